From an optimization exercise on the open Yosys and OpenROAD flow, aimed at small area, a short achievable clock period and few clock cycles per item; shortcuts taken in it are not production practice.
RTL that was checked went through simulation tests only; none was proved equivalent to the original.
Runs are listed by start time; runs that overlapped did not see each other's results, and the first one shown may already differ from the original design.
Some runs may be left out. An edit can pass the tests and still lose a function that they never use.
The RTL of run 27 was laid out without a check of its function.
No activity file was given, so power comes from the tool's default toggle rates.

$ cat design.v
module lbm_trad_table (
    input  wire [7:0] idx,
    output reg  [3:0] val
);
    always @(*) begin
        case (idx)
            8'd0: val = 4'd12;
            8'd1: val = 4'd11;
            8'd2: val = 4'd11;
            8'd3: val = 4'd11;
            8'd4: val = 4'd11;
            8'd5: val = 4'd10;
            8'd6: val = 4'd10;
            8'd7: val = 4'd10;
            8'd8: val = 4'd10;
            8'd9: val = 4'd10;
            8'd10: val = 4'd9;
            8'd11: val = 4'd9;
            8'd12: val = 4'd9;
            8'd13: val = 4'd9;
            8'd14: val = 4'd9;
            8'd15: val = 4'd9;
            8'd16: val = 4'd9;
            8'd17: val = 4'd9;
            8'd18: val = 4'd8;
            8'd19: val = 4'd8;
            8'd20: val = 4'd8;
            8'd21: val = 4'd8;
            8'd22: val = 4'd8;
            8'd23: val = 4'd8;
            8'd24: val = 4'd8;
            8'd25: val = 4'd8;
            8'd26: val = 4'd7;
            8'd27: val = 4'd7;
            8'd28: val = 4'd7;
            8'd29: val = 4'd7;
            8'd30: val = 4'd7;
            8'd31: val = 4'd7;
            8'd32: val = 4'd7;
            8'd33: val = 4'd7;
            8'd34: val = 4'd7;
            8'd35: val = 4'd7;
            8'd36: val = 4'd7;
            8'd37: val = 4'd6;
            8'd38: val = 4'd6;
            8'd39: val = 4'd6;
            8'd40: val = 4'd6;
            8'd41: val = 4'd6;
            8'd42: val = 4'd6;
            8'd43: val = 4'd6;
            8'd44: val = 4'd6;
            8'd45: val = 4'd6;
            8'd46: val = 4'd6;
            8'd47: val = 4'd6;
            8'd48: val = 4'd5;
            8'd49: val = 4'd5;
            8'd50: val = 4'd5;
            8'd51: val = 4'd5;
            8'd52: val = 4'd5;
            8'd53: val = 4'd5;
            8'd54: val = 4'd5;
            8'd55: val = 4'd5;
            8'd56: val = 4'd5;
            8'd57: val = 4'd5;
            8'd58: val = 4'd5;
            8'd59: val = 4'd5;
            8'd60: val = 4'd5;
            8'd61: val = 4'd4;
            8'd62: val = 4'd4;
            8'd63: val = 4'd4;
            8'd64: val = 4'd4;
            8'd65: val = 4'd4;
            8'd66: val = 4'd4;
            8'd67: val = 4'd4;
            8'd68: val = 4'd4;
            8'd69: val = 4'd4;
            8'd70: val = 4'd4;
            8'd71: val = 4'd4;
            8'd72: val = 4'd4;
            8'd73: val = 4'd4;
            8'd74: val = 4'd4;
            8'd75: val = 4'd3;
            8'd76: val = 4'd3;
            8'd77: val = 4'd3;
            8'd78: val = 4'd3;
            8'd79: val = 4'd3;
            8'd80: val = 4'd3;
            8'd81: val = 4'd3;
            8'd82: val = 4'd3;
            8'd83: val = 4'd3;
            8'd84: val = 4'd3;
            8'd85: val = 4'd3;
            8'd86: val = 4'd3;
            8'd87: val = 4'd3;
            8'd88: val = 4'd3;
            8'd89: val = 4'd3;
            8'd90: val = 4'd3;
            8'd91: val = 4'd2;
            8'd92: val = 4'd2;
            8'd93: val = 4'd2;
            8'd94: val = 4'd2;
            8'd95: val = 4'd2;
            8'd96: val = 4'd2;
            8'd97: val = 4'd2;
            8'd98: val = 4'd2;
            8'd99: val = 4'd2;
            8'd100: val = 4'd2;
            8'd101: val = 4'd2;
            8'd102: val = 4'd2;
            8'd103: val = 4'd2;
            8'd104: val = 4'd2;
            8'd105: val = 4'd2;
            8'd106: val = 4'd2;
            8'd107: val = 4'd1;
            8'd108: val = 4'd1;
            8'd109: val = 4'd1;
            8'd110: val = 4'd1;
            8'd111: val = 4'd1;
            8'd112: val = 4'd1;
            8'd113: val = 4'd1;
            8'd114: val = 4'd1;
            8'd115: val = 4'd1;
            8'd116: val = 4'd1;
            8'd117: val = 4'd1;
            8'd118: val = 4'd1;
            8'd119: val = 4'd1;
            8'd120: val = 4'd1;
            8'd121: val = 4'd1;
            8'd122: val = 4'd1;
            8'd123: val = 4'd1;
            8'd124: val = 4'd0;
            8'd125: val = 4'd0;
            8'd126: val = 4'd0;
            8'd127: val = 4'd0;
            8'd128: val = 4'd0;
            8'd129: val = 4'd0;
            8'd130: val = 4'd0;
            8'd131: val = 4'd0;
            8'd132: val = 4'd0;
            8'd133: val = 4'd0;
            default: val = 4'd0;
        endcase
    end
endmodule
module lbm_log_table (
    input  wire [6:0] idx,
    output reg  [7:0] val
);
    always @(*) begin
        case (idx)
            7'd0: val = 8'd3;
            7'd1: val = 8'd3;
            7'd2: val = 8'd3;
            7'd3: val = 8'd3;
            7'd4: val = 8'd3;
            7'd5: val = 8'd3;
            7'd6: val = 8'd3;
            7'd7: val = 8'd3;
            7'd8: val = 8'd3;
            7'd9: val = 8'd4;
            7'd10: val = 8'd4;
            7'd11: val = 8'd4;
            7'd12: val = 8'd4;
            7'd13: val = 8'd4;
            7'd14: val = 8'd4;
            7'd15: val = 8'd4;
            7'd16: val = 8'd5;
            7'd17: val = 8'd5;
            7'd18: val = 8'd5;
            7'd19: val = 8'd5;
            7'd20: val = 8'd5;
            7'd21: val = 8'd5;
            7'd22: val = 8'd6;
            7'd23: val = 8'd6;
            7'd24: val = 8'd6;
            7'd25: val = 8'd6;
            7'd26: val = 8'd7;
            7'd27: val = 8'd7;
            7'd28: val = 8'd7;
            7'd29: val = 8'd7;
            7'd30: val = 8'd8;
            7'd31: val = 8'd8;
            7'd32: val = 8'd8;
            7'd33: val = 8'd8;
            7'd34: val = 8'd9;
            7'd35: val = 8'd9;
            7'd36: val = 8'd9;
            7'd37: val = 8'd10;
            7'd38: val = 8'd10;
            7'd39: val = 8'd10;
            7'd40: val = 8'd11;
            7'd41: val = 8'd11;
            7'd42: val = 8'd12;
            7'd43: val = 8'd12;
            7'd44: val = 8'd13;
            7'd45: val = 8'd13;
            7'd46: val = 8'd14;
            7'd47: val = 8'd14;
            7'd48: val = 8'd15;
            7'd49: val = 8'd15;
            7'd50: val = 8'd16;
            7'd51: val = 8'd16;
            7'd52: val = 8'd17;
            7'd53: val = 8'd17;
            7'd54: val = 8'd18;
            7'd55: val = 8'd19;
            7'd56: val = 8'd19;
            7'd57: val = 8'd20;
            7'd58: val = 8'd21;
            7'd59: val = 8'd22;
            7'd60: val = 8'd22;
            7'd61: val = 8'd23;
            7'd62: val = 8'd24;
            7'd63: val = 8'd25;
            7'd64: val = 8'd26;
            7'd65: val = 8'd27;
            7'd66: val = 8'd28;
            7'd67: val = 8'd29;
            7'd68: val = 8'd30;
            7'd69: val = 8'd31;
            7'd70: val = 8'd32;
            7'd71: val = 8'd33;
            7'd72: val = 8'd35;
            7'd73: val = 8'd36;
            7'd74: val = 8'd37;
            7'd75: val = 8'd39;
            7'd76: val = 8'd40;
            7'd77: val = 8'd42;
            7'd78: val = 8'd43;
            7'd79: val = 8'd45;
            7'd80: val = 8'd46;
            7'd81: val = 8'd48;
            7'd82: val = 8'd50;
            7'd83: val = 8'd52;
            7'd84: val = 8'd54;
            7'd85: val = 8'd56;
            7'd86: val = 8'd58;
            7'd87: val = 8'd60;
            7'd88: val = 8'd62;
            7'd89: val = 8'd64;
            7'd90: val = 8'd67;
            7'd91: val = 8'd69;
            7'd92: val = 8'd72;
            7'd93: val = 8'd74;
            7'd94: val = 8'd77;
            7'd95: val = 8'd80;
            7'd96: val = 8'd83;
            7'd97: val = 8'd86;
            7'd98: val = 8'd89;
            7'd99: val = 8'd92;
            7'd100: val = 8'd96;
            7'd101: val = 8'd99;
            7'd102: val = 8'd103;
            7'd103: val = 8'd107;
            7'd104: val = 8'd111;
            7'd105: val = 8'd115;
            7'd106: val = 8'd119;
            7'd107: val = 8'd123;
            7'd108: val = 8'd128;
            7'd109: val = 8'd133;
            7'd110: val = 8'd138;
            7'd111: val = 8'd143;
            7'd112: val = 8'd148;
            7'd113: val = 8'd153;
            7'd114: val = 8'd159;
            7'd115: val = 8'd165;
            7'd116: val = 8'd171;
            7'd117: val = 8'd177;
            7'd118: val = 8'd184;
            7'd119: val = 8'd191;
            7'd120: val = 8'd198;
            7'd121: val = 8'd205;
            7'd122: val = 8'd213;
            7'd123: val = 8'd221;
            7'd124: val = 8'd229;
            7'd125: val = 8'd237;
            7'd126: val = 8'd246;
            7'd127: val = 8'd255;
        endcase
    end
endmodule
module lbm_curve (
    input  wire [7:0] raw,
    input  wire       mode,
    output reg  [6:0] target
);
    wire [15:0] num = raw * 8'd255;            
    wire [7:0]  den = 8'd255 - raw;            
    wire [15:0] quo = num / den;
    wire [7:0]  lpv = (quo > 16'd255) ? 8'd255 : quo[7:0];
    wire [11:0] lo_prod = (lpv - 8'd6) * 4'd14;         
    wire [11:0] hi_prod = (lpv - 8'd192) * 6'd34;       
    wire [6:0]  lo_t    = lo_prod / 8'd192;
    wire [6:0]  hi_t    = 7'd14 + hi_prod / 8'd44;
    reg  [6:0]  dwm;
    always @(*) begin
        if (lpv < 8'd6)
            dwm = 7'd0;
        else if (lpv > 8'd236)
            dwm = 7'd64;
        else if (lpv <= 8'd192)
            dwm = lo_t;
        else
            dwm = hi_t;
    end
    wire [7:0] r_idx = 8'd133 - ((raw < 8'd133) ? raw : 8'd133);
    wire [3:0] trad;
    lbm_trad_table u_trad (.idx(r_idx), .val(trad));
    always @(*) begin
        if (raw > 8'd224)
            target = 7'd0;
        else if (mode == 1'b0)
            target = dwm;
        else
            target = {3'd0, trad};
    end
endmodule
module lbm_peak (
    input  wire [159:0] audio,      
    output reg  [7:0]   peak        
);
    integer  j;
    reg [7:0] s;
    reg [7:0] d;
    always @(*) begin
        peak = 8'd0;
        for (j = 0; j < 20; j = j + 1) begin
            s = audio[8*j +: 8];
            d = (s >= 8'd128) ? (s - 8'd128) : (8'd128 - s);
            if (d > peak)
                peak = d;
        end
    end
endmodule
module lbm_vu_color (
    input  wire [15:0] v,
    output reg  [7:0]  r,
    output reg  [7:0]  g,
    output reg  [7:0]  b
);
    wire [16:0] rounded = {1'b0, v} + 17'd128;
    wire [8:0]  idx_full = rounded[16:8];
    wire [6:0]  idx = (idx_full > 9'd127) ? 7'd127 : idx_full[6:0];
    wire [7:0] bright;
    lbm_log_table u_log (.idx(idx), .val(bright));
    wire [7:0]  yel_off = bright - 8'd192;    
    wire [7:0]  red_off = bright - 8'd224;    
    wire [13:0] g1_prod = bright * 6'd33;
    wire [12:0] r2_prod = yel_off * 6'd50;
    wire [10:0] g2_prod = yel_off * 3'd7;
    wire [12:0] r3_prod = red_off * 8'd155;
    always @(*) begin
        b = 8'd0;
        if (bright <= 8'd191) begin
            r = 8'd0;
            g = g1_prod / 8'd191;
        end else if (bright <= 8'd223) begin
            r = r2_prod / 5'd31;
            g = 8'd33 + g2_prod / 5'd31;
        end else begin
            r = 8'd100 + r3_prod / 5'd31;
            g = 8'd0;
        end
    end
endmodule
module lbm_dsp (
    input  wire         clk,
    input  wire         rst,
    input  wire         in_valid,
    output wire         in_ready,
    input  wire [1:0]   in_op,        
    input  wire         in_mode,      
    input  wire [7:0]   in_raw,       
    input  wire [159:0] in_audio,     
    output reg          out_valid,
    output reg  [6:0]   out_target,
    output reg  [15:0]  out_vu,
    output reg  [7:0]   out_r,
    output reg  [7:0]   out_g,
    output reg  [7:0]   out_b
);
    localparam OP_TARGET = 2'd0;
    localparam OP_VUSAMP = 2'd1;
    localparam OP_VUMAX  = 2'd2;
    localparam OP_VUSHOW = 2'd3;
    assign in_ready = 1'b1;
    wire accept = in_valid & in_ready;
    reg [15:0] vu_state;
    reg [7:0]  vu_win [0:3];
    reg [1:0]  vu_wp;
    wire [6:0] target;
    lbm_curve u_curve (.raw(in_raw), .mode(in_mode), .target(target));
    wire [7:0] peak;
    lbm_peak u_peak (.audio(in_audio), .peak(peak));
    reg [7:0] w0, w1, w2, w3;
    always @(*) begin
        w0 = (vu_wp == 2'd0) ? peak : vu_win[0];
        w1 = (vu_wp == 2'd1) ? peak : vu_win[1];
        w2 = (vu_wp == 2'd2) ? peak : vu_win[2];
        w3 = (vu_wp == 2'd3) ? peak : vu_win[3];
    end
    wire [7:0] m01 = (w0 > w1) ? w0 : w1;
    wire [7:0] m23 = (w2 > w3) ? w2 : w3;
    wire [7:0] sig = (m01 > m23) ? m01 : m23;
    wire [15:0] attack = {sig, 8'd0};
    wire [19:0] decay  = (vu_state * 5'd15) >> 4;
    reg  [15:0] smoothed;
    always @(*) begin
        if (attack >= vu_state)
            smoothed = attack;
        else if (decay < 20'd256)
            smoothed = 16'd0;
        else
            smoothed = decay[15:0];
    end
    reg [15:0] next_vu;
    always @(*) begin
        case (in_op)
            OP_VUSAMP: next_vu = smoothed;
            OP_VUMAX:  next_vu = 16'hFFFF;
            default:   next_vu = vu_state;
        endcase
    end
    wire [7:0] col_r, col_g, col_b;
    lbm_vu_color u_color (.v(next_vu), .r(col_r), .g(col_g), .b(col_b));
    integer i;
    always @(posedge clk) begin
        if (rst) begin
            vu_state  <= 16'd0;
            vu_wp     <= 2'd0;
            for (i = 0; i < 4; i = i + 1)
                vu_win[i] <= 8'd0;
            out_valid <= 1'b0;
        end else begin
            out_valid <= accept;
            if (accept) begin
                vu_state   <= next_vu;
                if (in_op == OP_VUSAMP) begin
                    vu_win[vu_wp] <= peak;
                    vu_wp         <= vu_wp + 2'd1;
                end
                out_target <= (in_op == OP_TARGET) ? target : 7'd0;
                out_vu     <= next_vu;
                out_r      <= col_r;
                out_g      <= col_g;
                out_b      <= col_b;
            end
        end
    end
endmodule
$ cat run.sh
#!/bin/bash
# synth_recipe.tcl (not shown) runs the flow's synth.tcl, then flattens the netlist and writes it again
# the make line also repeats each setting of config.mk as NAME=value (left out here)
make -C /OpenROAD-flow-scripts/flow DESIGN_CONFIG=/design/flow/config.mk WORK_HOME=/design/flow/orfs CLKGATE_MAP_FILE= SYNTH_SCRIPT=/design/flow/synth_recipe.tcl finish
$ cat config.mk
export PLATFORM = sky130hd
export DESIGN_NAME = lbm_dsp
export DESIGN_NICKNAME = lbm_dsp
export VERILOG_FILES = /design/flow/design.v
export SDC_FILE = /design/flow/constraint.sdc
export NUM_CORES = 4
export LEC_CHECK = 0
export CAP_MARGIN = 20
export CORE_MARGIN = 2
export CORE_UTILIZATION = 40
export SLEW_MARGIN = 20
$ cat constraint.sdc
create_clock -name core_clock -period 70.0 [get_ports {clk}]
set_input_delay 14.0000 -clock core_clock [delete_from_list [all_inputs] [get_ports {clk}]]
set_output_delay 14.0000 -clock core_clock [all_outputs]
set_load 0.01 [all_outputs]
==> flow_metrics.env, run 1 <==
export IMPL_status="timing/DRC/antenna clean"
export IMPL_clk_pin_slew_ns=0.09
export IMPL_timing_final_crit_share_pct=95.8
export IMPL_synthMuxAreaShare_pct=4.82
export IMPL_post_place_ws_ns=-2.12
export IMPL_nNetsFinal=6000
export IMPL_antenna_found_initial=3
export IMPL_first_pass_iters=6
export IMPL_dieArea_um2=93200
export IMPL_synthAdderAreaFrac_pct=21.6
export IMPL_clk_path_buf_depth=2
export IMPL_cts_tree="built"
export IMPL_layout_commonest_cell="ha_1"
export IMPL_worst_pin_slew_ns=1.04
export IMPL_finalSetupViolations=0
export IMPL_crit_fanout=13
export IMPL_ys_types=146
export IMPL_viasPerCell=5.85
export IMPL_worstSetupPathType="primary input to register"
export IMPL_die_w_um=305
export IMPL_post_dp_hpwl_um=91200
export IMPL_fin_ws_ns=2.92
export IMPL_cts_sinks=90
export IMPL_grt_max_degree=27
export IMPL_drc=0
export IMPL_start_kind="primary input"
export IMPL_syn_area_per_cell_um2=7.36
export IMPL_core_area_um2=90000
export IMPL_fin_area_um2=42700
export IMPL_root_buffer="clkbuf_16"
export IMPL_hold_depth=2
export IMPL_hold_viol=0
export IMPL_synth_compound_area_share_pct=28.7
export IMPL_synth_area_um2=36300
export IMPL_seq_area_um2=2510
export IMPL_hold_path_class="register to register"
export IMPL_cts_hold_buf=0
export IMPL_port_buffers=213
export IMPL_fin_worst_skew_ns=0.0285
export IMPL_grt_use_total_pct=23.2
export IMPL_synthCells=4932
export IMPL_yosysSeqAreaShare_pct=6.92
export IMPL_overflow=0
export IMPL_syn_to_final_growth_pct=17.7
export IMPL_crit_arrival_ns=67.24
export IMPL_drive_gt1_share_pct=13.1
export IMPL_fp_row_count=110
export IMPL_drt_wl_total_um=114000
export IMPL_clock_fmax_mhz=14.9
export IMPL_htreeDepth=3
export IMPL_critPathMaxStageDelay_ns=0.58
export IMPL_wl_per_cell_um=17.8
export IMPL_gp_congestion=0.949
export IMPL_dr_first_iter_drc_count=2702
export IMPL_maxSlewViolCount=0
export IMPL_clk_latency_ns=0.40
export IMPL_synth_comb_area_leader="compound AO/OA/AOI/OAI gates"
export IMPL_cap_violations=0
export IMPL_vias=37683
export IMPL_ant_nets=0
export IMPL_start_util_pct=40.3
export IMPL_period_minus_slack_ns=67.08
export IMPL_max_slew_margin_rel_pct=30.1
export IMPL_yosysWarnings=6
export IMPL_ios=223
export IMPL_synth_xor_area_share_pct=8.44
export IMPL_synth_seq_cells=90
export IMPL_yosys_area_share_simple_pct=23.7
export IMPL_final_util_pct=47.5
export IMPL_synth_edf_count=71
export IMPL_cts_buffers=9
export IMPL_synth_ff_type="edfxtp_1"
export IMPL_reg2reg_depth=88
export IMPL_grt_first_pass_wirelength_um=182000
export IMPL_die_y_um=305
export IMPL_layout_common_cells="ha_1, nor2_1, nand2_1"
export IMPL_fill_cells=8995
export IMPL_cp_common_cell="ha_1"
export IMPL_multiInputGateArea_um2=33000
export IMPL_async_flop_share_pct=0
export IMPL_cpMaxStageDelayCell="or4_4"
export IMPL_required_ns=70.16
export IMPL_placed_cell_area_um2=40400
export IMPL_end_kind="register"
export IMPL_first_global_vias=35505
-- layout make-up --
cell class              instances  share of cell area [%]
multi-input cells            4326                    77.3
repair buffers                458                    9.36
flip-flops and latches         90                    5.88
well taps                    1176                    3.44
inverters                     369                    3.28
clock buffers                   9                   0.527
clock inverters                 7                   0.179
repair inverters                1                  0.0117
diodes                          1                 0.00586
-- metrics by stage --
stage / setup TNS (ns) / std cells / hold slack [ns]
after floorplan: 0 / 4940 / 0.494
after global placement: -2.64 / 6313 / 0.522
after detailed placement: -13.68 / 6313 / 0.538
after CTS: 0 / 6340 / 0.552
after global routing: -1.36 / 6436 / 0.595
final: 0 / 6437 / 0.546
-- flip-flops by register name (all words and copies together) (netlist names) --
name and count:
vu_win 32, out_vu 16, vu_state 16, out_g 8, out_r 8, out_target 7
vu_wp 2, out_valid 1
-- routing by layer --
metal / track usage [%] / vias up / part of all wire, %
met5: 0 / - / 0.014
met4: 4.49 / 2 / 1.6
met3: 2.39 / 136 / 4.6
met2: 40.2 / 962 / 47
met1: 31.2 / 17717 / 46
li1: - / 18866 / -
-- cell usage after synthesis (14+ instances only) --
cell       number  area share, %
ha_1          484             17
nor2_1        483            5.0
nand2_1       397            4.1
inv_1         359            3.7
a21oi_1       335            4.6
xnor2_1       227            5.5
o21ai_0       217            3.0
nor3_1        207            2.9
xor2_1        118            2.8
mux2i_1       108            3.0
nand3_1       106            1.5
a21o_1        101            2.1
clkbuf_1      100            1.0
o21a_1        100            2.1
fa_1           87            4.8
a31oi_1        85            1.5
o31ai_1        77            1.6
nand2b_1       72            1.2
edfxtp_1       71            5.9
and2_1         70            1.2
nor2b_1        65            1.1
mux2_2         56            1.7
nor4_1         55           0.95
nand4_1        52           0.90
o211ai_1       51            1.1
and3_1         50           0.86
o21ai_1        41           0.57
a211oi_1       38           0.79
o21bai_1       36           0.74
or2_2          34           0.59
buf_2          30           0.41
o22ai_1        30           0.52
and4_1         25           0.60
or3_1          24           0.41
o2111ai_1      23           0.55
a211o_1        21           0.51
a31o_2         19           0.46
dfxtp_1        19            1.0
o31a_1         18           0.43
or4_1          18           0.37
buf_4          16           0.33
o211a_1        15           0.41
a311oi_1       14           0.34
-- logic make-up (layout without fill, tap and decap cells) --
group / count (synthesis) / in the layout
buf+inv: 531 / 844
xor+xnor: 347 / 347
flops: 90 / 90
fa+ha+maj: 577 / 577
compound gates: 1483 / 1488
other cells: 2 / 11
mux: 167 / 167
simple gates: 1735 / 1737
-- path summary, 6_finish.rpt --
check	slack [ns]	endpoint	startpoint
setup / recovery	2.92	out_r[1]	in_audio[10]
hold / removal	0.55	vu_wp[1]	vu_wp[1]
setup reg to reg	51.33	out_r[1]	vu_wp[0]
hold reg to reg	0.55	vu_wp[1]	vu_wp[1]
-- critical path, delay by kind of cell --
kind,cells,cell delay (ns)
AOI/OAI and AO/OA,125,22.32
and+or+nand+nor,89,15.38
adders and majority gates,28,8.25
muxes,14,3.80
buffers and inverters,20,3.18
xor gates and xnor gates,1,0.16
-- repair_timing --
item | CTS | global route
setup endpoints to repair | 13 | 15
gates resized for setup | 20 | 284
setup buffers | 10 | 88
cloned | 1 | 8
pin swaps | 7 | 54
Testbench counts, summed over its fixed seeds: cycles 16,008, items 16,000.
Power of run 1 is not shown: default switching activity piles up to over one toggle a cycle in this logic, so the estimate is an artifact.
==> run 2: changes to the inputs <==
==> design.v (replaced) <==
module lbm_trad_table (
    input  wire [7:0] raw,
    input  wire       mode,
    output reg  [6:0] target
);
    always @(*) begin
        case ({mode, raw})
            9'd0: target = 7'd0;
            9'd1: target = 7'd0;
            9'd2: target = 7'd0;
            9'd3: target = 7'd0;
            9'd4: target = 7'd0;
            9'd5: target = 7'd0;
            9'd6: target = 7'd0;
            9'd7: target = 7'd0;
            9'd8: target = 7'd0;
            9'd9: target = 7'd0;
            9'd10: target = 7'd0;
            9'd11: target = 7'd0;
            9'd12: target = 7'd0;
            9'd13: target = 7'd0;
            9'd14: target = 7'd0;
            9'd15: target = 7'd0;
            9'd16: target = 7'd0;
            9'd17: target = 7'd0;
            9'd18: target = 7'd0;
            9'd19: target = 7'd1;
            9'd20: target = 7'd1;
            9'd21: target = 7'd1;
            9'd22: target = 7'd1;
            9'd23: target = 7'd1;
            9'd24: target = 7'd1;
            9'd25: target = 7'd1;
            9'd26: target = 7'd1;
            9'd27: target = 7'd1;
            9'd28: target = 7'd1;
            9'd29: target = 7'd1;
            9'd30: target = 7'd2;
            9'd31: target = 7'd2;
            9'd32: target = 7'd2;
            9'd33: target = 7'd2;
            9'd34: target = 7'd2;
            9'd35: target = 7'd2;
            9'd36: target = 7'd2;
            9'd37: target = 7'd2;
            9'd38: target = 7'd2;
            9'd39: target = 7'd2;
            9'd40: target = 7'd2;
            9'd41: target = 7'd3;
            9'd42: target = 7'd3;
            9'd43: target = 7'd3;
            9'd44: target = 7'd3;
            9'd45: target = 7'd3;
            9'd46: target = 7'd3;
            9'd47: target = 7'd3;
            9'd48: target = 7'd3;
            9'd49: target = 7'd3;
            9'd50: target = 7'd4;
            9'd51: target = 7'd4;
            9'd52: target = 7'd4;
            9'd53: target = 7'd4;
            9'd54: target = 7'd4;
            9'd55: target = 7'd4;
            9'd56: target = 7'd4;
            9'd57: target = 7'd4;
            9'd58: target = 7'd5;
            9'd59: target = 7'd5;
            9'd60: target = 7'd5;
            9'd61: target = 7'd5;
            9'd62: target = 7'd5;
            9'd63: target = 7'd5;
            9'd64: target = 7'd5;
            9'd65: target = 7'd5;
            9'd66: target = 7'd6;
            9'd67: target = 7'd6;
            9'd68: target = 7'd6;
            9'd69: target = 7'd6;
            9'd70: target = 7'd6;
            9'd71: target = 7'd6;
            9'd72: target = 7'd6;
            9'd73: target = 7'd7;
            9'd74: target = 7'd7;
            9'd75: target = 7'd7;
            9'd76: target = 7'd7;
            9'd77: target = 7'd7;
            9'd78: target = 7'd7;
            9'd79: target = 7'd7;
            9'd80: target = 7'd8;
            9'd81: target = 7'd8;
            9'd82: target = 7'd8;
            9'd83: target = 7'd8;
            9'd84: target = 7'd8;
            9'd85: target = 7'd8;
            9'd86: target = 7'd8;
            9'd87: target = 7'd9;
            9'd88: target = 7'd9;
            9'd89: target = 7'd9;
            9'd90: target = 7'd9;
            9'd91: target = 7'd9;
            9'd92: target = 7'd9;
            9'd93: target = 7'd10;
            9'd94: target = 7'd10;
            9'd95: target = 7'd10;
            9'd96: target = 7'd10;
            9'd97: target = 7'd10;
            9'd98: target = 7'd11;
            9'd99: target = 7'd11;
            9'd100: target = 7'd11;
            9'd101: target = 7'd11;
            9'd102: target = 7'd11;
            9'd103: target = 7'd12;
            9'd104: target = 7'd12;
            9'd105: target = 7'd12;
            9'd106: target = 7'd12;
            9'd107: target = 7'd12;
            9'd108: target = 7'd13;
            9'd109: target = 7'd13;
            9'd110: target = 7'd14;
            9'd111: target = 7'd17;
            9'd112: target = 7'd19;
            9'd113: target = 7'd21;
            9'd114: target = 7'd24;
            9'd115: target = 7'd27;
            9'd116: target = 7'd29;
            9'd117: target = 7'd32;
            9'd118: target = 7'd34;
            9'd119: target = 7'd37;
            9'd120: target = 7'd40;
            9'd121: target = 7'd43;
            9'd122: target = 7'd45;
            9'd123: target = 7'd64;
            9'd124: target = 7'd64;
            9'd125: target = 7'd64;
            9'd126: target = 7'd64;
            9'd127: target = 7'd64;
            9'd128: target = 7'd64;
            9'd129: target = 7'd64;
            9'd130: target = 7'd64;
            9'd131: target = 7'd64;
            9'd132: target = 7'd64;
            9'd133: target = 7'd64;
            9'd134: target = 7'd64;
            9'd135: target = 7'd64;
            9'd136: target = 7'd64;
            9'd137: target = 7'd64;
            9'd138: target = 7'd64;
            9'd139: target = 7'd64;
            9'd140: target = 7'd64;
            9'd141: target = 7'd64;
            9'd142: target = 7'd64;
            9'd143: target = 7'd64;
            9'd144: target = 7'd64;
            9'd145: target = 7'd64;
            9'd146: target = 7'd64;
            9'd147: target = 7'd64;
            9'd148: target = 7'd64;
            9'd149: target = 7'd64;
            9'd150: target = 7'd64;
            9'd151: target = 7'd64;
            9'd152: target = 7'd64;
            9'd153: target = 7'd64;
            9'd154: target = 7'd64;
            9'd155: target = 7'd64;
            9'd156: target = 7'd64;
            9'd157: target = 7'd64;
            9'd158: target = 7'd64;
            9'd159: target = 7'd64;
            9'd160: target = 7'd64;
            9'd161: target = 7'd64;
            9'd162: target = 7'd64;
            9'd163: target = 7'd64;
            9'd164: target = 7'd64;
            9'd165: target = 7'd64;
            9'd166: target = 7'd64;
            9'd167: target = 7'd64;
            9'd168: target = 7'd64;
            9'd169: target = 7'd64;
            9'd170: target = 7'd64;
            9'd171: target = 7'd64;
            9'd172: target = 7'd64;
            9'd173: target = 7'd64;
            9'd174: target = 7'd64;
            9'd175: target = 7'd64;
            9'd176: target = 7'd64;
            9'd177: target = 7'd64;
            9'd178: target = 7'd64;
            9'd179: target = 7'd64;
            9'd180: target = 7'd64;
            9'd181: target = 7'd64;
            9'd182: target = 7'd64;
            9'd183: target = 7'd64;
            9'd184: target = 7'd64;
            9'd185: target = 7'd64;
            9'd186: target = 7'd64;
            9'd187: target = 7'd64;
            9'd188: target = 7'd64;
            9'd189: target = 7'd64;
            9'd190: target = 7'd64;
            9'd191: target = 7'd64;
            9'd192: target = 7'd64;
            9'd193: target = 7'd64;
            9'd194: target = 7'd64;
            9'd195: target = 7'd64;
            9'd196: target = 7'd64;
            9'd197: target = 7'd64;
            9'd198: target = 7'd64;
            9'd199: target = 7'd64;
            9'd200: target = 7'd64;
            9'd201: target = 7'd64;
            9'd202: target = 7'd64;
            9'd203: target = 7'd64;
            9'd204: target = 7'd64;
            9'd205: target = 7'd64;
            9'd206: target = 7'd64;
            9'd207: target = 7'd64;
            9'd208: target = 7'd64;
            9'd209: target = 7'd64;
            9'd210: target = 7'd64;
            9'd211: target = 7'd64;
            9'd212: target = 7'd64;
            9'd213: target = 7'd64;
            9'd214: target = 7'd64;
            9'd215: target = 7'd64;
            9'd216: target = 7'd64;
            9'd217: target = 7'd64;
            9'd218: target = 7'd64;
            9'd219: target = 7'd64;
            9'd220: target = 7'd64;
            9'd221: target = 7'd64;
            9'd222: target = 7'd64;
            9'd223: target = 7'd64;
            9'd224: target = 7'd64;
            9'd225: target = 7'd0;
            9'd226: target = 7'd0;
            9'd227: target = 7'd0;
            9'd228: target = 7'd0;
            9'd229: target = 7'd0;
            9'd230: target = 7'd0;
            9'd231: target = 7'd0;
            9'd232: target = 7'd0;
            9'd233: target = 7'd0;
            9'd234: target = 7'd0;
            9'd235: target = 7'd0;
            9'd236: target = 7'd0;
            9'd237: target = 7'd0;
            9'd238: target = 7'd0;
            9'd239: target = 7'd0;
            9'd240: target = 7'd0;
            9'd241: target = 7'd0;
            9'd242: target = 7'd0;
            9'd243: target = 7'd0;
            9'd244: target = 7'd0;
            9'd245: target = 7'd0;
            9'd246: target = 7'd0;
            9'd247: target = 7'd0;
            9'd248: target = 7'd0;
            9'd249: target = 7'd0;
            9'd250: target = 7'd0;
            9'd251: target = 7'd0;
            9'd252: target = 7'd0;
            9'd253: target = 7'd0;
            9'd254: target = 7'd0;
            9'd255: target = 7'd0;
            9'd256: target = 7'd0;
            9'd257: target = 7'd0;
            9'd258: target = 7'd0;
            9'd259: target = 7'd0;
            9'd260: target = 7'd0;
            9'd261: target = 7'd0;
            9'd262: target = 7'd0;
            9'd263: target = 7'd0;
            9'd264: target = 7'd0;
            9'd265: target = 7'd0;
            9'd266: target = 7'd1;
            9'd267: target = 7'd1;
            9'd268: target = 7'd1;
            9'd269: target = 7'd1;
            9'd270: target = 7'd1;
            9'd271: target = 7'd1;
            9'd272: target = 7'd1;
            9'd273: target = 7'd1;
            9'd274: target = 7'd1;
            9'd275: target = 7'd1;
            9'd276: target = 7'd1;
            9'd277: target = 7'd1;
            9'd278: target = 7'd1;
            9'd279: target = 7'd1;
            9'd280: target = 7'd1;
            9'd281: target = 7'd1;
            9'd282: target = 7'd1;
            9'd283: target = 7'd2;
            9'd284: target = 7'd2;
            9'd285: target = 7'd2;
            9'd286: target = 7'd2;
            9'd287: target = 7'd2;
            9'd288: target = 7'd2;
            9'd289: target = 7'd2;
            9'd290: target = 7'd2;
            9'd291: target = 7'd2;
            9'd292: target = 7'd2;
            9'd293: target = 7'd2;
            9'd294: target = 7'd2;
            9'd295: target = 7'd2;
            9'd296: target = 7'd2;
            9'd297: target = 7'd2;
            9'd298: target = 7'd2;
            9'd299: target = 7'd3;
            9'd300: target = 7'd3;
            9'd301: target = 7'd3;
            9'd302: target = 7'd3;
            9'd303: target = 7'd3;
            9'd304: target = 7'd3;
            9'd305: target = 7'd3;
            9'd306: target = 7'd3;
            9'd307: target = 7'd3;
            9'd308: target = 7'd3;
            9'd309: target = 7'd3;
            9'd310: target = 7'd3;
            9'd311: target = 7'd3;
            9'd312: target = 7'd3;
            9'd313: target = 7'd3;
            9'd314: target = 7'd3;
            9'd315: target = 7'd4;
            9'd316: target = 7'd4;
            9'd317: target = 7'd4;
            9'd318: target = 7'd4;
            9'd319: target = 7'd4;
            9'd320: target = 7'd4;
            9'd321: target = 7'd4;
            9'd322: target = 7'd4;
            9'd323: target = 7'd4;
            9'd324: target = 7'd4;
            9'd325: target = 7'd4;
            9'd326: target = 7'd4;
            9'd327: target = 7'd4;
            9'd328: target = 7'd4;
            9'd329: target = 7'd5;
            9'd330: target = 7'd5;
            9'd331: target = 7'd5;
            9'd332: target = 7'd5;
            9'd333: target = 7'd5;
            9'd334: target = 7'd5;
            9'd335: target = 7'd5;
            9'd336: target = 7'd5;
            9'd337: target = 7'd5;
            9'd338: target = 7'd5;
            9'd339: target = 7'd5;
            9'd340: target = 7'd5;
            9'd341: target = 7'd5;
            9'd342: target = 7'd6;
            9'd343: target = 7'd6;
            9'd344: target = 7'd6;
            9'd345: target = 7'd6;
            9'd346: target = 7'd6;
            9'd347: target = 7'd6;
            9'd348: target = 7'd6;
            9'd349: target = 7'd6;
            9'd350: target = 7'd6;
            9'd351: target = 7'd6;
            9'd352: target = 7'd6;
            9'd353: target = 7'd7;
            9'd354: target = 7'd7;
            9'd355: target = 7'd7;
            9'd356: target = 7'd7;
            9'd357: target = 7'd7;
            9'd358: target = 7'd7;
            9'd359: target = 7'd7;
            9'd360: target = 7'd7;
            9'd361: target = 7'd7;
            9'd362: target = 7'd7;
            9'd363: target = 7'd7;
            9'd364: target = 7'd8;
            9'd365: target = 7'd8;
            9'd366: target = 7'd8;
            9'd367: target = 7'd8;
            9'd368: target = 7'd8;
            9'd369: target = 7'd8;
            9'd370: target = 7'd8;
            9'd371: target = 7'd8;
            9'd372: target = 7'd9;
            9'd373: target = 7'd9;
            9'd374: target = 7'd9;
            9'd375: target = 7'd9;
            9'd376: target = 7'd9;
            9'd377: target = 7'd9;
            9'd378: target = 7'd9;
            9'd379: target = 7'd9;
            9'd380: target = 7'd10;
            9'd381: target = 7'd10;
            9'd382: target = 7'd10;
            9'd383: target = 7'd10;
            9'd384: target = 7'd10;
            9'd385: target = 7'd11;
            9'd386: target = 7'd11;
            9'd387: target = 7'd11;
            9'd388: target = 7'd11;
            9'd389: target = 7'd12;
            9'd390: target = 7'd12;
            9'd391: target = 7'd12;
            9'd392: target = 7'd12;
            9'd393: target = 7'd12;
            9'd394: target = 7'd12;
            9'd395: target = 7'd12;
            9'd396: target = 7'd12;
            9'd397: target = 7'd12;
            9'd398: target = 7'd12;
            9'd399: target = 7'd12;
            9'd400: target = 7'd12;
            9'd401: target = 7'd12;
            9'd402: target = 7'd12;
            9'd403: target = 7'd12;
            9'd404: target = 7'd12;
            9'd405: target = 7'd12;
            9'd406: target = 7'd12;
            9'd407: target = 7'd12;
            9'd408: target = 7'd12;
            9'd409: target = 7'd12;
            9'd410: target = 7'd12;
            9'd411: target = 7'd12;
            9'd412: target = 7'd12;
            9'd413: target = 7'd12;
            9'd414: target = 7'd12;
            9'd415: target = 7'd12;
            9'd416: target = 7'd12;
            9'd417: target = 7'd12;
            9'd418: target = 7'd12;
            9'd419: target = 7'd12;
            9'd420: target = 7'd12;
            9'd421: target = 7'd12;
            9'd422: target = 7'd12;
            9'd423: target = 7'd12;
            9'd424: target = 7'd12;
            9'd425: target = 7'd12;
            9'd426: target = 7'd12;
            9'd427: target = 7'd12;
            9'd428: target = 7'd12;
            9'd429: target = 7'd12;
            9'd430: target = 7'd12;
            9'd431: target = 7'd12;
            9'd432: target = 7'd12;
            9'd433: target = 7'd12;
            9'd434: target = 7'd12;
            9'd435: target = 7'd12;
            9'd436: target = 7'd12;
            9'd437: target = 7'd12;
            9'd438: target = 7'd12;
            9'd439: target = 7'd12;
            9'd440: target = 7'd12;
            9'd441: target = 7'd12;
            9'd442: target = 7'd12;
            9'd443: target = 7'd12;
            9'd444: target = 7'd12;
            9'd445: target = 7'd12;
            9'd446: target = 7'd12;
            9'd447: target = 7'd12;
            9'd448: target = 7'd12;
            9'd449: target = 7'd12;
            9'd450: target = 7'd12;
            9'd451: target = 7'd12;
            9'd452: target = 7'd12;
            9'd453: target = 7'd12;
            9'd454: target = 7'd12;
            9'd455: target = 7'd12;
            9'd456: target = 7'd12;
            9'd457: target = 7'd12;
            9'd458: target = 7'd12;
            9'd459: target = 7'd12;
            9'd460: target = 7'd12;
            9'd461: target = 7'd12;
            9'd462: target = 7'd12;
            9'd463: target = 7'd12;
            9'd464: target = 7'd12;
            9'd465: target = 7'd12;
            9'd466: target = 7'd12;
            9'd467: target = 7'd12;
            9'd468: target = 7'd12;
            9'd469: target = 7'd12;
            9'd470: target = 7'd12;
            9'd471: target = 7'd12;
            9'd472: target = 7'd12;
            9'd473: target = 7'd12;
            9'd474: target = 7'd12;
            9'd475: target = 7'd12;
            9'd476: target = 7'd12;
            9'd477: target = 7'd12;
            9'd478: target = 7'd12;
            9'd479: target = 7'd12;
            9'd480: target = 7'd12;
            9'd481: target = 7'd0;
            9'd482: target = 7'd0;
            9'd483: target = 7'd0;
            9'd484: target = 7'd0;
            9'd485: target = 7'd0;
            9'd486: target = 7'd0;
            9'd487: target = 7'd0;
            9'd488: target = 7'd0;
            9'd489: target = 7'd0;
            9'd490: target = 7'd0;
            9'd491: target = 7'd0;
            9'd492: target = 7'd0;
            9'd493: target = 7'd0;
            9'd494: target = 7'd0;
            9'd495: target = 7'd0;
            9'd496: target = 7'd0;
            9'd497: target = 7'd0;
            9'd498: target = 7'd0;
            9'd499: target = 7'd0;
            9'd500: target = 7'd0;
            9'd501: target = 7'd0;
            9'd502: target = 7'd0;
            9'd503: target = 7'd0;
            9'd504: target = 7'd0;
            9'd505: target = 7'd0;
            9'd506: target = 7'd0;
            9'd507: target = 7'd0;
            9'd508: target = 7'd0;
            9'd509: target = 7'd0;
            9'd510: target = 7'd0;
            9'd511: target = 7'd0;
            default: target = 7'd0;
        endcase
    end
endmodule
module lbm_log_table (
    input  wire [6:0] idx,
    output reg  [7:0] r,
    output reg  [5:0] g
);
    always @(*) begin
        case (idx)
            7'd0: begin r = 8'd0; g = 6'd0; end
            7'd1: begin r = 8'd0; g = 6'd0; end
            7'd2: begin r = 8'd0; g = 6'd0; end
            7'd3: begin r = 8'd0; g = 6'd0; end
            7'd4: begin r = 8'd0; g = 6'd0; end
            7'd5: begin r = 8'd0; g = 6'd0; end
            7'd6: begin r = 8'd0; g = 6'd0; end
            7'd7: begin r = 8'd0; g = 6'd0; end
            7'd8: begin r = 8'd0; g = 6'd0; end
            7'd9: begin r = 8'd0; g = 6'd0; end
            7'd10: begin r = 8'd0; g = 6'd0; end
            7'd11: begin r = 8'd0; g = 6'd0; end
            7'd12: begin r = 8'd0; g = 6'd0; end
            7'd13: begin r = 8'd0; g = 6'd0; end
            7'd14: begin r = 8'd0; g = 6'd0; end
            7'd15: begin r = 8'd0; g = 6'd0; end
            7'd16: begin r = 8'd0; g = 6'd0; end
            7'd17: begin r = 8'd0; g = 6'd0; end
            7'd18: begin r = 8'd0; g = 6'd0; end
            7'd19: begin r = 8'd0; g = 6'd0; end
            7'd20: begin r = 8'd0; g = 6'd0; end
            7'd21: begin r = 8'd0; g = 6'd0; end
            7'd22: begin r = 8'd0; g = 6'd1; end
            7'd23: begin r = 8'd0; g = 6'd1; end
            7'd24: begin r = 8'd0; g = 6'd1; end
            7'd25: begin r = 8'd0; g = 6'd1; end
            7'd26: begin r = 8'd0; g = 6'd1; end
            7'd27: begin r = 8'd0; g = 6'd1; end
            7'd28: begin r = 8'd0; g = 6'd1; end
            7'd29: begin r = 8'd0; g = 6'd1; end
            7'd30: begin r = 8'd0; g = 6'd1; end
            7'd31: begin r = 8'd0; g = 6'd1; end
            7'd32: begin r = 8'd0; g = 6'd1; end
            7'd33: begin r = 8'd0; g = 6'd1; end
            7'd34: begin r = 8'd0; g = 6'd1; end
            7'd35: begin r = 8'd0; g = 6'd1; end
            7'd36: begin r = 8'd0; g = 6'd1; end
            7'd37: begin r = 8'd0; g = 6'd1; end
            7'd38: begin r = 8'd0; g = 6'd1; end
            7'd39: begin r = 8'd0; g = 6'd1; end
            7'd40: begin r = 8'd0; g = 6'd1; end
            7'd41: begin r = 8'd0; g = 6'd1; end
            7'd42: begin r = 8'd0; g = 6'd2; end
            7'd43: begin r = 8'd0; g = 6'd2; end
            7'd44: begin r = 8'd0; g = 6'd2; end
            7'd45: begin r = 8'd0; g = 6'd2; end
            7'd46: begin r = 8'd0; g = 6'd2; end
            7'd47: begin r = 8'd0; g = 6'd2; end
            7'd48: begin r = 8'd0; g = 6'd2; end
            7'd49: begin r = 8'd0; g = 6'd2; end
            7'd50: begin r = 8'd0; g = 6'd2; end
            7'd51: begin r = 8'd0; g = 6'd2; end
            7'd52: begin r = 8'd0; g = 6'd2; end
            7'd53: begin r = 8'd0; g = 6'd2; end
            7'd54: begin r = 8'd0; g = 6'd3; end
            7'd55: begin r = 8'd0; g = 6'd3; end
            7'd56: begin r = 8'd0; g = 6'd3; end
            7'd57: begin r = 8'd0; g = 6'd3; end
            7'd58: begin r = 8'd0; g = 6'd3; end
            7'd59: begin r = 8'd0; g = 6'd3; end
            7'd60: begin r = 8'd0; g = 6'd3; end
            7'd61: begin r = 8'd0; g = 6'd3; end
            7'd62: begin r = 8'd0; g = 6'd4; end
            7'd63: begin r = 8'd0; g = 6'd4; end
            7'd64: begin r = 8'd0; g = 6'd4; end
            7'd65: begin r = 8'd0; g = 6'd4; end
            7'd66: begin r = 8'd0; g = 6'd4; end
            7'd67: begin r = 8'd0; g = 6'd5; end
            7'd68: begin r = 8'd0; g = 6'd5; end
            7'd69: begin r = 8'd0; g = 6'd5; end
            7'd70: begin r = 8'd0; g = 6'd5; end
            7'd71: begin r = 8'd0; g = 6'd5; end
            7'd72: begin r = 8'd0; g = 6'd6; end
            7'd73: begin r = 8'd0; g = 6'd6; end
            7'd74: begin r = 8'd0; g = 6'd6; end
            7'd75: begin r = 8'd0; g = 6'd6; end
            7'd76: begin r = 8'd0; g = 6'd6; end
            7'd77: begin r = 8'd0; g = 6'd7; end
            7'd78: begin r = 8'd0; g = 6'd7; end
            7'd79: begin r = 8'd0; g = 6'd7; end
            7'd80: begin r = 8'd0; g = 6'd7; end
            7'd81: begin r = 8'd0; g = 6'd8; end
            7'd82: begin r = 8'd0; g = 6'd8; end
            7'd83: begin r = 8'd0; g = 6'd8; end
            7'd84: begin r = 8'd0; g = 6'd9; end
            7'd85: begin r = 8'd0; g = 6'd9; end
            7'd86: begin r = 8'd0; g = 6'd10; end
            7'd87: begin r = 8'd0; g = 6'd10; end
            7'd88: begin r = 8'd0; g = 6'd10; end
            7'd89: begin r = 8'd0; g = 6'd11; end
            7'd90: begin r = 8'd0; g = 6'd11; end
            7'd91: begin r = 8'd0; g = 6'd11; end
            7'd92: begin r = 8'd0; g = 6'd12; end
            7'd93: begin r = 8'd0; g = 6'd12; end
            7'd94: begin r = 8'd0; g = 6'd13; end
            7'd95: begin r = 8'd0; g = 6'd13; end
            7'd96: begin r = 8'd0; g = 6'd14; end
            7'd97: begin r = 8'd0; g = 6'd14; end
            7'd98: begin r = 8'd0; g = 6'd15; end
            7'd99: begin r = 8'd0; g = 6'd15; end
            7'd100: begin r = 8'd0; g = 6'd16; end
            7'd101: begin r = 8'd0; g = 6'd17; end
            7'd102: begin r = 8'd0; g = 6'd17; end
            7'd103: begin r = 8'd0; g = 6'd18; end
            7'd104: begin r = 8'd0; g = 6'd19; end
            7'd105: begin r = 8'd0; g = 6'd19; end
            7'd106: begin r = 8'd0; g = 6'd20; end
            7'd107: begin r = 8'd0; g = 6'd21; end
            7'd108: begin r = 8'd0; g = 6'd22; end
            7'd109: begin r = 8'd0; g = 6'd22; end
            7'd110: begin r = 8'd0; g = 6'd23; end
            7'd111: begin r = 8'd0; g = 6'd24; end
            7'd112: begin r = 8'd0; g = 6'd25; end
            7'd113: begin r = 8'd0; g = 6'd26; end
            7'd114: begin r = 8'd0; g = 6'd27; end
            7'd115: begin r = 8'd0; g = 6'd28; end
            7'd116: begin r = 8'd0; g = 6'd29; end
            7'd117: begin r = 8'd0; g = 6'd30; end
            7'd118: begin r = 8'd0; g = 6'd31; end
            7'd119: begin r = 8'd0; g = 6'd33; end
            7'd120: begin r = 8'd9; g = 6'd34; end
            7'd121: begin r = 8'd20; g = 6'd35; end
            7'd122: begin r = 8'd33; g = 6'd37; end
            7'd123: begin r = 8'd46; g = 6'd39; end
            7'd124: begin r = 8'd125; g = 6'd0; end
            7'd125: begin r = 8'd165; g = 6'd0; end
            7'd126: begin r = 8'd210; g = 6'd0; end
            7'd127: begin r = 8'd255; g = 6'd0; end
            default: begin r = 8'd0; g = 6'd0; end
        endcase
    end
endmodule
module lbm_curve (
    input  wire [7:0] raw,
    input  wire       mode,
    output wire [6:0] target
);
    lbm_trad_table u_tab (.raw(raw), .mode(mode), .target(target));
endmodule
module lbm_peak (
    input  wire [159:0] audio,      
    output wire [7:0]   pkey        
);
    wire [7:0] k [0:19];
    genvar j, b;
    generate
        for (j = 0; j < 20; j = j + 1) begin : g_key
            assign k[j] = {audio[8*j +: 7] ^ {7{~audio[8*j+7]}}, ~audio[8*j+7]};
        end
    endgenerate
    wire [19:0] alive [0:8];
    assign alive[8] = 20'hFFFFF;
    generate
        for (b = 7; b >= 0; b = b - 1) begin : g_bit
            wire [19:0] hit;
            for (j = 0; j < 20; j = j + 1) begin : g_j
                assign hit[j] = alive[b+1][j] & k[j][b];
            end
            assign pkey[b]  = |hit;
            assign alive[b] = pkey[b] ? hit : alive[b+1];
        end
    endgenerate
endmodule
module lbm_vu_color (
    input  wire [6:0] idx,
    output wire [7:0] r,
    output wire [5:0] g
);
    lbm_log_table u_tab (.idx(idx), .r(r), .g(g));
endmodule
module lbm_dsp (
    input  wire         clk,
    input  wire         rst,
    input  wire         in_valid,
    output wire         in_ready,
    input  wire [1:0]   in_op,        
    input  wire         in_mode,      
    input  wire [7:0]   in_raw,       
    input  wire [159:0] in_audio,     
    output reg          out_valid,
    output reg  [6:0]   out_target,
    output wire [15:0]  out_vu,
    output wire [7:0]   out_r,
    output wire [7:0]   out_g,
    output wire [7:0]   out_b
);
    localparam OP_TARGET = 2'd0;
    localparam OP_VUSAMP = 2'd1;
    localparam OP_VUMAX  = 2'd2;
    assign in_ready = 1'b1;
    reg         c_valid;
    reg [1:0]   c_op;
    reg         c_mode;
    reg [7:0]   c_raw;
    reg [159:0] c_audio;
    always @(posedge clk) begin
        c_valid <= in_valid & ~rst;
        c_op    <= in_op;
        c_mode  <= in_mode;
        c_raw   <= in_raw;
        c_audio <= in_audio;
    end
    reg [15:0] vu_state;
    reg [7:0]  win0, win1, win2;    
    reg [7:0]  col_r;
    reg [5:0]  col_g;
    wire [6:0] target;
    lbm_curve u_curve (.raw(c_raw), .mode(c_mode), .target(target));
    wire [7:0] pkey;
    lbm_peak u_peak (.audio(c_audio), .pkey(pkey));
    wire [7:0] m01  = (pkey > win0) ? pkey : win0;
    wire [7:0] m23  = (win1 > win2) ? win1 : win2;
    wire [7:0] skey = (m01 > m23) ? m01 : m23;
    wire [7:0] sig  = {1'b0, skey[7:1]} + {7'd0, skey[0]};    
    wire [15:0] decay  = vu_state + {4'hF, ~vu_state[15:4]} + {15'd0, ~|vu_state[3:0]};
    wire        attack = ({sig, 8'd0} >= vu_state);
    wire        dzero  = (decay[15:8] == 8'd0);
    wire samp = c_valid & (c_op == OP_VUSAMP);
    wire vmax = c_valid & (c_op == OP_VUMAX);
    wire [8:0] didx = {1'b0, decay[15:8]} + {8'd0, decay[7]};
    reg  [6:0] idx;
    always @(*) begin
        if (vmax)
            idx = 7'd127;
        else if (attack)
            idx = sig[7] ? 7'd127 : sig[6:0];
        else if (dzero)
            idx = 7'd0;
        else
            idx = (didx[8] | didx[7]) ? 7'd127 : didx[6:0];
    end
    wire [7:0] nr;
    wire [5:0] ng;
    lbm_vu_color u_color (.idx(idx), .r(nr), .g(ng));
    always @(posedge clk) begin
        if (rst) begin
            vu_state <= 16'd0;
            win0 <= 8'd0; win1 <= 8'd0; win2 <= 8'd0;
            col_r <= 8'd0;
            col_g <= 6'd0;
            out_valid <= 1'b0;
        end else begin
            out_valid <= c_valid;
            if (samp) begin
                vu_state <= attack ? {sig, 8'd0} : dzero ? 16'd0 : decay;
                win0 <= pkey; win1 <= win0; win2 <= win1;
            end else if (vmax) begin
                vu_state <= 16'hFFFF;
            end
            if (samp | vmax) begin
                col_r <= nr;
                col_g <= ng;
            end
        end
        out_target <= (c_op == OP_TARGET) ? target : 7'd0;
    end
    assign out_vu = vu_state;
    assign out_r  = col_r;
    assign out_g  = {2'd0, col_g};
    assign out_b  = 8'd0;
endmodule
--- a/config.mk
+++ b/config.mk
@@ -7,2 +7,3 @@
 export LEC_CHECK = 0
+export ABC_AREA = 1
 export CAP_MARGIN = 20
==> run 2 against run 1 <==
Compared with the run above:
- via count is 67% lower
- worst setup slack improved by 51 ns
- maximum frequency rose to 4.3 times the previous value
- critical path type is now register to register
- largest cell class unchanged
==> flow_metrics.env, run 2 <==
export IMPL_required_ns=70.47
export IMPL_cp_common_cell="nand2_1"
export IMPL_dp_cells=2461
export IMPL_p_int_mw=0.349
export IMPL_top_register="c_audio"
export IMPL_worstSetupPathType="register to register"
export IMPL_p_sw_share_pct=46.2
export IMPL_crit_fanout=21
export IMPL_clk_pin_slew_ns=0.06
export IMPL_status="timing/DRC/antenna clean"
export IMPL_drc=0
export IMPL_yosysSeqAreaShare_pct=34.9
export IMPL_rsz0062_at_grt="false"
export IMPL_max_slew_margin_rel_pct=28.7
export IMPL_cap_violations=0
export IMPL_yosysWarnings=4
export IMPL_maxSlewViolCount=0
export IMPL_syn_to_final_growth_pct=23.8
export IMPL_ant_nets=0
export IMPL_die_y_um=187
export IMPL_overflow=0
export IMPL_hold_path_class="register to register"
export IMPL_grt_first_pass_wirelength_um=63000
export IMPL_seqPwrFrac_pct=23.1
export IMPL_fp_row_count=67
export IMPL_synth_largest_area_cell="dfxtp_1"
export IMPL_ys_top_cells_by_count="nand2_1, dfxtp_1, inv_1, nand3_1, xnor2_1"
export IMPL_critPathMaxStageDelay_ns=0.85
export IMPL_hold_viol=0
export IMPL_cts_sinks=234
export IMPL_synth_area_um2=13400
export IMPL_crit_arrival_ns=16.19
export IMPL_gp_congestion=0.915
export IMPL_start_kind="register"
export IMPL_p_clk_share_pct=23.5
export IMPL_viasPerCell=4.95
export IMPL_fin_area_um2=16600
export IMPL_first_global_vias=12152
export IMPL_syn_area_per_cell_um2=7.21
export IMPL_cts_buffers=26
export IMPL_dieArea_um2=35100
export IMPL_drt_wl_total_um=39400
export IMPL_cts_setup_buffers=0
export IMPL_synth_seq_cells=234
export IMPL_largest_reg_flops=160
export IMPL_antenna_found_initial=3
export IMPL_placed_cell_area_um2=15700
export IMPL_grt_use_total_pct=22.2
export IMPL_drive_gt1_share_pct=6.65
export IMPL_final_cells=2512
export IMPL_port_buffers=211
export IMPL_synth_edf_count=0
export IMPL_top_regs="c_audio: 160 flops, vu_state: 16 flops"
export IMPL_timing_final_crit_share_pct=22.5
export IMPL_fin_worst_skew_ns=0.0261
export IMPL_fin_setup_tns_ns=0
export IMPL_async_flop_share_pct=0
export IMPL_clk_latency_ns=0.56
export IMPL_ios=223
export IMPL_ir_drop_mv=0.0236
export IMPL_die_w_um=187
export IMPL_ys_types=51
export IMPL_yosysMostFrequentCell="nand2_1"
export IMPL_powerDensity_nw_per_um2=39.0
export IMPL_end_kind="register"
export IMPL_cpMaxStageDelayCell="o31ai_1"
export IMPL_final_util_pct=50.0
export IMPL_layout_common_cells="nand2_1, dfxtp_1, clkdlybuf4s50_1"
export IMPL_synthTopCellsByArea="dfxtp_1, nand2_1, xnor2_1"
export IMPL_root_buffer="clkbuf_16"
export IMPL_nNetsFinal=2281
export IMPL_grt_max_degree=40
export IMPL_layout_commonest_cell="nand2_1"
export IMPL_clock_fmax_mhz=63.6
export IMPL_p_comb_share_pct=53.4
export IMPL_synthCells=1864
export IMPL_worst_pin_slew_ns=1.06
export IMPL_dr_first_iter_drc_count=949
export IMPL_cts_tree="built"
export IMPL_p_sw_mw=0.299
export IMPL_first_pass_iters=8
export IMPL_cts_hold_buf=0
export IMPL_post_dp_hpwl_um=31300
export IMPL_wl_per_cell_um=15.7
export IMPL_cts_resized=0
export IMPL_clk_path_buf_depth=3
export IMPL_htreeDepth=1
export IMPL_core_area_um2=33300
export IMPL_p_leak_nw=7.82
export IMPL_synth_ff_type="dfxtp_1"
export IMPL_start_util_pct=40.4
export IMPL_vias=12444
export IMPL_synth_top_area_share_pct=34.9
export IMPL_period_minus_slack_ns=15.72
export IMPL_finalSetupViolations=0
run 2: cell types whose count changed after synthesis, sizes merged, moves of 167 or more:
cell / change
ha: -420
nor2: -351
a21oi: -257
dfxtp: +215
nor3: -199
inv: -167
run 2: final timing paths:
| check | from | end | slack, ns | depth (start not counted) |
|---|---|---|---|---|
| max | c_audio[63] | col_g[0] | 54.28 | 92 |
| min | col_r[2] | col_r[2] | 0.46 | 2 |
| max reg2reg | c_audio[63] | col_g[0] | 54.28 | 92 |
| min reg2reg | col_r[2] | col_r[2] | 0.46 | 2 |
run 2: layout make-up:
cell class	count	area, um2
fillers	3367	16600
multi-input cells	1362	7520
diodes	4	10.0
clock inverters	20	293
inverters	200	756
flip-flops and latches	234	4680
clock buffers	27	664
repair buffers	217	2160
well taps	448	561
run 2: per-stage QoR:
| stage | hold WS [ns] | power [mW] | setup slack, ns |
|---|---|---|---|
| after floorplan | 0.430 | 0.413 | 55.22 |
| after global placement | 0.454 | 0.492 | 54.17 |
| after detailed placement | 0.459 | 0.494 | 54.14 |
| after CTS | 0.469 | 0.649 | 54.14 |
| after global routing | 0.496 | 0.706 | 52.39 |
| final | 0.463 | 0.648 | 54.28 |
run 2: power by group through the flow:
stage | Sequential (mW) | Clock (mW) | Combinational [mW]
floorplan | 0.150 | 0 | 0.263
global placement | 0.153 | 0 | 0.340
detailed placement | 0.153 | 0 | 0.341
CTS | 0.150 | 0.156 | 0.343
global route | 0.151 | 0.161 | 0.394
finish | 0.150 | 0.152 | 0.346
run 2: cell families after synthesis:
family	count (synthesis)	synth area share [%]
flops	234	34.9
fa+ha+maj	66	6.26
compound gates	261	10.8
other cells	2	0.0559
xor+xnor	143	9.32
buf+inv	277	9.56
simple gates	881	29.1
run 2: worst max-delay path, delay by kind of cell (launching register included):
family | cells | cell delay (ns)
compound gates | 5 | 1.98
buf+inv | 11 | 1.87
simple gates | 69 | 9.53
xor+xnor | 1 | 0.13
fa+ha+maj | 6 | 1.40
flops | 1 | 0.70
run 2: metal layers:
| layer | up-vias | track usage, % | part of all wire [%] |
|---|---|---|---|
| met4 | 0 | 7.30 | 2.9 |
| met2 | 397 | 38.5 | 46 |
| met5 | - | 0 | 0 |
| met1 | 5638 | 28.4 | 45 |
| li1 | 6342 | - | - |
| met3 | 67 | 3.04 | 5.9 |
Testbench counts for the RTL of run 2, summed over its fixed seeds: cycles 16,016, items 16,000.
==> run 3: changes to the inputs <==
--- a/design.v
+++ b/design.v
@@ -732,6 +732,2 @@
     end
-    reg [15:0] vu_state;
-    reg [7:0]  win0, win1, win2;    
-    reg [7:0]  col_r;
-    reg [5:0]  col_g;
     wire [6:0] target;
@@ -740,3 +736,17 @@
     lbm_peak u_peak (.audio(c_audio), .pkey(pkey));
-    wire [7:0] m01  = (pkey > win0) ? pkey : win0;
+    reg       d_samp, d_vmax, d_valid;
+    reg [7:0] d_pkey;
+    reg [6:0] d_target;
+    always @(posedge clk) begin
+        d_valid  <= c_valid & ~rst;
+        d_samp   <= c_valid & ~rst & (c_op == OP_VUSAMP);
+        d_vmax   <= c_valid & ~rst & (c_op == OP_VUMAX);
+        d_pkey   <= pkey;
+        d_target <= (c_op == OP_TARGET) ? target : 7'd0;
+    end
+    reg [15:0] vu_state;
+    reg [7:0]  win0, win1, win2;    
+    reg [7:0]  col_r;
+    reg [5:0]  col_g;
+    wire [7:0] m01  = (d_pkey > win0) ? d_pkey : win0;
     wire [7:0] m23  = (win1 > win2) ? win1 : win2;
@@ -747,4 +757,2 @@
     wire        dzero  = (decay[15:8] == 8'd0);
-    wire samp = c_valid & (c_op == OP_VUSAMP);
-    wire vmax = c_valid & (c_op == OP_VUMAX);
     wire [8:0] didx = {1'b0, decay[15:8]} + {8'd0, decay[7]};
@@ -752,3 +760,3 @@
     always @(*) begin
-        if (vmax)
+        if (d_vmax)
             idx = 7'd127;
@@ -772,10 +780,10 @@
         end else begin
-            out_valid <= c_valid;
-            if (samp) begin
+            out_valid <= d_valid;
+            if (d_samp) begin
                 vu_state <= attack ? {sig, 8'd0} : dzero ? 16'd0 : decay;
-                win0 <= pkey; win1 <= win0; win2 <= win1;
-            end else if (vmax) begin
+                win0 <= d_pkey; win1 <= win0; win2 <= win1;
+            end else if (d_vmax) begin
                 vu_state <= 16'hFFFF;
             end
-            if (samp | vmax) begin
+            if (d_samp | d_vmax) begin
                 col_r <= nr;
@@ -784,3 +792,3 @@
         end
-        out_target <= (c_op == OP_TARGET) ? target : 7'd0;
+        out_target <= d_target;
     end
==> run 3 against run 2 <==
Compared with the run above:
- sequential cell count increased by 18
- clock skew is 0.016 ns lower
- first-iteration DRC count down 19%
- total power shrank 10%
- critical path type is now register to output port
- largest power group unchanged
- worst hold slack worse by 0.14 ns
- routed wire length fell by 0.31%
==> flow_metrics.env, run 3 <==
export IMPL_status="timing/DRC/antenna clean"
export IMPL_post_dp_hpwl_um=31400
export IMPL_p_int_mw=0.339
export IMPL_dp_cells=2466
export IMPL_grt_use_met2_pct=37.1
export IMPL_vias=12290
export IMPL_p_sw_mw=0.243
export IMPL_cp_top_family="buffers and inverters"
export IMPL_met1_usage_pct=27.5
export IMPL_crit_chain="clkdlybuf4s50_1"
export IMPL_placed_cell_area_um2=16000
export IMPL_end_kind="output port"
export IMPL_start_kind="register"
export IMPL_top_regs="c_audio: 160 flops, vu_state: 16 flops"
export IMPL_p_leak_nw=7.96
export IMPL_grt_max_degree=43
export IMPL_cts_buffers=28
export IMPL_layout_commonest_cell="nand2_1"
export IMPL_synth_xor_area_share_pct=9.33
export IMPL_worstSetupPathType="register to output port"
export IMPL_powerDensity_nw_per_um2=34.2
export IMPL_crit_fanout=6
export IMPL_p_sw_share_pct=41.8
export IMPL_r2r_setup_slack_ns=61.66
export IMPL_cts_setup_buffers=0
export IMPL_ir_drop_mv=0.0226
export IMPL_synth_largest_area_cell="dfxtp_1"
export IMPL_cp_num_buf_inv=1
export IMPL_synth_area_um2=13800
export IMPL_port_buffers=211
export IMPL_synthMuxAreaShare_pct=0
export IMPL_synthAdderAreaFrac_pct=6.02
export IMPL_yosysMostFrequentCell="nand2_1"
export IMPL_ant_nets=0
export IMPL_cts_hold_buf=0
export IMPL_synth_compound_area_share_pct=11.7
export IMPL_synth_top_area_share_pct=36.6
export IMPL_nNetsFinal=2287
export IMPL_grt_busiest_layer="met2"
export IMPL_rsz0062_at_grt="false"
export IMPL_hold_path_class="register to register"
export IMPL_fill_cells=3382
export IMPL_drive_gt1_share_pct=6.86
export IMPL_timing_final_crit_share_pct=22.3
export IMPL_max_slew_margin_rel_pct=36.4
export IMPL_top_register="c_audio"
export IMPL_grtUsageMet3_pct=2.59
export IMPL_holdWs_ns=0.325
export IMPL_cap_violations=0
export IMPL_fin_ws_ns=54.42
export IMPL_synthCells=1866
export IMPL_seqPwrFrac_pct=27.4
export IMPL_layout_common_cells="nand2_1, dfxtp_1, clkdlybuf4s50_1"
export IMPL_syn_area_per_cell_um2=7.38
export IMPL_worst_pin_slew_ns=0.952
export IMPL_synthTopCellsByArea="dfxtp_1, nand2_1, xnor2_1"
export IMPL_clk_path_buf_depth=3
export IMPL_gp_congestion=0.895
export IMPL_drc=0
export IMPL_fp_row_count=67
export IMPL_p_comb_share_pct=44.7
export IMPL_grt_use_total_pct=21.4
export IMPL_root_buffer="clkbuf_16"
export IMPL_dieArea_um2=35900
export IMPL_synth_seq_cells=252
export IMPL_final_cells=2523
export IMPL_ios=223
export IMPL_final_util_pct=50.6
export IMPL_die_y_um=190
export IMPL_period_minus_slack_ns=15.58
export IMPL_dr_first_iter_drc_count=767
export IMPL_synth_comb_area_leader="simple AND/OR/NAND/NOR gates"
export IMPL_hold_depth=0
export IMPL_core_area_um2=33700
export IMPL_viasPerCell=4.87
export IMPL_wl_per_cell_um=15.6
export IMPL_finalSetupViolations=0
export IMPL_fin_setup_tns_ns=0
export IMPL_clk_pin_slew_ns=0.06
export IMPL_start_util_pct=40.9
export IMPL_reg2reg_depth=42
export IMPL_total_power_mw=0.583
export IMPL_required_ns=56.00
export IMPL_ys_top_cells_by_count="nand2_1, dfxtp_1, inv_1, nor2_1, xnor2_1"
export IMPL_syn_to_final_growth_pct=23.8
export IMPL_cts_tree="built"
export IMPL_crit_cells=1
export IMPL_crit_arrival_ns=1.58
export IMPL_p_clk_share_pct=28.0
export IMPL_critPathMaxStageDelay_ns=0.58
export IMPL_synth_edf_count=0
export IMPL_first_global_vias=11760
export IMPL_antenna_found_initial=5
export IMPL_clk_latency_ns=0.55
export IMPL_post_place_ws_ns=54.04
export IMPL_maxSlewViolCount=0
export IMPL_async_flop_share_pct=0
export IMPL_cts_resized=0
export IMPL_clock_fmax_mhz=64.2
export IMPL_htreeDepth=1
export IMPL_cts_sinks=252
export IMPL_drt_wl_total_um=39300
export IMPL_grt_first_pass_wirelength_um=61200
export IMPL_hold_viol=0
export IMPL_synth_ff_type="dfxtp_1"
export IMPL_cpMaxStageDelayCell="clkdlybuf4s50_1"
export IMPL_yosysWarnings=4
export IMPL_yosysSeqAreaShare_pct=36.6
export IMPL_ys_types=53
export IMPL_first_pass_iters=5
export IMPL_fin_area_um2=17000
export IMPL_overflow=0
export IMPL_die_w_um=190
export IMPL_yosys_area_share_simple_pct=26.6
export IMPL_largest_reg_flops=160
export IMPL_fin_worst_skew_ns=0.0103
## run 3: changes by cell type in the layout (fill, tap and decap cells not counted), moves of 6 or more
cell,previous run,this run
o21ai_0,98,109
nand4_1,19,10
nand2_1,514,489
nor2_1,112,136
a21oi_1,82,92
dfxtp_1,234,252
inv_1,173,189
nand3_1,151,113
nand3_2,10,16
## run 3: area by class of cell
type | count | area, um2 | area share [%]
Sequential cell | 252 | 5040 | 29.6
Timing Repair Buffer | 216 | 2150 | 12.6
Clock buffer | 37 | 816 | 4.79
Tap cell | 448 | 561 | 3.29
Clock inverter | 15 | 221 | 1.30
Antenna cell | 5 | 12.5 | 0.0734
Inverter | 214 | 808 | 4.74
Multi-Input combinational cell | 1336 | 7430 | 43.6
## run 3: worst paths after layout
| check | startpoint | end |
|---|---|---|
| worst min register to register | d_target[4] | out_target[4] |
| worst min-delay path | d_target[4] | out_target[4] |
| worst max register to register | win0[7] | col_g[2] |
| worst max-delay path | vu_state[12] | out_vu[12] |
## run 3: metal layers
| layer | vias to the layer above | part of all wire [%] |
|---|---|---|
| met5 | - | 0 |
| met4 | 0 | 3.2 |
| met3 | 70 | 4.6 |
| met2 | 341 | 48 |
| met1 | 5567 | 45 |
| li1 | 6312 | - |
## run 3: cells by family (layout without fill, tap and decap cells)
logic type	after synthesis	count (layout)
buffers and inverters	287	482
and+or+nand+nor	831	831
DFF	252	252
other	2	16
AOI/OAI and AO/OA	284	284
xor gates and xnor gates	145	145
adders and majority gates	65	65
## run 3: power by group through the flow
stage	Combinational (mW)	Clock, mW	Sequential (mW)
after floorplan	0.195	0	0.159
after global placement	0.256	0	0.163
after detailed placement	0.255	0	0.163
after CTS	0.257	0.167	0.160
after global routing	0.292	0.172	0.160
final	0.260	0.163	0.159
Testbench counts for the RTL of run 3, summed over its fixed seeds: cycles 16,024, items 16,000.
==> run 4: changes to the inputs <==
--- a/design.v
+++ b/design.v
@@ -669,20 +669,29 @@
 endmodule
-module lbm_peak (
+module lbm_pair (
     input  wire [159:0] audio,      
-    output wire [7:0]   pkey        
+    output wire [79:0]  pkeys       
 );
-    wire [7:0] k [0:19];
-    genvar j, b;
+    genvar j;
     generate
-        for (j = 0; j < 20; j = j + 1) begin : g_key
-            assign k[j] = {audio[8*j +: 7] ^ {7{~audio[8*j+7]}}, ~audio[8*j+7]};
+        for (j = 0; j < 10; j = j + 1) begin : g_pair
+            wire [7:0] s0 = audio[16*j +: 8];
+            wire [7:0] s1 = audio[16*j+8 +: 8];
+            wire [7:0] k0 = {s0[6:0] ^ {7{~s0[7]}}, ~s0[7]};
+            wire [7:0] k1 = {s1[6:0] ^ {7{~s1[7]}}, ~s1[7]};
+            assign pkeys[8*j +: 8] = (k0 > k1) ? k0 : k1;
         end
     endgenerate
-    wire [19:0] alive [0:8];
-    assign alive[8] = 20'hFFFFF;
+endmodule
+module lbm_peak (
+    input  wire [79:0] keys,
+    output wire [7:0]  pkey
+);
+    wire [9:0] alive [0:8];
+    assign alive[8] = 10'h3FF;
+    genvar j, b;
     generate
         for (b = 7; b >= 0; b = b - 1) begin : g_bit
-            wire [19:0] hit;
-            for (j = 0; j < 20; j = j + 1) begin : g_j
-                assign hit[j] = alive[b+1][j] & k[j][b];
+            wire [9:0] hit;
+            for (j = 0; j < 10; j = j + 1) begin : g_j
+                assign hit[j] = alive[b+1][j] & keys[8*j+b];
             end
@@ -724,3 +733,5 @@
     reg [7:0]   c_raw;
-    reg [159:0] c_audio;
+    reg [79:0]  c_pair;      
+    wire [79:0] pair;
+    lbm_pair u_pair (.audio(in_audio), .pkeys(pair));
     always @(posedge clk) begin
@@ -730,3 +741,3 @@
         c_raw   <= in_raw;
-        c_audio <= in_audio;
+        c_pair  <= pair;
     end
@@ -735,3 +746,3 @@
     wire [7:0] pkey;
-    lbm_peak u_peak (.audio(c_audio), .pkey(pkey));
+    lbm_peak u_peak (.keys(c_pair), .pkey(pkey));
     reg       d_samp, d_vmax, d_valid;
==> run 4 against run 3 <==
Compared with the run above:
- still clean on timing, DRC and antenna
- total power increased by 20%
- non-clock buffer count down 1
- routed wire length decreased by 11%
- sequential share of layout area down 7.8 points
- sequential cell count down 80
- global-route usage decreased by 0.48 points
- cell area decreased by 7.2%
- synthesized cell count shrank 3.2%
- die area shrank 6.2%
- critical path type is now primary input to register
- largest power group unchanged
==> flow_metrics.env, run 4 <==
export IMPL_grtUsageMet3_pct=2.91
export IMPL_yosysSeqAreaShare_pct=26.7
export IMPL_start_kind="primary input"
export IMPL_clk_path_buf_depth=2
export IMPL_overflow=0
export IMPL_seq_area_um2=3440
export IMPL_hold_viol=0
export IMPL_fill_cells=3150
export IMPL_timing_final_crit_share_pct=22.9
export IMPL_drt_wl_total_um=35000
export IMPL_synth_area_um2=12900
export IMPL_worstSetupPathType="primary input to register"
export IMPL_placed_cell_area_um2=15200
export IMPL_nNetsFinal=2294
export IMPL_yosysMostFrequentCell="nand2_1"
export IMPL_layout_commonest_cell="nand2_1"
export IMPL_root_buffer="clkbuf_16"
export IMPL_gp_congestion=0.894
export IMPL_viasPerCell=5.13
export IMPL_status="timing/DRC/antenna clean"
export IMPL_cts_buffers=17
export IMPL_post_dp_hpwl_um=27800
export IMPL_top_regs="c_pair: 80 flops, vu_state: 16 flops"
export IMPL_fin_area_um2=15800
export IMPL_cts_setup_buffers=0
export IMPL_ant_nets=0
export IMPL_synthTopCellsByArea="dfxtp_1, ha_1, nand2_1"
export IMPL_async_flop_share_pct=0
export IMPL_syn_to_final_growth_pct=22.6
export IMPL_largest_reg_flops=80
export IMPL_clock_fmax_mhz=62.3
export IMPL_fin_worst_skew_ns=0.00940
export IMPL_finalSetupViolations=0
export IMPL_cp_top_family="buffers and inverters"
export IMPL_worst_pin_slew_ns=1.00
export IMPL_fin_setup_tns_ns=0
export IMPL_cts_hold_buf=0
export IMPL_cts_sinks=172
export IMPL_die_y_um=184
export IMPL_fin_ws_ns=53.96
export IMPL_cpMaxStageDelayCell="clkdlybuf4s50_1"
export IMPL_final_util_pct=50.0
export IMPL_p_leak_nw=7.18
export IMPL_cts_tree="built"
export IMPL_maxSlewViolCount=0
export IMPL_synth_ff_type="dfxtp_1"
export IMPL_port_buffers=211
export IMPL_cap_violations=0
export IMPL_critPathMaxStageDelay_ns=0.78
export IMPL_grt_use_total_pct=21.0
export IMPL_start_util_pct=40.8
export IMPL_post_place_ws_ns=53.51
export IMPL_core_area_um2=31600
export IMPL_wl_per_cell_um=14.6
export IMPL_max_slew_margin_rel_pct=33.0
export IMPL_met1_usage_pct=28.4
export IMPL_first_pass_iters=5
export IMPL_multiInputGateArea_um2=8410
export IMPL_clk_latency_ns=0.44
export IMPL_dr_first_iter_drc_count=715
export IMPL_cts_resized=0
export IMPL_syn_area_per_cell_um2=7.14
export IMPL_required_ns=70.34
export IMPL_synth_top_area_share_pct=26.7
export IMPL_hold_path_class="register to register"
export IMPL_ys_types=50
export IMPL_grt_max_degree=35
export IMPL_yosysWarnings=4
export IMPL_holdWs_ns=0.331
export IMPL_first_global_vias=11937
export IMPL_period_minus_slack_ns=16.04
export IMPL_synth_largest_area_cell="dfxtp_1"
export IMPL_antenna_found_initial=2
export IMPL_vias=12277
export IMPL_synth_edf_count=0
export IMPL_synth_seq_cells=172
export IMPL_crit_arrival_ns=16.38
export IMPL_powerDensity_nw_per_um2=44.4
export IMPL_fp_row_count=65
export IMPL_crit_fanout=14
export IMPL_drive_gt1_share_pct=3.47
export IMPL_ir_drop_mv=0.0351
export IMPL_drc=0
export IMPL_top_register="c_pair"
export IMPL_end_kind="register"
export IMPL_grt_first_pass_wirelength_um=57700
export IMPL_ys_top_cells_by_count="nand2_1, o21ai_0, inv_1, dfxtp_1, ha_1"
export IMPL_layout_common_cells="nand2_1, clkdlybuf4s50_1, o21ai_0"
export IMPL_grt_use_met2_pct=34.6
export IMPL_clk_pin_slew_ns=0.07
export IMPL_synthCells=1807
export IMPL_htreeDepth=4
export IMPL_ios=223
export IMPL_r2r_setup_slack_ns=60.95
export IMPL_die_w_um=184
export IMPL_rsz0062_at_grt="false"
export IMPL_grt_busiest_layer="met2"
export IMPL_cp_num_buf_inv=3
export IMPL_dieArea_um2=33700
export IMPL_crit_chain="clkdlybuf4s50_1 > xnor2_1 > ha_1 > nand2_1 > inv_1 > a221oi_1 > o221ai_1 > nand2_1 > inv_1 > o21ai_0"
## run 4: power by group
group	switching (mW)	total, mW	internal, mW	leakage (nW)
Combinational	0.328	0.480	0.152	5.46
Sequential	0.0103	0.127	0.116	1.43
Clock	0.0467	0.0949	0.0482	0.292
## run 4: worst paths after layout
check,from,to,depth (start not counted)
max,in_audio[119],c_pair[60],10
min,d_target[5],out_target[5],0
max reg2reg,win0[7],col_g[0],43
min reg2reg,d_target[5],out_target[5],0
## run 4: layout make-up
class / count / share of cell area, %
multi-input cells: 1380 / 53.2
flip-flops and latches: 172 / 21.8
repair buffers: 215 / 13.5
inverters: 189 / 4.49
well taps: 402 / 3.18
clock buffers: 17 / 2.69
clock inverters: 15 / 1.06
diodes: 2 / 0.0317
## run 4: logic make-up after synthesis
group           count (synthesis)  share of synthesized area [%]
simple gates                  655                           22.1
xor+xnor                      162                           11.0
other cells                     2                         0.0582
compound gates                407                           17.6
buf+inv                       264                           8.35
fa+ha+maj                     145                           14.2
flops                         172                           26.7
## run 4: per-stage QoR
step	total power [mW]	std cells
floorplan	0.494	1816
global placement	0.593	2358
detailed placement	0.598	2358
CTS	0.697	2390
global route	0.771	2391
finish	0.702	2392
## run 4: per-layer routing
metal,routed length [um],part of all wire [%]
met1,16700,48
met2,15600,45
met3,1920,5.5
met4,706,2.0
met5,0,0
Testbench counts for the RTL of run 4, summed over its fixed seeds: cycles 16,024, items 16,000.
==> run 5: changes to the inputs <==
--- a/design.v
+++ b/design.v
@@ -669,29 +669,20 @@
 endmodule
-module lbm_pair (
+module lbm_peak (
     input  wire [159:0] audio,      
-    output wire [79:0]  pkeys       
+    output wire [7:0]   pkey        
 );
-    genvar j;
+    wire [7:0] k [0:19];
+    genvar j, b;
     generate
-        for (j = 0; j < 10; j = j + 1) begin : g_pair
-            wire [7:0] s0 = audio[16*j +: 8];
-            wire [7:0] s1 = audio[16*j+8 +: 8];
-            wire [7:0] k0 = {s0[6:0] ^ {7{~s0[7]}}, ~s0[7]};
-            wire [7:0] k1 = {s1[6:0] ^ {7{~s1[7]}}, ~s1[7]};
-            assign pkeys[8*j +: 8] = (k0 > k1) ? k0 : k1;
+        for (j = 0; j < 20; j = j + 1) begin : g_key
+            assign k[j] = {audio[8*j +: 7] ^ {7{~audio[8*j+7]}}, ~audio[8*j+7]};
         end
     endgenerate
-endmodule
-module lbm_peak (
-    input  wire [79:0] keys,
-    output wire [7:0]  pkey
-);
-    wire [9:0] alive [0:8];
-    assign alive[8] = 10'h3FF;
-    genvar j, b;
+    wire [19:0] alive [0:8];
+    assign alive[8] = 20'hFFFFF;
     generate
         for (b = 7; b >= 0; b = b - 1) begin : g_bit
-            wire [9:0] hit;
-            for (j = 0; j < 10; j = j + 1) begin : g_j
-                assign hit[j] = alive[b+1][j] & keys[8*j+b];
+            wire [19:0] hit;
+            for (j = 0; j < 20; j = j + 1) begin : g_j
+                assign hit[j] = alive[b+1][j] & k[j][b];
             end
@@ -733,5 +724,3 @@
     reg [7:0]   c_raw;
-    reg [79:0]  c_pair;      
-    wire [79:0] pair;
-    lbm_pair u_pair (.audio(in_audio), .pkeys(pair));
+    reg [159:0] c_audio;
     always @(posedge clk) begin
@@ -741,3 +730,3 @@
         c_raw   <= in_raw;
-        c_pair  <= pair;
+        c_audio <= in_audio;
     end
@@ -746,3 +735,3 @@
     wire [7:0] pkey;
-    lbm_peak u_peak (.keys(c_pair), .pkey(pkey));
+    lbm_peak u_peak (.audio(c_audio), .pkey(pkey));
     reg       d_samp, d_vmax, d_valid;
==> flow/run.sh (new file) <==
#!/bin/bash
# The standard layout, with two changes to how it is built:
#  - port buffers are sky130_fd_sc_hd__buf_1 (buffer_ports -buffer_cell)
#    instead of the cell buffer_ports picks by itself;
#  - clock tree synthesis adds no dummy loads.
# Every tool's output goes to the ORFS logs under orfs/logs; make's own
# output goes to standard.log here.
set -euo pipefail
export BUFFER_PORTS_ARGS="-buffer_cell sky130_fd_sc_hd__buf_1"
export CTS_ARGS="-sink_clustering_enable -repair_clock_nets -dont_use_dummy_load"
bash standard.sh finish > standard.log 2>&1
==> standard.sh (new file) <==
#!/bin/bash
# synth_recipe.tcl (not shown) runs the flow's synth.tcl, then flattens the netlist and writes it again
# the make line also repeats each setting of config.mk as NAME=value (left out here)
make -C /OpenROAD-flow-scripts/flow DESIGN_CONFIG=/design/flow/config.mk WORK_HOME=/design/flow/orfs CLKGATE_MAP_FILE= SYNTH_SCRIPT=/design/flow/synth_recipe.tcl "${@:-finish}"
removed: run.sh
==> run 5 against run 4 <==
Compared with the run above:
- global-route usage decreased by 0.54 points
- non-clock buffer count down 1
- highest routed layer unchanged
- combinational power down 48%
- area after synthesis grew 6.7%
- critical path type is now register to output port
- core utilization fell by 4.5 points
- die area increased by 6.6%
- first-iteration DRC count rose by 1.7%
- clock-buffer cell count rose by 10
- largest power group unchanged
==> flow_metrics.env, run 5 <==
export IMPL_status="timing/DRC/antenna clean"
export IMPL_clk_path_buf_depth=3
export IMPL_layout_commonest_cell="nand2_1"
export IMPL_clk_pin_slew_ns=0.06
export IMPL_cts_sinks=252
export IMPL_top_register="c_audio"
export IMPL_yosysMostFrequentCell="nand2_1"
export IMPL_hold_path_class="register to register"
export IMPL_synth_comb_area_leader="simple AND/OR/NAND/NOR gates"
export IMPL_layout_common_cells="nand2_1, dfxtp_1, buf_1"
export IMPL_die_y_um=190
export IMPL_final_util_pct=45.5
export IMPL_root_buffer="clkbuf_16"
export IMPL_reg2reg_depth=43
export IMPL_seqPwrFrac_pct=30.3
export IMPL_synth_edf_count=0
export IMPL_ant_nets=0
export IMPL_top_regs="c_audio: 160 flops, vu_state: 16 flops"
export IMPL_worst_pin_slew_ns=0.995
export IMPL_viasPerCell=4.88
export IMPL_ios=223
export IMPL_crit_arrival_ns=1.15
export IMPL_dieArea_um2=35900
export IMPL_cp_num_buf_inv=1
export IMPL_synth_area_um2=13800
export IMPL_grt_max_degree=43
export IMPL_cts_tree="built"
export IMPL_maxSlewViolCount=0
export IMPL_timing_final_crit_share_pct=21.6
export IMPL_p_leak_nw=7.21
export IMPL_synth_top_area_share_pct=36.6
export IMPL_synth_xor_area_share_pct=9.33
export IMPL_port_buffers=211
export IMPL_p_comb_share_pct=47.1
export IMPL_synthTopCellsByArea="dfxtp_1, nand2_1, xnor2_1"
export IMPL_finalSetupViolations=0
export IMPL_ys_top_cells_by_count="nand2_1, dfxtp_1, inv_1, nor2_1, xnor2_1"
export IMPL_vias=12154
export IMPL_htreeDepth=1
export IMPL_wl_met1_um=16600
export IMPL_p_int_mw=0.298
export IMPL_clock_fmax_mhz=66.0
export IMPL_fp_row_count=67
export IMPL_yosysWarnings=4
export IMPL_fin_worst_skew_ns=0.0159
export IMPL_met3_length_um=1830
export IMPL_period_minus_slack_ns=15.15
export IMPL_hold_end="out_target[1]"
export IMPL_grt_first_pass_wirelength_um=58900
export IMPL_crit_chain="buf_1"
export IMPL_p_clk_share_pct=22.6
export IMPL_core_area_um2=33700
export IMPL_worstSetupPathType="register to output port"
export IMPL_r2r_end="col_g[2]"
export IMPL_critPathMaxStageDelay_ns=0.40
export IMPL_first_pass_iters=5
export IMPL_largest_reg_flops=160
export IMPL_start_util_pct=40.9
export IMPL_cts_setup_buffers=0
export IMPL_required_ns=56.00
export IMPL_die_w_um=190
export IMPL_cts_resized=0
export IMPL_wl_per_cell_um=15.0
export IMPL_antenna_found_initial=1
export IMPL_hold_depth=0
export IMPL_cts_buffers=27
export IMPL_top_layer="met4"
export IMPL_fin_setup_tns_ns=0
export IMPL_synthCells=1866
export IMPL_max_slew_margin_rel_pct=33.2
export IMPL_nNetsFinal=2284
export IMPL_overflow=0
export IMPL_drt_wl_total_um=37500
export IMPL_synthMuxAreaShare_pct=0
export IMPL_r2r_start="win0[7]"
export IMPL_drc=0
export IMPL_post_dp_hpwl_um=29700
export IMPL_syn_to_final_growth_pct=11.4
export IMPL_p_sw_mw=0.229
export IMPL_first_global_vias=11667
export IMPL_ys_types=53
export IMPL_synth_largest_area_cell="dfxtp_1"
export IMPL_grt_use_total_pct=20.4
export IMPL_r2r_setup_slack_ns=61.78
export IMPL_cp_top_family="flip-flops"
export IMPL_synth_seq_cells=252
export IMPL_syn_area_per_cell_um2=7.38
export IMPL_p_sw_share_pct=43.4
export IMPL_synth_compound_area_share_pct=11.7
export IMPL_drive_gt1_share_pct=5.73
export IMPL_wl_met2_um=17800
export IMPL_total_power_mw=0.527
export IMPL_yosys_area_share_simple_pct=26.6
export IMPL_yosysSeqAreaShare_pct=36.6
export IMPL_end_kind="output port"
export IMPL_async_flop_share_pct=0
export IMPL_ir_drop_mv=0.0180
export IMPL_cap_violations=0
export IMPL_powerDensity_nw_per_um2=34.3
export IMPL_start_kind="register"
export IMPL_synthAdderAreaFrac_pct=6.02
export IMPL_hold_viol=0
export IMPL_cpMaxStageDelayCell="dfxtp_1"
export IMPL_crit_fanout=4
export IMPL_dr_first_iter_drc_count=727
export IMPL_synth_ff_type="dfxtp_1"
export IMPL_hold_start="d_target[1]"
export IMPL_gp_congestion=0.907
export IMPL_cts_hold_buf=0
export IMPL_clk_latency_ns=0.53
export IMPL_rsz0062_at_grt="false"
run 5: cell types whose count changed in the layout (fill, tap and decap cells not counted), sizes merged, moves of 40 or more:
| cell | previous run | this run |
|---|---|---|
| dfxtp | 172 | 252 |
| nand4 | 57 | 10 |
| clkdlybuf4s50 | 211 | 0 |
| nor2 | 111 | 158 |
| nand3 | 70 | 131 |
| buf | 4 | 214 |
| xor2 | 86 | 29 |
| ha | 143 | 63 |
| o21ai | 207 | 132 |
| nand2 | 391 | 503 |
| xnor2 | 76 | 116 |
run 5: logic make-up (layout without fill, tap and decap cells):
family          Yosys count  after routing
simple gates            831            831
buf+inv                 287            455
compound gates          284            284
flops                   252            252
xor+xnor                145            145
fa+ha+maj                65             65
other cells               2             12
run 5: layout make-up:
type / count / area, um2
Sequential cell: 252 / 5040
Timing Repair Buffer: 214 / 815
Multi-Input combinational cell: 1336 / 7430
Antenna cell: 1 / 2.50
Tap cell: 448 / 561
Fill cell: 3505 / 18400
Inverter: 214 / 808
Clock buffer: 27 / 676
run 5: per-stage QoR:
| step | cells | worst slack, ns | hold WS (ns) | cell area [um2] |
|---|---|---|---|---|
| finish | 2492 | 54.85 | 0.324 | 15300 |
| global route | 2492 | 54.73 | 0.328 | 15300 |
| CTS | 2491 | 54.79 | 0.325 | 15300 |
| detailed placement | 2464 | 54.40 | 0.312 | 14700 |
| global placement | 2464 | 54.08 | 0.313 | 14700 |
| floorplan | 1875 | 55.19 | 0.310 | 13800 |
run 5: worst max path at each step:
stage | from | to | slack, ns | cells past startpoint
2_1_floorplan | rst | vu_state[15] | 55.19 | 5
3_3_place_gp | rst | vu_state[14] | 54.08 | 4
3_5_place_dp | rst | win0[5] | 54.40 | 4
4_1_cts | vu_state[2] | out_vu[2] | 54.79 | 1
5_1_grt | rst | win0[2] | 54.73 | 4
6_report | vu_state[2] | out_vu[2] | 54.85 | 1
run 5: per-layer routing:
| layer | GRT usage, % | vias to the layer above |
|---|---|---|
| met5 | 0 | - |
| met4 | 7.07 | 0 |
| met3 | 2.54 | 86 |
| met2 | 35.7 | 354 |
| met1 | 25.8 | 5428 |
| li1 | - | 6286 |
run 5: power by group through the flow:
stage               logic [mW]  registers, mW  clock network (mW)
global route             0.280          0.161               0.128
detailed placement       0.244          0.163                   0
finish                   0.248          0.160               0.119
CTS                      0.246          0.160               0.122
floorplan                0.195          0.159                   0
global placement         0.246          0.163                   0
run 5: worst reg2reg max path, delay by kind of cell (launching register included):
kind / cells / cell delay (ns)
and+or+nand+nor: 20 / 2.30
xor gates and xnor gates: 1 / 0.23
DFF: 1 / 0.30
adders and majority gates: 5 / 1.27
AOI/OAI and AO/OA: 9 / 2.51
buffers and inverters: 8 / 1.47
Testbench counts for the RTL of run 5, summed over its fixed seeds: cycles 16,024, items 16,000.
==> run 6: changes to the inputs <==
--- a/design.v
+++ b/design.v
@@ -669,20 +669,29 @@
 endmodule
-module lbm_peak (
+module lbm_pair (
     input  wire [159:0] audio,      
-    output wire [7:0]   pkey        
+    output wire [79:0]  pkeys       
 );
-    wire [7:0] k [0:19];
-    genvar j, b;
+    genvar j;
     generate
-        for (j = 0; j < 20; j = j + 1) begin : g_key
-            assign k[j] = {audio[8*j +: 7] ^ {7{~audio[8*j+7]}}, ~audio[8*j+7]};
+        for (j = 0; j < 10; j = j + 1) begin : g_pair
+            wire [7:0] s0 = audio[16*j +: 8];
+            wire [7:0] s1 = audio[16*j+8 +: 8];
+            wire [7:0] k0 = {s0[6:0] ^ {7{~s0[7]}}, ~s0[7]};
+            wire [7:0] k1 = {s1[6:0] ^ {7{~s1[7]}}, ~s1[7]};
+            assign pkeys[8*j +: 8] = (k0 > k1) ? k0 : k1;
         end
     endgenerate
-    wire [19:0] alive [0:8];
-    assign alive[8] = 20'hFFFFF;
+endmodule
+module lbm_peak (
+    input  wire [79:0] keys,
+    output wire [7:0]  pkey
+);
+    wire [9:0] alive [0:8];
+    assign alive[8] = 10'h3FF;
+    genvar j, b;
     generate
         for (b = 7; b >= 0; b = b - 1) begin : g_bit
-            wire [19:0] hit;
-            for (j = 0; j < 20; j = j + 1) begin : g_j
-                assign hit[j] = alive[b+1][j] & k[j][b];
+            wire [9:0] hit;
+            for (j = 0; j < 10; j = j + 1) begin : g_j
+                assign hit[j] = alive[b+1][j] & keys[8*j+b];
             end
@@ -724,3 +733,5 @@
     reg [7:0]   c_raw;
-    reg [159:0] c_audio;
+    reg [79:0]  c_pair;      
+    wire [79:0] pair;
+    lbm_pair u_pair (.audio(in_audio), .pkeys(pair));
     always @(posedge clk) begin
@@ -730,3 +741,3 @@
         c_raw   <= in_raw;
-        c_audio <= in_audio;
+        c_pair  <= pair;
     end
@@ -735,3 +746,3 @@
     wire [7:0] pkey;
-    lbm_peak u_peak (.audio(c_audio), .pkey(pkey));
+    lbm_peak u_peak (.keys(c_pair), .pkey(pkey));
     reg       d_samp, d_vmax, d_valid;
==> run 6 against run 5 <==
Compared with the run above:
- synthesized cell count decreased by 3.2%
- routed wire length fell by 9.0%
- register-to-register slack got worse by 0.77 ns
- area after synthesis shrank 6.3%
- maximum frequency decreased by 3.5%
- worst setup slack got worse by 0.55 ns
- critical path depth up 10
- clock skew rose by 0.0095 ns
- largest cell class unchanged
==> flow_metrics.env, run 6 <==
export IMPL_end_kind="register"
export IMPL_start_kind="primary input"
export IMPL_drive_gt1_share_pct=2.74
export IMPL_synth_comb_area_leader="simple AND/OR/NAND/NOR gates"
export IMPL_clock_fmax_mhz=63.7
export IMPL_clk_pin_slew_ns=0.07
export IMPL_cts_buffers=17
export IMPL_dp_cells=2358
export IMPL_syn_to_final_growth_pct=11.0
export IMPL_htreeDepth=4
export IMPL_final_cells=2375
export IMPL_gp_congestion=0.899
export IMPL_ios=223
export IMPL_synth_seq_cells=172
export IMPL_synth_xor_area_share_pct=11.0
export IMPL_worst_pin_slew_ns=1.04
export IMPL_dr_first_iter_drc_count=753
export IMPL_final_util_pct=45.3
export IMPL_vias=12341
export IMPL_grt_use_total_pct=20.6
export IMPL_layout_commonest_cell="nand2_1"
export IMPL_fin_worst_skew_ns=0.0255
export IMPL_start_util_pct=40.8
export IMPL_maxSlewViolCount=0
export IMPL_yosysMostFrequentCell="nand2_1"
export IMPL_yosysWarnings=4
export IMPL_required_ns=70.29
export IMPL_core_area_um2=31600
export IMPL_finalSetupViolations=0
export IMPL_cts_resized=0
export IMPL_period_minus_slack_ns=15.70
export IMPL_layout_common_cells="nand2_1, buf_1, o21ai_0"
export IMPL_antenna_cells=0
export IMPL_synthMuxAreaShare_pct=0
export IMPL_crit_fanout=14
export IMPL_largest_reg_flops=80
export IMPL_cp_endpoint="c_pair[61]"
export IMPL_synth_ff_type="dfxtp_1"
export IMPL_top_register="c_pair"
export IMPL_status="timing/DRC/antenna clean"
export IMPL_drc=0
export IMPL_drt_wl_total_um=34100
export IMPL_synth_edf_count=0
export IMPL_seq_area_um2=3440
export IMPL_synthAdderAreaFrac_pct=14.2
export IMPL_max_slew_margin_rel_pct=30.3
export IMPL_clk_path_buf_depth=2
export IMPL_synth_largest_area_cell="dfxtp_1"
export IMPL_timing_final_crit_share_pct=22.4
export IMPL_reg2reg_depth=43
export IMPL_rsz0062_at_grt="false"
export IMPL_syn_area_per_cell_um2=7.14
export IMPL_synthTopCellsByArea="dfxtp_1, ha_1, nand2_1"
export IMPL_cts_tree="built"
export IMPL_r2r_end="col_g[0]"
export IMPL_post_dp_hpwl_um=27000
export IMPL_port_buffers=211
export IMPL_cts_sinks=172
export IMPL_crit_arrival_ns=15.99
export IMPL_synth_area_um2=12900
export IMPL_die_y_um=184
export IMPL_worstSetupPathType="primary input to register"
export IMPL_fin_setup_tns_ns=0
export IMPL_grt_first_pass_wirelength_um=56600
export IMPL_viasPerCell=5.20
export IMPL_multiInputGateArea_um2=8410
export IMPL_overflow=0
export IMPL_hold_viol=0
export IMPL_root_buffer="clkbuf_16"
export IMPL_yosysSeqAreaShare_pct=26.7
export IMPL_die_w_um=184
export IMPL_synthCells=1807
export IMPL_cap_violations=0
export IMPL_first_pass_iters=7
export IMPL_grt_max_degree=35
export IMPL_hold_path_class="register to register"
export IMPL_ys_top_cells_by_count="nand2_1, o21ai_0, inv_1, dfxtp_1, ha_1"
export IMPL_cts_setup_buffers=0
export IMPL_clk_latency_ns=0.44
export IMPL_async_flop_share_pct=0
export IMPL_fp_row_count=65
export IMPL_r2r_setup_slack_ns=61.01
export IMPL_cts_hold_buf=0
export IMPL_first_global_vias=11854
export IMPL_holdWs_ns=0.323
export IMPL_dieArea_um2=33700
export IMPL_ant_nets=0
export IMPL_yosys_area_share_simple_pct=22.1
export IMPL_wl_per_cell_um=14.3
export IMPL_fill_cells=3192
export IMPL_ys_types=50
export IMPL_synth_top_area_share_pct=26.7
export IMPL_nNetsFinal=2294
export IMPL_top_regs="c_pair: 80 flops, vu_state: 16 flops"
export IMPL_r2r_start="win0[7]"
export IMPL_crit_start="in_audio[119]"
export IMPL_synth_compound_area_share_pct=17.6
export IMPL_antenna_found_initial=1
-- run 6: worst min-delay path by stage --
| stage | startpoint | end | slack (ns) | cells after the start |
|---|---|---|---|---|
| floorplan | d_target[0] | out_target[0] | 0.31 | 0 |
| global placement | d_target[5] | out_target[5] | 0.31 | 0 |
| detailed placement | d_target[4] | out_target[4] | 0.31 | 0 |
| CTS | d_target[3] | out_target[3] | 0.33 | 0 |
| global route | d_target[3] | out_target[3] | 0.33 | 0 |
| finish | d_target[3] | out_target[3] | 0.32 | 0 |
-- run 6: logic make-up (layout without fill, tap and decap cells) --
logic type	Yosys count	after routing
DFF	172	172
adders and majority gates	145	145
AOI/OAI and AO/OA	407	407
xor gates and xnor gates	162	162
other	2	11
buffers and inverters	264	421
and+or+nand+nor	655	655
-- run 6: critical path: stages --
cell      delay, ns
buf_1          0.47
xnor2_1        0.19
ha_1           0.34
nand2_1        0.07
inv_1          0.04
a221oi_1       0.25
o221ai_1       0.14
nand2_1        0.11
inv_1          0.18
nand2_1        0.10
o21ai_0        0.09
-- run 6: layer usage --
metal / GRT usage, % / vias up / wire length, um
met2: 33.7 / 367 / 15300
met4: 6.78 / 2 / 769
met1: 27.6 / 5565 / 16200
met5: 0 / - / 9
li1: - / 6351 / -
met3: 3.15 / 56 / 1790
-- run 6: final cells by class --
cell class,count,share of cell area [%]
repair buffers,215,5.74
flip-flops and latches,172,24.0
well taps,402,3.51
clock buffers,17,2.97
inverters,189,4.95
multi-input cells,1380,58.8
-- run 6: per-stage QoR --
step	area, um2	worst slack (ns)
finish	14300	54.30
global route	14300	54.01
CTS	14300	54.29
detailed placement	13900	53.87
global placement	13900	53.88
floorplan	12900	54.16
Testbench counts for the RTL of run 6, summed over its fixed seeds: cycles 16,024, items 16,000.
Power of run 6 is not shown: the default activity estimate is doubtful for this run.
==> run 7: changes to the inputs <==
==> design.v (replaced) <==
module lbm_trad_table (
    input  wire [7:0] raw,
    input  wire       mode,
    output reg  [6:0] target
);
    always @(*) begin
        if (raw > 8'd224)
            target = 7'd0;
        else if (mode) begin
            target = 7'd0;
            if (raw >= 8'd10) target = 7'd1;
            if (raw >= 8'd27) target = 7'd2;
            if (raw >= 8'd43) target = 7'd3;
            if (raw >= 8'd59) target = 7'd4;
            if (raw >= 8'd73) target = 7'd5;
            if (raw >= 8'd86) target = 7'd6;
            if (raw >= 8'd97) target = 7'd7;
            if (raw >= 8'd108) target = 7'd8;
            if (raw >= 8'd116) target = 7'd9;
            if (raw >= 8'd124) target = 7'd10;
            if (raw >= 8'd129) target = 7'd11;
            if (raw >= 8'd133) target = 7'd12;
        end
        else begin
            target = 7'd0;
            if (raw >= 8'd19) target = 7'd1;
            if (raw >= 8'd30) target = 7'd2;
            if (raw >= 8'd41) target = 7'd3;
            if (raw >= 8'd50) target = 7'd4;
            if (raw >= 8'd58) target = 7'd5;
            if (raw >= 8'd66) target = 7'd6;
            if (raw >= 8'd73) target = 7'd7;
            if (raw >= 8'd80) target = 7'd8;
            if (raw >= 8'd87) target = 7'd9;
            if (raw >= 8'd93) target = 7'd10;
            if (raw >= 8'd98) target = 7'd11;
            if (raw >= 8'd103) target = 7'd12;
            if (raw >= 8'd108) target = 7'd13;
            if (raw >= 8'd110) target = 7'd14;
            if (raw >= 8'd111) target = 7'd17;
            if (raw >= 8'd112) target = 7'd19;
            if (raw >= 8'd113) target = 7'd21;
            if (raw >= 8'd114) target = 7'd24;
            if (raw >= 8'd115) target = 7'd27;
            if (raw >= 8'd116) target = 7'd29;
            if (raw >= 8'd117) target = 7'd32;
            if (raw >= 8'd118) target = 7'd34;
            if (raw >= 8'd119) target = 7'd37;
            if (raw >= 8'd120) target = 7'd40;
            if (raw >= 8'd121) target = 7'd43;
            if (raw >= 8'd122) target = 7'd45;
            if (raw >= 8'd123) target = 7'd64;
        end
    end
endmodule
module lbm_log_table (
    input  wire [6:0] idx,
    output reg  [7:0] r,
    output reg  [5:0] g
);
    always @(*) begin
        case (idx)
            7'd0: begin r = 8'd0; g = 6'd0; end
            7'd1: begin r = 8'd0; g = 6'd0; end
            7'd2: begin r = 8'd0; g = 6'd0; end
            7'd3: begin r = 8'd0; g = 6'd0; end
            7'd4: begin r = 8'd0; g = 6'd0; end
            7'd5: begin r = 8'd0; g = 6'd0; end
            7'd6: begin r = 8'd0; g = 6'd0; end
            7'd7: begin r = 8'd0; g = 6'd0; end
            7'd8: begin r = 8'd0; g = 6'd0; end
            7'd9: begin r = 8'd0; g = 6'd0; end
            7'd10: begin r = 8'd0; g = 6'd0; end
            7'd11: begin r = 8'd0; g = 6'd0; end
            7'd12: begin r = 8'd0; g = 6'd0; end
            7'd13: begin r = 8'd0; g = 6'd0; end
            7'd14: begin r = 8'd0; g = 6'd0; end
            7'd15: begin r = 8'd0; g = 6'd0; end
            7'd16: begin r = 8'd0; g = 6'd0; end
            7'd17: begin r = 8'd0; g = 6'd0; end
            7'd18: begin r = 8'd0; g = 6'd0; end
            7'd19: begin r = 8'd0; g = 6'd0; end
            7'd20: begin r = 8'd0; g = 6'd0; end
            7'd21: begin r = 8'd0; g = 6'd0; end
            7'd22: begin r = 8'd0; g = 6'd1; end
            7'd23: begin r = 8'd0; g = 6'd1; end
            7'd24: begin r = 8'd0; g = 6'd1; end
            7'd25: begin r = 8'd0; g = 6'd1; end
            7'd26: begin r = 8'd0; g = 6'd1; end
            7'd27: begin r = 8'd0; g = 6'd1; end
            7'd28: begin r = 8'd0; g = 6'd1; end
            7'd29: begin r = 8'd0; g = 6'd1; end
            7'd30: begin r = 8'd0; g = 6'd1; end
            7'd31: begin r = 8'd0; g = 6'd1; end
            7'd32: begin r = 8'd0; g = 6'd1; end
            7'd33: begin r = 8'd0; g = 6'd1; end
            7'd34: begin r = 8'd0; g = 6'd1; end
            7'd35: begin r = 8'd0; g = 6'd1; end
            7'd36: begin r = 8'd0; g = 6'd1; end
            7'd37: begin r = 8'd0; g = 6'd1; end
            7'd38: begin r = 8'd0; g = 6'd1; end
            7'd39: begin r = 8'd0; g = 6'd1; end
            7'd40: begin r = 8'd0; g = 6'd1; end
            7'd41: begin r = 8'd0; g = 6'd1; end
            7'd42: begin r = 8'd0; g = 6'd2; end
            7'd43: begin r = 8'd0; g = 6'd2; end
            7'd44: begin r = 8'd0; g = 6'd2; end
            7'd45: begin r = 8'd0; g = 6'd2; end
            7'd46: begin r = 8'd0; g = 6'd2; end
            7'd47: begin r = 8'd0; g = 6'd2; end
            7'd48: begin r = 8'd0; g = 6'd2; end
            7'd49: begin r = 8'd0; g = 6'd2; end
            7'd50: begin r = 8'd0; g = 6'd2; end
            7'd51: begin r = 8'd0; g = 6'd2; end
            7'd52: begin r = 8'd0; g = 6'd2; end
            7'd53: begin r = 8'd0; g = 6'd2; end
            7'd54: begin r = 8'd0; g = 6'd3; end
            7'd55: begin r = 8'd0; g = 6'd3; end
            7'd56: begin r = 8'd0; g = 6'd3; end
            7'd57: begin r = 8'd0; g = 6'd3; end
            7'd58: begin r = 8'd0; g = 6'd3; end
            7'd59: begin r = 8'd0; g = 6'd3; end
            7'd60: begin r = 8'd0; g = 6'd3; end
            7'd61: begin r = 8'd0; g = 6'd3; end
            7'd62: begin r = 8'd0; g = 6'd4; end
            7'd63: begin r = 8'd0; g = 6'd4; end
            7'd64: begin r = 8'd0; g = 6'd4; end
            7'd65: begin r = 8'd0; g = 6'd4; end
            7'd66: begin r = 8'd0; g = 6'd4; end
            7'd67: begin r = 8'd0; g = 6'd5; end
            7'd68: begin r = 8'd0; g = 6'd5; end
            7'd69: begin r = 8'd0; g = 6'd5; end
            7'd70: begin r = 8'd0; g = 6'd5; end
            7'd71: begin r = 8'd0; g = 6'd5; end
            7'd72: begin r = 8'd0; g = 6'd6; end
            7'd73: begin r = 8'd0; g = 6'd6; end
            7'd74: begin r = 8'd0; g = 6'd6; end
            7'd75: begin r = 8'd0; g = 6'd6; end
            7'd76: begin r = 8'd0; g = 6'd6; end
            7'd77: begin r = 8'd0; g = 6'd7; end
            7'd78: begin r = 8'd0; g = 6'd7; end
            7'd79: begin r = 8'd0; g = 6'd7; end
            7'd80: begin r = 8'd0; g = 6'd7; end
            7'd81: begin r = 8'd0; g = 6'd8; end
            7'd82: begin r = 8'd0; g = 6'd8; end
            7'd83: begin r = 8'd0; g = 6'd8; end
            7'd84: begin r = 8'd0; g = 6'd9; end
            7'd85: begin r = 8'd0; g = 6'd9; end
            7'd86: begin r = 8'd0; g = 6'd10; end
            7'd87: begin r = 8'd0; g = 6'd10; end
            7'd88: begin r = 8'd0; g = 6'd10; end
            7'd89: begin r = 8'd0; g = 6'd11; end
            7'd90: begin r = 8'd0; g = 6'd11; end
            7'd91: begin r = 8'd0; g = 6'd11; end
            7'd92: begin r = 8'd0; g = 6'd12; end
            7'd93: begin r = 8'd0; g = 6'd12; end
            7'd94: begin r = 8'd0; g = 6'd13; end
            7'd95: begin r = 8'd0; g = 6'd13; end
            7'd96: begin r = 8'd0; g = 6'd14; end
            7'd97: begin r = 8'd0; g = 6'd14; end
            7'd98: begin r = 8'd0; g = 6'd15; end
            7'd99: begin r = 8'd0; g = 6'd15; end
            7'd100: begin r = 8'd0; g = 6'd16; end
            7'd101: begin r = 8'd0; g = 6'd17; end
            7'd102: begin r = 8'd0; g = 6'd17; end
            7'd103: begin r = 8'd0; g = 6'd18; end
            7'd104: begin r = 8'd0; g = 6'd19; end
            7'd105: begin r = 8'd0; g = 6'd19; end
            7'd106: begin r = 8'd0; g = 6'd20; end
            7'd107: begin r = 8'd0; g = 6'd21; end
            7'd108: begin r = 8'd0; g = 6'd22; end
            7'd109: begin r = 8'd0; g = 6'd22; end
            7'd110: begin r = 8'd0; g = 6'd23; end
            7'd111: begin r = 8'd0; g = 6'd24; end
            7'd112: begin r = 8'd0; g = 6'd25; end
            7'd113: begin r = 8'd0; g = 6'd26; end
            7'd114: begin r = 8'd0; g = 6'd27; end
            7'd115: begin r = 8'd0; g = 6'd28; end
            7'd116: begin r = 8'd0; g = 6'd29; end
            7'd117: begin r = 8'd0; g = 6'd30; end
            7'd118: begin r = 8'd0; g = 6'd31; end
            7'd119: begin r = 8'd0; g = 6'd33; end
            7'd120: begin r = 8'd9; g = 6'd34; end
            7'd121: begin r = 8'd20; g = 6'd35; end
            7'd122: begin r = 8'd33; g = 6'd37; end
            7'd123: begin r = 8'd46; g = 6'd39; end
            7'd124: begin r = 8'd125; g = 6'd0; end
            7'd125: begin r = 8'd165; g = 6'd0; end
            7'd126: begin r = 8'd210; g = 6'd0; end
            7'd127: begin r = 8'd255; g = 6'd0; end
            default: begin r = 8'd0; g = 6'd0; end
        endcase
    end
endmodule
module lbm_curve (
    input  wire [7:0] raw,
    input  wire       mode,
    output wire [6:0] target
);
    lbm_trad_table u_tab (.raw(raw), .mode(mode), .target(target));
endmodule
module lbm_pair (
    input  wire [159:0] audio,      
    output wire [79:0]  pkeys       
);
    function gt8(input [7:0] a, input [7:0] b);
        integer i;
        reg g;
        begin
            g = 1'b0;
            for (i = 0; i < 8; i = i + 1)
                g = (a[i] & ~b[i]) | (~(a[i] ^ b[i]) & g);
            gt8 = g;
        end
    endfunction
    genvar j;
    generate
        for (j = 0; j < 10; j = j + 1) begin : g_pair
            wire [7:0] s0 = audio[16*j +: 8];
            wire [7:0] s1 = audio[16*j+8 +: 8];
            wire [7:0] k0 = {s0[6:0] ^ {7{~s0[7]}}, ~s0[7]};
            wire [7:0] k1 = {s1[6:0] ^ {7{~s1[7]}}, ~s1[7]};
            assign pkeys[8*j +: 8] = gt8(k0, k1) ? k0 : k1;
        end
    endgenerate
endmodule
module lbm_peak (
    input  wire [79:0] keys,
    output wire [7:0]  pkey
);
    wire [9:0] alive [0:8];
    assign alive[8] = 10'h3FF;
    genvar j, b;
    generate
        for (b = 7; b >= 0; b = b - 1) begin : g_bit
            wire [9:0] hit;
            for (j = 0; j < 10; j = j + 1) begin : g_j
                assign hit[j] = alive[b+1][j] & keys[8*j+b];
            end
            assign pkey[b]  = |hit;
            assign alive[b] = pkey[b] ? hit : alive[b+1];
        end
    endgenerate
endmodule
module lbm_vu_color (
    input  wire [6:0] idx,
    output wire [7:0] r,
    output wire [5:0] g
);
    lbm_log_table u_tab (.idx(idx), .r(r), .g(g));
endmodule
module lbm_dsp (
    input  wire         clk,
    input  wire         rst,
    input  wire         in_valid,
    output wire         in_ready,
    input  wire [1:0]   in_op,        
    input  wire         in_mode,      
    input  wire [7:0]   in_raw,       
    input  wire [159:0] in_audio,     
    output reg          out_valid,
    output reg  [6:0]   out_target,
    output wire [15:0]  out_vu,
    output wire [7:0]   out_r,
    output wire [7:0]   out_g,
    output wire [7:0]   out_b
);
    localparam OP_TARGET = 2'd0;
    localparam OP_VUSAMP = 2'd1;
    localparam OP_VUMAX  = 2'd2;
    assign in_ready = 1'b1;
    reg         c_valid;
    reg [1:0]   c_op;
    reg         c_mode;
    reg [7:0]   c_raw;
    reg [79:0]  c_pair;      
    wire [79:0] pair;
    lbm_pair u_pair (.audio(in_audio), .pkeys(pair));
    always @(posedge clk) begin
        c_valid <= in_valid & ~rst;
        c_op    <= in_op;
        c_mode  <= in_mode;
        c_raw   <= in_raw;
        c_pair  <= pair;
    end
    wire [6:0] target;
    lbm_curve u_curve (.raw(c_raw), .mode(c_mode), .target(target));
    wire [7:0] pkey;
    lbm_peak u_peak (.keys(c_pair), .pkey(pkey));
    reg       d_samp, d_vmax, d_valid;
    reg [7:0] d_pkey;
    reg [6:0] d_target;
    always @(posedge clk) begin
        d_valid  <= c_valid & ~rst;
        d_samp   <= c_valid & ~rst & (c_op == OP_VUSAMP);
        d_vmax   <= c_valid & ~rst & (c_op == OP_VUMAX);
        d_pkey   <= pkey;
        d_target <= (c_op == OP_TARGET) ? target : 7'd0;
    end
    reg [15:0] vu_state;
    reg [7:0]  win0, win1, win2;    
    reg [7:0]  col_r;
    reg [5:0]  col_g;
    wire [7:0] m01  = (d_pkey > win0) ? d_pkey : win0;
    wire [7:0] m23  = (win1 > win2) ? win1 : win2;
    wire [7:0] skey = (m01 > m23) ? m01 : m23;
    wire [7:0] sig  = {1'b0, skey[7:1]} + {7'd0, skey[0]};    
    wire [15:0] decay  = vu_state + {4'hF, ~vu_state[15:4]} + {15'd0, ~|vu_state[3:0]};
    wire        attack = ({sig, 8'd0} >= vu_state);
    wire        dzero  = (decay[15:8] == 8'd0);
    wire [8:0] didx = {1'b0, decay[15:8]} + {8'd0, decay[7]};
    reg  [6:0] idx;
    always @(*) begin
        if (d_vmax)
            idx = 7'd127;
        else if (attack)
            idx = sig[7] ? 7'd127 : sig[6:0];
        else if (dzero)
            idx = 7'd0;
        else
            idx = (didx[8] | didx[7]) ? 7'd127 : didx[6:0];
    end
    wire [7:0] nr;
    wire [5:0] ng;
    lbm_vu_color u_color (.idx(idx), .r(nr), .g(ng));
    always @(posedge clk) begin
        if (rst) begin
            vu_state <= 16'd0;
            win0 <= 8'd0; win1 <= 8'd0; win2 <= 8'd0;
            col_r <= 8'd0;
            col_g <= 6'd0;
            out_valid <= 1'b0;
        end else begin
            out_valid <= d_valid;
            if (d_samp) begin
                vu_state <= attack ? {sig, 8'd0} : dzero ? 16'd0 : decay;
                win0 <= d_pkey; win1 <= win0; win2 <= win1;
            end else if (d_vmax) begin
                vu_state <= 16'hFFFF;
            end
            if (d_samp | d_vmax) begin
                col_r <= nr;
                col_g <= ng;
            end
        end
        out_target <= d_target;
    end
    assign out_vu = vu_state;
    assign out_r  = col_r;
    assign out_g  = {2'd0, col_g};
    assign out_b  = 8'd0;
endmodule
==> run 7 against run 6 <==
Compared with the run above:
- first-iteration DRC count decreased by 12%
- highest routed layer is now met4
- non-clock buffer count decreased by 1
- die area decreased by 1.5%
- still clean on timing, DRC and antenna
==> flow_metrics.env, run 7 <==
export IMPL_status="timing/DRC/antenna clean"
export IMPL_ios=223
export IMPL_grt_first_pass_wirelength_um=53700
export IMPL_cts_setup_buffers=0
export IMPL_cts_sinks=172
export IMPL_p_leak_nw=6.50
export IMPL_vias=11834
export IMPL_grt_use_total_pct=19.5
export IMPL_synth_ff_type="dfxtp_1"
export IMPL_required_ns=70.23
export IMPL_yosysMostFrequentCell="nand2_1"
export IMPL_port_buffers=211
export IMPL_layout_common_cells="nand2_1, buf_1, inv_1"
export IMPL_top_register="c_pair"
export IMPL_dieArea_um2=33200
export IMPL_htreeDepth=4
export IMPL_worst_pin_slew_ns=0.981
export IMPL_rsz0062_at_grt="false"
export IMPL_drt_wl_total_um=32200
export IMPL_cts_hold_buf=0
export IMPL_drive_gt1_share_pct=3.65
export IMPL_cts_buffers=17
export IMPL_p_int_mw=0.269
export IMPL_synth_edf_count=0
export IMPL_syn_to_final_growth_pct=11.3
export IMPL_p_sw_share_pct=50.7
export IMPL_reg2reg_depth=39
export IMPL_r2r_end="col_g[0]"
export IMPL_worstSetupPathType="primary input to register"
export IMPL_seqPwrFrac_pct=22.3
export IMPL_nNetsFinal=2229
export IMPL_first_pass_iters=5
export IMPL_overflow=0
export IMPL_async_flop_share_pct=0
export IMPL_synth_seq_cells=172
export IMPL_hold_end="out_target[0]"
export IMPL_synth_area_um2=12700
export IMPL_cap_violations=0
export IMPL_fin_area_um2=14100
export IMPL_fp_row_count=65
export IMPL_antenna_found_initial=4
export IMPL_clk_latency_ns=0.43
export IMPL_fin_setup_tns_ns=0
export IMPL_yosysWarnings=5
export IMPL_powerDensity_nw_per_um2=38.6
export IMPL_syn_area_per_cell_um2=7.25
export IMPL_viasPerCell=5.09
export IMPL_gp_congestion=0.959
export IMPL_end_kind="register"
export IMPL_timing_final_crit_share_pct=23.1
export IMPL_largest_reg_flops=80
export IMPL_hold_depth=0
export IMPL_p_clk_share_pct=14.1
export IMPL_wl_per_cell_um=13.8
export IMPL_start_kind="primary input"
export IMPL_die_y_um=182
export IMPL_dr_first_iter_drc_count=659
export IMPL_cts_tree="built"
export IMPL_fin_worst_skew_ns=0.0267
export IMPL_drc=0
export IMPL_period_minus_slack_ns=16.18
export IMPL_cts_resized=0
export IMPL_clk_path_buf_depth=2
export IMPL_yosysSeqAreaShare_pct=27.1
export IMPL_grt_max_degree=38
export IMPL_synth_top_area_share_pct=27.1
export IMPL_finalSetupViolations=0
export IMPL_top_regs="c_pair: 80 flops, vu_state: 16 flops"
export IMPL_first_global_vias=11546
export IMPL_ir_drop_mv=0.0325
export IMPL_hold_start="d_target[0]"
export IMPL_synthCells=1751
export IMPL_maxSlewViolCount=0
export IMPL_layout_commonest_cell="nand2_1"
export IMPL_root_buffer="clkbuf_16"
export IMPL_crit_arrival_ns=16.41
export IMPL_hold_viol=0
export IMPL_synthTopCellsByArea="dfxtp_1, ha_1, nand2_1"
export IMPL_start_util_pct=40.5
export IMPL_r2r_start="win0[7]"
export IMPL_ys_top_cells_by_count="nand2_1, inv_1, dfxtp_1, o21ai_0, ha_1"
export IMPL_ant_nets=0
export IMPL_p_sw_mw=0.277
export IMPL_synth_largest_area_cell="dfxtp_1"
export IMPL_placed_cell_area_um2=13700
export IMPL_clk_pin_slew_ns=0.07
export IMPL_p_comb_share_pct=63.6
export IMPL_ys_types=54
export IMPL_max_slew_margin_rel_pct=34.2
export IMPL_post_dp_hpwl_um=25700
export IMPL_hold_path_class="register to register"
export IMPL_clock_fmax_mhz=61.8
export IMPL_die_w_um=182
export IMPL_core_area_um2=31400
export IMPL_crit_fanout=14
export IMPL_r2r_setup_slack_ns=62.12
-- run 7: changes by cell type in the layout (fill, tap and decap cells not counted), moves of 10 or more --
cell / before / now
nand2_1: 390 / 348
o21ai_0: 193 / 171
ha_1: 143 / 133
nor2_1: 99 / 87
o21bai_1: 10 / 24
a21o_1: 0 / 20
nand4_1: 57 / 43
-- run 7: kinds of logic after synthesis --
logic type | after synthesis | synth area share (%)
and+or+nand+nor | 599 | 21.0
AOI/OAI and AO/OA | 422 | 19.0
buffers and inverters | 262 | 8.42
DFF | 172 | 27.1
xor gates and xnor gates | 159 | 11.0
adders and majority gates | 135 | 13.4
other | 2 | 0.0591
-- run 7: how the worst max path moves through the flow --
stage,from,end,slack (ns),depth (start not counted)
after floorplan,in_audio[31],c_pair[12],53.86,13
final,in_audio[143],c_pair[66],53.82,11
after detailed placement,in_audio[47],c_pair[21],53.43,11
after global routing,in_audio[31],c_pair[12],53.51,11
after CTS,in_audio[47],c_pair[21],53.87,11
after global placement,in_audio[143],c_pair[66],53.50,11
-- run 7: cell type report --
class	instances	area [um2]
antenna	4	10.0
clock buffer	17	425
fill	3290	17300
inverter	189	709
multi-input combinational	1326	8220
sequential	172	3440
tap	402	503
timing repair buffer	214	815
-- run 7: critical path, stage by stage --
cell and delay (ns):
buf_1 0.42, xor2_1 0.17, ha_1 0.30, a31o_2 0.14, a21o_1 0.10, a21oi_1 0.05
o21bai_1 0.14, a21o_1 0.13, a21oi_1 0.06, o21bai_1 0.61, o21ai_0 0.29
-- run 7: power by group through the flow --
stage	clock, mW	combinational (mW)	sequential [mW]
after floorplan	0	0.279	0.120
after global placement	0	0.341	0.125
after detailed placement	0	0.343	0.124
after CTS	0.0791	0.345	0.122
after global routing	0.0827	0.396	0.123
final	0.0767	0.347	0.122
-- run 7: routing by layer --
metal / up-vias / routed length, um / global-route usage [%]
met5: - / 0 / 0
li1: 6168 / - / -
met4: 0 / 602 / 6.26
met1: 5328 / 14700 / 24.1
met2: 298 / 15700 / 35.2
met3: 40 / 1210 / 2.24
-- run 7: per-stage QoR --
stage                     hold slack, ns  worst slack (ns)  util, %  cells  power (mW)
after floorplan                    0.310             53.86        -   1760       0.399
after global placement             0.312             53.50     43.6   2303       0.466
after detailed placement           0.313             53.43     43.6   2303       0.468
after CTS                          0.317             53.87     45.0   2320       0.546
after global routing               0.321             53.51     45.0   2324       0.603
final                              0.318             53.82     45.0   2324       0.546
Testbench counts for the RTL of run 7, summed over its fixed seeds: cycles 16,024, items 16,000.
==> run 8: changes to the inputs <==
--- a/design.v
+++ b/design.v
@@ -211,3 +211,3 @@
             for (i = 0; i < 8; i = i + 1)
-                g = (a[i] & ~b[i]) | (~(a[i] ^ b[i]) & g);
+                g = a[i] ? (~b[i] | g) : (~b[i] & g);
             gt8 = g;
@@ -289,12 +289,7 @@
     lbm_peak u_peak (.keys(c_pair), .pkey(pkey));
-    reg       d_samp, d_vmax, d_valid;
-    reg [7:0] d_pkey;
-    reg [6:0] d_target;
-    always @(posedge clk) begin
-        d_valid  <= c_valid & ~rst;
-        d_samp   <= c_valid & ~rst & (c_op == OP_VUSAMP);
-        d_vmax   <= c_valid & ~rst & (c_op == OP_VUMAX);
-        d_pkey   <= pkey;
-        d_target <= (c_op == OP_TARGET) ? target : 7'd0;
-    end
+    wire       d_valid  = c_valid;
+    wire       d_samp   = c_valid & (c_op == OP_VUSAMP);
+    wire       d_vmax   = c_valid & (c_op == OP_VUMAX);
+    wire [7:0] d_pkey   = pkey;
+    wire [6:0] d_target = (c_op == OP_TARGET) ? target : 7'd0;
     reg [15:0] vu_state;
@@ -303,9 +298,28 @@
     reg [5:0]  col_g;
-    wire [7:0] m01  = (d_pkey > win0) ? d_pkey : win0;
-    wire [7:0] m23  = (win1 > win2) ? win1 : win2;
-    wire [7:0] skey = (m01 > m23) ? m01 : m23;
+    wire [31:0] wkeys = {win2, win1, win0, d_pkey};
+    wire [3:0]  walive [0:8];
+    wire [7:0]  skey;
+    assign walive[8] = 4'hF;
+    genvar wb, wj;
+    generate
+        for (wb = 7; wb >= 0; wb = wb - 1) begin : g_wbit
+            wire [3:0] hit;
+            for (wj = 0; wj < 4; wj = wj + 1) begin : g_wj
+                assign hit[wj] = walive[wb+1][wj] & wkeys[8*wj+wb];
+            end
+            assign skey[wb]   = |hit;
+            assign walive[wb] = skey[wb] ? hit : walive[wb+1];
+        end
+    endgenerate
     wire [7:0] sig  = {1'b0, skey[7:1]} + {7'd0, skey[0]};    
     wire [15:0] decay  = vu_state + {4'hF, ~vu_state[15:4]} + {15'd0, ~|vu_state[3:0]};
-    wire        attack = ({sig, 8'd0} >= vu_state);
-    wire        dzero  = (decay[15:8] == 8'd0);
+    reg         hi_gt;
+    integer     ai;
+    always @(*) begin
+        hi_gt = 1'b0;
+        for (ai = 8; ai < 16; ai = ai + 1)
+            hi_gt = (sig[ai-8] & ~vu_state[ai]) | (~(sig[ai-8] ^ vu_state[ai]) & hi_gt);
+    end
+    wire        attack = hi_gt | ((sig == vu_state[15:8]) & (vu_state[7:0] == 8'd0));
+    wire        dzero  = (vu_state <= 16'd273);    
     wire [8:0] didx = {1'b0, decay[15:8]} + {8'd0, decay[7]};
==> flow/run.sh (replaced) <==
#!/bin/bash
# The standard layout, with two changes to how it is built:
#  - port buffers are sky130_fd_sc_hd__buf_1 (buffer_ports -buffer_cell)
#    instead of the cell buffer_ports picks by itself;
#  - clock tree synthesis adds no dummy loads and builds the tree of
#    sky130_fd_sc_hd__clkbuf_8 only.
# Every tool's output goes to the ORFS logs under orfs/logs; make's own
# output goes to standard.log here.
set -euo pipefail
export BUFFER_PORTS_ARGS="-buffer_cell sky130_fd_sc_hd__buf_1"
export CTS_ARGS="-sink_clustering_enable -repair_clock_nets -dont_use_dummy_load -buf_list sky130_fd_sc_hd__clkbuf_8"
bash standard.sh finish > standard.log 2>&1
==> run 8 against run 7 <==
Compared with the run above:
- worst setup slack got worse by 0.61 ns
- worst hold slack improved by 0.15 ns
- still clean
- register-to-register slack got worse by 3.8 ns
- largest cell class unchanged
- area after synthesis fell by 8.6%
- sequential cell count fell by 18
- sequential share of layout area fell by 0.31 points
==> flow_metrics.env, run 8 <==
export IMPL_post_dp_hpwl_um=25000
export IMPL_root_buffer="clkbuf_8"
export IMPL_multiInputGateArea_um2=7420
export IMPL_fp_row_count=62
export IMPL_cts_tree="built"
export IMPL_dr_first_iter_drc_count=716
export IMPL_end_kind="register"
export IMPL_ys_top_cells_by_count="nand2_1, inv_1, o21ai_0, dfxtp_1, xor2_1"
export IMPL_clk_latency_ns=0.47
export IMPL_syn_area_per_cell_um2=6.65
export IMPL_timing_final_crit_share_pct=24.0
export IMPL_reg2reg_depth=63
export IMPL_rsz0062_at_grt="false"
export IMPL_worst_pin_slew_ns=0.997
export IMPL_yosys_area_share_simple_pct=28.3
export IMPL_cts_buffers=17
export IMPL_max_slew_margin_rel_pct=33.2
export IMPL_wl_per_cell_um=13.6
export IMPL_fin_ws_ns=53.21
export IMPL_hold_end="col_r[6]"
export IMPL_cts_sinks=154
export IMPL_top_regs="c_pair: 80 flops, vu_state: 16 flops"
export IMPL_synthAdderAreaFrac_pct=4.27
export IMPL_fin_worst_skew_ns=0.0316
export IMPL_hold_start="col_r[6]"
export IMPL_r2r_setup_slack_ns=58.37
export IMPL_port_buffers=211
export IMPL_synth_edf_count=0
export IMPL_nNetsFinal=2124
export IMPL_die_y_um=174
export IMPL_crit_arrival_ns=17.14
export IMPL_synth_largest_area_cell="dfxtp_1"
export IMPL_synthMuxAreaShare_pct=0
export IMPL_hold_path_class="register to register"
export IMPL_clk_pin_slew_ns=0.10
export IMPL_yosysWarnings=5
export IMPL_layout_commonest_cell="nand2_1"
export IMPL_crit_fanout=14
export IMPL_start_util_pct=40.6
export IMPL_cts_resized=0
export IMPL_critPathMaxStageDelay_ns=0.51
export IMPL_drive_gt1_share_pct=4.80
export IMPL_ios=223
export IMPL_synth_xor_area_share_pct=12.1
export IMPL_ant_nets=0
export IMPL_drc=0
export IMPL_synthTopCellsByArea="dfxtp_1, nand2_1, xor2_1"
export IMPL_async_flop_share_pct=0
export IMPL_largest_reg_flops=80
export IMPL_htreeDepth=4
export IMPL_clock_fmax_mhz=59.6
export IMPL_fin_setup_tns_ns=0
export IMPL_layout_common_cells="nand2_1, buf_1, inv_1"
export IMPL_synth_comb_area_leader="simple AND/OR/NAND/NOR gates"
export IMPL_grt_use_total_pct=20.3
export IMPL_die_w_um=174
export IMPL_dieArea_um2=30400
export IMPL_r2r_start="c_pair[79]"
export IMPL_cap_violations=0
export IMPL_hold_depth=2
export IMPL_core_area_um2=28600
export IMPL_grt_max_degree=41
export IMPL_period_minus_slack_ns=16.79
export IMPL_synth_compound_area_share_pct=18.8
export IMPL_ys_types=56
export IMPL_gp_congestion=0.903
export IMPL_cp_common_cell="maj3_1"
export IMPL_synth_ff_type="dfxtp_1"
export IMPL_hold_viol=0
export IMPL_maxSlewViolCount=0
export IMPL_synth_top_area_share_pct=26.6
export IMPL_synth_seq_cells=154
export IMPL_synthCells=1746
export IMPL_overflow=0
export IMPL_yosysMostFrequentCell="nand2_1"
export IMPL_vias=11577
export IMPL_cpMaxStageDelayCell="maj3_1"
export IMPL_worstSetupPathType="primary input to register"
export IMPL_crit_chain="buf_1 > inv_1 > nor2_1 > nand2_1 > a21boi_0 > maj3_1 > maj3_1 > maj3_1 > maj3_1 > maj3_1 > maj3_1 > nand2_1 > o21ai_0"
export IMPL_grt_first_pass_wirelength_um=51200
export IMPL_first_pass_iters=5
export IMPL_yosysSeqAreaShare_pct=26.6
export IMPL_synth_area_um2=11600
export IMPL_fill_cells=3076
export IMPL_post_place_ws_ns=52.71
export IMPL_seq_area_um2=3080
export IMPL_drt_wl_total_um=31400
export IMPL_syn_to_final_growth_pct=10.3
export IMPL_r2r_end="col_g[0]"
export IMPL_viasPerCell=5.03
export IMPL_cts_hold_buf=0
export IMPL_antenna_found_initial=1
export IMPL_finalSetupViolations=0
export IMPL_required_ns=70.35
export IMPL_status="timing/DRC/antenna clean"
export IMPL_top_register="c_pair"
export IMPL_first_global_vias=10783
export IMPL_clk_path_buf_depth=2
export IMPL_cts_setup_buffers=0
export IMPL_start_kind="primary input"
==> run 8: changes by cell type in the layout (fill, tap and decap cells not counted), sizes merged, moves of 15 or more <==
cell	change
nand2	+90
dfxtp	-18
nand3	+25
xnor2	-60
ha	-103
a21o	-20
nor2	+38
xor2	+62
inv	+15
a21oi	-26
==> run 8: layout make-up <==
type	instances	share of cell area (%)
antenna	1	0.0195
clock buffer	17	1.83
inverter	206	6.04
multi-input combinational	1325	57.9
sequential	154	24.1
tap	384	3.75
timing repair buffer	214	6.36
==> run 8: per-stage QoR <==
stage | hold WS, ns | cell area [um2] | utilization (%) | cells
after floorplan | 0.430 | 11600 | - | 1755
after global placement | 0.444 | 12600 | 43.9 | 2283
after detailed placement | 0.455 | 12600 | 43.9 | 2283
after CTS | 0.465 | 12800 | 44.8 | 2300
after global routing | 0.485 | 12800 | 44.8 | 2300
final | 0.464 | 12800 | 44.8 | 2301
==> run 8: worst max-delay path by stage <==
stage | cells past startpoint | slack, ns | start | end
floorplan | 14 | 52.90 | in_audio[127] | c_pair[60]
global placement | 13 | 52.80 | in_audio[127] | c_pair[57]
detailed placement | 13 | 52.71 | in_audio[127] | c_pair[58]
CTS | 13 | 53.23 | in_audio[127] | c_pair[58]
global route | 12 | 53.01 | in_audio[127] | c_pair[58]
finish | 13 | 53.21 | in_audio[127] | c_pair[58]
==> run 8: kinds of logic after synthesis <==
logic type | after synthesis
buf+inv | 276
other cells | 2
flops | 154
fa+ha+maj | 40
xor+xnor | 161
compound gates | 378
simple gates | 735
==> run 8: per-layer routing <==
layer | routed length (um) | global-route usage (%) | vias up
met2 | 15400 | 36.0 | 299
met5 | 0 | 0 | -
li1 | - | - | 6043
met3 | 1380 | 2.65 | 38
met1 | 14100 | 25.6 | 5197
met4 | 493 | 5.88 | 0
==> run 8: worst max-delay path: cells and delay by family <==
family,cells,cell delay (ns)
simple gates,3,0.26
compound gates,2,0.21
fa+ha+maj,6,2.18
buf+inv,2,0.47
Testbench counts for the RTL of run 8, summed over its fixed seeds: cycles 16,016, items 16,000.
Power of run 8 is left out: the tool's default activity adds up to more than one toggle a clock period on the data nets, which glitch-free logic cannot reach.
==> run 9: changes to the inputs <==
==> flow/run.sh (replaced) <==
#!/bin/bash
# The standard layout, with two changes to how it is built:
#  - port buffers are sky130_fd_sc_hd__buf_1 (buffer_ports -buffer_cell)
#    instead of the cell buffer_ports picks by itself;
#  - clock tree synthesis adds no dummy loads.
# Every tool's output goes to the ORFS logs under orfs/logs; make's own
# output goes to standard.log here.
set -euo pipefail
export BUFFER_PORTS_ARGS="-buffer_cell sky130_fd_sc_hd__buf_1"
export CTS_ARGS="-sink_clustering_enable -repair_clock_nets -dont_use_dummy_load"
bash standard.sh finish > standard.log 2>&1
==> run 9 against run 8 <==
Compared with the run above:
- critical endpoint unchanged
- first-iteration DRC count shrank 2.8%
- maximum frequency shrank 0.24%
- sequential cell count is the same
- cell area grew 1.5%
- non-clock buffer count is the same
- highest routed layer unchanged
==> flow_metrics.env, run 9 <==
export IMPL_status="timing/DRC/antenna clean"
export IMPL_timing_final_crit_share_pct=24.0
export IMPL_cp_top_family="adder cells"
export IMPL_maxSlewViolCount=0
export IMPL_clk_latency_ns=0.44
export IMPL_first_global_vias=10805
export IMPL_fill_cells=3048
export IMPL_top_register="c_pair"
export IMPL_syn_area_per_cell_um2=6.65
export IMPL_first_pass_iters=6
export IMPL_cp_common_cell="maj3_1"
export IMPL_fin_worst_skew_ns=0.0225
export IMPL_wl_per_cell_um=13.7
export IMPL_die_y_um=174
export IMPL_crit_fanout=14
export IMPL_required_ns=70.31
export IMPL_gp_congestion=0.903
export IMPL_ios=223
export IMPL_antenna_found_initial=1
export IMPL_grt_first_pass_wirelength_um=51400
export IMPL_dieArea_um2=30400
export IMPL_grt_use_total_pct=20.4
export IMPL_final_cells=2301
export IMPL_synth_ff_type="dfxtp_1"
export IMPL_largest_reg_flops=80
export IMPL_period_minus_slack_ns=16.83
export IMPL_cap_violations=0
export IMPL_dr_first_iter_drc_count=696
export IMPL_layout_commonest_cell="nand2_1"
export IMPL_critPathMaxStageDelay_ns=0.51
export IMPL_cts_resized=0
export IMPL_worstSetupPathType="primary input to register"
export IMPL_layout_common_cells="nand2_1, buf_1, inv_1"
export IMPL_nNetsFinal=2124
export IMPL_synthTopCellsByArea="dfxtp_1, nand2_1, xor2_1"
export IMPL_cts_tree="built"
export IMPL_worst_pin_slew_ns=0.985
export IMPL_clk_pin_slew_ns=0.07
export IMPL_synth_edf_count=0
export IMPL_top_regs="c_pair: 80 flops, vu_state: 16 flops"
export IMPL_cts_buffers=17
export IMPL_end_kind="register"
export IMPL_grt_max_degree=41
export IMPL_hold_viol=0
export IMPL_crit_chain="buf_1 > inv_1 > nor2_1 > nand2_1 > a21boi_0 > maj3_1 > maj3_1 > maj3_1 > maj3_1 > maj3_1 > maj3_1 > nand2_1 > o21ai_0"
export IMPL_htreeDepth=4
export IMPL_dp_cells=2283
export IMPL_die_w_um=174
export IMPL_cts_setup_buffers=0
export IMPL_yosysSeqAreaShare_pct=26.6
export IMPL_drc=0
export IMPL_viasPerCell=5.05
export IMPL_crit_arrival_ns=17.14
export IMPL_finalSetupViolations=0
export IMPL_cts_sinks=154
export IMPL_cpMaxStageDelayCell="maj3_1"
export IMPL_ys_top_cells_by_count="nand2_1, inv_1, o21ai_0, dfxtp_1, xor2_1"
export IMPL_clk_path_buf_depth=2
export IMPL_vias=11619
export IMPL_drive_gt1_share_pct=4.80
export IMPL_start_util_pct=40.6
export IMPL_overflow=0
export IMPL_fin_setup_tns_ns=0
export IMPL_synth_area_um2=11600
export IMPL_start_kind="primary input"
export IMPL_post_dp_hpwl_um=25000
export IMPL_cp_num_buf_inv=2
export IMPL_syn_to_final_growth_pct=12.0
export IMPL_core_area_um2=28600
export IMPL_synth_seq_cells=154
export IMPL_yosysWarnings=5
export IMPL_max_slew_margin_rel_pct=34.0
export IMPL_port_buffers=211
export IMPL_ant_nets=0
export IMPL_multiInputGateArea_um2=7420
export IMPL_rsz0062_at_grt="false"
export IMPL_synth_top_area_share_pct=26.6
export IMPL_clock_fmax_mhz=59.4
export IMPL_synthCells=1746
export IMPL_root_buffer="clkbuf_16"
export IMPL_synth_largest_area_cell="dfxtp_1"
export IMPL_ys_types=56
export IMPL_drt_wl_total_um=31500
export IMPL_seq_area_um2=3080
export IMPL_fp_row_count=62
export IMPL_hold_path_class="register to register"
export IMPL_cts_hold_buf=0
export IMPL_yosysMostFrequentCell="nand2_1"
export IMPL_async_flop_share_pct=0
[run 9: cell counts after synthesis]
No cell type changed its count.
[run 9: layout make-up]
type                    instances  area share (%)
well taps                     384            3.69
multi-input cells            1325            57.1
clock buffers                  17            3.27
diodes                          1          0.0192
inverters                     206            5.95
flip-flops and latches        154            23.7
repair buffers                214            6.26
[run 9: cell families after synthesis]
group	after synthesis	synth area share [%]
and+or+nand+nor	735	28.3
AOI/OAI and AO/OA	378	18.8
buffers and inverters	276	9.84
xor gates and xnor gates	161	12.1
DFF	154	26.6
adders and majority gates	40	4.27
other	2	0.0647
[run 9: worst reg2reg max path: cells and delay by family, from the launching register on]
| kind | cells | cell delay, ns |
|---|---|---|
| compound gates | 11 | 2.55 |
| simple gates | 43 | 6.97 |
| fa+ha+maj | 3 | 0.73 |
| xor+xnor | 1 | 0.25 |
| flops | 1 | 0.43 |
| buf+inv | 5 | 0.59 |
[run 9: per-layer routing]
metal | GRT usage [%] | up-vias | wire length, um
met5 | 0 | - | 0
met4 | 5.64 | 0 | 441
met3 | 2.71 | 48 | 1350
met2 | 36.2 | 302 | 15500
met1 | 25.7 | 5229 | 14200
li1 | - | 6040 | -
[run 9: worst paths after layout]
check                                    from  depth (start not counted)    endpoint  slack, ns
worst max-delay path            in_audio[127]                         13  c_pair[58]      53.17
worst min-delay path                 col_r[6]                          2    col_r[6]       0.46
worst min register to register       col_r[6]                          2    col_r[6]       0.46
worst max register to register     c_pair[79]                         63    col_g[0]      58.40
[run 9: metrics by stage]
stage | setup slack (ns) | cell area (um2) | hold slack, ns | utilization [%]
floorplan | 52.90 | 11600 | 0.430 | -
global placement | 52.80 | 12600 | 0.444 | 43.9
detailed placement | 52.71 | 12600 | 0.455 | 43.9
CTS | 53.17 | 13000 | 0.463 | 45.4
global route | 52.96 | 13000 | 0.482 | 45.4
finish | 53.17 | 13000 | 0.462 | 45.4
Power of run 9 is left out for the same reason.
==> run 10: changes to the inputs <==
--- a/design.v
+++ b/design.v
@@ -207,7 +207,9 @@
         integer i;
-        reg g;
+        reg g, n;
         begin
-            g = 1'b0;
-            for (i = 0; i < 8; i = i + 1)
-                g = a[i] ? (~b[i] | g) : (~b[i] & g);
+            g = 1'b0; n = 1'b1;
+            for (i = 7; i >= 0; i = i - 1) begin
+                g = g | (n & a[i] & ~b[i]);
+                n = n & (a[i] | ~b[i]);
+            end
             gt8 = g;
==> flow/run.sh (replaced) <==
#!/bin/bash
# The standard layout, with two changes to how it is built:
#  - port buffers are sky130_fd_sc_hd__buf_1 (buffer_ports -buffer_cell)
#    instead of the cell buffer_ports picks by itself;
#  - clock tree synthesis adds no dummy loads and builds the tree of
#    sky130_fd_sc_hd__clkbuf_8 only.
# Every tool's output goes to the ORFS logs under orfs/logs; make's own
# output goes to standard.log here.
set -euo pipefail
export BUFFER_PORTS_ARGS="-buffer_cell sky130_fd_sc_hd__buf_1"
export CTS_ARGS="-sink_clustering_enable -repair_clock_nets -dont_use_dummy_load -buf_list sky130_fd_sc_hd__clkbuf_8"
bash standard.sh finish > standard.log 2>&1
==> run 10 against run 9 <==
Compared with the run above:
- still clean on timing, DRC and antenna
- critical path depth decreased by 2
- worst hold slack worse by 0.0029 ns
- sequential share of layout area increased by 0.27 points
- largest cell class unchanged
==> flow_metrics.env, run 10 <==
export IMPL_status="timing/DRC/antenna clean"
export IMPL_viasPerCell=5.00
export IMPL_yosysWarnings=5
export IMPL_first_pass_iters=5
export IMPL_clk_latency_ns=0.45
export IMPL_cts_hold_buf=0
export IMPL_cts_tree="built"
export IMPL_top_regs="c_pair: 80 flops, vu_state: 16 flops"
export IMPL_nNetsFinal=2157
export IMPL_start_kind="primary input"
export IMPL_yosysSeqAreaShare_pct=26.5
export IMPL_port_buffers=211
export IMPL_fin_setup_tns_ns=0
export IMPL_reg2reg_depth=70
export IMPL_grt_first_pass_wirelength_um=50800
export IMPL_ys_types=52
export IMPL_root_buffer="clkbuf_8"
export IMPL_r2r_end="col_g[0]"
export IMPL_ios=223
export IMPL_async_flop_share_pct=0
export IMPL_vias=11672
export IMPL_cts_sinks=154
export IMPL_synth_seq_cells=154
export IMPL_antenna_found_initial=0
export IMPL_fp_row_count=62
export IMPL_synth_largest_area_cell="dfxtp_1"
export IMPL_start_util_pct=40.6
export IMPL_drive_gt1_share_pct=4.82
export IMPL_ys_top_cells_by_count="nand2_1, inv_1, o21ai_0, dfxtp_1, xor2_1"
export IMPL_r2r_setup_slack_ns=58.78
export IMPL_synth_ff_type="dfxtp_1"
export IMPL_period_minus_slack_ns=15.91
export IMPL_worstSetupPathType="primary input to register"
export IMPL_layout_common_cells="nand2_1, buf_1, inv_1"
export IMPL_synthCells=1777
export IMPL_synth_area_um2=11600
export IMPL_grt_use_total_pct=20.0
export IMPL_synth_top_area_share_pct=26.5
export IMPL_overflow=0
export IMPL_ant_nets=0
export IMPL_crit_arrival_ns=16.20
export IMPL_max_slew_margin_rel_pct=34.5
export IMPL_gp_congestion=0.877
export IMPL_htreeDepth=4
export IMPL_die_w_um=175
export IMPL_hold_start="win2[4]"
export IMPL_rsz0062_at_grt="false"
export IMPL_required_ns=70.29
export IMPL_cts_resized=0
export IMPL_syn_area_per_cell_um2=6.55
export IMPL_drc=0
export IMPL_cap_violations=0
export IMPL_end_kind="register"
export IMPL_fin_worst_skew_ns=0.0281
export IMPL_cts_setup_buffers=0
export IMPL_first_global_vias=10904
export IMPL_yosysMostFrequentCell="nand2_1"
export IMPL_crit_fanout=14
export IMPL_layout_commonest_cell="nand2_1"
export IMPL_clk_pin_slew_ns=0.08
export IMPL_hold_depth=2
export IMPL_synthTopCellsByArea="dfxtp_1, nand2_1, xor2_1"
export IMPL_top_register="c_pair"
export IMPL_drt_wl_total_um=30900
export IMPL_dr_first_iter_drc_count=767
export IMPL_syn_to_final_growth_pct=10.4
export IMPL_synth_edf_count=0
export IMPL_clk_path_buf_depth=2
export IMPL_timing_final_crit_share_pct=22.7
export IMPL_maxSlewViolCount=0
export IMPL_largest_reg_flops=80
export IMPL_clock_fmax_mhz=62.9
export IMPL_cts_buffers=17
export IMPL_hold_path_class="register to register"
export IMPL_grt_max_degree=41
export IMPL_hold_viol=0
export IMPL_dieArea_um2=30500
export IMPL_worst_pin_slew_ns=0.982
export IMPL_core_area_um2=28700
export IMPL_hold_end="win2[4]"
export IMPL_r2r_start="c_pair[71]"
export IMPL_finalSetupViolations=0
export IMPL_die_y_um=175
export IMPL_antenna_cells=0
export IMPL_post_dp_hpwl_um=24500
export IMPL_wl_per_cell_um=13.2
[run 10: cell count changes after synthesis, moves of 7 or more]
cell      previous run  this run
o21ai_0            170       187
o211ai_1            11        23
xor2_1             149       137
o221ai_1            14         3
xnor2_1             12        23
nand2_1            421       430
a31oi_1              4        12
maj3_1               8         0
inv_1              193       200
[run 10: how the worst max path moves through the flow]
stage / from / end / slack [ns] / cells past startpoint
floorplan: in_audio[39] / c_pair[22] / 53.92 / 12
global placement: in_audio[39] / c_pair[21] / 53.77 / 11
detailed placement: in_audio[135] / c_pair[69] / 53.64 / 11
CTS: in_audio[135] / c_pair[69] / 54.13 / 11
global route: in_audio[135] / c_pair[64] / 53.84 / 11
finish: in_audio[135] / c_pair[69] / 54.09 / 11
[run 10: layer usage]
layer	vias up	GRT usage, %	routed length, um
met2	317	34.1	14400
met1	5190	26.7	14900
met5	-	0	0
met3	32	2.33	1180
li1	6133	-	-
met4	0	5.52	443
[run 10: kinds of logic after synthesis]
logic type                 share of synthesized area, %
and+or+nand+nor                                    28.4
xor gates and xnor gates                           12.0
DFF                                                26.5
other                                            0.0645
buffers and inverters                              9.95
muxes                                            0.0967
adders and majority gates                          3.57
AOI/OAI and AO/OA                                  19.4
[run 10: final cells by class]
cell class	instances	area [um2]
inverters	212	796
clock buffers	17	234
multi-input cells	1351	7440
fillers	3094	15800
well taps	384	480
flip-flops and latches	154	3080
repair buffers	215	822
[run 10: metrics by stage]
step,hold slack [ns],setup WS [ns],area [um2],util (%),instances
final,0.459,54.09,12900,44.8,2333
after global routing,0.485,53.84,12900,44.8,2333
after CTS,0.460,54.13,12900,44.8,2333
after detailed placement,0.450,53.64,12600,44.0,2316
after global placement,0.443,53.77,12600,44.0,2316
after floorplan,0.430,53.92,11700,-,1786
[run 10: critical path, cell delays in order]
cell	delay, ns
buf_1	0.37
xor2_1	0.20
inv_1	0.08
or2_2	0.26
and3_1	0.14
a221oi_1	0.25
o211ai_1	0.12
a221oi_1	0.25
o22ai_1	0.29
nor2_1	0.17
a21oi_1	0.06
Testbench counts for the RTL of run 10, summed over its fixed seeds: cycles 16,016, items 16,000.
Power of run 10 is left out for the same reason.
==> run 11: changes to the inputs <==
--- a/config.mk
+++ b/config.mk
@@ -10,3 +10,3 @@
 export CORE_MARGIN = 2
-export CORE_UTILIZATION = 40
+export CORE_UTILIZATION = 55
 export SLEW_MARGIN = 20
==> run 11 against run 10 <==
Compared with the run above:
- register-to-register slack worse by 0.04 ns
- global-route usage up 6.5 points
- synthesized cell count unchanged
- sequential share of layout area grew 0.27 points
- core utilization rose by 16 points
- still clean on timing, DRC and antenna
- worst hold slack got worse by 0.0058 ns
- clock-buffer cell count is the same
==> flow_metrics.env, run 11 <==
export IMPL_r2r_start="c_pair[79]"
export IMPL_cts_buffers=17
export IMPL_dieArea_um2=22400
export IMPL_cp_endpoint="c_pair[65]"
export IMPL_holdWs_ns=0.453
export IMPL_htreeDepth=4
export IMPL_port_buffers=211
export IMPL_fin_worst_skew_ns=0.0237
export IMPL_clk_pin_slew_ns=0.08
export IMPL_cts_tree="built"
export IMPL_ant_nets=0
export IMPL_drive_gt1_share_pct=4.77
export IMPL_yosysWarnings=5
export IMPL_syn_area_per_cell_um2=6.55
export IMPL_seq_area_um2=3080
export IMPL_maxSlewViolCount=0
export IMPL_max_slew_margin_rel_pct=34.9
export IMPL_end_kind="register"
export IMPL_yosysMostFrequentCell="nand2_1"
export IMPL_worst_pin_slew_ns=0.975
export IMPL_multiInputGateArea_um2=7440
export IMPL_die_w_um=150
export IMPL_period_minus_slack_ns=15.86
export IMPL_reg2reg_depth=67
export IMPL_dr_first_iter_drc_count=549
export IMPL_synth_edf_count=0
export IMPL_cts_setup_buffers=0
export IMPL_placed_cell_area_um2=12500
export IMPL_hold_path_class="register to register"
export IMPL_synth_area_um2=11600
export IMPL_overflow=0
export IMPL_drt_wl_total_um=29400
export IMPL_core_area_um2=20900
export IMPL_crit_arrival_ns=16.16
export IMPL_synth_seq_cells=154
export IMPL_fin_setup_tns_ns=0
export IMPL_clock_fmax_mhz=63.1
export IMPL_status="timing/DRC/antenna clean"
export IMPL_antenna_cells=0
export IMPL_vias=11730
export IMPL_ys_types=52
export IMPL_gp_congestion=0.958
export IMPL_fp_row_count=53
export IMPL_crit_start="in_audio[135]"
export IMPL_layout_commonest_cell="nand2_1"
export IMPL_clk_path_buf_depth=2
export IMPL_timing_final_crit_share_pct=22.7
export IMPL_crit_fanout=14
export IMPL_synth_top_area_share_pct=26.5
export IMPL_die_y_um=150
export IMPL_yosysSeqAreaShare_pct=26.5
export IMPL_finalSetupViolations=0
export IMPL_required_ns=70.31
export IMPL_top_register="c_pair"
export IMPL_largest_reg_flops=80
export IMPL_async_flop_share_pct=0
export IMPL_layout_common_cells="nand2_1, buf_1, inv_1"
export IMPL_worstSetupPathType="primary input to register"
export IMPL_start_kind="primary input"
export IMPL_fin_area_um2=12700
export IMPL_synthTopCellsByArea="dfxtp_1, nand2_1, xor2_1"
export IMPL_wl_per_cell_um=13.2
export IMPL_ys_top_cells_by_count="nand2_1, inv_1, o21ai_0, dfxtp_1, xor2_1"
export IMPL_synth_ff_type="dfxtp_1"
export IMPL_viasPerCell=5.28
export IMPL_cts_hold_buf=0
export IMPL_antenna_found_initial=2
export IMPL_cts_sinks=154
export IMPL_fill_cells=2132
export IMPL_clk_latency_ns=0.46
export IMPL_post_dp_hpwl_um=23100
export IMPL_grt_max_degree=41
export IMPL_hold_viol=0
export IMPL_first_global_vias=10585
export IMPL_syn_to_final_growth_pct=9.18
export IMPL_synth_largest_area_cell="dfxtp_1"
export IMPL_grt_use_total_pct=26.5
export IMPL_grt_first_pass_wirelength_um=48600
export IMPL_drc=0
export IMPL_cts_resized=0
export IMPL_top_regs="c_pair: 80 flops, vu_state: 16 flops"
export IMPL_r2r_end="col_g[0]"
export IMPL_start_util_pct=55.7
export IMPL_ios=223
export IMPL_cap_violations=0
export IMPL_root_buffer="clkbuf_8"
export IMPL_final_util_pct=60.9
export IMPL_first_pass_iters=8
export IMPL_nNetsFinal=2156
export IMPL_r2r_setup_slack_ns=58.74
export IMPL_synthCells=1777
export IMPL_rsz0062_at_grt="false"
==> run 11: cell counts after synthesis <==
No cell type changed its count.
==> run 11: final cells by class <==
type,count,area share [%]
inverters,212,6.26
multi-input cells,1351,58.5
clock buffers,17,1.84
repair buffers,214,6.41
well taps,275,2.71
flip-flops and latches,154,24.3
==> run 11: per-layer routing <==
layer | track usage, % | up-vias | wire, um | part of all wire [%]
li1 | - | 6128 | - | -
met1 | 34.0 | 5207 | 13300 | 45
met2 | 45.5 | 351 | 13900 | 47
met3 | 4.48 | 40 | 1700 | 5.8
met4 | 7.86 | 4 | 480 | 1.6
met5 | 0 | - | 26 | 0.088
==> run 11: logic make-up after synthesis <==
family	after synthesis	synth area share, %
other	2	0.0645
buffers and inverters	281	9.95
DFF	154	26.5
AOI/OAI and AO/OA	398	19.4
xor gates and xnor gates	160	12.0
muxes	1	0.0967
and+or+nand+nor	749	28.4
adders and majority gates	32	3.57
==> run 11: how the worst min path moves through the flow <==
stage | slack (ns) | cells after the start | endpoint | startpoint
after floorplan | 0.43 | 2 | win2[4] | win2[4]
after global placement | 0.44 | 2 | win2[4] | win2[4]
after detailed placement | 0.44 | 2 | win2[4] | win2[4]
after CTS | 0.45 | 2 | win2[4] | win2[4]
after global routing | 0.48 | 2 | win2[4] | win2[4]
final | 0.45 | 2 | win2[4] | win2[4]
==> run 11: stage by stage <==
stage	setup WS, ns	cells
after floorplan	53.92	1786
after global placement	53.78	2206
after detailed placement	53.65	2206
after CTS	54.15	2223
after global routing	53.88	2223
final	54.14	2223
==> run 11: critical path: stages <==
cell,delay [ns]
buf_1,0.36
xor2_1,0.18
inv_1,0.08
or2_2,0.27
and3_1,0.14
a221oi_1,0.21
o211ai_1,0.13
a221oi_1,0.27
o22ai_1,0.30
nand2_1,0.12
o21ai_0,0.10
Power of run 11 is left out for the same reason.
==> run 12: changes to the inputs <==
--- a/flow/run.sh
+++ b/flow/run.sh
@@ -10,3 +10,3 @@
 export BUFFER_PORTS_ARGS="-buffer_cell sky130_fd_sc_hd__buf_1"
-export CTS_ARGS="-sink_clustering_enable -repair_clock_nets -dont_use_dummy_load -buf_list sky130_fd_sc_hd__clkbuf_8"
+export CTS_ARGS="-sink_clustering_enable -repair_clock_nets -dont_use_dummy_load -buf_list sky130_fd_sc_hd__clkbuf_8 -sink_clustering_size 30"
 bash standard.sh finish > standard.log 2>&1
==> run 12 against run 11 <==
Compared with the run above:
- still clean on timing, DRC and antenna
- clock skew did not move
- cell count did not move
- clock-buffer cell count did not move
- core utilization did not move
- worst setup slack did not move
- critical endpoint unchanged
- largest cell class unchanged
- highest routed layer unchanged
==> flow_metrics.env, run 12 <==
export IMPL_vias=11730
export IMPL_port_buffers=211
export IMPL_ios=223
export IMPL_cts_setup_buffers=0
export IMPL_cap_violations=0
export IMPL_layout_common_cells="nand2_1, buf_1, inv_1"
export IMPL_dieArea_um2=22400
export IMPL_layout_commonest_cell="nand2_1"
export IMPL_cts_hold_buf=0
export IMPL_overflow=0
export IMPL_crit_arrival_ns=16.16
export IMPL_post_dp_hpwl_um=23100
export IMPL_cts_resized=0
export IMPL_grt_use_total_pct=26.5
export IMPL_yosysMostFrequentCell="nand2_1"
export IMPL_die_w_um=150
export IMPL_period_minus_slack_ns=15.86
export IMPL_fp_row_count=53
export IMPL_cp_top_family="compound AO/OA/AOI/OAI gates"
export IMPL_die_y_um=150
export IMPL_hold_depth=2
export IMPL_status="timing/DRC/antenna clean"
export IMPL_yosysSeqAreaShare_pct=26.5
export IMPL_top_register="c_pair"
export IMPL_end_kind="register"
export IMPL_critPathMaxStageDelay_ns=0.36
export IMPL_clk_pin_slew_ns=0.08
export IMPL_required_ns=70.31
export IMPL_grt_first_pass_wirelength_um=48600
export IMPL_fin_worst_skew_ns=0.0237
export IMPL_start_kind="primary input"
export IMPL_wl_per_cell_um=13.2
export IMPL_synthTopCellsByArea="dfxtp_1, nand2_1, xor2_1"
export IMPL_cts_sinks=154
export IMPL_cts_buffers=17
export IMPL_cts_tree="built"
export IMPL_max_slew_margin_rel_pct=34.9
export IMPL_async_flop_share_pct=0
export IMPL_nNetsFinal=2156
export IMPL_fin_setup_tns_ns=0
export IMPL_synth_edf_count=0
export IMPL_dr_first_iter_drc_count=549
export IMPL_synth_top_area_share_pct=26.5
export IMPL_clock_fmax_mhz=63.1
export IMPL_worst_pin_slew_ns=0.975
export IMPL_ant_nets=0
export IMPL_hold_viol=0
export IMPL_maxSlewViolCount=0
export IMPL_first_global_vias=10585
export IMPL_yosysWarnings=5
export IMPL_antenna_found_initial=2
export IMPL_clk_latency_ns=0.46
export IMPL_crit_cells=11
export IMPL_largest_reg_flops=80
export IMPL_syn_to_final_growth_pct=9.18
export IMPL_top_regs="c_pair: 80 flops, vu_state: 16 flops"
export IMPL_reg2reg_depth=67
export IMPL_worstSetupPathType="primary input to register"
export IMPL_root_buffer="clkbuf_8"
export IMPL_gp_congestion=0.958
export IMPL_htreeDepth=4
export IMPL_synth_ff_type="dfxtp_1"
export IMPL_finalSetupViolations=0
export IMPL_timing_final_crit_share_pct=22.7
export IMPL_syn_area_per_cell_um2=6.55
export IMPL_cp_num_buf_inv=2
export IMPL_viasPerCell=5.28
export IMPL_antenna_cells=0
export IMPL_first_pass_iters=8
export IMPL_ys_top_cells_by_count="nand2_1, inv_1, o21ai_0, dfxtp_1, xor2_1"
export IMPL_start_util_pct=55.7
export IMPL_drc=0
export IMPL_synthCells=1777
export IMPL_ys_types=52
export IMPL_fin_area_um2=12700
export IMPL_hold_path_class="register to register"
export IMPL_synth_seq_cells=154
export IMPL_crit_chain="buf_1 > xor2_1 > inv_1 > or2_2 > and3_1 > a221oi_1 > o211ai_1 > a221oi_1 > o22ai_1 > nand2_1 > o21ai_0"
export IMPL_synth_area_um2=11600
export IMPL_placed_cell_area_um2=12500
export IMPL_cp_common_cell="a221oi_1"
export IMPL_cpMaxStageDelayCell="buf_1"
export IMPL_crit_fanout=14
export IMPL_synth_largest_area_cell="dfxtp_1"
export IMPL_core_area_um2=20900
export IMPL_r2r_setup_slack_ns=58.74
export IMPL_grt_max_degree=41
export IMPL_clk_path_buf_depth=2
export IMPL_drive_gt1_share_pct=4.77
export IMPL_rsz0062_at_grt="false"
export IMPL_drt_wl_total_um=29400
[run 12: final cells by class]
type | count | area (um2)
clock buffers | 17 | 234
fillers | 2132 | 8180
inverters | 212 | 796
multi-input cells | 1351 | 7440
flip-flops and latches | 154 | 3080
well taps | 275 | 344
repair buffers | 214 | 815
[run 12: routing by layer]
metal	GRT usage [%]	vias up	routed length, um
met2	45.5	351	13900
met3	4.48	40	1700
li1	-	6128	-
met4	7.86	4	480
met1	34.0	5207	13300
met5	0	-	26
[run 12: worst reg2reg max path, delay by kind of cell (launching register included)]
kind / cells / cell delay [ns]
AO/OA/AOI/OAI: 8 / 2.06
XOR/XNOR: 1 / 0.26
adder cells (fa/ha/maj): 4 / 0.97
buffers and inverters: 4 / 0.45
flip-flops: 1 / 0.37
AND/OR/NAND/NOR: 50 / 7.08
[run 12: kinds of logic after synthesis]
kind of cell	after synthesis	synth area share, %
adder cells (fa/ha/maj)	32	3.57
flip-flops	154	26.5
XOR/XNOR	160	12.0
other	2	0.0645
AND/OR/NAND/NOR	749	28.4
multiplexers	1	0.0967
AO/OA/AOI/OAI	398	19.4
buffers and inverters	281	9.95
[run 12: worst paths after layout]
kind / start / to
setup / recovery: in_audio[135] / c_pair[65]
hold / removal: win2[4] / win2[4]
setup reg to reg: c_pair[79] / col_g[0]
hold reg to reg: win2[4] / win2[4]
[run 12: stage by stage]
step / cells / hold WS (ns) / utilization [%] / worst slack (ns)
final: 2223 / 0.453 / 60.9 / 54.14
after global routing: 2223 / 0.477 / 60.9 / 53.88
after CTS: 2223 / 0.454 / 60.9 / 54.15
after detailed placement: 2206 / 0.444 / 59.7 / 53.65
after global placement: 2206 / 0.444 / 59.7 / 53.78
after floorplan: 1786 / 0.430 / - / 53.92
Power of run 12 is left out for the same reason.
==> run 13: changes to the inputs <==
--- a/flow/run.sh
+++ b/flow/run.sh
@@ -10,3 +10,3 @@
 export BUFFER_PORTS_ARGS="-buffer_cell sky130_fd_sc_hd__buf_1"
-export CTS_ARGS="-sink_clustering_enable -repair_clock_nets -dont_use_dummy_load -buf_list sky130_fd_sc_hd__clkbuf_8 -sink_clustering_size 30"
+export CTS_ARGS="-sink_clustering_enable -repair_clock_nets -dont_use_dummy_load -buf_list {sky130_fd_sc_hd__clkbuf_4 sky130_fd_sc_hd__clkbuf_8}"
 bash standard.sh finish > standard.log 2>&1
==> run 13 against run 12 <==
Compared with the run above:
- still clean on timing, DRC and antenna
- maximum frequency unchanged
- worst hold slack did not move
- register-to-register slack about the same
- clock skew unchanged
- global-route usage is the same
- sequential share of layout area is the same
- first-iteration DRC count is the same
- clock-buffer cell count did not move
- area after synthesis is the same
- non-clock buffer count is the same
- die area unchanged
- sequential cell count unchanged
- critical path type unchanged
- critical endpoint unchanged
- largest cell class unchanged
- highest routed layer unchanged
==> flow_metrics.env, run 13 <==
export IMPL_status="timing/DRC/antenna clean"
export IMPL_grt_max_degree=41
export IMPL_drc=0
export IMPL_clk_path_buf_depth=2
export IMPL_fin_setup_tns_ns=0
export IMPL_top_register="c_pair"
export IMPL_fill_cells=2132
export IMPL_ios=223
export IMPL_dr_first_iter_drc_count=549
export IMPL_start_kind="primary input"
export IMPL_first_pass_iters=8
export IMPL_vias=11730
export IMPL_r2r_start="c_pair[79]"
export IMPL_cts_resized=0
export IMPL_synth_area_um2=11600
export IMPL_antenna_found_initial=2
export IMPL_fin_worst_skew_ns=0.0237
export IMPL_largest_reg_flops=80
export IMPL_period_minus_slack_ns=15.86
export IMPL_synth_top_area_share_pct=26.5
export IMPL_nNetsFinal=2156
export IMPL_hold_viol=0
export IMPL_start_util_pct=55.7
export IMPL_ant_nets=0
export IMPL_syn_area_per_cell_um2=6.55
export IMPL_overflow=0
export IMPL_timing_final_crit_share_pct=22.7
export IMPL_synth_seq_cells=154
export IMPL_wl_per_cell_um=13.2
export IMPL_syn_to_final_growth_pct=9.18
export IMPL_grt_first_pass_wirelength_um=48600
export IMPL_finalSetupViolations=0
export IMPL_max_slew_margin_rel_pct=34.9
export IMPL_dieArea_um2=22400
export IMPL_clk_pin_slew_ns=0.08
export IMPL_yosysWarnings=5
export IMPL_first_global_vias=10585
export IMPL_htreeDepth=4
export IMPL_grt_use_total_pct=26.5
export IMPL_cts_buffers=17
export IMPL_ys_types=52
export IMPL_synthCells=1777
export IMPL_synth_largest_area_cell="dfxtp_1"
export IMPL_top_regs="c_pair: 80 flops, vu_state: 16 flops"
export IMPL_maxSlewViolCount=0
export IMPL_gp_congestion=0.958
export IMPL_crit_fanout=14
export IMPL_cts_setup_buffers=0
export IMPL_rsz0062_at_grt="false"
export IMPL_cts_tree="built"
export IMPL_end_kind="register"
export IMPL_drive_gt1_share_pct=4.77
export IMPL_hold_path_class="register to register"
export IMPL_cts_hold_buf=0
export IMPL_synth_ff_type="dfxtp_1"
export IMPL_cts_sinks=154
export IMPL_hold_start="win2[4]"
export IMPL_layout_common_cells="nand2_1, buf_1, inv_1"
export IMPL_yosysMostFrequentCell="nand2_1"
export IMPL_yosysSeqAreaShare_pct=26.5
export IMPL_cap_violations=0
export IMPL_fp_row_count=53
export IMPL_final_util_pct=60.9
export IMPL_layout_commonest_cell="nand2_1"
export IMPL_clk_latency_ns=0.46
export IMPL_worstSetupPathType="primary input to register"
export IMPL_drt_wl_total_um=29400
export IMPL_synthTopCellsByArea="dfxtp_1, nand2_1, xor2_1"
export IMPL_port_buffers=211
export IMPL_ys_top_cells_by_count="nand2_1, inv_1, o21ai_0, dfxtp_1, xor2_1"
export IMPL_async_flop_share_pct=0
export IMPL_viasPerCell=5.28
export IMPL_worst_pin_slew_ns=0.975
export IMPL_required_ns=70.31
export IMPL_antenna_cells=0
export IMPL_core_area_um2=20900
export IMPL_root_buffer="clkbuf_8"
export IMPL_crit_arrival_ns=16.16
export IMPL_post_dp_hpwl_um=23100
export IMPL_synth_edf_count=0
export IMPL_die_w_um=150
export IMPL_clock_fmax_mhz=63.1
export IMPL_die_y_um=150
export IMPL_crit_start="in_audio[135]"
==> run 13: cell counts after synthesis <==
Identical to the previous run, type by type.
==> run 13: final timing paths <==
| check | cells past startpoint | endpoint | slack (ns) |
|---|---|---|---|
| max | 11 | c_pair[65] | 54.14 |
| min | 2 | win2[4] | 0.45 |
| min reg2reg | 2 | win2[4] | 0.45 |
| max reg2reg | 67 | col_g[0] | 58.74 |
==> run 13: logic make-up (layout without fill, tap and decap cells) <==
family,Yosys count,after routing,synth area share (%)
mux,1,1,0.0967
fa+ha+maj,32,32,3.57
flops,154,154,26.5
buf+inv,281,443,9.95
compound gates,398,398,19.4
other cells,2,11,0.0645
simple gates,749,749,28.4
xor+xnor,160,160,12.0
==> run 13: final cells by class <==
class / instances / area (um2) / share of cell area [%]
clock buffers: 17 / 234 / 1.84
multi-input cells: 1351 / 7440 / 58.5
flip-flops and latches: 154 / 3080 / 24.3
inverters: 212 / 796 / 6.26
repair buffers: 214 / 815 / 6.41
well taps: 275 / 344 / 2.71
==> run 13: routing by layer <==
metal	up-vias	share of wire [%]	GRT usage [%]
met5	-	0.088	0
met4	4	1.6	7.86
met3	40	5.8	4.48
met2	351	47	45.5
met1	5207	45	34.0
li1	6128	-	-
==> run 13: through the flow <==
step	cell area (um2)	setup WS [ns]	cells	hold WS, ns
6_report	12700	54.14	2223	0.453
5_1_grt	12700	53.88	2223	0.477
4_1_cts	12700	54.15	2223	0.454
3_5_place_dp	12500	53.65	2206	0.444
3_3_place_gp	12500	53.78	2206	0.444
2_1_floorplan	11700	53.92	1786	0.430
==> run 13: worst max-delay path: stages <==
cell and delay [ns]:
buf_1 0.36, xor2_1 0.18, inv_1 0.08, or2_2 0.27, and3_1 0.14, a221oi_1 0.21, o211ai_1 0.13, a221oi_1 0.27
o22ai_1 0.30, nand2_1 0.12, o21ai_0 0.10
Power of run 13 is left out for the same reason.
==> run 14: changes to the inputs <==
==> design.v (replaced) <==
module lbm_trad_table (
    input  wire [7:0] raw,
    input  wire       mode,
    output reg  [6:0] target
);
    always @(*) begin
        if (raw > 8'd224)
            target = 7'd0;
        else if (mode) begin
            target = 7'd0;
            if (raw >= 8'd10) target = 7'd1;
            if (raw >= 8'd27) target = 7'd2;
            if (raw >= 8'd43) target = 7'd3;
            if (raw >= 8'd59) target = 7'd4;
            if (raw >= 8'd73) target = 7'd5;
            if (raw >= 8'd86) target = 7'd6;
            if (raw >= 8'd97) target = 7'd7;
            if (raw >= 8'd108) target = 7'd8;
            if (raw >= 8'd116) target = 7'd9;
            if (raw >= 8'd124) target = 7'd10;
            if (raw >= 8'd129) target = 7'd11;
            if (raw >= 8'd133) target = 7'd12;
        end
        else begin
            target = 7'd0;
            if (raw >= 8'd19) target = 7'd1;
            if (raw >= 8'd30) target = 7'd2;
            if (raw >= 8'd41) target = 7'd3;
            if (raw >= 8'd50) target = 7'd4;
            if (raw >= 8'd58) target = 7'd5;
            if (raw >= 8'd66) target = 7'd6;
            if (raw >= 8'd73) target = 7'd7;
            if (raw >= 8'd80) target = 7'd8;
            if (raw >= 8'd87) target = 7'd9;
            if (raw >= 8'd93) target = 7'd10;
            if (raw >= 8'd98) target = 7'd11;
            if (raw >= 8'd103) target = 7'd12;
            if (raw >= 8'd108) target = 7'd13;
            if (raw >= 8'd110) target = 7'd14;
            if (raw >= 8'd111) target = 7'd17;
            if (raw >= 8'd112) target = 7'd19;
            if (raw >= 8'd113) target = 7'd21;
            if (raw >= 8'd114) target = 7'd24;
            if (raw >= 8'd115) target = 7'd27;
            if (raw >= 8'd116) target = 7'd29;
            if (raw >= 8'd117) target = 7'd32;
            if (raw >= 8'd118) target = 7'd34;
            if (raw >= 8'd119) target = 7'd37;
            if (raw >= 8'd120) target = 7'd40;
            if (raw >= 8'd121) target = 7'd43;
            if (raw >= 8'd122) target = 7'd45;
            if (raw >= 8'd123) target = 7'd64;
        end
    end
endmodule
module lbm_log_table (
    input  wire [6:0] idx,
    output reg  [5:0] g
);
    always @(*) begin
        case (idx)
            7'd0: g = 6'd0;
            7'd1: g = 6'd0;
            7'd2: g = 6'd0;
            7'd3: g = 6'd0;
            7'd4: g = 6'd0;
            7'd5: g = 6'd0;
            7'd6: g = 6'd0;
            7'd7: g = 6'd0;
            7'd8: g = 6'd0;
            7'd9: g = 6'd0;
            7'd10: g = 6'd0;
            7'd11: g = 6'd0;
            7'd12: g = 6'd0;
            7'd13: g = 6'd0;
            7'd14: g = 6'd0;
            7'd15: g = 6'd0;
            7'd16: g = 6'd0;
            7'd17: g = 6'd0;
            7'd18: g = 6'd0;
            7'd19: g = 6'd0;
            7'd20: g = 6'd0;
            7'd21: g = 6'd0;
            7'd22: g = 6'd1;
            7'd23: g = 6'd1;
            7'd24: g = 6'd1;
            7'd25: g = 6'd1;
            7'd26: g = 6'd1;
            7'd27: g = 6'd1;
            7'd28: g = 6'd1;
            7'd29: g = 6'd1;
            7'd30: g = 6'd1;
            7'd31: g = 6'd1;
            7'd32: g = 6'd1;
            7'd33: g = 6'd1;
            7'd34: g = 6'd1;
            7'd35: g = 6'd1;
            7'd36: g = 6'd1;
            7'd37: g = 6'd1;
            7'd38: g = 6'd1;
            7'd39: g = 6'd1;
            7'd40: g = 6'd1;
            7'd41: g = 6'd1;
            7'd42: g = 6'd2;
            7'd43: g = 6'd2;
            7'd44: g = 6'd2;
            7'd45: g = 6'd2;
            7'd46: g = 6'd2;
            7'd47: g = 6'd2;
            7'd48: g = 6'd2;
            7'd49: g = 6'd2;
            7'd50: g = 6'd2;
            7'd51: g = 6'd2;
            7'd52: g = 6'd2;
            7'd53: g = 6'd2;
            7'd54: g = 6'd3;
            7'd55: g = 6'd3;
            7'd56: g = 6'd3;
            7'd57: g = 6'd3;
            7'd58: g = 6'd3;
            7'd59: g = 6'd3;
            7'd60: g = 6'd3;
            7'd61: g = 6'd3;
            7'd62: g = 6'd4;
            7'd63: g = 6'd4;
            7'd64: g = 6'd4;
            7'd65: g = 6'd4;
            7'd66: g = 6'd4;
            7'd67: g = 6'd5;
            7'd68: g = 6'd5;
            7'd69: g = 6'd5;
            7'd70: g = 6'd5;
            7'd71: g = 6'd5;
            7'd72: g = 6'd6;
            7'd73: g = 6'd6;
            7'd74: g = 6'd6;
            7'd75: g = 6'd6;
            7'd76: g = 6'd6;
            7'd77: g = 6'd7;
            7'd78: g = 6'd7;
            7'd79: g = 6'd7;
            7'd80: g = 6'd7;
            7'd81: g = 6'd8;
            7'd82: g = 6'd8;
            7'd83: g = 6'd8;
            7'd84: g = 6'd9;
            7'd85: g = 6'd9;
            7'd86: g = 6'd10;
            7'd87: g = 6'd10;
            7'd88: g = 6'd10;
            7'd89: g = 6'd11;
            7'd90: g = 6'd11;
            7'd91: g = 6'd11;
            7'd92: g = 6'd12;
            7'd93: g = 6'd12;
            7'd94: g = 6'd13;
            7'd95: g = 6'd13;
            7'd96: g = 6'd14;
            7'd97: g = 6'd14;
            7'd98: g = 6'd15;
            7'd99: g = 6'd15;
            7'd100: g = 6'd16;
            7'd101: g = 6'd17;
            7'd102: g = 6'd17;
            7'd103: g = 6'd18;
            7'd104: g = 6'd19;
            7'd105: g = 6'd19;
            7'd106: g = 6'd20;
            7'd107: g = 6'd21;
            7'd108: g = 6'd22;
            7'd109: g = 6'd22;
            7'd110: g = 6'd23;
            7'd111: g = 6'd24;
            7'd112: g = 6'd25;
            7'd113: g = 6'd26;
            7'd114: g = 6'd27;
            7'd115: g = 6'd28;
            7'd116: g = 6'd29;
            7'd117: g = 6'd30;
            7'd118: g = 6'd31;
            7'd119: g = 6'd33;
            7'd120: g = 6'd34;
            7'd121: g = 6'd35;
            7'd122: g = 6'd37;
            7'd123: g = 6'd39;
            7'd124: g = 6'd0;
            7'd125: g = 6'd0;
            7'd126: g = 6'd0;
            7'd127: g = 6'd0;
            default: g = 6'd0;
        endcase
    end
endmodule
module lbm_red_table (
    input  wire       on,
    input  wire [2:0] code,
    output reg  [7:0] r
);
    always @(*) begin
        if (!on)
            r = 8'd0;
        else
            case (code)
                3'd0: r = 8'd9;
                3'd1: r = 8'd20;
                3'd2: r = 8'd33;
                3'd3: r = 8'd46;
                3'd4: r = 8'd125;
                3'd5: r = 8'd165;
                3'd6: r = 8'd210;
                3'd7: r = 8'd255;
                default: r = 8'd0;
            endcase
    end
endmodule
module lbm_curve (
    input  wire [7:0] raw,
    input  wire       mode,
    output wire [6:0] target
);
    lbm_trad_table u_tab (.raw(raw), .mode(mode), .target(target));
endmodule
module lbm_pair (
    input  wire [159:0] audio,      
    output wire [79:0]  pkeys       
);
    function gt8(input [7:0] a, input [7:0] b);
        integer i;
        reg g, n;
        begin
            g = 1'b0; n = 1'b1;
            for (i = 7; i >= 0; i = i - 1) begin
                g = g | (n & a[i] & ~b[i]);
                n = n & (a[i] | ~b[i]);
            end
            gt8 = g;
        end
    endfunction
    genvar j;
    generate
        for (j = 0; j < 10; j = j + 1) begin : g_pair
            wire [7:0] s0 = audio[16*j +: 8];
            wire [7:0] s1 = audio[16*j+8 +: 8];
            wire [7:0] k0 = {s0[6:0] ^ {7{~s0[7]}}, ~s0[7]};
            wire [7:0] k1 = {s1[6:0] ^ {7{~s1[7]}}, ~s1[7]};
            assign pkeys[8*j +: 8] = gt8(k0, k1) ? k0 : k1;
        end
    endgenerate
endmodule
module lbm_peak (
    input  wire [79:0] keys,
    output wire [7:0]  pkey
);
    wire [9:0] alive [0:8];
    assign alive[8] = 10'h3FF;
    genvar j, b;
    generate
        for (b = 7; b >= 0; b = b - 1) begin : g_bit
            wire [9:0] hit;
            for (j = 0; j < 10; j = j + 1) begin : g_j
                assign hit[j] = alive[b+1][j] & keys[8*j+b];
            end
            assign pkey[b]  = |hit;
            assign alive[b] = pkey[b] ? hit : alive[b+1];
        end
    endgenerate
endmodule
module lbm_vu_color (
    input  wire [6:0] idx,
    output wire       r_on,
    output wire [2:0] r_code,
    output wire [5:0] g
);
    assign r_on   = &idx[6:3];
    assign r_code = idx[2:0];
    lbm_log_table u_tab (.idx(idx), .g(g));
endmodule
module lbm_dsp (
    input  wire         clk,
    input  wire         rst,
    input  wire         in_valid,
    output wire         in_ready,
    input  wire [1:0]   in_op,        
    input  wire         in_mode,      
    input  wire [7:0]   in_raw,       
    input  wire [159:0] in_audio,     
    output reg          out_valid,
    output reg  [6:0]   out_target,
    output wire [15:0]  out_vu,
    output wire [7:0]   out_r,
    output wire [7:0]   out_g,
    output wire [7:0]   out_b
);
    localparam OP_TARGET = 2'd0;
    localparam OP_VUSAMP = 2'd1;
    localparam OP_VUMAX  = 2'd2;
    assign in_ready = 1'b1;
    reg         c_valid;
    reg [1:0]   c_op;
    reg         c_mode;
    reg [7:0]   c_raw;
    reg [79:0]  c_pair;      
    wire [79:0] pair;
    lbm_pair u_pair (.audio(in_audio), .pkeys(pair));
    always @(posedge clk) begin
        c_valid <= in_valid & ~rst;
        c_op    <= in_op;
        c_mode  <= in_mode;
        c_raw   <= in_raw;
        c_pair  <= pair;
    end
    wire [6:0] target;
    lbm_curve u_curve (.raw(c_raw), .mode(c_mode), .target(target));
    wire [7:0] pkey;
    lbm_peak u_peak (.keys(c_pair), .pkey(pkey));
    wire       d_valid  = c_valid;
    wire       d_samp   = c_valid & (c_op == OP_VUSAMP);
    wire       d_vmax   = c_valid & (c_op == OP_VUMAX);
    wire [7:0] d_pkey   = pkey;
    wire [6:0] d_target = (c_op == OP_TARGET) ? target : 7'd0;
    reg [15:0] vu_state;
    reg [7:0]  win0, win1, win2;    
    reg        col_ron;         
    reg [2:0]  col_rcode;       
    reg [5:0]  col_g;
    wire [31:0] wkeys = {win2, win1, win0, d_pkey};
    wire [3:0]  walive [0:8];
    wire [7:0]  skey;
    assign walive[8] = 4'hF;
    genvar wb, wj;
    generate
        for (wb = 7; wb >= 0; wb = wb - 1) begin : g_wbit
            wire [3:0] hit;
            for (wj = 0; wj < 4; wj = wj + 1) begin : g_wj
                assign hit[wj] = walive[wb+1][wj] & wkeys[8*wj+wb];
            end
            assign skey[wb]   = |hit;
            assign walive[wb] = skey[wb] ? hit : walive[wb+1];
        end
    endgenerate
    wire [7:0] sig  = {1'b0, skey[7:1]} + {7'd0, skey[0]};    
    wire [15:0] decay  = vu_state + {4'hF, ~vu_state[15:4]} + {15'd0, ~|vu_state[3:0]};
    reg         hi_gt;
    integer     ai;
    always @(*) begin
        hi_gt = 1'b0;
        for (ai = 8; ai < 16; ai = ai + 1)
            hi_gt = (sig[ai-8] & ~vu_state[ai]) | (~(sig[ai-8] ^ vu_state[ai]) & hi_gt);
    end
    wire        attack = hi_gt | ((sig == vu_state[15:8]) & (vu_state[7:0] == 8'd0));
    wire        dzero  = (vu_state <= 16'd273);    
    wire [8:0] didx = {1'b0, decay[15:8]} + {8'd0, decay[7]};
    reg  [6:0] idx;
    always @(*) begin
        if (d_vmax)
            idx = 7'd127;
        else if (attack)
            idx = sig[7] ? 7'd127 : sig[6:0];
        else if (dzero)
            idx = 7'd0;
        else
            idx = (didx[8] | didx[7]) ? 7'd127 : didx[6:0];
    end
    wire       nron;
    wire [2:0] nrcode;
    wire [5:0] ng;
    lbm_vu_color u_color (.idx(idx), .r_on(nron), .r_code(nrcode), .g(ng));
    always @(posedge clk) begin
        if (rst) begin
            vu_state <= 16'd0;
            win0 <= 8'd0; win1 <= 8'd0; win2 <= 8'd0;
            col_ron   <= 1'b0;
            col_rcode <= 3'd0;
            col_g     <= 6'd0;
            out_valid <= 1'b0;
        end else begin
            out_valid <= d_valid;
            if (d_samp) begin
                vu_state <= attack ? {sig, 8'd0} : dzero ? 16'd0 : decay;
                win0 <= d_pkey; win1 <= win0; win2 <= win1;
            end else if (d_vmax) begin
                vu_state <= 16'hFFFF;
            end
            if (d_samp | d_vmax) begin
                col_ron   <= nron;
                col_rcode <= nrcode;
                col_g     <= ng;
            end
        end
        out_target <= d_target;
    end
    assign out_vu = vu_state;
    lbm_red_table u_red (.on(col_ron), .code(col_rcode), .r(out_r));
    assign out_g  = {2'd0, col_g};
    assign out_b  = 8'd0;
endmodule
--- a/flow/run.sh
+++ b/flow/run.sh
@@ -10,3 +10,3 @@
 export BUFFER_PORTS_ARGS="-buffer_cell sky130_fd_sc_hd__buf_1"
-export CTS_ARGS="-sink_clustering_enable -repair_clock_nets -dont_use_dummy_load -buf_list {sky130_fd_sc_hd__clkbuf_4 sky130_fd_sc_hd__clkbuf_8}"
+export CTS_ARGS="-sink_clustering_enable -repair_clock_nets -dont_use_dummy_load -buf_list sky130_fd_sc_hd__clkbuf_8"
 bash standard.sh finish > standard.log 2>&1
==> run 14 against run 13 <==
Compared with the run above:
- still clean on timing, DRC and antenna
- first-iteration DRC count is 7.7% lower
- global-route usage is 0.69 points lower
- die area is 0.96% higher
- synthesized cell count is 1.1% higher
- sequential cell count up 4
- critical endpoint is now c_pair[76]
- largest cell class unchanged
==> flow_metrics.env, run 14 <==
export IMPL_status="timing/DRC/antenna clean"
export IMPL_syn_to_final_growth_pct=8.96
export IMPL_dieArea_um2=22600
export IMPL_grt_max_degree=42
export IMPL_clk_path_buf_depth=2
export IMPL_root_buffer="clkbuf_8"
export IMPL_synth_largest_area_cell="dfxtp_1"
export IMPL_cts_resized=0
export IMPL_synth_area_um2=11800
export IMPL_grt_use_met2_pct=46.5
export IMPL_start_kind="primary input"
export IMPL_cts_tree="built"
export IMPL_start_util_pct=55.9
export IMPL_hold_viol=0
export IMPL_worst_pin_slew_ns=0.915
export IMPL_synth_ff_type="dfxtp_1"
export IMPL_synth_edf_count=0
export IMPL_end_kind="register"
export IMPL_yosysMostFrequentCell="nand2_1"
export IMPL_die_y_um=150
export IMPL_layout_commonest_cell="nand2_1"
export IMPL_yosysSeqAreaShare_pct=26.9
export IMPL_overflow=0
export IMPL_max_slew_margin_rel_pct=39.0
export IMPL_htreeDepth=4
export IMPL_placed_cell_area_um2=12600
export IMPL_hold_start="col_g[3]"
export IMPL_core_area_um2=21000
export IMPL_port_buffers=211
export IMPL_cap_violations=0
export IMPL_fin_area_um2=12800
export IMPL_synth_top_area_share_pct=26.9
export IMPL_synthTopCellsByArea="dfxtp_1, nand2_1, xor2_1"
export IMPL_syn_area_per_cell_um2=6.55
export IMPL_clk_latency_ns=0.46
export IMPL_crit_start="in_audio[159]"
export IMPL_viasPerCell=5.23
export IMPL_ant_nets=0
export IMPL_yosysWarnings=6
export IMPL_antenna_cells=0
export IMPL_finalSetupViolations=0
export IMPL_hold_path_class="register to register"
export IMPL_top_register="c_pair"
export IMPL_cts_hold_buf=0
export IMPL_antenna_found_initial=0
export IMPL_crit_fanout=14
export IMPL_period_minus_slack_ns=15.99
export IMPL_grtUsageMet3_pct=3.88
export IMPL_clk_pin_slew_ns=0.07
export IMPL_drive_gt1_share_pct=3.82
export IMPL_post_dp_hpwl_um=22700
export IMPL_maxSlewViolCount=0
export IMPL_ios=223
export IMPL_fin_worst_skew_ns=0.0257
export IMPL_required_ns=70.29
export IMPL_dr_first_iter_drc_count=507
export IMPL_top_regs="c_pair: 80 flops, vu_state: 16 flops"
export IMPL_die_w_um=150
export IMPL_fin_setup_tns_ns=0
export IMPL_rsz0062_at_grt="false"
export IMPL_ys_types=55
export IMPL_layout_common_cells="nand2_1, inv_1, buf_1"
export IMPL_r2r_start="c_pair[15]"
export IMPL_wl_per_cell_um=12.9
export IMPL_async_flop_share_pct=0
export IMPL_first_global_vias=10824
export IMPL_fp_row_count=53
export IMPL_gp_congestion=0.898
export IMPL_worstSetupPathType="primary input to register"
export IMPL_timing_final_crit_share_pct=22.8
export IMPL_drc=0
export IMPL_synth_seq_cells=158
export IMPL_vias=11726
export IMPL_ys_top_cells_by_count="nand2_1, inv_1, o21ai_0, dfxtp_1, xor2_1"
export IMPL_met1_usage_pct=31.6
export IMPL_first_pass_iters=7
export IMPL_drt_wl_total_um=28900
export IMPL_post_place_ws_ns=53.66
export IMPL_cts_buffers=17
export IMPL_cts_sinks=158
export IMPL_grt_busiest_layer="met2"
export IMPL_largest_reg_flops=80
export IMPL_grt_first_pass_wirelength_um=48000
export IMPL_clock_fmax_mhz=62.5
export IMPL_cts_setup_buffers=0
export IMPL_synthCells=1796
export IMPL_nNetsFinal=2174
export IMPL_grt_use_total_pct=25.8
export IMPL_crit_arrival_ns=16.28
export IMPL_fin_ws_ns=54.01
## run 14: worst paths after layout
path / end / slack, ns / depth (start not counted)
max: c_pair[76] / 54.01 / 9
min: col_g[3] / 0.48 / 2
max reg2reg: register / 58.58 / 64
min reg2reg: col_g[3] / 0.48 / 2
## run 14: cell families after synthesis
group,Yosys count,synth area share (%)
buf+inv,307,10.7
other cells,2,0.0639
compound gates,387,18.8
fa+ha+maj,33,3.64
simple gates,749,28.0
xor+xnor,160,11.9
flops,158,26.9
## run 14: worst max-delay path: stages
cell	delay, ns
buf_1	0.40
xor2_1	0.29
nor2_1	0.12
a211oi_1	0.25
o21ai_0	0.13
o2111ai_1	0.09
a221oi_1	0.11
o22ai_1	0.68
o21ai_0	0.20
## run 14: cell type report
type                    count  area (um2)
fillers                  2121        8210
multi-input cells        1340        7370
flip-flops and latches    158        3160
inverters                 236         886
repair buffers            214         815
well taps                 275         344
clock buffers              17         234
## run 14: stage by stage
stage	utilization [%]	std cells	hold WS, ns
floorplan	-	1805	0.431
global placement	59.8	2223	0.454
detailed placement	59.8	2223	0.462
CTS	60.9	2240	0.474
global route	60.9	2240	0.488
finish	60.9	2240	0.477
## run 14: per-layer routing
metal  vias up  share of wire, %
li1       6161                 -
met2       294                49
met4         0               2.0
met5         -                 0
met3        48               4.5
met1      5223                44
Testbench counts for the RTL of run 14, summed over its fixed seeds: cycles 16,016, items 16,000.
Power of run 14 is not shown: the default activity estimate is doubtful for this run.
==> run 15: changes to the inputs <==
--- a/design.v
+++ b/design.v
@@ -57,2 +57,3 @@
     input  wire [6:0] idx,
+    output reg  [7:0] r,
     output reg  [5:0] g
@@ -61,131 +62,131 @@
         case (idx)
-            7'd0: g = 6'd0;
-            7'd1: g = 6'd0;
-            7'd2: g = 6'd0;
-            7'd3: g = 6'd0;
-            7'd4: g = 6'd0;
-            7'd5: g = 6'd0;
-            7'd6: g = 6'd0;
-            7'd7: g = 6'd0;
-            7'd8: g = 6'd0;
-            7'd9: g = 6'd0;
-            7'd10: g = 6'd0;
-            7'd11: g = 6'd0;
-            7'd12: g = 6'd0;
-            7'd13: g = 6'd0;
-            7'd14: g = 6'd0;
-            7'd15: g = 6'd0;
-            7'd16: g = 6'd0;
-            7'd17: g = 6'd0;
-            7'd18: g = 6'd0;
-            7'd19: g = 6'd0;
-            7'd20: g = 6'd0;
-            7'd21: g = 6'd0;
-            7'd22: g = 6'd1;
-            7'd23: g = 6'd1;
-            7'd24: g = 6'd1;
-            7'd25: g = 6'd1;
-            7'd26: g = 6'd1;
-            7'd27: g = 6'd1;
-            7'd28: g = 6'd1;
-            7'd29: g = 6'd1;
-            7'd30: g = 6'd1;
-            7'd31: g = 6'd1;
-            7'd32: g = 6'd1;
-            7'd33: g = 6'd1;
-            7'd34: g = 6'd1;
-            7'd35: g = 6'd1;
-            7'd36: g = 6'd1;
-            7'd37: g = 6'd1;
-            7'd38: g = 6'd1;
-            7'd39: g = 6'd1;
-            7'd40: g = 6'd1;
-            7'd41: g = 6'd1;
-            7'd42: g = 6'd2;
-            7'd43: g = 6'd2;
-            7'd44: g = 6'd2;
-            7'd45: g = 6'd2;
-            7'd46: g = 6'd2;
-            7'd47: g = 6'd2;
-            7'd48: g = 6'd2;
-            7'd49: g = 6'd2;
-            7'd50: g = 6'd2;
-            7'd51: g = 6'd2;
-            7'd52: g = 6'd2;
-            7'd53: g = 6'd2;
-            7'd54: g = 6'd3;
-            7'd55: g = 6'd3;
-            7'd56: g = 6'd3;
-            7'd57: g = 6'd3;
-            7'd58: g = 6'd3;
-            7'd59: g = 6'd3;
-            7'd60: g = 6'd3;
-            7'd61: g = 6'd3;
-            7'd62: g = 6'd4;
-            7'd63: g = 6'd4;
-            7'd64: g = 6'd4;
-            7'd65: g = 6'd4;
-            7'd66: g = 6'd4;
-            7'd67: g = 6'd5;
-            7'd68: g = 6'd5;
-            7'd69: g = 6'd5;
-            7'd70: g = 6'd5;
-            7'd71: g = 6'd5;
-            7'd72: g = 6'd6;
-            7'd73: g = 6'd6;
-            7'd74: g = 6'd6;
-            7'd75: g = 6'd6;
-            7'd76: g = 6'd6;
-            7'd77: g = 6'd7;
-            7'd78: g = 6'd7;
-            7'd79: g = 6'd7;
-            7'd80: g = 6'd7;
-            7'd81: g = 6'd8;
-            7'd82: g = 6'd8;
-            7'd83: g = 6'd8;
-            7'd84: g = 6'd9;
-            7'd85: g = 6'd9;
-            7'd86: g = 6'd10;
-            7'd87: g = 6'd10;
-            7'd88: g = 6'd10;
-            7'd89: g = 6'd11;
-            7'd90: g = 6'd11;
-            7'd91: g = 6'd11;
-            7'd92: g = 6'd12;
-            7'd93: g = 6'd12;
-            7'd94: g = 6'd13;
-            7'd95: g = 6'd13;
-            7'd96: g = 6'd14;
-            7'd97: g = 6'd14;
-            7'd98: g = 6'd15;
-            7'd99: g = 6'd15;
-            7'd100: g = 6'd16;
-            7'd101: g = 6'd17;
-            7'd102: g = 6'd17;
-            7'd103: g = 6'd18;
-            7'd104: g = 6'd19;
-            7'd105: g = 6'd19;
-            7'd106: g = 6'd20;
-            7'd107: g = 6'd21;
-            7'd108: g = 6'd22;
-            7'd109: g = 6'd22;
-            7'd110: g = 6'd23;
-            7'd111: g = 6'd24;
-            7'd112: g = 6'd25;
-            7'd113: g = 6'd26;
-            7'd114: g = 6'd27;
-            7'd115: g = 6'd28;
-            7'd116: g = 6'd29;
-            7'd117: g = 6'd30;
-            7'd118: g = 6'd31;
-            7'd119: g = 6'd33;
-            7'd120: g = 6'd34;
-            7'd121: g = 6'd35;
-            7'd122: g = 6'd37;
-            7'd123: g = 6'd39;
-            7'd124: g = 6'd0;
-            7'd125: g = 6'd0;
-            7'd126: g = 6'd0;
-            7'd127: g = 6'd0;
-            default: g = 6'd0;
+            7'd0: begin r = 8'd0; g = 6'd0; end
+            7'd1: begin r = 8'd0; g = 6'd0; end
+            7'd2: begin r = 8'd0; g = 6'd0; end
+            7'd3: begin r = 8'd0; g = 6'd0; end
+            7'd4: begin r = 8'd0; g = 6'd0; end
+            7'd5: begin r = 8'd0; g = 6'd0; end
+            7'd6: begin r = 8'd0; g = 6'd0; end
+            7'd7: begin r = 8'd0; g = 6'd0; end
+            7'd8: begin r = 8'd0; g = 6'd0; end
+            7'd9: begin r = 8'd0; g = 6'd0; end
+            7'd10: begin r = 8'd0; g = 6'd0; end
+            7'd11: begin r = 8'd0; g = 6'd0; end
+            7'd12: begin r = 8'd0; g = 6'd0; end
+            7'd13: begin r = 8'd0; g = 6'd0; end
+            7'd14: begin r = 8'd0; g = 6'd0; end
+            7'd15: begin r = 8'd0; g = 6'd0; end
+            7'd16: begin r = 8'd0; g = 6'd0; end
+            7'd17: begin r = 8'd0; g = 6'd0; end
+            7'd18: begin r = 8'd0; g = 6'd0; end
+            7'd19: begin r = 8'd0; g = 6'd0; end
+            7'd20: begin r = 8'd0; g = 6'd0; end
+            7'd21: begin r = 8'd0; g = 6'd0; end
+            7'd22: begin r = 8'd0; g = 6'd1; end
+            7'd23: begin r = 8'd0; g = 6'd1; end
+            7'd24: begin r = 8'd0; g = 6'd1; end
+            7'd25: begin r = 8'd0; g = 6'd1; end
+            7'd26: begin r = 8'd0; g = 6'd1; end
+            7'd27: begin r = 8'd0; g = 6'd1; end
+            7'd28: begin r = 8'd0; g = 6'd1; end
+            7'd29: begin r = 8'd0; g = 6'd1; end
+            7'd30: begin r = 8'd0; g = 6'd1; end
+            7'd31: begin r = 8'd0; g = 6'd1; end
+            7'd32: begin r = 8'd0; g = 6'd1; end
+            7'd33: begin r = 8'd0; g = 6'd1; end
+            7'd34: begin r = 8'd0; g = 6'd1; end
+            7'd35: begin r = 8'd0; g = 6'd1; end
+            7'd36: begin r = 8'd0; g = 6'd1; end
+            7'd37: begin r = 8'd0; g = 6'd1; end
+            7'd38: begin r = 8'd0; g = 6'd1; end
+            7'd39: begin r = 8'd0; g = 6'd1; end
+            7'd40: begin r = 8'd0; g = 6'd1; end
+            7'd41: begin r = 8'd0; g = 6'd1; end
+            7'd42: begin r = 8'd0; g = 6'd2; end
+            7'd43: begin r = 8'd0; g = 6'd2; end
+            7'd44: begin r = 8'd0; g = 6'd2; end
+            7'd45: begin r = 8'd0; g = 6'd2; end
+            7'd46: begin r = 8'd0; g = 6'd2; end
+            7'd47: begin r = 8'd0; g = 6'd2; end
+            7'd48: begin r = 8'd0; g = 6'd2; end
+            7'd49: begin r = 8'd0; g = 6'd2; end
+            7'd50: begin r = 8'd0; g = 6'd2; end
+            7'd51: begin r = 8'd0; g = 6'd2; end
+            7'd52: begin r = 8'd0; g = 6'd2; end
+            7'd53: begin r = 8'd0; g = 6'd2; end
+            7'd54: begin r = 8'd0; g = 6'd3; end
+            7'd55: begin r = 8'd0; g = 6'd3; end
+            7'd56: begin r = 8'd0; g = 6'd3; end
+            7'd57: begin r = 8'd0; g = 6'd3; end
+            7'd58: begin r = 8'd0; g = 6'd3; end
+            7'd59: begin r = 8'd0; g = 6'd3; end
+            7'd60: begin r = 8'd0; g = 6'd3; end
+            7'd61: begin r = 8'd0; g = 6'd3; end
+            7'd62: begin r = 8'd0; g = 6'd4; end
+            7'd63: begin r = 8'd0; g = 6'd4; end
+            7'd64: begin r = 8'd0; g = 6'd4; end
+            7'd65: begin r = 8'd0; g = 6'd4; end
+            7'd66: begin r = 8'd0; g = 6'd4; end
+            7'd67: begin r = 8'd0; g = 6'd5; end
+            7'd68: begin r = 8'd0; g = 6'd5; end
+            7'd69: begin r = 8'd0; g = 6'd5; end
+            7'd70: begin r = 8'd0; g = 6'd5; end
+            7'd71: begin r = 8'd0; g = 6'd5; end
+            7'd72: begin r = 8'd0; g = 6'd6; end
+            7'd73: begin r = 8'd0; g = 6'd6; end
+            7'd74: begin r = 8'd0; g = 6'd6; end
+            7'd75: begin r = 8'd0; g = 6'd6; end
+            7'd76: begin r = 8'd0; g = 6'd6; end
+            7'd77: begin r = 8'd0; g = 6'd7; end
+            7'd78: begin r = 8'd0; g = 6'd7; end
+            7'd79: begin r = 8'd0; g = 6'd7; end
+            7'd80: begin r = 8'd0; g = 6'd7; end
+            7'd81: begin r = 8'd0; g = 6'd8; end
+            7'd82: begin r = 8'd0; g = 6'd8; end
+            7'd83: begin r = 8'd0; g = 6'd8; end
+            7'd84: begin r = 8'd0; g = 6'd9; end
+            7'd85: begin r = 8'd0; g = 6'd9; end
+            7'd86: begin r = 8'd0; g = 6'd10; end
+            7'd87: begin r = 8'd0; g = 6'd10; end
+            7'd88: begin r = 8'd0; g = 6'd10; end
+            7'd89: begin r = 8'd0; g = 6'd11; end
+            7'd90: begin r = 8'd0; g = 6'd11; end
+            7'd91: begin r = 8'd0; g = 6'd11; end
+            7'd92: begin r = 8'd0; g = 6'd12; end
+            7'd93: begin r = 8'd0; g = 6'd12; end
+            7'd94: begin r = 8'd0; g = 6'd13; end
+            7'd95: begin r = 8'd0; g = 6'd13; end
+            7'd96: begin r = 8'd0; g = 6'd14; end
+            7'd97: begin r = 8'd0; g = 6'd14; end
+            7'd98: begin r = 8'd0; g = 6'd15; end
+            7'd99: begin r = 8'd0; g = 6'd15; end
+            7'd100: begin r = 8'd0; g = 6'd16; end
+            7'd101: begin r = 8'd0; g = 6'd17; end
+            7'd102: begin r = 8'd0; g = 6'd17; end
+            7'd103: begin r = 8'd0; g = 6'd18; end
+            7'd104: begin r = 8'd0; g = 6'd19; end
+            7'd105: begin r = 8'd0; g = 6'd19; end
+            7'd106: begin r = 8'd0; g = 6'd20; end
+            7'd107: begin r = 8'd0; g = 6'd21; end
+            7'd108: begin r = 8'd0; g = 6'd22; end
+            7'd109: begin r = 8'd0; g = 6'd22; end
+            7'd110: begin r = 8'd0; g = 6'd23; end
+            7'd111: begin r = 8'd0; g = 6'd24; end
+            7'd112: begin r = 8'd0; g = 6'd25; end
+            7'd113: begin r = 8'd0; g = 6'd26; end
+            7'd114: begin r = 8'd0; g = 6'd27; end
+            7'd115: begin r = 8'd0; g = 6'd28; end
+            7'd116: begin r = 8'd0; g = 6'd29; end
+            7'd117: begin r = 8'd0; g = 6'd30; end
+            7'd118: begin r = 8'd0; g = 6'd31; end
+            7'd119: begin r = 8'd0; g = 6'd33; end
+            7'd120: begin r = 8'd9; g = 6'd34; end
+            7'd121: begin r = 8'd20; g = 6'd35; end
+            7'd122: begin r = 8'd33; g = 6'd37; end
+            7'd123: begin r = 8'd46; g = 6'd39; end
+            7'd124: begin r = 8'd125; g = 6'd0; end
+            7'd125: begin r = 8'd165; g = 6'd0; end
+            7'd126: begin r = 8'd210; g = 6'd0; end
+            7'd127: begin r = 8'd255; g = 6'd0; end
+            default: begin r = 8'd0; g = 6'd0; end
         endcase
@@ -193,24 +194,2 @@
 endmodule
-module lbm_red_table (
-    input  wire       on,
-    input  wire [2:0] code,
-    output reg  [7:0] r
-);
-    always @(*) begin
-        if (!on)
-            r = 8'd0;
-        else
-            case (code)
-                3'd0: r = 8'd9;
-                3'd1: r = 8'd20;
-                3'd2: r = 8'd33;
-                3'd3: r = 8'd46;
-                3'd4: r = 8'd125;
-                3'd5: r = 8'd165;
-                3'd6: r = 8'd210;
-                3'd7: r = 8'd255;
-                default: r = 8'd0;
-            endcase
-    end
-endmodule
 module lbm_curve (
@@ -269,9 +248,6 @@
     input  wire [6:0] idx,
-    output wire       r_on,
-    output wire [2:0] r_code,
+    output wire [7:0] r,
     output wire [5:0] g
 );
-    assign r_on   = &idx[6:3];
-    assign r_code = idx[2:0];
-    lbm_log_table u_tab (.idx(idx), .g(g));
+    lbm_log_table u_tab (.idx(idx), .r(r), .g(g));
 endmodule
@@ -322,4 +298,3 @@
     reg [7:0]  win0, win1, win2;    
-    reg        col_ron;         
-    reg [2:0]  col_rcode;       
+    reg [7:0]  col_r;
     reg [5:0]  col_g;
@@ -342,10 +317,12 @@
     wire [15:0] decay  = vu_state + {4'hF, ~vu_state[15:4]} + {15'd0, ~|vu_state[3:0]};
-    reg         hi_gt;
+    reg         hi_gt, hi_ge;
     integer     ai;
     always @(*) begin
-        hi_gt = 1'b0;
-        for (ai = 8; ai < 16; ai = ai + 1)
-            hi_gt = (sig[ai-8] & ~vu_state[ai]) | (~(sig[ai-8] ^ vu_state[ai]) & hi_gt);
+        hi_gt = 1'b0; hi_ge = 1'b1;
+        for (ai = 15; ai >= 8; ai = ai - 1) begin
+            hi_gt = hi_gt | (hi_ge & sig[ai-8] & ~vu_state[ai]);
+            hi_ge = hi_ge & (sig[ai-8] | ~vu_state[ai]);
+        end
     end
-    wire        attack = hi_gt | ((sig == vu_state[15:8]) & (vu_state[7:0] == 8'd0));
+    wire        attack = hi_gt | (hi_ge & (vu_state[7:0] == 8'd0));
     wire        dzero  = (vu_state <= 16'd273);    
@@ -363,6 +340,5 @@
     end
-    wire       nron;
-    wire [2:0] nrcode;
+    wire [7:0] nr;
     wire [5:0] ng;
-    lbm_vu_color u_color (.idx(idx), .r_on(nron), .r_code(nrcode), .g(ng));
+    lbm_vu_color u_color (.idx(idx), .r(nr), .g(ng));
     always @(posedge clk) begin
@@ -371,5 +347,4 @@
             win0 <= 8'd0; win1 <= 8'd0; win2 <= 8'd0;
-            col_ron   <= 1'b0;
-            col_rcode <= 3'd0;
-            col_g     <= 6'd0;
+            col_r <= 8'd0;
+            col_g <= 6'd0;
             out_valid <= 1'b0;
@@ -384,5 +359,4 @@
             if (d_samp | d_vmax) begin
-                col_ron   <= nron;
-                col_rcode <= nrcode;
-                col_g     <= ng;
+                col_r <= nr;
+                col_g <= ng;
             end
@@ -392,3 +366,3 @@
     assign out_vu = vu_state;
-    lbm_red_table u_red (.on(col_ron), .code(col_rcode), .r(out_r));
+    assign out_r  = col_r;
     assign out_g  = {2'd0, col_g};
==> run 15 against run 14 <==
Compared with the run above:
- cell count shrank 0.67%
- register-to-register slack gained 1.2 ns
- largest cell class unchanged
- clock-buffer cell count stayed put
- maximum frequency up 0.83%
- still clean on timing, DRC and antenna
- highest routed layer unchanged
==> flow_metrics.env, run 15 <==
export IMPL_seq_area_um2=3080
export IMPL_top_regs="c_pair: 80 flops, vu_state: 16 flops"
export IMPL_hold_path_class="register to register"
export IMPL_worst_pin_slew_ns=0.860
export IMPL_end_kind="register"
export IMPL_synthTopCellsByArea="dfxtp_1, nand2_1, xor2_1"
export IMPL_synthCells=1780
export IMPL_nNetsFinal=2150
export IMPL_ys_types=57
export IMPL_drive_gt1_share_pct=6.56
export IMPL_largest_reg_flops=80
export IMPL_dr_first_iter_drc_count=628
export IMPL_max_slew_margin_rel_pct=42.3
export IMPL_async_flop_share_pct=0
export IMPL_syn_to_final_growth_pct=9.12
export IMPL_grt_max_degree=40
export IMPL_multiInputGateArea_um2=7550
export IMPL_final_cells=2225
export IMPL_cpMaxStageDelayCell="buf_1"
export IMPL_cp_common_cell="a221oi_1"
export IMPL_cts_hold_buf=0
export IMPL_maxSlewViolCount=0
export IMPL_fin_area_um2=12900
export IMPL_post_dp_hpwl_um=24000
export IMPL_ios=223
export IMPL_first_global_vias=10793
export IMPL_antenna_found_initial=0
export IMPL_synth_edf_count=0
export IMPL_core_area_um2=21000
export IMPL_syn_area_per_cell_um2=6.62
export IMPL_layout_commonest_cell="nand2_1"
export IMPL_top_register="c_pair"
export IMPL_ys_top_cells_by_count="nand2_1, inv_1, o21ai_0, dfxtp_1, nor2_1"
export IMPL_start_util_pct=56.1
export IMPL_synth_ff_type="dfxtp_1"
export IMPL_start_kind="primary input"
export IMPL_synth_largest_area_cell="dfxtp_1"
export IMPL_cts_buffers=17
export IMPL_period_minus_slack_ns=15.86
export IMPL_crit_arrival_ns=16.18
export IMPL_clock_fmax_mhz=63.1
export IMPL_crit_chain="buf_1 > xor2_1 > or2_2 > and3_1 > a221oi_1 > o211ai_1 > a221oi_1 > o22ai_1 > nor2_1 > a21oi_1"
export IMPL_gp_congestion=0.920
export IMPL_drc=0
export IMPL_yosysMostFrequentCell="nand2_1"
export IMPL_drt_wl_total_um=30400
export IMPL_hold_viol=0
export IMPL_cap_violations=0
export IMPL_fin_setup_tns_ns=0
export IMPL_yosysSeqAreaShare_pct=26.2
export IMPL_dp_cells=2207
export IMPL_grt_use_total_pct=26.8
export IMPL_first_pass_iters=5
export IMPL_fin_worst_skew_ns=0.0202
export IMPL_die_w_um=150
export IMPL_ant_nets=0
export IMPL_overflow=0
export IMPL_required_ns=70.32
export IMPL_worstSetupPathType="primary input to register"
export IMPL_synth_seq_cells=154
export IMPL_clk_latency_ns=0.46
export IMPL_dieArea_um2=22600
export IMPL_clk_path_buf_depth=2
export IMPL_crit_fanout=14
export IMPL_viasPerCell=5.32
export IMPL_clk_pin_slew_ns=0.08
export IMPL_cts_setup_buffers=0
export IMPL_fill_cells=2113
export IMPL_rsz0062_at_grt="false"
export IMPL_synth_area_um2=11800
export IMPL_die_y_um=150
export IMPL_critPathMaxStageDelay_ns=0.40
export IMPL_placed_cell_area_um2=12600
export IMPL_yosysWarnings=5
export IMPL_cts_tree="built"
export IMPL_cts_resized=0
export IMPL_cts_sinks=154
export IMPL_htreeDepth=4
export IMPL_wl_per_cell_um=13.7
export IMPL_port_buffers=211
export IMPL_grt_first_pass_wirelength_um=49300
export IMPL_vias=11830
export IMPL_finalSetupViolations=0
export IMPL_status="timing/DRC/antenna clean"
export IMPL_antenna_cells=0
export IMPL_root_buffer="clkbuf_8"
export IMPL_layout_common_cells="nand2_1, buf_1, inv_1"
export IMPL_synth_top_area_share_pct=26.2
export IMPL_fp_row_count=53
export IMPL_timing_final_crit_share_pct=22.7
run 15: cell count changes after synthesis, sizes merged, moves of 5 or more:
cell    change
a21oi       +5
ha          -9
inv        -23
nand2       -9
nand3       -6
nand4       -9
nor2       +28
o211ai      +8
o21ai       -8
o221ai      +8
or2         +9
run 15: worst paths after layout:
path	cells after the start	to	from	slack [ns]
max	10	c_pair[5]	in_audio[15]	54.14
min	1	out_target[6]	c_mode	0.43
max reg2reg	66	col_g[0]	c_pair[63]	59.78
min reg2reg	1	out_target[6]	c_mode	0.43
run 15: layout make-up:
cell class | count | area share [%]
clock buffer | 17 | 1.82
inverter | 215 | 6.30
multi-input combinational | 1349 | 58.7
sequential | 154 | 24.0
tap | 275 | 2.68
timing repair buffer | 215 | 6.55
run 15: cell families (layout without fill, tap and decap cells):
kind of cell / Yosys count / in the layout / synth area share [%]
simple gates: 763 / 763 / 30.1
compound gates: 391 / 391 / 19.0
mux: 1 / 1 / 0.0956
flops: 154 / 154 / 26.2
xor+xnor: 158 / 158 / 11.7
buf+inv: 286 / 447 / 10.1
other cells: 2 / 11 / 0.0637
fa+ha+maj: 25 / 25 / 2.76
run 15: stage by stage:
step | hold slack [ns] | util (%) | setup slack, ns
2_1_floorplan | 0.401 | - | 53.92
3_3_place_gp | 0.419 | 59.9 | 53.76
3_5_place_dp | 0.407 | 59.9 | 53.69
4_1_cts | 0.430 | 61.0 | 54.18
5_1_grt | 0.458 | 61.2 | 53.87
6_report | 0.435 | 61.2 | 54.14
run 15: metal layers:
metal  part of all wire, %  up-vias  track usage, %
met1                    42     5284            31.9
met2                    49      348            48.4
met3                   5.1       69            3.94
met4                   3.1        0            10.2
li1                      -     6129               -
met5                     0        -               0
run 15: critical path: cells and delay by family:
family | cells | cell delay, ns
AOI/OAI and AO/OA | 5 | 0.96
buffers and inverters | 1 | 0.40
and+or+nand+nor | 3 | 0.63
xor gates and xnor gates | 1 | 0.18
Testbench counts for the RTL of run 15, summed over its fixed seeds: cycles 16,016, items 16,000.
Power of run 15 is not shown: default switching activity piles up to over one toggle a cycle in this logic, so the estimate is an artifact.
==> run 16: changes to the inputs <==
--- a/design.v
+++ b/design.v
@@ -317,12 +317,10 @@
     wire [15:0] decay  = vu_state + {4'hF, ~vu_state[15:4]} + {15'd0, ~|vu_state[3:0]};
-    reg         hi_gt, hi_ge;
+    reg         hi_gt;
     integer     ai;
     always @(*) begin
-        hi_gt = 1'b0; hi_ge = 1'b1;
-        for (ai = 15; ai >= 8; ai = ai - 1) begin
-            hi_gt = hi_gt | (hi_ge & sig[ai-8] & ~vu_state[ai]);
-            hi_ge = hi_ge & (sig[ai-8] | ~vu_state[ai]);
-        end
+        hi_gt = 1'b0;
+        for (ai = 8; ai < 16; ai = ai + 1)
+            hi_gt = (sig[ai-8] & ~vu_state[ai]) | (~(sig[ai-8] ^ vu_state[ai]) & hi_gt);
     end
-    wire        attack = hi_gt | (hi_ge & (vu_state[7:0] == 8'd0));
+    wire        attack = hi_gt | ((sig == vu_state[15:8]) & (vu_state[7:0] == 8'd0));
     wire        dzero  = (vu_state <= 16'd273);    
--- a/config.mk
+++ b/config.mk
@@ -10,3 +10,3 @@
 export CORE_MARGIN = 2
-export CORE_UTILIZATION = 55
+export CORE_UTILIZATION = 75
 export SLEW_MARGIN = 20
==> run 16 against run 15 <==
Compared with the run above:
- cell area is 2.0% lower
- register-to-register slack worse by 1.2 ns
- non-clock buffer count is 1 lower
- first-iteration DRC count is 100% higher
==> flow_metrics.env, run 16 <==
export IMPL_status="timing/DRC/antenna clean"
export IMPL_cts_sinks=154
export IMPL_cp_common_cell="a221oi_1"
export IMPL_synth_edf_count=0
export IMPL_root_buffer="clkbuf_8"
export IMPL_antenna_found_initial=2
export IMPL_first_global_vias=11306
export IMPL_grt_first_pass_wirelength_um=49400
export IMPL_grt_max_degree=41
export IMPL_drt_wl_total_um=30500
export IMPL_cpMaxStageDelayCell="buf_1"
export IMPL_crit_arrival_ns=16.18
export IMPL_htreeDepth=4
export IMPL_worstSetupPathType="primary input to register"
export IMPL_largest_reg_flops=80
export IMPL_yosysMostFrequentCell="nand2_1"
export IMPL_grt_use_total_pct=36.2
export IMPL_syn_to_final_growth_pct=8.26
export IMPL_synth_seq_cells=154
export IMPL_rsz0062_at_grt="false"
export IMPL_placed_cell_area_um2=12400
export IMPL_yosysWarnings=5
export IMPL_vias=12412
export IMPL_cp_num_buf_inv=1
export IMPL_synth_largest_area_cell="dfxtp_1"
export IMPL_dr_first_iter_drc_count=1282
export IMPL_clock_fmax_mhz=63.0
export IMPL_synthTopCellsByArea="dfxtp_1, nand2_1, xor2_1"
export IMPL_core_area_um2=15200
export IMPL_viasPerCell=5.81
export IMPL_ys_types=52
export IMPL_synth_ff_type="dfxtp_1"
export IMPL_r2r_setup_slack_ns=58.54
export IMPL_cts_hold_buf=0
export IMPL_gp_congestion=0.959
export IMPL_multiInputGateArea_um2=7440
export IMPL_synthCells=1777
export IMPL_ant_nets=0
export IMPL_hold_depth=2
export IMPL_die_w_um=129
export IMPL_post_dp_hpwl_um=23500
export IMPL_required_ns=70.32
export IMPL_hold_viol=0
export IMPL_finalSetupViolations=0
export IMPL_fin_worst_skew_ns=0.0254
export IMPL_clk_latency_ns=0.48
export IMPL_synthAdderAreaFrac_pct=3.57
export IMPL_cts_resized=0
export IMPL_drive_gt1_share_pct=4.77
export IMPL_crit_start="in_audio[47]"
export IMPL_max_slew_margin_rel_pct=35.2
export IMPL_yosys_area_share_simple_pct=28.4
export IMPL_cap_violations=0
export IMPL_hold_start="col_r[1]"
export IMPL_synth_comb_area_leader="simple AND/OR/NAND/NOR gates"
export IMPL_layout_common_cells="nand2_1, buf_1, inv_1"
export IMPL_syn_area_per_cell_um2=6.55
export IMPL_port_buffers=211
export IMPL_fill_cells=1069
export IMPL_cp_top_family="compound AO/OA/AOI/OAI gates"
export IMPL_first_pass_iters=8
export IMPL_top_regs="c_pair: 80 flops, vu_state: 16 flops"
export IMPL_period_minus_slack_ns=15.86
export IMPL_worst_pin_slew_ns=0.972
export IMPL_synthMuxAreaShare_pct=0.0967
export IMPL_cts_buffers=17
export IMPL_fp_row_count=45
export IMPL_nNetsFinal=2156
export IMPL_start_kind="primary input"
export IMPL_reg2reg_depth=70
export IMPL_overflow=0
export IMPL_start_util_pct=76.6
export IMPL_wl_per_cell_um=14.3
export IMPL_die_y_um=129
export IMPL_synth_xor_area_share_pct=12.0
export IMPL_timing_final_crit_share_pct=22.7
export IMPL_top_register="c_pair"
export IMPL_seq_area_um2=3080
export IMPL_hold_end="col_r[1]"
export IMPL_layout_commonest_cell="nand2_1"
export IMPL_critPathMaxStageDelay_ns=0.40
export IMPL_dieArea_um2=16500
export IMPL_crit_chain="buf_1 > xor2_1 > or2_2 > and3_1 > a221oi_1 > o211ai_1 > a221oi_1 > o22ai_1 > nand2_1 > o21ai_0"
export IMPL_hold_path_class="register to register"
export IMPL_synth_top_area_share_pct=26.5
export IMPL_fin_setup_tns_ns=0
export IMPL_r2r_end="col_g[0]"
export IMPL_synth_area_um2=11600
export IMPL_fin_area_um2=12600
export IMPL_crit_fanout=14
export IMPL_synth_compound_area_share_pct=19.4
export IMPL_cts_setup_buffers=0
export IMPL_yosysSeqAreaShare_pct=26.5
export IMPL_maxSlewViolCount=0
export IMPL_end_kind="register"
export IMPL_ios=223
export IMPL_drc=0
export IMPL_cts_tree="built"
export IMPL_async_flop_share_pct=0
export IMPL_clk_path_buf_depth=2
export IMPL_clk_pin_slew_ns=0.07
export IMPL_r2r_start="c_pair[71]"
export IMPL_ys_top_cells_by_count="nand2_1, inv_1, o21ai_0, dfxtp_1, xor2_1"
-- run 16: cell count changes after synthesis, sizes merged, moves of 4 or more --
cell	previous run	this run
o22ai	10	6
a21oi	85	99
o211ai	29	23
a221oi	7	12
nand3	89	93
nor2	161	142
o221ai	9	3
o21bai	8	16
ha	22	30
nand2	443	448
or2	13	5
-- run 16: layer usage --
metal | vias up | global-route usage (%) | share of wire [%]
met1 | 5467 | 42.5 | 40
met4 | 2 | 17.8 | 4.3
met2 | 668 | 63.3 | 48
met3 | 129 | 7.03 | 8.3
met5 | - | 0 | 0.043
li1 | 6146 | - | -
-- run 16: cell families (layout without fill, tap and decap cells) --
family / count (synthesis) / after routing
flip-flops: 154 / 154
AO/OA/AOI/OAI: 398 / 398
XOR/XNOR: 160 / 160
buffers and inverters: 281 / 443
AND/OR/NAND/NOR: 749 / 749
adder cells (fa/ha/maj): 32 / 32
multiplexers: 1 / 1
other: 2 / 12
-- run 16: worst max-delay path by stage --
stage | endpoint | slack (ns) | depth (start not counted)
4_1_cts | c_pair[22] | 54.15 | 11
3_3_place_gp | c_pair[21] | 53.81 | 11
2_1_floorplan | c_pair[22] | 53.92 | 12
6_report | c_pair[19] | 54.14 | 10
3_5_place_dp | c_pair[22] | 53.67 | 11
5_1_grt | c_pair[17] | 53.82 | 9
-- run 16: area by class of cell --
cell class              count  share of cell area, %
inverters                 212                   6.31
repair buffers            214                   6.46
diodes                      1                 0.0199
well taps                 188                   1.87
flip-flops and latches    154                   24.5
clock buffers              17                   1.86
multi-input cells        1351                   59.0
-- run 16: tightest hold or removal path, stage by stage (launching register included) --
cell     delay, ns
dfxtp_1       0.31
nand2_1       0.06
a21oi_1       0.06
-- run 16: metrics by stage --
| step | instances | setup slack [ns] | util, % | hold slack (ns) |
|---|---|---|---|---|
| finish | 2137 | 54.14 | 82.9 | 0.473 |
| global route | 2136 | 53.82 | 82.9 | 0.491 |
| CTS | 2136 | 54.15 | 82.9 | 0.476 |
| detailed placement | 2119 | 53.67 | 81.4 | 0.465 |
| global placement | 2119 | 53.81 | 81.4 | 0.442 |
| floorplan | 1786 | 53.92 | - | 0.430 |
Testbench counts for the RTL of run 16, summed over its fixed seeds: cycles 16,016, items 16,000.
Power of run 16 is left out for the same reason.
==> run 17: changes to the inputs <==
--- a/flow/run.sh
+++ b/flow/run.sh
@@ -4,2 +4,5 @@
 #    instead of the cell buffer_ports picks by itself;
+#  - the resizer's timing repair (floorplan, CTS and global-route steps) aims
+#    for a setup slack of 54.9 ns at the design's 70 ns clock, so that it
+#    works on the slowest input-to-register paths;
 #  - clock tree synthesis adds no dummy loads and builds the tree of
@@ -10,2 +13,3 @@
 export BUFFER_PORTS_ARGS="-buffer_cell sky130_fd_sc_hd__buf_1"
+export SETUP_SLACK_MARGIN=54.9
 export CTS_ARGS="-sink_clustering_enable -repair_clock_nets -dont_use_dummy_load -buf_list sky130_fd_sc_hd__clkbuf_8"
--- a/config.mk
+++ b/config.mk
@@ -10,3 +10,3 @@
 export CORE_MARGIN = 2
-export CORE_UTILIZATION = 75
+export CORE_UTILIZATION = 55
 export SLEW_MARGIN = 20
==> run 17 against run 16 <==
Compared with the run above:
- cell area increased by 7.5%
- global-route usage decreased by 9.6 points
- die area increased by 35%
- critical path depth increased by 1
- via count decreased by 3.0%
- worst hold slack got worse by 0.0076 ns
- synthesized cell count unchanged
- clock-buffer cell count unchanged
- clock skew decreased by 0.0032 ns
- core utilization decreased by 18 points
- largest cell class unchanged
==> flow_metrics.env, run 17 <==
export IMPL_fin_ws_ns=54.58
export IMPL_start_util_pct=55.7
export IMPL_post_place_ws_ns=53.63
export IMPL_nNetsFinal=2188
export IMPL_holdWs_ns=0.466
export IMPL_first_pass_iters=6
export IMPL_finalSetupViolations=0
export IMPL_fp_row_count=53
export IMPL_clk_latency_ns=0.45
export IMPL_clk_path_buf_depth=2
export IMPL_overflow=0
export IMPL_drive_gt1_share_pct=10.4
export IMPL_viasPerCell=5.34
export IMPL_ys_top_cells_by_count="nand2_1, inv_1, o21ai_0, dfxtp_1, xor2_1"
export IMPL_grt_use_total_pct=26.6
export IMPL_yosysMostFrequentCell="nand2_1"
export IMPL_timing_final_crit_share_pct=22.0
export IMPL_fill_cells=1973
export IMPL_synth_seq_cells=154
export IMPL_required_ns=70.31
export IMPL_root_buffer="clkbuf_8"
export IMPL_cap_violations=0
export IMPL_crit_chain="buf_12 > xor2_1 > inv_1 > or2_4 > and3_4 > a221oi_2 > o211ai_1 > a221oi_2 > o22ai_2 > nor2_1 > a21oi_1"
export IMPL_cp_common_cell="a221oi_2"
export IMPL_antenna_found_initial=0
export IMPL_fin_setup_tns_ns=0
export IMPL_cts_sinks=154
export IMPL_ant_nets=0
export IMPL_layout_common_cells="nand2_1, inv_1, buf_1"
export IMPL_core_area_um2=20900
export IMPL_hold_viol=0
export IMPL_start_kind="primary input"
export IMPL_period_minus_slack_ns=15.42
export IMPL_maxSlewViolCount=0
export IMPL_die_y_um=150
export IMPL_port_buffers=211
export IMPL_worstSetupPathType="primary input to register"
export IMPL_gp_congestion=0.930
export IMPL_clk_pin_slew_ns=0.08
export IMPL_hold_path_class="register to register"
export IMPL_cpMaxStageDelayCell="a221oi_2"
export IMPL_layout_commonest_cell="nand2_1"
export IMPL_top_regs="c_pair: 80 flops, vu_state: 16 flops"
export IMPL_htreeDepth=4
export IMPL_crit_fanout=7
export IMPL_yosysWarnings=5
export IMPL_synthCells=1777
export IMPL_synth_edf_count=0
export IMPL_syn_area_per_cell_um2=6.55
export IMPL_syn_to_final_growth_pct=16.4
export IMPL_fin_worst_skew_ns=0.0222
export IMPL_dr_first_iter_drc_count=694
export IMPL_dieArea_um2=22400
export IMPL_synthTopCellsByArea="dfxtp_1, nand2_1, xor2_1"
export IMPL_vias=12036
export IMPL_cts_hold_buf=0
export IMPL_critPathMaxStageDelay_ns=0.34
export IMPL_async_flop_share_pct=0
export IMPL_largest_reg_flops=80
export IMPL_synth_area_um2=11600
export IMPL_synth_top_area_share_pct=26.5
export IMPL_drc=0
export IMPL_synth_ff_type="dfxtp_1"
export IMPL_die_w_um=150
export IMPL_clock_fmax_mhz=64.9
export IMPL_cts_buffers=17
export IMPL_wl_per_cell_um=13.7
export IMPL_final_cells=2256
export IMPL_grt_first_pass_wirelength_um=48900
export IMPL_first_global_vias=10751
export IMPL_cts_tree="built"
export IMPL_top_register="c_pair"
export IMPL_grt_max_degree=41
export IMPL_rsz0062_at_grt="true"
export IMPL_drt_wl_total_um=30900
export IMPL_end_kind="register"
export IMPL_synth_largest_area_cell="dfxtp_1"
export IMPL_post_dp_hpwl_um=23300
export IMPL_ys_types=52
export IMPL_worst_pin_slew_ns=0.817
export IMPL_status="timing/DRC/antenna clean"
export IMPL_yosysSeqAreaShare_pct=26.5
export IMPL_crit_arrival_ns=15.73
export IMPL_ios=223
export IMPL_max_slew_margin_rel_pct=45.2
export IMPL_dp_cells=2206
==> run 17: cell types whose count changed in the layout (fill, tap and decap cells not counted), moves of 6 or more <==
cell,before,now
xor2_1,137,117
o21ai_1,20,94
nor2_2,6,12
buf_4,3,26
o21ai_0,187,113
inv_1,200,193
xnor2_1,23,17
nor2_1,125,119
a221oi_1,12,6
inv_2,11,17
xor2_2,0,19
buf_1,211,190
buf_12,0,6
==> run 17: final timing paths <==
| check | startpoint | endpoint | slack, ns | cells after the start |
|---|---|---|---|---|
| max | in_audio[39] | c_pair[21] | 54.58 | 11 |
| min reg2reg | col_r[4] | col_r[4] | 0.47 | 2 |
| max reg2reg | c_pair[79] | col_g[0] | 58.84 | 68 |
| min | col_r[4] | col_r[4] | 0.47 | 2 |
==> run 17: layout make-up <==
| cell class | instances | area, um2 | share of cell area, % |
|---|---|---|---|
| multi-input combinational | 1361 | 7940 | 58.6 |
| sequential | 154 | 3080 | 22.8 |
| timing repair buffer | 235 | 1130 | 8.38 |
| inverter | 212 | 800 | 5.90 |
| tap | 275 | 344 | 2.54 |
| clock buffer | 17 | 234 | 1.73 |
| timing repair inverter | 1 | 7.51 | 0.0554 |
| antenna | 1 | 2.50 | 0.0185 |
==> run 17: cells by family after synthesis <==
logic type | count (synthesis) | share of synthesized area [%]
other | 2 | 0.0645
adders and majority gates | 32 | 3.57
buffers and inverters | 281 | 9.95
muxes | 1 | 0.0967
xor gates and xnor gates | 160 | 12.0
and+or+nand+nor | 749 | 28.4
DFF | 154 | 26.5
AOI/OAI and AO/OA | 398 | 19.4
==> run 17: layer usage <==
layer / GRT usage, % / vias up / routed length [um]
li1: - / 6209 / -
met5: 0 / - / 0
met2: 46.1 / 390 / 14700
met1: 33.7 / 5377 / 13600
met4: 9.76 / 0 / 938
met3: 3.38 / 60 / 1630
==> run 17: metrics by stage <==
stage | area (um2) | util (%)
after global placement | 12700 | 60.7
after global routing | 13500 | 64.8
after floorplan | 12300 | -
final | 13500 | 64.9
after CTS | 13300 | 63.4
after detailed placement | 12700 | 60.7
==> run 17: critical path: cells and delay by family <==
| family | cells | cell delay [ns] |
|---|---|---|
| AOI/OAI and AO/OA | 5 | 0.88 |
| and+or+nand+nor | 3 | 0.53 |
| xor gates and xnor gates | 1 | 0.14 |
| buffers and inverters | 2 | 0.17 |
==> run 17: repair_timing <==
item	4_1_cts	5_1_grt
endpoints found under the setup margin	70	98
cloned	5	6
pin swaps	31	36
resized for setup	70	45
setup buffers	9	12
Power of run 17 is not shown: the default activity estimate is doubtful for this run.
==> run 18: changes to the inputs <==
==> design.v: back to that of run 14 <==
==> flow/run.sh (replaced) <==
#!/bin/bash
# The standard layout (standard.sh), with three changes to how it is built:
#  - synthesis is the standard one (synth_recipe.tcl and ORFS's synth.tcl,
#    unchanged) except that ABC maps the logic with flow/abc_area.script, an
#    area-oriented &nf mapping, in place of ORFS's abc_area.script. ORFS's
#    scripts are copied to abc_scripts/ with that one file replaced, and
#    only the synth step is run with SCRIPTS_DIR pointing there. Flip-flops
#    are mapped by dfflibmap before ABC runs, so the registers are the
#    standard synthesis's;
#  - port buffers are sky130_fd_sc_hd__buf_1 (buffer_ports -buffer_cell)
#    instead of the cell buffer_ports picks by itself;
#  - clock tree synthesis adds no dummy loads and builds the tree of
#    sky130_fd_sc_hd__clkbuf_8 only.
# Every tool's output goes to the ORFS logs under orfs/logs; make's own
# output goes to synth.log and standard.log here.
set -euo pipefail
rm -rf abc_scripts
cp -r "$FLOW_HOME/scripts" abc_scripts
cp flow/abc_area.script abc_scripts/abc_area.script
export BUFFER_PORTS_ARGS="-buffer_cell sky130_fd_sc_hd__buf_1"
export CTS_ARGS="-sink_clustering_enable -repair_clock_nets -dont_use_dummy_load -buf_list sky130_fd_sc_hd__clkbuf_8"
SCRIPTS_DIR="$PWD/abc_scripts" bash standard.sh synth > synth.log 2>&1
bash standard.sh finish > standard.log 2>&1
==> flow/abc_area.script (new file) <==
strash
&get -n
&dch -f
&nf -R 1000 -p
&put
==> run 18 against run 17 <==
Compared with the run above:
- synthesized cell count is 25% lower
- still clean
- first-iteration DRC count down 34%
- clock skew rose by 0.00067 ns
- core utilization decreased by 0.67 points
- area after synthesis shrank 12%
- die area down 12%
- routed wire length is 17% lower
==> flow_metrics.env, run 18 <==
export IMPL_fin_area_um2=11600
export IMPL_ys_types=56
export IMPL_largest_reg_flops=80
export IMPL_hold_path_class="register to register"
export IMPL_dr_first_iter_drc_count=458
export IMPL_syn_to_final_growth_pct=13.5
export IMPL_antenna_cells=0
export IMPL_cp_top_family="compound AO/OA/AOI/OAI gates"
export IMPL_period_minus_slack_ns=16.10
export IMPL_seq_area_um2=3160
export IMPL_ys_top_cells_by_count="nand2_1, dfxtp_1, o21ai_0, nor2_1, a21oi_1"
export IMPL_synthCells=1330
export IMPL_root_buffer="clkbuf_8"
export IMPL_fin_setup_tns_ns=0
export IMPL_start_util_pct=56.5
export IMPL_timing_final_crit_share_pct=23.0
export IMPL_nNetsFinal=1779
export IMPL_crit_start="in_audio[63]"
export IMPL_viasPerCell=5.66
export IMPL_fp_row_count=49
export IMPL_top_register="c_pair"
export IMPL_crit_arrival_ns=16.49
export IMPL_cts_tree="built"
export IMPL_cap_violations=0
export IMPL_ant_nets=0
export IMPL_placed_cell_area_um2=11400
export IMPL_required_ns=70.39
export IMPL_clk_pin_slew_ns=0.08
export IMPL_port_buffers=211
export IMPL_top_regs="c_pair: 80 flops, vu_state: 16 flops"
export IMPL_ios=223
export IMPL_syn_area_per_cell_um2=7.72
export IMPL_hold_start="win1[6]"
export IMPL_first_global_vias=9452
export IMPL_yosysMostFrequentCell="nand2_1"
export IMPL_fill_cells=1723
export IMPL_wl_per_cell_um=14.2
export IMPL_synthTopCellsByArea="dfxtp_1, o21ai_0, xor2_1"
export IMPL_cts_setup_buffers=0
export IMPL_synth_ff_type="dfxtp_1"
export IMPL_post_dp_hpwl_um=19800
export IMPL_clock_fmax_mhz=62.1
export IMPL_cts_hold_buf=0
export IMPL_max_slew_margin_rel_pct=38.0
export IMPL_antenna_found_initial=0
export IMPL_clk_path_buf_depth=2
export IMPL_clk_latency_ns=0.46
export IMPL_worst_pin_slew_ns=0.928
export IMPL_cts_sinks=158
export IMPL_yosysSeqAreaShare_pct=30.8
export IMPL_fin_worst_skew_ns=0.0229
export IMPL_synth_area_um2=10300
export IMPL_crit_fanout=12
export IMPL_grt_max_degree=55
export IMPL_gp_congestion=0.878
export IMPL_core_area_um2=18100
export IMPL_die_y_um=141
export IMPL_synth_top_area_share_pct=30.8
export IMPL_r2r_start="c_pair[15]"
export IMPL_multiInputGateArea_um2=6890
export IMPL_synth_seq_cells=158
export IMPL_dieArea_um2=19800
export IMPL_critPathMaxStageDelay_ns=0.69
export IMPL_synth_largest_area_cell="dfxtp_1"
export IMPL_async_flop_share_pct=0
export IMPL_cts_resized=0
export IMPL_drt_wl_total_um=25500
export IMPL_overflow=0
export IMPL_crit_chain="buf_1 > xor2_1 > clkinv_1 > o22a_1 > a221oi_1 > o21ai_0 > o21ai_0 > a221oi_1 > a21oi_1 > mux2i_1"
export IMPL_status="timing/DRC/antenna clean"
export IMPL_worstSetupPathType="primary input to register"
export IMPL_layout_commonest_cell="buf_1"
export IMPL_cpMaxStageDelayCell="a21oi_1"
export IMPL_grt_first_pass_wirelength_um=42800
export IMPL_cts_buffers=17
export IMPL_drc=0
export IMPL_layout_common_cells="buf_1, nand2_1, dfxtp_1"
export IMPL_drive_gt1_share_pct=2.29
export IMPL_cp_num_buf_inv=2
export IMPL_maxSlewViolCount=0
export IMPL_grt_use_total_pct=25.9
export IMPL_hold_viol=0
export IMPL_yosysWarnings=6
export IMPL_start_kind="primary input"
export IMPL_finalSetupViolations=0
export IMPL_synth_edf_count=0
export IMPL_first_pass_iters=5
export IMPL_vias=10190
export IMPL_end_kind="register"
export IMPL_rsz0062_at_grt="false"
export IMPL_htreeDepth=4
export IMPL_die_w_um=141
==> run 18: stage by stage <==
step	hold WS, ns	worst slack (ns)	util (%)	instances
floorplan	0.431	54.16	-	1339
global placement	0.444	53.60	62.9	1782
detailed placement	0.460	53.43	62.9	1782
CTS	0.459	53.91	64.2	1799
global route	0.474	53.57	64.2	1799
finish	0.460	53.90	64.2	1799
==> run 18: cell families after synthesis <==
kind of cell / share of synthesized area [%]
other cells: 0.0732
fa+ha+maj: 4.27
flops: 30.8
buf+inv: 2.56
mux: 1.56
compound gates: 28.7
xor+xnor: 13.9
simple gates: 18.1
==> run 18: worst paths after layout <==
path                end  slack [ns]  cells after the start
min             win2[6]        0.46                      2
min reg2reg     win2[6]        0.46                      2
max reg2reg    col_g[0]       56.42                     58
max          c_pair[26]       53.90                     10
==> run 18: worst min-delay path: cells and delay by family (launching register included) <==
| family | cells | cell delay, ns |
|---|---|---|
| AO/OA/AOI/OAI | 1 | 0.05 |
| flip-flops | 1 | 0.32 |
| AND/OR/NAND/NOR | 1 | 0.06 |
==> run 18: metal layers <==
layer  vias to the layer above  track usage, %  share of wire [%]
li1                       5266               -                  -
met1                      4568            33.1                 45
met2                       321            44.9                 48
met3                        35            3.36                5.1
met4                         0            9.53                2.0
met5                         -               0                  0
==> run 18: cell type report <==
type	count	area share, %
clock buffers	17	2.01
repair buffers	225	7.71
inverters	48	1.55
flip-flops and latches	158	27.2
multi-input cells	1122	59.1
well taps	229	2.46
Testbench counts for the RTL of run 18, summed over its fixed seeds: cycles 16,016, items 16,000.
Power of run 18 is not shown: the default activity estimate is doubtful for this run.
==> run 19: changes to the inputs <==
==> design.v: back to that of run 15 <==
==> run 19 against run 18 <==
Compared with the run above:
- maximum frequency barely moved
- die area fell by 2.1%
- global-route usage fell by 0.31 points
- register-to-register slack better by 0.37 ns
- worst hold slack got worse by 0.0037 ns
- via count down 1.8%
- critical path depth unchanged
- cell area decreased by 1.9%
- first-iteration DRC count is 27% higher
- cell count is 1.5% lower
- worst setup slack worse by 0.0069 ns
- sequential share of layout area is 0.19 points lower
==> flow_metrics.env, run 19 <==
export IMPL_r2r_start="c_pair[15]"
export IMPL_worst_pin_slew_ns=1.03
export IMPL_synth_area_um2=10000
export IMPL_yosysMostFrequentCell="nand2_1"
export IMPL_synthTopCellsByArea="dfxtp_1, xor2_1, o21ai_0"
export IMPL_cts_hold_buf=0
export IMPL_synth_largest_area_cell="dfxtp_1"
export IMPL_hold_start="col_g[3]"
export IMPL_end_kind="register"
export IMPL_clk_path_buf_depth=2
export IMPL_gp_congestion=0.912
export IMPL_crit_start="in_audio[143]"
export IMPL_ys_top_cells_by_count="nand2_1, dfxtp_1, nor2_1, o21ai_0, a21oi_1"
export IMPL_dieArea_um2=19400
export IMPL_dr_first_iter_drc_count=580
export IMPL_start_util_pct=55.9
export IMPL_async_flop_share_pct=0
export IMPL_yosysWarnings=5
export IMPL_yosysSeqAreaShare_pct=30.7
export IMPL_clk_latency_ns=0.46
export IMPL_finalSetupViolations=0
export IMPL_largest_reg_flops=80
export IMPL_syn_to_final_growth_pct=13.8
export IMPL_first_global_vias=8851
export IMPL_crit_arrival_ns=16.40
export IMPL_clk_pin_slew_ns=0.08
export IMPL_top_register="c_pair"
export IMPL_crit_fanout=12
export IMPL_drt_wl_total_um=25700
export IMPL_nNetsFinal=1743
export IMPL_drive_gt1_share_pct=2.33
export IMPL_grt_use_total_pct=25.6
export IMPL_synthCells=1302
export IMPL_synth_seq_cells=154
export IMPL_overflow=0
export IMPL_grt_first_pass_wirelength_um=41700
export IMPL_max_slew_margin_rel_pct=31.0
export IMPL_synth_edf_count=0
export IMPL_timing_final_crit_share_pct=23.0
export IMPL_drc=0
export IMPL_antenna_cells=0
export IMPL_post_dp_hpwl_um=19900
export IMPL_port_buffers=211
export IMPL_cts_tree="built"
export IMPL_synth_top_area_share_pct=30.7
export IMPL_htreeDepth=4
export IMPL_hold_path_class="register to register"
export IMPL_syn_area_per_cell_um2=7.71
export IMPL_antenna_found_initial=0
export IMPL_final_util_pct=63.6
export IMPL_grt_max_degree=57
export IMPL_cts_resized=0
export IMPL_fin_area_um2=11400
export IMPL_die_w_um=139
export IMPL_rsz0062_at_grt="false"
export IMPL_vias=10008
export IMPL_required_ns=70.29
export IMPL_hold_viol=0
export IMPL_synth_ff_type="dfxtp_1"
export IMPL_first_pass_iters=5
export IMPL_placed_cell_area_um2=11200
export IMPL_layout_commonest_cell="buf_1"
export IMPL_cts_buffers=17
export IMPL_viasPerCell=5.65
export IMPL_ios=223
export IMPL_period_minus_slack_ns=16.11
export IMPL_die_y_um=139
export IMPL_cap_violations=0
export IMPL_core_area_um2=18000
export IMPL_fp_row_count=49
export IMPL_root_buffer="clkbuf_8"
export IMPL_clock_fmax_mhz=62.1
export IMPL_layout_common_cells="buf_1, nand2_1, dfxtp_1"
export IMPL_fin_setup_tns_ns=0
export IMPL_wl_per_cell_um=14.5
export IMPL_maxSlewViolCount=0
export IMPL_top_regs="c_pair: 80 flops, vu_state: 16 flops"
export IMPL_cts_setup_buffers=0
export IMPL_cts_sinks=154
export IMPL_worstSetupPathType="primary input to register"
export IMPL_fin_worst_skew_ns=0.0249
export IMPL_start_kind="primary input"
export IMPL_ant_nets=0
export IMPL_ys_types=60
export IMPL_status="timing/DRC/antenna clean"
-- run 19: logic make-up (layout without fill, tap and decap cells) --
logic type      count (synthesis)  count (layout)  share of synthesized area (%)
flops                         154             154                           30.7
simple gates                  418             418                           18.1
fa+ha+maj                      29              29                           3.64
compound gates                468             468                           29.2
mux                            19              19                           1.89
other cells                     2              11                         0.0748
buf+inv                        50             282                           2.28
xor+xnor                      162             162                           14.1
-- run 19: worst max-delay path: stages --
cell and delay [ns]:
buf_1 0.39, xor2_1 0.25, clkinv_1 0.12, o22a_1 0.22
a221oi_1 0.21, o21ai_0 0.10, o21ai_0 0.07, a221oi_1 0.11
a21oi_1 0.72, o21ai_0 0.20
-- run 19: final cells by class --
| cell class | count | area (um2) |
|---|---|---|
| Sequential cell | 154 | 3080 |
| Inverter | 39 | 146 |
| Tap cell | 229 | 287 |
| Multi-Input combinational cell | 1107 | 6780 |
| Clock buffer | 17 | 234 |
| Timing Repair Buffer | 226 | 906 |
| Fill cell | 1656 | 6530 |
-- run 19: metrics by stage --
| stage | worst slack, ns | std cells | hold slack, ns |
|---|---|---|---|
| floorplan | 53.91 | 1311 | 0.427 |
| finish | 53.89 | 1772 | 0.456 |
| detailed placement | 53.46 | 1755 | 0.446 |
| CTS | 53.92 | 1772 | 0.455 |
| global route | 53.63 | 1772 | 0.482 |
| global placement | 53.58 | 1755 | 0.444 |
-- run 19: path summary, 6_finish.rpt --
| path | end | slack (ns) | cells past startpoint |
|---|---|---|---|
| setup / recovery | c_pair[70] | 53.89 | 10 |
| hold / removal | col_g[3] | 0.46 | 2 |
| setup reg to reg | col_g[0] | 56.79 | 57 |
| hold reg to reg | col_g[3] | 0.46 | 2 |
-- run 19: routing by layer --
layer,part of all wire (%),up-vias,GRT usage (%)
met2,46,317,42.6
met5,0,-,0
met1,47,4468,34.7
met4,1.7,0,7.07
met3,4.9,34,3.87
li1,-,5189,-
Testbench counts for the RTL of run 19, summed over its fixed seeds: cycles 16,016, items 16,000.
Power of run 19 is not shown: the default activity estimate is doubtful for this run.
==> run 20: changes to the inputs <==
--- a/flow/run.sh
+++ b/flow/run.sh
@@ -20,2 +20,3 @@
 export BUFFER_PORTS_ARGS="-buffer_cell sky130_fd_sc_hd__buf_1"
+export SETUP_SLACK_MARGIN=54.4
 export CTS_ARGS="-sink_clustering_enable -repair_clock_nets -dont_use_dummy_load -buf_list sky130_fd_sc_hd__clkbuf_8"
==> run 20 against run 19 <==
Compared with the run above:
- non-clock buffer count grew 5
- critical endpoint is now c_pair[23]
- critical path type unchanged
- largest cell class unchanged
- area after synthesis is the same
- core utilization grew 1.5 points
==> flow_metrics.env, run 20 <==
export IMPL_layout_commonest_cell="buf_1"
export IMPL_syn_to_final_growth_pct=16.5
export IMPL_start_kind="primary input"
export IMPL_first_pass_iters=6
export IMPL_fp_row_count=49
export IMPL_top_regs="c_pair: 80 flops, vu_state: 16 flops"
export IMPL_status="timing/DRC/antenna clean"
export IMPL_htreeDepth=4
export IMPL_post_dp_hpwl_um=20200
export IMPL_hold_end="col_g[3]"
export IMPL_grt_use_total_pct=26.4
export IMPL_cts_sinks=154
export IMPL_fin_setup_tns_ns=0
export IMPL_yosysMostFrequentCell="nand2_1"
export IMPL_hold_path_class="register to register"
export IMPL_worst_pin_slew_ns=0.920
export IMPL_finalSetupViolations=0
export IMPL_cts_hold_buf=0
export IMPL_maxSlewViolCount=0
export IMPL_root_buffer="clkbuf_8"
export IMPL_wl_per_cell_um=15.0
export IMPL_top_register="c_pair"
export IMPL_synth_edf_count=0
export IMPL_r2r_setup_slack_ns=56.73
export IMPL_yosysSeqAreaShare_pct=30.7
export IMPL_antenna_found_initial=0
export IMPL_ant_nets=0
export IMPL_largest_reg_flops=80
export IMPL_overflow=0
export IMPL_cts_tree="built"
export IMPL_final_util_pct=65.2
export IMPL_synth_largest_area_cell="dfxtp_1"
export IMPL_fin_worst_skew_ns=0.0232
export IMPL_hold_viol=0
export IMPL_crit_arrival_ns=15.83
export IMPL_ys_types=60
export IMPL_yosysWarnings=5
export IMPL_crit_start="in_audio[47]"
export IMPL_syn_area_per_cell_um2=7.71
export IMPL_synth_xor_area_share_pct=14.1
export IMPL_dr_first_iter_drc_count=739
export IMPL_required_ns=70.31
export IMPL_drt_wl_total_um=26600
export IMPL_cts_buffers=17
export IMPL_crit_chain="buf_2 > xor2_1 > maj3_1 > nor2_1 > a221oi_1 > o21ai_1 > o21ai_0 > a221o_1 > o21ai_2 > a21oi_1"
export IMPL_timing_final_crit_share_pct=22.2
export IMPL_worstSetupPathType="primary input to register"
export IMPL_layout_common_cells="buf_1, nand2_1, dfxtp_1"
export IMPL_synth_top_area_share_pct=30.7
export IMPL_max_slew_margin_rel_pct=38.4
export IMPL_synth_ff_type="dfxtp_1"
export IMPL_clock_fmax_mhz=64.5
export IMPL_gp_congestion=0.888
export IMPL_drc=0
export IMPL_synth_compound_area_share_pct=29.2
export IMPL_grt_first_pass_wirelength_um=42900
export IMPL_first_global_vias=9071
export IMPL_cpMaxStageDelayCell="a221o_1"
export IMPL_synth_area_um2=10000
export IMPL_fin_area_um2=11700
export IMPL_dieArea_um2=19400
export IMPL_synth_comb_area_leader="compound AO/OA/AOI/OAI gates"
export IMPL_synthAdderAreaFrac_pct=3.64
export IMPL_clk_path_buf_depth=2
export IMPL_synthMuxAreaShare_pct=1.89
export IMPL_start_util_pct=55.9
export IMPL_r2r_start="c_pair[31]"
export IMPL_drive_gt1_share_pct=5.68
export IMPL_reg2reg_depth=56
export IMPL_ios=223
export IMPL_dp_cells=1750
export IMPL_ys_top_cells_by_count="nand2_1, dfxtp_1, nor2_1, o21ai_0, a21oi_1"
export IMPL_placed_cell_area_um2=11200
export IMPL_vias=10179
export IMPL_hold_depth=2
export IMPL_hold_start="col_g[3]"
export IMPL_rsz0062_at_grt="false"
export IMPL_r2r_end="col_g[0]"
export IMPL_final_cells=1779
export IMPL_yosys_area_share_simple_pct=18.1
export IMPL_synth_seq_cells=154
export IMPL_antenna_cells=0
export IMPL_viasPerCell=5.72
export IMPL_nNetsFinal=1750
export IMPL_cap_violations=0
export IMPL_die_w_um=139
export IMPL_async_flop_share_pct=0
export IMPL_critPathMaxStageDelay_ns=0.41
export IMPL_period_minus_slack_ns=15.52
export IMPL_die_y_um=139
export IMPL_core_area_um2=18000
export IMPL_crit_fanout=9
export IMPL_grt_max_degree=57
export IMPL_end_kind="register"
export IMPL_synthTopCellsByArea="dfxtp_1, xor2_1, o21ai_0"
export IMPL_clk_pin_slew_ns=0.07
export IMPL_synthCells=1302
export IMPL_clk_latency_ns=0.45
export IMPL_port_buffers=211
==> run 20: cell counts after synthesis <==
No cell type changed its count.
==> run 20: cell type report <==
class / instances / area (um2)
Clock buffer: 17 / 234
Tap cell: 229 / 287
Multi-Input combinational cell: 1109 / 6960
Fill cell: 1611 / 6260
Sequential cell: 154 / 3080
Timing Repair Buffer: 231 / 993
Inverter: 39 / 146
==> run 20: how the worst max path moves through the flow <==
stage | cells past startpoint | slack [ns] | end
finish | 10 | 54.48 | c_pair[23]
global route | 12 | 54.35 | c_pair[4]
CTS | 12 | 54.42 | c_pair[68]
detailed placement | 10 | 53.74 | c_pair[38]
global placement | 10 | 53.75 | c_pair[34]
floorplan | 8 | 54.41 | c_pair[40]
==> run 20: kinds of logic after synthesis <==
kind of cell / after synthesis
mux: 19
fa+ha+maj: 29
compound gates: 468
flops: 154
simple gates: 418
xor+xnor: 162
buf+inv: 50
other cells: 2
==> run 20: what timing repair did <==
item                       4_1_cts  5_1_grt
gates resized for setup         12       39
gates cloned                     0        2
setup buffers                    9        0
pin swaps                        3        4
setup endpoints to repair       67       72
==> run 20: metal layers <==
| layer | global-route usage, % | vias up | wire [um] |
|---|---|---|---|
| li1 | - | 5196 | - |
| met1 | 34.6 | 4583 | 11900 |
| met2 | 44.3 | 353 | 12600 |
| met3 | 4.18 | 47 | 1480 |
| met4 | 9.41 | 0 | 601 |
| met5 | 0 | - | 0 |
==> run 20: stage by stage <==
| stage | setup WS, ns | hold slack, ns |
|---|---|---|
| after floorplan | 54.41 | 0.427 |
| after CTS | 54.42 | 0.455 |
| final | 54.48 | 0.454 |
| after global placement | 53.75 | 0.445 |
| after detailed placement | 53.74 | 0.445 |
| after global routing | 54.35 | 0.490 |
==> run 20: worst max-delay path, delay by kind of cell <==
family | cells | cell delay (ns)
adders and majority gates | 1 | 0.36
xor gates and xnor gates | 1 | 0.20
AOI/OAI and AO/OA | 6 | 1.01
and+or+nand+nor | 1 | 0.10
buffers and inverters | 1 | 0.17
Power of run 20 is not shown: the default activity estimate is doubtful for this run.
==> run 21: changes to the inputs <==
--- a/flow/run.sh
+++ b/flow/run.sh
@@ -20,3 +20,2 @@
 export BUFFER_PORTS_ARGS="-buffer_cell sky130_fd_sc_hd__buf_1"
-export SETUP_SLACK_MARGIN=54.4
 export CTS_ARGS="-sink_clustering_enable -repair_clock_nets -dont_use_dummy_load -buf_list sky130_fd_sc_hd__clkbuf_8"
==> flow/abc_area.script (replaced) <==
strash
&get -n
&dch -f
&nf -R 1000 -p -E 100
&put
==> run 21 against run 20 <==
Compared with the run above:
- still clean on timing, DRC and antenna
- first-iteration DRC count shrank 14%
- area after synthesis grew 0.41%
- worst hold slack gained 0.0081 ns
- maximum frequency shrank 3.2%
==> flow_metrics.env, run 21 <==
export IMPL_status="timing/DRC/antenna clean"
export IMPL_layout_common_cells="buf_1, nor2_1, dfxtp_1"
export IMPL_cp_common_cell="a21oi_1"
export IMPL_rsz0062_at_grt="false"
export IMPL_yosysMostFrequentCell="nor2_1"
export IMPL_cts_resized=0
export IMPL_hold_start="col_r[0]"
export IMPL_fin_setup_tns_ns=0
export IMPL_clock_fmax_mhz=62.4
export IMPL_dr_first_iter_drc_count=634
export IMPL_ys_types=56
export IMPL_synthCells=1312
export IMPL_synth_seq_cells=154
export IMPL_syn_to_final_growth_pct=13.8
export IMPL_core_area_um2=18000
export IMPL_hold_depth=2
export IMPL_overflow=0
export IMPL_dieArea_um2=19400
export IMPL_synth_edf_count=0
export IMPL_maxSlewViolCount=0
export IMPL_fin_worst_skew_ns=0.0308
export IMPL_grt_first_pass_wirelength_um=41700
export IMPL_synth_ff_type="dfxtp_1"
export IMPL_timing_final_crit_share_pct=22.9
export IMPL_drive_gt1_share_pct=2.32
export IMPL_synthTopCellsByArea="dfxtp_1, xor2_1, nor2_1"
export IMPL_async_flop_share_pct=0
export IMPL_crit_chain="buf_1 > xnor2_1 > a22oi_1 > a21oi_1 > o221ai_1 > a21oi_1 > a221oi_1 > nor2_1 > a21oi_1 > mux2i_1"
export IMPL_synth_area_um2=10100
export IMPL_r2r_end="col_g[1]"
export IMPL_vias=10101
export IMPL_fp_row_count=49
export IMPL_cts_buffers=17
export IMPL_yosysWarnings=5
export IMPL_cts_setup_buffers=0
export IMPL_syn_area_per_cell_um2=7.69
export IMPL_worst_pin_slew_ns=0.994
export IMPL_nNetsFinal=1751
export IMPL_synth_largest_area_cell="dfxtp_1"
export IMPL_antenna_found_initial=0
export IMPL_hold_path_class="register to register"
export IMPL_grt_use_total_pct=25.3
export IMPL_clk_path_buf_depth=2
export IMPL_hold_end="col_r[0]"
export IMPL_ant_nets=0
export IMPL_viasPerCell=5.67
export IMPL_htreeDepth=4
export IMPL_crit_fanout=13
export IMPL_post_dp_hpwl_um=19500
export IMPL_layout_commonest_cell="buf_1"
export IMPL_wl_per_cell_um=14.3
export IMPL_ys_top_cells_by_count="nor2_1, dfxtp_1, nand2_1, a21oi_1, o21ai_0"
export IMPL_synth_top_area_share_pct=30.6
export IMPL_r2r_start="c_pair[31]"
export IMPL_finalSetupViolations=0
export IMPL_grt_max_degree=57
export IMPL_drt_wl_total_um=25400
export IMPL_start_kind="primary input"
export IMPL_start_util_pct=56.1
export IMPL_first_pass_iters=6
export IMPL_ios=223
export IMPL_largest_reg_flops=80
export IMPL_die_y_um=139
export IMPL_hold_viol=0
export IMPL_clk_latency_ns=0.46
export IMPL_period_minus_slack_ns=16.03
export IMPL_cts_hold_buf=0
export IMPL_root_buffer="clkbuf_8"
export IMPL_r2r_setup_slack_ns=56.68
export IMPL_worstSetupPathType="primary input to register"
export IMPL_first_global_vias=9114
export IMPL_max_slew_margin_rel_pct=33.5
export IMPL_drc=0
export IMPL_die_w_um=139
export IMPL_clk_pin_slew_ns=0.07
export IMPL_end_kind="register"
export IMPL_top_regs="c_pair: 80 flops, vu_state: 16 flops"
export IMPL_crit_arrival_ns=16.40
export IMPL_port_buffers=211
export IMPL_gp_congestion=0.896
export IMPL_final_util_pct=63.9
export IMPL_yosysSeqAreaShare_pct=30.6
export IMPL_reg2reg_depth=57
export IMPL_cap_violations=0
export IMPL_critPathMaxStageDelay_ns=0.65
export IMPL_antenna_cells=0
export IMPL_cpMaxStageDelayCell="a21oi_1"
export IMPL_cts_tree="built"
export IMPL_cts_sinks=154
export IMPL_top_register="c_pair"
export IMPL_required_ns=70.37
## run 21: changes by cell type after synthesis, sizes merged, moves of 11 or more
cell,delta
o21a,-14
nand2,-28
nor2,+36
nor2b,-11
o21ai,-29
clkinv,+22
o22ai,+12
## run 21: cell families (layout without fill, tap and decap cells)
family | count (synthesis) | in the layout | share of synthesized area (%)
multiplexers | 21 | 21 | 2.08
flip-flops | 154 | 154 | 30.6
AO/OA/AOI/OAI | 441 | 441 | 27.8
buffers and inverters | 72 | 302 | 3.09
XOR/XNOR | 163 | 163 | 14.2
adder cells (fa/ha/maj) | 28 | 28 | 3.52
other | 2 | 11 | 0.0745
AND/OR/NAND/NOR | 431 | 431 | 18.7
## run 21: worst max-delay path by stage
stage	from	slack (ns)	endpoint	cells past startpoint
after floorplan	in_audio[95]	54.19	c_pair[43]	11
after global placement	in_audio[95]	53.55	c_pair[41]	12
after detailed placement	in_audio[127]	53.45	c_pair[62]	12
after CTS	in_audio[127]	53.92	c_pair[62]	12
after global routing	in_audio[79]	53.67	c_pair[38]	10
final	in_audio[111]	53.97	c_pair[48]	10
## run 21: layer usage
layer	track usage (%)	vias to the layer above	share of wire, %
met5	0	-	0
met1	33.1	4553	47
met4	7.92	0	2.0
met2	43.2	292	47
li1	-	5221	-
met3	3.79	35	4.6
## run 21: through the flow
| step | setup slack [ns] | area [um2] | hold slack [ns] | instances |
|---|---|---|---|---|
| final | 53.97 | 11500 | 0.463 | 1780 |
| after global routing | 53.67 | 11500 | 0.488 | 1780 |
| after CTS | 53.92 | 11500 | 0.465 | 1780 |
| after detailed placement | 53.45 | 11200 | 0.452 | 1763 |
| after global placement | 53.55 | 11200 | 0.442 | 1763 |
| after floorplan | 54.19 | 10100 | 0.431 | 1321 |
## run 21: final cells by class
cell class | instances | area [um2]
Inverter | 61 | 229
Multi-Input combinational cell | 1095 | 6750
Sequential cell | 154 | 3080
Fill cell | 1691 | 6490
Tap cell | 229 | 287
Clock buffer | 17 | 234
Timing Repair Buffer | 224 | 891
## run 21: worst max-delay path: cells and delay by family
| family | cells | cell delay (ns) |
|---|---|---|
| AOI/OAI and AO/OA | 6 | 1.43 |
| xor gates and xnor gates | 1 | 0.21 |
| buffers and inverters | 1 | 0.40 |
| muxes | 1 | 0.26 |
| and+or+nand+nor | 1 | 0.10 |
Power of run 21 is not shown: the default activity estimate is doubtful for this run.
==> run 22: changes to the inputs <==
==> flow/abc_area.script (replaced) <==
strash
&get -n
&dch -f
&nf -R 1000 -p -F 10 -C 32
&put
==> run 22 against run 21 <==
Compared with the run above:
- still clean on timing, DRC and antenna
- sequential share of layout area grew 0.14 points
- critical endpoint is now c_pair[6]
- sequential cell count is the same
- synthesized cell count shrank 1.1%
- critical path depth is the same
- highest routed layer unchanged
- routed wire length grew 0.72%
==> flow_metrics.env, run 22 <==
export IMPL_viasPerCell=5.70
export IMPL_antenna_found_initial=0
export IMPL_layout_commonest_cell="buf_1"
export IMPL_grt_busiest_layer="met2"
export IMPL_crit_arrival_ns=16.41
export IMPL_crit_fanout=12
export IMPL_fin_setup_tns_ns=0
export IMPL_die_w_um=139
export IMPL_maxSlewViolCount=0
export IMPL_dieArea_um2=19400
export IMPL_ant_nets=0
export IMPL_hold_depth=2
export IMPL_max_slew_margin_rel_pct=28.6
export IMPL_crit_chain="buf_1 > xor2_1 > clkinv_1 > o22a_1 > a221oi_1 > o21ai_0 > o21ai_0 > a221oi_1 > a21oi_1 > o21ai_0"
export IMPL_clk_path_buf_depth=2
export IMPL_yosysSeqAreaShare_pct=30.7
export IMPL_die_y_um=139
export IMPL_cts_resized=0
export IMPL_status="timing/DRC/antenna clean"
export IMPL_ys_top_cells_by_count="dfxtp_1, nor2_1, nand2_1, a21oi_1, o21ai_0"
export IMPL_r2r_start="c_pair[63]"
export IMPL_start_util_pct=55.9
export IMPL_finalSetupViolations=0
export IMPL_hold_viol=0
export IMPL_hold_start="win2[6]"
export IMPL_yosysWarnings=5
export IMPL_hold_path_class="register to register"
export IMPL_gp_congestion=0.904
export IMPL_start_kind="primary input"
export IMPL_cp_num_buf_inv=2
export IMPL_core_area_um2=18000
export IMPL_vias=10049
export IMPL_wl_per_cell_um=14.5
export IMPL_critPathMaxStageDelay_ns=0.69
export IMPL_cts_hold_buf=0
export IMPL_worstSetupPathType="primary input to register"
export IMPL_required_ns=70.29
export IMPL_nNetsFinal=1734
export IMPL_overflow=0
export IMPL_htreeDepth=4
export IMPL_drt_wl_total_um=25600
export IMPL_synth_ff_type="dfxtp_1"
export IMPL_met1_usage_pct=33.3
export IMPL_fill_cells=1686
export IMPL_cp_top_family="compound AO/OA/AOI/OAI gates"
export IMPL_r2r_setup_slack_ns=56.87
export IMPL_port_buffers=211
export IMPL_end_kind="register"
export IMPL_layout_common_cells="buf_1, dfxtp_1, nor2_1"
export IMPL_post_dp_hpwl_um=19500
export IMPL_grt_max_degree=57
export IMPL_hold_end="win2[6]"
export IMPL_syn_area_per_cell_um2=7.74
export IMPL_synth_top_area_share_pct=30.7
export IMPL_clk_latency_ns=0.46
export IMPL_grt_first_pass_wirelength_um=43000
export IMPL_synthCells=1298
export IMPL_yosysMostFrequentCell="dfxtp_1"
export IMPL_drive_gt1_share_pct=2.09
export IMPL_synth_seq_cells=154
export IMPL_cap_violations=0
export IMPL_cts_buffers=17
export IMPL_clock_fmax_mhz=62.0
export IMPL_async_flop_share_pct=0
export IMPL_first_global_vias=9277
export IMPL_fp_row_count=49
export IMPL_grt_use_met2_pct=45.1
export IMPL_synthTopCellsByArea="dfxtp_1, xor2_1, a21oi_1"
export IMPL_dr_first_iter_drc_count=687
export IMPL_synth_largest_area_cell="dfxtp_1"
export IMPL_first_pass_iters=5
export IMPL_reg2reg_depth=59
export IMPL_cts_sinks=154
export IMPL_fin_worst_skew_ns=0.0281
export IMPL_cts_setup_buffers=0
export IMPL_grt_use_total_pct=26.1
export IMPL_drc=0
export IMPL_synth_area_um2=10000
export IMPL_syn_to_final_growth_pct=13.7
export IMPL_worst_pin_slew_ns=1.07
export IMPL_clk_pin_slew_ns=0.07
export IMPL_timing_final_crit_share_pct=23.0
export IMPL_synth_edf_count=0
export IMPL_r2r_end="col_g[0]"
export IMPL_cts_tree="built"
export IMPL_ys_types=59
export IMPL_antenna_cells=0
export IMPL_top_register="c_pair"
export IMPL_rsz0062_at_grt="false"
export IMPL_largest_reg_flops=80
export IMPL_period_minus_slack_ns=16.12
export IMPL_cp_common_cell="o21ai_0"
export IMPL_grtUsageMet3_pct=4.52
export IMPL_cpMaxStageDelayCell="a21oi_1"
export IMPL_ios=223
export IMPL_top_regs="c_pair: 80 flops, vu_state: 16 flops"
export IMPL_root_buffer="clkbuf_8"
run 22: metal layers:
metal / vias to the layer above / wire length (um)
met1: 4462 / 11500
met3: 52 / 1370
li1: 5188 / -
met2: 347 / 12200
met5: - / 0
met4: 0 / 549
run 22: layout make-up:
| type | count | area [um2] | area share (%) |
|---|---|---|---|
| clock buffers | 17 | 234 | 2.05 |
| multi-input cells | 1083 | 6720 | 58.9 |
| repair buffers | 221 | 868 | 7.61 |
| flip-flops and latches | 154 | 3080 | 27.0 |
| inverters | 59 | 221 | 1.94 |
| well taps | 229 | 287 | 2.51 |
run 22: cell families after synthesis:
| logic type | Yosys count | share of synthesized area [%] |
|---|---|---|
| multiplexers | 19 | 1.89 |
| buffers and inverters | 70 | 3.03 |
| AND/OR/NAND/NOR | 406 | 18.0 |
| flip-flops | 154 | 30.7 |
| XOR/XNOR | 163 | 14.2 |
| adder cells (fa/ha/maj) | 28 | 3.54 |
| other | 2 | 0.0748 |
| AO/OA/AOI/OAI | 456 | 28.5 |
run 22: worst max-delay path by stage:
| stage | from | end | slack, ns | cells past startpoint |
|---|---|---|---|---|
| final | in_audio[15] | c_pair[6] | 53.88 | 10 |
| after global routing | in_audio[7] | c_pair[1] | 53.59 | 10 |
| after CTS | in_audio[127] | c_pair[59] | 53.92 | 12 |
| after detailed placement | in_audio[127] | c_pair[59] | 53.43 | 12 |
| after global placement | in_audio[127] | c_pair[61] | 53.54 | 12 |
| after floorplan | in_audio[95] | c_pair[43] | 54.15 | 11 |
run 22: metrics by stage:
step | worst slack [ns] | cells | instance area (um2) | hold WS (ns) | utilization [%]
2_1_floorplan | 54.15 | 1307 | 10100 | 0.427 | -
3_3_place_gp | 53.54 | 1746 | 11200 | 0.445 | 62.2
5_1_grt | 53.59 | 1763 | 11400 | 0.486 | 63.5
3_5_place_dp | 53.43 | 1746 | 11200 | 0.448 | 62.2
6_report | 53.88 | 1763 | 11400 | 0.458 | 63.5
4_1_cts | 53.92 | 1763 | 11400 | 0.458 | 63.5
run 22: worst min-delay path: stages (launching register included):
cell     delay (ns)
dfxtp_1        0.31
nand2_1        0.05
a21oi_1        0.05
Power of run 22 is not shown: the default activity estimate is doubtful for this run.
==> run 23: changes to the inputs <==
==> flow/abc_area.script (replaced) <==
strash
&get -n
&dch -f
&nf -R 1000 -p
&put
--- a/config.mk
+++ b/config.mk
@@ -11,2 +11,2 @@
 export CORE_UTILIZATION = 55
-export SLEW_MARGIN = 20
+export SLEW_MARGIN = 75
==> run 23 against run 22 <==
Compared with the run above:
- via count rose by 0.97%
- cell area increased by 4.5%
- register-to-register slack better by 0.82 ns
- synthesized cell count up 0.31%
- critical endpoint is now c_pair[16]
- highest routed layer unchanged
==> flow_metrics.env, run 23 <==
export IMPL_synthTopCellsByArea="dfxtp_1, xor2_1, o21ai_0"
export IMPL_post_dp_hpwl_um=20500
export IMPL_cts_hold_buf=0
export IMPL_crit_fanout=11
export IMPL_gp_congestion=0.912
export IMPL_cts_setup_buffers=0
export IMPL_layout_common_cells="buf_1, nand2_1, dfxtp_1"
export IMPL_antenna_found_initial=0
export IMPL_r2r_end="col_g[0]"
export IMPL_fin_setup_tns_ns=0
export IMPL_start_kind="primary input"
export IMPL_worstSetupPathType="primary input to register"
export IMPL_yosysMostFrequentCell="nand2_1"
export IMPL_synth_xor_area_share_pct=14.1
export IMPL_overflow=0
export IMPL_met1_usage_pct=35.0
export IMPL_synth_compound_area_share_pct=29.2
export IMPL_synth_edf_count=0
export IMPL_hold_viol=0
export IMPL_nNetsFinal=1752
export IMPL_first_pass_iters=8
export IMPL_end_kind="register"
export IMPL_synthCells=1302
export IMPL_post_place_ws_ns=53.87
export IMPL_wl_per_cell_um=14.9
export IMPL_rsz0062_at_grt="false"
export IMPL_synth_top_area_share_pct=30.7
export IMPL_cts_resized=0
export IMPL_cts_buffers=17
export IMPL_synth_comb_area_leader="compound AO/OA/AOI/OAI gates"
export IMPL_synth_seq_cells=154
export IMPL_clk_latency_ns=0.47
export IMPL_hold_path_class="register to register"
export IMPL_cap_violations=0
export IMPL_dieArea_um2=19400
export IMPL_top_regs="c_pair: 80 flops, vu_state: 16 flops"
export IMPL_ant_nets=0
export IMPL_crit_start="in_audio[47]"
export IMPL_ys_top_cells_by_count="nand2_1, dfxtp_1, nor2_1, o21ai_0, a21oi_1"
export IMPL_timing_final_crit_share_pct=22.4
export IMPL_cp_endpoint="c_pair[16]"
export IMPL_synthAdderAreaFrac_pct=3.64
export IMPL_top_register="c_pair"
export IMPL_cts_tree="built"
export IMPL_fin_ws_ns=54.31
export IMPL_synth_ff_type="dfxtp_1"
export IMPL_port_buffers=211
export IMPL_async_flop_share_pct=0
export IMPL_maxSlewViolCount=0
export IMPL_grtUsageMet3_pct=4.14
export IMPL_grt_first_pass_wirelength_um=42600
export IMPL_htreeDepth=4
export IMPL_grt_use_total_pct=26.3
export IMPL_cts_sinks=154
export IMPL_syn_area_per_cell_um2=7.71
export IMPL_clk_pin_slew_ns=0.08
export IMPL_fp_row_count=49
export IMPL_grt_use_met2_pct=44.0
export IMPL_drc=0
export IMPL_period_minus_slack_ns=15.69
export IMPL_first_global_vias=9018
export IMPL_antenna_cells=0
export IMPL_yosysWarnings=5
export IMPL_viasPerCell=5.70
export IMPL_vias=10146
export IMPL_status="timing/DRC/antenna clean"
export IMPL_drt_wl_total_um=26500
export IMPL_root_buffer="clkbuf_8"
export IMPL_die_y_um=139
export IMPL_synthMuxAreaShare_pct=1.89
export IMPL_clock_fmax_mhz=63.8
export IMPL_finalSetupViolations=0
export IMPL_core_area_um2=18000
export IMPL_grt_busiest_layer="met2"
export IMPL_fin_worst_skew_ns=0.0243
export IMPL_r2r_setup_slack_ns=57.69
export IMPL_dr_first_iter_drc_count=592
export IMPL_yosys_area_share_simple_pct=18.1
export IMPL_reg2reg_depth=60
export IMPL_clk_path_buf_depth=2
export IMPL_ys_types=60
export IMPL_drive_gt1_share_pct=7.73
export IMPL_grt_max_degree=57
export IMPL_ios=223
export IMPL_r2r_start="c_pair[15]"
export IMPL_largest_reg_flops=80
export IMPL_die_w_um=139
export IMPL_synth_area_um2=10000
export IMPL_crit_arrival_ns=16.08
export IMPL_layout_commonest_cell="buf_1"
export IMPL_syn_to_final_growth_pct=18.8
export IMPL_synth_largest_area_cell="dfxtp_1"
export IMPL_start_util_pct=55.9
export IMPL_required_ns=70.40
export IMPL_yosysSeqAreaShare_pct=30.7
[run 23: area by class of cell]
class | instances | area (um2)
fill | 1648 | 6040
clock buffer | 17 | 234
inverter | 39 | 146
multi-input combinational | 1107 | 7120
tap | 229 | 287
sequential | 154 | 3090
timing repair buffer | 235 | 1050
[run 23: routing by layer]
layer / up-vias / wire, um
li1: 5202 / -
met1: 4548 / 12200
met2: 351 / 12300
met3: 45 / 1430
met4: 0 / 535
met5: - / 0
[run 23: kinds of logic after synthesis]
group	count (synthesis)
other cells	2
flops	154
fa+ha+maj	29
mux	19
buf+inv	50
xor+xnor	162
compound gates	468
simple gates	418
[run 23: worst min path at each step]
stage	from	to	slack [ns]	cells after the start
final	col_r[0]	col_r[0]	0.46	2
after global routing	col_g[3]	col_g[3]	0.49	2
after CTS	col_r[0]	col_r[0]	0.46	2
after detailed placement	col_r[0]	col_r[0]	0.45	2
after global placement	col_r[0]	col_r[0]	0.44	2
after floorplan	win2[6]	win2[6]	0.43	2
[run 23: metrics by stage]
stage / util (%) / hold WS (ns) / instance area (um2) / cells
floorplan: - / 0.427 / 10100 / 1311
global placement: 62.3 / 0.444 / 11200 / 1755
detailed placement: 64.2 / 0.450 / 11500 / 1761
global route: 66.4 / 0.485 / 11900 / 1781
finish: 66.4 / 0.461 / 11900 / 1781
CTS: 65.5 / 0.460 / 11800 / 1778
[run 23: worst max-delay path, stage by stage]
cell and delay, ns:
buf_2 0.17, xor2_1 0.19, maj3_1 0.35, nor2_1 0.13, a221oi_1 0.08, o21ai_0 0.17
o21ai_0 0.10, a221o_1 0.29, o21ai_1 0.17, buf_4 0.23, mux2i_1 0.19
Power of run 23 is not shown: the default activity estimate is doubtful for this run.
==> run 24: changes to the inputs <==
--- a/config.mk
+++ b/config.mk
@@ -11,2 +11,2 @@
 export CORE_UTILIZATION = 55
-export SLEW_MARGIN = 75
+export SLEW_MARGIN = 60
==> run 24 against run 23 <==
Compared with the run above:
- still clean on timing, DRC and antenna
- synthesized cell count unchanged
- global-route usage down 0.62 points
- critical path depth unchanged
- die area unchanged
- area after synthesis unchanged
- cell count down 0.45%
- worst setup slack worse by 0.20 ns
- clock-buffer cell count unchanged
- clock skew up 0.00057 ns
- routed wire length down 3.2%
- maximum frequency down 1.3%
- sequential cell count unchanged
- highest routed layer unchanged
==> flow_metrics.env, run 24 <==
export IMPL_drive_gt1_share_pct=3.43
export IMPL_r2r_setup_slack_ns=57.40
export IMPL_period_minus_slack_ns=15.89
export IMPL_worstSetupPathType="primary input to register"
export IMPL_layout_commonest_cell="buf_1"
export IMPL_cts_setup_buffers=0
export IMPL_max_slew_margin_rel_pct=61.5
export IMPL_synth_area_um2=10000
export IMPL_die_w_um=139
export IMPL_vias=9930
export IMPL_final_cells=1773
export IMPL_hold_start="col_r[6]"
export IMPL_layout_common_cells="buf_1, nand2_1, dfxtp_1"
export IMPL_fill_cells=1679
export IMPL_synth_largest_area_cell="dfxtp_1"
export IMPL_syn_area_per_cell_um2=7.71
export IMPL_worst_pin_slew_ns=0.572
export IMPL_first_pass_iters=6
export IMPL_hold_depth=2
export IMPL_cts_resized=0
export IMPL_largest_reg_flops=80
export IMPL_ant_nets=0
export IMPL_syn_to_final_growth_pct=14.6
export IMPL_required_ns=70.38
export IMPL_status="timing/DRC/antenna clean"
export IMPL_gp_congestion=0.912
export IMPL_ys_types=60
export IMPL_start_kind="primary input"
export IMPL_htreeDepth=4
export IMPL_rsz0062_at_grt="false"
export IMPL_post_dp_hpwl_um=19900
export IMPL_async_flop_share_pct=0
export IMPL_fp_row_count=49
export IMPL_maxSlewViolCount=0
export IMPL_yosysMostFrequentCell="nand2_1"
export IMPL_reg2reg_depth=56
export IMPL_yosysSeqAreaShare_pct=30.7
export IMPL_fin_worst_skew_ns=0.0249
export IMPL_ios=223
export IMPL_cts_tree="built"
export IMPL_yosysWarnings=5
export IMPL_first_global_vias=8757
export IMPL_synthCells=1302
export IMPL_drt_wl_total_um=25600
export IMPL_grt_max_degree=57
export IMPL_wl_per_cell_um=14.5
export IMPL_dr_first_iter_drc_count=507
export IMPL_top_regs="c_pair: 80 flops, vu_state: 16 flops"
export IMPL_cap_violations=0
export IMPL_synth_seq_cells=154
export IMPL_grt_use_total_pct=25.7
export IMPL_ys_top_cells_by_count="nand2_1, dfxtp_1, nor2_1, o21ai_0, a21oi_1"
export IMPL_antenna_cells=0
export IMPL_dieArea_um2=19400
export IMPL_core_area_um2=18000
export IMPL_dp_cells=1755
export IMPL_top_register="c_pair"
export IMPL_viasPerCell=5.60
export IMPL_root_buffer="clkbuf_8"
export IMPL_clk_path_buf_depth=2
export IMPL_die_y_um=139
export IMPL_hold_viol=0
export IMPL_drc=0
export IMPL_end_kind="register"
export IMPL_nNetsFinal=1744
export IMPL_r2r_start="c_pair[15]"
export IMPL_crit_arrival_ns=16.27
export IMPL_cts_sinks=154
export IMPL_crit_fanout=11
export IMPL_synthTopCellsByArea="dfxtp_1, xor2_1, o21ai_0"
export IMPL_fin_setup_tns_ns=0
export IMPL_finalSetupViolations=0
export IMPL_clk_pin_slew_ns=0.08
export IMPL_cts_hold_buf=0
export IMPL_port_buffers=211
export IMPL_cts_buffers=17
export IMPL_start_util_pct=55.9
export IMPL_synth_top_area_share_pct=30.7
export IMPL_synth_edf_count=0
export IMPL_seq_area_um2=3080
export IMPL_synth_ff_type="dfxtp_1"
export IMPL_grt_first_pass_wirelength_um=41700
export IMPL_clock_fmax_mhz=63.0
export IMPL_timing_final_crit_share_pct=22.7
export IMPL_r2r_end="col_g[0]"
export IMPL_hold_path_class="register to register"
export IMPL_antenna_found_initial=0
export IMPL_overflow=0
export IMPL_hold_end="col_r[6]"
export IMPL_clk_latency_ns=0.46
export IMPL_multiInputGateArea_um2=6840
run 24: layout make-up:
type                       instances  share of cell area [%]
sequential                       154                    26.8
timing repair buffer             227                    8.01
inverter                          39                    1.27
multi-input combinational       1107                    59.4
clock buffer                      17                    2.03
tap                              229                    2.49
run 24: metal layers:
| layer | global-route usage, % | wire length (um) | vias to the layer above | share of wire (%) |
|---|---|---|---|---|
| li1 | - | - | 5192 | - |
| met1 | 34.7 | 12000 | 4381 | 47 |
| met2 | 42.8 | 11900 | 331 | 46 |
| met3 | 4.11 | 1370 | 26 | 5.4 |
| met4 | 6.75 | 387 | 0 | 1.5 |
| met5 | 0 | 0 | - | 0 |
run 24: how the worst max path moves through the flow:
stage | cells past startpoint | to | start
after floorplan | 8 | c_pair[40] | in_audio[95]
after global placement | 10 | c_pair[32] | in_audio[79]
after detailed placement | 11 | c_pair[16] | in_audio[47]
after CTS | 11 | c_pair[16] | in_audio[47]
after global routing | 12 | c_pair[17] | in_audio[47]
final | 11 | c_pair[16] | in_audio[39]
run 24: logic make-up after synthesis:
group / after synthesis / synth area share [%]
AOI/OAI and AO/OA: 468 / 29.2
xor gates and xnor gates: 162 / 14.1
adders and majority gates: 29 / 3.64
buffers and inverters: 50 / 2.28
DFF: 154 / 30.7
muxes: 19 / 1.89
other: 2 / 0.0748
and+or+nand+nor: 418 / 18.1
run 24: worst max-delay path, cell delays in order:
cell and delay, ns:
buf_1 0.38, xnor2_1 0.18, maj3_1 0.34, nor2_1 0.10
a221oi_1 0.06, o21ai_0 0.17, o21ai_0 0.10, a221o_1 0.29
o21ai_0 0.19, buf_4 0.26, mux2i_1 0.19
run 24: metrics by stage:
step / worst slack, ns / instance area [um2] / hold slack [ns] / util, %
5_1_grt: 53.87 / 11500 / 0.488 / 64.1
4_1_cts: 54.14 / 11500 / 0.455 / 63.8
3_5_place_dp: 53.67 / 11200 / 0.446 / 62.5
3_3_place_gp: 53.58 / 11200 / 0.444 / 62.3
2_1_floorplan: 53.91 / 10100 / 0.427 / -
6_report: 54.11 / 11500 / 0.457 / 64.1
Power of run 24 is not shown: the default activity estimate is doubtful for this run.
==> run 25: changes to the inputs <==
--- a/config.mk
+++ b/config.mk
@@ -11,2 +11,2 @@
 export CORE_UTILIZATION = 55
-export SLEW_MARGIN = 60
+export SLEW_MARGIN = 67
==> run 25 against run 24 <==
Compared with the run above:
- still clean
- register-to-register slack better by 0.46 ns
- maximum frequency up 0.53%
- synthesized cell count unchanged
- worst setup slack better by 0.084 ns
- non-clock buffer count up 3
- critical path depth up 1
- area after synthesis unchanged
- cell count up 0.17%
- clock skew up 0.0017 ns
- critical endpoint unchanged
==> flow_metrics.env, run 25 <==
export IMPL_status="timing/DRC/antenna clean"
export IMPL_drc=0
export IMPL_wl_per_cell_um=14.7
export IMPL_first_global_vias=8848
export IMPL_yosysWarnings=5
export IMPL_synth_comb_area_leader="compound AO/OA/AOI/OAI gates"
export IMPL_top_register="c_pair"
export IMPL_cts_setup_buffers=0
export IMPL_yosys_area_share_simple_pct=18.1
export IMPL_ios=223
export IMPL_synth_edf_count=0
export IMPL_r2r_setup_slack_ns=57.86
export IMPL_die_w_um=139
export IMPL_synth_area_um2=10000
export IMPL_viasPerCell=5.72
export IMPL_cts_hold_buf=0
export IMPL_antenna_cells=0
export IMPL_synthMuxAreaShare_pct=1.89
export IMPL_hold_end="col_r[0]"
export IMPL_ys_types=60
export IMPL_cts_buffers=17
export IMPL_synth_compound_area_share_pct=29.2
export IMPL_syn_to_final_growth_pct=15.4
export IMPL_rsz0062_at_grt="false"
export IMPL_die_y_um=139
export IMPL_cap_violations=0
export IMPL_synthCells=1302
export IMPL_grt_max_degree=57
export IMPL_synth_largest_area_cell="dfxtp_1"
export IMPL_ys_top_cells_by_count="nand2_1, dfxtp_1, nor2_1, o21ai_0, a21oi_1"
export IMPL_fp_row_count=49
export IMPL_synthTopCellsByArea="dfxtp_1, xor2_1, o21ai_0"
export IMPL_layout_commonest_cell="buf_1"
export IMPL_yosysMostFrequentCell="nand2_1"
export IMPL_ant_nets=0
export IMPL_hold_viol=0
export IMPL_synth_xor_area_share_pct=14.1
export IMPL_synth_seq_cells=154
export IMPL_cts_sinks=154
export IMPL_largest_reg_flops=80
export IMPL_hold_path_class="register to register"
export IMPL_dieArea_um2=19400
export IMPL_start_util_pct=55.9
export IMPL_final_util_pct=64.5
export IMPL_finalSetupViolations=0
export IMPL_period_minus_slack_ns=15.80
export IMPL_grt_use_total_pct=25.9
export IMPL_overflow=0
export IMPL_r2r_end="col_g[0]"
export IMPL_synthAdderAreaFrac_pct=3.64
export IMPL_drt_wl_total_um=26100
export IMPL_synth_top_area_share_pct=30.7
export IMPL_yosysSeqAreaShare_pct=30.7
export IMPL_cts_resized=0
export IMPL_reg2reg_depth=56
export IMPL_r2r_start="c_pair[15]"
export IMPL_clk_path_buf_depth=2
export IMPL_fin_worst_skew_ns=0.0265
export IMPL_timing_final_crit_share_pct=22.6
export IMPL_worstSetupPathType="primary input to register"
export IMPL_cts_tree="built"
export IMPL_htreeDepth=4
export IMPL_synth_ff_type="dfxtp_1"
export IMPL_syn_area_per_cell_um2=7.71
export IMPL_clk_latency_ns=0.46
export IMPL_end_kind="register"
export IMPL_antenna_found_initial=0
export IMPL_crit_arrival_ns=16.20
export IMPL_crit_fanout=11
export IMPL_root_buffer="clkbuf_8"
export IMPL_dr_first_iter_drc_count=646
export IMPL_maxSlewViolCount=0
export IMPL_nNetsFinal=1747
export IMPL_clock_fmax_mhz=63.3
export IMPL_hold_depth=2
export IMPL_async_flop_share_pct=0
export IMPL_hold_start="col_r[0]"
export IMPL_layout_common_cells="buf_1, nand2_1, dfxtp_1"
export IMPL_top_regs="c_pair: 80 flops, vu_state: 16 flops"
export IMPL_required_ns=70.40
export IMPL_post_dp_hpwl_um=20100
export IMPL_port_buffers=211
export IMPL_fin_setup_tns_ns=0
export IMPL_vias=10152
export IMPL_first_pass_iters=5
export IMPL_start_kind="primary input"
export IMPL_core_area_um2=18000
export IMPL_fin_area_um2=11600
export IMPL_gp_congestion=0.912
export IMPL_placed_cell_area_um2=11300
export IMPL_drive_gt1_share_pct=4.98
export IMPL_clk_pin_slew_ns=0.08
export IMPL_grt_first_pass_wirelength_um=42100
run 25: cell counts after synthesis:
No cell type changed its count.
run 25: how the worst max path moves through the flow:
stage,startpoint,depth (start not counted),end,slack (ns)
global placement,in_audio[79],10,c_pair[32],53.58
CTS,in_audio[47],11,c_pair[16],54.13
detailed placement,in_audio[47],11,c_pair[16],53.64
finish,in_audio[39],12,c_pair[16],54.20
global route,in_audio[39],12,c_pair[16],54.05
floorplan,in_audio[95],8,c_pair[40],53.91
run 25: layout make-up:
cell class | instances | area, um2
Timing Repair Buffer | 230 | 956
Multi-Input combinational cell | 1107 | 6890
Sequential cell | 154 | 3090
Clock buffer | 17 | 234
Tap cell | 229 | 287
Fill cell | 1675 | 6370
Inverter | 39 | 146
run 25: per-stage QoR:
step	cells	setup slack [ns]	hold WS (ns)
floorplan	1311	53.91	0.427
global placement	1755	53.58	0.444
detailed placement	1756	53.64	0.446
CTS	1773	54.13	0.455
global route	1776	54.05	0.483
finish	1776	54.20	0.458
run 25: routing by layer:
metal	up-vias	part of all wire (%)	global-route usage, %
li1	5189	-	-
met1	4583	46	34.9
met2	342	47	42.9
met3	38	5.1	4.18
met4	0	1.9	7.50
met5	-	0	0
run 25: critical path, stage by stage:
cell and delay [ns]:
buf_1 0.18, buf_2 0.23, xnor2_1 0.11, maj3_1 0.33, nor2_1 0.11, a221oi_1 0.07
o21ai_0 0.17, o21ai_0 0.10, a221o_1 0.29, o21ai_1 0.18, buf_4 0.23, mux2i_1 0.19
run 25: cell families (layout without fill, tap and decap cells):
| kind of cell | after synthesis | after routing |
|---|---|---|
| adders and majority gates | 29 | 29 |
| xor gates and xnor gates | 162 | 162 |
| DFF | 154 | 154 |
| and+or+nand+nor | 418 | 418 |
| AOI/OAI and AO/OA | 468 | 468 |
| other | 2 | 11 |
| muxes | 19 | 19 |
| buffers and inverters | 50 | 286 |
Power of run 25 is not shown: the default activity estimate is doubtful for this run.
==> run 26: changes to the inputs <==
--- a/config.mk
+++ b/config.mk
@@ -11,2 +11,2 @@
 export CORE_UTILIZATION = 55
-export SLEW_MARGIN = 67
+export SLEW_MARGIN = 50
==> run 26 against run 25 <==
Compared with the run above:
- critical endpoint unchanged
- cell area is 1.2% lower
- area after synthesis stayed put
- cell count is 0.23% lower
- routed wire length is 0.42% lower
- core utilization is 0.75 points lower
- worst hold slack worse by 0.0034 ns
- sequential cell count stayed put
- sequential share of layout area is 0.29 points higher
- worst setup slack worse by 0.10 ns
- global-route usage hardly changed
- critical path depth is 1 lower
==> flow_metrics.env, run 26 <==
export IMPL_seq_area_um2=3080
export IMPL_synth_largest_area_cell="dfxtp_1"
export IMPL_grt_max_degree=57
export IMPL_fp_row_count=49
export IMPL_crit_fanout=11
export IMPL_synthTopCellsByArea="dfxtp_1, xor2_1, o21ai_0"
export IMPL_layout_commonest_cell="buf_1"
export IMPL_worstSetupPathType="primary input to register"
export IMPL_timing_final_crit_share_pct=22.7
export IMPL_viasPerCell=5.70
export IMPL_async_flop_share_pct=0
export IMPL_wl_met1_um=12300
export IMPL_post_dp_hpwl_um=20000
export IMPL_top_layer="met4"
export IMPL_ys_top_cells_by_count="nand2_1, dfxtp_1, nor2_1, o21ai_0, a21oi_1"
export IMPL_synth_top_area_share_pct=30.7
export IMPL_fin_worst_skew_ns=0.0244
export IMPL_port_buffers=211
export IMPL_layout_common_cells="buf_1, nand2_1, dfxtp_1"
export IMPL_crit_arrival_ns=16.29
export IMPL_first_global_vias=8925
export IMPL_grt_use_total_pct=25.9
export IMPL_synth_area_um2=10000
export IMPL_htreeDepth=4
export IMPL_worst_pin_slew_ns=0.689
export IMPL_syn_area_per_cell_um2=7.71
export IMPL_start_util_pct=55.9
export IMPL_cts_resized=0
export IMPL_multiInputGateArea_um2=6800
export IMPL_period_minus_slack_ns=15.90
export IMPL_fin_area_um2=11500
export IMPL_dieArea_um2=19400
export IMPL_maxSlewViolCount=0
export IMPL_root_buffer="clkbuf_8"
export IMPL_antenna_cells=0
export IMPL_placed_cell_area_um2=11200
export IMPL_cp_top_family="compound AO/OA/AOI/OAI gates"
export IMPL_wl_met2_um=11900
export IMPL_fin_setup_tns_ns=0
export IMPL_clk_latency_ns=0.46
export IMPL_r2r_setup_slack_ns=57.26
export IMPL_overflow=0
export IMPL_clk_pin_slew_ns=0.08
export IMPL_yosysMostFrequentCell="nand2_1"
export IMPL_cts_sinks=154
export IMPL_hold_path_class="register to register"
export IMPL_top_regs="c_pair: 80 flops, vu_state: 16 flops"
export IMPL_drive_gt1_share_pct=2.79
export IMPL_synthCells=1302
export IMPL_end_kind="register"
export IMPL_cts_buffers=17
export IMPL_cp_num_buf_inv=2
export IMPL_cap_violations=0
export IMPL_status="timing/DRC/antenna clean"
export IMPL_core_area_um2=18000
export IMPL_die_w_um=139
export IMPL_grt_first_pass_wirelength_um=42200
export IMPL_drc=0
export IMPL_yosysWarnings=5
export IMPL_nNetsFinal=1743
export IMPL_gp_congestion=0.912
export IMPL_start_kind="primary input"
export IMPL_hold_viol=0
export IMPL_clk_path_buf_depth=2
export IMPL_ys_types=60
export IMPL_cts_tree="built"
export IMPL_synth_edf_count=0
export IMPL_rsz0062_at_grt="false"
export IMPL_antenna_found_initial=0
export IMPL_max_slew_margin_rel_pct=53.6
export IMPL_ios=223
export IMPL_fill_cells=1707
export IMPL_cts_setup_buffers=0
export IMPL_vias=10098
export IMPL_ant_nets=0
export IMPL_synth_ff_type="dfxtp_1"
export IMPL_yosysSeqAreaShare_pct=30.7
export IMPL_cp_common_cell="o21ai_0"
export IMPL_die_y_um=139
export IMPL_first_pass_iters=7
export IMPL_clock_fmax_mhz=62.9
export IMPL_top_register="c_pair"
export IMPL_crit_chain="buf_1 > xnor2_1 > maj3_1 > nor2_1 > a221oi_1 > o21ai_0 > o21ai_0 > a221o_1 > o21ai_0 > buf_4 > mux2i_1"
export IMPL_drt_wl_total_um=26000
export IMPL_finalSetupViolations=0
export IMPL_cpMaxStageDelayCell="buf_1"
export IMPL_critPathMaxStageDelay_ns=0.39
export IMPL_required_ns=70.39
export IMPL_synth_seq_cells=154
export IMPL_largest_reg_flops=80
export IMPL_met3_length_um=1350
export IMPL_wl_per_cell_um=14.6
export IMPL_dr_first_iter_drc_count=643
export IMPL_cts_hold_buf=0
export IMPL_syn_to_final_growth_pct=14.1
## run 26: per-layer routing
metal / up-vias / global-route usage [%]
li1: 5190 / -
met1: 4523 / 34.8
met2: 346 / 43.2
met3: 39 / 4.28
met4: 0 / 7.39
met5: - / 0
## run 26: cell families after synthesis
group	Yosys count	share of synthesized area [%]
compound gates	468	29.2
xor+xnor	162	14.1
fa+ha+maj	29	3.64
buf+inv	50	2.28
flops	154	30.7
mux	19	1.89
other cells	2	0.0748
simple gates	418	18.1
## run 26: cell type report
| class | count | share of cell area [%] |
|---|---|---|
| Multi-Input combinational cell | 1107 | 59.4 |
| Sequential cell | 154 | 26.9 |
| Timing Repair Buffer | 226 | 7.91 |
| Tap cell | 229 | 2.50 |
| Clock buffer | 17 | 2.04 |
| Inverter | 39 | 1.28 |
## run 26: path summary, 6_finish.rpt
path	end	cells past startpoint	start
setup reg to reg	col_g[0]	56	c_pair[7]
hold reg to reg	col_g[3]	2	col_g[3]
setup / recovery	c_pair[16]	11	in_audio[39]
hold / removal	col_g[3]	2	col_g[3]
## run 26: per-stage QoR
stage / cells / hold WS (ns) / util, % / setup slack, ns
2_1_floorplan: 1311 / 0.427 / - / 53.91
3_3_place_gp: 1755 / 0.444 / 62.3 / 53.58
3_5_place_dp: 1755 / 0.446 / 62.4 / 53.64
4_1_cts: 1772 / 0.454 / 63.7 / 54.13
5_1_grt: 1772 / 0.470 / 63.8 / 53.93
6_report: 1772 / 0.454 / 63.8 / 54.10
## run 26: worst register-to-register path, delay by kind of cell, from the launching register on
family / cells / cell delay, ns
DFF: 1 / 0.35
buffers and inverters: 5 / 1.13
and+or+nand+nor: 24 / 4.91
AOI/OAI and AO/OA: 25 / 5.67
adders and majority gates: 2 / 0.57
Power of run 26 is not shown: the default activity estimate is doubtful for this run.
==> run 27: changes to the inputs <==
--- a/design.v
+++ b/design.v
@@ -203,5 +203,5 @@
     input  wire [159:0] audio,      
-    output wire [79:0]  pkeys       
+    output wire [79:0]  psamp       
 );
-    function gt8(input [7:0] a, input [7:0] b);
+    function ge8(input [7:0] a, input [7:0] b);
         integer i;
@@ -214,3 +214,13 @@
             end
-            gt8 = g;
+            ge8 = g | n;
+        end
+    endfunction
+    function cy8(input [7:0] a, input [7:0] b);
+        integer i;
+        reg c;
+        begin
+            c = 1'b0;
+            for (i = 0; i < 8; i = i + 1)
+                c = (a[i] & b[i]) | (c & (a[i] | b[i]));
+            cy8 = c;
         end
@@ -220,7 +230,6 @@
         for (j = 0; j < 10; j = j + 1) begin : g_pair
-            wire [7:0] s0 = audio[16*j +: 8];
-            wire [7:0] s1 = audio[16*j+8 +: 8];
-            wire [7:0] k0 = {s0[6:0] ^ {7{~s0[7]}}, ~s0[7]};
-            wire [7:0] k1 = {s1[6:0] ^ {7{~s1[7]}}, ~s1[7]};
-            assign pkeys[8*j +: 8] = gt8(k0, k1) ? k0 : k1;
+            wire [7:0] a = audio[16*j +: 8];
+            wire [7:0] b = audio[16*j+8 +: 8];
+            wire a_wins = ~(ge8(a, b) ^ cy8(a, b));
+            assign psamp[8*j +: 8] = a_wins ? a : b;
         end
@@ -229,5 +238,12 @@
 module lbm_peak (
-    input  wire [79:0] keys,
+    input  wire [79:0] samp,        
     output wire [7:0]  pkey
 );
+    wire [79:0] keys;
+    genvar k;
+    generate
+        for (k = 0; k < 10; k = k + 1) begin : g_key
+            assign keys[8*k +: 8] = {samp[8*k +: 7] ^ {7{~samp[8*k+7]}}, ~samp[8*k+7]};
+        end
+    endgenerate
     wire [9:0] alive [0:8];
@@ -279,3 +295,3 @@
     wire [79:0] pair;
-    lbm_pair u_pair (.audio(in_audio), .pkeys(pair));
+    lbm_pair u_pair (.audio(in_audio), .psamp(pair));
     always @(posedge clk) begin
@@ -290,3 +306,3 @@
     wire [7:0] pkey;
-    lbm_peak u_peak (.keys(c_pair), .pkey(pkey));
+    lbm_peak u_peak (.samp(c_pair), .pkey(pkey));
     wire       d_valid  = c_valid;
@@ -317,12 +333,10 @@
     wire [15:0] decay  = vu_state + {4'hF, ~vu_state[15:4]} + {15'd0, ~|vu_state[3:0]};
-    reg         hi_gt, hi_ge;
+    reg         hi_gt;
     integer     ai;
     always @(*) begin
-        hi_gt = 1'b0; hi_ge = 1'b1;
-        for (ai = 15; ai >= 8; ai = ai - 1) begin
-            hi_gt = hi_gt | (hi_ge & sig[ai-8] & ~vu_state[ai]);
-            hi_ge = hi_ge & (sig[ai-8] | ~vu_state[ai]);
-        end
+        hi_gt = 1'b0;
+        for (ai = 8; ai < 16; ai = ai + 1)
+            hi_gt = (sig[ai-8] & ~vu_state[ai]) | (~(sig[ai-8] ^ vu_state[ai]) & hi_gt);
     end
-    wire        attack = hi_gt | (hi_ge & (vu_state[7:0] == 8'd0));
+    wire        attack = hi_gt | ((sig == vu_state[15:8]) & (vu_state[7:0] == 8'd0));
     wire        dzero  = (vu_state <= 16'd273);    
==> run 27 against run 26 <==
Compared with the run above:
- clock-buffer cell count stayed put
- routed wire length is 1.9% higher
- first-iteration DRC count grew 10%
- worst hold slack improved by 0.0059 ns
- core utilization fell by 0.34 points
- register-to-register slack worse by 2.1 ns
- cell area grew 3.6%
- sequential share of layout area down 0.93 points
- worst setup slack improved by 0.14 ns
- global-route usage about the same
- critical path type unchanged
==> flow_metrics.env, run 27 <==
export IMPL_cts_tree="built"
export IMPL_ant_nets=0
export IMPL_fin_worst_skew_ns=0.0306
export IMPL_synth_ff_type="dfxtp_1"
export IMPL_worstSetupPathType="primary input to register"
export IMPL_root_buffer="clkbuf_8"
export IMPL_largest_reg_flops=80
export IMPL_grt_use_total_pct=25.9
export IMPL_ys_top_cells_by_count="nand2_1, dfxtp_1, a21oi_1, nor2_1, o21ai_0"
export IMPL_powerDensity_nw_per_um2=35.3
export IMPL_yosysSeqAreaShare_pct=29.5
export IMPL_first_global_vias=9591
export IMPL_overflow=0
export IMPL_synth_area_um2=10500
export IMPL_viasPerCell=5.87
export IMPL_maxSlewViolCount=0
export IMPL_end_kind="register"
export IMPL_fp_row_count=50
export IMPL_cts_resized=0
export IMPL_layout_common_cells="buf_1, nand2_1, dfxtp_1"
export IMPL_met3_length_um=1460
export IMPL_finalSetupViolations=0
export IMPL_nNetsFinal=1827
export IMPL_vias=10879
export IMPL_timing_final_crit_share_pct=22.5
export IMPL_synth_largest_area_cell="dfxtp_1"
export IMPL_clk_path_buf_depth=2
export IMPL_synth_seq_cells=154
export IMPL_cap_violations=0
export IMPL_hold_path_class="register to register"
export IMPL_core_area_um2=18700
export IMPL_post_dp_hpwl_um=20400
export IMPL_clock_fmax_mhz=63.5
export IMPL_crit_start="in_audio[65]"
export IMPL_grt_first_pass_wirelength_um=44000
export IMPL_ir_drop_mv=0.0193
export IMPL_port_buffers=211
export IMPL_layout_commonest_cell="buf_1"
export IMPL_syn_area_per_cell_um2=7.54
export IMPL_first_pass_iters=7
export IMPL_status="timing/DRC/antenna clean"
export IMPL_r2r_start="c_pair[15]"
export IMPL_hold_viol=0
export IMPL_antenna_cells=0
export IMPL_drc=0
export IMPL_syn_to_final_growth_pct=13.4
export IMPL_start_kind="primary input"
export IMPL_top_regs="c_pair: 80 flops, vu_state: 16 flops"
export IMPL_crit_fanout=12
export IMPL_ios=223
export IMPL_cts_hold_buf=0
export IMPL_htreeDepth=4
export IMPL_synthCells=1387
export IMPL_synth_edf_count=0
export IMPL_die_y_um=142
export IMPL_synth_top_area_share_pct=29.5
export IMPL_drive_gt1_share_pct=2.35
export IMPL_rsz0062_at_grt="false"
export IMPL_grt_max_degree=57
export IMPL_cts_buffers=17
export IMPL_cts_setup_buffers=0
export IMPL_wl_met2_um=12800
export IMPL_wl_per_cell_um=14.3
export IMPL_worst_pin_slew_ns=0.684
export IMPL_period_minus_slack_ns=15.76
export IMPL_fin_setup_tns_ns=0
export IMPL_cts_sinks=154
export IMPL_yosysWarnings=5
export IMPL_fill_cells=1724
export IMPL_clk_latency_ns=0.45
export IMPL_p_leak_nw=4.28
export IMPL_synthTopCellsByArea="dfxtp_1, a21oi_1, nand2_1"
export IMPL_max_slew_margin_rel_pct=54.3
export IMPL_yosysMostFrequentCell="nand2_1"
export IMPL_wl_met1_um=11600
export IMPL_top_register="c_pair"
export IMPL_die_w_um=142
export IMPL_top_layer="met4"
export IMPL_hold_start="col_r[6]"
export IMPL_dp_cells=1836
export IMPL_seq_area_um2=3080
export IMPL_crit_arrival_ns=16.09
export IMPL_start_util_pct=55.9
export IMPL_ys_types=58
export IMPL_clk_pin_slew_ns=0.07
export IMPL_final_cells=1853
export IMPL_drt_wl_total_um=26500
export IMPL_antenna_found_initial=0
export IMPL_required_ns=70.33
export IMPL_multiInputGateArea_um2=7050
export IMPL_async_flop_share_pct=0
export IMPL_gp_congestion=0.913
export IMPL_dr_first_iter_drc_count=708
export IMPL_dieArea_um2=20100
-- run 27: per-stage QoR --
step | instance area (um2) | worst slack (ns) | util, % | hold WS, ns | total power [mW]
floorplan | 10500 | 53.98 | - | 0.431 | 0.293
global placement | 11500 | 53.71 | 61.7 | 0.441 | 0.359
detailed placement | 11600 | 53.64 | 62.0 | 0.455 | 0.363
CTS | 11800 | 54.13 | 63.3 | 0.465 | 0.414
global route | 11900 | 53.92 | 63.5 | 0.492 | 0.453
finish | 11900 | 54.24 | 63.5 | 0.460 | 0.419
-- run 27: logic make-up (layout without fill, tap and decap cells) --
family / count (synthesis) / after routing / synth area share, %
AO/OA/AOI/OAI: 528 / 528 / 32.0
XOR/XNOR: 103 / 103 / 8.62
adder cells (fa/ha/maj): 42 / 42 / 4.93
buffers and inverters: 110 / 333 / 4.34
flip-flops: 154 / 154 / 29.5
multiplexers: 22 / 22 / 2.36
other: 2 / 11 / 0.0718
AND/OR/NAND/NOR: 426 / 426 / 18.3
-- run 27: area by class of cell --
type,count,share of cell area [%]
Multi-Input combinational cell,1132,59.4
Sequential cell,154,26.0
Timing Repair Buffer,217,7.06
Inverter,99,3.13
Tap cell,234,2.47
Clock buffer,17,1.97
-- run 27: metal layers --
metal  vias to the layer above  GRT usage (%)
li1                       5549              -
met4                         0           8.32
met2                       391           45.3
met1                      4889           33.2
met5                         -              0
met3                        50           3.36
-- run 27: worst paths after layout --
check                                  end  slack [ns]  cells after the start
worst max-delay path            c_pair[32]       54.24                     10
worst min-delay path              col_r[6]        0.46                      2
worst max register to register    col_g[0]       55.18                     59
worst min register to register    col_r[6]        0.46                      2
-- run 27: worst max-delay path: stages --
cell	delay [ns]
buf_1	0.12
clkinv_1	0.11
maj3_1	0.35
a21oi_1	0.11
or2_0	0.12
a31oi_1	0.08
a221oi_1	0.28
o2bb2ai_1	0.14
xor2_2	0.41
mux2_1	0.36
-- run 27: power by group --
group | switching [mW] | total (mW) | internal (mW)
registers | 0.00917 | 0.109 | 0.0997
logic | 0.172 | 0.260 | 0.0883
clock network | 0.0286 | 0.0500 | 0.0214

==> port drivers added, routing unchanged <==
The flow's constraints put no driver on any port. The routed layouts listed below were extracted and timed again, unchanged, in two steps. Step 1 sets driving cells, clkbuf_16 on the clock port and buf_2 on the other inputs (assumed; they add their load-dependent delay and slew). Step 2 times the ports against the registers' clock, not the clock port: input delays grow and output delays shrink by t, the midpoint of the rising clock arrivals with the driver on. Slacks: ideal / step 1 / step 2; pairs: ideal / step 1.
| run | t, ns | setup slack, ns | hold slack, ns | clock arrival spread, ns | worst data-port slew with drivers (ns) |
|---|---|---|---|---|---|
| run 1 | 0.444 | 2.925 / 2.932 / 2.489 | 0.546 / 0.546 / 0.546 | 0.029 / 0.029 | 0.09 |
| run 2 | 0.598 | 54.277 / 54.277 / 54.087 | 0.463 / 0.463 / 0.463 | 0.028 / 0.028 | 0.08 |
| run 3 | 0.595 | 54.421 / 54.373 / 54.013 | 0.325 / 0.325 / 0.325 | 0.014 / 0.015 | 0.09 |
| run 4 | 0.481 | 53.961 / 53.952 / 53.471 | 0.331 / 0.331 / 0.331 | 0.015 / 0.015 | 0.09 |
| run 5 | 0.577 | 54.853 / 54.801 / 54.345 | 0.324 / 0.324 / 0.324 | 0.021 / 0.021 | 0.08 |
| run 6 | 0.475 | 54.302 / 54.297 / 53.823 | 0.323 / 0.323 / 0.323 | 0.025 / 0.025 | 0.07 |
| run 7 | 0.466 | 53.824 / 53.851 / 53.385 | 0.318 / 0.318 / 0.318 | 0.028 / 0.028 | 0.08 |
| run 8 | 0.502 | 53.213 / 53.238 / 52.736 | 0.464 / 0.464 / 0.464 | 0.033 / 0.033 | 0.10 |
| run 9 | 0.474 | 53.174 / 53.197 / 52.723 | 0.462 / 0.462 / 0.462 | 0.023 / 0.023 | 0.09 |
| run 10 | 0.479 | 54.092 / 54.118 / 53.639 | 0.459 / 0.459 / 0.459 | 0.028 / 0.028 | 0.06 |
| run 11 | 0.489 | 54.143 / 54.164 / 53.675 | 0.453 / 0.453 / 0.453 | 0.025 / 0.024 | 0.08 |
| run 12 | 0.489 | 54.143 / 54.164 / 53.675 | 0.453 / 0.453 / 0.453 | 0.025 / 0.024 | 0.08 |
| run 13 | 0.489 | 54.143 / 54.164 / 53.675 | 0.453 / 0.453 / 0.453 | 0.025 / 0.024 | 0.08 |
| run 14 | 0.488 | 54.009 / 54.018 / 53.530 | 0.477 / 0.477 / 0.477 | 0.026 / 0.026 | 0.06 |
| run 15 | 0.489 | 54.141 / 54.159 / 53.669 | 0.435 / 0.435 / 0.435 | 0.022 / 0.021 | 0.07 |
| run 16 | 0.502 | 54.138 / 54.151 / 53.648 | 0.473 / 0.473 / 0.473 | 0.026 / 0.025 | 0.08 |
| run 17 | 0.478 | 54.583 / 54.578 / 54.100 | 0.466 / 0.466 / 0.466 | 0.022 / 0.022 | 0.07 |
| run 18 | 0.490 | 53.899 / 53.918 / 53.427 | 0.460 / 0.460 / 0.460 | 0.024 / 0.023 | 0.04 |
| run 19 | 0.490 | 53.892 / 53.912 / 53.421 | 0.456 / 0.456 / 0.456 | 0.025 / 0.025 | 0.05 |
| run 20 | 0.485 | 54.485 / 54.510 / 54.024 | 0.454 / 0.454 / 0.454 | 0.023 / 0.023 | 0.05 |
| run 21 | 0.482 | 53.972 / 53.985 / 53.504 | 0.463 / 0.463 / 0.463 | 0.030 / 0.031 | 0.04 |
| run 22 | 0.484 | 53.878 / 53.886 / 53.401 | 0.458 / 0.458 / 0.458 | 0.029 / 0.029 | 0.04 |
| run 23 | 0.492 | 54.314 / 54.330 / 53.838 | 0.461 / 0.461 / 0.461 | 0.024 / 0.024 | 0.05 |
| run 24 | 0.488 | 54.115 / 54.135 / 53.647 | 0.457 / 0.457 / 0.457 | 0.026 / 0.025 | 0.05 |
| run 25 | 0.493 | 54.198 / 54.217 / 53.724 | 0.458 / 0.458 / 0.458 | 0.031 / 0.031 | 0.05 |
| run 26 | 0.488 | 54.097 / 54.110 / 53.622 | 0.454 / 0.454 / 0.454 | 0.025 / 0.024 | 0.05 |
| run 27 | 0.481 | 54.240 / 54.254 / 53.773 | 0.460 / 0.460 / 0.460 | 0.031 / 0.030 | 0.05 |
After both steps setup and hold are still met in every run listed. For run 5, which loses most, drivers alone change the setup slack by -0.052 ns; drivers and shift together by -0.508 ns.
